From an optimization exercise on the open Yosys and OpenROAD flow, aimed at small area, a short achievable clock period and few clock cycles per item; shortcuts taken in it are not production practice.
RTL that was checked went through simulation tests only; none was proved equivalent to the original.
Order is by start time. A run may have started before the one above it ended, and the first run may already hold edits.
The series may have gaps, and a smaller design here may also do less where the tests do not look.
For runs 4, 6 to 9, 15, 20 to 24, 26 and 28, only the layout was checked, not whether the RTL still works.

## flow/config.mk

```make
export PLATFORM = sky130hd
export DESIGN_NAME = vrm_alu
export DESIGN_NICKNAME = vrm_alu
export VERILOG_FILES = /design/flow/design.v
export SDC_FILE = /design/flow/constraint.sdc
export NUM_CORES = 4
export LEC_CHECK = 0
export CAP_MARGIN = 20
export CORE_MARGIN = 2
export CORE_UTILIZATION = 40
export SLEW_MARGIN = 20
```

## flow/constraint.sdc

```tcl
create_clock -name core_clock -period 12.0 [get_ports {clk}]
set_input_delay 2.4000 -clock core_clock [delete_from_list [all_inputs] [get_ports {clk}]]
set_output_delay 2.4000 -clock core_clock [all_outputs]
set_load 0.01 [all_outputs]
```

## flow/design.v

```verilog
module vrm_alu (
    input  wire        clk,
    input  wire        rst,         
    input  wire        in_valid,
    output wire        in_ready,
    input  wire [2:0]  op,          
    input  wire [39:0] tmp,         
    input  wire [39:0] mem,         
    output reg         out_valid,
    output reg  [39:0] res,         
    output reg  [1:0]  status,      
    output reg  [1:0]  cmp          
);
    localparam OP_AD = 3'd0;
    localparam OP_SB = 3'd1;
    localparam OP_ML = 3'd2;
    localparam OP_MD = 3'd3;
    localparam OP_DV = 3'd4;
    localparam OP_CP = 3'd5;
    localparam ST_OK     = 2'd0;
    localparam ST_OVF    = 2'd1;
    localparam ST_NONNUM = 2'd2;
    localparam C_EQUAL = 2'd0;
    localparam C_LESS  = 2'd1;
    localparam C_MORE  = 2'd2;
    localparam S_IDLE  = 3'd0;
    localparam S_EXEC  = 3'd1;
    localparam S_DIV   = 3'd2;
    localparam S_CONV  = 3'd3;
    localparam S_DONE  = 3'd4;
    reg [2:0]  state;
    reg [2:0]  op_r;
    reg [39:0] a_str;
    reg [39:0] b_str;
    function is_digit(input [7:0] ch);
        is_digit = (ch >= 8'h30) && (ch <= 8'h39);
    endfunction
    function is_num(input [39:0] w);
        is_num = is_digit(w[39:32]) && is_digit(w[31:24]) && is_digit(w[23:16]) &&
                 is_digit(w[15:8])  && is_digit(w[7:0]);
    endfunction
    function [16:0] to_bin(input [39:0] w);
        to_bin = (w[35:32] * 17'd10000) + (w[27:24] * 17'd1000) +
                 (w[19:16] * 17'd100)   + (w[11:8]  * 17'd10)   + {13'd0, w[3:0]};
    endfunction
    wire        a_num = is_num(a_str);
    wire        b_num = is_num(b_str);
    wire [16:0] a_bin = to_bin(a_str);
    wire [16:0] b_bin = to_bin(b_str);
    wire        b_zero = (b_str == "00000");
    wire [1:0] cmp_w = (a_str == b_str) ? C_EQUAL :
                       (a_str <  b_str) ? C_LESS  : C_MORE;
    wire [17:0] sum  = {1'b0, a_bin} + {1'b0, b_bin};
    wire [17:0] diff = {1'b0, a_bin} - {1'b0, b_bin};    
    wire [33:0] prod = a_bin * b_bin;
    reg [16:0] quo;       
    reg [16:0] rem;
    reg [16:0] divisor;
    reg [4:0]  count;
    wire [17:0] rem_shift = {rem, quo[16]};
    wire [17:0] rem_try   = rem_shift - {1'b0, divisor};
    wire        rem_ge    = !rem_try[17];
    reg [16:0] bin;
    reg [19:0] bcd;
    function [3:0] dabble(input [3:0] d);
        dabble = (d >= 4'd5) ? d + 4'd3 : d;
    endfunction
    wire [19:0] bcd_adj = {dabble(bcd[19:16]), dabble(bcd[15:12]), dabble(bcd[11:8]),
                           dabble(bcd[7:4]),   dabble(bcd[3:0])};
    assign in_ready = (state == S_IDLE);
    always @(posedge clk) begin
        if (rst) begin
            state     <= S_IDLE;
            out_valid <= 1'b0;
            op_r      <= 3'd0;
            a_str     <= 40'd0;
            b_str     <= 40'd0;
            res       <= 40'd0;
            status    <= ST_OK;
            cmp       <= C_EQUAL;
            quo       <= 17'd0;
            rem       <= 17'd0;
            divisor   <= 17'd0;
            count     <= 5'd0;
            bin       <= 17'd0;
            bcd       <= 20'd0;
        end else begin
            out_valid <= 1'b0;
            case (state)
                S_IDLE: begin
                    if (in_valid) begin
                        op_r  <= op;
                        a_str <= tmp;
                        b_str <= mem;
                        state <= S_EXEC;
                    end
                end
                S_EXEC: begin
                    res    <= a_str;
                    status <= ST_OK;
                    cmp    <= cmp_w;
                    if (op_r == OP_CP) begin
                        state <= S_DONE;
                    end else if ((op_r == OP_DV || op_r == OP_MD) && b_zero) begin
                        status <= ST_OVF;
                        state  <= S_DONE;
                    end else if (!a_num || !b_num) begin
                        status <= ST_NONNUM;
                        state  <= S_DONE;
                    end else begin
                        case (op_r)
                            OP_AD: begin
                                if (sum > 18'd99999) begin
                                    status <= ST_OVF;
                                    state  <= S_DONE;
                                end else begin
                                    bin   <= sum[16:0];
                                    bcd   <= 20'd0;
                                    count <= 5'd0;
                                    state <= S_CONV;
                                end
                            end
                            OP_SB: begin
                                if (diff[17]) begin
                                    status <= ST_OVF;
                                    state  <= S_DONE;
                                end else begin
                                    bin   <= diff[16:0];
                                    bcd   <= 20'd0;
                                    count <= 5'd0;
                                    state <= S_CONV;
                                end
                            end
                            OP_ML: begin
                                if (prod > 34'd99999) begin
                                    status <= ST_OVF;
                                    state  <= S_DONE;
                                end else begin
                                    bin   <= prod[16:0];
                                    bcd   <= 20'd0;
                                    count <= 5'd0;
                                    state <= S_CONV;
                                end
                            end
                            default: begin   
                                quo     <= a_bin;
                                rem     <= 17'd0;
                                divisor <= b_bin;
                                count   <= 5'd0;
                                state   <= S_DIV;
                            end
                        endcase
                    end
                end
                S_DIV: begin
                    rem   <= rem_ge ? rem_try[16:0] : rem_shift[16:0];
                    quo   <= {quo[15:0], rem_ge};
                    count <= count + 5'd1;
                    if (count == 5'd16) begin
                        count <= 5'd0;
                        bcd   <= 20'd0;
                        state <= S_CONV;
                        if (op_r == OP_DV)
                            bin <= {quo[15:0], rem_ge};
                        else
                            bin <= rem_ge ? rem_try[16:0] : rem_shift[16:0];
                    end
                end
                S_CONV: begin
                    bcd   <= {bcd_adj[18:0], bin[16]};
                    bin   <= {bin[15:0], 1'b0};
                    count <= count + 5'd1;
                    if (count == 5'd16) begin
                        state <= S_DONE;
                    end
                end
                S_DONE: begin
                    if (status == ST_OK && op_r != OP_CP) begin
                        res <= {4'h3, bcd[19:16], 4'h3, bcd[15:12], 4'h3, bcd[11:8],
                                4'h3, bcd[7:4],   4'h3, bcd[3:0]};
                    end
                    out_valid <= 1'b1;
                    state     <= S_IDLE;
                end
                default: state <= S_IDLE;
            endcase
        end
    end
endmodule
```

## flow/run.sh

```bash
#!/bin/bash
# synth_recipe.tcl (not shown) runs the flow's synth.tcl, then flattens the netlist and writes it again
# the make line also repeats each setting of config.mk as NAME=value (left out here)
make -C /OpenROAD-flow-scripts/flow DESIGN_CONFIG=/design/flow/config.mk WORK_HOME=/design/flow/orfs CLKGATE_MAP_FILE= SYNTH_SCRIPT=/design/flow/synth_recipe.tcl finish
```

==> impl_metrics.env, run 1 <==
export IMPL_dpl_hpwl_um=69200
export IMPL_finalHoldViolations=0
export IMPL_hp_class="register to register"
export IMPL_overflow=0
export IMPL_clk_pin_slew_ns=0.07
export IMPL_area_growth_synth_to_final_pct=13.2
export IMPL_max_stage_delay_ns=0.63
export IMPL_cp_arrival_ns=11.93
export IMPL_grt_max_degree=90
export IMPL_die_w_um=268
export IMPL_worstHoldPathCells=2
export IMPL_synth_largest_area_cell="fa_1"
export IMPL_seq_area_frac_synth_pct=16.0
export IMPL_syn_area_um2=28000
export IMPL_critPathLaunch="a_str[25]"
export IMPL_clock_skew_ns=0.0114
export IMPL_synth_most_common_cell="nand2_1"
export IMPL_tightest_slew_ns=1.12
export IMPL_reg2reg_to="bcd[7]"
export IMPL_report_final_slew_viol_count=0
export IMPL_synth_cells=3485
export IMPL_period_needed_ns=11.50
export IMPL_grt_total_usage_pct=24.2
export IMPL_hold_end="divisor[5]"
export IMPL_hold_start="divisor[5]"
export IMPL_cts_tree="done"
export IMPL_numCtsBuffers=23
export IMPL_gp_congestion=0.926
export IMPL_io_pins=132
export IMPL_clock_path_buffers=3
export IMPL_startpoint_type="register"
export IMPL_cpMostUsedCell="fa_1"
export IMPL_synth_nets=4220
export IMPL_die_area_um2=72000
export IMPL_fin_area_um2=31600
export IMPL_syn_area_per_cell_um2=8.02
export IMPL_viasPerCell=5.41
export IMPL_drive_gt1_share_pct=6.50
export IMPL_cts_sinks=224
export IMPL_worstPathMaxFanout=19
export IMPL_postPlaceCellArea_um2=30600
export IMPL_netlist_cell_type_count=95
export IMPL_cp_top_family="adder cells"
export IMPL_synth_edf_count=0
export IMPL_grt_pass1_vias=23667
export IMPL_slew_headroom_pct=25.0
export IMPL_rows=96
export IMPL_path_buf_inv=10
export IMPL_ys_warn_count=1
export IMPL_setup_viol=0
export IMPL_ff2ff_setup_slack_ns=0.50
export IMPL_ys_async_sr_fraction_pct=0
export IMPL_r2r_start="a_str[25]"
export IMPL_drc_errors=0
export IMPL_antenna_found_initial=3
export IMPL_ys_flop_type="dfxtp_1"
export IMPL_netlist_area_leader_share_pct=20.1
export IMPL_worstPathRequired_ns=12.43
export IMPL_nNetsFinal=4319
export IMPL_wl_um=87700
export IMPL_port_buffers=131
export IMPL_dr_pass1_iters=6
export IMPL_yosys_top_cells_area="fa_1 (20%), ha_1 (16%), dfxtp_1 (16%)"
export IMPL_post_drt_wl_per_cell_um=19.4
export IMPL_status="timing/DRC/antenna clean"
export IMPL_clk_latency_ns=0.54
export IMPL_grt_first_pass_wirelength_um=135000
export IMPL_die_h_um=268
export IMPL_rr_worst_depth=43
export IMPL_maxCapViolCount=0
export IMPL_drtIter0Drc=1874
export IMPL_fmax_mhz=87.0
export IMPL_cp_end_kind="register"
export IMPL_num_vias=24535
export IMPL_start_util_pct=40.6
export IMPL_cts_root_buf="clkbuf_16"
export IMPL_synthTopCellsByCount="nand2_1 (548), inv_1 (531), ha_1 (368)"
export IMPL_crit_type="register to register"
export IMPL_h_tree_depth=1
export IMPL_crit_slowest_cell="fa_2"
export IMPL_ant_nets=0
export IMPL_core_area_um2=68900
export IMPL_ys_ff_latch=224
export IMPL_fin_crit_sh_pct=95.8
placed cells by master (no fill, tap or decap), types with 11 or more instances in the layout:
| master | count |
|---|---|
| xnor2_1 | 65 |
| nor3_1 | 69 |
| a21oi_1 | 267 |
| nand4_1 | 32 |
| dfxtp_1 | 220 |
| o31ai_1 | 11 |
| a22oi_1 | 12 |
| o211ai_1 | 17 |
| o21bai_1 | 18 |
| mux2i_1 | 14 |
| a211oi_1 | 24 |
| a311oi_1 | 36 |
| and3_1 | 12 |
| o22ai_1 | 15 |
| o21a_1 | 14 |
| fa_1 | 279 |
| ha_1 | 363 |
| a21o_1 | 37 |
| a221oi_1 | 13 |
| o21ai_0 | 99 |
| xor2_1 | 37 |
| nand3_1 | 42 |
| and2_1 | 75 |
| a31oi_1 | 19 |
| clkbuf_16 | 23 |
| buf_4 | 94 |
| nor2b_1 | 21 |
| nor4_1 | 13 |
| nor2_1 | 213 |
| inv_1 | 529 |
| nand2b_1 | 18 |
| nand2_1 | 547 |
| clkdlybuf4s50_1 | 130 |
worst max-delay path by stage:
stage / endpoint / slack [ns] / depth (start not counted)
2_1_floorplan: bcd[11] / 0.63 / 42
3_3_place_gp: bin[0] / 0.24 / 43
3_5_place_dp: bin[5] / 0.11 / 41
4_1_cts: bin[5] / 0.08 / 41
5_1_grt: bcd[19] / -0.07 / 44
6_report: bcd[7] / 0.50 / 43
logic make-up after synthesis:
kind of cell	share of synthesized area [%]
and+or+nand+nor	17.4
AOI/OAI and AO/OA	16.2
buffers and inverters	9.38
adders and majority gates	36.6
DFF	16.0
xor gates and xnor gates	3.57
muxes	0.796
per-layer routing:
layer / part of all wire (%) / vias to the layer above / GRT usage [%]
li1: - / 11703 / -
met1: 44 / 11955 / 33.7
met2: 46 / 736 / 38.5
met3: 6.6 / 141 / 3.95
met4: 3.3 / 0 / 7.30
met5: 0 / - / 0
worst register-to-register path: cells and delay by family, from the launching register on:
family | cells | cell delay [ns]
flops | 1 | 0.36
xor+xnor | 1 | 0.18
fa+ha+maj | 13 | 5.98
compound gates | 11 | 2.91
buf+inv | 10 | 0.95
simple gates | 8 | 1.00
repair_timing:
item | 4_1_cts | 5_1_grt
endpoints found under the setup margin | 0 | 46
setup buffers | 0 | 4
hold buffers | 0 | 0
resized for setup | 0 | 45
registers in the layout, indices dropped and copies added (netlist names):
register	flops
a_str	40
b_str	40
bcd	20
bin	17
cmp	2
count	5
divisor	17
op_r	3
out_valid	1
quo	17
rem	17
res	40
state	3
status	2
layout make-up:
| class | instances | area [um^2] |
|---|---|---|
| multi-input combinational | 2575 | 21100 |
| sequential | 224 | 4490 |
| fill | 6999 | 37300 |
| timing repair buffer | 228 | 2060 |
| inverter | 532 | 2000 |
| antenna | 3 | 7.51 |
| tap | 931 | 1160 |
| clock inverter | 9 | 130 |
| clock buffer | 31 | 656 |
per-stage QoR:
stage                     worst slack, ns  hold WS, ns  std cells  setup TNS (ns)  util [%]
after floorplan                     0.627        0.432       3485               0         -
after global placement              0.244        0.440       4486               0      44.4
final                               0.504        0.452       4533               0      45.9
after detailed placement            0.113        0.444       4486               0      44.4
after global routing              -0.0672        0.471       4533          -0.236      45.9
after CTS                          0.0754        0.452       4526               0      45.5
Testbench counts, summed over its fixed seeds: cycles 83,020, ops 4,800.
Power of run 1 is left out: the tool's default activity adds up to more than one toggle a clock period on the data nets, which glitch-free logic cannot reach.
==> inputs of run 2 (changes only) <==
==> flow/design.v (replaced) <==
module vrm_alu (
    input  wire        clk,
    input  wire        rst,         
    input  wire        in_valid,
    output wire        in_ready,
    input  wire [2:0]  op,          
    input  wire [39:0] tmp,         
    input  wire [39:0] mem,         
    output reg         out_valid,
    output reg  [39:0] res,         
    output reg  [1:0]  status,      
    output reg  [1:0]  cmp          
);
    localparam OP_AD = 3'd0;
    localparam OP_SB = 3'd1;
    localparam OP_ML = 3'd2;
    localparam OP_MD = 3'd3;
    localparam OP_DV = 3'd4;
    localparam OP_CP = 3'd5;
    localparam ST_OK     = 2'd0;
    localparam ST_OVF    = 2'd1;
    localparam ST_NONNUM = 2'd2;
    localparam C_EQUAL = 2'd0;
    localparam C_LESS  = 2'd1;
    localparam C_MORE  = 2'd2;
    function [23:0] bcd_dbl(input [23:0] x);
        integer i;
        reg [3:0] d;
        reg       c;
        begin
            c = 1'b0;
            for (i = 0; i < 6; i = i + 1) begin
                d = x[i*4 +: 4];
                bcd_dbl[i*4 +: 4] = {(d >= 4'd5) ? (d[2:0] - 3'd5) : d[2:0], c};
                c = (d >= 4'd5);
            end
        end
    endfunction
    function [20:0] bcd_as(input [19:0] p, input [23:0] e, input sub);
        integer i;
        reg [3:0] ed;
        reg [4:0] s [0:4];
        reg [4:0] t;
        reg [5:0] c;
        reg [4:0] g, pr;
        begin
            for (i = 0; i < 5; i = i + 1) begin
                ed = sub ? (4'd9 - e[i*4 +: 4]) : e[i*4 +: 4];
                s[i] = {1'b0, p[i*4 +: 4]} + {1'b0, ed};
                g[i]  = (s[i] >= 5'd10);
                pr[i] = (s[i] == 5'd9);
            end
            c[0] = sub;
            for (i = 0; i < 5; i = i + 1)
                c[i+1] = g[i] | (pr[i] & c[i]);
            for (i = 0; i < 5; i = i + 1) begin
                t = s[i] + {4'd0, c[i]};
                bcd_as[i*4 +: 4] = (t >= 5'd10) ? (t[3:0] + 4'd6) : t[3:0];
            end
            bcd_as[20] = (sub ? ~c[5] : c[5]) | (e[23:20] != 4'd0);
        end
    endfunction
    function is_digit(input [7:0] ch);
        is_digit = (ch[7:4] == 4'h3) && (ch[3:0] <= 4'd9);
    endfunction
    function [19:0] nibs(input [39:0] w);
        nibs = {w[35:32], w[27:24], w[19:16], w[11:8], w[3:0]};
    endfunction
    function [39:0] ascii(input [19:0] n);
        ascii = {4'h3, n[19:16], 4'h3, n[15:12], 4'h3, n[11:8], 4'h3, n[7:4], 4'h3, n[3:0]};
    endfunction
    function [2:0] lzd(input [19:0] n);
        lzd = (n[19:16] != 0) ? 3'd0 :
              (n[15:12] != 0) ? 3'd1 :
              (n[11:8]  != 0) ? 3'd2 :
              (n[7:4]   != 0) ? 3'd3 :
              (n[3:0]   != 0) ? 3'd4 : 3'd5;
    endfunction
    function [19:0] dshl(input [19:0] n, input [2:0] k);
        case (k)
            3'd0: dshl = n;
            3'd1: dshl = {n[15:0], 4'd0};
            3'd2: dshl = {n[11:0], 8'd0};
            3'd3: dshl = {n[7:0], 12'd0};
            default: dshl = {n[3:0], 16'd0};
        endcase
    endfunction
    localparam S_IDLE = 2'd0;
    localparam S_A    = 2'd1;    
    localparam S_B    = 2'd2;    
    reg [1:0]  state;
    reg        is_mul;           
    reg        is_dv;
    reg        first;            
    reg        ovf;              
    reg [2:0]  pos;              
    reg [19:0] x;                
    reg [19:0] q;                
    assign in_ready = (state == S_IDLE);
    wire [19:0] an = nibs(tmp);
    wire [19:0] bn = nibs(mem);
    wire a_num = is_digit(tmp[39:32]) & is_digit(tmp[31:24]) & is_digit(tmp[23:16]) &
                 is_digit(tmp[15:8])  & is_digit(tmp[7:0]);
    wire b_num = is_digit(mem[39:32]) & is_digit(mem[31:24]) & is_digit(mem[23:16]) &
                 is_digit(mem[15:8])  & is_digit(mem[7:0]);
    wire both_num = a_num & b_num;
    wire b_zero = (mem == 40'h3030303030);
    wire eq = (tmp == mem);
    wire lt = (tmp < mem);
    wire [1:0] cmp_in = eq ? C_EQUAL : lt ? C_LESS : C_MORE;
    wire [2:0] lza = lzd(an);
    wire [2:0] lzb = lzd(bn);
    wire [3:0] lzsum = {1'b0, lza} + {1'b0, lzb};
    wire ml_big  = (lzsum <= 4'd3);
    wire ml_zero = (lza == 3'd5) | (lzb == 3'd5);
    wire [2:0] ksh = (op == OP_ML) ? lzb : (lzb - lza);
    wire [19:0] x_in = dshl(bn, ksh);
    wire        ph_a = (state == S_A);
    wire [19:0] m1   = is_mul ? nibs(res) : x;
    wire [23:0] m2   = bcd_dbl({4'd0, m1});
    wire [23:0] m4   = bcd_dbl(m2);
    wire [23:0] m8   = bcd_dbl(m4);
    wire [3:0]  dig  = x[19:16];
    wire        use1 = ph_a ? dig[3] : dig[1];
    wire        use2 = ph_a ? dig[2] : dig[0];
    wire [23:0] e1   = (ph_a ? m8 : m2)         & {24{~is_mul | use1}};
    wire [23:0] e2   = (ph_a ? m4 : {4'd0, m1}) & {24{~is_mul | use2}};
    wire        sub  = ~is_mul;
    wire        busy = (state != S_IDLE);
    wire [19:0] p1   = busy ? ((is_mul & ph_a) ? {q[15:0], 4'd0} : q) : an;
    wire [23:0] e1x  = busy ? e1 : {4'd0, bn};
    wire        sub1 = busy ? sub : (op == OP_SB);
    wire [20:0] u1   = bcd_as(p1, e1x, sub1);
    wire        k1   = sub ? ~u1[20] : 1'b1;           
    wire [19:0] r1   = k1 ? u1[19:0] : q;
    wire [20:0] u2   = bcd_as(r1, e2, sub);
    wire        k2   = sub ? ~u2[20] : 1'b1;
    wire [19:0] r2   = k2 ? u2[19:0] : r1;
    wire        ovf_step = is_mul & ((ph_a & (q[19:16] != 4'd0)) | u1[20] | u2[20]);
    wire        last = (state == S_B) && (pos == 3'd0);
    always @(posedge clk) begin
        if (rst) begin
            state     <= S_IDLE;
            out_valid <= 1'b0;
        end else begin
            out_valid <= 1'b0;
            case (state)
                S_IDLE: begin
                    if (in_valid) begin
                        res    <= tmp;
                        cmp    <= cmp_in;
                        status <= ST_OK;
                        out_valid <= 1'b1;
                        x      <= x_in;
                        q      <= (op == OP_ML) ? 20'd0 : an;
                        is_mul <= (op == OP_ML);
                        is_dv  <= (op == OP_DV);
                        first  <= 1'b1;
                        ovf    <= 1'b0;
                        pos    <= (op == OP_ML) ? (3'd4 - lzb) : (lzb - lza);
                        if (op == OP_CP) begin
                        end else if ((op == OP_DV || op == OP_MD) && b_zero) begin
                            status <= ST_OVF;
                        end else if (!both_num) begin
                            status <= ST_NONNUM;
                        end else begin
                            case (op)
                                OP_AD, OP_SB: begin
                                    if (u1[20]) status <= ST_OVF;
                                    else        res    <= ascii(u1[19:0]);
                                end
                                OP_ML: begin
                                    if (ml_big) status <= ST_OVF;
                                    else if (ml_zero) res <= ascii(20'd0);
                                    else begin
                                        out_valid <= 1'b0;
                                        state     <= S_A;
                                    end
                                end
                                default: begin   
                                    if (lt) begin
                                        if (op == OP_DV) res <= ascii(20'd0);
                                    end else begin
                                        out_valid <= 1'b0;
                                        state     <= S_A;
                                    end
                                end
                            endcase
                        end
                    end
                end
                S_A: begin
                    state <= S_B;
                    first <= 1'b0;
                    if (is_mul) begin
                        q   <= r2;
                        ovf <= ovf | ovf_step;
                    end else begin
                        q <= r2;
                        {res[35:32], res[27:24], res[19:16], res[11:8], res[3:0]} <=
                            {first ? 16'd0 : nibs(res[31:0]), k1, k2, 2'b00};
                    end
                end
                S_B: begin
                    q     <= r2;
                    x     <= is_mul ? {x[15:0], 4'd0} : {4'd0, x[19:4]};
                    pos   <= pos - 3'd1;
                    state <= last ? S_IDLE : S_A;
                    if (is_mul) begin
                        ovf <= ovf | ovf_step;
                        if (last) begin
                            out_valid <= 1'b1;
                            if (ovf | ovf_step) status <= ST_OVF;
                            else {res[35:32], res[27:24], res[19:16], res[11:8], res[3:0]} <= r2;
                        end
                    end else begin
                        if (last) begin
                            out_valid <= 1'b1;
                            if (!is_dv)
                                {res[35:32], res[27:24], res[19:16], res[11:8], res[3:0]} <= r2;
                            else
                                {res[3], res[2], res[1], res[0]} <= {res[3], res[2], k1, k2};
                        end else begin
                            {res[1], res[0]} <= {k1, k2};
                        end
                    end
                end
                default: state <= S_IDLE;
            endcase
        end
    end
endmodule
--- a/flow/config.mk
+++ b/flow/config.mk
@@ -7,2 +7,3 @@
 export LEC_CHECK = 0
+export ABC_CLOCK_PERIOD_IN_PS = 6000
 export CAP_MARGIN = 20
@@ -10,2 +11,3 @@
 export CORE_UTILIZATION = 40
+export SETUP_SLACK_MARGIN = 4
 export SLEW_MARGIN = 20
==> impl_metrics.env, run 2 <==
export IMPL_max_stage_delay_ns=0.45
export IMPL_fmax_mhz=96.8
export IMPL_cts_tree="done"
export IMPL_crit_slowest_cell="edfxtp_1"
export IMPL_h_tree_depth=3
export IMPL_largest_register_ffs=40
export IMPL_tightest_slew_ns=1.11
export IMPL_cpMostUsedCell="ha_2"
export IMPL_crit_type="register to register"
export IMPL_final_cells=2392
export IMPL_synth_nets=1932
export IMPL_drive_gt1_share_pct=30.8
export IMPL_startpoint_type="register"
export IMPL_syn_area_per_cell_um2=8.13
export IMPL_gp_congestion=0.975
export IMPL_clk_pin_slew_ns=0.08
export IMPL_port_buffers=131
export IMPL_reg_top3="res (40), q (20), x (20)"
export IMPL_layout_common_cells="buf_4 (168), nand2_1 (140), clkdlybuf4s50_1 (131)"
export IMPL_nNetsFinal=2196
export IMPL_setup_viol=0
export IMPL_ys_ff_latch=94
export IMPL_fin_hold_ws_ns=0.547
export IMPL_cp_top_family="compound AO/OA/AOI/OAI gates"
export IMPL_maxCapViolCount=0
export IMPL_synthTopCellsByCount="ha_1 (160), nand2_1 (153), inv_1 (139)"
export IMPL_numCtsBuffers=9
export IMPL_clock_skew_ns=0.00928
export IMPL_slew_headroom_pct=25.6
export IMPL_area_growth_synth_to_final_pct=44.2
export IMPL_yosys_top_cells_area="edfxtp_1 (20%), ha_1 (15%), mux2i_1 (5.8%)"
export IMPL_ys_async_sr_fraction_pct=0
export IMPL_final_common_cell="buf_4"
export IMPL_fin_crit_sh_pct=86.1
export IMPL_dr_pass1_iters=6
export IMPL_syn_area_um2=13600
export IMPL_dp_cells=2198
export IMPL_die_h_um=188
export IMPL_rows=67
export IMPL_netlist_area_leader_share_pct=20.1
export IMPL_grt_pass1_vias=14155
export IMPL_num_vias=14747
export IMPL_io_pins=132
export IMPL_die_area_um2=35500
export IMPL_wl_um=58000
export IMPL_drc_errors=0
export IMPL_cts_root_buf="clkbuf_16"
export IMPL_ff2ff_setup_slack_ns=1.67
export IMPL_rr_worst_depth=49
export IMPL_hp_class="register to register"
export IMPL_start_util_pct=40.6
export IMPL_cp_end_kind="register"
export IMPL_grt_max_degree=56
export IMPL_clock_path_buffers=2
export IMPL_cts_sinks=94
export IMPL_worstHoldPathCells=2
export IMPL_post_drt_wl_per_cell_um=24.2
export IMPL_grt_first_pass_wirelength_um=85900
export IMPL_period_needed_ns=10.33
export IMPL_n_antenna_cell=0
export IMPL_seq_area_frac_synth_pct=20.5
export IMPL_core_area_um2=33500
export IMPL_regMostFlops="res"
export IMPL_ys_warn_count=3
export IMPL_worstPathRequired_ns=12.10
export IMPL_ys_flop_type="edfxtp_1"
export IMPL_synth_cells=1675
export IMPL_synth_most_common_cell="ha_1"
export IMPL_ant_nets=0
export IMPL_grt_total_usage_pct=31.7
export IMPL_overflow=0
export IMPL_rsz0062_at_grt="yes"
export IMPL_synth_largest_area_cell="edfxtp_1"
export IMPL_viasPerCell=6.17
export IMPL_path_buf_inv=7
export IMPL_finalHoldViolations=0
export IMPL_dpl_hpwl_um=42600
export IMPL_drtIter0Drc=1502
export IMPL_netlist_cell_type_count=88
export IMPL_status="timing/DRC/antenna clean"
export IMPL_cp_arrival_ns=10.44
export IMPL_die_w_um=188
export IMPL_antenna_found_initial=0
export IMPL_worstPathMaxFanout=6
export IMPL_cp_depth=49
export IMPL_clk_latency_ns=0.37
export IMPL_synth_edf_count=91
export IMPL_report_final_slew_viol_count=0
run 2: final timing paths:
| path | from | to |
|---|---|---|
| worst max-delay path | is_mul | res[2] |
| worst min register to register | state[1] | state[1] |
| worst max register to register | is_mul | res[2] |
| worst min-delay path | state[1] | state[1] |
run 2: layer usage:
metal | GRT usage (%) | up-vias | part of all wire (%)
li1 | - | 6701 | -
met1 | 42.1 | 7177 | 42
met2 | 50.3 | 714 | 45
met3 | 5.79 | 155 | 8.6
met4 | 13.9 | 0 | 4.9
met5 | 0 | - | 0
run 2: cells by family (layout without fill, tap and decap cells):
group	after synthesis	in the layout	synth area share [%]
AO/OA/AOI/OAI	497	497	24.5
XOR/XNOR	72	72	4.79
adder cells (fa/ha/maj)	171	171	16.3
buffers and inverters	236	505	6.75
flip-flops	94	94	20.5
multiplexers	120	120	9.56
AND/OR/NAND/NOR	485	485	17.6
run 2: stage by stage:
stage	instance area [um^2]	utilization, %	setup WS [ns]	TNS [ns]
finish	19600	58.5	1.67	0
global route	19600	58.5	1.37	0
CTS	18700	55.9	1.92	0
detailed placement	15800	47.3	-0.0157	-0.0157
global placement	15800	47.3	0.311	0
floorplan	14100	-	1.93	0
run 2: what timing repair did:
item,CTS,global route
resized for setup,293,97
hold endpoints to repair,0,0
pin swaps,126,109
gates cloned,2,1
setup buffers,130,45
hold buffers,0,0
setup endpoints to repair,63,63
run 2: area by class of cell:
| cell class | count | area, um^2 |
|---|---|---|
| Multi-Input combinational cell | 1345 | 12200 |
| Fill cell | 2902 | 13900 |
| Timing Repair Buffer | 349 | 3290 |
| Clock buffer | 9 | 225 |
| Sequential cell | 94 | 2790 |
| Clock inverter | 7 | 67.6 |
| Tap cell | 448 | 561 |
| Inverter | 140 | 534 |
run 2: worst reg2reg max path: cells and delay by family, from the launching register on:
family / cells / cell delay, ns
AND/OR/NAND/NOR: 12 / 1.96
adder cells (fa/ha/maj): 7 / 1.94
AO/OA/AOI/OAI: 16 / 3.43
buffers and inverters: 7 / 0.90
XOR/XNOR: 5 / 0.85
multiplexers: 2 / 0.52
flip-flops: 1 / 0.45
Testbench counts for the RTL of run 2, summed over its fixed seeds: cycles 9,050, ops 4,800.
Power of run 2 is left out for the same reason.
==> inputs of run 3 (changes only) <==
--- a/flow/config.mk
+++ b/flow/config.mk
@@ -7,3 +7,3 @@
 export LEC_CHECK = 0
-export ABC_CLOCK_PERIOD_IN_PS = 6000
+export ABC_CLOCK_PERIOD_IN_PS = 4000
 export CAP_MARGIN = 20
@@ -11,3 +11,3 @@
 export CORE_UTILIZATION = 40
-export SETUP_SLACK_MARGIN = 4
+export SETUP_SLACK_MARGIN = 5
 export SLEW_MARGIN = 20
==> impl_metrics.env, run 3 <==
export IMPL_viasPerCell=6.17
export IMPL_die_h_um=188
export IMPL_tightest_slew_ns=1.12
export IMPL_grt_pass1_vias=14155
export IMPL_synth_largest_area_cell="edfxtp_1"
export IMPL_ys_ff_latch=94
export IMPL_regMostFlops="res"
export IMPL_slew_headroom_pct=25.3
export IMPL_port_buffers=131
export IMPL_rows=67
export IMPL_synthTopCellsByCount="ha_1 (160), nand2_1 (153), inv_1 (139)"
export IMPL_dr_pass1_iters=5
export IMPL_seq_area_frac_synth_pct=20.5
export IMPL_area_growth_synth_to_final_pct=44.5
export IMPL_clk_pin_slew_ns=0.09
export IMPL_maxCapViolCount=0
export IMPL_synth_nets=1932
export IMPL_num_vias=14786
export IMPL_cp_arrival_ns=10.44
export IMPL_status="timing/DRC/antenna clean"
export IMPL_dpl_hpwl_um=42600
export IMPL_period_needed_ns=10.34
export IMPL_cts_root_buf="clkbuf_16"
export IMPL_die_area_um2=35500
export IMPL_report_final_slew_viol_count=0
export IMPL_startpoint_type="register"
export IMPL_largest_register_ffs=40
export IMPL_core_area_um2=33500
export IMPL_gp_congestion=0.975
export IMPL_syn_area_um2=13600
export IMPL_hp_class="register to register"
export IMPL_drive_gt1_share_pct=30.9
export IMPL_cpMostUsedCell="ha_2"
export IMPL_wl_um=58100
export IMPL_netlist_area_leader_share_pct=20.1
export IMPL_overflow=0
export IMPL_synth_cells=1675
export IMPL_start_util_pct=40.6
export IMPL_fin_crit_sh_pct=86.1
export IMPL_synth_edf_count=91
export IMPL_grt_total_usage_pct=31.7
export IMPL_clk_latency_ns=0.37
export IMPL_crit_type="register to register"
export IMPL_ys_async_sr_fraction_pct=0
export IMPL_cts_hold_buf=0
export IMPL_ys_warn_count=3
export IMPL_drtIter0Drc=1623
export IMPL_setup_viol=0
export IMPL_yosys_top_cells_area="edfxtp_1 (20%), ha_1 (15%), mux2i_1 (5.8%)"
export IMPL_clock_skew_ns=0.0120
export IMPL_netlist_cell_type_count=88
export IMPL_fmax_mhz=96.7
export IMPL_antenna_found_initial=0
export IMPL_nNetsFinal=2199
export IMPL_post_drt_wl_per_cell_um=24.2
export IMPL_numCtsBuffers=9
export IMPL_syn_area_per_cell_um2=8.13
export IMPL_reg_top3="res (40), q (20), x (20)"
export IMPL_worstPathMaxFanout=6
export IMPL_grt_max_degree=56
export IMPL_ys_flop_type="edfxtp_1"
export IMPL_io_pins=132
export IMPL_final_util_pct=58.6
export IMPL_rsz0062_at_grt="yes"
export IMPL_grt_first_pass_wirelength_um=85900
export IMPL_crit_slowest_cell="edfxtp_1"
export IMPL_n_antenna_cell=0
export IMPL_layout_common_cells="buf_4 (169), nand2_1 (140), clkdlybuf4s50_1 (131)"
export IMPL_synth_most_common_cell="ha_1"
export IMPL_fillCellCount=2903
export IMPL_die_w_um=188
export IMPL_final_common_cell="buf_4"
export IMPL_ant_nets=0
export IMPL_cp_end_kind="register"
export IMPL_cts_sinks=94
export IMPL_h_tree_depth=3
export IMPL_cts_tree="done"
export IMPL_clock_path_buffers=2
export IMPL_drc_errors=0
export IMPL_max_stage_delay_ns=0.45
export IMPL_finalHoldViolations=0
export IMPL_worstPathRequired_ns=12.10
run 3: path summary, 6_finish.rpt:
check,from,to,slack (ns),depth (start not counted)
worst max-delay path,is_mul,res[2],1.66,47
worst min-delay path,state[1],state[1],0.55,2
worst max register to register,is_mul,res[2],1.66,47
worst min register to register,state[1],state[1],0.55,2
run 3: area by class of cell:
cell class	instances	area [um^2]	share of cell area [%]
clock buffers	9	225	1.15
inverters	140	534	2.72
well taps	448	561	2.85
clock inverters	7	67.6	0.344
repair buffers	352	3330	16.9
multi-input cells	1345	12200	61.8
flip-flops and latches	94	2790	14.2
run 3: cell families after synthesis:
| family | share of synthesized area, % |
|---|---|
| xor gates and xnor gates | 4.79 |
| muxes | 9.56 |
| adders and majority gates | 16.3 |
| DFF | 20.5 |
| buffers and inverters | 6.75 |
| AOI/OAI and AO/OA | 24.5 |
| and+or+nand+nor | 17.6 |
run 3: worst max-delay path, delay by kind of cell, from the launching register on:
| kind | cells | cell delay [ns] |
|---|---|---|
| buffers and inverters | 7 | 0.97 |
| AO/OA/AOI/OAI | 16 | 3.37 |
| XOR/XNOR | 4 | 0.70 |
| adder cells (fa/ha/maj) | 6 | 1.78 |
| multiplexers | 3 | 0.96 |
| flip-flops | 1 | 0.45 |
| AND/OR/NAND/NOR | 11 | 1.82 |
run 3: timing repair:
item / CTS / global route
cloned: 2 / 1
setup buffers: 130 / 48
endpoints found under the setup margin: 64 / 64
pin swaps: 126 / 109
resized for setup: 293 / 99
run 3: metrics by stage:
step           hold slack [ns]  cell area [um^2]  std cells  worst slack, ns  setup TNS [ns]
5_1_grt                  0.563             19700       2395             1.37               0
2_1_floorplan            0.486             14100       1675             1.93               0
4_1_cts                  0.548             18700       2346             1.92               0
3_3_place_gp             0.526             15800       2198            0.311               0
3_5_place_dp             0.535             15800       2198          -0.0157         -0.0157
6_report                 0.551             19700       2395             1.66               0
run 3: routing by layer:
layer	GRT usage [%]	routed length (um)	vias up
li1	-	-	6715
met3	5.79	5430	165
met5	0	0	-
met4	13.9	2870	0
met1	42.1	23700	7144
met2	50.3	26100	762
Power of run 3 is left out for the same reason.
==> inputs of run 4 (changes only) <==
==> flow/design.v (replaced) <==
module vrm_alu (
    input  wire        clk,
    input  wire        rst,         
    input  wire        in_valid,
    output wire        in_ready,
    input  wire [2:0]  op,          
    input  wire [39:0] tmp,         
    input  wire [39:0] mem,         
    output reg         out_valid,
    output reg  [39:0] res,         
    output reg  [1:0]  status,      
    output reg  [1:0]  cmp          
);
    localparam OP_AD = 3'd0;
    localparam OP_SB = 3'd1;
    localparam OP_ML = 3'd2;
    localparam OP_MD = 3'd3;
    localparam OP_DV = 3'd4;
    localparam OP_CP = 3'd5;
    localparam ST_OK     = 2'd0;
    localparam ST_OVF    = 2'd1;
    localparam ST_NONNUM = 2'd2;
    localparam C_EQUAL = 2'd0;
    localparam C_LESS  = 2'd1;
    localparam C_MORE  = 2'd2;
    function [23:0] bcd_dbl(input [23:0] x);
        integer i;
        reg [3:0] d;
        reg       c;
        begin
            c = 1'b0;
            for (i = 0; i < 6; i = i + 1) begin
                d = x[i*4 +: 4];
                bcd_dbl[i*4 +: 4] = {(d >= 4'd5) ? (d[2:0] - 3'd5) : d[2:0], c};
                c = (d >= 4'd5);
            end
        end
    endfunction
    function [20:0] bcd_as(input [19:0] p, input [23:0] e, input sub);
        integer i;
        reg [3:0] ed;
        reg [4:0] s [0:4];
        reg [4:0] t;
        reg [5:0] c;
        reg [4:0] g, pr;
        begin
            for (i = 0; i < 5; i = i + 1) begin
                ed = sub ? (4'd9 - e[i*4 +: 4]) : e[i*4 +: 4];
                s[i] = {1'b0, p[i*4 +: 4]} + {1'b0, ed};
                g[i]  = (s[i] >= 5'd10);
                pr[i] = (s[i] == 5'd9);
            end
            c[0] = sub;
            for (i = 0; i < 5; i = i + 1)
                c[i+1] = g[i] | (pr[i] & c[i]);
            for (i = 0; i < 5; i = i + 1) begin
                t = s[i] + {4'd0, c[i]};
                bcd_as[i*4 +: 4] = (t >= 5'd10) ? (t[3:0] + 4'd6) : t[3:0];
            end
            bcd_as[20] = (sub ? ~c[5] : c[5]) | (e[23:20] != 4'd0);
        end
    endfunction
    function is_digit(input [7:0] ch);
        is_digit = (ch[7:4] == 4'h3) && (ch[3:0] <= 4'd9);
    endfunction
    function [19:0] lo_nibs(input [39:0] w);
        lo_nibs = {w[35:32], w[27:24], w[19:16], w[11:8], w[3:0]};
    endfunction
    function [19:0] hi_nibs(input [39:0] w);
        hi_nibs = {w[39:36], w[31:28], w[23:20], w[15:12], w[7:4]};
    endfunction
    function [39:0] weave(input [19:0] h, input [19:0] n);
        weave = {h[19:16], n[19:16], h[15:12], n[15:12], h[11:8], n[11:8],
                 h[7:4], n[7:4], h[3:0], n[3:0]};
    endfunction
    function [39:0] ascii(input [19:0] n);
        ascii = weave(20'h33333, n);
    endfunction
    function [2:0] lzd(input [19:0] n);
        lzd = (n[19:16] != 0) ? 3'd0 :
              (n[15:12] != 0) ? 3'd1 :
              (n[11:8]  != 0) ? 3'd2 :
              (n[7:4]   != 0) ? 3'd3 :
              (n[3:0]   != 0) ? 3'd4 : 3'd5;
    endfunction
    function [19:0] dshl(input [19:0] n, input [2:0] k);
        case (k)
            3'd0: dshl = n;
            3'd1: dshl = {n[15:0], 4'd0};
            3'd2: dshl = {n[11:0], 8'd0};
            3'd3: dshl = {n[7:0], 12'd0};
            default: dshl = {n[3:0], 16'd0};
        endcase
    endfunction
    localparam S_IDLE = 2'd0;
    localparam S_A    = 2'd1;    
    localparam S_B    = 2'd2;    
    localparam S_C    = 2'd3;    
    localparam K_TMP  = 2'd0;    
    localparam K_ZERO = 2'd1;    
    localparam K_ADD  = 2'd2;    
    reg [1:0]  state;
    reg        v1;               
    reg [1:0]  kind;
    reg        sub_r;            
    reg [1:0]  st_r;
    reg [1:0]  cmp_r;
    reg        is_dv;
    reg        first;
    reg        ovf;
    reg [2:0]  pos;              
    reg [19:0] q;                
    reg [19:0] x;                
    reg [19:0] th;               
    wire [19:0] an = lo_nibs(tmp);
    wire [19:0] bn = lo_nibs(mem);
    wire a_num = is_digit(tmp[39:32]) & is_digit(tmp[31:24]) & is_digit(tmp[23:16]) &
                 is_digit(tmp[15:8])  & is_digit(tmp[7:0]);
    wire b_num = is_digit(mem[39:32]) & is_digit(mem[31:24]) & is_digit(mem[23:16]) &
                 is_digit(mem[15:8])  & is_digit(mem[7:0]);
    wire both_num = a_num & b_num;
    wire b_zero = (mem == 40'h3030303030);
    wire eq = (tmp == mem);
    wire lt = (tmp < mem);
    wire [1:0] cmp_in = eq ? C_EQUAL : lt ? C_LESS : C_MORE;
    wire [2:0] lza = lzd(an);
    wire [2:0] lzb = lzd(bn);
    wire [3:0] lzsum   = {1'b0, lza} + {1'b0, lzb};
    wire       ml_big  = (lzsum <= 4'd3);
    wire       ml_zero = (lza == 3'd5) | (lzb == 3'd5);
    wire       is_divop = (op == OP_DV) | (op == OP_MD);
    reg        go_iter;
    reg [1:0]  kind_in;
    reg [1:0]  st_in;
    always @(*) begin
        go_iter = 1'b0;
        kind_in = K_TMP;
        st_in   = ST_OK;
        if (op == OP_CP) begin
            kind_in = K_TMP;
        end else if (is_divop && b_zero) begin
            st_in = ST_OVF;
        end else if (!both_num) begin
            st_in = ST_NONNUM;
        end else if (op == OP_AD || op == OP_SB) begin
            kind_in = K_ADD;
        end else if (op == OP_ML) begin
            if (ml_big)       st_in = ST_OVF;
            else if (ml_zero) kind_in = K_ZERO;
            else              go_iter = 1'b1;
        end else begin
            if (lt) kind_in = (op == OP_DV) ? K_ZERO : K_TMP;
            else    go_iter = 1'b1;
        end
    end
    wire        ml_it = (op == OP_ML) & both_num & ~ml_big & ~ml_zero;
    wire [19:0] x_in  = (op == OP_ML) ? an : is_divop ? dshl(bn, lzb - lza) : bn;
    wire [19:0] q_in  = ml_it ? 20'd0 : an;
    wire [19:0] th_in = ml_it ? dshl(bn, lzb) : hi_nibs(tmp);
    wire [2:0]  pos_in = (op == OP_ML) ? (3'd4 - lzb) : (lzb - lza);
    wire        iter = (state != S_IDLE);
    wire        is_mul = ~sub_r;
    wire [23:0] x1  = {4'd0, x};
    wire [23:0] x2  = bcd_dbl(x1);
    wire [23:0] x4  = bcd_dbl(x2);
    wire [23:0] x8  = bcd_dbl(x4);
    wire [23:0] ea  = !iter ? x1 : (state == S_A) ? x8 : x2;
    wire [23:0] eb  = (state == S_A) ? x4 : x1;
    wire [20:0] ua  = bcd_as(q, ea, sub_r);
    wire [20:0] ub  = bcd_as(q, eb, sub_r);
    wire [3:0]  dig = th[19:16];         
    wire        ta  = (state == S_C) ? 1'b0 :
                      sub_r ? ~ua[20] : ((state == S_A) ? dig[3] : dig[1]);
    wire        tb  = sub_r ? ~ub[20] :
                      ((state == S_A) ? dig[2] : (state == S_B) ? dig[0] : 1'b1);
    wire [19:0] sel = ta ? ua[19:0] : tb ? ub[19:0] : q;
    wire        sel_ovf = is_mul & ((ta & ua[20]) | (~ta & tb & ub[20]));
    wire        need_c = (state == S_B) & ta & (sub_r | dig[0]);
    wire        pos_end = (state == S_C) | ((state == S_B) & ~need_c);
    wire        done    = pos_end & (pos == 3'd0);
    wire [19:0] qd_old = first ? 20'd0 : lo_nibs(res);
    wire [19:0] qd_new = (state == S_A) ? {qd_old[15:0], ta, ~ta & tb, 2'b00} :
                         (state == S_B) ? {qd_old[19:2], ta, ~ta & tb} :
                                          {qd_old[19:1], tb};
    wire        ovf_all = ovf | sel_ovf | (pos_end & (pos != 3'd0) & (sel[19:16] != 4'd0));
    assign in_ready = (state == S_IDLE) |
                      ((pos == 3'd0) & ((state == S_C) |
                                        ((state == S_B) & is_mul & ~(dig[1] & dig[0]))));
    wire accept = in_valid & in_ready;
    always @(posedge clk) begin
        if (rst) begin
            state     <= S_IDLE;
            v1        <= 1'b0;
            out_valid <= 1'b0;
        end else begin
            out_valid <= 1'b0;
            v1        <= 1'b0;
            if (v1) begin
                out_valid <= 1'b1;
                cmp       <= cmp_r;
                case (kind)
                    K_ZERO: begin
                        res    <= ascii(20'd0);
                        status <= ST_OK;
                    end
                    K_ADD: begin
                        if (ua[20]) begin
                            res    <= weave(th, q);
                            status <= ST_OVF;
                        end else begin
                            res    <= ascii(ua[19:0]);
                            status <= ST_OK;
                        end
                    end
                    default: begin
                        res    <= weave(th, q);
                        status <= st_r;
                    end
                endcase
            end
            if (iter) begin
                first <= 1'b0;
                ovf   <= ovf_all;
                q     <= sel;
                if (sub_r) res <= ascii(qd_new);
                case (state)
                    S_A: state <= S_B;
                    S_B: state <= need_c ? S_C : S_A;
                    default: state <= S_A;
                endcase
                if (pos_end) begin
                    pos <= pos - 3'd1;
                    if (sub_r) x  <= {4'd0, x[19:4]};
                    else begin
                        th <= {th[15:0], 4'd0};
                        q  <= {sel[15:0], 4'd0};
                    end
                end
                if (done) begin
                    state     <= S_IDLE;
                    out_valid <= 1'b1;
                    cmp       <= cmp_r;
                    if (sub_r) begin
                        res    <= ascii(is_dv ? qd_new : sel);
                        status <= ST_OK;
                    end else if (ovf_all) begin
                        res    <= ascii(x);
                        status <= ST_OVF;
                    end else begin
                        res    <= ascii(sel);
                        status <= ST_OK;
                    end
                end
            end
            if (accept) begin
                q     <= q_in;
                x     <= x_in;
                th    <= th_in;
                pos   <= pos_in;
                kind  <= kind_in;
                st_r  <= st_in;
                cmp_r <= cmp_in;
                sub_r <= (op != OP_AD) & (op != OP_ML);
                is_dv <= (op == OP_DV);
                first <= 1'b1;
                ovf   <= 1'b0;
                v1    <= ~go_iter;
                state <= go_iter ? S_A : S_IDLE;
            end
        end
    end
endmodule
--- a/flow/config.mk
+++ b/flow/config.mk
@@ -7,3 +7,2 @@
 export LEC_CHECK = 0
-export ABC_CLOCK_PERIOD_IN_PS = 4000
 export CAP_MARGIN = 20
@@ -11,3 +10,2 @@
 export CORE_UTILIZATION = 40
-export SETUP_SLACK_MARGIN = 5
 export SLEW_MARGIN = 20
==> impl_metrics.env, run 4 <==
export IMPL_cts_tree="done"
export IMPL_hold_start="th[4]"
export IMPL_final_common_cell="nand2_1"
export IMPL_rows=73
export IMPL_grt_pass1_vias=15863
export IMPL_period_needed_ns=9.97
export IMPL_ys_warn_count=3
export IMPL_gp_congestion=0.970
export IMPL_h_tree_depth=4
export IMPL_antenna_found_initial=0
export IMPL_netlist_cell_type_count=98
export IMPL_syn_area_um2=16200
export IMPL_nNetsFinal=2375
export IMPL_worstHoldPathCells=2
export IMPL_crit_type="register to register"
export IMPL_grt_max_degree=68
export IMPL_port_buffers=131
export IMPL_met2_usage_pct=46.9
export IMPL_cpMostUsedCell="ha_1"
export IMPL_synth_largest_area_cell="edfxtp_1"
export IMPL_area_growth_synth_to_final_pct=14.3
export IMPL_status="timing/DRC/antenna clean"
export IMPL_tightest_slew_ns=1.11
export IMPL_busiest_layer="met2"
export IMPL_largest_register_ffs=40
export IMPL_drc_errors=0
export IMPL_core_area_um2=39900
export IMPL_ff2ff_setup_slack_ns=2.03
export IMPL_syn_area_per_cell_um2=7.89
export IMPL_gr_usage_met1_pct=41.0
export IMPL_die_h_um=205
export IMPL_setup_viol=0
export IMPL_met3_usage_pct=5.13
export IMPL_r2r_start="x[0]"
export IMPL_synth_edf_count=117
export IMPL_reg2reg_to="res[24]"
export IMPL_report_final_slew_viol_count=0
export IMPL_fillCellCount=3921
export IMPL_path_buf_inv=4
export IMPL_clk_latency_ns=0.43
export IMPL_numCtsBuffers=17
export IMPL_synth_cells=2055
export IMPL_cp_end_kind="register"
export IMPL_hp_class="register to register"
export IMPL_clock_skew_ns=0.0147
export IMPL_hold_end="th[8]"
export IMPL_grt_total_usage_pct=30.0
export IMPL_drtIter0Drc=2279
export IMPL_max_stage_delay_ns=0.64
export IMPL_ys_ff_latch=121
export IMPL_rsz0062_at_grt="no"
export IMPL_ant_nets=0
export IMPL_synth_most_common_cell="nand2_1"
export IMPL_overflow=0
export IMPL_cp_arrival_ns=10.14
export IMPL_synth_nets=2316
export IMPL_clock_path_buffers=2
export IMPL_drive_gt1_share_pct=6.44
export IMPL_worstPathRequired_ns=12.17
export IMPL_dr_pass1_iters=6
export IMPL_cts_setup_buffers=0
export IMPL_cts_hold_buf=0
export IMPL_cts_sinks=121
export IMPL_post_drt_wl_per_cell_um=24.2
export IMPL_rr_worst_depth=39
export IMPL_die_w_um=205
export IMPL_cp_top_family="compound AO/OA/AOI/OAI gates"
export IMPL_maxCapViolCount=0
export IMPL_crit_slowest_cell="o311ai_2"
export IMPL_viasPerCell=6.35
export IMPL_netlist_area_leader_share_pct=21.7
export IMPL_slew_headroom_pct=25.1
export IMPL_io_pins=132
export IMPL_clk_pin_slew_ns=0.06
export IMPL_fin_setup_tns_ns=0
export IMPL_ys_flop_type="edfxtp_1"
export IMPL_wl_um=64200
export IMPL_dpl_hpwl_um=49800
export IMPL_layout_common_cells="nand2_1 (201), nor2_1 (168), ha_1 (162)"
export IMPL_finalHoldViolations=0
export IMPL_post_cts_resized=0
export IMPL_worstPathMaxFanout=12
export IMPL_ys_async_sr_fraction_pct=0
export IMPL_start_util_pct=40.6
export IMPL_fmax_mhz=100
export IMPL_grt_first_pass_wirelength_um=96400
export IMPL_die_area_um2=42200
export IMPL_n_antenna_cell=0
export IMPL_yosys_top_cells_area="edfxtp_1 (22%), ha_1 (13%), o21ai_0 (4.7%)"
export IMPL_num_vias=16830
export IMPL_synthTopCellsByCount="nand2_1 (202), nor2_1 (170), ha_1 (164)"
export IMPL_seq_area_frac_synth_pct=22.2
export IMPL_fin_crit_sh_pct=83.1
export IMPL_regMostFlops="res"
export IMPL_startpoint_type="register"
export IMPL_cts_root_buf="clkbuf_16"
## run 4: cell count changes after synthesis, sizes merged, moves of 21 or more
cell,previous run,this run
nor2,109,170
nand2,153,202
o21ai,109,158
edfxtp,91,117
mux2i,79,55
nand3,35,59
a31oi,6,27
## run 4: worst register-to-register path, delay by kind of cell, from the launching register on
family,cells,cell delay [ns]
adders and majority gates,8,1.97
and+or+nand+nor,6,1.12
DFF,1,0.48
xor gates and xnor gates,4,0.91
AOI/OAI and AO/OA,17,4.57
buffers and inverters,4,0.65
## run 4: how the worst max path moves through the flow
stage                     cells after the start  start       to  slack, ns
after floorplan                              42   x[4]  res[24]       3.59
after global placement                       42   x[8]  res[24]       2.30
after detailed placement                     39   x[0]  res[24]       2.18
after CTS                                    39   x[0]  res[24]       2.15
after global routing                         40   x[0]  res[24]       1.40
final                                        39   x[0]  res[24]       2.03
## run 4: per-layer routing
layer / routed length, um / share of wire (%)
met3: 6790 / 11
met5: 0 / 0
met1: 26700 / 42
met4: 2920 / 4.6
met2: 27800 / 43
## run 4: final cells by class
type                            instances  area, um^2  share of cell area, %
Tap cell                              525         657                   3.54
Multi-Input combinational cell       1661       11600                   62.8
Clock inverter                         15         139                  0.749
Clock buffer                           17         425                   2.30
Sequential cell                       121        3590                   19.4
Timing Repair Buffer                  156        1500                   8.09
Inverter                              157         589                   3.18
## run 4: through the flow
step           hold slack (ns)  utilization, %  setup WS [ns]  instances  instance area, um^2
6_report                 0.552            46.4           2.03       2652                18500
5_1_grt                  0.589            46.4           1.40       2652                18500
4_1_cts                  0.550            46.4           2.15       2652                18500
3_5_place_dp             0.537            45.0           2.18       2620                18000
3_3_place_gp             0.535            45.0           2.30       2620                18000
2_1_floorplan            0.504               -           3.59       2055                16200
## run 4: logic make-up (layout without fill, tap and decap cells)
kind of cell | after synthesis | in the layout | share of synthesized area, %
DFF | 121 | 121 | 22.2
muxes | 76 | 76 | 4.85
and+or+nand+nor | 676 | 676 | 20.2
AOI/OAI and AO/OA | 657 | 657 | 27.8
adders and majority gates | 175 | 175 | 14.0
buffers and inverters | 273 | 345 | 6.42
xor gates and xnor gates | 77 | 77 | 4.55
Power of run 4 is not shown: the default activity estimate is doubtful for this run.
==> inputs of run 5 (changes only) <==
==> flow/design.v: back to that of run 2 <==
==> impl_metrics.env, run 5 <==
export IMPL_status="timing/DRC/antenna clean"
export IMPL_reg_top3="res (40), q (20), x (20)"
export IMPL_gp_congestion=1.01
export IMPL_start_util_pct=40.6
export IMPL_slew_headroom_pct=19.9
export IMPL_ys_async_sr_fraction_pct=0
export IMPL_cpMostUsedCell="ha_1"
export IMPL_cp_end_kind="register"
export IMPL_rows=67
export IMPL_period_needed_ns=11.39
export IMPL_tightest_slew_ns=1.20
export IMPL_drt_met1_wl_um=23500
export IMPL_worstHoldPathCells=2
export IMPL_synth_cells=1675
export IMPL_cts_tree="done"
export IMPL_drc_errors=0
export IMPL_seq_area_frac_synth_pct=20.5
export IMPL_cp_arrival_ns=11.51
export IMPL_ys_ff_latch=94
export IMPL_yosys_top_cells_area="edfxtp_1 (20%), ha_1 (15%), mux2i_1 (5.8%)"
export IMPL_synth_compound_area_share_pct=24.5
export IMPL_dpl_hpwl_um=42000
export IMPL_synth_adder_area_share_pct=16.3
export IMPL_postPlaceCellArea_um2=15500
export IMPL_crit_type="register to register"
export IMPL_cts_sinks=94
export IMPL_routed_wl_met3_um=4680
export IMPL_met2RoutedLength_um=23300
export IMPL_synthTopCellsByCount="ha_1 (160), nand2_1 (153), inv_1 (139)"
export IMPL_finalHoldViolations=0
export IMPL_synth_nets=1932
export IMPL_die_h_um=188
export IMPL_startpoint_type="register"
export IMPL_core_area_um2=33500
export IMPL_grt_total_usage_pct=29.3
export IMPL_wl_um=53600
export IMPL_rr_worst_depth=50
export IMPL_io_pins=132
export IMPL_worstPathMaxFanout=25
export IMPL_h_tree_depth=3
export IMPL_layout_common_cells="nand2_1 (153), ha_1 (153), inv_1 (139)"
export IMPL_ant_nets=0
export IMPL_netlist_cell_type_count=88
export IMPL_setup_viol=0
export IMPL_viasPerCell=6.14
export IMPL_ys_warn_count=3
export IMPL_n_antenna_cell=0
export IMPL_die_w_um=188
export IMPL_fin_crit_sh_pct=94.9
export IMPL_clk_pin_slew_ns=0.08
export IMPL_clock_path_buffers=2
export IMPL_synthXorXnorAreaFrac_pct=4.79
export IMPL_hp_class="register to register"
export IMPL_num_vias=13663
export IMPL_synthSimpleGateAreaFrac_pct=17.6
export IMPL_numCtsBuffers=9
export IMPL_cts_root_buf="clkbuf_16"
export IMPL_top_layer="met4"
export IMPL_regMostFlops="res"
export IMPL_synth_edf_count=91
export IMPL_report_final_slew_viol_count=0
export IMPL_syn_area_per_cell_um2=8.13
export IMPL_port_buffers=131
export IMPL_ys_flop_type="edfxtp_1"
export IMPL_clock_skew_ns=0.0211
export IMPL_post_drt_wl_per_cell_um=24.1
export IMPL_fmax_mhz=87.8
export IMPL_area_growth_synth_to_final_pct=18.7
export IMPL_nNetsFinal=2028
export IMPL_max_stage_delay_ns=0.49
export IMPL_netlist_area_leader_share_pct=20.1
export IMPL_largest_register_ffs=40
export IMPL_synth_largest_area_cell="edfxtp_1"
export IMPL_syn_area_um2=13600
export IMPL_crit_slowest_cell="edfxtp_1"
export IMPL_overflow=0
export IMPL_synth_comb_area_leader="compound AO/OA/AOI/OAI gates"
export IMPL_grt_pass1_vias=12748
export IMPL_drtIter0Drc=1548
export IMPL_grt_max_degree=55
export IMPL_fin_area_um2=16200
export IMPL_clk_latency_ns=0.38
export IMPL_dr_pass1_iters=5
export IMPL_muxShareOfSynthArea_pct=9.56
export IMPL_synth_most_common_cell="ha_1"
export IMPL_die_area_um2=35500
export IMPL_cts_hold_buf=0
export IMPL_antenna_found_initial=0
export IMPL_maxCapViolCount=0
export IMPL_grt_first_pass_wirelength_um=79100
export IMPL_final_util_pct=48.2
export IMPL_drive_gt1_share_pct=10.8
export IMPL_worstPathRequired_ns=12.12
## run 5: layout make-up
type / count / area (um^2)
Sequential cell: 94 / 2790
Multi-Input combinational cell: 1345 / 10200
Timing Repair Buffer: 181 / 1740
Tap cell: 448 / 561
Fill cell: 3287 / 17400
Inverter: 140 / 526
Clock buffer: 9 / 225
Clock inverter: 7 / 86.3
## run 5: kinds of logic after synthesis
family / count (synthesis)
AND/OR/NAND/NOR: 485
multiplexers: 120
buffers and inverters: 236
adder cells (fa/ha/maj): 171
flip-flops: 94
AO/OA/AOI/OAI: 497
XOR/XNOR: 72
## run 5: worst max-delay path: cells and delay by family (launching register included)
| kind | cells | cell delay [ns] |
|---|---|---|
| flops | 1 | 0.49 |
| fa+ha+maj | 10 | 2.69 |
| simple gates | 9 | 1.15 |
| compound gates | 16 | 3.92 |
| xor+xnor | 7 | 1.47 |
| mux | 2 | 0.50 |
| buf+inv | 6 | 0.89 |
## run 5: through the flow
stage | TNS (ns) | cells | hold slack [ns] | setup slack [ns]
after floorplan | 0 | 1675 | 0.486 | 0.542
final | 0 | 2224 | 0.546 | 0.611
after global placement | 0 | 2199 | 0.516 | 0.369
after global routing | -0.171 | 2224 | 0.556 | -0.112
after detailed placement | 0 | 2199 | 0.527 | 0.00667
after CTS | 0 | 2215 | 0.538 | 0.0963
## run 5: per-layer routing
layer	vias up	GRT usage, %
met2	638	44.9
met4	0	11.5
li1	6376	-
met3	92	4.15
met5	-	0
met1	6557	41.5
## run 5: path summary, 6_finish.rpt
check                           startpoint  endpoint  slack [ns]
worst max-delay path                is_mul   res[17]        0.61
worst min-delay path              state[1]  state[1]        0.55
worst max register to register      is_mul   res[17]        0.61
worst min register to register    state[1]  state[1]        0.55
## run 5: repair_timing
| item | in CTS | in global routing |
|---|---|---|
| gates cloned | 0 | 2 |
| pin swaps | 0 | 9 |
| resized for setup | 1 | 55 |
| hold endpoints to repair | 0 | 0 |
| setup buffers | 0 | 7 |
| endpoints found under the setup margin | 1 | 60 |
Testbench counts for the RTL of run 5, summed over its fixed seeds: cycles 9,050, ops 4,800.
Power of run 5 is left out: the tool's default activity adds up to more than one toggle a clock period on the data nets, which glitch-free logic cannot reach.
==> inputs of run 6 (changes only) <==
==> flow/design.v (replaced) <==
module vrm_alu (
    input  wire        clk,
    input  wire        rst,         
    input  wire        in_valid,
    output wire        in_ready,
    input  wire [2:0]  op,          
    input  wire [39:0] tmp,         
    input  wire [39:0] mem,         
    output reg         out_valid,
    output reg  [39:0] res,         
    output reg  [1:0]  status,      
    output reg  [1:0]  cmp          
);
    localparam OP_AD = 3'd0;
    localparam OP_SB = 3'd1;
    localparam OP_ML = 3'd2;
    localparam OP_MD = 3'd3;
    localparam OP_DV = 3'd4;
    localparam OP_CP = 3'd5;
    localparam ST_OK     = 2'd0;
    localparam ST_OVF    = 2'd1;
    localparam ST_NONNUM = 2'd2;
    localparam C_EQUAL = 2'd0;
    localparam C_LESS  = 2'd1;
    localparam C_MORE  = 2'd2;
    function is_digit(input [7:0] ch);
        is_digit = ~ch[7] & ~ch[6] & ch[5] & ch[4] & (~ch[3] | (~ch[2] & ~ch[1]));
    endfunction
    function [1:0] cmp40(input [39:0] a, input [39:0] b);
        integer i, n;
        reg [63:0] l, e;
        begin
            l = 64'd0;
            e = {64{1'b1}};
            for (i = 0; i < 40; i = i + 1) begin
                l[i] = ~a[i] & b[i];
                e[i] = ~(a[i] ^ b[i]);
            end
            for (n = 64; n > 1; n = n / 2) begin
                for (i = 0; i < n / 2; i = i + 1) begin
                    l[i] = l[2*i+1] | (e[2*i+1] & l[2*i]);
                    e[i] = e[2*i+1] & e[2*i];
                end
            end
            cmp40 = {l[0], e[0]};
        end
    endfunction
    function [19:0] lo_nibs(input [39:0] w);
        lo_nibs = {w[35:32], w[27:24], w[19:16], w[11:8], w[3:0]};
    endfunction
    function [19:0] hi_nibs(input [39:0] w);
        hi_nibs = {w[39:36], w[31:28], w[23:20], w[15:12], w[7:4]};
    endfunction
    function [39:0] weave(input [19:0] h, input [19:0] n);
        weave = {h[19:16], n[19:16], h[15:12], n[15:12], h[11:8], n[11:8],
                 h[7:4], n[7:4], h[3:0], n[3:0]};
    endfunction
    function [39:0] ascii(input [19:0] n);
        ascii = weave(20'h33333, n);
    endfunction
    function [2:0] lzd(input [19:0] n);
        lzd = (n[19:16] != 0) ? 3'd0 :
              (n[15:12] != 0) ? 3'd1 :
              (n[11:8]  != 0) ? 3'd2 :
              (n[7:4]   != 0) ? 3'd3 :
              (n[3:0]   != 0) ? 3'd4 : 3'd5;
    endfunction
    function [19:0] dshl(input [19:0] n, input [2:0] k);
        case (k)
            3'd0: dshl = n;
            3'd1: dshl = {n[15:0], 4'd0};
            3'd2: dshl = {n[11:0], 8'd0};
            3'd3: dshl = {n[7:0], 12'd0};
            default: dshl = {n[3:0], 16'd0};
        endcase
    endfunction
    localparam S_IDLE = 2'd0;
    localparam S_A    = 2'd1;    
    localparam S_B    = 2'd2;    
    localparam S_C    = 2'd3;    
    localparam K_TMP  = 2'd0;    
    localparam K_ZERO = 2'd1;    
    localparam K_ADD  = 2'd2;    
    reg [1:0]  state;
    reg        v1;               
    reg [1:0]  kind;
    reg        sub_r;            
    reg [1:0]  st_r;
    reg [1:0]  cmp_r;
    reg        is_dv;
    reg        first;
    reg        ovf;
    reg [2:0]  pos;              
    reg [19:0] q;                
    reg [19:0] x;                
    reg [19:0] th;               
    wire [19:0] an = lo_nibs(tmp);
    wire [19:0] bn = lo_nibs(mem);
    wire a_num = is_digit(tmp[39:32]) & is_digit(tmp[31:24]) & is_digit(tmp[23:16]) &
                 is_digit(tmp[15:8])  & is_digit(tmp[7:0]);
    wire b_num = is_digit(mem[39:32]) & is_digit(mem[31:24]) & is_digit(mem[23:16]) &
                 is_digit(mem[15:8])  & is_digit(mem[7:0]);
    wire both_num = a_num & b_num;
    wire b_zero = (mem == 40'h3030303030);
    wire [1:0] le = cmp40(tmp, mem);
    wire eq = le[0];
    wire lt = le[1];
    wire [1:0] cmp_in = eq ? C_EQUAL : lt ? C_LESS : C_MORE;
    wire [2:0] lza = lzd(an);
    wire [2:0] lzb = lzd(bn);
    reg        ml_big;
    reg  [2:0] kdiv;             
    reg  [2:0] nbm1;             
    always @(*) begin
        ml_big = 1'b0;
        case ({lza, lzb})
            6'o00, 6'o01, 6'o02, 6'o03, 6'o10, 6'o11, 6'o12, 6'o20, 6'o21, 6'o30:
                ml_big = 1'b1;
            default: ml_big = 1'b0;
        endcase
        case ({lza, lzb})
            6'o01, 6'o12, 6'o23, 6'o34: kdiv = 3'd1;
            6'o02, 6'o13, 6'o24:        kdiv = 3'd2;
            6'o03, 6'o14:               kdiv = 3'd3;
            6'o04:                      kdiv = 3'd4;
            default:                    kdiv = 3'd0;
        endcase
        case (lzb)
            3'd0: nbm1 = 3'd4;
            3'd1: nbm1 = 3'd3;
            3'd2: nbm1 = 3'd2;
            3'd3: nbm1 = 3'd1;
            default: nbm1 = 3'd0;
        endcase
    end
    wire       ml_zero = (lza == 3'd5) | (lzb == 3'd5);
    wire       is_divop = (op == OP_DV) | (op == OP_MD);
    reg        go_iter;
    reg [1:0]  kind_in;
    reg [1:0]  st_in;
    always @(*) begin
        go_iter = 1'b0;
        kind_in = K_TMP;
        st_in   = ST_OK;
        if (op == OP_CP) begin
            kind_in = K_TMP;
        end else if (is_divop && b_zero) begin
            st_in = ST_OVF;
        end else if (!both_num) begin
            st_in = ST_NONNUM;
        end else if (op == OP_AD || op == OP_SB) begin
            kind_in = K_ADD;
        end else if (op == OP_ML) begin
            if (ml_big)       st_in = ST_OVF;
            else if (ml_zero) kind_in = K_ZERO;
            else              go_iter = 1'b1;
        end else begin
            if (lt) kind_in = (op == OP_DV) ? K_ZERO : K_TMP;
            else    go_iter = 1'b1;
        end
    end
    wire        ml_it = (op == OP_ML) & both_num & ~ml_big & ~ml_zero;
    wire [19:0] x_in  = (op == OP_ML) ? an : is_divop ? dshl(bn, kdiv) : bn;
    wire [19:0] q_in  = ml_it ? 20'd0 : an;
    wire [19:0] th_in = ml_it ? dshl(bn, lzb) : hi_nibs(tmp);
    wire [2:0]  pos_in = (op == OP_ML) ? nbm1 : kdiv;
    wire        iter = (state != S_IDLE);
    wire        is_mul = ~sub_r;
    wire [23:0] x1  = {4'd0, x};
    wire [23:0] x2, x4, x8;
    vrm_bcd_dbl u_d2 (.x(x1), .y(x2));
    vrm_bcd_dbl u_d4 (.x(x2), .y(x4));
    vrm_bcd_dbl u_d8 (.x(x4), .y(x8));
    wire [23:0] ea  = !iter ? x1 : (state == S_A) ? x8 : x2;
    wire [23:0] eb  = (state == S_A) ? x4 : x1;
    wire [20:0] ua, ub;
    vrm_bcd_as u_ua (.p(q), .e(ea), .sub(sub_r), .r(ua));
    vrm_bcd_as u_ub (.p(q), .e(eb), .sub(sub_r), .r(ub));
    wire [3:0]  dig = th[19:16];         
    wire        ta  = (state == S_C) ? 1'b0 :
                      sub_r ? ~ua[20] : ((state == S_A) ? dig[3] : dig[1]);
    wire        tb  = sub_r ? ~ub[20] :
                      ((state == S_A) ? dig[2] : (state == S_B) ? dig[0] : 1'b1);
    wire [19:0] sel = ta ? ua[19:0] : tb ? ub[19:0] : q;
    wire        sel_ovf = is_mul & ((ta & ua[20]) | (~ta & tb & ub[20]));
    wire        need_c = (state == S_B) & ta & (sub_r | dig[0]);
    wire        pos_end = (state == S_C) | ((state == S_B) & ~need_c);
    wire        done    = pos_end & (pos == 3'd0);
    wire [19:0] qd_old = first ? 20'd0 : lo_nibs(res);
    wire [19:0] qd_new = (state == S_A) ? {qd_old[15:0], ta, ~ta & tb, 2'b00} :
                         (state == S_B) ? {qd_old[19:2], ta, ~ta & tb} :
                                          {qd_old[19:1], tb};
    wire        ovf_all = ovf | sel_ovf | (pos_end & (pos != 3'd0) & (sel[19:16] != 4'd0));
    assign in_ready = (state == S_IDLE) |
                      ((pos == 3'd0) & ((state == S_C) |
                                        ((state == S_B) & is_mul & ~(dig[1] & dig[0]))));
    wire accept = in_valid & in_ready;
    reg [39:0] res1;
    reg [1:0]  st1;
    always @(*) begin
        case (kind)
            K_ZERO: begin res1 = ascii(20'd0); st1 = ST_OK; end
            K_ADD: begin
                res1 = ua[20] ? weave(th, q) : ascii(ua[19:0]);
                st1  = ua[20] ? ST_OVF : ST_OK;
            end
            default: begin res1 = weave(th, q); st1 = st_r; end
        endcase
    end
    wire [39:0] res_it = !done ? ascii(qd_new) :
                         sub_r ? ascii(is_dv ? qd_new : sel) :
                         ovf_all ? ascii(x) : ascii(sel);
    wire [1:0]  st_it  = (!sub_r & ovf_all) ? ST_OVF : ST_OK;
    always @(posedge clk) begin
        res    <= iter ? res_it : res1;
        status <= iter ? st_it  : st1;
        cmp    <= cmp_r;
        if (in_ready) begin
            q     <= q_in;
            x     <= x_in;
            th    <= th_in;
            pos   <= pos_in;
            kind  <= kind_in;
            st_r  <= st_in;
            cmp_r <= cmp_in;
            sub_r <= (op != OP_AD) & (op != OP_ML);
            is_dv <= (op == OP_DV);
            first <= 1'b1;
            ovf   <= 1'b0;
        end else begin
            first <= 1'b0;
            ovf   <= ovf_all;
            q     <= (pos_end & ~sub_r) ? {sel[15:0], 4'd0} : sel;
            if (pos_end) begin
                pos <= pos - 3'd1;
                if (sub_r) x  <= {4'd0, x[19:4]};
                else       th <= {th[15:0], 4'd0};
            end
        end
        if (rst) begin
            state     <= S_IDLE;
            v1        <= 1'b0;
            out_valid <= 1'b0;
        end else begin
            out_valid <= v1 | (iter & done);
            v1        <= accept & ~go_iter;
            if (accept)
                state <= go_iter ? S_A : S_IDLE;
            else if (iter & done)
                state <= S_IDLE;
            else case (state)
                S_A:     state <= S_B;
                S_B:     state <= need_c ? S_C : S_A;
                S_C:     state <= S_A;
                default: state <= S_IDLE;
            endcase
        end
    end
endmodule
module vrm_bcd_dbl (
    input  wire [23:0] x,
    output wire [23:0] y
);
    wire [5:0] co;
    genvar i;
    generate
        for (i = 0; i < 6; i = i + 1) begin : g
            wire d3 = x[i*4+3], d2 = x[i*4+2], d1 = x[i*4+1], d0 = x[i*4];
            wire m2 = (d2 & ~d1 & ~d0) | (d3 & d0);
            wire m1 = (~d2 & d1) | (d2 & d1 & d0) | (d3 & ~d0);
            wire m0 = (~d3 & ~d2 & d0) | (d2 & d1 & ~d0) | (d3 & ~d0);
            assign co[i] = d3 | (d2 & (d1 | d0));
            if (i == 0) begin : z
                assign y[3:0] = {m2, m1, m0, 1'b0};
            end else begin : nz
                assign y[i*4 +: 4] = {m2, m1, m0, co[i-1]};
            end
        end
    endgenerate
endmodule
module vrm_bcd_as (
    input  wire [19:0] p,
    input  wire [23:0] e,
    input  wire        sub,
    output wire [20:0] r
);
    wire [4:0] gg, pp;           
    wire [5:0] c;                
    wire [3:0] r0 [0:4];         
    wire [3:0] r1 [0:4];         
    genvar i;
    generate
        for (i = 0; i < 5; i = i + 1) begin : g_d
            wire [3:0] ed = e[i*4 +: 4];
            wire [3:0] ea = {ed[3] ^ (ed[2] | ed[1]), ~(ed[2] ^ ed[1]), ~ed[1], ed[0]};
            wire [3:0] ee = sub ? ~ed : ea;
            wire [3:0] pd = p[i*4 +: 4];
            wire [3:0] gb = pd & ee;
            wire [3:0] tb = pd ^ ee;
            wire k1 = gb[0];
            wire k2 = gb[1] | (tb[1] & gb[0]);
            wire k3 = gb[2] | (tb[2] & gb[1]) | (tb[2] & tb[1] & gb[0]);
            wire j1 = gb[0] | tb[0];
            wire j2 = gb[1] | (tb[1] & j1);
            wire j3 = gb[2] | (tb[2] & gb[1]) | (tb[2] & tb[1] & j1);
            wire [3:0] s0 = tb ^ {k3, k2, k1, 1'b0};
            wire [3:0] s1 = tb ^ {j3, j2, j1, 1'b1};
            assign gg[i] = gb[3] | (tb[3] & k3);
            assign pp[i] = &tb;
            wire o1 = gg[i] | pp[i];
            assign r0[i] = gg[i] ? s0 : {~(s0[3] ^ (s0[2] & s0[1])), s0[2] ^ s0[1], ~s0[1], s0[0]};
            assign r1[i] = o1    ? s1 : {~(s1[3] ^ (s1[2] & s1[1])), s1[2] ^ s1[1], ~s1[1], s1[0]};
            assign r[i*4 +: 4] = c[i] ? r1[i] : r0[i];
        end
    endgenerate
    assign c[0] = sub;
    assign c[1] = gg[0] | (pp[0] & c[0]);
    assign c[2] = gg[1] | (pp[1] & gg[0]) | (pp[1] & pp[0] & c[0]);
    assign c[3] = gg[2] | (pp[2] & gg[1]) | (pp[2] & pp[1] & gg[0]) | (pp[2] & pp[1] & pp[0] & c[0]);
    assign c[4] = gg[3] | (pp[3] & c[3]);
    assign c[5] = gg[4] | (pp[4] & gg[3]) | (pp[4] & pp[3] & c[3]);
    assign r[20] = (sub ? ~c[5] : c[5]) | (|e[23:20]);
endmodule
==> impl_metrics.env, run 6 <==
export IMPL_status="timing/DRC/antenna clean"
export IMPL_maxCapViolCount=0
export IMPL_report_final_slew_viol_count=0
export IMPL_core_area_um2=37400
export IMPL_grt_max_degree=68
export IMPL_cp_end_kind="register"
export IMPL_clk_pin_slew_ns=0.06
export IMPL_regMostFlops="res"
export IMPL_seq_area_frac_synth_pct=19.4
export IMPL_clock_path_buffers=2
export IMPL_worstPathMaxFanout=16
export IMPL_grt_first_pass_wirelength_um=88700
export IMPL_wl_um=57400
export IMPL_synth_most_common_cell="nand2_1"
export IMPL_cts_root_buf="clkbuf_16"
export IMPL_syn_area_per_cell_um2=7.44
export IMPL_cts_hold_buf=0
export IMPL_dr_pass1_iters=7
export IMPL_numCtsBuffers=17
export IMPL_worstPathRequired_ns=12.29
export IMPL_cts_tree="done"
export IMPL_fin_setup_tns_ns=0
export IMPL_netlist_cell_type_count=98
export IMPL_dpl_hpwl_um=44200
export IMPL_clock_skew_ns=0.0130
export IMPL_rsz0062_at_grt="no"
export IMPL_n_antenna_cell=0
export IMPL_hp_class="register to register"
export IMPL_grt_pass1_vias=15316
export IMPL_drive_gt1_share_pct=5.42
export IMPL_synthTopCellsByCount="nand2_1 (217), nor2_1 (183), o21ai_0 (167)"
export IMPL_die_w_um=198
export IMPL_grt_total_usage_pct=29.2
export IMPL_slew_headroom_pct=26.2
export IMPL_ys_flop_type="dfxtp_1"
export IMPL_area_growth_synth_to_final_pct=14.6
export IMPL_nNetsFinal=2312
export IMPL_synth_largest_area_cell="ha_1"
export IMPL_overflow=0
export IMPL_fmax_mhz=122
export IMPL_num_vias=15925
export IMPL_ys_ff_latch=121
export IMPL_largest_register_ffs=40
export IMPL_fin_crit_sh_pct=68.1
export IMPL_syn_area_um2=15100
export IMPL_post_cts_resized=0
export IMPL_synth_edf_count=51
export IMPL_startpoint_type="register"
export IMPL_synth_nets=2270
export IMPL_tightest_slew_ns=1.11
export IMPL_clk_latency_ns=0.43
export IMPL_finalHoldViolations=0
export IMPL_cp_arrival_ns=8.47
export IMPL_yosys_top_cells_area="ha_1 (10%), edfxtp_1 (10%), dfxtp_1 (9.3%)"
export IMPL_gp_congestion=0.937
export IMPL_cts_sinks=121
export IMPL_setup_viol=0
export IMPL_layout_common_cells="nand2_1 (217), nor2_1 (181), o21ai_0 (167)"
export IMPL_ant_nets=0
export IMPL_crit_type="register to register"
export IMPL_die_area_um2=39300
export IMPL_rows=71
export IMPL_cts_setup_buffers=0
export IMPL_viasPerCell=6.13
export IMPL_io_pins=132
export IMPL_synth_cells=2030
export IMPL_netlist_area_leader_share_pct=10.3
export IMPL_ys_async_sr_fraction_pct=0
export IMPL_drtIter0Drc=1932
export IMPL_post_drt_wl_per_cell_um=22.1
export IMPL_drc_errors=0
export IMPL_die_h_um=198
export IMPL_port_buffers=131
export IMPL_h_tree_depth=4
export IMPL_antenna_found_initial=0
export IMPL_final_common_cell="nand2_1"
export IMPL_period_needed_ns=8.18
export IMPL_start_util_pct=40.4
export IMPL_ys_warn_count=2
## run 6: cell types whose count changed after synthesis, moves of 33 or more
cell	previous run	this run
mux2i_1	79	44
dfxtp_1	3	70
edfxtp_1	91	51
a21oi_1	125	158
nor2_1	109	183
nand2_1	153	217
o21ai_0	108	167
ha_1	160	124
## run 6: logic make-up (layout without fill, tap and decap cells)
kind of cell	Yosys count	in the layout	share of synthesized area [%]
adders and majority gates	154	154	14.2
buffers and inverters	285	340	7.46
and+or+nand+nor	643	643	20.0
xor gates and xnor gates	90	90	5.22
DFF	121	121	19.4
muxes	62	62	4.33
AOI/OAI and AO/OA	675	675	29.3
## run 6: area by class of cell
type | count | area, um^2
Clock inverter | 13 | 133
Multi-Input combinational cell | 1624 | 11100
Inverter | 153 | 574
Fill cell | 3766 | 20100
Timing Repair Buffer | 155 | 1490
Sequential cell | 121 | 2930
Clock buffer | 19 | 453
Tap cell | 511 | 639
## run 6: path summary, 6_finish.rpt
check	startpoint	to	slack, ns	cells past startpoint
max	x[0]	res[18]	3.82	24
min reg2reg	cmp_r[0]	cmp[0]	0.35	0
max reg2reg	x[0]	res[18]	3.82	24
min	cmp_r[0]	cmp[0]	0.35	0
## run 6: critical path, stage by stage (launching register included)
cell,delay [ns]
edfxtp_1,0.62
or2_2,0.40
a21oi_1,0.72
o21ai_0,0.18
a211oi_1,0.64
a21oi_1,0.15
o31ai_1,0.66
inv_1,0.10
ha_1,0.30
nand2_1,0.05
o21a_1,0.14
ha_1,0.38
a21oi_1,0.12
fa_1,0.50
and2_1,0.20
a22oi_1,0.19
a31o_1,0.48
a21oi_2,0.13
o21ai_0,0.39
o21a_1,0.56
o211ai_1,0.18
buf_4,0.21
nand2b_1,0.30
o221ai_1,0.29
o221ai_1,0.16
## run 6: routing by layer
layer,track usage (%),vias to the layer above,share of wire [%]
met3,4.77,113,8.4
met2,47.7,800,46
li1,-,7459,-
met5,0,-,0
met4,11.4,0,3.7
met1,38.4,7553,42
## run 6: stage by stage
stage	area (um^2)	hold slack (ns)	setup slack (ns)	utilization, %	std cells
3_3_place_gp	16700	0.330	4.20	44.7	2564
4_1_cts	17300	0.349	4.00	46.2	2596
2_1_floorplan	15100	0.323	5.91	-	2030
5_1_grt	17300	0.374	3.29	46.3	2596
3_5_place_dp	16700	0.330	4.04	44.7	2564
6_report	17300	0.346	3.82	46.3	2596
Power of run 6 is not shown: the default activity estimate is doubtful for this run.
==> inputs of run 7 (changes only) <==
--- a/flow/config.mk
+++ b/flow/config.mk
@@ -10,2 +10,3 @@
 export CORE_UTILIZATION = 40
+export SETUP_SLACK_MARGIN = 5
 export SLEW_MARGIN = 20
==> impl_metrics.env, run 7 <==
export IMPL_status="timing/DRC/antenna clean"
export IMPL_die_h_um=198
export IMPL_period_needed_ns=6.69
export IMPL_cts_tree="done"
export IMPL_synthTopCellsByCount="nand2_1 (217), nor2_1 (183), o21ai_0 (167)"
export IMPL_netlist_area_leader_share_pct=10.3
export IMPL_antenna_found_initial=0
export IMPL_rows=71
export IMPL_ys_flop_type="dfxtp_1"
export IMPL_hp_class="register to register"
export IMPL_viasPerCell=6.19
export IMPL_largest_register_ffs=40
export IMPL_fin_setup_tns_ns=0
export IMPL_final_common_cell="nand2_1"
export IMPL_regMostFlops="res"
export IMPL_n_antenna_cell=0
export IMPL_multi_input_area_um2=11200
export IMPL_drtIter0Drc=1810
export IMPL_cp_end_kind="register"
export IMPL_start_util_pct=40.4
export IMPL_gp_congestion=0.937
export IMPL_regArea_um2=2930
export IMPL_overflow=0
export IMPL_h_tree_depth=4
export IMPL_maxCapViolCount=0
export IMPL_drive_gt1_share_pct=6.62
export IMPL_ant_nets=0
export IMPL_wl_um=58000
export IMPL_tightest_slew_ns=1.12
export IMPL_netlist_cell_type_count=98
export IMPL_dr_pass1_iters=7
export IMPL_io_pins=132
export IMPL_slew_headroom_pct=25.7
export IMPL_clk_pin_slew_ns=0.06
export IMPL_yosys_top_cells_area="ha_1 (10%), edfxtp_1 (10%), dfxtp_1 (9.3%)"
export IMPL_report_final_slew_viol_count=0
export IMPL_clock_skew_ns=0.0138
export IMPL_ys_async_sr_fraction_pct=0
export IMPL_cts_hold_buf=0
export IMPL_dpl_hpwl_um=44200
export IMPL_cp_arrival_ns=7.00
export IMPL_die_area_um2=39300
export IMPL_synth_largest_area_cell="ha_1"
export IMPL_fmax_mhz=149
export IMPL_synth_edf_count=51
export IMPL_cts_root_buf="clkbuf_16"
export IMPL_clock_path_buffers=2
export IMPL_core_area_um2=37400
export IMPL_syn_area_um2=15100
export IMPL_synth_most_common_cell="nand2_1"
export IMPL_fillCellCount=3752
export IMPL_clk_latency_ns=0.43
export IMPL_synth_nets=2270
export IMPL_finalHoldViolations=0
export IMPL_grt_pass1_vias=15328
export IMPL_layout_common_cells="nand2_1 (217), nor2_1 (181), o21ai_0 (164)"
export IMPL_grt_total_usage_pct=29.3
export IMPL_worstPathRequired_ns=12.31
export IMPL_crit_type="register to register"
export IMPL_grt_max_degree=68
export IMPL_drc_errors=0
export IMPL_setup_viol=0
export IMPL_ys_ff_latch=121
export IMPL_port_buffers=131
export IMPL_seq_area_frac_synth_pct=19.4
export IMPL_fin_crit_sh_pct=55.8
export IMPL_post_drt_wl_per_cell_um=22.2
export IMPL_syn_area_per_cell_um2=7.44
export IMPL_synth_cells=2030
export IMPL_nNetsFinal=2327
export IMPL_die_w_um=198
export IMPL_ys_warn_count=2
export IMPL_worstPathMaxFanout=26
export IMPL_num_vias=16175
export IMPL_numCtsBuffers=17
export IMPL_cts_sinks=121
export IMPL_rsz0062_at_grt="no"
export IMPL_grt_first_pass_wirelength_um=88900
export IMPL_area_growth_synth_to_final_pct=15.9
export IMPL_startpoint_type="register"
## run 7: changes by cell type in the layout (fill, tap and decap cells not counted), sizes merged
cell | before | now
buf | 24 | 39
## run 7: cell type report
class	instances	area share, %
tap	511	3.65
sequential	121	16.8
timing repair buffer	170	9.16
inverter	153	3.28
clock buffer	19	2.59
multi-input combinational	1624	63.8
clock inverter	13	0.758
## run 7: path summary, 6_finish.rpt
check        slack (ns)      to      from  cells after the start
max                5.31  res[3]      x[1]                     25
min                0.35  cmp[0]  cmp_r[0]                      0
max reg2reg        5.31  res[3]      x[1]                     25
min reg2reg        0.35  cmp[0]  cmp_r[0]                      0
## run 7: metal layers
metal	wire length (um)	track usage (%)	up-vias
met5	0	0	-
met4	2330	11.4	0
met3	4850	4.53	141
met2	26300	47.9	852
met1	24500	38.7	7694
li1	-	-	7488
## run 7: logic make-up after synthesis
family / share of synthesized area [%]
AO/OA/AOI/OAI: 29.3
XOR/XNOR: 5.22
adder cells (fa/ha/maj): 14.2
buffers and inverters: 7.46
flip-flops: 19.4
multiplexers: 4.33
AND/OR/NAND/NOR: 20.0
## run 7: repair_timing
action	CTS	global route
cloned	0	0
setup buffers	2	13
setup endpoints to repair	73	60
resized for setup	8	12
## run 7: critical path, stage by stage (launching register included)
cell,delay [ns]
edfxtp_1,0.48
or2_2,0.36
a21oi_4,0.33
nor2_1,0.11
nor2_1,0.11
a311oi_1,0.06
a211o_1,0.34
or2_2,0.29
o21ai_0,0.22
a21oi_1,0.14
ha_1,0.33
o21ai_0,0.18
ha_1,0.33
a21oi_1,0.22
fa_1,0.45
nand2_1,0.09
a211o_1,0.30
a31o_2,0.30
a21o_1,0.21
o211a_1,0.17
o21ai_4,0.18
buf_4,0.36
mux2_2,0.43
or3_1,0.36
o211ai_1,0.09
a21oi_1,0.09
## run 7: through the flow
step / setup WS [ns] / instances / area, um^2 / hold slack, ns / util [%]
after CTS: 4.99 / 2598 / 17300 / 0.349 / 46.4
final: 5.31 / 2611 / 17500 / 0.346 / 46.8
after global placement: 4.20 / 2564 / 16700 / 0.330 / 44.7
after detailed placement: 4.04 / 2564 / 16700 / 0.330 / 44.7
after floorplan: 5.91 / 2030 / 15100 / 0.323 / -
after global routing: 4.99 / 2611 / 17500 / 0.374 / 46.8
Power of run 7 is not shown: the default activity estimate is doubtful for this run.
==> inputs of run 8 (changes only) <==
--- a/flow/config.mk
+++ b/flow/config.mk
@@ -9,3 +9,4 @@
 export CORE_MARGIN = 2
-export CORE_UTILIZATION = 40
+export CORE_UTILIZATION = 60
+export PLACE_DENSITY = 0.75
 export SETUP_SLACK_MARGIN = 5
==> impl_metrics.env, run 8 <==
export IMPL_synth_largest_area_cell="ha_1"
export IMPL_startpoint_type="register"
export IMPL_ys_async_sr_fraction_pct=0
export IMPL_wl_um=55500
export IMPL_clk_latency_ns=0.44
export IMPL_rsz0062_at_grt="no"
export IMPL_period_needed_ns=6.74
export IMPL_clock_path_buffers=2
export IMPL_hold_start="cmp_r[1]"
export IMPL_fin_hold_ws_ns=0.349
export IMPL_setup_viol=0
export IMPL_clock_skew_ns=0.0156
export IMPL_h_tree_depth=4
export IMPL_drive_gt1_share_pct=7.14
export IMPL_io_pins=132
export IMPL_grt_total_usage_pct=40.8
export IMPL_status="timing/DRC/antenna clean"
export IMPL_fin_crit_sh_pct=56.2
export IMPL_gp_congestion=1.02
export IMPL_regMostFlops="res"
export IMPL_report_final_slew_viol_count=0
export IMPL_nNetsFinal=2341
export IMPL_area_growth_synth_to_final_pct=15.1
export IMPL_worstPathMaxFanout=14
export IMPL_n_antenna_cell=0
export IMPL_maxCapViolCount=0
export IMPL_ff2ff_setup_slack_ns=5.26
export IMPL_yosys_top_cells_area="ha_1 (10%), edfxtp_1 (10%), dfxtp_1 (9.3%)"
export IMPL_syn_area_um2=15100
export IMPL_antenna_found_initial=0
export IMPL_synth_nets=2270
export IMPL_fin_setup_tns_ns=0
export IMPL_finalHoldViolations=0
export IMPL_final_common_cell="nand2_1"
export IMPL_ant_nets=0
export IMPL_dp_slack_ns=4.17
export IMPL_start_util_pct=60.5
export IMPL_cts_sinks=121
export IMPL_drc_errors=0
export IMPL_worstHoldPathCells=0
export IMPL_grt_pass1_vias=15271
export IMPL_slew_headroom_pct=33.4
export IMPL_tightest_slew_ns=0.998
export IMPL_seq_area_frac_synth_pct=19.4
export IMPL_fmax_mhz=148
export IMPL_die_area_um2=26500
export IMPL_synth_most_common_cell="nand2_1"
export IMPL_num_vias=16620
export IMPL_cp_top_family="compound AO/OA/AOI/OAI gates"
export IMPL_max_stage_delay_ns=0.70
export IMPL_largest_register_ffs=40
export IMPL_post_drt_wl_per_cell_um=22.7
export IMPL_dr_pass1_iters=8
export IMPL_crit_slowest_cell="edfxtp_1"
export IMPL_syn_area_per_cell_um2=7.44
export IMPL_netlist_cell_type_count=98
export IMPL_cts_tree="done"
export IMPL_port_buffers=131
export IMPL_cp_arrival_ns=7.06
export IMPL_ys_warn_count=2
export IMPL_hold_end="cmp[1]"
export IMPL_drtIter0Drc=2489
export IMPL_viasPerCell=6.80
export IMPL_rows=58
export IMPL_layout_common_cells="nand2_1 (216), nor2_1 (182), o21ai_0 (166)"
export IMPL_r2r_start="x[10]"
export IMPL_grt_first_pass_wirelength_um=84100
export IMPL_path_buf_inv=1
export IMPL_cp_end_kind="register"
export IMPL_worst_slack_ns=5.26
export IMPL_rr_worst_depth=23
export IMPL_synth_edf_count=51
export IMPL_synth_cells=2030
export IMPL_die_w_um=163
export IMPL_grt_max_degree=69
export IMPL_core_area_um2=25000
export IMPL_synthTopCellsByCount="nand2_1 (217), nor2_1 (183), o21ai_0 (167)"
export IMPL_numCtsBuffers=17
export IMPL_crit_type="register to register"
export IMPL_clk_pin_slew_ns=0.07
export IMPL_reg2reg_to="res[2]"
export IMPL_hp_class="register to register"
export IMPL_cts_root_buf="clkbuf_16"
export IMPL_crit_path_cell_trace="o21ai_1, nand2_1, nor3b_1, a22o_1, o21ai_0, o211ai_1, o21a_1, o21ai_0, ha_1, nand2_1, o21a_1, ha_1, a21oi_1, fa_1, inv_1, a31o_2, a21o_1, xnor2_2, nor2_4, o21ai_1, and2_1, a221oi_1, a21o_1"
export IMPL_die_h_um=163
export IMPL_dpl_hpwl_um=41500
export IMPL_worstPathRequired_ns=12.32
export IMPL_ys_flop_type="dfxtp_1"
export IMPL_ys_ff_latch=121
export IMPL_netlist_area_leader_share_pct=10.3
export IMPL_overflow=0
## run 8: cell type report
cell class	count	area [um^2]
Clock buffer	18	450
Clock inverter	14	145
Fill cell	2111	7570
Inverter	153	574
Multi-Input combinational cell	1625	11200
Sequential cell	121	2930
Tap cell	330	413
Timing Repair Buffer	183	1710
## run 8: kinds of logic after synthesis
kind of cell	Yosys count	synth area share, %
flops	121	19.4
buf+inv	285	7.46
simple gates	643	20.0
fa+ha+maj	154	14.2
mux	62	4.33
compound gates	675	29.3
xor+xnor	90	5.22
## run 8: worst reg2reg max path, cell delays in order, from the launching register on
cell	delay, ns
edfxtp_1	0.70
o21ai_1	0.24
nand2_1	0.31
nor3b_1	0.11
a22o_1	0.25
o21ai_0	0.48
o211ai_1	0.18
o21a_1	0.13
o21ai_0	0.50
ha_1	0.35
nand2_1	0.07
o21a_1	0.13
ha_1	0.30
a21oi_1	0.22
fa_1	0.31
inv_1	0.09
a31o_2	0.32
a21o_1	0.23
xnor2_2	0.29
nor2_4	0.12
o21ai_1	0.38
and2_1	0.51
a221oi_1	0.17
a21o_1	0.23
## run 8: per-layer routing
| layer | GRT usage [%] | wire (um) | vias to the layer above |
|---|---|---|---|
| li1 | - | - | 7520 |
| met1 | 51.7 | 20900 | 7662 |
| met2 | 65.2 | 24500 | 1167 |
| met3 | 8.63 | 6470 | 271 |
| met4 | 22.1 | 3590 | 0 |
| met5 | 0 | 0 | - |
## run 8: worst max path at each step
| stage | start | end | slack [ns] | cells past startpoint |
|---|---|---|---|---|
| final | x[10] | res[2] | 5.26 | 23 |
| after global routing | x[0] | res[10] | 4.93 | 24 |
| after CTS | x[0] | res[32] | 5.05 | 20 |
| after detailed placement | x[0] | x[2] | 4.17 | 21 |
| after global placement | x[0] | x[2] | 4.39 | 21 |
| after floorplan | x[5] | x[0] | 5.91 | 25 |
## run 8: timing repair
item                                    4_1_cts  5_1_grt
hold buffers                                  0        0
resized for setup                            10        7
cloned                                        1        0
endpoints found under the hold margin         0        0
setup buffers                                 1       26
endpoints found under the setup margin       73       71
pin swaps                                     1        2
## run 8: per-stage QoR
step	util, %	instances	area, um^2
floorplan	-	2030	15100
global placement	66.0	2384	16500
detailed placement	66.0	2384	16500
CTS	68.6	2418	17100
global route	69.7	2444	17400
finish	69.7	2444	17400
Power of run 8 is not shown: the default activity estimate is doubtful for this run.
==> inputs of run 9 (changes only) <==
==> flow/flow/run.sh (new file) <==
#!/bin/bash
set -euo pipefail
bash standard.sh SETUP_SLACK_MARGIN=7 finish > standard_make.log 2>&1
==> flow/standard.sh (new file) <==
#!/bin/bash
# synth_recipe.tcl (not shown) runs the flow's synth.tcl, then flattens the netlist and writes it again
# the make line also repeats each setting of config.mk as NAME=value (left out here)
make -C /OpenROAD-flow-scripts/flow DESIGN_CONFIG=/design/flow/config.mk WORK_HOME=/design/flow/orfs CLKGATE_MAP_FILE= SYNTH_SCRIPT=/design/flow/synth_recipe.tcl "${@:-finish}"
--- a/flow/config.mk
+++ b/flow/config.mk
@@ -9,5 +9,3 @@
 export CORE_MARGIN = 2
-export CORE_UTILIZATION = 60
-export PLACE_DENSITY = 0.75
-export SETUP_SLACK_MARGIN = 5
+export CORE_UTILIZATION = 40
 export SLEW_MARGIN = 20
removed: flow/run.sh
==> impl_metrics.env, run 9 <==
export IMPL_synth_largest_area_cell="ha_1"
export IMPL_die_area_um2=39300
export IMPL_die_w_um=198
export IMPL_area_growth_synth_to_final_pct=35.4
export IMPL_n_antenna_cell=0
export IMPL_fmax_mhz=175
export IMPL_ys_warn_count=2
export IMPL_clk_pin_slew_ns=0.08
export IMPL_dp_cells=2567
export IMPL_gp_congestion=0.963
export IMPL_cp_end_kind="register"
export IMPL_cts_hold_buf=0
export IMPL_fin_crit_sh_pct=47.7
export IMPL_worstPathMaxFanout=8
export IMPL_cts_tree="done"
export IMPL_dpl_hpwl_um=45300
export IMPL_final_cells=2779
export IMPL_fillCellCount=3430
export IMPL_finalHoldViolations=0
export IMPL_hp_class="register to register"
export IMPL_synth_cells=2030
export IMPL_startpoint_type="register"
export IMPL_maxCapViolCount=0
export IMPL_rsz0062_at_grt="yes"
export IMPL_ys_async_sr_fraction_pct=0
export IMPL_layout_common_cells="nand2_1 (212), nor2_1 (152), buf_4 (152)"
export IMPL_post_drt_wl_per_cell_um=23.4
export IMPL_overflow=0
export IMPL_drtIter0Drc=2227
export IMPL_port_buffers=131
export IMPL_fin_hold_ws_ns=0.365
export IMPL_syn_area_per_cell_um2=7.44
export IMPL_drive_gt1_share_pct=22.2
export IMPL_regMostFlops="res"
export IMPL_grt_first_pass_wirelength_um=95200
export IMPL_cp_arrival_ns=6.04
export IMPL_grt_pass1_vias=16288
export IMPL_yosys_top_cells_area="ha_1 (10%), edfxtp_1 (10%), dfxtp_1 (9.3%)"
export IMPL_dp_slack_ns=4.98
export IMPL_period_needed_ns=5.72
export IMPL_ys_flop_type="dfxtp_1"
export IMPL_max_stage_delay_ns=0.41
export IMPL_syn_area_um2=15100
export IMPL_dr_pass1_iters=6
export IMPL_cts_sinks=121
export IMPL_worst_slack_ns=6.28
export IMPL_ys_ff_latch=121
export IMPL_num_vias=17319
export IMPL_fin_setup_tns_ns=0
export IMPL_h_tree_depth=4
export IMPL_clk_latency_ns=0.43
export IMPL_synth_nets=2270
export IMPL_grt_total_usage_pct=31.6
export IMPL_core_area_um2=37400
export IMPL_ant_nets=0
export IMPL_report_final_slew_viol_count=0
export IMPL_slew_headroom_pct=23.5
export IMPL_die_h_um=198
export IMPL_tightest_slew_ns=1.15
export IMPL_start_util_pct=40.4
export IMPL_clock_skew_ns=0.0156
export IMPL_largest_register_ffs=40
export IMPL_nNetsFinal=2495
export IMPL_viasPerCell=6.23
export IMPL_worstPathRequired_ns=12.32
export IMPL_synthTopCellsByCount="nand2_1 (217), nor2_1 (183), o21ai_0 (167)"
export IMPL_cpMostUsedCell="nand2_1"
export IMPL_wl_um=65100
export IMPL_final_common_cell="nand2_1"
export IMPL_io_pins=132
export IMPL_drc_errors=0
export IMPL_clock_path_buffers=2
export IMPL_seq_area_frac_synth_pct=19.4
export IMPL_setup_viol=0
export IMPL_netlist_cell_type_count=98
export IMPL_crit_slowest_cell="edfxtp_1"
export IMPL_numCtsBuffers=17
export IMPL_synth_most_common_cell="nand2_1"
export IMPL_cts_root_buf="clkbuf_16"
export IMPL_rows=71
export IMPL_antenna_found_initial=0
export IMPL_crit_type="register to register"
export IMPL_grt_max_degree=79
export IMPL_status="timing/DRC/antenna clean"
export IMPL_netlist_area_leader_share_pct=10.3
export IMPL_synth_edf_count=51
-- run 9: cells by family (layout without fill, tap and decap cells) --
kind of cell | after synthesis | after routing | synth area share, %
compound gates | 675 | 676 | 29.3
simple gates | 643 | 646 | 20.0
buf+inv | 285 | 519 | 7.46
fa+ha+maj | 154 | 154 | 14.2
flops | 121 | 121 | 19.4
xor+xnor | 90 | 90 | 5.22
mux | 62 | 62 | 4.33
-- run 9: critical path, delay by kind of cell, from the launching register on --
| family | cells | cell delay, ns |
|---|---|---|
| and+or+nand+nor | 7 | 1.03 |
| buffers and inverters | 3 | 0.40 |
| AOI/OAI and AO/OA | 14 | 2.84 |
| xor gates and xnor gates | 1 | 0.15 |
| adders and majority gates | 3 | 0.78 |
| DFF | 1 | 0.41 |
-- run 9: final timing paths --
kind,endpoint,slack [ns],cells after the start,start
setup / recovery,res[2],6.28,28,x[4]
hold / removal,cmp[0],0.37,0,cmp_r[0]
setup reg to reg,res[2],6.28,28,x[4]
hold reg to reg,cmp[0],0.37,0,cmp_r[0]
-- run 9: timing repair --
action,4_1_cts,5_1_grt
endpoints found under the hold margin,0,0
setup buffers,115,51
pin swaps,55,68
setup endpoints to repair,135,130
resized for setup,220,212
gates cloned,7,7
-- run 9: area by class of cell --
cell class | instances | area, um^2 | share of cell area [%]
Clock buffer | 17 | 425 | 2.08
Clock inverter | 15 | 169 | 0.826
Inverter | 153 | 579 | 2.83
Multi-Input combinational cell | 1628 | 12500 | 61.0
Sequential cell | 121 | 2930 | 14.3
Tap cell | 511 | 639 | 3.12
Timing Repair Buffer | 334 | 3230 | 15.8
-- run 9: stage by stage --
stage	area, um^2	utilization [%]
final	20500	54.7
after detailed placement	16900	45.1
after floorplan	15300	-
after CTS	19200	51.4
after global placement	16900	45.1
after global routing	20500	54.7
-- run 9: layer usage --
metal | wire, um | up-vias | global-route usage, %
met5 | 0 | - | 0
met4 | 3870 | 0 | 15.5
met3 | 6260 | 234 | 6.10
met2 | 28800 | 1036 | 50.7
met1 | 26100 | 8199 | 40.6
li1 | - | 7850 | -
Power of run 9 is not shown: the default activity estimate is doubtful for this run.
==> inputs of run 10 (changes only) <==
--- a/flow/design.v
+++ b/flow/design.v
@@ -28,2 +28,21 @@
     endfunction
+    function ge24(input [23:0] a, input [23:0] b);
+        integer i, n;
+        reg [31:0] l, e;
+        begin
+            l = 32'd0;
+            e = {32{1'b1}};
+            for (i = 0; i < 24; i = i + 1) begin
+                l[i] = ~a[i] & b[i];
+                e[i] = ~(a[i] ^ b[i]);
+            end
+            for (n = 32; n > 1; n = n / 2) begin
+                for (i = 0; i < n / 2; i = i + 1) begin
+                    l[i] = l[2*i+1] | (e[2*i+1] & l[2*i]);
+                    e[i] = e[2*i+1] & e[2*i];
+                end
+            end
+            ge24 = ~l[0];
+        end
+    endfunction
     function [1:0] cmp40(input [39:0] a, input [39:0] b);
@@ -90,2 +109,3 @@
     reg        is_dv;
+    reg        swap;             
     reg        first;
@@ -113,2 +133,3 @@
     reg  [2:0] nbm1;             
+    reg  [2:0] nam1;             
     always @(*) begin
@@ -134,2 +155,9 @@
         endcase
+        case (lza)
+            3'd0: nam1 = 3'd4;
+            3'd1: nam1 = 3'd3;
+            3'd2: nam1 = 3'd2;
+            3'd3: nam1 = 3'd1;
+            default: nam1 = 3'd0;
+        endcase
     end
@@ -162,6 +190,7 @@
     wire        ml_it = (op == OP_ML) & both_num & ~ml_big & ~ml_zero;
-    wire [19:0] x_in  = (op == OP_ML) ? an : is_divop ? dshl(bn, kdiv) : bn;
+    wire [19:0] x_in  = (op == OP_ML) ? (swap_in ? bn : an) : is_divop ? dshl(bn, kdiv) : bn;
     wire [19:0] q_in  = ml_it ? 20'd0 : an;
-    wire [19:0] th_in = ml_it ? dshl(bn, lzb) : hi_nibs(tmp);
-    wire [2:0]  pos_in = (op == OP_ML) ? nbm1 : kdiv;
+    wire        swap_in = (lza > lzb);
+    wire [19:0] th_in = ml_it ? (swap_in ? an : bn) : hi_nibs(tmp);
+    wire [2:0]  pos_in = (op == OP_ML) ? (swap_in ? nam1 : nbm1) : kdiv;
     wire        iter = (state != S_IDLE);
@@ -178,3 +207,4 @@
     vrm_bcd_as u_ub (.p(q), .e(eb), .sub(sub_r), .r(ub));
-    wire [3:0]  dig = th[19:16];         
+    wire [3:0]  dig = (pos == 3'd0) ? th[3:0]   : (pos == 3'd1) ? th[7:4] :
+                      (pos == 3'd2) ? th[11:8]  : (pos == 3'd3) ? th[15:12] : th[19:16];
     wire        ta  = (state == S_C) ? 1'b0 :
@@ -186,3 +216,8 @@
     wire        need_c = (state == S_B) & ta & (sub_r | dig[0]);
-    wire        pos_end = (state == S_C) | ((state == S_B) & ~need_c);
+    wire        q_lt_x  = ~ge24({4'd0, q}, x1);
+    wire        a_end   = (state == S_A) & (sub_r ? q_lt_x : ~(dig[1] | dig[0]));
+    wire        pos_end = (state == S_C) | ((state == S_B) & ~need_c) | a_end;
+    wire [3:0]  dig_nx = (pos == 3'd1) ? th[3:0]  : (pos == 3'd2) ? th[7:4] :
+                         (pos == 3'd3) ? th[11:8] : th[15:12];
+    wire        nx_b   = ~sub_r & ~(dig_nx[3] | dig_nx[2]);
     wire        done    = pos_end & (pos == 3'd0);
@@ -195,3 +230,4 @@
                       ((pos == 3'd0) & ((state == S_C) |
-                                        ((state == S_B) & is_mul & ~(dig[1] & dig[0]))));
+                                        ((state == S_B) & ~sub_r & ~(dig[1] & dig[0])) |
+                                        ((state == S_A) & ~sub_r & ~(dig[1] | dig[0]))));
     wire accept = in_valid & in_ready;
@@ -209,5 +245,5 @@
     end
-    wire [39:0] res_it = !done ? ascii(qd_new) :
-                         sub_r ? ascii(is_dv ? qd_new : sel) :
-                         ovf_all ? ascii(x) : ascii(sel);
+    wire        md_last = ~is_dv & (pos == 3'd0);
+    wire [39:0] res_it = sub_r ? ascii(md_last ? sel : qd_new) :
+                         ovf_all ? ascii(swap ? th : x) : ascii(sel);
     wire [1:0]  st_it  = (!sub_r & ovf_all) ? ST_OVF : ST_OK;
@@ -227,2 +263,3 @@
             is_dv <= (op == OP_DV);
+            swap  <= swap_in;
             first <= 1'b1;
@@ -235,4 +272,3 @@
                 pos <= pos - 3'd1;
-                if (sub_r) x  <= {4'd0, x[19:4]};
-                else       th <= {th[15:0], 4'd0};
+                if (sub_r) x <= {4'd0, x[19:4]};
             end
@@ -248,10 +284,8 @@
                 state <= go_iter ? S_A : S_IDLE;
-            else if (iter & done)
+            else if (!iter | done)
                 state <= S_IDLE;
-            else case (state)
-                S_A:     state <= S_B;
-                S_B:     state <= need_c ? S_C : S_A;
-                S_C:     state <= S_A;
-                default: state <= S_IDLE;
-            endcase
+            else if (pos_end)
+                state <= nx_b ? S_B : S_A;
+            else
+                state <= (state == S_A) ? S_B : S_C;
         end
==> flow/run.sh (new file) <==
#!/bin/bash
# synth_recipe.tcl (not shown) runs the flow's synth.tcl, then flattens the netlist and writes it again
# the make line also repeats each setting of config.mk as NAME=value (left out here)
make -C /OpenROAD-flow-scripts/flow DESIGN_CONFIG=/design/flow/config.mk WORK_HOME=/design/flow/orfs CLKGATE_MAP_FILE= SYNTH_SCRIPT=/design/flow/synth_recipe.tcl finish
--- a/flow/config.mk
+++ b/flow/config.mk
@@ -10,2 +10,3 @@
 export CORE_UTILIZATION = 40
+export SETUP_SLACK_MARGIN = 5
 export SLEW_MARGIN = 20
removed: flow/flow/run.sh
removed: flow/standard.sh
==> impl_metrics.env, run 10 <==
export IMPL_ys_flop_type="dfxtp_1"
export IMPL_slew_headroom_pct=30.1
export IMPL_synthTopCellsByCount="a21oi_1 (160), nand2_1 (160), inv_1 (154)"
export IMPL_die_area_um2=42400
export IMPL_port_buffers=131
export IMPL_rsz0062_at_grt="yes"
export IMPL_viasPerCell=6.61
export IMPL_overflow=0
export IMPL_synth_cells=2073
export IMPL_fmax_mhz=147
export IMPL_synth_edf_count=56
export IMPL_seq_area_frac_synth_pct=18.4
export IMPL_io_pins=132
export IMPL_clock_skew_ns=0.0164
export IMPL_die_w_um=206
export IMPL_grt_total_usage_pct=33.4
export IMPL_cts_root_buf="clkbuf_16"
export IMPL_largest_register_ffs=40
export IMPL_synth_nets=2338
export IMPL_fin_area_um2=19100
export IMPL_regMostFlops="res"
export IMPL_die_h_um=206
export IMPL_h_tree_depth=4
export IMPL_ys_async_sr_fraction_pct=0
export IMPL_setup_viol=0
export IMPL_worstPathMaxFanout=48
export IMPL_report_final_slew_viol_count=0
export IMPL_start_util_pct=40.8
export IMPL_syn_area_per_cell_um2=7.87
export IMPL_final_common_cell="nand2_1"
export IMPL_fillCellCount=3940
export IMPL_drc_errors=0
export IMPL_hp_class="register to register"
export IMPL_post_drt_wl_per_cell_um=26.7
export IMPL_antenna_found_initial=1
export IMPL_n_antenna_cell=0
export IMPL_netlist_cell_type_count=94
export IMPL_routed_wl_met3_um=7680
export IMPL_ant_nets=0
export IMPL_cp_arrival_ns=7.08
export IMPL_nNetsFinal=2434
export IMPL_drive_gt1_share_pct=8.75
export IMPL_ys_warn_count=2
export IMPL_clock_path_buffers=2
export IMPL_gp_congestion=0.986
export IMPL_netlist_area_leader_share_pct=11.4
export IMPL_period_needed_ns=6.80
export IMPL_yosys_top_cells_area="ha_1 (11%), edfxtp_1 (10%), dfxtp_1 (8.1%)"
export IMPL_maxCapViolCount=0
export IMPL_area_growth_synth_to_final_pct=17.1
export IMPL_top_layer="met5"
export IMPL_numCtsBuffers=17
export IMPL_dp_slack_ns=4.18
export IMPL_rows=73
export IMPL_cts_tree="done"
export IMPL_worst_slack_ns=5.20
export IMPL_drtIter0Drc=2272
export IMPL_cp_end_kind="register"
export IMPL_syn_area_um2=16300
export IMPL_dp_cells=2618
export IMPL_final_cells=2707
export IMPL_layout_common_cells="nand2_1 (159), a21oi_1 (156), inv_1 (150)"
export IMPL_num_vias=17887
export IMPL_postPlaceCellArea_um2=17900
export IMPL_grt_first_pass_wirelength_um=105000
export IMPL_crit_type="register to register"
export IMPL_wl_um=72200
export IMPL_grt_pass1_vias=16576
export IMPL_dr_pass1_iters=8
export IMPL_fin_setup_tns_ns=0
export IMPL_startpoint_type="register"
export IMPL_cts_sinks=122
export IMPL_status="timing/DRC/antenna clean"
export IMPL_worstPathRequired_ns=12.27
export IMPL_synth_largest_area_cell="ha_1"
export IMPL_grt_max_degree=72
export IMPL_finalHoldViolations=0
export IMPL_fin_crit_sh_pct=56.7
export IMPL_ys_ff_latch=122
export IMPL_dpl_hpwl_um=55400
export IMPL_tightest_slew_ns=1.04
export IMPL_clk_latency_ns=0.44
export IMPL_met2RoutedLength_um=31000
export IMPL_drt_met1_wl_um=27800
export IMPL_clk_pin_slew_ns=0.06
export IMPL_core_area_um2=40000
run 10: changes by cell type after synthesis, moves of 14 or more:
cell,previous run,this run
nand2_1,217,160
o2bb2ai_1,1,28
mux2i_1,44,94
nor4_1,19,35
ha_1,124,149
o21ai_1,26,7
nand3_1,51,33
o21ai_0,167,152
clkbuf_1,87,101
nor2_1,183,127
run 10: per-stage QoR:
step                utilization (%)  hold slack (ns)
floorplan                         -            0.323
global placement               44.8            0.325
detailed placement             44.8            0.330
CTS                            46.8            0.345
global route                   47.7            0.366
finish                         47.7            0.342
run 10: path summary, 6_finish.rpt:
path / start / to / slack (ns) / depth (start not counted)
setup / recovery: state[1] / res[10] / 5.20 / 20
hold / removal: cmp_r[1] / cmp[1] / 0.34 / 0
setup reg to reg: state[1] / res[10] / 5.20 / 20
hold reg to reg: cmp_r[1] / cmp[1] / 0.34 / 0
run 10: repair_timing:
action / 4_1_cts / 5_1_grt
hold buffers: 0 / 0
pin swaps: 2 / 1
gates resized for setup: 11 / 24
setup endpoints to repair: 51 / 54
setup buffers: 18 / 37
gates cloned: 1 / 1
run 10: cell type report:
cell class | instances | area, um^2 | area share (%)
Multi-Input combinational cell | 1660 | 12300 | 64.6
Sequential cell | 122 | 3000 | 15.7
Timing Repair Buffer | 213 | 1940 | 10.2
Tap cell | 525 | 657 | 3.44
Inverter | 155 | 586 | 3.07
Clock buffer | 19 | 433 | 2.27
Clock inverter | 13 | 144 | 0.753
run 10: worst max-delay path, cell delays in order, from the launching register on:
cell	delay [ns]
dfxtp_1	0.31
buf_4	0.42
clkinvlp_4	0.42
nand2_1	0.19
buf_4	0.49
or4_1	0.23
o221ai_1	0.19
ha_1	0.36
nand2_1	0.05
o21a_1	0.14
ha_1	0.39
a21oi_1	0.13
fa_1	0.55
nand2_1	0.24
o21ai_1	0.24
o21ai_4	0.37
nand3_4	0.27
or4b_4	0.64
nand3_2	0.10
nand3_2	0.29
a311oi_1	0.55
run 10: routing by layer:
layer / track usage [%] / vias up
li1: - / 7960
met1: 42.8 / 8480
met2: 51.6 / 1183
met3: 6.39 / 262
met4: 20.8 / 2
met5: 0 / -
run 10: logic make-up (layout without fill, tap and decap cells):
| logic type | after synthesis | after routing | synth area share [%] |
|---|---|---|---|
| compound gates | 718 | 719 | 30.2 |
| simple gates | 564 | 565 | 17.7 |
| buf+inv | 293 | 400 | 7.05 |
| fa+ha+maj | 181 | 181 | 15.2 |
| flops | 122 | 122 | 18.4 |
| mux | 104 | 104 | 6.46 |
| xor+xnor | 91 | 91 | 4.89 |
Testbench counts for the RTL of run 10, summed over its fixed seeds: cycles 8,499, ops 4,800.
Power of run 10 is not shown: default switching activity piles up to over one toggle a cycle in this logic, so the estimate is an artifact.
==> inputs of run 11 (changes only) <==
--- a/flow/config.mk
+++ b/flow/config.mk
@@ -7,2 +7,3 @@
 export LEC_CHECK = 0
+export ABC_AREA = 1
 export CAP_MARGIN = 20
==> impl_metrics.env, run 11 <==
export IMPL_status="timing/DRC/antenna clean"
export IMPL_fillCellCount=3917
export IMPL_clk_latency_ns=0.44
export IMPL_hold_start="cmp_r[0]"
export IMPL_die_h_um=199
export IMPL_netlist_area_leader_share_pct=12.3
export IMPL_die_w_um=199
export IMPL_largest_register_ffs=40
export IMPL_regMostFlops="res"
export IMPL_synth_most_common_cell="nand2_1"
export IMPL_fin_setup_tns_ns=0
export IMPL_regArea_um2=3000
export IMPL_cp_end_kind="register"
export IMPL_port_buffers=131
export IMPL_cts_sinks=122
export IMPL_syn_area_um2=15200
export IMPL_tightest_slew_ns=1.01
export IMPL_cts_root_buf="clkbuf_16"
export IMPL_wl_um=63200
export IMPL_drc_errors=0
export IMPL_critPathLaunch="x[6]"
export IMPL_cp_arrival_ns=6.69
export IMPL_h_tree_depth=4
export IMPL_ys_async_sr_fraction_pct=0
export IMPL_clk_pin_slew_ns=0.07
export IMPL_cts_hold_buf=0
export IMPL_worstPathRequired_ns=12.19
export IMPL_finalHoldViolations=0
export IMPL_die_area_um2=39600
export IMPL_io_pins=132
export IMPL_setup_viol=0
export IMPL_num_vias=16831
export IMPL_ys_ff_latch=122
export IMPL_drive_gt1_share_pct=4.94
export IMPL_cts_tree="done"
export IMPL_multi_input_area_um2=10700
export IMPL_numCtsBuffers=17
export IMPL_ys_flop_type="dfxtp_1"
export IMPL_ys_warn_count=2
export IMPL_gp_congestion=0.982
export IMPL_area_growth_synth_to_final_pct=15.9
export IMPL_synth_edf_count=56
export IMPL_netlist_cell_type_count=64
export IMPL_fmax_mhz=154
export IMPL_worstPathMaxFanout=33
export IMPL_dpl_hpwl_um=51400
export IMPL_yosys_top_cells_area="ha_1 (12%), nand2_1 (12%), edfxtp_1 (11%)"
export IMPL_seq_area_frac_synth_pct=19.7
export IMPL_hp_class="register to register"
export IMPL_rsz0062_at_grt="no"
export IMPL_syn_area_per_cell_um2=6.58
export IMPL_grt_max_degree=74
export IMPL_rows=71
export IMPL_max_stage_delay_ns=0.50
export IMPL_antenna_found_initial=1
export IMPL_startpoint_type="register"
export IMPL_fin_crit_sh_pct=54.2
export IMPL_period_needed_ns=6.50
export IMPL_crit_slowest_cell="fa_1"
export IMPL_grt_pass1_vias=15761
export IMPL_final_common_cell="nand2_1"
export IMPL_nNetsFinal=2663
export IMPL_layout_common_cells="nand2_1 (465), inv_1 (319), o21ai_0 (266)"
export IMPL_crit_type="register to register"
export IMPL_start_util_pct=40.5
export IMPL_report_final_slew_viol_count=0
export IMPL_slew_headroom_pct=32.5
export IMPL_synthTopCellsByCount="nand2_1 (467), inv_1 (319), o21ai_0 (269)"
export IMPL_ant_nets=0
export IMPL_viasPerCell=5.76
export IMPL_r2r_start="x[6]"
export IMPL_core_area_um2=37600
export IMPL_clock_path_buffers=2
export IMPL_synth_cells=2312
export IMPL_n_antenna_cell=0
export IMPL_cpMostUsedCell="nand2_1"
export IMPL_synth_largest_area_cell="ha_1"
export IMPL_post_drt_wl_per_cell_um=21.6
export IMPL_overflow=0
export IMPL_grt_first_pass_wirelength_um=94700
export IMPL_clock_skew_ns=0.0130
export IMPL_path_buf_inv=7
export IMPL_drtIter0Drc=2114
export IMPL_maxCapViolCount=0
export IMPL_cp_top_family="simple AND/OR/NAND/NOR gates"
export IMPL_synth_nets=2577
export IMPL_grt_total_usage_pct=31.9
export IMPL_dr_pass1_iters=7
## run 11: changes by cell type in the layout (fill, tap and decap cells not counted), moves of 63 or more
cell,previous run,this run
buf_4,81,18
o21ai_0,149,266
nor2_1,120,220
nand3_1,33,103
nand2_1,159,465
inv_1,150,319
mux2i_1,94,3
## run 11: path summary, 6_finish.rpt
kind | slack [ns] | cells past startpoint | end
setup / recovery | 5.50 | 36 | res[32]
hold / removal | 0.34 | 0 | cmp[0]
setup reg to reg | 5.50 | 36 | res[32]
hold reg to reg | 0.34 | 0 | cmp[0]
## run 11: cell type report
type	count	area share (%)
clock buffers	17	2.41
well taps	511	3.62
inverters	331	7.06
multi-input cells	1777	60.7
flip-flops and latches	122	17.0
clock inverters	15	0.993
repair buffers	149	8.20
## run 11: stage by stage
stage	utilization [%]	setup slack, ns	instance area (um^2)	hold slack [ns]	std cells
after global placement	45.2	5.26	17000	0.326	2890
final	46.9	5.50	17600	0.344	2922
after global routing	46.9	4.96	17600	0.360	2922
after floorplan	-	6.73	15200	0.323	2312
after CTS	46.8	5.16	17600	0.348	2922
after detailed placement	45.2	5.18	17000	0.337	2890
## run 11: repair_timing
action | CTS | global route
setup endpoints to repair | 0 | 61
setup buffers | 0 | 0
resized for setup | 0 | 18
## run 11: cell families after synthesis
group | count (synthesis) | synth area share (%)
simple gates | 888 | 24.4
compound gates | 620 | 23.9
buf+inv | 413 | 10.4
fa+ha+maj | 179 | 16.2
flops | 122 | 19.7
xor+xnor | 84 | 4.84
mux | 6 | 0.419
## run 11: routing by layer
layer	global-route usage, %	part of all wire, %	vias to the layer above
li1	-	-	7986
met1	42.9	43	7788
met2	50.0	44	904
met3	4.80	8.4	153
met4	15.1	5.0	0
met5	0	0	-
Power of run 11 is not shown: the default activity estimate is doubtful for this run.
==> inputs of run 12 (changes only) <==
==> flow/flow/run.sh (new file) <==
#!/bin/bash
set -euo pipefail
bash standard.sh SETUP_SLACK_MARGIN=6 finish > standard_make.log 2>&1
==> flow/standard.sh (new file) <==
#!/bin/bash
# synth_recipe.tcl (not shown) runs the flow's synth.tcl, then flattens the netlist and writes it again
# the make line also repeats each setting of config.mk as NAME=value (left out here)
make -C /OpenROAD-flow-scripts/flow DESIGN_CONFIG=/design/flow/config.mk WORK_HOME=/design/flow/orfs CLKGATE_MAP_FILE= SYNTH_SCRIPT=/design/flow/synth_recipe.tcl "${@:-finish}"
--- a/flow/config.mk
+++ b/flow/config.mk
@@ -11,3 +11,2 @@
 export CORE_UTILIZATION = 40
-export SETUP_SLACK_MARGIN = 5
 export SLEW_MARGIN = 20
removed: flow/run.sh
==> impl_metrics.env, run 12 <==
export IMPL_wl_um=64300
export IMPL_crit_type="input pin to register"
export IMPL_finalHoldViolations=0
export IMPL_layout_common_cells="nand2_1 (460), inv_1 (312), o21ai_0 (252)"
export IMPL_tightest_slew_ns=1.00
export IMPL_crit_path_cell_trace="clkdlybuf4s50_1, nor2_1, nand3_1, nor2_1, inv_1, nor2_1, inv_1, o22ai_1, inv_1, nand3_1, inv_1, o21ai_0, o21ai_0, a21oi_1"
export IMPL_fin_setup_tns_ns=0
export IMPL_cpMostUsedCell="inv_1"
export IMPL_numCtsBuffers=17
export IMPL_die_area_um2=39600
export IMPL_netlist_cell_type_count=64
export IMPL_final_common_cell="nand2_1"
export IMPL_overflow=0
export IMPL_ys_warn_count=2
export IMPL_hp_class="register to register"
export IMPL_synth_largest_area_cell="ha_1"
export IMPL_yosys_top_cells_area="ha_1 (12%), nand2_1 (12%), edfxtp_1 (11%)"
export IMPL_ff2ff_setup_slack_ns=6.31
export IMPL_fillCellCount=3872
export IMPL_clock_path_buffers=2
export IMPL_crit_slowest_cell="o21ai_0"
export IMPL_worstPathMaxFanout=17
export IMPL_rows=71
export IMPL_drtIter0Drc=2197
export IMPL_fin_crit_sh_pct=49.8
export IMPL_post_drt_wl_per_cell_um=21.6
export IMPL_largest_register_ffs=40
export IMPL_ant_nets=0
export IMPL_dr_pass1_iters=6
export IMPL_cp_end_kind="register"
export IMPL_cp_top_family="compound AO/OA/AOI/OAI gates"
export IMPL_grt_pass1_vias=15903
export IMPL_ys_flop_type="dfxtp_1"
export IMPL_synth_cells=2312
export IMPL_synth_nets=2577
export IMPL_cts_root_buf="clkbuf_16"
export IMPL_core_area_um2=37600
export IMPL_report_final_slew_viol_count=0
export IMPL_synth_most_common_cell="nand2_1"
export IMPL_period_needed_ns=5.98
export IMPL_n_antenna_cell=0
export IMPL_synthTopCellsByCount="nand2_1 (467), inv_1 (319), o21ai_0 (269)"
export IMPL_gp_congestion=0.982
export IMPL_regMostFlops="res"
export IMPL_area_growth_synth_to_final_pct=20.0
export IMPL_cts_sinks=122
export IMPL_ys_ff_latch=122
export IMPL_dp_slack_ns=5.18
export IMPL_cts_tree="done"
export IMPL_max_stage_delay_ns=0.63
export IMPL_start_util_pct=40.5
export IMPL_clk_pin_slew_ns=0.06
export IMPL_drive_gt1_share_pct=8.53
export IMPL_cp_arrival_ns=6.34
export IMPL_num_vias=17113
export IMPL_io_pins=132
export IMPL_synth_edf_count=56
export IMPL_dpl_hpwl_um=51400
export IMPL_clock_skew_ns=0.0103
export IMPL_hold_end="cmp[0]"
export IMPL_startpoint_type="input pin"
export IMPL_nNetsFinal=2714
export IMPL_antenna_found_initial=1
export IMPL_reg2reg_to="res[34]"
export IMPL_maxCapViolCount=0
export IMPL_fmax_mhz=167
export IMPL_status="timing/DRC/antenna clean"
export IMPL_grt_total_usage_pct=32.1
export IMPL_ys_async_sr_fraction_pct=0
export IMPL_netlist_area_leader_share_pct=12.3
export IMPL_worstHoldPathCells=0
export IMPL_drc_errors=0
export IMPL_rsz0062_at_grt="yes"
export IMPL_syn_area_um2=15200
export IMPL_rr_worst_depth=32
export IMPL_grt_first_pass_wirelength_um=95400
export IMPL_clk_latency_ns=0.44
export IMPL_critPathLaunch="tmp[33]"
export IMPL_port_buffers=131
export IMPL_setup_viol=0
export IMPL_seq_area_frac_synth_pct=19.7
export IMPL_grt_max_degree=74
export IMPL_regArea_um2=3000
export IMPL_die_h_um=199
export IMPL_slew_headroom_pct=33.0
export IMPL_r2r_start="x[4]"
export IMPL_path_buf_inv=5
export IMPL_worst_slack_ns=6.02
export IMPL_hold_start="cmp_r[0]"
export IMPL_cts_hold_buf=0
export IMPL_viasPerCell=5.76
export IMPL_worstPathRequired_ns=12.37
export IMPL_h_tree_depth=4
export IMPL_die_w_um=199
export IMPL_syn_area_per_cell_um2=6.58
export IMPL_multi_input_area_um2=10900
==> run 12: timing repair <==
action                     in CTS  in global routing
setup endpoints to repair      62                 87
cloned                          1                  1
pin swaps                       2                 15
resized for setup              30                 59
setup buffers                  10                 39
==> run 12: worst register-to-register path, delay by kind of cell (launching register included) <==
family / cells / cell delay [ns]
and+or+nand+nor: 13 / 1.62
buffers and inverters: 5 / 0.59
adders and majority gates: 3 / 0.90
DFF: 1 / 0.47
AOI/OAI and AO/OA: 11 / 1.83
==> run 12: how the worst max path moves through the flow <==
stage / end / cells after the start / slack (ns)
5_1_grt: res[32] / 33 / 5.93
3_5_place_dp: res[32] / 33 / 5.18
2_1_floorplan: in_ready / 13 / 6.73
3_3_place_gp: res[32] / 35 / 5.26
6_report: q[19] / 14 / 6.02
4_1_cts: res[32] / 30 / 6.01
==> run 12: cell type report <==
class	instances	area share (%)
Multi-Input combinational cell	1779	59.8
Timing Repair Buffer	198	10.0
Clock buffer	17	2.33
Inverter	331	6.87
Clock inverter	15	0.960
Sequential cell	122	16.4
Tap cell	511	3.50
==> run 12: metal layers <==
layer  vias to the layer above  share of wire [%]  track usage (%)  routed length, um
met5                         -                  0                0                  0
met4                         0                5.3             15.7               3380
met3                       189                8.7             5.14               5620
met2                       932                 44             50.2              28300
met1                      7904                 42             43.0              27000
li1                       8088                  -                -                  -
==> run 12: per-stage QoR <==
step	utilization, %	std cells	hold WS (ns)	cell area, um^2
floorplan	-	2312	0.323	15200
global placement	45.2	2890	0.326	17000
detailed placement	45.2	2890	0.337	17000
CTS	47.3	2933	0.348	17800
global route	48.6	2973	0.360	18300
finish	48.6	2973	0.344	18300
==> run 12: logic make-up after synthesis <==
logic type	Yosys count	synth area share (%)
AOI/OAI and AO/OA	620	23.9
xor gates and xnor gates	84	4.84
adders and majority gates	179	16.2
buffers and inverters	413	10.4
DFF	122	19.7
muxes	6	0.419
and+or+nand+nor	888	24.4
Power of run 12 is not shown: the default activity estimate is doubtful for this run.
==> inputs of run 13 (changes only) <==
--- a/flow/config.mk
+++ b/flow/config.mk
@@ -7,3 +7,2 @@
 export LEC_CHECK = 0
-export ABC_AREA = 1
 export CAP_MARGIN = 20
==> impl_metrics.env, run 13 <==
export IMPL_ys_ff_latch=122
export IMPL_grt_pass1_vias=17116
export IMPL_worstPathMaxFanout=9
export IMPL_ant_nets=0
export IMPL_die_h_um=206
export IMPL_finalHoldViolations=0
export IMPL_dp_cells=2618
export IMPL_drtIter0Drc=2320
export IMPL_cpMostUsedCell="buf_4"
export IMPL_nNetsFinal=2525
export IMPL_cp_arrival_ns=6.30
export IMPL_crit_type="register to register"
export IMPL_startpoint_type="register"
export IMPL_synth_edf_count=56
export IMPL_period_needed_ns=5.98
export IMPL_syn_area_per_cell_um2=7.87
export IMPL_die_w_um=206
export IMPL_crit_slowest_cell="edfxtp_1"
export IMPL_synthTopCellsByCount="a21oi_1 (160), nand2_1 (160), inv_1 (154)"
export IMPL_rsz0062_at_grt="no"
export IMPL_overflow=0
export IMPL_clk_latency_ns=0.44
export IMPL_synth_largest_area_cell="ha_1"
export IMPL_synth_nets=2338
export IMPL_clock_path_buffers=2
export IMPL_status="timing/DRC/antenna clean"
export IMPL_viasPerCell=6.59
export IMPL_seq_area_frac_synth_pct=18.4
export IMPL_netlist_cell_type_count=94
export IMPL_cts_sinks=122
export IMPL_setup_viol=0
export IMPL_regMostFlops="res"
export IMPL_drc_errors=0
export IMPL_die_area_um2=42400
export IMPL_syn_area_um2=16300
export IMPL_ys_warn_count=2
export IMPL_port_buffers=131
export IMPL_clock_skew_ns=0.0211
export IMPL_num_vias=18450
export IMPL_maxCapViolCount=0
export IMPL_worstPathRequired_ns=12.32
export IMPL_numCtsBuffers=17
export IMPL_area_growth_synth_to_final_pct=26.7
export IMPL_layout_common_cells="buf_4 (154), nand2_1 (152), a21oi_1 (145), inv_1 (145), ha_1 (141)"
export IMPL_h_tree_depth=4
export IMPL_dpl_hpwl_um=55400
export IMPL_synth_cells=2073
export IMPL_clk_pin_slew_ns=0.07
export IMPL_grt_first_pass_wirelength_um=108000
export IMPL_crit_path_cell_trace="buf_4, o21bai_1, a221oi_1, a211o_1, a21oi_1, a31oi_1, o22ai_1, ha_1, nand2_1, o21a_1, ha_2, a21oi_1, fa_2, nand2_2, o21ai_1, o21ai_4, buf_4, a31oi_4, or2_4, buf_4, a22oi_1, o22ai_1, a31o_1"
export IMPL_max_stage_delay_ns=0.55
export IMPL_rows=73
export IMPL_ys_flop_type="dfxtp_1"
export IMPL_io_pins=132
export IMPL_hp_class="register to register"
export IMPL_regArea_um2=3000
export IMPL_grt_max_degree=72
export IMPL_dr_pass1_iters=8
export IMPL_largest_register_ffs=40
export IMPL_drive_gt1_share_pct=16.8
export IMPL_wl_um=75700
export IMPL_cts_tree="done"
export IMPL_netlist_area_leader_share_pct=11.4
export IMPL_post_drt_wl_per_cell_um=27.0
export IMPL_cts_hold_buf=0
export IMPL_antenna_found_initial=2
export IMPL_final_cells=2800
export IMPL_fillCellCount=3772
export IMPL_cp_end_kind="register"
export IMPL_cts_root_buf="clkbuf_16"
export IMPL_yosys_top_cells_area="ha_1 (11%), edfxtp_1 (10%), dfxtp_1 (8.1%)"
export IMPL_fin_setup_tns_ns=0
export IMPL_multi_input_area_um2=13000
export IMPL_final_common_cell="buf_4"
export IMPL_ys_async_sr_fraction_pct=0
export IMPL_start_util_pct=40.8
export IMPL_gp_congestion=0.986
export IMPL_tightest_slew_ns=0.998
export IMPL_report_final_slew_viol_count=0
export IMPL_fin_crit_sh_pct=49.8
export IMPL_core_area_um2=40000
export IMPL_grt_total_usage_pct=34.1
export IMPL_fin_hold_ws_ns=0.342
export IMPL_slew_headroom_pct=32.8
export IMPL_fmax_mhz=167
==> run 13: cell count changes in the layout (fill, tap and decap cells not counted), sizes merged, moves of 25 or more <==
cell,delta
a21o,+49
buf,+102
clkdlybuf4s50,-29
dlymetal6s2s,+29
inv,-182
mux2i,+91
nand2,-324
nand2b,+25
nand3,-67
nor2,-104
nor4,+32
o21ai,-125
o2bb2ai,+28
==> run 13: repair_timing <==
item / in CTS / in global routing
cloned: 1 / 4
pin swaps: 9 / 41
setup endpoints to repair: 102 / 77
resized for setup: 78 / 162
setup buffers: 75 / 68
==> run 13: path summary, 6_finish.rpt <==
| kind | startpoint | end | slack (ns) | depth (start not counted) |
|---|---|---|---|---|
| max | x[13] | res[8] | 6.02 | 23 |
| min | cmp_r[1] | cmp[1] | 0.34 | 0 |
| min reg2reg | cmp_r[1] | cmp[1] | 0.34 | 0 |
| max reg2reg | x[13] | res[8] | 6.02 | 23 |
==> run 13: layer usage <==
metal | share of wire [%] | global-route usage [%] | wire length, um | up-vias
met3 | 11 | 7.60 | 8620 | 300
met5 | 0.036 | 0 | 27 | -
li1 | - | - | - | 8130
met1 | 38 | 42.9 | 28500 | 8772
met2 | 43 | 52.2 | 32600 | 1244
met4 | 7.9 | 22.8 | 5950 | 4
==> run 13: cell type report <==
class / count / area share, %
clock inverters: 13 / 0.697
well taps: 525 / 3.18
clock buffers: 19 / 2.10
inverters: 155 / 2.89
multi-input cells: 1662 / 63.0
diodes: 2 / 0.0242
flip-flops and latches: 122 / 14.5
repair buffers: 302 / 13.6
==> run 13: cell families after synthesis <==
group,synth area share [%]
AO/OA/AOI/OAI,30.2
XOR/XNOR,4.89
adder cells (fa/ha/maj),15.2
buffers and inverters,7.05
flip-flops,18.4
multiplexers,6.46
AND/OR/NAND/NOR,17.7
==> run 13: through the flow <==
step / utilization [%] / instance area (um^2) / setup WS [ns]
2_1_floorplan: - / 16300 / 6.16
3_3_place_gp: 44.8 / 17900 / 4.33
5_1_grt: 51.6 / 20700 / 5.90
6_report: 51.6 / 20700 / 6.02
4_1_cts: 48.5 / 19400 / 5.99
3_5_place_dp: 44.8 / 17900 / 4.18
==> run 13: critical path: cells and delay by family (launching register included) <==
kind                     cells  cell delay, ns
AND/OR/NAND/NOR              3            0.56
AO/OA/AOI/OAI               14            2.97
buffers and inverters        3            0.63
adder cells (fa/ha/maj)      3            1.15
flip-flops                   1            0.55
Power of run 13 is left out: the tool's default activity adds up to more than one toggle a clock period on the data nets, which glitch-free logic cannot reach.
==> inputs of run 14 (changes only) <==
--- a/flow/design.v
+++ b/flow/design.v
@@ -202,4 +202,4 @@
     vrm_bcd_dbl u_d8 (.x(x4), .y(x8));
-    wire [23:0] ea  = !iter ? x1 : (state == S_A) ? x8 : x2;
-    wire [23:0] eb  = (state == S_A) ? x4 : x1;
+    wire [23:0] ea  = (state == S_A) ? x8 : x2;
+    wire [23:0] eb  = (state == S_A) ? x4 : x1;      
     wire [20:0] ua, ub;
@@ -239,4 +239,4 @@
             K_ADD: begin
-                res1 = ua[20] ? weave(th, q) : ascii(ua[19:0]);
-                st1  = ua[20] ? ST_OVF : ST_OK;
+                res1 = ub[20] ? weave(th, q) : ascii(ub[19:0]);
+                st1  = ub[20] ? ST_OVF : ST_OK;
             end
--- a/flow/config.mk
+++ b/flow/config.mk
@@ -7,2 +7,3 @@
 export LEC_CHECK = 0
+export ABC_AREA = 1
 export CAP_MARGIN = 20
==> impl_metrics.env, run 14 <==
export IMPL_grt_pass1_vias=16288
export IMPL_die_w_um=199
export IMPL_wl_um=64900
export IMPL_cp_arrival_ns=6.04
export IMPL_cts_hold_buf=0
export IMPL_h_tree_depth=4
export IMPL_grt_first_pass_wirelength_um=95500
export IMPL_synth_most_common_cell="nand2_1"
export IMPL_start_util_pct=40.6
export IMPL_regArea_um2=3000
export IMPL_max_stage_delay_ns=0.65
export IMPL_finalHoldViolations=0
export IMPL_path_buf_inv=2
export IMPL_synth_nets=2589
export IMPL_drc_errors=0
export IMPL_core_area_um2=37600
export IMPL_startpoint_type="input pin"
export IMPL_fillCellCount=3831
export IMPL_ff2ff_setup_slack_ns=6.21
export IMPL_cp_top_family="simple AND/OR/NAND/NOR gates"
export IMPL_reg2reg_to="res[0]"
export IMPL_ys_flop_type="dfxtp_1"
export IMPL_largest_register_ffs=40
export IMPL_synth_cells=2324
export IMPL_hp_class="register to register"
export IMPL_clk_pin_slew_ns=0.06
export IMPL_slew_headroom_pct=35.0
export IMPL_ant_nets=0
export IMPL_rows=71
export IMPL_die_h_um=199
export IMPL_crit_type="input pin to register"
export IMPL_area_growth_synth_to_final_pct=20.1
export IMPL_maxCapViolCount=0
export IMPL_fmax_mhz=170
export IMPL_multi_input_area_um2=11000
export IMPL_fin_crit_sh_pct=49.1
export IMPL_layout_common_cells="nand2_1 (501), inv_1 (308), o21ai_0 (244)"
export IMPL_netlist_area_leader_share_pct=12.5
export IMPL_netlist_cell_type_count=59
export IMPL_dr_pass1_iters=6
export IMPL_tightest_slew_ns=0.971
export IMPL_synthTopCellsByCount="nand2_1 (510), inv_1 (317), o21ai_0 (252)"
export IMPL_clock_skew_ns=0.00875
export IMPL_worstPathMaxFanout=10
export IMPL_dpl_hpwl_um=50100
export IMPL_drtIter0Drc=1910
export IMPL_cp_depth=14
export IMPL_cpMostUsedCell="nand2_1"
export IMPL_clk_latency_ns=0.43
export IMPL_cts_root_buf="clkbuf_16"
export IMPL_syn_area_um2=15300
export IMPL_cp_end_kind="register"
export IMPL_status="timing/DRC/antenna clean"
export IMPL_cts_sinks=122
export IMPL_fin_setup_tns_ns=0
export IMPL_period_needed_ns=5.89
export IMPL_syn_area_per_cell_um2=6.57
export IMPL_cts_tree="done"
export IMPL_grt_max_degree=75
export IMPL_synth_edf_count=56
export IMPL_final_cells=2977
export IMPL_setup_viol=0
export IMPL_ys_async_sr_fraction_pct=0
export IMPL_rsz0062_at_grt="yes"
export IMPL_regMostFlops="res"
export IMPL_ys_ff_latch=122
export IMPL_ys_warn_count=2
export IMPL_nNetsFinal=2716
export IMPL_gp_congestion=1.03
export IMPL_crit_path_cell_trace="clkdlybuf4s50_1, inv_1, nand3_1, nand3_1, a21oi_1, nand2_1, o31ai_1, nand2_1, nand2_1, o22ai_1, o21ai_0, nand2_1, nand3_1, o21ai_0"
export IMPL_drive_gt1_share_pct=8.16
export IMPL_report_final_slew_viol_count=0
export IMPL_endpoint="x[14]"
export IMPL_die_area_um2=39700
export IMPL_seq_area_frac_synth_pct=19.7
export IMPL_synth_largest_area_cell="nand2_1"
export IMPL_crit_slowest_cell="clkdlybuf4s50_1"
export IMPL_viasPerCell=5.82
export IMPL_post_drt_wl_per_cell_um=21.8
export IMPL_final_common_cell="nand2_1"
export IMPL_clock_path_buffers=2
export IMPL_rr_worst_depth=32
export IMPL_dp_cells=2899
export IMPL_num_vias=17318
export IMPL_yosys_top_cells_area="nand2_1 (13%), ha_1 (12%), edfxtp_1 (11%)"
export IMPL_port_buffers=131
export IMPL_r2r_start="x[6]"
export IMPL_overflow=0
export IMPL_worstPathRequired_ns=12.15
export IMPL_numCtsBuffers=17
export IMPL_io_pins=132
export IMPL_antenna_found_initial=2
export IMPL_grt_total_usage_pct=31.9
export IMPL_critPathLaunch="mem[0]"
-- run 14: per-stage QoR --
stage / setup slack, ns / utilization, % / hold WS (ns) / cell area (um^2)
2_1_floorplan: 6.92 / - / 0.323 / 15300
3_5_place_dp: 5.34 / 45.2 / 0.329 / 17000
4_1_cts: 6.01 / 47.4 / 0.344 / 17800
5_1_grt: 5.93 / 48.8 / 0.347 / 18300
3_3_place_gp: 5.48 / 45.2 / 0.336 / 17000
6_report: 6.11 / 48.8 / 0.342 / 18300
-- run 14: metal layers --
layer	GRT usage (%)	vias to the layer above	wire (um)
met4	11.6	2	2750
met2	53.2	935	29700
met3	5.62	178	5870
met5	0	-	13
li1	-	8066	-
met1	41.3	8137	26600
-- run 14: kinds of logic after synthesis --
family          after synthesis  synth area share, %
simple gates                922                 25.4
compound gates              595                 22.8
buf+inv                     412                 10.5
fa+ha+maj                   179                 16.2
flops                       122                 19.7
xor+xnor                     88                 5.05
mux                           6                0.394
-- run 14: what timing repair did --
action	in CTS	in global routing
gates resized for setup	22	64
endpoints found under the setup margin	72	97
pin swaps	3	15
cloned	2	4
setup buffers	11	27
-- run 14: worst min-delay path by stage --
| stage | start | to | slack, ns | depth (start not counted) |
|---|---|---|---|---|
| 4_1_cts | cmp_r[1] | cmp[1] | 0.34 | 0 |
| 6_report | cmp_r[1] | cmp[1] | 0.34 | 0 |
| 3_3_place_gp | cmp_r[1] | cmp[1] | 0.34 | 0 |
| 3_5_place_dp | cmp_r[1] | cmp[1] | 0.33 | 0 |
| 5_1_grt | cmp_r[1] | cmp[1] | 0.35 | 0 |
| 2_1_floorplan | cmp_r[0] | cmp[0] | 0.32 | 0 |
-- run 14: cell type report --
type | count | area share [%]
multi-input cells | 1794 | 60.0
flip-flops and latches | 122 | 16.4
repair buffers | 184 | 9.60
diodes | 2 | 0.0273
clock inverters | 13 | 1.10
repair inverters | 2 | 0.0819
clock buffers | 19 | 2.42
inverters | 330 | 6.86
well taps | 511 | 3.49
Testbench counts for the RTL of run 14, summed over its fixed seeds: cycles 8,499, ops 4,800.
Power of run 14 is not shown: the default activity estimate is doubtful for this run.
==> inputs of run 15 (changes only) <==
--- a/flow/design.v
+++ b/flow/design.v
@@ -86,2 +86,27 @@
     endfunction
+    function [23:0] dshl6(input [23:0] n, input [2:0] k);
+        case (k)
+            3'd0: dshl6 = n;
+            3'd1: dshl6 = {n[19:0], 4'd0};
+            3'd2: dshl6 = {n[15:0], 8'd0};
+            3'd3: dshl6 = {n[11:0], 12'd0};
+            default: dshl6 = {n[7:0], 16'd0};
+        endcase
+    endfunction
+    function [23:0] bcd_half(input [23:0] n);
+        integer i;
+        reg [3:0] d;
+        reg [2:0] f;
+        reg       odd;
+        begin
+            for (i = 0; i < 6; i = i + 1) begin
+                d   = n[i*4 +: 4];
+                f   = d[3:1];
+                odd = (i < 5) ? n[i*4 + 4] : 1'b0;
+                bcd_half[i*4 +: 4] = odd ? {f[2] | (f[1] & f[0]), ~f[2] & ~(f[1] & f[0]),
+                                            f[1] ^ f[0], ~f[0]}
+                                         : {1'b0, f};
+            end
+        end
+    endfunction
     function [19:0] dshl(input [19:0] n, input [2:0] k);
@@ -114,3 +139,3 @@
     reg [19:0] q;                
-    reg [19:0] x;                
+    reg [23:0] z;
     reg [19:0] th;               
@@ -190,3 +215,9 @@
     wire        ml_it = (op == OP_ML) & both_num & ~ml_big & ~ml_zero;
-    wire [19:0] x_in  = (op == OP_ML) ? (swap_in ? bn : an) : is_divop ? dshl(bn, kdiv) : bn;
+    wire [23:0] a2_in, a4_in, b2_in, b4_in;
+    vrm_bcd_dbl u_ia2 (.x({4'd0, an}), .y(a2_in));
+    vrm_bcd_dbl u_ia4 (.x(a2_in), .y(a4_in));
+    vrm_bcd_dbl u_ib2 (.x({4'd0, bn}), .y(b2_in));
+    vrm_bcd_dbl u_ib4 (.x(b2_in), .y(b4_in));
+    wire [23:0] z_in  = (op == OP_ML) ? (swap_in ? b4_in : a4_in) :
+                        is_divop ? dshl6(b4_in, kdiv) : {4'd0, bn};
     wire [19:0] q_in  = ml_it ? 20'd0 : an;
@@ -197,9 +228,8 @@
     wire        is_mul = ~sub_r;
-    wire [23:0] x1  = {4'd0, x};
-    wire [23:0] x2, x4, x8;
-    vrm_bcd_dbl u_d2 (.x(x1), .y(x2));
-    vrm_bcd_dbl u_d4 (.x(x2), .y(x4));
-    vrm_bcd_dbl u_d8 (.x(x4), .y(x8));
-    wire [23:0] ea  = (state == S_A) ? x8 : x2;
-    wire [23:0] eb  = (state == S_A) ? x4 : x1;      
+    wire [23:0] z2, z4;
+    vrm_bcd_dbl u_z2 (.x(z), .y(z2));
+    vrm_bcd_dbl u_z4 (.x(z2), .y(z4));
+    wire [23:0] zq  = bcd_half(bcd_half(z));        
+    wire [23:0] ea  = z2;                            
+    wire [23:0] eb  = z;                             
     wire [20:0] ua, ub;
@@ -216,3 +246,3 @@
     wire        need_c = (state == S_B) & ta & (sub_r | dig[0]);
-    wire        q_lt_x  = ~ge24({4'd0, q}, x1);
+    wire        q_lt_x  = ~ge24({4'd0, q}, zq);
     wire        a_end   = (state == S_A) & (sub_r ? q_lt_x : ~(dig[1] | dig[0]));
@@ -247,3 +277,4 @@
     wire [39:0] res_it = sub_r ? ascii(md_last ? sel : qd_new) :
-                         ovf_all ? ascii(swap ? th : x) : ascii(sel);
+                         ovf_all ? ascii(swap ? th : ((state == S_A) ? zq[19:0] : z[19:0])) :
+                                   ascii(sel);
     wire [1:0]  st_it  = (!sub_r & ovf_all) ? ST_OVF : ST_OK;
@@ -255,3 +286,3 @@
             q     <= q_in;
-            x     <= x_in;
+            z     <= z_in;
             th    <= th_in;
@@ -270,5 +301,8 @@
             q     <= (pos_end & ~sub_r) ? {sel[15:0], 4'd0} : sel;
+            if (state == S_A)
+                z <= !a_end ? zq : sub_r ? {4'd0, z[23:4]} : nx_b ? zq : z;
+            else if (pos_end)
+                z <= sub_r ? {4'd0, z4[23:4]} : nx_b ? z : z4;
             if (pos_end) begin
                 pos <= pos - 3'd1;
-                if (sub_r) x <= {4'd0, x[19:4]};
             end
==> impl_metrics.env, run 15 <==
export IMPL_start_util_pct=40.3
export IMPL_finalHoldViolations=0
export IMPL_gp_congestion=1.04
export IMPL_viasPerCell=5.82
export IMPL_netlist_cell_type_count=61
export IMPL_clock_skew_ns=0.0216
export IMPL_worstPathRequired_ns=9.60
export IMPL_die_area_um2=45900
export IMPL_fillCellCount=4717
export IMPL_tightest_slew_ns=0.956
export IMPL_netlist_area_leader_share_pct=13.9
export IMPL_fmax_mhz=172
export IMPL_port_buffers=131
export IMPL_layout_common_cells="nand2_1 (651), inv_1 (389), o21ai_0 (293)"
export IMPL_overflow=0
export IMPL_nNetsFinal=3176
export IMPL_synthTopCellsByCount="nand2_1 (656), inv_1 (397), o21ai_0 (294)"
export IMPL_die_h_um=214
export IMPL_dr_pass1_iters=6
export IMPL_crit_path_cell_trace="ha_1, nand2_1, o21ai_0, inv_1, nand2_1, nand2_1, nand2_1, nor2_2, nand3_1, nand4_1, nand2_1, nand2_2, buf_6, clkdlybuf4s50_1"
export IMPL_ant_nets=0
export IMPL_report_final_slew_viol_count=0
export IMPL_h_tree_depth=4
export IMPL_regArea_um2=3120
export IMPL_fin_hold_ws_ns=0.341
export IMPL_dp_slack_ns=5.49
export IMPL_dpl_hpwl_um=61000
export IMPL_yosys_top_cells_area="nand2_1 (14%), ha_1 (13%), edfxtp_1 (10%)"
export IMPL_synth_nets=3097
export IMPL_crit_slowest_cell="clkdlybuf4s50_1"
export IMPL_cp_top_family="simple AND/OR/NAND/NOR gates"
export IMPL_num_vias=20255
export IMPL_clk_latency_ns=0.47
export IMPL_ys_async_sr_fraction_pct=0
export IMPL_fin_setup_tns_ns=0
export IMPL_ys_warn_count=2
export IMPL_clock_path_buffers=2
export IMPL_cp_arrival_ns=3.42
export IMPL_syn_area_per_cell_um2=6.33
export IMPL_startpoint_type="register"
export IMPL_synth_edf_count=60
export IMPL_path_buf_inv=3
export IMPL_rows=77
export IMPL_ys_ff_latch=126
export IMPL_cpMostUsedCell="nand2_1"
export IMPL_crit_type="register to primary output"
export IMPL_period_needed_ns=5.82
export IMPL_antenna_found_initial=0
export IMPL_synth_most_common_cell="nand2_1"
export IMPL_hp_class="register to register"
export IMPL_final_common_cell="nand2_1"
export IMPL_seq_area_frac_synth_pct=17.6
export IMPL_worst_slack_ns=6.18
export IMPL_n_antenna_cell=0
export IMPL_max_stage_delay_ns=0.59
export IMPL_status="timing/DRC/antenna clean"
export IMPL_slew_headroom_pct=36.0
export IMPL_largest_register_ffs=40
export IMPL_rsz0062_at_grt="no"
export IMPL_drc_errors=0
export IMPL_area_growth_synth_to_final_pct=14.7
export IMPL_drtIter0Drc=2070
export IMPL_core_area_um2=43900
export IMPL_grt_max_degree=69
export IMPL_cts_sinks=126
export IMPL_fin_crit_sh_pct=48.5
export IMPL_cp_end_kind="primary output"
export IMPL_io_pins=132
export IMPL_clk_pin_slew_ns=0.08
export IMPL_cts_root_buf="clkbuf_16"
export IMPL_ys_flop_type="dfxtp_1"
export IMPL_worstPathMaxFanout=27
export IMPL_maxCapViolCount=0
export IMPL_grt_pass1_vias=18930
export IMPL_setup_viol=0
export IMPL_wl_um=76100
export IMPL_reg_top3="res (40), z (24)"
export IMPL_synth_cells=2797
export IMPL_multi_input_area_um2=12700
export IMPL_cts_tree="done"
export IMPL_drive_gt1_share_pct=4.98
export IMPL_grt_first_pass_wirelength_um=114000
export IMPL_synth_largest_area_cell="nand2_1"
export IMPL_syn_area_um2=17700
export IMPL_regMostFlops="res"
export IMPL_grt_total_usage_pct=32.1
export IMPL_post_drt_wl_per_cell_um=21.9
export IMPL_die_w_um=214
export IMPL_numCtsBuffers=17
==> run 15: cell count changes after synthesis, moves of 14 or more <==
| cell | change |
|---|---|
| nand2_1 | +146 |
| inv_1 | +80 |
| nor2_1 | +59 |
| o21ai_0 | +42 |
| ha_1 | +35 |
| o22ai_1 | +29 |
| clkbuf_1 | +16 |
| a21oi_1 | +14 |
| nor3_1 | +14 |
==> run 15: cell families after synthesis <==
kind of cell,share of synthesized area (%)
buffers and inverters,11.3
AO/OA/AOI/OAI,24.0
multiplexers,0.240
flip-flops,17.6
adder cells (fa/ha/maj),16.4
XOR/XNOR,3.91
AND/OR/NAND/NOR,26.4
==> run 15: final timing paths <==
check	from	to	slack, ns	cells past startpoint
worst max-delay path	pos[0]	in_ready	6.18	14
worst min-delay path	cmp_r[0]	cmp[0]	0.34	0
worst max register to register	sub_r	res[9]	6.34	24
worst min register to register	cmp_r[0]	cmp[0]	0.34	0
==> run 15: layer usage <==
layer  global-route usage (%)  part of all wire, %
met1                     42.4                   42
met2                     51.2                   44
met3                     4.61                  8.6
met4                     16.2                  5.2
met5                        0                    0
==> run 15: metrics by stage <==
| stage | instance area [um^2] | util (%) | cells |
|---|---|---|---|
| floorplan | 17700 | - | 2797 |
| global placement | 19500 | 44.3 | 3438 |
| detailed placement | 19500 | 44.3 | 3438 |
| CTS | 20100 | 45.8 | 3470 |
| global route | 20300 | 46.2 | 3481 |
| finish | 20300 | 46.2 | 3481 |
==> run 15: layout make-up <==
class,instances,area share [%]
Clock buffer,17,2.10
Clock inverter,15,0.919
Inverter,418,7.86
Multi-Input combinational cell,2150,62.4
Sequential cell,126,15.4
Tap cell,592,3.65
Timing Repair Buffer,161,7.68
Timing Repair inverter,2,0.0493
==> run 15: timing repair <==
action / 4_1_cts / 5_1_grt
setup endpoints to repair: 15 / 96
hold buffers: 0 / 0
setup buffers: 0 / 9
cloned: 0 / 2
resized for setup: 3 / 33
pin swaps: 0 / 2
==> run 15: worst reg2reg max path, delay by kind of cell, from the launching register on <==
family | cells | cell delay [ns]
buffers and inverters | 6 | 1.71
and+or+nand+nor | 9 | 1.42
AOI/OAI and AO/OA | 7 | 1.38
adders and majority gates | 2 | 0.72
DFF | 1 | 0.39
Power of run 15 is not shown: the default activity estimate is doubtful for this run.
==> inputs of run 16 (changes only) <==
==> flow/design.v: back to that of run 14 <==
==> flow/flow/run.sh (replaced) <==
#!/bin/bash
set -euo pipefail
bash standard.sh SETUP_SLACK_MARGIN=7 "BUFFER_PORTS_ARGS=-buffer_cell sky130_fd_sc_hd__buf_2" finish > standard_make.log 2>&1
==> impl_metrics.env, run 16 <==
export IMPL_report_final_slew_viol_count=0
export IMPL_layout_common_cells="nand2_1 (460), inv_1 (265), o21ai_0 (199)"
export IMPL_nNetsFinal=2857
export IMPL_grt_pass1_vias=17102
export IMPL_startpoint_type="register"
export IMPL_synth_edf_count=56
export IMPL_yosys_top_cells_area="nand2_1 (13%), ha_1 (12%), edfxtp_1 (11%)"
export IMPL_start_util_pct=40.6
export IMPL_dr_pass1_iters=5
export IMPL_worstPathMaxFanout=8
export IMPL_slew_headroom_pct=43.1
export IMPL_maxCapViolCount=0
export IMPL_status="timing/DRC/antenna clean"
export IMPL_ys_async_sr_fraction_pct=0
export IMPL_final_common_cell="nand2_1"
export IMPL_final_util_pct=52.1
export IMPL_rows=71
export IMPL_netlist_cell_type_count=59
export IMPL_die_w_um=199
export IMPL_synth_nets=2589
export IMPL_synth_cells=2324
export IMPL_syn_area_per_cell_um2=6.57
export IMPL_synth_most_common_cell="nand2_1"
export IMPL_fillCellCount=3675
export IMPL_setup_viol=0
export IMPL_netlist_area_leader_share_pct=12.5
export IMPL_die_h_um=199
export IMPL_viasPerCell=5.86
export IMPL_cts_root_buf="clkbuf_16"
export IMPL_syn_area_um2=15300
export IMPL_synth_largest_area_cell="nand2_1"
export IMPL_clock_skew_ns=0.0110
export IMPL_rsz0062_at_grt="yes"
export IMPL_port_buffers=131
export IMPL_gp_congestion=1.01
export IMPL_wl_um=66000
export IMPL_fin_area_um2=19600
export IMPL_crit_type="register to register"
export IMPL_max_stage_delay_ns=0.55
export IMPL_ys_ff_latch=122
export IMPL_ys_warn_count=2
export IMPL_finalHoldViolations=0
export IMPL_crit_slowest_cell="edfxtp_1"
export IMPL_io_pins=132
export IMPL_grt_first_pass_wirelength_um=97600
export IMPL_hp_class="register to register"
export IMPL_overflow=0
export IMPL_ant_nets=0
export IMPL_cp_end_kind="register"
export IMPL_grt_total_usage_pct=32.4
export IMPL_worstPathRequired_ns=12.32
export IMPL_largest_register_ffs=40
export IMPL_final_cells=3116
export IMPL_grt_max_degree=76
export IMPL_die_area_um2=39700
export IMPL_core_area_um2=37600
export IMPL_fin_crit_sh_pct=43.3
export IMPL_cts_hold_buf=0
export IMPL_ys_flop_type="dfxtp_1"
export IMPL_drtIter0Drc=1732
export IMPL_dp_cells=2899
export IMPL_period_needed_ns=5.19
export IMPL_clk_pin_slew_ns=0.06
export IMPL_area_growth_synth_to_final_pct=28.4
export IMPL_met2RoutedLength_um=29100
export IMPL_clk_latency_ns=0.43
export IMPL_cp_arrival_ns=5.51
export IMPL_top_layer="met4"
export IMPL_cts_sinks=122
export IMPL_synthTopCellsByCount="nand2_1 (510), inv_1 (317), o21ai_0 (252)"
export IMPL_drive_gt1_share_pct=24.8
export IMPL_tightest_slew_ns=0.848
export IMPL_seq_area_frac_synth_pct=19.7
export IMPL_fmax_mhz=193
export IMPL_clock_path_buffers=2
export IMPL_numCtsBuffers=17
export IMPL_num_vias=18249
export IMPL_drt_met1_wl_um=25700
export IMPL_n_antenna_cell=0
export IMPL_dpl_hpwl_um=48100
export IMPL_routed_wl_met3_um=6880
export IMPL_drc_errors=0
export IMPL_fin_setup_tns_ns=0
export IMPL_h_tree_depth=4
export IMPL_postPlaceCellArea_um2=16300
export IMPL_post_drt_wl_per_cell_um=21.2
export IMPL_antenna_found_initial=0
export IMPL_regMostFlops="res"
export IMPL_cts_tree="done"
==> run 16: cell count changes after synthesis, sizes merged, moves of 14 or more <==
cell and delta:
clkbuf -16, o22ai -29, nand2 -149, ha -35
nor3 -14, nor2 -58, nand3 +17, o21ai -38
inv -82
==> run 16: stage by stage <==
stage	hold WS, ns	setup WS (ns)
2_1_floorplan	0.323	7.04
3_3_place_gp	0.333	5.58
3_5_place_dp	0.340	5.44
4_1_cts	0.355	6.93
5_1_grt	0.364	6.63
6_report	0.348	6.81
==> run 16: cell type report <==
type	count	area [um^2]	area share [%]
Multi-Input combinational cell	1796	11700	59.9
Sequential cell	122	3000	15.3
Timing Repair Buffer	318	2250	11.5
Inverter	330	1320	6.71
Tap cell	511	639	3.26
Clock buffer	17	425	2.17
Clock inverter	15	164	0.837
Timing Repair inverter	7	57.6	0.294
==> run 16: per-layer routing <==
layer	GRT usage [%]	up-vias
li1	-	8354
met1	41.5	8547
met5	0	-
met3	5.89	253
met4	18.7	0
met2	51.1	1095
==> run 16: worst paths after layout <==
path,slack (ns),start,cells past startpoint,end
worst min-delay path,0.35,cmp_r[1],0,cmp[1]
worst max register to register,6.81,x[3],35,res[27]
worst min register to register,0.35,cmp_r[1],0,cmp[1]
worst max-delay path,6.81,x[3],35,res[27]
==> run 16: what timing repair did <==
| item | CTS | global route |
|---|---|---|
| cloned | 13 | 2 |
| resized for setup | 214 | 166 |
| pin swaps | 73 | 93 |
| setup buffers | 130 | 40 |
| setup endpoints to repair | 106 | 114 |
==> run 16: cells by family after synthesis <==
| family | count (synthesis) | share of synthesized area [%] |
|---|---|---|
| simple gates | 922 | 25.4 |
| buf+inv | 412 | 10.5 |
| xor+xnor | 88 | 5.05 |
| fa+ha+maj | 179 | 16.2 |
| compound gates | 595 | 22.8 |
| flops | 122 | 19.7 |
| mux | 6 | 0.394 |
==> run 16: critical path: cells and delay by family (launching register included) <==
family	cells	cell delay (ns)
buf+inv	7	0.83
simple gates	18	1.70
fa+ha+maj	3	1.03
flops	1	0.55
compound gates	7	0.96
Testbench counts for the RTL of run 16, summed over its fixed seeds: cycles 8,499, ops 4,800.
Power of run 16 is not shown: the default activity estimate is doubtful for this run.
==> inputs of run 17 (changes only) <==
==> flow/flow/run.sh (replaced) <==
#!/bin/bash
set -euo pipefail
bash standard.sh SETUP_SLACK_MARGIN=6 "BUFFER_PORTS_ARGS=-buffer_cell sky130_fd_sc_hd__buf_2" finish > standard_make.log 2>&1
--- a/flow/config.mk
+++ b/flow/config.mk
@@ -11,2 +11,3 @@
 export CORE_UTILIZATION = 40
+export PLACE_DENSITY = 0.8
 export SLEW_MARGIN = 20
==> impl_metrics.env, run 17 <==
export IMPL_ys_warn_count=2
export IMPL_dr_pass1_iters=8
export IMPL_port_buffers=131
export IMPL_hp_class="register to register"
export IMPL_status="timing/DRC/antenna clean"
export IMPL_grt_first_pass_wirelength_um=90200
export IMPL_syn_area_per_cell_um2=6.57
export IMPL_drtIter0Drc=2361
export IMPL_fin_setup_tns_ns=0
export IMPL_path_buf_inv=7
export IMPL_wl_um=61200
export IMPL_cp_depth=36
export IMPL_cp_arrival_ns=6.02
export IMPL_ant_nets=0
export IMPL_netlist_area_leader_share_pct=12.5
export IMPL_fin_crit_sh_pct=48.7
export IMPL_finalHoldViolations=0
export IMPL_slew_headroom_pct=35.8
export IMPL_die_w_um=199
export IMPL_worstHoldPathCells=0
export IMPL_met2_usage_pct=46.8
export IMPL_period_needed_ns=5.85
export IMPL_ff2ff_setup_slack_ns=6.15
export IMPL_start_util_pct=40.6
export IMPL_die_area_um2=39700
export IMPL_busiest_layer="met2"
export IMPL_hold_start="cmp_r[1]"
export IMPL_crit_slowest_cell="edfxtp_1"
export IMPL_io_pins=132
export IMPL_cp_end_kind="register"
export IMPL_clock_skew_ns=0.0101
export IMPL_antenna_found_initial=1
export IMPL_synth_cells=2324
export IMPL_core_area_um2=37600
export IMPL_regMostFlops="res"
export IMPL_rr_worst_depth=36
export IMPL_gp_congestion=1.08
export IMPL_h_tree_depth=4
export IMPL_drive_gt1_share_pct=12.6
export IMPL_ys_flop_type="dfxtp_1"
export IMPL_largest_register_ffs=40
export IMPL_viasPerCell=5.93
export IMPL_grt_total_usage_pct=29.7
export IMPL_netlist_cell_type_count=59
export IMPL_area_growth_synth_to_final_pct=14.0
export IMPL_cts_sinks=122
export IMPL_r2r_start="x[7]"
export IMPL_die_h_um=199
export IMPL_tightest_slew_ns=0.955
export IMPL_hold_end="cmp[1]"
export IMPL_cts_root_buf="clkbuf_16"
export IMPL_maxCapViolCount=0
export IMPL_fmax_mhz=171
export IMPL_clk_latency_ns=0.43
export IMPL_report_final_slew_viol_count=0
export IMPL_syn_area_um2=15300
export IMPL_seq_area_frac_synth_pct=19.7
export IMPL_rows=71
export IMPL_overflow=0
export IMPL_max_stage_delay_ns=0.48
export IMPL_synthTopCellsByCount="nand2_1 (510), inv_1 (317), o21ai_0 (252)"
export IMPL_met3_usage_pct=5.37
export IMPL_clk_pin_slew_ns=0.06
export IMPL_rsz0062_at_grt="yes"
export IMPL_worstPathRequired_ns=12.17
export IMPL_cts_tree="done"
export IMPL_drc_errors=0
export IMPL_synth_edf_count=56
export IMPL_numCtsBuffers=17
export IMPL_cpMostUsedCell="nand2_1"
export IMPL_ys_ff_latch=122
export IMPL_synth_largest_area_cell="nand2_1"
export IMPL_setup_viol=0
export IMPL_grt_pass1_vias=16134
export IMPL_clock_path_buffers=2
export IMPL_final_common_cell="nand2_1"
export IMPL_crit_type="register to register"
export IMPL_cts_hold_buf=0
export IMPL_worstPathMaxFanout=24
export IMPL_num_vias=17570
export IMPL_cp_top_family="simple AND/OR/NAND/NOR gates"
export IMPL_ys_async_sr_fraction_pct=0
export IMPL_yosys_top_cells_area="nand2_1 (13%), ha_1 (12%), edfxtp_1 (11%)"
export IMPL_reg2reg_to="res[35]"
export IMPL_startpoint_type="register"
export IMPL_layout_common_cells="nand2_1 (504), inv_1 (309), o21ai_0 (244)"
export IMPL_nNetsFinal=2705
export IMPL_grt_max_degree=76
export IMPL_synth_most_common_cell="nand2_1"
export IMPL_post_drt_wl_per_cell_um=20.6
export IMPL_synth_nets=2589
export IMPL_dpl_hpwl_um=47800
export IMPL_gr_usage_met1_pct=38.5
[run 17: cell types whose count changed in the layout (fill, tap and decap cells not counted), sizes merged]
cell / change
clkinv: -1
buf: -141
diode: +1
clkinvlp: -15
bufinv: -2
nand2: -5
inv: +12
[run 17: worst max path at each step]
stage,start,end,slack (ns)
after global placement,x[10],q[10],5.81
after floorplan,pos[0],in_ready,6.92
after CTS,x[6],res[35],6.00
after global routing,x[7],res[32],5.86
after detailed placement,x[6],q[10],5.47
final,x[7],res[35],6.15
[run 17: cells by family (layout without fill, tap and decap cells)]
group                    count (synthesis)  after routing  synth area share, %
AND/OR/NAND/NOR                        922            923                 25.4
XOR/XNOR                                88             88                 5.05
flip-flops                             122            122                 19.7
other                                    0              1                    0
adder cells (fa/ha/maj)                179            179                 16.2
AO/OA/AOI/OAI                          595            595                 22.8
buffers and inverters                  412            540                 10.5
multiplexers                             6              6                0.394
[run 17: final cells by class]
cell class,count,area (um^2)
fill,3773,20200
tap,511,639
inverter,330,1260
clock inverter,14,121
timing repair buffer,176,1010
timing repair inverter,2,15.0
clock buffer,18,450
sequential,122,3000
multi-input combinational,1791,10900
antenna,1,2.50
[run 17: repair_timing]
item,in CTS,in global routing
setup buffers,2,30
gates resized for setup,11,61
pin swaps,1,8
gates cloned,0,3
endpoints found under the setup margin,61,81
[run 17: through the flow]
stage	utilization [%]	worst slack, ns	cell area (um^2)	std cells	hold WS (ns)
after global placement	43.4	5.81	16300	2897	0.326
after CTS	45.1	6.00	16900	2931	0.351
final	46.3	6.15	17400	2965	0.349
after detailed placement	43.4	5.47	16300	2897	0.336
after floorplan	-	6.92	15300	2324	0.323
after global routing	46.3	5.86	17400	2964	0.353
[run 17: metal layers]
metal	part of all wire [%]	vias to the layer above	wire (um)
met5	0	-	0
met4	6.1	0	3740
met1	39	8133	23600
li1	-	8047	-
met3	11	272	6980
met2	44	1118	26900
Power of run 17 is not shown: the default activity estimate is doubtful for this run.
==> inputs of run 18 (changes only) <==
--- a/flow/config.mk
+++ b/flow/config.mk
@@ -11,3 +11,2 @@
 export CORE_UTILIZATION = 40
-export PLACE_DENSITY = 0.8
 export SLEW_MARGIN = 20
==> impl_metrics.env, run 18 <==
export IMPL_max_stage_delay_ns=0.48
export IMPL_regMostFlops="res"
export IMPL_dpl_hpwl_um=50100
export IMPL_netlist_area_leader_share_pct=12.5
export IMPL_clk_latency_ns=0.43
export IMPL_status="timing/DRC/antenna clean"
export IMPL_worstPathMaxFanout=8
export IMPL_layout_common_cells="nand2_1 (501), inv_1 (309), o21ai_0 (239)"
export IMPL_rsz0062_at_grt="no"
export IMPL_tightest_slew_ns=0.968
export IMPL_final_util_pct=46.3
export IMPL_final_common_cell="nand2_1"
export IMPL_ys_warn_count=2
export IMPL_gp_congestion=1.03
export IMPL_period_needed_ns=5.70
export IMPL_cts_tree="done"
export IMPL_ant_nets=0
export IMPL_synthSimpleGateAreaFrac_pct=25.4
export IMPL_fin_hold_ws_ns=0.341
export IMPL_numCtsBuffers=17
export IMPL_io_pins=132
export IMPL_clock_path_buffers=2
export IMPL_regArea_um2=3000
export IMPL_cts_root_buf="clkbuf_16"
export IMPL_h_tree_depth=4
export IMPL_die_w_um=199
export IMPL_worstPathRequired_ns=12.32
export IMPL_fmax_mhz=175
export IMPL_cp_arrival_ns=6.03
export IMPL_multi_input_area_um2=10900
export IMPL_grt_max_degree=76
export IMPL_cts_hold_buf=0
export IMPL_synth_edf_count=56
export IMPL_synth_adder_area_share_pct=16.2
export IMPL_fin_crit_sh_pct=47.5
export IMPL_hp_class="register to register"
export IMPL_n_antenna_cell=0
export IMPL_finalHoldViolations=0
export IMPL_die_area_um2=39700
export IMPL_port_buffers=131
export IMPL_muxShareOfSynthArea_pct=0.394
export IMPL_netlist_cell_type_count=59
export IMPL_clock_skew_ns=0.0107
export IMPL_ys_async_sr_fraction_pct=0
export IMPL_fin_setup_tns_ns=0
export IMPL_cts_sinks=122
export IMPL_synthXorXnorAreaFrac_pct=5.05
export IMPL_synth_cells=2324
export IMPL_synthTopCellsByCount="nand2_1 (510), inv_1 (317), o21ai_0 (252)"
export IMPL_clk_pin_slew_ns=0.06
export IMPL_wl_um=63700
export IMPL_report_final_slew_viol_count=0
export IMPL_synth_largest_area_cell="nand2_1"
export IMPL_fillCellCount=3950
export IMPL_grt_total_usage_pct=31.4
export IMPL_rows=71
export IMPL_synth_compound_area_share_pct=22.8
export IMPL_ys_ff_latch=122
export IMPL_overflow=0
export IMPL_antenna_found_initial=0
export IMPL_syn_area_um2=15300
export IMPL_synth_most_common_cell="nand2_1"
export IMPL_dr_pass1_iters=8
export IMPL_synth_nets=2589
export IMPL_setup_viol=0
export IMPL_post_drt_wl_per_cell_um=21.4
export IMPL_nNetsFinal=2709
export IMPL_start_util_pct=40.6
export IMPL_core_area_um2=37600
export IMPL_drtIter0Drc=1691
export IMPL_maxCapViolCount=0
export IMPL_num_vias=17090
export IMPL_startpoint_type="register"
export IMPL_seq_area_frac_synth_pct=19.7
export IMPL_area_growth_synth_to_final_pct=14.0
export IMPL_cpMostUsedCell="nand2_1"
export IMPL_ys_flop_type="dfxtp_1"
export IMPL_drc_errors=0
export IMPL_synth_comb_area_leader="simple AND/OR/NAND/NOR gates"
export IMPL_syn_area_per_cell_um2=6.57
export IMPL_drive_gt1_share_pct=12.9
export IMPL_yosys_top_cells_area="nand2_1 (13%), ha_1 (12%), edfxtp_1 (11%)"
export IMPL_slew_headroom_pct=34.8
export IMPL_viasPerCell=5.76
export IMPL_largest_register_ffs=40
export IMPL_grt_pass1_vias=15735
export IMPL_crit_slowest_cell="edfxtp_1"
export IMPL_die_h_um=199
export IMPL_cp_end_kind="register"
export IMPL_grt_first_pass_wirelength_um=93600
export IMPL_crit_type="register to register"
-- run 18: changes by cell type in the layout (fill, tap and decap cells not counted), sizes merged --
cell      change
inv           -6
clkinv        +4
nand2         +3
buf           +2
clkbuf        +2
clkinvlp      -1
diode         -1
-- run 18: repair_timing --
item                       4_1_cts  5_1_grt
setup endpoints to repair       62       87
cloned                           3        3
pin swaps                        3       13
setup buffers                    4       29
resized for setup               21       61
-- run 18: final cells by class --
cell class	count	share of cell area [%]
Clock buffer	21	2.59
Clock inverter	11	0.417
Inverter	330	7.25
Multi-Input combinational cell	1794	62.9
Sequential cell	122	17.3
Tap cell	511	3.67
Timing Repair Buffer	177	5.80
Timing Repair inverter	2	0.0863
-- run 18: worst max-delay path, delay by kind of cell (launching register included) --
kind / cells / cell delay [ns]
AO/OA/AOI/OAI: 5 / 0.84
adder cells (fa/ha/maj): 3 / 1.14
buffers and inverters: 7 / 0.86
flip-flops: 1 / 0.48
AND/OR/NAND/NOR: 21 / 2.24
-- run 18: path summary, 6_finish.rpt --
check | to | slack (ns) | depth (start not counted) | start
min reg2reg | cmp[0] | 0.34 | 0 | cmp_r[0]
min | cmp[0] | 0.34 | 0 | cmp_r[0]
max | res[11] | 6.30 | 36 | x[6]
max reg2reg | res[11] | 6.30 | 36 | x[6]
-- run 18: cell families (layout without fill, tap and decap cells) --
kind of cell | Yosys count | count (layout)
buf+inv | 412 | 541
compound gates | 595 | 595
mux | 6 | 6
fa+ha+maj | 179 | 179
simple gates | 922 | 926
flops | 122 | 122
xor+xnor | 88 | 88
-- run 18: through the flow --
stage                     area, um^2  cells  worst slack [ns]
after floorplan                15300   2324              6.92
after global placement         16300   2897              5.56
after detailed placement       16300   2897              5.35
after CTS                      17000   2936              6.00
after global routing           17400   2968              5.97
final                          17400   2968              6.30
-- run 18: metal layers --
metal,vias to the layer above,wire (um),GRT usage [%]
li1,8057,-,-
met1,8011,26800,42.0
met2,866,28700,51.5
met3,156,5210,3.46
met4,0,2940,13.2
met5,-,0,0
Power of run 18 is not shown: the default activity estimate is doubtful for this run.
==> inputs of run 19 (changes only) <==
--- a/flow/design.v
+++ b/flow/design.v
@@ -322,4 +322,2 @@
     wire [5:0] c;                
-    wire [3:0] r0 [0:4];         
-    wire [3:0] r1 [0:4];         
     genvar i;
@@ -343,6 +341,4 @@
             assign pp[i] = &tb;
-            wire o1 = gg[i] | pp[i];
-            assign r0[i] = gg[i] ? s0 : {~(s0[3] ^ (s0[2] & s0[1])), s0[2] ^ s0[1], ~s0[1], s0[0]};
-            assign r1[i] = o1    ? s1 : {~(s1[3] ^ (s1[2] & s1[1])), s1[2] ^ s1[1], ~s1[1], s1[0]};
-            assign r[i*4 +: 4] = c[i] ? r1[i] : r0[i];
+            wire [3:0] s = c[i] ? s1 : s0;
+            assign r[i*4 +: 4] = c[i+1] ? s : {~(s[3] ^ (s[2] & s[1])), s[2] ^ s[1], ~s[1], s[0]};
         end
==> flow/flow/run.sh (replaced) <==
#!/bin/bash
set -euo pipefail
bash standard.sh SETUP_SLACK_MARGIN=6 MATCH_CELL_FOOTPRINT=0 "BUFFER_PORTS_ARGS=-buffer_cell sky130_fd_sc_hd__buf_2" finish > standard_make.log 2>&1
==> impl_metrics.env, run 19 <==
export IMPL_startpoint_type="register"
export IMPL_h_tree_depth=4
export IMPL_r2r_start="x[8]"
export IMPL_cp_end_kind="register"
export IMPL_die_area_um2=37100
export IMPL_antenna_found_initial=0
export IMPL_post_drt_wl_per_cell_um=22.1
export IMPL_numCtsBuffers=17
export IMPL_dr_pass1_iters=6
export IMPL_yosys_top_cells_area="nand2_1 (13%), ha_1 (12%), edfxtp_1 (12%)"
export IMPL_layout_common_cells="nand2_1 (489), inv_1 (262), o21ai_0 (233)"
export IMPL_drc_errors=0
export IMPL_io_pins=132
export IMPL_crit_type="register to register"
export IMPL_port_buffers=131
export IMPL_worstHoldPathCells=0
export IMPL_slew_headroom_pct=17.9
export IMPL_reg2reg_to="res[24]"
export IMPL_grt_first_pass_wirelength_um=90500
export IMPL_n_antenna_cell=0
export IMPL_gp_congestion=0.964
export IMPL_area_growth_synth_to_final_pct=18.0
export IMPL_worstPathRequired_ns=12.33
export IMPL_synth_edf_count=56
export IMPL_synth_nets=2406
export IMPL_clk_latency_ns=0.43
export IMPL_fin_crit_sh_pct=48.0
export IMPL_die_h_um=193
export IMPL_ys_warn_count=1
export IMPL_rr_worst_depth=38
export IMPL_clk_pin_slew_ns=0.06
export IMPL_core_area_um2=35300
export IMPL_worstPathMaxFanout=6
export IMPL_wl_um=61700
export IMPL_seq_area_frac_synth_pct=21.1
export IMPL_final_common_cell="nand2_1"
export IMPL_viasPerCell=5.90
export IMPL_largest_register_ffs=40
export IMPL_drive_gt1_share_pct=17.7
export IMPL_fin_setup_tns_ns=0
export IMPL_syn_area_per_cell_um2=6.56
export IMPL_cts_root_buf="clkbuf_16"
export IMPL_netlist_cell_type_count=66
export IMPL_rsz0062_at_grt="yes"
export IMPL_overflow=0
export IMPL_grt_pass1_vias=15011
export IMPL_setup_viol=0
export IMPL_status="timing/DRC/antenna clean"
export IMPL_grt_total_usage_pct=32.6
export IMPL_cts_tree="done"
export IMPL_max_stage_delay_ns=0.44
export IMPL_die_w_um=193
export IMPL_crit_slowest_cell="edfxtp_1"
export IMPL_synthTopCellsByCount="nand2_1 (504), inv_1 (272), o21ai_0 (250)"
export IMPL_ys_async_sr_fraction_pct=0
export IMPL_ys_ff_latch=122
export IMPL_cp_arrival_ns=6.08
export IMPL_start_util_pct=40.3
export IMPL_ff2ff_setup_slack_ns=6.24
export IMPL_clock_skew_ns=0.0100
export IMPL_grt_max_degree=67
export IMPL_synth_largest_area_cell="nand2_1"
export IMPL_syn_area_um2=14200
export IMPL_report_final_slew_viol_count=0
export IMPL_synth_most_common_cell="nand2_1"
export IMPL_rows=69
export IMPL_cts_sinks=122
export IMPL_finalHoldViolations=0
export IMPL_cts_hold_buf=0
export IMPL_tightest_slew_ns=1.22
export IMPL_cpMostUsedCell="nand2_1"
export IMPL_hp_class="register to register"
export IMPL_num_vias=16460
export IMPL_clock_path_buffers=2
export IMPL_ys_flop_type="dfxtp_1"
export IMPL_ant_nets=0
export IMPL_regMostFlops="res"
export IMPL_period_needed_ns=5.76
export IMPL_netlist_area_leader_share_pct=13.3
export IMPL_hold_end="cmp[0]"
export IMPL_synth_cells=2170
export IMPL_dpl_hpwl_um=47800
export IMPL_fmax_mhz=174
export IMPL_drtIter0Drc=1737
export IMPL_hold_start="cmp_r[0]"
export IMPL_nNetsFinal=2550
export IMPL_maxCapViolCount=0
[run 19: cell count changes after synthesis, sizes merged, moves of 7 or more]
cell	previous run	this run
a211oi	15	6
a31oi	21	37
fa	30	10
ha	149	140
inv	326	285
nand3	123	109
nor2	205	160
nor3	29	20
o21a	15	7
o221ai	4	11
o22ai	18	25
xnor2	35	19
xor2	53	44
[run 19: stage by stage]
| stage | hold WS (ns) | utilization [%] | instance area (um^2) | instances | setup WS (ns) |
|---|---|---|---|---|---|
| 3_5_place_dp | 0.331 | 43.1 | 15200 | 2697 | 5.24 |
| 3_3_place_gp | 0.331 | 43.1 | 15200 | 2697 | 5.45 |
| 2_1_floorplan | 0.323 | - | 14200 | 2170 | 6.41 |
| 6_report | 0.342 | 47.6 | 16800 | 2788 | 6.24 |
| 4_1_cts | 0.344 | 45.4 | 16000 | 2748 | 6.00 |
| 5_1_grt | 0.356 | 47.6 | 16800 | 2788 | 5.88 |
[run 19: cells by family (layout without fill, tap and decap cells)]
group,Yosys count,in the layout,synth area share (%)
AOI/OAI and AO/OA,599,599,24.8
buffers and inverters,369,524,10.3
muxes,2,2,0.158
and+or+nand+nor,865,867,26.0
adders and majority gates,150,150,13.7
DFF,122,122,21.1
xor gates and xnor gates,63,63,3.88
[run 19: worst max-delay path by stage]
stage,from,end,cells after the start
after floorplan,state[0],res[34],38
after global placement,x[6],res[32],39
after detailed placement,x[6],res[34],35
after CTS,x[1],res[34],38
after global routing,x[6],res[33],39
final,x[8],res[24],38
[run 19: final cells by class]
class,instances,area (um^2)
clock buffers,23,500
clock inverters,9,62.6
fillers,3682,18500
inverters,287,1100
multi-input cells,1681,10300
flip-flops and latches,122,3000
well taps,461,577
repair buffers,205,1230
[run 19: layer usage]
metal  vias to the layer above  global-route usage (%)  part of all wire (%)
li1                       7715                       -                     -
met1                      7713                    44.6                    42
met4                         0                    12.5                   4.1
met3                       164                    4.36                   8.9
met2                       868                    51.8                    45
met5                         -                       0                     0
[run 19: repair_timing]
item                                    in CTS  in global routing
setup buffers                               19                 38
pin swaps                                    2                 46
gates cloned                                 0                  2
endpoints found under the setup margin      62                 54
gates resized for setup                     34                109
[run 19: worst max-delay path, delay by kind of cell, from the launching register on]
kind,cells,cell delay (ns)
and+or+nand+nor,18,1.88
DFF,1,0.44
xor gates and xnor gates,1,0.16
buffers and inverters,6,0.64
adders and majority gates,4,1.08
AOI/OAI and AO/OA,9,1.43
Testbench counts for the RTL of run 19, summed over its fixed seeds: cycles 8,499, ops 4,800.
Power of run 19 is not shown: default switching activity piles up to over one toggle a cycle in this logic, so the estimate is an artifact.
==> inputs of run 20 (changes only) <==
--- a/flow/design.v
+++ b/flow/design.v
@@ -331,13 +331,9 @@
             wire [3:0] tb = pd ^ ee;
-            wire k1 = gb[0];
-            wire k2 = gb[1] | (tb[1] & gb[0]);
             wire k3 = gb[2] | (tb[2] & gb[1]) | (tb[2] & tb[1] & gb[0]);
-            wire j1 = gb[0] | tb[0];
-            wire j2 = gb[1] | (tb[1] & j1);
-            wire j3 = gb[2] | (tb[2] & gb[1]) | (tb[2] & tb[1] & j1);
-            wire [3:0] s0 = tb ^ {k3, k2, k1, 1'b0};
-            wire [3:0] s1 = tb ^ {j3, j2, j1, 1'b1};
             assign gg[i] = gb[3] | (tb[3] & k3);
             assign pp[i] = &tb;
-            wire [3:0] s = c[i] ? s1 : s0;
+            wire j1 = gb[0] | (tb[0] & c[i]);
+            wire j2 = gb[1] | (tb[1] & j1);
+            wire j3 = gb[2] | (tb[2] & j2);
+            wire [3:0] s = tb ^ {j3, j2, j1, c[i]};
             assign r[i*4 +: 4] = c[i+1] ? s : {~(s[3] ^ (s[2] & s[1])), s[2] ^ s[1], ~s[1], s[0]};
==> flow/flow/run.sh (replaced) <==
#!/bin/bash
set -euo pipefail
bash standard.sh SETUP_SLACK_MARGIN=6 "BUFFER_PORTS_ARGS=-buffer_cell sky130_fd_sc_hd__buf_2" finish > standard_make.log 2>&1
==> impl_metrics.env, run 20 <==
export IMPL_maxCapViolCount=0
export IMPL_drc_errors=0
export IMPL_syn_area_um2=14000
export IMPL_ant_nets=0
export IMPL_drive_gt1_share_pct=18.4
export IMPL_overflow=0
export IMPL_io_pins=132
export IMPL_hold_start="cmp_r[0]"
export IMPL_fin_setup_tns_ns=0
export IMPL_final_cells=2764
export IMPL_fmax_mhz=159
export IMPL_cp_end_kind="register"
export IMPL_hp_class="register to register"
export IMPL_synth_nets=2376
export IMPL_area_growth_synth_to_final_pct=20.0
export IMPL_syn_area_per_cell_um2=6.55
export IMPL_layout_common_cells="nand2_1 (467), inv_1 (248), o21ai_0 (215)"
export IMPL_ys_warn_count=1
export IMPL_cpMostUsedCell="nand2_2"
export IMPL_crit_slowest_cell="fa_1"
export IMPL_cts_sinks=122
export IMPL_ys_ff_latch=122
export IMPL_clk_latency_ns=0.43
export IMPL_synth_cells=2131
export IMPL_r2r_start="x[0]"
export IMPL_yosys_top_cells_area="nand2_1 (13%), edfxtp_1 (12%), ha_1 (12%)"
export IMPL_fin_crit_sh_pct=52.5
export IMPL_finalHoldViolations=0
export IMPL_cts_hold_buf=0
export IMPL_ff2ff_setup_slack_ns=5.70
export IMPL_worstPathMaxFanout=7
export IMPL_crit_type="register to register"
export IMPL_netlist_cell_type_count=60
export IMPL_setup_viol=0
export IMPL_n_antenna_cell=0
export IMPL_cts_root_buf="clkbuf_16"
export IMPL_regMostFlops="res"
export IMPL_startpoint_type="register"
export IMPL_grt_pass1_vias=15011
export IMPL_dpl_hpwl_um=44200
export IMPL_worstPathRequired_ns=12.18
export IMPL_clock_path_buffers=2
export IMPL_synthTopCellsByCount="nand2_1 (495), inv_1 (269), o21ai_0 (241)"
export IMPL_dp_cells=2653
export IMPL_netlist_area_leader_share_pct=13.3
export IMPL_rows=68
export IMPL_start_util_pct=40.5
export IMPL_numCtsBuffers=17
export IMPL_port_buffers=131
export IMPL_num_vias=15950
export IMPL_hold_end="cmp[0]"
export IMPL_clk_pin_slew_ns=0.06
export IMPL_grt_first_pass_wirelength_um=87400
export IMPL_synth_most_common_cell="nand2_1"
export IMPL_final_util_pct=48.6
export IMPL_dr_pass1_iters=6
export IMPL_cts_tree="done"
export IMPL_rr_worst_depth=44
export IMPL_slew_headroom_pct=28.7
export IMPL_die_h_um=191
export IMPL_max_stage_delay_ns=0.57
export IMPL_largest_register_ffs=40
export IMPL_ys_async_sr_fraction_pct=0
export IMPL_cp_arrival_ns=6.48
export IMPL_core_area_um2=34500
export IMPL_clock_skew_ns=0.0118
export IMPL_rsz0062_at_grt="yes"
export IMPL_viasPerCell=5.77
export IMPL_grt_max_degree=79
export IMPL_final_common_cell="nand2_1"
export IMPL_wl_um=58200
export IMPL_seq_area_frac_synth_pct=21.5
export IMPL_synth_largest_area_cell="nand2_1"
export IMPL_tightest_slew_ns=1.06
export IMPL_gp_congestion=0.942
export IMPL_synth_edf_count=56
export IMPL_antenna_found_initial=1
export IMPL_die_area_um2=36400
export IMPL_post_drt_wl_per_cell_um=21.1
export IMPL_report_final_slew_viol_count=0
export IMPL_status="timing/DRC/antenna clean"
export IMPL_drtIter0Drc=1875
export IMPL_h_tree_depth=4
export IMPL_die_w_um=191
export IMPL_nNetsFinal=2541
export IMPL_period_needed_ns=6.30
export IMPL_ys_flop_type="dfxtp_1"
export IMPL_reg2reg_to="res[32]"
export IMPL_worstHoldPathCells=0
export IMPL_grt_total_usage_pct=31.6
[run 20: changes by cell type after synthesis, moves of 9 or more]
cell / change
a21oi_1: +11
a31oi_1: -19
fa_1: +18
ha_1: -9
nand2_1: -9
nand2_2: -11
nor2_1: +41
o21ai_0: -9
o22ai_1: -12
xor2_1: -15
[run 20: kinds of logic (layout without fill, tap and decap cells)]
logic type               count (synthesis)  after routing  share of synthesized area (%)
AND/OR/NAND/NOR                        868            870                           25.7
flip-flops                             122            122                           21.5
buffers and inverters                  366            542                           10.2
XOR/XNOR                                50             50                           3.14
AO/OA/AOI/OAI                          563            563                           23.4
multiplexers                             3              3                          0.233
adder cells (fa/ha/maj)                159            159                           15.7
[run 20: per-layer routing]
| metal | track usage [%] | vias up | routed length [um] |
|---|---|---|---|
| li1 | - | 7559 | - |
| met1 | 41.7 | 7452 | 23700 |
| met2 | 51.4 | 789 | 26400 |
| met3 | 3.86 | 150 | 4930 |
| met4 | 14.8 | 0 | 3130 |
| met5 | 0 | - | 0 |
[run 20: how the worst max path moves through the flow]
stage / start / end / slack (ns) / cells past startpoint
after global routing: x[0] / res[1] / 5.36 / 44
after global placement: x[0] / res[33] / 5.05 / 40
after CTS: x[0] / res[19] / 5.97 / 45
after detailed placement: x[0] / res[35] / 4.86 / 40
final: x[0] / res[32] / 5.70 / 44
after floorplan: x[6] / res[35] / 6.10 / 43
[run 20: cell type report]
class                           instances  area [um^2]
Tap cell                              455          569
Multi-Input combinational cell       1645        10100
Inverter                              289         1110
Fill cell                            3501        17700
Timing Repair Buffer                  219         1350
Timing Repair inverter                  2         16.3
Clock buffer                           19          475
Clock inverter                         13          139
Sequential cell                       122         3000
[run 20: repair_timing]
| action | 4_1_cts | 5_1_grt |
|---|---|---|
| cloned | 3 | 1 |
| endpoints found under the setup margin | 62 | 59 |
| pin swaps | 39 | 51 |
| gates resized for setup | 100 | 83 |
| setup buffers | 56 | 19 |
| endpoints found under the hold margin | 0 | 0 |
[run 20: per-stage QoR]
stage          instance area, um^2  worst slack (ns)  hold slack [ns]
2_1_floorplan                14000              6.10            0.323
3_3_place_gp                 15000              5.05            0.326
3_5_place_dp                 15000              4.86            0.327
4_1_cts                      16400              5.97            0.343
5_1_grt                      16800              5.36            0.349
6_report                     16800              5.70            0.342
[run 20: critical path, delay by kind of cell (launching register included)]
family,cells,cell delay (ns)
and+or+nand+nor,23,2.04
AOI/OAI and AO/OA,5,0.76
buffers and inverters,8,0.72
DFF,1,0.46
xor gates and xnor gates,2,0.28
adders and majority gates,6,1.76
Power of run 20 is left out for the same reason.
==> inputs of run 21 (changes only) <==
--- a/flow/design.v
+++ b/flow/design.v
@@ -79,2 +79,8 @@
     endfunction
+    function lead_lt4(input [19:0] n);
+        lead_lt4 = (n[19:16] != 0) ? ~(n[19] | n[18]) :
+                   (n[15:12] != 0) ? ~(n[15] | n[14]) :
+                   (n[11:8]  != 0) ? ~(n[11] | n[10]) :
+                   (n[7:4]   != 0) ? ~(n[7]  | n[6])  : ~(n[3] | n[2]);
+    endfunction
     function [2:0] lzd(input [19:0] n);
@@ -209,5 +215,6 @@
                       (pos == 3'd2) ? th[11:8]  : (pos == 3'd3) ? th[15:12] : th[19:16];
-    wire        ta  = (state == S_C) ? 1'b0 :
+    wire        restart = first & sub_r & (state == S_B) & ge24({4'd0, q}, x4);
+    wire        ta  = (state == S_C) | restart ? 1'b0 :
                       sub_r ? ~ua[20] : ((state == S_A) ? dig[3] : dig[1]);
-    wire        tb  = sub_r ? ~ub[20] :
+    wire        tb  = restart ? 1'b0 : sub_r ? ~ub[20] :
                       ((state == S_A) ? dig[2] : (state == S_B) ? dig[0] : 1'b1);
@@ -218,3 +225,3 @@
     wire        a_end   = (state == S_A) & (sub_r ? q_lt_x : ~(dig[1] | dig[0]));
-    wire        pos_end = (state == S_C) | ((state == S_B) & ~need_c) | a_end;
+    wire        pos_end = (state == S_C) | ((state == S_B) & ~need_c & ~restart) | a_end;
     wire [3:0]  dig_nx = (pos == 3'd1) ? th[3:0]  : (pos == 3'd2) ? th[7:4] :
@@ -267,3 +274,3 @@
         end else begin
-            first <= 1'b0;
+            first <= restart;
             ovf   <= ovf_all;
@@ -283,6 +290,7 @@
             if (accept)
-                state <= go_iter ? S_A : S_IDLE;
+                state <= go_iter ? ((is_divop | (swap_in ? lead_lt4(an) : lead_lt4(bn))) ? S_B : S_A)
+                                 : S_IDLE;
             else if (!iter | done)
                 state <= S_IDLE;
-            else if (pos_end)
+            else if (pos_end | restart)
                 state <= nx_b ? S_B : S_A;
@@ -331,9 +339,13 @@
             wire [3:0] tb = pd ^ ee;
+            wire k1 = gb[0];
+            wire k2 = gb[1] | (tb[1] & gb[0]);
             wire k3 = gb[2] | (tb[2] & gb[1]) | (tb[2] & tb[1] & gb[0]);
+            wire j1 = gb[0] | tb[0];
+            wire j2 = gb[1] | (tb[1] & j1);
+            wire j3 = gb[2] | (tb[2] & gb[1]) | (tb[2] & tb[1] & j1);
+            wire [3:0] s0 = tb ^ {k3, k2, k1, 1'b0};
+            wire [3:0] s1 = tb ^ {j3, j2, j1, 1'b1};
             assign gg[i] = gb[3] | (tb[3] & k3);
             assign pp[i] = &tb;
-            wire j1 = gb[0] | (tb[0] & c[i]);
-            wire j2 = gb[1] | (tb[1] & j1);
-            wire j3 = gb[2] | (tb[2] & j2);
-            wire [3:0] s = tb ^ {j3, j2, j1, c[i]};
+            wire [3:0] s = c[i] ? s1 : s0;
             assign r[i*4 +: 4] = c[i+1] ? s : {~(s[3] ^ (s[2] & s[1])), s[2] ^ s[1], ~s[1], s[0]};
--- a/flow/config.mk
+++ b/flow/config.mk
@@ -11,2 +11,3 @@
 export CORE_UTILIZATION = 40
+export CTS_BUF_LIST = sky130_fd_sc_hd__clkbuf_8
 export SLEW_MARGIN = 20
==> impl_metrics.env, run 21 <==
export IMPL_tightest_slew_ns=1.00
export IMPL_clk_latency_ns=0.47
export IMPL_reg2reg_to="res[27]"
export IMPL_io_pins=132
export IMPL_grt_total_usage_pct=31.0
export IMPL_synth_cells=2248
export IMPL_fin_setup_tns_ns=0
export IMPL_yosys_top_cells_area="ha_1 (13%), nand2_1 (12%), edfxtp_1 (11%)"
export IMPL_wl_um=62900
export IMPL_rr_worst_depth=33
export IMPL_overflow=0
export IMPL_core_area_um2=36500
export IMPL_synth_nets=2502
export IMPL_synthTopCellsByCount="nand2_1 (489), inv_1 (284), o21ai_0 (219)"
export IMPL_n_antenna_cell=0
export IMPL_fin_crit_sh_pct=49.4
export IMPL_multi_input_area_um2=10800
export IMPL_netlist_area_leader_share_pct=13.3
export IMPL_hold_start="cmp_r[0]"
export IMPL_max_stage_delay_ns=0.47
export IMPL_regMostFlops="res"
export IMPL_rsz0062_at_grt="no"
export IMPL_drc_errors=0
export IMPL_final_common_cell="nand2_1"
export IMPL_ys_flop_type="dfxtp_1"
export IMPL_start_util_pct=40.6
export IMPL_layout_common_cells="nand2_1 (476), inv_1 (261), o21ai_0 (194)"
export IMPL_grt_first_pass_wirelength_um=91700
export IMPL_largest_register_ffs=40
export IMPL_slew_headroom_pct=33.2
export IMPL_gp_congestion=0.983
export IMPL_fmax_mhz=169
export IMPL_critPathLaunch="x[4]"
export IMPL_die_w_um=196
export IMPL_r2r_start="x[4]"
export IMPL_clock_skew_ns=0.0153
export IMPL_cp_top_family="compound AO/OA/AOI/OAI gates"
export IMPL_grt_pass1_vias=15557
export IMPL_ff2ff_setup_slack_ns=6.07
export IMPL_fillCellCount=3716
export IMPL_cts_root_buf="clkbuf_8"
export IMPL_worstPathMaxFanout=7
export IMPL_report_final_slew_viol_count=0
export IMPL_endpoint="res[27]"
export IMPL_maxCapViolCount=0
export IMPL_setup_viol=0
export IMPL_rows=70
export IMPL_drtIter0Drc=2256
export IMPL_cts_hold_buf=0
export IMPL_ys_ff_latch=122
export IMPL_die_area_um2=38600
export IMPL_cts_tree="done"
export IMPL_dpl_hpwl_um=47800
export IMPL_startpoint_type="register"
export IMPL_cts_sinks=122
export IMPL_crit_slowest_cell="edfxtp_1"
export IMPL_ys_warn_count=1
export IMPL_crit_type="register to register"
export IMPL_cp_end_kind="register"
export IMPL_antenna_found_initial=0
export IMPL_numCtsBuffers=17
export IMPL_status="timing/DRC/antenna clean"
export IMPL_synth_largest_area_cell="ha_1"
export IMPL_ys_async_sr_fraction_pct=0
export IMPL_die_h_um=196
export IMPL_grt_max_degree=73
export IMPL_cp_depth=33
export IMPL_netlist_cell_type_count=64
export IMPL_cp_arrival_ns=6.27
export IMPL_hp_class="register to register"
export IMPL_regArea_um2=3000
export IMPL_synth_edf_count=56
export IMPL_h_tree_depth=4
export IMPL_post_drt_wl_per_cell_um=21.7
export IMPL_dr_pass1_iters=6
export IMPL_period_needed_ns=5.93
export IMPL_syn_area_um2=14800
export IMPL_path_buf_inv=7
export IMPL_viasPerCell=5.95
export IMPL_clock_path_buffers=2
export IMPL_synth_most_common_cell="nand2_1"
export IMPL_clk_pin_slew_ns=0.09
export IMPL_finalHoldViolations=0
export IMPL_nNetsFinal=2670
export IMPL_syn_area_per_cell_um2=6.59
export IMPL_worstPathRequired_ns=12.35
export IMPL_drive_gt1_share_pct=18.9
export IMPL_port_buffers=131
export IMPL_num_vias=17242
export IMPL_seq_area_frac_synth_pct=20.3
export IMPL_ant_nets=0
export IMPL_area_growth_synth_to_final_pct=17.5
[run 21: worst min-delay path by stage]
stage	endpoint	slack, ns	depth (start not counted)
finish	cmp[0]	0.36	0
global placement	cmp[0]	0.33	0
floorplan	cmp[0]	0.32	0
detailed placement	cmp[1]	0.33	0
global route	cmp[0]	0.37	0
CTS	cmp[0]	0.37	0
[run 21: per-stage QoR]
step | setup WS (ns) | std cells | utilization (%) | hold slack, ns | cell area (um^2)
after global placement | 5.48 | 2775 | 43.2 | 0.330 | 15800
final | 6.07 | 2897 | 47.7 | 0.359 | 17400
after CTS | 6.01 | 2830 | 45.2 | 0.367 | 16500
after floorplan | 6.17 | 2248 | - | 0.323 | 14800
after detailed placement | 5.35 | 2775 | 43.3 | 0.333 | 15800
after global routing | 5.86 | 2897 | 47.7 | 0.367 | 17400
[run 21: area by class of cell]
cell class	count	area share [%]
Timing Repair inverter	2	0.0719
Sequential cell	122	17.2
Clock buffer	17	1.34
Tap cell	468	3.36
Inverter	304	6.74
Clock inverter	15	0.870
Multi-Input combinational cell	1742	62.3
Timing Repair Buffer	227	8.11
[run 21: cells by family (layout without fill, tap and decap cells)]
logic type               Yosys count  in the layout  share of synthesized area [%]
adder cells (fa/ha/maj)          168            168                           14.7
buffers and inverters            387            565                           10.3
XOR/XNOR                          66             66                           3.90
AND/OR/NAND/NOR                  913            916                           27.2
AO/OA/AOI/OAI                    587            587                           23.3
flip-flops                       122            122                           20.3
multiplexers                       5              5                          0.380
[run 21: timing repair]
item / in CTS / in global routing
endpoints found under the setup margin: 28 / 52
gates resized for setup: 43 / 127
cloned: 2 / 3
setup buffers: 21 / 64
pin swaps: 6 / 47
[run 21: metal layers]
| metal | wire length [um] | GRT usage [%] | vias to the layer above |
|---|---|---|---|
| met5 | 0 | 0 | - |
| met4 | 2840 | 12.9 | 0 |
| met3 | 5690 | 4.40 | 190 |
| met2 | 28900 | 51.0 | 1000 |
| met1 | 25400 | 40.6 | 7979 |
| li1 | - | - | 8073 |
Power of run 21 is not shown: the default activity estimate is doubtful for this run.
==> inputs of run 22 (changes only) <==
--- a/flow/design.v
+++ b/flow/design.v
@@ -215,7 +215,11 @@
                       (pos == 3'd2) ? th[11:8]  : (pos == 3'd3) ? th[15:12] : th[19:16];
-    wire        restart = first & sub_r & (state == S_B) & ge24({4'd0, q}, x4);
+    wire        ge1 = ge24({4'd0, q}, x1);
+    wire        ge2 = ge24({4'd0, q}, x2);
+    wire        ge4 = ge24({4'd0, q}, x4);
+    wire        ge8 = ge24({4'd0, q}, x8);
+    wire        restart = first & sub_r & (state == S_B) & ge4;
     wire        ta  = (state == S_C) | restart ? 1'b0 :
-                      sub_r ? ~ua[20] : ((state == S_A) ? dig[3] : dig[1]);
-    wire        tb  = restart ? 1'b0 : sub_r ? ~ub[20] :
-                      ((state == S_A) ? dig[2] : (state == S_B) ? dig[0] : 1'b1);
+                      (state == S_A) ? (sub_r ? ge8 : dig[3]) : (sub_r ? ge2 : dig[1]);
+    wire        tb  = restart ? 1'b0 :
+                      (state == S_A) ? (sub_r ? ge4 : dig[2]) : (sub_r ? ge1 : (state == S_B) ? dig[0] : 1'b1);
     wire [19:0] sel = ta ? ua[19:0] : tb ? ub[19:0] : q;
@@ -223,3 +227,3 @@
     wire        need_c = (state == S_B) & ta & (sub_r | dig[0]);
-    wire        q_lt_x  = ~ge24({4'd0, q}, x1);
+    wire        q_lt_x  = ~ge1;
     wire        a_end   = (state == S_A) & (sub_r ? q_lt_x : ~(dig[1] | dig[0]));
@@ -235,6 +239,7 @@
     wire        ovf_all = ovf | sel_ovf | (pos_end & (pos != 3'd0) & (sel[19:16] != 4'd0));
+    wire        q_lt_2x = ~ge2;
     assign in_ready = (state == S_IDLE) |
                       ((pos == 3'd0) & ((state == S_C) |
-                                        ((state == S_B) & ~sub_r & ~(dig[1] & dig[0])) |
-                                        ((state == S_A) & ~sub_r & ~(dig[1] | dig[0]))));
+                                        ((state == S_B) & (sub_r ? q_lt_2x : ~(dig[1] & dig[0]))) |
+                                        ((state == S_A) & (sub_r ? q_lt_x  : ~(dig[1] | dig[0])))));
     wire accept = in_valid & in_ready;
--- a/flow/config.mk
+++ b/flow/config.mk
@@ -11,3 +11,2 @@
 export CORE_UTILIZATION = 40
-export CTS_BUF_LIST = sky130_fd_sc_hd__clkbuf_8
 export SLEW_MARGIN = 20
==> impl_metrics.env, run 22 <==
export IMPL_muxShareOfSynthArea_pct=0.218
export IMPL_grt_total_usage_pct=31.5
export IMPL_synth_most_common_cell="nand2_1"
export IMPL_start_util_pct=40.3
export IMPL_synthSimpleGateAreaFrac_pct=26.1
export IMPL_drive_gt1_share_pct=15.8
export IMPL_die_area_um2=40300
export IMPL_clk_latency_ns=0.44
export IMPL_finalHoldViolations=0
export IMPL_core_area_um2=38500
export IMPL_synthXorXnorAreaFrac_pct=3.51
export IMPL_yosys_top_cells_area="ha_1 (16%), nand2_1 (13%), edfxtp_1 (11%)"
export IMPL_ys_flop_type="dfxtp_1"
export IMPL_dr_pass1_iters=7
export IMPL_period_needed_ns=5.84
export IMPL_syn_area_um2=15500
export IMPL_clk_pin_slew_ns=0.07
export IMPL_regArea_um2=3000
export IMPL_synth_comb_area_leader="simple AND/OR/NAND/NOR gates"
export IMPL_ys_warn_count=1
export IMPL_ff2ff_setup_slack_ns=6.16
export IMPL_setup_viol=0
export IMPL_reg2reg_to="q[19]"
export IMPL_synth_cells=2388
export IMPL_antenna_found_initial=2
export IMPL_syn_area_per_cell_um2=6.49
export IMPL_clock_path_buffers=2
export IMPL_cts_sinks=122
export IMPL_io_pins=132
export IMPL_r2r_start="x[4]"
export IMPL_rr_worst_depth=28
export IMPL_nNetsFinal=2825
export IMPL_viasPerCell=5.91
export IMPL_synthTopCellsByCount="nand2_1 (555), inv_1 (285), o21ai_0 (267)"
export IMPL_grt_max_degree=77
export IMPL_fin_crit_sh_pct=48.7
export IMPL_drtIter0Drc=1928
export IMPL_startpoint_type="register"
export IMPL_worstHoldPathCells=0
export IMPL_ys_async_sr_fraction_pct=0
export IMPL_multi_input_area_um2=11500
export IMPL_overflow=0
export IMPL_ant_nets=0
export IMPL_synth_compound_area_share_pct=24.1
export IMPL_synth_edf_count=56
export IMPL_cp_arrival_ns=6.08
export IMPL_crit_type="register to register"
export IMPL_synth_largest_area_cell="ha_1"
export IMPL_netlist_area_leader_share_pct=15.7
export IMPL_grt_pass1_vias=16760
export IMPL_rsz0062_at_grt="yes"
export IMPL_fillCellCount=4031
export IMPL_path_buf_inv=6
export IMPL_clock_skew_ns=0.0146
export IMPL_port_buffers=131
export IMPL_area_growth_synth_to_final_pct=17.7
export IMPL_die_h_um=201
export IMPL_cts_tree="done"
export IMPL_drc_errors=0
export IMPL_final_common_cell="nand2_1"
export IMPL_ys_ff_latch=122
export IMPL_netlist_cell_type_count=66
export IMPL_cp_top_family="compound AO/OA/AOI/OAI gates"
export IMPL_hold_end="cmp[1]"
export IMPL_cp_end_kind="register"
export IMPL_n_antenna_cell=0
export IMPL_num_vias=18107
export IMPL_grt_first_pass_wirelength_um=98100
export IMPL_maxCapViolCount=0
export IMPL_dp_slack_ns=4.83
export IMPL_hold_start="cmp_r[1]"
export IMPL_largest_register_ffs=40
export IMPL_max_stage_delay_ns=0.53
export IMPL_cts_hold_buf=0
export IMPL_regMostFlops="res"
export IMPL_synth_nets=2678
export IMPL_gp_congestion=1.05
export IMPL_worstPathMaxFanout=7
export IMPL_fin_setup_tns_ns=0
export IMPL_h_tree_depth=4
export IMPL_seq_area_frac_synth_pct=19.4
export IMPL_layout_common_cells="nand2_1 (543), inv_1 (260), o21ai_0 (238)"
export IMPL_status="timing/DRC/antenna clean"
export IMPL_crit_slowest_cell="o32ai_1"
export IMPL_wl_um=66000
export IMPL_fin_hold_ws_ns=0.355
export IMPL_numCtsBuffers=17
export IMPL_report_final_slew_viol_count=0
export IMPL_fmax_mhz=171
export IMPL_dpl_hpwl_um=50300
export IMPL_rows=72
export IMPL_die_w_um=201
export IMPL_worst_slack_ns=6.16
export IMPL_slew_headroom_pct=25.3
export IMPL_post_drt_wl_per_cell_um=21.5
export IMPL_synth_adder_area_share_pct=17.0
export IMPL_cts_root_buf="clkbuf_16"
export IMPL_worstPathRequired_ns=12.24
export IMPL_tightest_slew_ns=1.11
export IMPL_hp_class="register to register"
export IMPL_cpMostUsedCell="inv_1"
## run 22: cell types whose count changed after synthesis, sizes merged, moves of 8 or more
| cell | delta |
|---|---|
| xnor2 | +8 |
| o221ai | -15 |
| ha | +36 |
| nand2 | +51 |
| xor2 | -12 |
| nor4 | -8 |
| o21ai | +56 |
| nor2 | +44 |
| nand3 | -24 |
## run 22: worst max-delay path by stage
stage          start  endpoint  slack, ns  depth (start not counted)
2_1_floorplan   x[7]  in_ready       6.26                         21
3_3_place_gp   x[10]   res[32]       5.02                         36
3_5_place_dp   x[10]   res[32]       4.83                         39
4_1_cts        x[14]  in_ready       6.01                         16
5_1_grt         x[4]   res[16]       5.90                         37
6_report        x[4]     q[19]       6.16                         28
## run 22: cell type report
| cell class | count | area share (%) |
|---|---|---|
| multi-input combinational | 1881 | 63.2 |
| sequential | 122 | 16.5 |
| timing repair buffer | 208 | 7.08 |
| inverter | 304 | 6.39 |
| tap | 518 | 3.55 |
| clock buffer | 17 | 2.33 |
| clock inverter | 15 | 0.933 |
| timing repair inverter | 1 | 0.0274 |
## run 22: logic make-up after synthesis
kind of cell | after synthesis
fa+ha+maj | 204
compound gates | 643
mux | 3
flops | 122
buf+inv | 387
xor+xnor | 62
simple gates | 967
## run 22: layer usage
layer | GRT usage [%] | up-vias | wire [um]
li1 | - | 8504 | -
met3 | 6.62 | 198 | 6600
met2 | 50.9 | 992 | 29400
met1 | 39.9 | 8409 | 26300
met4 | 15.7 | 4 | 3610
met5 | 0 | - | 28
## run 22: repair_timing
action	in CTS	in global routing
resized for setup	66	110
endpoints found under the setup margin	29	40
cloned	1	3
pin swaps	8	40
setup buffers	25	32
## run 22: metrics by stage
stage	std cells	utilization, %	cell area (um^2)
after floorplan	2388	-	15500
after global placement	2973	43.1	16600
after detailed placement	2973	43.1	16600
after CTS	3031	45.8	17600
after global routing	3066	47.4	18200
final	3066	47.4	18200
Power of run 22 is not shown: the default activity estimate is doubtful for this run.
==> inputs of run 23 (changes only) <==
--- a/flow/design.v
+++ b/flow/design.v
@@ -215,11 +215,7 @@
                       (pos == 3'd2) ? th[11:8]  : (pos == 3'd3) ? th[15:12] : th[19:16];
-    wire        ge1 = ge24({4'd0, q}, x1);
-    wire        ge2 = ge24({4'd0, q}, x2);
-    wire        ge4 = ge24({4'd0, q}, x4);
-    wire        ge8 = ge24({4'd0, q}, x8);
-    wire        restart = first & sub_r & (state == S_B) & ge4;
+    wire        restart = first & sub_r & (state == S_B) & ge24({4'd0, q}, x4);
     wire        ta  = (state == S_C) | restart ? 1'b0 :
-                      (state == S_A) ? (sub_r ? ge8 : dig[3]) : (sub_r ? ge2 : dig[1]);
-    wire        tb  = restart ? 1'b0 :
-                      (state == S_A) ? (sub_r ? ge4 : dig[2]) : (sub_r ? ge1 : (state == S_B) ? dig[0] : 1'b1);
+                      sub_r ? ~ua[20] : ((state == S_A) ? dig[3] : dig[1]);
+    wire        tb  = restart ? 1'b0 : sub_r ? ~ub[20] :
+                      ((state == S_A) ? dig[2] : (state == S_B) ? dig[0] : 1'b1);
     wire [19:0] sel = ta ? ua[19:0] : tb ? ub[19:0] : q;
@@ -227,3 +223,3 @@
     wire        need_c = (state == S_B) & ta & (sub_r | dig[0]);
-    wire        q_lt_x  = ~ge1;
+    wire        q_lt_x  = ~ge24({4'd0, q}, x1);
     wire        a_end   = (state == S_A) & (sub_r ? q_lt_x : ~(dig[1] | dig[0]));
@@ -239,3 +235,3 @@
     wire        ovf_all = ovf | sel_ovf | (pos_end & (pos != 3'd0) & (sel[19:16] != 4'd0));
-    wire        q_lt_2x = ~ge2;
+    wire        q_lt_2x = ~ge24({4'd0, q}, x2);
     assign in_ready = (state == S_IDLE) |
==> impl_metrics.env, run 23 <==
export IMPL_cts_sinks=122
export IMPL_syn_area_um2=15100
export IMPL_critPathLaunch="tmp[16]"
export IMPL_fin_crit_sh_pct=50.6
export IMPL_synth_edf_count=56
export IMPL_fin_hold_ws_ns=0.342
export IMPL_hp_class="register to register"
export IMPL_ys_flop_type="dfxtp_1"
export IMPL_hold_start="cmp_r[0]"
export IMPL_grt_pass1_vias=16052
export IMPL_crit_path_cell_trace="buf_2, inv_1, nand3_1, a21oi_1, nor2_1, nor2_1, nor2_1, o21ai_0, nand3_1, inv_1, o32ai_1"
export IMPL_fin_setup_tns_ns=0
export IMPL_finalHoldViolations=0
export IMPL_cp_end_kind="register"
export IMPL_ys_warn_count=1
export IMPL_worstPathMaxFanout=20
export IMPL_core_area_um2=37400
export IMPL_clock_skew_ns=0.0130
export IMPL_antenna_found_initial=2
export IMPL_netlist_area_leader_share_pct=14.6
export IMPL_maxCapViolCount=0
export IMPL_ant_nets=0
export IMPL_max_stage_delay_ns=0.93
export IMPL_dpl_hpwl_um=51100
export IMPL_fmax_mhz=165
export IMPL_fillCellCount=3886
export IMPL_die_h_um=198
export IMPL_yosys_top_cells_area="ha_1 (15%), nand2_1 (12%), edfxtp_1 (11%)"
export IMPL_dr_pass1_iters=5
export IMPL_layout_common_cells="nand2_1 (482), inv_1 (265), o21ai_0 (254)"
export IMPL_muxShareOfSynthArea_pct=0.0748
export IMPL_n_antenna_cell=0
export IMPL_syn_area_per_cell_um2=6.55
export IMPL_synth_comb_area_leader="compound AO/OA/AOI/OAI gates"
export IMPL_largest_register_ffs=40
export IMPL_synth_compound_area_share_pct=25.3
export IMPL_post_drt_wl_per_cell_um=22.2
export IMPL_wl_um=66100
export IMPL_crit_slowest_cell="o21ai_0"
export IMPL_final_common_cell="nand2_1"
export IMPL_cts_tree="done"
export IMPL_synth_most_common_cell="nand2_1"
export IMPL_grt_max_degree=81
export IMPL_seq_area_frac_synth_pct=19.9
export IMPL_die_area_um2=39200
export IMPL_cts_hold_buf=0
export IMPL_report_final_slew_viol_count=0
export IMPL_ys_ff_latch=122
export IMPL_setup_viol=0
export IMPL_ys_async_sr_fraction_pct=0
export IMPL_drive_gt1_share_pct=17.2
export IMPL_final_util_pct=48.0
export IMPL_die_w_um=198
export IMPL_numCtsBuffers=17
export IMPL_worstPathRequired_ns=12.28
export IMPL_clock_path_buffers=2
export IMPL_rows=71
export IMPL_start_util_pct=40.3
export IMPL_period_needed_ns=6.07
export IMPL_status="timing/DRC/antenna clean"
export IMPL_synth_nets=2573
export IMPL_r2r_start="x[4]"
export IMPL_overflow=0
export IMPL_h_tree_depth=4
export IMPL_clk_pin_slew_ns=0.07
export IMPL_io_pins=132
export IMPL_cts_root_buf="clkbuf_16"
export IMPL_rsz0062_at_grt="yes"
export IMPL_synthSimpleGateAreaFrac_pct=25.2
export IMPL_num_vias=17538
export IMPL_grt_total_usage_pct=32.6
export IMPL_crit_type="input pin to register"
export IMPL_port_buffers=131
export IMPL_viasPerCell=5.88
export IMPL_nNetsFinal=2730
export IMPL_synthTopCellsByCount="nand2_1 (495), inv_1 (282), o21ai_0 (278)"
export IMPL_gp_congestion=0.992
export IMPL_clk_latency_ns=0.44
export IMPL_postPlaceCellArea_um2=16100
export IMPL_synthXorXnorAreaFrac_pct=3.60
export IMPL_cp_arrival_ns=6.35
export IMPL_area_growth_synth_to_final_pct=19.3
export IMPL_regMostFlops="res"
export IMPL_grt_first_pass_wirelength_um=96200
export IMPL_synth_largest_area_cell="ha_1"
export IMPL_drc_errors=0
export IMPL_fin_area_um2=18000
export IMPL_synth_adder_area_share_pct=15.9
export IMPL_cpMostUsedCell="nor2_1"
export IMPL_drtIter0Drc=1910
export IMPL_synth_cells=2301
export IMPL_netlist_cell_type_count=57
export IMPL_tightest_slew_ns=1.20
export IMPL_startpoint_type="input pin"
export IMPL_slew_headroom_pct=18.8
[run 23: cell count changes in the layout (fill, tap and decap cells not counted), moves of 12 or more]
cell,delta
nor2_1,-36
ha_1,-21
nand3_1,-12
nand2_1,-61
o21ai_0,+16
[run 23: cells by family after synthesis]
group	count (synthesis)
flip-flops	122
multiplexers	1
AO/OA/AOI/OAI	658
adder cells (fa/ha/maj)	186
AND/OR/NAND/NOR	888
buffers and inverters	384
XOR/XNOR	62
[run 23: what timing repair did]
item                                    in CTS  in global routing
pin swaps                                    7                 35
setup buffers                               26                 48
resized for setup                           56                116
endpoints found under the setup margin      39                 49
cloned                                       0                  2
[run 23: critical path: cells and delay by family]
| family | cells | cell delay [ns] |
|---|---|---|
| AO/OA/AOI/OAI | 3 | 1.39 |
| buffers and inverters | 3 | 1.28 |
| AND/OR/NAND/NOR | 5 | 1.26 |
[run 23: per-stage QoR]
| stage | setup WS, ns | cells |
|---|---|---|
| finish | 5.93 | 2982 |
| floorplan | 6.32 | 2301 |
| global placement | 5.17 | 2874 |
| CTS | 6.01 | 2932 |
| global route | 5.91 | 2982 |
| detailed placement | 4.98 | 2874 |
[run 23: routing by layer]
| metal | track usage (%) | share of wire (%) | vias up |
|---|---|---|---|
| li1 | - | - | 8244 |
| met1 | 42.8 | 42 | 8308 |
| met2 | 54.0 | 46 | 851 |
| met3 | 4.53 | 8.2 | 135 |
| met4 | 13.3 | 4.4 | 0 |
| met5 | 0 | 0 | - |
[run 23: final cells by class]
| type | instances | area, um^2 | area share [%] |
|---|---|---|---|
| timing repair inverter | 1 | 7.51 | 0.0418 |
| timing repair buffer | 218 | 1360 | 7.58 |
| clock buffer | 19 | 454 | 2.53 |
| multi-input combinational | 1796 | 11200 | 62.2 |
| sequential | 122 | 3000 | 16.7 |
| inverter | 302 | 1160 | 6.48 |
| tap | 511 | 639 | 3.56 |
| clock inverter | 13 | 164 | 0.912 |
[run 23: path summary, 6_finish.rpt]
check,cells after the start,to,slack [ns]
setup / recovery,11,q[19],5.93
setup reg to reg,38,res[3],6.22
hold reg to reg,0,cmp[0],0.34
hold / removal,0,cmp[0],0.34
Power of run 23 is not shown: the default activity estimate is doubtful for this run.
==> inputs of run 24 (changes only) <==
--- a/flow/design.v
+++ b/flow/design.v
@@ -108,2 +108,3 @@
     localparam K_ADD  = 2'd2;    
+    localparam K_MLOV = 2'd3;    
     reg [1:0]  state;
@@ -117,2 +118,3 @@
     reg        first;
+    reg        npos;             
     reg        ovf;
@@ -187,3 +189,3 @@
         end else if (op == OP_ML) begin
-            if (ml_big)       st_in = ST_OVF;
+            if (ml_big)       begin kind_in = K_MLOV; st_in = ST_OVF; end
             else if (ml_zero) kind_in = K_ZERO;
@@ -195,7 +197,7 @@
     end
-    wire        ml_it = (op == OP_ML) & both_num & ~ml_big & ~ml_zero;
+    wire        ml_num = (op == OP_ML) & both_num;
     wire [19:0] x_in  = (op == OP_ML) ? (swap_in ? bn : an) : is_divop ? dshl(bn, kdiv) : bn;
-    wire [19:0] q_in  = ml_it ? 20'd0 : an;
+    wire [19:0] q_in  = ml_num ? 20'd0 : an;
     wire        swap_in = (lza > lzb);
-    wire [19:0] th_in = ml_it ? (swap_in ? an : bn) : hi_nibs(tmp);
+    wire [19:0] th_in = ml_num ? (swap_in ? an : bn) : hi_nibs(tmp);
     wire [2:0]  pos_in = (op == OP_ML) ? (swap_in ? nam1 : nbm1) : kdiv;
@@ -215,7 +217,11 @@
                       (pos == 3'd2) ? th[11:8]  : (pos == 3'd3) ? th[15:12] : th[19:16];
-    wire        restart = first & sub_r & (state == S_B) & ge24({4'd0, q}, x4);
+    wire        ge1 = ge24({4'd0, q}, x1);
+    wire        ge2 = ge24({4'd0, q}, x2);
+    wire        ge4 = ge24({4'd0, q}, x4);
+    wire        ge8 = ge24({4'd0, q}, x8);
+    wire        restart = first & sub_r & (state == S_B) & ge4;
     wire        ta  = (state == S_C) | restart ? 1'b0 :
-                      sub_r ? ~ua[20] : ((state == S_A) ? dig[3] : dig[1]);
-    wire        tb  = restart ? 1'b0 : sub_r ? ~ub[20] :
-                      ((state == S_A) ? dig[2] : (state == S_B) ? dig[0] : 1'b1);
+                      (state == S_A) ? (sub_r ? ge8 : dig[3]) : (sub_r ? ge2 : dig[1]);
+    wire        tb  = restart ? 1'b0 :
+                      (state == S_A) ? (sub_r ? ge4 : dig[2]) : (sub_r ? ge1 : (state == S_B) ? dig[0] : 1'b1);
     wire [19:0] sel = ta ? ua[19:0] : tb ? ub[19:0] : q;
@@ -223,3 +229,3 @@
     wire        need_c = (state == S_B) & ta & (sub_r | dig[0]);
-    wire        q_lt_x  = ~ge24({4'd0, q}, x1);
+    wire        q_lt_x  = ~ge1;
     wire        a_end   = (state == S_A) & (sub_r ? q_lt_x : ~(dig[1] | dig[0]));
@@ -228,3 +234,3 @@
                          (pos == 3'd3) ? th[11:8] : th[15:12];
-    wire        nx_b   = ~sub_r & ~(dig_nx[3] | dig_nx[2]);
+    wire        nx_b   = sub_r ? ~ge24({4'd0, sel}, {4'd0, x4[23:4]}) : ~(dig_nx[3] | dig_nx[2]);
     wire        done    = pos_end & (pos == 3'd0);
@@ -232,6 +238,7 @@
     wire [19:0] qd_new = (state == S_A) ? {qd_old[15:0], ta, ~ta & tb, 2'b00} :
-                         (state == S_B) ? {qd_old[19:2], ta, ~ta & tb} :
+                         (state == S_B) ? (npos ? {qd_old[15:0], 2'b00, ta, ~ta & tb}
+                                                : {qd_old[19:2], ta, ~ta & tb}) :
                                           {qd_old[19:1], tb};
     wire        ovf_all = ovf | sel_ovf | (pos_end & (pos != 3'd0) & (sel[19:16] != 4'd0));
-    wire        q_lt_2x = ~ge24({4'd0, q}, x2);
+    wire        q_lt_2x = ~ge2;
     assign in_ready = (state == S_IDLE) |
@@ -246,2 +253,3 @@
             K_ZERO: begin res1 = ascii(20'd0); st1 = ST_OK; end
+            K_MLOV: begin res1 = ml_tmp; st1 = ST_OVF; end
             K_ADD: begin
@@ -254,4 +262,5 @@
     wire        md_last = ~is_dv & (pos == 3'd0);
+    wire [39:0] ml_tmp = ascii(swap ? th : x);      
     wire [39:0] res_it = sub_r ? ascii(md_last ? sel : qd_new) :
-                         ovf_all ? ascii(swap ? th : x) : ascii(sel);
+                         ovf_all ? ml_tmp : ascii(sel);
     wire [1:0]  st_it  = (!sub_r & ovf_all) ? ST_OVF : ST_OK;
@@ -273,2 +282,3 @@
             first <= 1'b1;
+            npos  <= 1'b1;
             ovf   <= 1'b0;
@@ -276,2 +286,3 @@
             first <= restart;
+            npos  <= pos_end;
             ovf   <= ovf_all;
@@ -295,3 +306,5 @@
                 state <= S_IDLE;
-            else if (pos_end | restart)
+            else if (restart)
+                state <= S_A;
+            else if (pos_end)
                 state <= nx_b ? S_B : S_A;
==> impl_metrics.env, run 24 <==
export IMPL_status="timing/DRC/antenna clean"
export IMPL_layout_common_cells="nand2_1 (514), inv_1 (279), o21ai_0 (253)"
export IMPL_drtIter0Drc=2322
export IMPL_clk_latency_ns=0.45
export IMPL_die_h_um=204
export IMPL_gp_congestion=1.04
export IMPL_n_antenna_cell=0
export IMPL_area_growth_synth_to_final_pct=23.0
export IMPL_fin_crit_sh_pct=49.9
export IMPL_fin_setup_tns_ns=0
export IMPL_slew_headroom_pct=25.2
export IMPL_h_tree_depth=4
export IMPL_die_area_um2=41500
export IMPL_clk_pin_slew_ns=0.07
export IMPL_synthTopCellsByCount="nand2_1 (533), inv_1 (305), o21ai_0 (290)"
export IMPL_core_area_um2=39500
export IMPL_fmax_mhz=167
export IMPL_rows=73
export IMPL_finalHoldViolations=0
export IMPL_crit_type="register to register"
export IMPL_io_pins=132
export IMPL_synth_largest_area_cell="ha_1"
export IMPL_postPlaceCellArea_um2=17100
export IMPL_ys_ff_latch=123
export IMPL_maxCapViolCount=0
export IMPL_seq_area_frac_synth_pct=18.7
export IMPL_grt_max_degree=76
export IMPL_max_stage_delay_ns=0.53
export IMPL_start_util_pct=40.3
export IMPL_startpoint_type="register"
export IMPL_cts_sinks=123
export IMPL_viasPerCell=5.96
export IMPL_grt_total_usage_pct=33.0
export IMPL_path_buf_inv=9
export IMPL_report_final_slew_viol_count=0
export IMPL_cp_top_family="simple AND/OR/NAND/NOR gates"
export IMPL_clock_path_buffers=2
export IMPL_clock_skew_ns=0.0171
export IMPL_synth_cells=2425
export IMPL_syn_area_per_cell_um2=6.57
export IMPL_period_needed_ns=5.99
export IMPL_port_buffers=131
export IMPL_synth_edf_count=52
export IMPL_cp_arrival_ns=6.33
export IMPL_crit_slowest_cell="edfxtp_1"
export IMPL_synth_most_common_cell="nand2_1"
export IMPL_ys_async_sr_fraction_pct=0
export IMPL_die_w_um=204
export IMPL_hp_class="register to register"
export IMPL_fin_area_um2=19600
export IMPL_worstPathRequired_ns=12.34
export IMPL_yosys_top_cells_area="ha_1 (16%), nand2_1 (13%), edfxtp_1 (9.8%)"
export IMPL_wl_um=71900
export IMPL_antenna_found_initial=0
export IMPL_ys_warn_count=1
export IMPL_worstPathMaxFanout=8
export IMPL_fillCellCount=4027
export IMPL_largest_register_ffs=40
export IMPL_cpMostUsedCell="nand2_2"
export IMPL_ys_flop_type="dfxtp_1"
export IMPL_drc_errors=0
export IMPL_final_util_pct=49.6
export IMPL_regArea_um2=2980
export IMPL_grt_pass1_vias=17373
export IMPL_multi_input_area_um2=12400
export IMPL_rsz0062_at_grt="yes"
export IMPL_regMostFlops="res"
export IMPL_synth_nets=2729
export IMPL_setup_viol=0
export IMPL_netlist_area_leader_share_pct=16.3
export IMPL_cts_hold_buf=0
export IMPL_ant_nets=0
export IMPL_cp_end_kind="register"
export IMPL_post_drt_wl_per_cell_um=22.7
export IMPL_nNetsFinal=2941
export IMPL_num_vias=18914
export IMPL_final_common_cell="nand2_1"
export IMPL_netlist_cell_type_count=69
export IMPL_dpl_hpwl_um=53900
export IMPL_grt_first_pass_wirelength_um=104000
export IMPL_cts_tree="done"
export IMPL_numCtsBuffers=17
export IMPL_syn_area_um2=15900
export IMPL_overflow=0
export IMPL_cts_root_buf="clkbuf_16"
export IMPL_dr_pass1_iters=8
export IMPL_tightest_slew_ns=1.12
export IMPL_drive_gt1_share_pct=20.8
-- run 24: cell types whose count changed in the layout (fill, tap and decap cells not counted), sizes merged, moves of 20 or more --
cell	previous run	this run
buf	218	266
ha	176	208
inv	298	332
nand2	513	551
nand3	115	95
nor2	171	201
-- run 24: cell type report --
cell class | instances | area share [%]
flip-flops and latches | 123 | 15.2
clock inverters | 15 | 0.874
clock buffers | 17 | 2.17
repair buffers | 266 | 8.78
repair inverters | 3 | 0.172
multi-input cells | 1901 | 63.0
well taps | 525 | 3.35
inverters | 325 | 6.40
-- run 24: stage by stage --
stage / setup slack, ns / cells / hold WS [ns]
after floorplan: 6.14 / 2425 / 0.323
after global placement: 4.94 / 3021 / 0.326
after detailed placement: 4.80 / 3021 / 0.335
after CTS: 5.99 / 3118 / 0.355
after global routing: 5.74 / 3175 / 0.363
final: 6.01 / 3175 / 0.354
-- run 24: path summary, 6_finish.rpt --
check	startpoint	endpoint	slack [ns]	cells after the start
max	x[4]	res[0]	6.01	40
min	cmp_r[1]	cmp[1]	0.35	0
max reg2reg	x[4]	res[0]	6.01	40
min reg2reg	cmp_r[1]	cmp[1]	0.35	0
-- run 24: worst register-to-register path, delay by kind of cell, from the launching register on --
| kind | cells | cell delay [ns] |
|---|---|---|
| AND/OR/NAND/NOR | 18 | 1.83 |
| adder cells (fa/ha/maj) | 4 | 1.21 |
| AO/OA/AOI/OAI | 8 | 1.17 |
| buffers and inverters | 9 | 0.95 |
| flip-flops | 1 | 0.53 |
| XOR/XNOR | 1 | 0.19 |
-- run 24: routing by layer --
layer | wire, um | track usage (%)
met1 | 29200 | 43.8
met2 | 31300 | 52.0
met3 | 7410 | 5.24
met4 | 4060 | 15.8
met5 | 0 | 0
-- run 24: cell families after synthesis --
kind of cell    after synthesis  share of synthesized area (%)
mux                           5                          0.314
flops                       123                           18.7
compound gates              673                           24.8
fa+ha+maj                   218                           17.6
simple gates                938                           25.3
xor+xnor                     63                           3.46
buf+inv                     405                           9.82
-- run 24: repair_timing --
action,in CTS,in global routing
gates cloned,1,6
setup buffers,64,51
gates resized for setup,112,152
endpoints found under the setup margin,41,55
pin swaps,36,83
hold endpoints to repair,0,0
Power of run 24 is not shown: the default activity estimate is doubtful for this run.
==> inputs of run 25 (changes only) <==
==> flow/design.v: back to that of run 19 <==
--- a/flow/config.mk
+++ b/flow/config.mk
@@ -11,2 +11,3 @@
 export CORE_UTILIZATION = 40
+export CTS_BUF_LIST = sky130_fd_sc_hd__clkbuf_8
 export SLEW_MARGIN = 20
==> impl_metrics.env, run 25 <==
export IMPL_dr_pass1_iters=7
export IMPL_ys_warn_count=1
export IMPL_core_area_um2=35300
export IMPL_fin_area_um2=16600
export IMPL_start_util_pct=40.3
export IMPL_n_antenna_cell=0
export IMPL_ys_async_sr_fraction_pct=0
export IMPL_path_buf_inv=5
export IMPL_report_final_slew_viol_count=0
export IMPL_clk_pin_slew_ns=0.08
export IMPL_die_h_um=193
export IMPL_gp_congestion=0.964
export IMPL_cp_arrival_ns=6.16
export IMPL_clock_skew_ns=0.0150
export IMPL_cp_top_family="simple AND/OR/NAND/NOR gates"
export IMPL_r2r_start="x[6]"
export IMPL_final_util_pct=47.0
export IMPL_numCtsBuffers=17
export IMPL_syn_area_per_cell_um2=6.56
export IMPL_slew_headroom_pct=18.3
export IMPL_h_tree_depth=4
export IMPL_rr_worst_depth=39
export IMPL_top_layer="met4"
export IMPL_seq_area_frac_synth_pct=21.1
export IMPL_reg2reg_to="res[35]"
export IMPL_drtIter0Drc=1674
export IMPL_hold_end="cmp[0]"
export IMPL_maxCapViolCount=0
export IMPL_antenna_found_initial=0
export IMPL_nNetsFinal=2547
export IMPL_period_needed_ns=5.84
export IMPL_port_buffers=131
export IMPL_grt_total_usage_pct=32.5
export IMPL_worstHoldPathCells=0
export IMPL_status="timing/DRC/antenna clean"
export IMPL_drive_gt1_share_pct=17.4
export IMPL_cp_end_kind="register"
export IMPL_io_pins=132
export IMPL_die_area_um2=37100
export IMPL_cpMostUsedCell="nand2_1"
export IMPL_tightest_slew_ns=1.21
export IMPL_synth_most_common_cell="nand2_1"
export IMPL_clk_latency_ns=0.47
export IMPL_syn_area_um2=14200
export IMPL_fin_crit_sh_pct=48.6
export IMPL_rows=69
export IMPL_crit_type="register to register"
export IMPL_worstPathMaxFanout=12
export IMPL_cts_tree="done"
export IMPL_netlist_cell_type_count=66
export IMPL_ff2ff_setup_slack_ns=6.16
export IMPL_synth_largest_area_cell="nand2_1"
export IMPL_met2RoutedLength_um=27600
export IMPL_layout_common_cells="nand2_1 (481), inv_1 (269), o21ai_0 (232)"
export IMPL_finalHoldViolations=0
export IMPL_hp_class="register to register"
export IMPL_fin_setup_tns_ns=0
export IMPL_cts_hold_buf=0
export IMPL_max_stage_delay_ns=0.43
export IMPL_yosys_top_cells_area="nand2_1 (13%), ha_1 (12%), edfxtp_1 (12%)"
export IMPL_overflow=0
export IMPL_worstPathRequired_ns=12.33
export IMPL_grt_max_degree=67
export IMPL_die_w_um=193
export IMPL_grt_first_pass_wirelength_um=90300
export IMPL_startpoint_type="register"
export IMPL_drt_met1_wl_um=26000
export IMPL_netlist_area_leader_share_pct=13.3
export IMPL_routed_wl_met3_um=5370
export IMPL_dpl_hpwl_um=47800
export IMPL_post_drt_wl_per_cell_um=22.1
export IMPL_num_vias=16306
export IMPL_ys_ff_latch=122
export IMPL_synthTopCellsByCount="nand2_1 (504), inv_1 (272), o21ai_0 (250)"
export IMPL_grt_pass1_vias=15049
export IMPL_wl_um=61500
export IMPL_viasPerCell=5.85
export IMPL_area_growth_synth_to_final_pct=16.5
export IMPL_regMostFlops="res"
export IMPL_ant_nets=0
export IMPL_drc_errors=0
export IMPL_fmax_mhz=171
export IMPL_cts_root_buf="clkbuf_8"
export IMPL_rsz0062_at_grt="yes"
export IMPL_largest_register_ffs=40
export IMPL_ys_flop_type="dfxtp_1"
export IMPL_fin_hold_ws_ns=0.345
export IMPL_postPlaceCellArea_um2=15200
export IMPL_crit_slowest_cell="edfxtp_1"
export IMPL_cts_sinks=122
export IMPL_synth_cells=2170
export IMPL_hold_start="cmp_r[0]"
export IMPL_synth_nets=2406
export IMPL_final_common_cell="nand2_1"
export IMPL_synth_edf_count=56
export IMPL_setup_viol=0
export IMPL_clock_path_buffers=2
run 25: cell types whose count changed in the layout (fill, tap and decap cells not counted), moves of 19 or more:
cell / delta
inv_2: -19
nor2_1: -34
nand2_1: -33
a21oi_1: -21
clkbuf_8: +19
ha_1: -61
o21ai_0: -21
buf_4: -61
run 25: cell type report:
type / count / area [um^2]
Multi-Input combinational cell: 1680 / 10300
Clock buffer: 18 / 248
Clock inverter: 14 / 134
Timing Repair Buffer: 203 / 1250
Sequential cell: 122 / 3000
Tap cell: 461 / 577
Fill cell: 3717 / 18700
Inverter: 287 / 1100
run 25: routing by layer:
metal  global-route usage [%]  up-vias
met2                     51.6      787
met5                        0        -
met1                     43.6     7659
li1                         -     7701
met3                     5.64      159
met4                     13.1        0
run 25: logic make-up (layout without fill, tap and decap cells):
kind of cell	after synthesis	in the layout	share of synthesized area, %
xor gates and xnor gates	63	63	3.88
adders and majority gates	150	150	13.7
muxes	2	2	0.158
AOI/OAI and AO/OA	599	599	24.8
buffers and inverters	369	522	10.3
DFF	122	122	21.1
and+or+nand+nor	865	866	26.0
run 25: metrics by stage:
stage / setup WS [ns] / std cells
floorplan: 6.41 / 2170
global placement: 5.45 / 2697
detailed placement: 5.24 / 2697
CTS: 6.02 / 2749
global route: 5.78 / 2785
finish: 6.16 / 2785
run 25: worst reg2reg max path: cells and delay by family, from the launching register on:
| kind | cells | cell delay (ns) |
|---|---|---|
| DFF | 1 | 0.43 |
| AOI/OAI and AO/OA | 8 | 1.31 |
| and+or+nand+nor | 21 | 2.04 |
| xor gates and xnor gates | 1 | 0.19 |
| adders and majority gates | 4 | 1.15 |
| buffers and inverters | 5 | 0.55 |
run 25: worst max-delay path by stage:
stage / cells after the start / startpoint / end
floorplan: 38 / state[0] / res[34]
global placement: 39 / x[6] / res[32]
detailed placement: 35 / x[6] / res[34]
CTS: 34 / x[12] / res[34]
global route: 41 / x[6] / res[8]
finish: 39 / x[6] / res[35]
run 25: timing repair:
item                                    CTS  global route
setup buffers                            20            35
resized for setup                        36           105
cloned                                    0             1
endpoints found under the setup margin   62            55
pin swaps                                 2            40
Testbench counts for the RTL of run 25, summed over its fixed seeds: cycles 8,499, ops 4,800.
Power of run 25 is left out: the tool's default activity adds up to more than one toggle a clock period on the data nets, which glitch-free logic cannot reach.
==> inputs of run 26 (changes only) <==
--- a/flow/design.v
+++ b/flow/design.v
@@ -79,2 +79,8 @@
     endfunction
+    function lead_lt4(input [19:0] n);
+        lead_lt4 = (n[19:16] != 0) ? ~(n[19] | n[18]) :
+                   (n[15:12] != 0) ? ~(n[15] | n[14]) :
+                   (n[11:8]  != 0) ? ~(n[11] | n[10]) :
+                   (n[7:4]   != 0) ? ~(n[7]  | n[6])  : ~(n[3] | n[2]);
+    endfunction
     function [2:0] lzd(input [19:0] n);
@@ -102,2 +108,3 @@
     localparam K_ADD  = 2'd2;    
+    localparam K_MLOV = 2'd3;    
     reg [1:0]  state;
@@ -181,3 +188,3 @@
         end else if (op == OP_ML) begin
-            if (ml_big)       st_in = ST_OVF;
+            if (ml_big)       begin kind_in = K_MLOV; st_in = ST_OVF; end
             else if (ml_zero) kind_in = K_ZERO;
@@ -189,7 +196,7 @@
     end
-    wire        ml_it = (op == OP_ML) & both_num & ~ml_big & ~ml_zero;
+    wire        ml_num = (op == OP_ML) & both_num;
     wire [19:0] x_in  = (op == OP_ML) ? (swap_in ? bn : an) : is_divop ? dshl(bn, kdiv) : bn;
-    wire [19:0] q_in  = ml_it ? 20'd0 : an;
+    wire [19:0] q_in  = ml_num ? 20'd0 : an;
     wire        swap_in = (lza > lzb);
-    wire [19:0] th_in = ml_it ? (swap_in ? an : bn) : hi_nibs(tmp);
+    wire [19:0] th_in = ml_num ? (swap_in ? an : bn) : hi_nibs(tmp);
     wire [2:0]  pos_in = (op == OP_ML) ? (swap_in ? nam1 : nbm1) : kdiv;
@@ -209,6 +216,11 @@
                       (pos == 3'd2) ? th[11:8]  : (pos == 3'd3) ? th[15:12] : th[19:16];
-    wire        ta  = (state == S_C) ? 1'b0 :
-                      sub_r ? ~ua[20] : ((state == S_A) ? dig[3] : dig[1]);
-    wire        tb  = sub_r ? ~ub[20] :
-                      ((state == S_A) ? dig[2] : (state == S_B) ? dig[0] : 1'b1);
+    wire        ge1 = ge24({4'd0, q}, x1);
+    wire        ge2 = ge24({4'd0, q}, x2);
+    wire        ge4 = ge24({4'd0, q}, x4);
+    wire        ge8 = ge24({4'd0, q}, x8);
+    wire        restart = first & sub_r & (state == S_B) & ge4;
+    wire        ta  = (state == S_C) | restart ? 1'b0 :
+                      (state == S_A) ? (sub_r ? ge8 : dig[3]) : (sub_r ? ge2 : dig[1]);
+    wire        tb  = restart ? 1'b0 :
+                      (state == S_A) ? (sub_r ? ge4 : dig[2]) : (sub_r ? ge1 : (state == S_B) ? dig[0] : 1'b1);
     wire [19:0] sel = ta ? ua[19:0] : tb ? ub[19:0] : q;
@@ -216,5 +228,5 @@
     wire        need_c = (state == S_B) & ta & (sub_r | dig[0]);
-    wire        q_lt_x  = ~ge24({4'd0, q}, x1);
+    wire        q_lt_x  = ~ge1;
     wire        a_end   = (state == S_A) & (sub_r ? q_lt_x : ~(dig[1] | dig[0]));
-    wire        pos_end = (state == S_C) | ((state == S_B) & ~need_c) | a_end;
+    wire        pos_end = (state == S_C) | ((state == S_B) & ~need_c & ~restart) | a_end;
     wire [3:0]  dig_nx = (pos == 3'd1) ? th[3:0]  : (pos == 3'd2) ? th[7:4] :
@@ -228,6 +240,7 @@
     wire        ovf_all = ovf | sel_ovf | (pos_end & (pos != 3'd0) & (sel[19:16] != 4'd0));
+    wire        q_lt_2x = ~ge2;
     assign in_ready = (state == S_IDLE) |
                       ((pos == 3'd0) & ((state == S_C) |
-                                        ((state == S_B) & ~sub_r & ~(dig[1] & dig[0])) |
-                                        ((state == S_A) & ~sub_r & ~(dig[1] | dig[0]))));
+                                        ((state == S_B) & (sub_r ? q_lt_2x : ~(dig[1] & dig[0]))) |
+                                        ((state == S_A) & (sub_r ? q_lt_x  : ~(dig[1] | dig[0])))));
     wire accept = in_valid & in_ready;
@@ -238,2 +251,3 @@
             K_ZERO: begin res1 = ascii(20'd0); st1 = ST_OK; end
+            K_MLOV: begin res1 = ml_tmp; st1 = ST_OVF; end
             K_ADD: begin
@@ -246,4 +260,5 @@
     wire        md_last = ~is_dv & (pos == 3'd0);
+    wire [39:0] ml_tmp = ascii(swap ? th : x);      
     wire [39:0] res_it = sub_r ? ascii(md_last ? sel : qd_new) :
-                         ovf_all ? ascii(swap ? th : x) : ascii(sel);
+                         ovf_all ? ml_tmp : ascii(sel);
     wire [1:0]  st_it  = (!sub_r & ovf_all) ? ST_OVF : ST_OK;
@@ -267,3 +282,3 @@
         end else begin
-            first <= 1'b0;
+            first <= restart;
             ovf   <= ovf_all;
@@ -283,6 +298,7 @@
             if (accept)
-                state <= go_iter ? S_A : S_IDLE;
+                state <= go_iter ? ((is_divop | (swap_in ? lead_lt4(an) : lead_lt4(bn))) ? S_B : S_A)
+                                 : S_IDLE;
             else if (!iter | done)
                 state <= S_IDLE;
-            else if (pos_end)
+            else if (pos_end | restart)
                 state <= nx_b ? S_B : S_A;
--- a/flow/config.mk
+++ b/flow/config.mk
@@ -11,3 +11,2 @@
 export CORE_UTILIZATION = 40
-export CTS_BUF_LIST = sky130_fd_sc_hd__clkbuf_8
 export SLEW_MARGIN = 20
==> impl_metrics.env, run 26 <==
export IMPL_port_buffers=131
export IMPL_tightest_slew_ns=1.25
export IMPL_fmax_mhz=170
export IMPL_clock_path_buffers=2
export IMPL_synth_compound_area_share_pct=22.4
export IMPL_final_common_cell="nand2_1"
export IMPL_drtIter0Drc=2015
export IMPL_crit_type="register to register"
export IMPL_wl_um=67700
export IMPL_overflow=0
export IMPL_clk_pin_slew_ns=0.07
export IMPL_n_antenna_cell=0
export IMPL_synthSimpleGateAreaFrac_pct=28.1
export IMPL_seq_area_frac_synth_pct=19.0
export IMPL_drive_gt1_share_pct=17.9
export IMPL_synth_edf_count=56
export IMPL_synth_cells=2431
export IMPL_hp_class="register to register"
export IMPL_grt_first_pass_wirelength_um=99800
export IMPL_muxShareOfSynthArea_pct=0.444
export IMPL_rows=72
export IMPL_synth_comb_area_leader="simple AND/OR/NAND/NOR gates"
export IMPL_dpl_hpwl_um=51500
export IMPL_synth_adder_area_share_pct=16.5
export IMPL_synthXorXnorAreaFrac_pct=3.39
export IMPL_synth_largest_area_cell="ha_1"
export IMPL_reg2reg_to="res[34]"
export IMPL_cts_root_buf="clkbuf_16"
export IMPL_report_final_slew_viol_count=0
export IMPL_crit_slowest_cell="edfxtp_1"
export IMPL_ys_ff_latch=122
export IMPL_grt_max_degree=65
export IMPL_cpMostUsedCell="nand2_2"
export IMPL_setup_viol=0
export IMPL_antenna_found_initial=0
export IMPL_cts_hold_buf=0
export IMPL_finalHoldViolations=0
export IMPL_area_growth_synth_to_final_pct=20.0
export IMPL_netlist_area_leader_share_pct=15.2
export IMPL_dr_pass1_iters=6
export IMPL_fin_crit_sh_pct=49.0
export IMPL_cp_arrival_ns=6.06
export IMPL_slew_headroom_pct=15.8
export IMPL_clk_latency_ns=0.44
export IMPL_maxCapViolCount=0
export IMPL_hold_end="cmp[0]"
export IMPL_path_buf_inv=4
export IMPL_post_drt_wl_per_cell_um=21.6
export IMPL_core_area_um2=38700
export IMPL_start_util_pct=40.7
export IMPL_period_needed_ns=5.88
export IMPL_syn_area_per_cell_um2=6.49
export IMPL_die_h_um=203
export IMPL_clock_skew_ns=0.0116
export IMPL_ys_warn_count=1
export IMPL_ys_flop_type="dfxtp_1"
export IMPL_h_tree_depth=4
export IMPL_cp_end_kind="register"
export IMPL_die_w_um=203
export IMPL_cts_tree="done"
export IMPL_startpoint_type="register"
export IMPL_gp_congestion=1.03
export IMPL_die_area_um2=41000
export IMPL_worstHoldPathCells=0
export IMPL_viasPerCell=5.85
export IMPL_numCtsBuffers=17
export IMPL_status="timing/DRC/antenna clean"
export IMPL_fin_setup_tns_ns=0
export IMPL_largest_register_ffs=40
export IMPL_nNetsFinal=2898
export IMPL_num_vias=18386
export IMPL_io_pins=132
export IMPL_max_stage_delay_ns=0.50
export IMPL_synth_most_common_cell="nand2_1"
export IMPL_cts_sinks=122
export IMPL_rr_worst_depth=34
export IMPL_yosys_top_cells_area="ha_1 (15%), nand2_1 (14%), edfxtp_1 (11%)"
export IMPL_netlist_cell_type_count=73
export IMPL_worstPathRequired_ns=12.17
export IMPL_grt_total_usage_pct=31.6
export IMPL_rsz0062_at_grt="yes"
export IMPL_synth_nets=2719
export IMPL_ys_async_sr_fraction_pct=0
export IMPL_ff2ff_setup_slack_ns=6.12
export IMPL_regMostFlops="res"
export IMPL_fin_hold_ws_ns=0.345
export IMPL_hold_start="cmp_r[0]"
export IMPL_drc_errors=0
export IMPL_synthTopCellsByCount="nand2_1 (577), inv_1 (307), o21ai_0 (270)"
export IMPL_worstPathMaxFanout=6
export IMPL_layout_common_cells="nand2_1 (565), inv_1 (282), o21ai_0 (249)"
export IMPL_grt_pass1_vias=17107
export IMPL_syn_area_um2=15800
export IMPL_ant_nets=0
export IMPL_r2r_start="x[11]"
export IMPL_cp_top_family="simple AND/OR/NAND/NOR gates"
run 26: stage by stage:
step           util (%)  instance area, um^2  setup slack (ns)  std cells
4_1_cts            46.6                18100              6.00       3091
3_5_place_dp       43.5                16900              4.73       3018
5_1_grt            48.9                18900              5.89       3141
3_3_place_gp       43.5                16900              4.81       3018
6_report           48.9                18900              6.12       3141
2_1_floorplan         -                15800              6.26       2431
run 26: kinds of logic after synthesis:
| family | after synthesis |
|---|---|
| AND/OR/NAND/NOR | 1021 |
| AO/OA/AOI/OAI | 612 |
| buffers and inverters | 406 |
| adder cells (fa/ha/maj) | 202 |
| flip-flops | 122 |
| XOR/XNOR | 61 |
| multiplexers | 7 |
run 26: timing repair:
action	CTS	global route
endpoints found under the setup margin	39	51
pin swaps	15	57
gates cloned	2	4
gates resized for setup	66	133
setup buffers	39	46
run 26: final cells by class:
class	count	area (um^2)
Fill cell	3950	19800
Multi-Input combinational cell	1906	11800
Sequential cell	122	3010
Timing Repair Buffer	235	1540
Inverter	327	1260
Tap cell	518	648
Clock buffer	17	425
Clock inverter	15	199
Timing Repair inverter	1	5.00
run 26: worst max-delay path by stage:
stage,start,to,cells after the start
floorplan,x[6],in_ready,21
global placement,x[7],res[25],33
detailed placement,x[6],res[25],36
CTS,x[4],res[34],33
global route,x[4],res[32],37
finish,x[11],res[34],34
run 26: routing by layer:
layer	up-vias	global-route usage (%)	routed length, um
li1	8650	-	-
met1	8512	40.7	27100
met2	994	52.0	30700
met3	230	3.84	5600
met4	0	16.3	4290
met5	-	0	0
Power of run 26 is not shown: the default activity estimate is doubtful for this run.
==> inputs of run 27 (changes only) <==
==> flow/design.v: back to that of run 19 <==
==> impl_metrics.env, run 27 <==
export IMPL_status="timing/DRC/antenna clean"
export IMPL_seq_area_frac_synth_pct=21.1
export IMPL_synth_adder_area_share_pct=13.7
export IMPL_syn_area_um2=14200
export IMPL_n_antenna_cell=0
export IMPL_numCtsBuffers=17
export IMPL_clock_skew_ns=0.0100
export IMPL_regMostFlops="res"
export IMPL_report_final_slew_viol_count=0
export IMPL_clk_pin_slew_ns=0.06
export IMPL_synth_largest_area_cell="nand2_1"
export IMPL_netlist_cell_type_count=66
export IMPL_crit_slowest_cell="edfxtp_1"
export IMPL_drtIter0Drc=1737
export IMPL_viasPerCell=5.90
export IMPL_cpMostUsedCell="nand2_1"
export IMPL_h_tree_depth=4
export IMPL_cts_root_buf="clkbuf_16"
export IMPL_finalHoldViolations=0
export IMPL_nNetsFinal=2550
export IMPL_synthSimpleGateAreaFrac_pct=26.0
export IMPL_gp_congestion=0.964
export IMPL_area_growth_synth_to_final_pct=18.0
export IMPL_cts_sinks=122
export IMPL_cts_tree="done"
export IMPL_io_pins=132
export IMPL_dpl_hpwl_um=47800
export IMPL_layout_common_cells="nand2_1 (489), inv_1 (262), o21ai_0 (233)"
export IMPL_rows=69
export IMPL_worstPathMaxFanout=6
export IMPL_clk_latency_ns=0.43
export IMPL_cp_end_kind="register"
export IMPL_fin_crit_sh_pct=48.0
export IMPL_worstPathRequired_ns=12.33
export IMPL_ant_nets=0
export IMPL_fin_hold_ws_ns=0.342
export IMPL_fin_setup_tns_ns=0
export IMPL_ys_warn_count=1
export IMPL_drc_errors=0
export IMPL_start_util_pct=40.3
export IMPL_synth_nets=2406
export IMPL_startpoint_type="register"
export IMPL_period_needed_ns=5.76
export IMPL_drive_gt1_share_pct=17.7
export IMPL_final_cells=2788
export IMPL_grt_max_degree=67
export IMPL_maxCapViolCount=0
export IMPL_synth_cells=2170
export IMPL_max_stage_delay_ns=0.44
export IMPL_grt_first_pass_wirelength_um=90500
export IMPL_die_h_um=193
export IMPL_synth_compound_area_share_pct=24.8
export IMPL_grt_pass1_vias=15011
export IMPL_port_buffers=131
export IMPL_die_area_um2=37100
export IMPL_yosys_top_cells_area="nand2_1 (13%), ha_1 (12%), edfxtp_1 (12%)"
export IMPL_synthXorXnorAreaFrac_pct=3.88
export IMPL_syn_area_per_cell_um2=6.56
export IMPL_tightest_slew_ns=1.22
export IMPL_final_common_cell="nand2_1"
export IMPL_synthTopCellsByCount="nand2_1 (504), inv_1 (272), o21ai_0 (250)"
export IMPL_overflow=0
export IMPL_num_vias=16460
export IMPL_rsz0062_at_grt="yes"
export IMPL_dp_cells=2697
export IMPL_ys_async_sr_fraction_pct=0
export IMPL_cp_arrival_ns=6.08
export IMPL_setup_viol=0
export IMPL_hp_class="register to register"
export IMPL_antenna_found_initial=0
export IMPL_synth_edf_count=56
export IMPL_core_area_um2=35300
export IMPL_netlist_area_leader_share_pct=13.3
export IMPL_synth_most_common_cell="nand2_1"
export IMPL_fmax_mhz=174
export IMPL_largest_register_ffs=40
export IMPL_clock_path_buffers=2
export IMPL_ys_ff_latch=122
export IMPL_ys_flop_type="dfxtp_1"
export IMPL_muxShareOfSynthArea_pct=0.158
export IMPL_synth_comb_area_leader="simple AND/OR/NAND/NOR gates"
export IMPL_crit_type="register to register"
export IMPL_die_w_um=193
export IMPL_grt_total_usage_pct=32.6
export IMPL_slew_headroom_pct=17.9
export IMPL_post_drt_wl_per_cell_um=22.1
export IMPL_dr_pass1_iters=6
export IMPL_wl_um=61700
## run 27: kinds of logic (layout without fill, tap and decap cells)
kind of cell / after synthesis / after routing
AO/OA/AOI/OAI: 599 / 599
multiplexers: 2 / 2
flip-flops: 122 / 122
buffers and inverters: 369 / 524
adder cells (fa/ha/maj): 150 / 150
AND/OR/NAND/NOR: 865 / 867
XOR/XNOR: 63 / 63
## run 27: critical path, delay by kind of cell (launching register included)
family,cells,cell delay [ns]
flops,1,0.44
simple gates,18,1.88
fa+ha+maj,4,1.08
compound gates,9,1.43
xor+xnor,1,0.16
buf+inv,6,0.64
## run 27: metal layers
metal	vias to the layer above	global-route usage (%)	share of wire [%]
met2	868	51.8	45
met3	164	4.36	8.9
met5	-	0	0
met1	7713	44.6	42
li1	7715	-	-
met4	0	12.5	4.1
## run 27: stage by stage
stage	utilization, %	worst slack (ns)	area [um^2]
floorplan	-	6.41	14200
global placement	43.1	5.45	15200
detailed placement	43.1	5.24	15200
CTS	45.4	6.00	16000
global route	47.6	5.88	16800
finish	47.6	6.24	16800
## run 27: final timing paths
path / start / endpoint / slack (ns) / cells past startpoint
setup / recovery: x[8] / res[24] / 6.24 / 38
hold / removal: cmp_r[0] / cmp[0] / 0.34 / 0
setup reg to reg: x[8] / res[24] / 6.24 / 38
hold reg to reg: cmp_r[0] / cmp[0] / 0.34 / 0
## run 27: final cells by class
class,instances,area (um^2)
Timing Repair Buffer,205,1230
Clock buffer,23,500
Sequential cell,122,3000
Inverter,287,1100
Clock inverter,9,62.6
Tap cell,461,577
Fill cell,3682,18500
Multi-Input combinational cell,1681,10300
## run 27: what timing repair did
action	CTS	global route
hold buffers	0	0
gates cloned	0	2
setup buffers	19	38
gates resized for setup	34	109
setup endpoints to repair	62	54
pin swaps	2	46
Testbench counts for the RTL of run 27, summed over its fixed seeds: cycles 8,499, ops 4,800.
Power of run 27 is not shown: default switching activity piles up to over one toggle a cycle in this logic, so the estimate is an artifact.
==> inputs of run 28 (changes only) <==
--- a/flow/design.v
+++ b/flow/design.v
@@ -102,2 +102,3 @@
     localparam K_ADD  = 2'd2;    
+    localparam K_MLOV = 2'd3;    
     reg [1:0]  state;
@@ -181,3 +182,3 @@
         end else if (op == OP_ML) begin
-            if (ml_big)       st_in = ST_OVF;
+            if (ml_big)       begin kind_in = K_MLOV; st_in = ST_OVF; end
             else if (ml_zero) kind_in = K_ZERO;
@@ -189,7 +190,7 @@
     end
-    wire        ml_it = (op == OP_ML) & both_num & ~ml_big & ~ml_zero;
+    wire        ml_num = (op == OP_ML) & both_num;
     wire [19:0] x_in  = (op == OP_ML) ? (swap_in ? bn : an) : is_divop ? dshl(bn, kdiv) : bn;
-    wire [19:0] q_in  = ml_it ? 20'd0 : an;
+    wire [19:0] q_in  = ml_num ? 20'd0 : an;
     wire        swap_in = (lza > lzb);
-    wire [19:0] th_in = ml_it ? (swap_in ? an : bn) : hi_nibs(tmp);
+    wire [19:0] th_in = ml_num ? (swap_in ? an : bn) : hi_nibs(tmp);
     wire [2:0]  pos_in = (op == OP_ML) ? (swap_in ? nam1 : nbm1) : kdiv;
@@ -209,5 +210,6 @@
                       (pos == 3'd2) ? th[11:8]  : (pos == 3'd3) ? th[15:12] : th[19:16];
-    wire        ta  = (state == S_C) ? 1'b0 :
+    wire        restart = first & sub_r & (state == S_B) & ge24({4'd0, q}, x4);
+    wire        ta  = (state == S_C) | restart ? 1'b0 :
                       sub_r ? ~ua[20] : ((state == S_A) ? dig[3] : dig[1]);
-    wire        tb  = sub_r ? ~ub[20] :
+    wire        tb  = restart ? 1'b0 : sub_r ? ~ub[20] :
                       ((state == S_A) ? dig[2] : (state == S_B) ? dig[0] : 1'b1);
@@ -218,3 +220,3 @@
     wire        a_end   = (state == S_A) & (sub_r ? q_lt_x : ~(dig[1] | dig[0]));
-    wire        pos_end = (state == S_C) | ((state == S_B) & ~need_c) | a_end;
+    wire        pos_end = (state == S_C) | ((state == S_B) & ~need_c & ~restart) | a_end;
     wire [3:0]  dig_nx = (pos == 3'd1) ? th[3:0]  : (pos == 3'd2) ? th[7:4] :
@@ -238,2 +240,3 @@
             K_ZERO: begin res1 = ascii(20'd0); st1 = ST_OK; end
+            K_MLOV: begin res1 = ml_tmp; st1 = ST_OVF; end
             K_ADD: begin
@@ -246,4 +249,5 @@
     wire        md_last = ~is_dv & (pos == 3'd0);
+    wire [39:0] ml_tmp = ascii(swap ? th : x);      
     wire [39:0] res_it = sub_r ? ascii(md_last ? sel : qd_new) :
-                         ovf_all ? ascii(swap ? th : x) : ascii(sel);
+                         ovf_all ? ml_tmp : ascii(sel);
     wire [1:0]  st_it  = (!sub_r & ovf_all) ? ST_OVF : ST_OK;
@@ -267,3 +271,3 @@
         end else begin
-            first <= 1'b0;
+            first <= restart;
             ovf   <= ovf_all;
@@ -283,6 +287,6 @@
             if (accept)
-                state <= go_iter ? S_A : S_IDLE;
+                state <= go_iter ? (is_divop ? S_B : S_A) : S_IDLE;
             else if (!iter | done)
                 state <= S_IDLE;
-            else if (pos_end)
+            else if (pos_end | restart)
                 state <= nx_b ? S_B : S_A;
==> impl_metrics.env, run 28 <==
export IMPL_area_growth_synth_to_final_pct=17.8
export IMPL_seq_area_frac_synth_pct=20.4
export IMPL_max_stage_delay_ns=0.45
export IMPL_drc_errors=0
export IMPL_dp_cells=2783
export IMPL_fin_setup_tns_ns=0
export IMPL_synth_nets=2499
export IMPL_crit_slowest_cell="edfxtp_1"
export IMPL_wl_um=61800
export IMPL_hp_class="register to register"
export IMPL_clk_latency_ns=0.44
export IMPL_overflow=0
export IMPL_io_pins=132
export IMPL_syn_area_per_cell_um2=6.56
export IMPL_numCtsBuffers=17
export IMPL_synth_largest_area_cell="ha_1"
export IMPL_ys_warn_count=1
export IMPL_grt_max_degree=67
export IMPL_grt_first_pass_wirelength_um=90300
export IMPL_final_common_cell="nand2_1"
export IMPL_port_buffers=131
export IMPL_finalHoldViolations=0
export IMPL_fillCellCount=3770
export IMPL_die_area_um2=38400
export IMPL_synth_cells=2247
export IMPL_cts_sinks=122
export IMPL_regMostFlops="res"
export IMPL_rows=70
export IMPL_multi_input_area_um2=10700
export IMPL_ys_async_sr_fraction_pct=0
export IMPL_setup_viol=0
export IMPL_die_h_um=196
export IMPL_synth_most_common_cell="nand2_1"
export IMPL_crit_type="register to register"
export IMPL_ys_ff_latch=122
export IMPL_cts_root_buf="clkbuf_16"
export IMPL_cts_hold_buf=0
export IMPL_drive_gt1_share_pct=16.4
export IMPL_worstPathRequired_ns=12.34
export IMPL_synth_edf_count=56
export IMPL_antenna_found_initial=0
export IMPL_regArea_um2=3000
export IMPL_clock_path_buffers=2
export IMPL_grt_pass1_vias=15350
export IMPL_final_cells=2875
export IMPL_slew_headroom_pct=35.0
export IMPL_cp_arrival_ns=6.09
export IMPL_yosys_top_cells_area="ha_1 (13%), nand2_1 (12%), edfxtp_1 (11%)"
export IMPL_tightest_slew_ns=0.972
export IMPL_start_util_pct=40.4
export IMPL_h_tree_depth=4
export IMPL_report_final_slew_viol_count=0
export IMPL_dpl_hpwl_um=47700
export IMPL_worstPathMaxFanout=8
export IMPL_rsz0062_at_grt="yes"
export IMPL_startpoint_type="register"
export IMPL_maxCapViolCount=0
export IMPL_core_area_um2=36400
export IMPL_clock_skew_ns=0.0152
export IMPL_viasPerCell=5.91
export IMPL_netlist_area_leader_share_pct=13.3
export IMPL_fin_crit_sh_pct=48.0
export IMPL_grt_total_usage_pct=30.9
export IMPL_netlist_cell_type_count=60
export IMPL_syn_area_um2=14700
export IMPL_gp_congestion=1.02
export IMPL_status="timing/DRC/antenna clean"
export IMPL_drtIter0Drc=2142
export IMPL_cp_end_kind="register"
export IMPL_period_needed_ns=5.76
export IMPL_layout_common_cells="nand2_1 (473), inv_1 (291), o21ai_0 (232)"
export IMPL_cts_tree="done"
export IMPL_largest_register_ffs=40
export IMPL_post_drt_wl_per_cell_um=21.5
export IMPL_ys_flop_type="dfxtp_1"
export IMPL_fmax_mhz=174
export IMPL_ant_nets=0
export IMPL_nNetsFinal=2645
export IMPL_synthTopCellsByCount="nand2_1 (480), inv_1 (301), o21ai_0 (250)"
export IMPL_cpMostUsedCell="nand2_1"
export IMPL_die_w_um=196
export IMPL_num_vias=16996
export IMPL_clk_pin_slew_ns=0.07
export IMPL_dr_pass1_iters=6
## run 28: stage by stage
| step | setup slack, ns | hold slack (ns) | area (um^2) | utilization, % |
|---|---|---|---|---|
| floorplan | 6.16 | 0.323 | 14700 | - |
| global placement | 5.31 | 0.335 | 15800 | 43.2 |
| detailed placement | 5.22 | 0.337 | 15800 | 43.2 |
| CTS | 5.92 | 0.366 | 16500 | 45.4 |
| global route | 5.91 | 0.379 | 17300 | 47.6 |
| finish | 6.24 | 0.368 | 17300 | 47.6 |
## run 28: final timing paths
check	startpoint	to	slack, ns	cells past startpoint
max	x[5]	res[26]	6.24	37
min	cmp_r[0]	cmp[0]	0.37	0
max reg2reg	x[5]	res[26]	6.24	37
min reg2reg	cmp_r[0]	cmp[0]	0.37	0
## run 28: worst max-delay path: cells and delay by family (launching register included)
kind | cells | cell delay [ns]
AND/OR/NAND/NOR | 18 | 1.96
AO/OA/AOI/OAI | 9 | 1.49
adder cells (fa/ha/maj) | 4 | 1.24
flip-flops | 1 | 0.45
buffers and inverters | 5 | 0.33
XOR/XNOR | 1 | 0.16
## run 28: area by class of cell
| type | count | share of cell area [%] |
|---|---|---|
| diodes | 1 | 0.0144 |
| clock buffers | 17 | 2.45 |
| clock inverters | 15 | 0.974 |
| inverters | 315 | 6.91 |
| multi-input cells | 1736 | 61.9 |
| flip-flops and latches | 122 | 17.3 |
| well taps | 468 | 3.38 |
| repair buffers | 198 | 6.95 |
| repair inverters | 3 | 0.115 |
## run 28: what timing repair did
| action | CTS | global route |
|---|---|---|
| setup buffers | 9 | 44 |
| cloned | 3 | 3 |
| resized for setup | 29 | 99 |
| pin swaps | 2 | 28 |
| setup endpoints to repair | 67 | 86 |
## run 28: metal layers
| layer | GRT usage (%) | share of wire (%) |
|---|---|---|
| met1 | 41.7 | 42 |
| met2 | 49.8 | 44 |
| met3 | 3.51 | 8.2 |
| met4 | 13.7 | 5.0 |
| met5 | 0 | 0 |
## run 28: kinds of logic (layout without fill, tap and decap cells)
| group | count (synthesis) | after routing | synth area share (%) |
|---|---|---|---|
| other | 0 | 1 | 0 |
| xor gates and xnor gates | 66 | 66 | 3.92 |
| muxes | 3 | 3 | 0.221 |
| and+or+nand+nor | 885 | 887 | 26.3 |
| buffers and inverters | 391 | 548 | 10.4 |
| DFF | 122 | 122 | 20.4 |
| AOI/OAI and AO/OA | 614 | 614 | 24.2 |
| adders and majority gates | 166 | 166 | 14.6 |
Power of run 28 is not shown: the default activity estimate is doubtful for this run.
==> inputs of run 29 (changes only) <==
==> flow/design.v: back to that of run 19 <==
==> flow/flow/run.sh (replaced) <==
#!/bin/bash
set -euo pipefail
bash standard.sh SETUP_SLACK_MARGIN=6.5 "BUFFER_PORTS_ARGS=-buffer_cell sky130_fd_sc_hd__buf_2" finish > standard_make.log 2>&1
==> impl_metrics.env, run 29 <==
export IMPL_status="timing/DRC/antenna clean"
export IMPL_die_h_um=193
export IMPL_worstPathMaxFanout=6
export IMPL_die_area_um2=37100
export IMPL_layout_common_cells="nand2_1 (471), inv_1 (251), o21ai_0 (221)"
export IMPL_cp_arrival_ns=5.89
export IMPL_ys_ff_latch=122
export IMPL_netlist_cell_type_count=66
export IMPL_clock_path_buffers=2
export IMPL_cts_tree="done"
export IMPL_wl_um=62000
export IMPL_setup_viol=0
export IMPL_cts_root_buf="clkbuf_16"
export IMPL_synth_nets=2406
export IMPL_grt_total_usage_pct=32.7
export IMPL_report_final_slew_viol_count=0
export IMPL_max_stage_delay_ns=0.47
export IMPL_gp_congestion=0.997
export IMPL_die_w_um=193
export IMPL_num_vias=16548
export IMPL_grt_max_degree=69
export IMPL_clk_pin_slew_ns=0.06
export IMPL_final_common_cell="nand2_1"
export IMPL_drc_errors=0
export IMPL_synthTopCellsByCount="nand2_1 (504), inv_1 (272), o21ai_0 (250)"
export IMPL_largest_register_ffs=40
export IMPL_nNetsFinal=2575
export IMPL_grt_first_pass_wirelength_um=90900
export IMPL_worstPathRequired_ns=12.30
export IMPL_numCtsBuffers=17
export IMPL_area_growth_synth_to_final_pct=22.7
export IMPL_io_pins=132
export IMPL_yosys_top_cells_area="nand2_1 (13%), ha_1 (12%), edfxtp_1 (12%)"
export IMPL_crit_slowest_cell="edfxtp_1"
export IMPL_port_buffers=131
export IMPL_hp_class="register to register"
export IMPL_cp_end_kind="register"
export IMPL_dr_pass1_iters=5
export IMPL_core_area_um2=35300
export IMPL_maxCapViolCount=0
export IMPL_ant_nets=0
export IMPL_fin_crit_sh_pct=46.6
export IMPL_seq_area_frac_synth_pct=21.1
export IMPL_dpl_hpwl_um=47100
export IMPL_slew_headroom_pct=35.5
export IMPL_cts_hold_buf=0
export IMPL_synth_most_common_cell="nand2_1"
export IMPL_syn_area_um2=14200
export IMPL_fmax_mhz=179
export IMPL_drtIter0Drc=1626
export IMPL_cpMostUsedCell="nand2_1"
export IMPL_synth_cells=2170
export IMPL_cts_sinks=122
export IMPL_post_drt_wl_per_cell_um=22.0
export IMPL_crit_type="register to register"
export IMPL_ys_warn_count=1
export IMPL_rows=69
export IMPL_synth_largest_area_cell="nand2_1"
export IMPL_period_needed_ns=5.60
export IMPL_rsz0062_at_grt="yes"
export IMPL_startpoint_type="register"
export IMPL_syn_area_per_cell_um2=6.56
export IMPL_clk_latency_ns=0.42
export IMPL_viasPerCell=5.88
export IMPL_finalHoldViolations=0
export IMPL_drive_gt1_share_pct=21.5
export IMPL_synth_edf_count=56
export IMPL_grt_pass1_vias=15318
export IMPL_fin_setup_tns_ns=0
export IMPL_clock_skew_ns=0.00946
export IMPL_start_util_pct=40.3
export IMPL_tightest_slew_ns=0.967
export IMPL_h_tree_depth=4
export IMPL_antenna_found_initial=3
export IMPL_ys_async_sr_fraction_pct=0
export IMPL_regMostFlops="res"
export IMPL_ys_flop_type="dfxtp_1"
export IMPL_overflow=0
export IMPL_netlist_area_leader_share_pct=13.3
run 29: cell count changes after synthesis, moves of 20 or more:
cell	change
inv_1	-29
o211ai_1	+20
a31oi_1	+24
a21oi_1	-35
nor2_1	-35
nand2_1	+24
run 29: cells by family after synthesis:
family                     Yosys count  share of synthesized area, %
adders and majority gates          150                          13.7
xor gates and xnor gates            63                          3.88
DFF                                122                          21.1
muxes                                2                         0.158
AOI/OAI and AO/OA                  599                          24.8
and+or+nand+nor                    865                          26.0
buffers and inverters              369                          10.3
run 29: path summary, 6_finish.rpt:
path / startpoint / to / slack, ns / cells past startpoint
max: x[9] / res[32] / 6.40 / 32
min: cmp_r[0] / cmp[0] / 0.35 / 0
max reg2reg: x[9] / res[32] / 6.40 / 32
min reg2reg: cmp_r[0] / cmp[0] / 0.35 / 0
run 29: layer usage:
layer	track usage, %	wire length [um]	vias to the layer above	share of wire (%)
met5	0	0	-	0
met4	14.3	2880	0	4.6
met3	4.96	5560	183	9.0
met2	52.2	27900	857	45
met1	43.7	25700	7748	41
li1	-	-	7760	-
run 29: repair_timing:
item / 4_1_cts / 5_1_grt
resized for setup: 117 / 136
cloned: 4 / 1
setup buffers: 45 / 35
endpoints found under the setup margin: 66 / 72
pin swaps: 51 / 87
run 29: critical path: cells and delay by family, from the launching register on:
family	cells	cell delay (ns)
AOI/OAI and AO/OA	10	1.87
xor gates and xnor gates	1	0.19
adders and majority gates	3	1.05
buffers and inverters	6	0.72
DFF	1	0.47
and+or+nand+nor	12	1.15
run 29: final cells by class:
type,count,area [um^2]
flip-flops and latches,122,3000
well taps,461,577
repair inverters,2,18.8
inverters,287,1100
fillers,3638,17800
clock buffers,22,475
repair buffers,227,1440
diodes,2,5.00
multi-input cells,1682,10700
clock inverters,10,118
run 29: metrics by stage:
stage                     setup slack (ns)  std cells  area [um^2]  hold WS [ns]  utilization [%]
after detailed placement              5.01       2695        15200         0.338             43.2
after global routing                  6.16       2813        17500         0.361             49.5
after CTS                             6.39       2776        16600         0.352             47.1
final                                 6.40       2815        17500         0.348             49.5
after global placement                4.97       2695        15200         0.331             43.2
after floorplan                       6.54       2170        14200         0.323                -
Testbench counts for the RTL of run 29, summed over its fixed seeds: cycles 8,499, ops 4,800.
Power of run 29 is not shown: default switching activity piles up to over one toggle a cycle in this logic, so the estimate is an artifact.
==> inputs of run 30 (changes only) <==
--- a/flow/design.v
+++ b/flow/design.v
@@ -79,2 +79,8 @@
     endfunction
+    function lead_lt4(input [19:0] n);
+        lead_lt4 = (n[19:16] != 0) ? ~(n[19] | n[18]) :
+                   (n[15:12] != 0) ? ~(n[15] | n[14]) :
+                   (n[11:8]  != 0) ? ~(n[11] | n[10]) :
+                   (n[7:4]   != 0) ? ~(n[7]  | n[6])  : ~(n[3] | n[2]);
+    endfunction
     function [2:0] lzd(input [19:0] n);
@@ -102,2 +108,3 @@
     localparam K_ADD  = 2'd2;    
+    localparam K_MLOV = 2'd3;    
     reg [1:0]  state;
@@ -181,3 +188,3 @@
         end else if (op == OP_ML) begin
-            if (ml_big)       st_in = ST_OVF;
+            if (ml_big)       begin kind_in = K_MLOV; st_in = ST_OVF; end
             else if (ml_zero) kind_in = K_ZERO;
@@ -189,7 +196,7 @@
     end
-    wire        ml_it = (op == OP_ML) & both_num & ~ml_big & ~ml_zero;
+    wire        ml_num = (op == OP_ML) & both_num;
     wire [19:0] x_in  = (op == OP_ML) ? (swap_in ? bn : an) : is_divop ? dshl(bn, kdiv) : bn;
-    wire [19:0] q_in  = ml_it ? 20'd0 : an;
+    wire [19:0] q_in  = ml_num ? 20'd0 : an;
     wire        swap_in = (lza > lzb);
-    wire [19:0] th_in = ml_it ? (swap_in ? an : bn) : hi_nibs(tmp);
+    wire [19:0] th_in = ml_num ? (swap_in ? an : bn) : hi_nibs(tmp);
     wire [2:0]  pos_in = (op == OP_ML) ? (swap_in ? nam1 : nbm1) : kdiv;
@@ -209,5 +216,6 @@
                       (pos == 3'd2) ? th[11:8]  : (pos == 3'd3) ? th[15:12] : th[19:16];
-    wire        ta  = (state == S_C) ? 1'b0 :
+    wire        restart = first & sub_r & (state == S_B) & ge24({4'd0, q}, x4);
+    wire        ta  = (state == S_C) | restart ? 1'b0 :
                       sub_r ? ~ua[20] : ((state == S_A) ? dig[3] : dig[1]);
-    wire        tb  = sub_r ? ~ub[20] :
+    wire        tb  = restart ? 1'b0 : sub_r ? ~ub[20] :
                       ((state == S_A) ? dig[2] : (state == S_B) ? dig[0] : 1'b1);
@@ -218,3 +226,3 @@
     wire        a_end   = (state == S_A) & (sub_r ? q_lt_x : ~(dig[1] | dig[0]));
-    wire        pos_end = (state == S_C) | ((state == S_B) & ~need_c) | a_end;
+    wire        pos_end = (state == S_C) | ((state == S_B) & ~need_c & ~restart) | a_end;
     wire [3:0]  dig_nx = (pos == 3'd1) ? th[3:0]  : (pos == 3'd2) ? th[7:4] :
@@ -228,6 +236,7 @@
     wire        ovf_all = ovf | sel_ovf | (pos_end & (pos != 3'd0) & (sel[19:16] != 4'd0));
+    wire        q_lt_2x = ~ge24({4'd0, q}, x2);
     assign in_ready = (state == S_IDLE) |
                       ((pos == 3'd0) & ((state == S_C) |
-                                        ((state == S_B) & ~sub_r & ~(dig[1] & dig[0])) |
-                                        ((state == S_A) & ~sub_r & ~(dig[1] | dig[0]))));
+                                        ((state == S_B) & (sub_r ? q_lt_2x : ~(dig[1] & dig[0]))) |
+                                        ((state == S_A) & (sub_r ? q_lt_x  : ~(dig[1] | dig[0])))));
     wire accept = in_valid & in_ready;
@@ -238,2 +247,3 @@
             K_ZERO: begin res1 = ascii(20'd0); st1 = ST_OK; end
+            K_MLOV: begin res1 = ml_tmp; st1 = ST_OVF; end
             K_ADD: begin
@@ -246,4 +256,5 @@
     wire        md_last = ~is_dv & (pos == 3'd0);
+    wire [39:0] ml_tmp = ascii(swap ? th : x);      
     wire [39:0] res_it = sub_r ? ascii(md_last ? sel : qd_new) :
-                         ovf_all ? ascii(swap ? th : x) : ascii(sel);
+                         ovf_all ? ml_tmp : ascii(sel);
     wire [1:0]  st_it  = (!sub_r & ovf_all) ? ST_OVF : ST_OK;
@@ -267,3 +278,3 @@
         end else begin
-            first <= 1'b0;
+            first <= restart;
             ovf   <= ovf_all;
@@ -283,6 +294,7 @@
             if (accept)
-                state <= go_iter ? S_A : S_IDLE;
+                state <= go_iter ? ((is_divop | (swap_in ? lead_lt4(an) : lead_lt4(bn))) ? S_B : S_A)
+                                 : S_IDLE;
             else if (!iter | done)
                 state <= S_IDLE;
-            else if (pos_end)
+            else if (pos_end | restart)
                 state <= nx_b ? S_B : S_A;
==> flow/flow/run.sh (replaced) <==
#!/bin/bash
set -euo pipefail
bash standard.sh SETUP_SLACK_MARGIN=6 "BUFFER_PORTS_ARGS=-buffer_cell sky130_fd_sc_hd__buf_2" finish > standard_make.log 2>&1
==> impl_metrics.env, run 30 <==
export IMPL_antenna_found_initial=0
export IMPL_fin_area_um2=17900
export IMPL_cts_tree="done"
export IMPL_final_common_cell="nand2_1"
export IMPL_clock_path_buffers=2
export IMPL_area_growth_synth_to_final_pct=18.5
export IMPL_synth_nets=2580
export IMPL_yosys_top_cells_area="ha_1 (14%), nand2_1 (13%), edfxtp_1 (11%)"
export IMPL_die_area_um2=39400
export IMPL_fin_crit_sh_pct=49.2
export IMPL_start_util_pct=40.4
export IMPL_final_util_pct=47.9
export IMPL_drt_met1_wl_um=27000
export IMPL_nNetsFinal=2734
export IMPL_synthTopCellsByCount="nand2_1 (516), inv_1 (284), o21ai_0 (272)"
export IMPL_postPlaceCellArea_um2=16200
export IMPL_ys_ff_latch=122
export IMPL_synth_most_common_cell="nand2_1"
export IMPL_h_tree_depth=4
export IMPL_numCtsBuffers=17
export IMPL_seq_area_frac_synth_pct=19.9
export IMPL_cp_arrival_ns=3.51
export IMPL_final_cells=2989
export IMPL_maxCapViolCount=0
export IMPL_viasPerCell=5.92
export IMPL_port_buffers=131
export IMPL_crit_type="register to primary output"
export IMPL_grt_first_pass_wirelength_um=95300
export IMPL_synth_largest_area_cell="ha_1"
export IMPL_synth_edf_count=56
export IMPL_dpl_hpwl_um=50000
export IMPL_wl_um=66000
export IMPL_layout_common_cells="nand2_1 (509), inv_1 (261), o21ai_0 (253)"
export IMPL_clk_latency_ns=0.46
export IMPL_ant_nets=0
export IMPL_cp_end_kind="primary output"
export IMPL_grt_max_degree=73
export IMPL_clock_skew_ns=0.0144
export IMPL_grt_pass1_vias=16061
export IMPL_cts_root_buf="clkbuf_16"
export IMPL_gp_congestion=1.00
export IMPL_netlist_cell_type_count=69
export IMPL_regMostFlops="res"
export IMPL_setup_viol=0
export IMPL_core_area_um2=37400
export IMPL_largest_register_ffs=40
export IMPL_rows=71
export IMPL_num_vias=17704
export IMPL_drc_errors=0
export IMPL_routed_wl_met3_um=6100
export IMPL_met2RoutedLength_um=29200
export IMPL_drtIter0Drc=2099
export IMPL_finalHoldViolations=0
export IMPL_cts_hold_buf=0
export IMPL_top_layer="met4"
export IMPL_report_final_slew_viol_count=0
export IMPL_cts_sinks=122
export IMPL_post_drt_wl_per_cell_um=22.1
export IMPL_fmax_mhz=169
export IMPL_dp_cells=2886
export IMPL_worstPathRequired_ns=9.60
export IMPL_syn_area_um2=15100
export IMPL_die_h_um=198
export IMPL_rsz0062_at_grt="yes"
export IMPL_grt_total_usage_pct=32.3
export IMPL_die_w_um=198
export IMPL_drive_gt1_share_pct=17.0
export IMPL_clk_pin_slew_ns=0.06
export IMPL_slew_headroom_pct=30.7
export IMPL_tightest_slew_ns=1.04
export IMPL_ys_warn_count=1
export IMPL_fin_setup_tns_ns=0
export IMPL_period_needed_ns=5.91
export IMPL_synth_cells=2310
export IMPL_netlist_area_leader_share_pct=14.4
export IMPL_syn_area_per_cell_um2=6.54
export IMPL_io_pins=132
export IMPL_overflow=0
export IMPL_hp_class="register to register"
export IMPL_startpoint_type="register"
export IMPL_dr_pass1_iters=7
export IMPL_worstPathMaxFanout=6
export IMPL_ys_flop_type="dfxtp_1"
export IMPL_status="timing/DRC/antenna clean"
export IMPL_ys_async_sr_fraction_pct=0
==> run 30: path summary, 6_finish.rpt <==
kind / startpoint / to / slack, ns / depth (start not counted)
max: x[8] / in_ready / 6.09 / 19
min: cmp_r[0] / cmp[0] / 0.35 / 0
max reg2reg: x[10] / res[33] / 6.28 / 34
min reg2reg: cmp_r[0] / cmp[0] / 0.35 / 0
==> run 30: layer usage <==
layer	track usage, %	up-vias
li1	-	8246
met1	42.2	8284
met2	50.7	974
met3	5.53	200
met4	17.9	0
met5	0	-
==> run 30: what timing repair did <==
item | in CTS | in global routing
pin swaps | 3 | 37
gates resized for setup | 40 | 109
gates cloned | 4 | 7
setup buffers | 14 | 45
endpoints found under the setup margin | 52 | 53
==> run 30: through the flow <==
step	worst slack, ns	hold WS, ns
global placement	5.15	0.330
finish	6.09	0.350
CTS	6.01	0.351
detailed placement	4.97	0.330
global route	5.88	0.369
floorplan	6.28	0.323
==> run 30: critical path: stages, from the launching register on <==
cell and delay, ns:
edfxtp_1 0.47, buf_4 0.18, nor2_2 0.18, a21oi_4 0.07, inv_1 0.16, ha_1 0.26, nand2_1 0.07, inv_1 0.06
nand2_1 0.07, a31oi_1 0.07, a2111oi_0 0.38, nand2_1 0.20, nand2_1 0.12, nand2_1 0.06, nand2_1 0.06, nand2_1 0.11
nand2_2 0.11, nand2_4 0.11, buf_16 0.19, buf_2 0.13
==> run 30: kinds of logic (layout without fill, tap and decap cells) <==
logic type / count (synthesis) / after routing / share of synthesized area, %
and+or+nand+nor: 907 / 912 / 25.7
AOI/OAI and AO/OA: 648 / 648 / 24.8
buffers and inverters: 380 / 542 / 9.89
adders and majority gates: 184 / 184 / 15.7
DFF: 122 / 122 / 19.9
xor gates and xnor gates: 65 / 65 / 3.77
muxes: 4 / 4 / 0.290
other: 0 / 1 / 0
==> run 30: final cells by class <==
| class | count | area [um^2] |
|---|---|---|
| Antenna cell | 1 | 2.50 |
| Clock buffer | 21 | 493 |
| Clock inverter | 11 | 105 |
| Fill cell | 3887 | 19500 |
| Inverter | 297 | 1130 |
| Multi-Input combinational cell | 1813 | 11200 |
| Sequential cell | 122 | 3010 |
| Tap cell | 511 | 639 |
| Timing Repair Buffer | 209 | 1310 |
| Timing Repair inverter | 4 | 22.5 |
Testbench counts for the RTL of run 30, summed over its fixed seeds: cycles 7,696, ops 4,800.
Power of run 30 is not shown: the default activity estimate is doubtful for this run.
==> inputs of run 31 (changes only) <==
--- a/flow/config.mk
+++ b/flow/config.mk
@@ -11,2 +11,3 @@
 export CORE_UTILIZATION = 40
+export CTS_BUF_LIST = sky130_fd_sc_hd__clkbuf_8
 export SLEW_MARGIN = 20
==> impl_metrics.env, run 31 <==
export IMPL_grt_first_pass_wirelength_um=95200
export IMPL_dpl_hpwl_um=50000
export IMPL_die_area_um2=39400
export IMPL_report_final_slew_viol_count=0
export IMPL_clk_latency_ns=0.50
export IMPL_start_util_pct=40.4
export IMPL_synth_largest_area_cell="ha_1"
export IMPL_area_growth_synth_to_final_pct=16.9
export IMPL_ys_async_sr_fraction_pct=0
export IMPL_die_h_um=198
export IMPL_h_tree_depth=4
export IMPL_drtIter0Drc=2068
export IMPL_num_vias=17584
export IMPL_wl_um=65500
export IMPL_ys_ff_latch=122
export IMPL_startpoint_type="register"
export IMPL_netlist_area_leader_share_pct=14.4
export IMPL_finalHoldViolations=0
export IMPL_drc_errors=0
export IMPL_viasPerCell=5.90
export IMPL_slew_headroom_pct=22.6
export IMPL_cp_end_kind="primary output"
export IMPL_ant_nets=0
export IMPL_cts_root_buf="clkbuf_8"
export IMPL_worstPathRequired_ns=9.60
export IMPL_worst_slack_ns=6.10
export IMPL_post_drt_wl_per_cell_um=22.0
export IMPL_rows=71
export IMPL_synth_nets=2580
export IMPL_multi_input_area_um2=11200
export IMPL_grt_max_degree=59
export IMPL_yosys_top_cells_area="ha_1 (14%), nand2_1 (13%), edfxtp_1 (11%)"
export IMPL_cts_sinks=122
export IMPL_hp_class="register to register"
export IMPL_seq_area_frac_synth_pct=19.9
export IMPL_clock_path_buffers=2
export IMPL_final_common_cell="nand2_1"
export IMPL_n_antenna_cell=0
export IMPL_crit_slowest_cell="edfxtp_1"
export IMPL_netlist_cell_type_count=69
export IMPL_fin_setup_tns_ns=0
export IMPL_fin_hold_ws_ns=0.353
export IMPL_period_needed_ns=5.90
export IMPL_ff2ff_setup_slack_ns=6.21
export IMPL_clk_pin_slew_ns=0.07
export IMPL_overflow=0
export IMPL_synth_edf_count=56
export IMPL_clock_skew_ns=0.0244
export IMPL_tightest_slew_ns=1.16
export IMPL_status="timing/DRC/antenna clean"
export IMPL_layout_common_cells="nand2_1 (508), inv_1 (267), o21ai_0 (253)"
export IMPL_fillCellCount=3915
export IMPL_ys_flop_type="dfxtp_1"
export IMPL_final_util_pct=47.2
export IMPL_io_pins=132
export IMPL_port_buffers=131
export IMPL_cp_arrival_ns=3.50
export IMPL_regArea_um2=3000
export IMPL_grt_total_usage_pct=32.3
export IMPL_core_area_um2=37400
export IMPL_fin_crit_sh_pct=49.2
export IMPL_regMostFlops="res"
export IMPL_crit_type="register to primary output"
export IMPL_antenna_found_initial=0
export IMPL_numCtsBuffers=17
export IMPL_gp_congestion=1.00
export IMPL_ys_warn_count=1
export IMPL_dr_pass1_iters=7
export IMPL_rsz0062_at_grt="yes"
export IMPL_worstPathMaxFanout=5
export IMPL_cts_tree="done"
export IMPL_max_stage_delay_ns=0.46
export IMPL_setup_viol=0
export IMPL_cpMostUsedCell="nand2_1"
export IMPL_synth_most_common_cell="nand2_1"
export IMPL_syn_area_um2=15100
export IMPL_crit_path_cell_trace="buf_4, inv_1, nor3_1, nor3_2, inv_2, buf_4, ha_1, nand3_1, a31oi_1, a2111oi_0, nand2_1, nand2_1, nand2_1, nand2_1, nand2_2, nand2_2, nand2_4, buf_12, buf_2"
export IMPL_largest_register_ffs=40
export IMPL_grt_pass1_vias=16069
export IMPL_synth_cells=2310
export IMPL_synthTopCellsByCount="nand2_1 (516), inv_1 (284), o21ai_0 (272)"
export IMPL_die_w_um=198
export IMPL_drive_gt1_share_pct=16.6
export IMPL_nNetsFinal=2727
export IMPL_fmax_mhz=169
export IMPL_dp_slack_ns=4.97
export IMPL_syn_area_per_cell_um2=6.54
export IMPL_cts_hold_buf=0
export IMPL_maxCapViolCount=0
run 31: timing repair:
action                                  in CTS  in global routing
pin swaps                                    2                 30
resized for setup                           40                105
setup buffers                               17                 36
endpoints found under the setup margin      50                 53
gates cloned                                 5                  5
run 31: stage by stage:
stage	std cells	area, um^2
after floorplan	2310	15100
after global placement	2886	16200
after detailed placement	2886	16200
after CTS	2940	16900
after global routing	2981	17700
final	2981	17700
run 31: logic make-up (layout without fill, tap and decap cells):
family | after synthesis | after routing | synth area share [%]
AOI/OAI and AO/OA | 648 | 648 | 24.8
xor gates and xnor gates | 65 | 65 | 3.77
adders and majority gates | 184 | 184 | 15.7
buffers and inverters | 380 | 536 | 9.89
DFF | 122 | 122 | 19.9
muxes | 4 | 4 | 0.290
and+or+nand+nor | 907 | 911 | 25.7
run 31: layout make-up:
cell class | instances | area share (%)
Inverter | 297 | 6.37
Multi-Input combinational cell | 1812 | 63.3
Clock inverter | 14 | 0.956
Timing Repair Buffer | 203 | 7.17
Tap cell | 511 | 3.62
Timing Repair inverter | 4 | 0.156
Sequential cell | 122 | 17.0
Clock buffer | 18 | 1.40
run 31: worst paths after layout:
path              startpoint       end  cells after the start
setup reg to reg        x[8]    res[8]                     33
setup / recovery        x[8]  in_ready                     19
hold / removal      cmp_r[0]    cmp[0]                      0
hold reg to reg     cmp_r[0]    cmp[0]                      0
run 31: per-layer routing:
layer	GRT usage (%)	wire, um
met1	42.5	27000
met2	51.2	29200
met3	5.14	5500
met4	16.6	3780
met5	0	54
run 31: worst max-delay path: cells and delay by family, from the launching register on:
kind                     cells  cell delay, ns
AO/OA/AOI/OAI                2            0.44
adder cells (fa/ha/maj)      1            0.28
buffers and inverters        6            0.80
flip-flops                   1            0.46
AND/OR/NAND/NOR             10            1.03
Power of run 31 is not shown: the default activity estimate is doubtful for this run.

==> separate check: timing with driven ports <==
How much do the figures lean on ideal ports? The routed layouts below were timed once more, with nothing changed but the port constraints. Step 1 assumes that a clkbuf_16 drives the clock port and a buf_2 every other input. Step 2 times the ports against the registers' clock, not the clock port: input delays grow and output delays shrink by t, the midpoint of the rising clock arrivals with the driver on. Slacks: ideal / step 1 / step 2; pairs: ideal / step 1.
| run | shift t [ns] | setup WS [ns] | worst setup path after step 2 | latest minus earliest clock arrival (ns) |
|---|---|---|---|---|
| run 1 | 0.589 | 0.504 / 0.504 / 0.504 | register to register | 0.012 / 0.012 |
| run 2 | 0.413 | 1.667 / 1.667 / 1.497 | input to register | 0.016 / 0.016 |
| run 3 | 0.411 | 1.664 / 1.664 / 1.515 | input to register | 0.018 / 0.017 |
| run 4 | 0.463 | 2.030 / 2.030 / 2.030 | register to register | 0.015 / 0.015 |
| run 5 | 0.411 | 0.611 / 0.611 / 0.598 | input to register | 0.023 / 0.023 |
| run 6 | 0.472 | 3.823 / 3.823 / 3.823 | register to register | 0.013 / 0.013 |
| run 7 | 0.471 | 5.308 / 5.308 / 5.187 | input to register | 0.014 / 0.014 |
| run 8 | 0.474 | 5.256 / 5.256 / 5.256 | register to register | 0.016 / 0.017 |
| run 9 | 0.472 | 6.276 / 6.276 / 6.276 | register to register | 0.016 / 0.016 |
| run 10 | 0.472 | 5.198 / 5.198 / 5.028 | input to register | 0.016 / 0.016 |
| run 11 | 0.481 | 5.498 / 5.498 / 5.498 | register to register | 0.013 / 0.013 |
| run 12 | 0.485 | 6.022 / 6.048 / 5.562 | input to register | 0.011 / 0.011 |
| run 13 | 0.476 | 6.021 / 6.021 / 5.715 | input to register | 0.021 / 0.021 |
| run 14 | 0.477 | 6.106 / 6.127 / 5.650 | input to register | 0.009 / 0.009 |
| run 15 | 0.508 | 6.182 / 6.132 / 5.719 | input to register | 0.021 / 0.022 |
| run 16 | 0.477 | 6.807 / 6.807 / 6.528 | input to register | 0.011 / 0.011 |
| run 17 | 0.463 | 6.151 / 6.151 / 5.985 | input to register | 0.010 / 0.010 |
| run 18 | 0.475 | 6.296 / 6.296 / 5.876 | input to register | 0.011 / 0.011 |
| run 19 | 0.474 | 6.242 / 6.242 / 5.950 | input to register | 0.010 / 0.010 |
| run 20 | 0.470 | 5.701 / 5.701 / 5.701 | register to register | 0.012 / 0.012 |
| run 21 | 0.500 | 6.074 / 6.074 / 6.002 | input to register | 0.015 / 0.016 |
| run 22 | 0.482 | 6.159 / 6.159 / 5.725 | input to register | 0.015 / 0.015 |
| run 23 | 0.484 | 5.932 / 5.959 / 5.475 | input to register | 0.013 / 0.013 |
| run 24 | 0.484 | 6.008 / 6.008 / 5.884 | input to register | 0.017 / 0.017 |
| run 25 | 0.508 | 6.164 / 6.164 / 5.957 | input to register | 0.015 / 0.016 |
| run 26 | 0.479 | 6.115 / 6.081 / 5.952 | input to register | 0.011 / 0.012 |
| run 27 | 0.474 | 6.242 / 6.242 / 5.950 | input to register | 0.010 / 0.010 |
| run 28 | 0.482 | 6.242 / 6.242 / 5.879 | input to register | 0.015 / 0.015 |
| run 29 | 0.463 | 6.404 / 6.404 / 6.325 | input to register | 0.010 / 0.010 |
| run 30 | 0.498 | 6.091 / 6.040 / 5.786 | input to register | 0.014 / 0.015 |
| run 31 | 0.530 | 6.099 / 6.056 / 5.712 | input to register | 0.025 / 0.025 |
After both steps setup and hold are still met in every run listed. The setup slack of run 15, which loses most, moves by -0.050 ns with the drivers and by -0.463 ns with both steps.
